Context: an optimization exercise on an open-source flow, tuned for small area, a short achievable clock period and few clock cycles per item. The choices shown serve that exercise and are no tape-out recipe. Where RTL was checked, it was by simulation tests only, not by an equivalence proof against the original. Runs are listed by start time; runs that overlapped did not see each other's results, and the first one shown may already differ from the original design. Not every run is shown, and edits may drop behaviour that the tests do not exercise. The RTL of runs 2 to 6, 10 to 13, 18, 21 and 31 was laid out without a check of its function. Power is estimated from default activity; no workload was simulated.

<file path="design.v">
module csb_crc (
    input  wire        clk,
    input  wire        rst,         
    input  wire        in_valid,
    output wire        in_ready,
    input  wire        in_init,
    input  wire [2:0]  in_nbytes,   
    input  wire [31:0] in_data,
    output wire        idle,
    output wire [31:0] result
);
    localparam [31:0] POLY = 32'hEDB88320;
    reg [31:0] crc;        
    reg [31:0] shreg;      
    reg [2:0]  cnt;        
    function [31:0] crc_byte;
        input [31:0] c;
        input [7:0]  b;
        integer i;
        reg [31:0] t;
        begin
            t = c ^ {24'd0, b};
            for (i = 0; i < 8; i = i + 1)
                t = t[0] ? ((t >> 1) ^ POLY) : (t >> 1);
            crc_byte = t;
        end
    endfunction
    wire accept = in_valid && in_ready;
    always @(posedge clk) begin
        if (rst) begin
            crc   <= 32'hFFFFFFFF;
            shreg <= 32'd0;
            cnt   <= 3'd0;
        end else if (accept) begin
            if (in_init)
                crc <= 32'hFFFFFFFF;
            shreg <= in_data;
            cnt   <= in_nbytes;
        end else if (cnt != 3'd0) begin
            crc   <= crc_byte(crc, shreg[7:0]);
            shreg <= {8'd0, shreg[31:8]};
            cnt   <= cnt - 3'd1;
        end
    end
    assign in_ready = (cnt == 3'd0);
    assign idle     = (cnt == 3'd0);
    assign result   = ~crc;
endmodule
</file>
<file path="run.sh">
#!/bin/bash
# synth_recipe.tcl (not shown) runs the flow's synth.tcl, then flattens the netlist and writes it again
# the make line also repeats each setting of config.mk as NAME=value (left out here)
make -C /OpenROAD-flow-scripts/flow DESIGN_CONFIG=/design/flow/config.mk WORK_HOME=/design/flow/orfs CLKGATE_MAP_FILE= SYNTH_SCRIPT=/design/flow/synth_recipe.tcl finish
</file>
<file path="config.mk">
export PLATFORM = sky130hd
export DESIGN_NAME = csb_crc
export DESIGN_NICKNAME = csb_crc
export VERILOG_FILES = /design/flow/design.v
export SDC_FILE = /design/flow/constraint.sdc
export NUM_CORES = 4
export LEC_CHECK = 0
export CAP_MARGIN = 20
export CORE_MARGIN = 2
export CORE_UTILIZATION = 40
export SLEW_MARGIN = 20
</file>
<file path="constraint.sdc">
create_clock -name core_clock -period 5.0 [get_ports {clk}]
set_input_delay 1.0000 -clock core_clock [delete_from_list [all_inputs] [get_ports {clk}]]
set_output_delay 1.0000 -clock core_clock [all_outputs]
set_load 0.01 [all_outputs]
</file>
==> impl_metrics.env, run 1 <==
export IMPL_antenna_found_initial=0
export IMPL_nNetsFinal=473
export IMPL_ctsHtreeMaxLevel=3
export IMPL_cts_resized=0
export IMPL_mappedNetlistArea_um2=3746
export IMPL_fin_area_um2=4736
export IMPL_cp_required_ns=4.00
export IMPL_vias_per_cell=4.931
export IMPL_wirelength_mm=8.179
export IMPL_yosys_area_top_type="dfxtp_1"
export IMPL_drt_pass1_iter_count=4
export IMPL_cap_violations=0
export IMPL_ios=73
export IMPL_hpwl_mm=5.789
export IMPL_cp_max_fo=35
export IMPL_cts_tree="built"
export IMPL_grt_first_pass_wirelength_mm=13.15
export IMPL_core_um2=9153
export IMPL_start_kind="flip-flop"
export IMPL_r2r_setup_slack_ns=2.51
export IMPL_grt_pass1_vias=2621
export IMPL_fin_crit_sh_pct=65.46
export IMPL_dpl_cell_area_um2=4493
export IMPL_synth_ff_type="dfxtp_1"
export IMPL_fin_setup_tns_ns=0
export IMPL_hp_class="reg -> reg"
export IMPL_syn_num_nets=412
export IMPL_crit_type="reg -> out"
export IMPL_post_synth_top_count_cell="dfxtp_1"
export IMPL_clock_latency_ns=0.35
export IMPL_fin_cells=547
export IMPL_clk_pin_slew_ns=0.07
export IMPL_rr_worst_depth=8
export IMPL_die_width_um=100.8
export IMPL_min_to="cnt[2]"
export IMPL_rows=35
export IMPL_io_buffers=72
export IMPL_synth_edff_count=0
export IMPL_yosys_warnings=1
export IMPL_drv_slew=0
export IMPL_synthCells=371
export IMPL_finalSetupViolations=0
export IMPL_regToRegStartpoint="cnt[0]"
export IMPL_period_needed_ns=3.273
export IMPL_first_iter_violations=84
export IMPL_track_usage_pct=17.06
export IMPL_cts_num_sinks=67
export IMPL_start_util_pct=40.93
export IMPL_grt_start_max_net_pins=67
export IMPL_rsz0062_at_grt="false"
export IMPL_drive_above_1_share_pct=8.945
export IMPL_holdPathStages=1
export IMPL_ys_seq_elements=67
export IMPL_postSynth_asyncResetShare_pct=0
export IMPL_synthToLayoutAreaGrowth_pct=26.42
export IMPL_status="finished clean"
export IMPL_crit_arrival_ns=2.27
export IMPL_cts_hold_buf=0
export IMPL_postRouteAntennaNets=0
export IMPL_n_antenna_cell=0
export IMPL_avgSynthCellArea_um2=10.10
export IMPL_place_gp_congestion=0.7745
export IMPL_synthTopCellsByCount="dfxtp_1, nor2_1, inv_1"
export IMPL_hp_start="cnt[2]"
export IMPL_dpl_cell_count=532
export IMPL_worst_slew_pin_transition_ns=0.6423
export IMPL_fp_dieH_um=100.8
export IMPL_synth_top_area_share_pct=35.80
export IMPL_reg2reg_to="crc[22]"
export IMPL_skew_ns=0.008520
export IMPL_numCtsBuffers=9
export IMPL_routedWlPerCell_um=14.95
export IMPL_hold_viol_final=0
export IMPL_grt_overflow=0
export IMPL_drc_errors=0
export IMPL_synth_cell_types=37
export IMPL_dieArea_um2=10160
export IMPL_cts_path_max_buffers=2
export IMPL_cts_root_buffer="clkbuf_8"
export IMPL_critPathCaptureType="output port"
export IMPL_post_cts_setup_buffer_count=0
export IMPL_num_vias=2697
export IMPL_seq_area_frac_synth_pct=35.80
export IMPL_synth_area_leaders="dfxtp_1, mux2i_1, xnor2_1"
export IMPL_slew_headroom_pct=57.03
export IMPL_clock_fmax_ghz=0.3055
## stage by stage
step           utilization, %  setup WS (ns)  hold slack [ns]
2_1_floorplan               -          2.405           0.4313
3_3_place_gp            49.09          2.131           0.4627
3_5_place_dp            49.09          2.101           0.4499
4_1_cts                 51.72          1.706           0.4669
5_1_grt                 51.74          1.529           0.5035
6_report                51.74          1.727           0.4674
## flip-flops by register name (all words and copies together) (netlist names)
register	flops
crc	32
shreg	32
cnt	3
## worst max-delay path by stage
stage / start / slack (ns) / endpoint / cells after the start
after floorplan: cnt[0] / 2.41 / in_ready / 7
after global placement: in_valid / 2.13 / crc[20] / 6
after detailed placement: in_valid / 2.10 / crc[23] / 6
after CTS: cnt[0] / 1.71 / in_ready / 5
after global routing: cnt[0] / 1.53 / in_ready / 5
final: cnt[0] / 1.73 / idle / 5
## critical path, cell delays in order (launching register included)
cell             delay (ns)
dfxtp_1                0.31
inv_1                  0.09
ha_1                   0.20
nand2b_1               0.17
inv_2                  0.49
clkdlybuf4s50_1        0.66
## kinds of logic (layout without fill, tap and decap cells)
group	Yosys count	count (layout)	share of synthesized area [%]
buffers and inverters	60	125	6.847
flip-flops	67	67	35.81
XOR/XNOR	65	65	25.85
adder cells (fa/ha/maj)	2	2	0.6679
AO/OA/AOI/OAI	62	62	11.49
AND/OR/NAND/NOR	83	83	10.79
multiplexers	32	32	8.551
## final cells by class
| class | instances | area, um^2 |
|---|---|---|
| fill | 873 | 4417 |
| tap | 111 | 138.9 |
| inverter | 35 | 131.4 |
| multi-input combinational | 244 | 2151 |
| clock buffer | 11 | 141.4 |
| clock inverter | 4 | 98.84 |
| timing repair buffer | 75 | 733.2 |
| sequential | 67 | 1341 |
## placed cells by master, fill, tap and decap left out, types with 2 or more instances in the layout
master	n
clkdlybuf4s50_1	70
mux2i_1	32
nand2b_1	27
nand2_1	3
dfxtp_1	67
xnor2_1	32
ha_1	2
xnor2_2	5
xor2_1	5
o21bai_1	2
clkbuf_8	10
nor2_1	40
o22ai_1	24
nor4_1	2
inv_1	34
buf_2	2
xnor3_1	11
bufinv_16	3
a21oi_1	2
nor3_1	4
o21ai_0	2
buf_4	3
xnor2_4	9
a211oi_1	28
## layer usage
metal  share of wire [%]  track usage, %
met5                   0               0
met4                0.99           4.426
met3                 5.2           5.895
met2                  48           28.41
met1                  46           21.09
Testbench counts, summed over its fixed seeds: cycles 121,920, bytes 97,536.
Power of run 1 is not shown: the default activity estimate is doubtful for this run.
==> run 2, diff against run 1 <==
==> design.v (replaced) <==
module csb_crc (
    input  wire        clk,
    input  wire        rst,         
    input  wire        in_valid,
    output wire        in_ready,
    input  wire        in_init,
    input  wire [2:0]  in_nbytes,   
    input  wire [31:0] in_data,
    output wire        idle,
    output wire [31:0] result
);
    localparam [31:0] POLY = 32'hEDB88320;
    reg [31:0] code;       
    reg [3:0]  step;       
    function [31:0] shift2;
        input [31:0] c;
        integer i;
        reg [31:0] t;
        begin
            t = c;
            for (i = 0; i < 2; i = i + 1)
                t = t[0] ? ((t >> 1) ^ POLY) : (t >> 1);
            shift2 = t;
        end
    endfunction
    function [31:0] shift32;
        input [31:0] c;
        integer i;
        reg [31:0] t;
        begin
            t = c;
            for (i = 0; i < 32; i = i + 1)
                t = t[0] ? ((t >> 1) ^ POLY) : (t >> 1);
            shift32 = t;
        end
    endfunction
    wire full    = in_valid &  in_nbytes[2];
    wire partial = in_valid & ~in_nbytes[2] & (in_nbytes[1:0] != 2'd0);
    wire [1:0] nm1  = in_nbytes[1:0] - 2'd1;
    wire       last = (step == {nm1, 2'b11});
    wire        init_now = in_valid & in_init & (step == 4'd0);
    wire [31:0] crc      = ~code | {32{init_now}};
    wire [1:0]  pair     = in_data[2*step +: 2];
    wire [31:0] crc_full = shift32(crc ^ in_data);
    wire [31:0] crc_part = shift2(crc ^ {30'd0, pair});
    always @(posedge clk) begin
        if (rst) begin
            code <= 32'd0;
            step <= 4'd0;
        end else begin
            if (full)
                code <= ~crc_full;
            else if (partial)
                code <= ~crc_part;
            else
                code <= ~crc;
            step <= (partial && !last) ? step + 4'd1 : 4'd0;
        end
    end
    assign in_ready = ~partial | last;
    assign idle     = (step == 4'd0);
    assign result   = code;
endmodule
==> impl_metrics.env, run 2 <==
export IMPL_status="finished clean"
export IMPL_synthTopCellsByCount="xnor2_1, xor2_1, nor2_1"
export IMPL_reg2reg_to="code[22]"
export IMPL_drt_pass1_iter_count=5
export IMPL_cap_violations=0
export IMPL_cts_hold_buf=0
export IMPL_io_buffers=72
export IMPL_cts_num_sinks=36
export IMPL_grt_first_pass_wirelength_mm=32.74
export IMPL_antenna_found_initial=0
export IMPL_cts_path_max_buffers=2
export IMPL_largest_register="code"
export IMPL_final_common_cell="xnor2_1"
export IMPL_crit_arrival_ns=4.77
export IMPL_final_cell_mix="xnor2_1, xor2_1, clkdlybuf4s50_1, nor2_1, buf_4"
export IMPL_rows=46
export IMPL_numCtsBuffers=5
export IMPL_clock_latency_ns=0.29
export IMPL_cts_root_buffer="clkbuf_16"
export IMPL_first_iter_violations=405
export IMPL_synth_area_leaders="xnor2_1, xnor3_1, dfxtp_1"
export IMPL_cts_resized=0
export IMPL_track_usage_pct=24.51
export IMPL_nNetsFinal=822
export IMPL_routedWlPerCell_um=21.52
export IMPL_clock_fmax_ghz=0.2176
export IMPL_postRouteAntennaNets=0
export IMPL_ctsHtreeMaxLevel=2
export IMPL_synth_edff_count=0
export IMPL_synthXorXnorAreaFrac_pct=63.74
export IMPL_grt_start_max_net_pins=38
export IMPL_holdPathStages=2
export IMPL_die_width_um=132.5
export IMPL_syn_num_nets=744
export IMPL_slew_headroom_pct=39.29
export IMPL_synth_top_area_share_pct=29.95
export IMPL_start_kind="primary input"
export IMPL_critPathCaptureType="flip-flop"
export IMPL_drv_slew=0
export IMPL_core_um2=16000
export IMPL_fin_setup_tns_ns=0
export IMPL_cp_max_fo=6
export IMPL_wirelength_mm=21.45
export IMPL_start_util_pct=41.30
export IMPL_hp_class="reg -> reg"
export IMPL_synthSimpleGateAreaFrac_pct=7.630
export IMPL_r2r_setup_slack_ns=0.64
export IMPL_post_cts_setup_buffer_count=0
export IMPL_dieArea_um2=17570
export IMPL_worst_slew_pin_transition_ns=0.9073
export IMPL_rsz0062_at_grt="false"
export IMPL_top_regs="code x32, step x4"
export IMPL_finalSetupViolations=0
export IMPL_synth_mux_area_share_pct=3.484
export IMPL_synth_compound_area_share_pct=9.542
export IMPL_ys_seq_elements=36
export IMPL_synth_cell_types=43
export IMPL_crit_type="in -> reg"
export IMPL_synthCells=702
export IMPL_rr_worst_depth=13
export IMPL_avgSynthCellArea_um2=9.414
export IMPL_seq_area_frac_synth_pct=10.90
export IMPL_num_vias=5288
export IMPL_regToRegStartpoint="step[1]"
export IMPL_postSynth_asyncResetShare_pct=0
export IMPL_hpwl_mm=17.77
export IMPL_crit_path_end="code[6]"
export IMPL_largest_reg_flops=32
export IMPL_period_needed_ns=4.595
export IMPL_mappedNetlistArea_um2=6609
export IMPL_synthToLayoutAreaGrowth_pct=19.71
export IMPL_ios=73
export IMPL_fin_crit_sh_pct=91.91
export IMPL_synth_fa_ha_area_share_pct=0.5680
export IMPL_synth_comb_area_leader="XOR/XNOR gates"
export IMPL_synth_ff_type="dfxtp_1"
export IMPL_cp_required_ns=5.17
export IMPL_yosys_area_top_type="xnor2_1"
export IMPL_hold_viol_final=0
export IMPL_cts_tree="built"
export IMPL_post_synth_top_count_cell="xnor2_1"
export IMPL_clk_pin_slew_ns=0.06
export IMPL_grt_overflow=0
export IMPL_drc_errors=0
export IMPL_n_antenna_cell=0
export IMPL_fp_dieH_um=132.5
export IMPL_skew_ns=0.005587
export IMPL_crit_start="in_data[1]"
export IMPL_place_gp_congestion=0.9265
export IMPL_yosys_warnings=1
export IMPL_drive_above_1_share_pct=12.42
export IMPL_grt_pass1_vias=5384
export IMPL_vias_per_cell=5.304
run 2: final cells by class:
type | instances | area (um^2)
clock buffers | 5 | 125.1
clock inverters | 3 | 46.29
well taps | 216 | 270.3
inverters | 8 | 30.03
flip-flops and latches | 36 | 720.7
repair buffers | 121 | 1101
fillers | 1530 | 8089
multi-input cells | 608 | 5618
run 2: per-layer routing:
layer / track usage [%] / vias to the layer above / routed length [um]
li1: - / 2463 / -
met1: 34.46 / 2568 / 9787
met2: 40.39 / 228 / 9878
met3: 3.065 / 29 / 1327
met4: 5.257 / 0 / 459
met5: 0 / - / 0
run 2: worst min path at each step:
stage,from,to,slack (ns)
final,code[20],code[20],0.61
after CTS,code[20],code[20],0.60
after global routing,code[12],code[12],0.65
after detailed placement,code[20],code[20],0.59
after global placement,code[12],code[12],0.59
after floorplan,step[3],step[3],0.57
run 2: cell families (layout without fill, tap and decap cells):
kind of cell,count (synthesis),after routing
xor gates and xnor gates,379,379
buffers and inverters,58,137
and+or+nand+nor,120,120
AOI/OAI and AO/OA,93,93
DFF,36,36
adders and majority gates,3,3
muxes,13,13
run 2: per-stage QoR:
step           area, um^2  setup slack (ns)  cells  hold slack, ns  util [%]
3_3_place_gp         7740            0.1736    989          0.5901     48.37
4_1_cts              7911            0.4557    997          0.6032     49.44
3_5_place_dp         7740            0.1590    989          0.5947     48.37
2_1_floorplan        6609            0.7939    702          0.5732         -
5_1_grt              7911            0.2619    997          0.6477     49.44
6_report             7911            0.4047    997          0.6055     49.44
run 2: critical path, stage by stage:
cell and delay (ns):
clkdlybuf4s50_1 0.60, buf_4 0.26, xnor2_1 0.22, xnor2_1 0.18, xnor2_1 0.13, xnor2_2 0.45, xor3_1 0.66, xnor3_1 0.41
xnor2_1 0.27, xnor3_1 0.32, a22oi_1 0.21, nor2_1 0.05
Power of run 2 is left out: the tool's default activity adds up to more than one toggle a clock period on the data nets, which glitch-free logic cannot reach.
==> run 3, diff against run 2 <==
--- a/design.v
+++ b/design.v
@@ -23,17 +23,6 @@
             shift2 = t;
         end
     endfunction
-    function [31:0] shift32;
-        input [31:0] c;
-        integer i;
-        reg [31:0] t;
-        begin
-            t = c;
-            for (i = 0; i < 32; i = i + 1)
-                t = t[0] ? ((t >> 1) ^ POLY) : (t >> 1);
-            shift32 = t;
-        end
-    endfunction
     wire full    = in_valid &  in_nbytes[2];
     wire partial = in_valid & ~in_nbytes[2] & (in_nbytes[1:0] != 2'd0);
     wire [1:0] nm1  = in_nbytes[1:0] - 2'd1;
@@ -41,7 +30,248 @@
     wire        init_now = in_valid & in_init & (step == 4'd0);
     wire [31:0] crc      = ~code | {32{init_now}};
     wire [1:0]  pair     = in_data[2*step +: 2];
-    wire [31:0] crc_full = shift32(crc ^ in_data);
+    wire [31:0] x = crc ^ in_data;
+    wire [31:0] f;
+    wire m32 = x[2] ^ x[7];
+    wire m33 = x[0] ^ x[22];
+    wire m34 = x[3] ^ x[6];
+    wire m35 = x[1] ^ x[23];
+    wire m36 = x[4] ^ m33;
+    wire m37 = x[16] ^ x[28];
+    wire m38 = x[11] ^ x[25];
+    wire m39 = x[24] ^ x[30];
+    wire m40 = x[17] ^ x[29];
+    wire m41 = x[18] ^ x[26];
+    wire m42 = x[5] ^ x[31];
+    wire m43 = x[19] ^ x[27];
+    wire m44 = x[12] ^ x[13];
+    wire m45 = x[15] ^ m42;
+    wire m46 = x[8] ^ x[9];
+    wire m47 = x[20] ^ m32;
+    wire m48 = x[14] ^ m43;
+    wire m49 = m39 ^ m40;
+    wire m50 = x[23] ^ m37;
+    wire m51 = x[21] ^ m32;
+    wire m52 = x[10] ^ m35;
+    wire m53 = x[4] ^ x[11];
+    wire m54 = x[3] ^ x[10];
+    wire m55 = x[0] ^ x[21];
+    wire m56 = x[27] ^ m38;
+    wire m57 = x[5] ^ x[8];
+    wire m58 = x[30] ^ m36;
+    wire m59 = x[7] ^ x[25];
+    wire m60 = x[13] ^ m41;
+    wire m61 = x[15] ^ x[24];
+    wire m62 = x[28] ^ m41;
+    wire m63 = x[26] ^ m52;
+    wire m64 = x[2] ^ x[12];
+    wire m65 = x[29] ^ x[31];
+    wire m66 = x[14] ^ x[18];
+    wire m67 = m33 ^ m45;
+    wire m68 = x[28] ^ m46;
+    wire m69 = x[14] ^ m50;
+    wire m70 = x[25] ^ m34;
+    wire m71 = x[8] ^ m47;
+    wire m72 = x[6] ^ m47;
+    wire m73 = x[7] ^ m34;
+    wire m74 = x[10] ^ m65;
+    wire m75 = x[31] ^ m39;
+    wire m76 = x[9] ^ m44;
+    wire m77 = m38 ^ m58;
+    wire m78 = m53 ^ m72;
+    wire m79 = x[20] ^ m69;
+    wire m80 = x[4] ^ x[5];
+    wire m81 = m48 ^ m58;
+    wire m82 = m46 ^ m51;
+    wire m83 = x[16] ^ m59;
+    wire m84 = m59 ^ m66;
+    wire m85 = m36 ^ m71;
+    wire m86 = m40 ^ m57;
+    wire m87 = x[22] ^ m43;
+    wire m88 = x[12] ^ m54;
+    wire m89 = x[21] ^ m49;
+    wire m90 = m48 ^ m52;
+    wire m91 = m50 ^ m61;
+    wire m92 = x[13] ^ m53;
+    wire m93 = x[3] ^ x[20];
+    wire m94 = x[9] ^ m63;
+    wire m95 = m55 ^ m68;
+    wire m96 = x[1] ^ m60;
+    wire m97 = x[24] ^ m86;
+    wire m98 = x[5] ^ m36;
+    wire m99 = x[15] ^ x[22];
+    wire m100 = x[26] ^ m34;
+    wire m101 = x[17] ^ m45;
+    wire m102 = x[16] ^ m35;
+    wire m103 = m100 ^ m102;
+    wire m104 = m103 ^ m85;
+    wire m105 = x[3] ^ x[17];
+    wire m106 = x[24] ^ x[27];
+    wire m107 = m80 ^ m35;
+    wire m108 = m105 ^ m106;
+    wire m109 = m107 ^ m108;
+    wire m110 = m82 ^ m109;
+    wire m111 = x[2] ^ x[10];
+    wire m112 = x[18] ^ x[24];
+    wire m113 = m111 ^ m112;
+    wire m114 = m68 ^ m70;
+    wire m115 = m113 ^ m98;
+    wire m116 = m114 ^ m115;
+    wire m117 = x[19] ^ x[29];
+    wire m118 = m80 ^ m38;
+    wire m119 = m117 ^ m73;
+    wire m120 = m118 ^ m119;
+    wire m121 = m94 ^ m120;
+    wire m122 = x[10] ^ x[12];
+    wire m123 = x[26] ^ x[27];
+    wire m124 = m39 ^ m57;
+    wire m125 = m122 ^ m123;
+    wire m126 = m124 ^ m125;
+    wire m127 = m126 ^ m78;
+    wire m128 = m42 ^ m44;
+    wire m129 = m73 ^ m56;
+    wire m130 = m128 ^ m95;
+    wire m131 = m129 ^ m130;
+    wire m132 = x[0] ^ x[2];
+    wire m133 = x[29] ^ m54;
+    wire m134 = m132 ^ m76;
+    wire m135 = m133 ^ m134;
+    wire m136 = m79 ^ m135;
+    wire m137 = x[1] ^ x[14];
+    wire m138 = x[15] ^ m54;
+    wire m139 = m137 ^ m92;
+    wire m140 = m138 ^ m89;
+    wire m141 = m139 ^ m140;
+    wire m142 = x[16] ^ m64;
+    wire m143 = m66 ^ m45;
+    wire m144 = m142 ^ m143;
+    wire m145 = m77 ^ m144;
+    wire m146 = x[19] ^ m44;
+    wire m147 = m146 ^ m101;
+    wire m148 = m85 ^ m147;
+    wire m149 = x[9] ^ x[14];
+    wire m150 = m149 ^ m51;
+    wire m151 = m60 ^ m98;
+    wire m152 = m150 ^ m151;
+    wire m153 = m34 ^ m99;
+    wire m154 = m57 ^ m153;
+    wire m155 = m90 ^ m154;
+    wire m156 = x[9] ^ m91;
+    wire m157 = m78 ^ m156;
+    wire m158 = m55 ^ m83;
+    wire m159 = m88 ^ m97;
+    wire m160 = m158 ^ m159;
+    wire m161 = x[6] ^ x[17];
+    wire m162 = m46 ^ m161;
+    wire m163 = m162 ^ m96;
+    wire m164 = m77 ^ m163;
+    wire m165 = x[9] ^ x[12];
+    wire m166 = m32 ^ m41;
+    wire m167 = m42 ^ m165;
+    wire m168 = m166 ^ m167;
+    wire m169 = m90 ^ m168;
+    wire m170 = x[7] ^ m37;
+    wire m171 = m61 ^ m87;
+    wire m172 = m92 ^ m170;
+    wire m173 = m63 ^ m171;
+    wire m174 = m172 ^ m173;
+    wire m175 = m64 ^ m56;
+    wire m176 = m97 ^ m175;
+    wire m177 = m79 ^ m176;
+    wire m178 = x[15] ^ m55;
+    wire m179 = m70 ^ m76;
+    wire m180 = m49 ^ m62;
+    wire m181 = m178 ^ m179;
+    wire m182 = m180 ^ m181;
+    wire m183 = m74 ^ m83;
+    wire m184 = m96 ^ m183;
+    wire m185 = m81 ^ m184;
+    wire m186 = x[11] ^ m37;
+    wire m187 = m73 ^ m186;
+    wire m188 = m101 ^ m187;
+    wire m189 = m81 ^ m188;
+    wire m190 = x[3] ^ m64;
+    wire m191 = m40 ^ m62;
+    wire m192 = m190 ^ m67;
+    wire m193 = m191 ^ m192;
+    wire m194 = x[29] ^ x[30];
+    wire m195 = m194 ^ m87;
+    wire m196 = m60 ^ m71;
+    wire m197 = m195 ^ m196;
+    wire m198 = x[23] ^ x[30];
+    wire m199 = x[31] ^ m93;
+    wire m200 = m198 ^ m48;
+    wire m201 = m199 ^ m95;
+    wire m202 = m200 ^ m201;
+    wire m203 = m100 ^ m74;
+    wire m204 = m82 ^ m91;
+    wire m205 = m203 ^ m204;
+    wire m206 = x[2] ^ x[6];
+    wire m207 = x[20] ^ m206;
+    wire m208 = m49 ^ m56;
+    wire m209 = m207 ^ m208;
+    wire m210 = m94 ^ m209;
+    wire m211 = m75 ^ m88;
+    wire m212 = m51 ^ m56;
+    wire m213 = m62 ^ m211;
+    wire m214 = m212 ^ m213;
+    wire m215 = x[0] ^ m65;
+    wire m216 = m35 ^ m37;
+    wire m217 = m38 ^ m43;
+    wire m218 = m44 ^ m215;
+    wire m219 = m216 ^ m217;
+    wire m220 = m72 ^ m218;
+    wire m221 = m219 ^ m220;
+    wire m222 = x[6] ^ m44;
+    wire m223 = m36 ^ m222;
+    wire m224 = m69 ^ m89;
+    wire m225 = m223 ^ m224;
+    wire m226 = x[13] ^ m35;
+    wire m227 = m49 ^ m84;
+    wire m228 = m226 ^ m67;
+    wire m229 = m227 ^ m228;
+    wire m230 = x[4] ^ x[19];
+    wire m231 = m93 ^ m99;
+    wire m232 = m230 ^ m75;
+    wire m233 = m84 ^ m231;
+    wire m234 = m232 ^ m233;
+    wire m235 = x[1] ^ x[19];
+    wire m236 = m235 ^ m70;
+    wire m237 = m51 ^ m67;
+    wire m238 = m236 ^ m237;
+    assign f[0] = m104;
+    assign f[1] = m110;
+    assign f[2] = m116;
+    assign f[3] = m121;
+    assign f[4] = m127;
+    assign f[5] = m131;
+    assign f[6] = m136;
+    assign f[7] = m141;
+    assign f[8] = m145;
+    assign f[9] = m148;
+    assign f[10] = m152;
+    assign f[11] = m155;
+    assign f[12] = m157;
+    assign f[13] = m160;
+    assign f[14] = m164;
+    assign f[15] = m169;
+    assign f[16] = m174;
+    assign f[17] = m177;
+    assign f[18] = m182;
+    assign f[19] = m185;
+    assign f[20] = m189;
+    assign f[21] = m193;
+    assign f[22] = m197;
+    assign f[23] = m202;
+    assign f[24] = m205;
+    assign f[25] = m210;
+    assign f[26] = m214;
+    assign f[27] = m221;
+    assign f[28] = m225;
+    assign f[29] = m229;
+    assign f[30] = m234;
+    assign f[31] = m238;
+    wire [31:0] crc_full = f;
     wire [31:0] crc_part = shift2(crc ^ {30'd0, pair});
     always @(posedge clk) begin
         if (rst) begin
--- a/config.mk
+++ b/config.mk
@@ -5,6 +5,7 @@
 export SDC_FILE = /design/flow/constraint.sdc
 export NUM_CORES = 4
 export LEC_CHECK = 0
+export ABC_CLOCK_PERIOD_IN_PS = 1500
 export CAP_MARGIN = 20
 export CORE_MARGIN = 2
 export CORE_UTILIZATION = 40
==> impl_metrics.env, run 3 <==
export IMPL_status="finished clean"
export IMPL_cts_root_buffer="clkbuf_16"
export IMPL_regToRegStartpoint="step[1]"
export IMPL_largest_register="code"
export IMPL_yosys_warnings=1
export IMPL_fin_ws_ns=0.9854
export IMPL_n_antenna_cell=0
export IMPL_vias_per_cell=5.353
export IMPL_period_needed_ns=4.015
export IMPL_grt_use_met2_pct=40.69
export IMPL_grt_pass1_vias=5467
export IMPL_min_to="step[0]"
export IMPL_cp_max_fo=13
export IMPL_ctsHtreeMaxLevel=2
export IMPL_gr_usage_met1_pct=35.84
export IMPL_rr_worst_depth=9
export IMPL_place_ws_ns=0.9816
export IMPL_clk_pin_slew_ns=0.06
export IMPL_routedWlPerCell_um=22.41
export IMPL_synth_ff_type="dfxtp_1"
export IMPL_postRouteAntennaNets=0
export IMPL_nNetsFinal=870
export IMPL_synth_edff_count=0
export IMPL_crit_type="in -> out"
export IMPL_ios=73
export IMPL_rows=47
export IMPL_slowest_stage="clkdlybuf4s50_1"
export IMPL_grt_first_pass_wirelength_mm=34.71
export IMPL_path_buf_inv=3
export IMPL_synthTopCellsByCount="xnor2_1, xor2_1, nand2_1"
export IMPL_hpwl_mm=18.64
export IMPL_dieArea_um2=18210
export IMPL_path_cells="clkdlybuf4s50_1 -> inv_1 -> ha_1 -> nand2b_1 -> nor2_1 -> nand2_1 -> clkdlybuf4s50_1"
export IMPL_first_iter_violations=672
export IMPL_clock_latency_ns=0.29
export IMPL_synthCells=811
export IMPL_r2r_setup_slack_ns=1.67
export IMPL_fin_crit_sh_pct=80.29
export IMPL_regArea_um2=720.7
export IMPL_largest_reg_flops=32
export IMPL_io_buffers=72
export IMPL_num_vias=5615
export IMPL_cts_path_max_buffers=2
export IMPL_ys_seq_elements=36
export IMPL_holdPathStages=1
export IMPL_seq_area_frac_synth_pct=10.51
export IMPL_yosys_area_top_type="xnor2_1"
export IMPL_grt_busiest_layer="met2"
export IMPL_wirelength_mm=23.51
export IMPL_top_regs="code x32, step x4"
export IMPL_slew_headroom_pct=41.07
export IMPL_mappedNetlistArea_um2=6858
export IMPL_clock_fmax_ghz=0.2491
export IMPL_drv_slew=0
export IMPL_synth_cell_types=52
export IMPL_hold_viol_final=0
export IMPL_final_cell_mix="xnor2_1, xor2_1, clkdlybuf4s50_1, nand2_1, nor2_1"
export IMPL_fin_setup_tns_ns=0
export IMPL_synthToLayoutAreaGrowth_pct=13.57
export IMPL_cap_violations=0
export IMPL_syn_num_nets=853
export IMPL_crit_top_cell="clkdlybuf4s50_1"
export IMPL_drive_above_1_share_pct=5.187
export IMPL_avgSynthCellArea_um2=8.456
export IMPL_rsz0062_at_grt="false"
export IMPL_postSynth_asyncResetShare_pct=0
export IMPL_start_util_pct=41.21
export IMPL_fp_dieH_um=134.9
export IMPL_grt_use_met3_pct=4.805
export IMPL_track_usage_pct=25.84
export IMPL_multi_input_area_um2=5722
export IMPL_antenna_found_initial=0
export IMPL_worst_slew_pin_transition_ns=0.8809
export IMPL_hp_class="reg -> reg"
export IMPL_cp_required_ns=4.00
export IMPL_start_kind="primary input"
export IMPL_max_stage_delay_ns=0.53
export IMPL_grt_start_max_net_pins=37
export IMPL_cts_hold_buf=0
export IMPL_numCtsBuffers=5
export IMPL_cp_top_family="buffers and inverters"
export IMPL_finalSetupViolations=0
export IMPL_cts_resized=0
export IMPL_skew_ns=0.007014
export IMPL_final_common_cell="xnor2_1"
export IMPL_crit_arrival_ns=3.01
export IMPL_core_um2=16640
export IMPL_reg2reg_to="code[20]"
export IMPL_grt_overflow=0
export IMPL_synth_top_area_share_pct=37.29
export IMPL_cts_num_sinks=36
export IMPL_drc_errors=0
export IMPL_die_width_um=134.9
export IMPL_post_synth_top_count_cell="xnor2_1"
export IMPL_post_cts_setup_buffer_count=0
export IMPL_synth_area_leaders="xnor2_1, xor2_1, dfxtp_1"
export IMPL_cts_tree="built"
export IMPL_hp_start="step[0]"
export IMPL_place_gp_congestion=1.008
export IMPL_num_fill_cells=1663
export IMPL_critPathCaptureType="output port"
export IMPL_drt_pass1_iter_count=5
run 3: changes by cell type after synthesis, sizes merged, moves of 9 or more:
cell,previous run,this run
mux2i,5,23
nand2,39,57
clkbuf,26,43
xnor2,244,295
o21ai,16,40
xor2,87,100
xnor3,41,22
nor2,56,46
inv,8,17
buf,24,35
a211oi,12,1
o22ai,0,13
run 3: cells by family after synthesis:
group,Yosys count,synth area share [%]
XOR/XNOR,424,61.08
AND/OR/NAND/NOR,120,7.244
AO/OA/AOI/OAI,105,9.524
buffers and inverters,96,6.057
flip-flops,36,10.51
multiplexers,27,5.036
adder cells (fa/ha/maj),3,0.5474
run 3: area by class of cell:
type | instances | area share [%]
Multi-Input combinational cell | 679 | 73.46
Sequential cell | 36 | 9.253
Clock buffer | 7 | 1.831
Tap cell | 220 | 3.534
Inverter | 18 | 0.8675
Timing Repair Buffer | 88 | 10.96
Clock inverter | 1 | 0.09639
run 3: per-stage QoR:
step / area, um^2 / utilization [%] / hold WS, ns / std cells
after detailed placement: 7639 / 45.90 / 0.5602 / 1041
after global placement: 7639 / 45.90 / 0.5553 / 1041
after CTS: 7789 / 46.80 / 0.5750 / 1049
after global routing: 7789 / 46.80 / 0.5994 / 1049
after floorplan: 6858 / - / 0.5424 / 811
final: 7789 / 46.80 / 0.5733 / 1049
run 3: worst max path at each step:
| stage | startpoint | end | slack [ns] | cells past startpoint |
|---|---|---|---|---|
| after global placement | in_nbytes[0] | in_ready | 1.03 | 7 |
| after floorplan | in_data[6] | code[26] | 1.80 | 8 |
| after global routing | in_nbytes[0] | in_ready | 0.86 | 7 |
| after detailed placement | in_nbytes[0] | in_ready | 0.98 | 7 |
| after CTS | in_nbytes[0] | in_ready | 0.99 | 7 |
| final | in_nbytes[0] | in_ready | 0.99 | 7 |
run 3: worst register-to-register path, stage by stage, from the launching register on:
cell and delay (ns):
dfxtp_1 0.73, inv_2 0.14, ha_1 0.22, or3b_4 0.35, o21ai_1 0.13, xor2_1 0.19
xnor2_1 0.60, xnor3_1 0.54, xnor2_1 0.17, o22ai_1 0.10
run 3: per-layer routing:
layer | part of all wire, % | vias to the layer above | routed length (um)
li1 | - | 2631 | -
met4 | 2.8 | 0 | 663
met5 | 0 | - | 0
met2 | 45 | 330 | 10490
met3 | 9.7 | 50 | 2288
met1 | 43 | 2604 | 10060
Power of run 3 is not shown: the default activity estimate is doubtful for this run.
==> run 4, diff against run 3 <==
--- a/config.mk
+++ b/config.mk
@@ -9,4 +9,5 @@
 export CAP_MARGIN = 20
 export CORE_MARGIN = 2
 export CORE_UTILIZATION = 40
+export SETUP_SLACK_MARGIN = 2.8
 export SLEW_MARGIN = 20
==> impl_metrics.env, run 4 <==
export IMPL_drv_slew=0
export IMPL_cp_required_ns=5.18
export IMPL_clk_pin_slew_ns=0.06
export IMPL_place_gp_congestion=0.9231
export IMPL_rows=47
export IMPL_synthTopCellsByCount="xnor2_1, xor2_1, nand2_1"
export IMPL_grt_overflow=0
export IMPL_finalSetupViolations=0
export IMPL_synthCells=811
export IMPL_synthToLayoutAreaGrowth_pct=53.62
export IMPL_io_buffers=72
export IMPL_seq_area_frac_synth_pct=10.51
export IMPL_timing_hold_ws_ns=0.6183
export IMPL_hpwl_mm=18.61
export IMPL_num_fill_cells=1308
export IMPL_period_needed_ns=2.827
export IMPL_wirelength_mm=28.41
export IMPL_cts_root_buffer="clkbuf_16"
export IMPL_worst_slew_pin_transition_ns=0.7227
export IMPL_hold_viol_final=0
export IMPL_final_cell_mix="xnor2_1, buf_4, xor2_1, xnor2_2, nand2_1"
export IMPL_syn_num_nets=853
export IMPL_die_width_um=134.9
export IMPL_core_um2=16640
export IMPL_vias_per_cell=5.602
export IMPL_synth_mux_area_share_pct=5.036
export IMPL_first_iter_violations=695
export IMPL_hp_start="step[0]"
export IMPL_grt_pass1_vias=6228
export IMPL_n_antenna_cell=0
export IMPL_fin_area_um2=10540
export IMPL_drc_errors=0
export IMPL_grt_first_pass_wirelength_mm=40.10
export IMPL_synth_area_leaders="xnor2_1, xor2_1, dfxtp_1"
export IMPL_r2r_setup_slack_ns=2.30
export IMPL_slew_headroom_pct=51.47
export IMPL_dieArea_um2=18210
export IMPL_yosys_warnings=1
export IMPL_numCtsBuffers=5
export IMPL_clock_fmax_ghz=0.3537
export IMPL_cts_tree="built"
export IMPL_fp_dieH_um=134.9
export IMPL_cts_hold_buf=0
export IMPL_largest_register="code"
export IMPL_drt_pass1_iter_count=6
export IMPL_synth_top_area_share_pct=37.29
export IMPL_ios=73
export IMPL_synth_edff_count=0
export IMPL_nNetsFinal=985
export IMPL_yosys_area_top_type="xnor2_1"
export IMPL_postRouteAntennaNets=0
export IMPL_drive_above_1_share_pct=39.77
export IMPL_min_to="step[0]"
export IMPL_fin_crit_sh_pct=56.54
export IMPL_start_kind="primary input"
export IMPL_clock_latency_ns=0.28
export IMPL_post_synth_top_count_cell="xnor2_1"
export IMPL_crit_arrival_ns=3.00
export IMPL_synthSimpleGateAreaFrac_pct=7.243
export IMPL_postSynth_asyncResetShare_pct=0
export IMPL_rsz0062_at_grt="true"
export IMPL_num_vias=6515
export IMPL_rr_worst_depth=7
export IMPL_avgSynthCellArea_um2=8.456
export IMPL_status="finished clean"
export IMPL_cts_path_max_buffers=2
export IMPL_dpl_cell_area_um2=7790
export IMPL_skew_ns=0.004734
export IMPL_synth_fa_ha_area_share_pct=0.5473
export IMPL_final_common_cell="xnor2_1"
export IMPL_fin_setup_tns_ns=0
export IMPL_hp_class="reg -> reg"
export IMPL_synthXorXnorAreaFrac_pct=61.08
export IMPL_track_usage_pct=29.97
export IMPL_grt_start_max_net_pins=31
export IMPL_synth_ff_type="dfxtp_1"
export IMPL_largest_reg_flops=32
export IMPL_start_util_pct=41.21
export IMPL_synth_compound_area_share_pct=9.524
export IMPL_cts_num_sinks=36
export IMPL_synth_comb_area_leader="XOR/XNOR gates"
export IMPL_ys_seq_elements=36
export IMPL_cp_max_fo=5
export IMPL_mappedNetlistArea_um2=6858
export IMPL_routedWlPerCell_um=24.43
export IMPL_antenna_found_initial=0
export IMPL_crit_type="in -> reg"
export IMPL_top_regs="code x32, step x4"
export IMPL_cap_violations=0
export IMPL_ctsHtreeMaxLevel=2
export IMPL_critPathCaptureType="flip-flop"
export IMPL_holdPathStages=2
export IMPL_reg2reg_to="code[26]"
export IMPL_regToRegStartpoint="code[25]"
export IMPL_synth_cell_types=52
run 4: layout make-up:
type | instances | area (um^2) | share of cell area [%]
flip-flops and latches | 36 | 830.8 | 7.886
inverters | 18 | 95.09 | 0.9026
multi-input cells | 684 | 7134 | 67.72
repair buffers | 198 | 2047 | 19.43
well taps | 220 | 275.3 | 2.613
clock buffers | 7 | 152.6 | 1.449
run 4: repair_timing:
item | CTS | global route
hold endpoints to repair | 0 | 0
setup buffers | 91 | 25
setup endpoints to repair | 70 | 42
gates cloned | 6 | 0
pin swaps | 50 | 61
resized for setup | 467 | 100
run 4: metal layers:
metal  part of all wire [%]  GRT usage [%]  wire length, um
met3                    9.1          6.757             2592
met5                      0              0                0
met1                     38          39.09            10910
met4                    6.5          15.68             1859
met2                     46          46.39            13060
run 4: how the worst max path moves through the flow:
stage,start,endpoint,slack (ns),cells after the start
detailed placement,in_nbytes[1],in_ready,1.12,7
global placement,in_nbytes[1],in_ready,1.14,7
global route,in_data[2],code[9],2.12,8
CTS,in_data[14],code[26],2.13,10
finish,in_data[2],code[9],2.17,8
floorplan,in_data[2],code[26],2.04,8
run 4: logic make-up after synthesis:
| family | Yosys count |
|---|---|
| compound gates | 105 |
| xor+xnor | 424 |
| fa+ha+maj | 3 |
| buf+inv | 96 |
| flops | 36 |
| mux | 27 |
| simple gates | 120 |
run 4: through the flow:
stage | util, % | setup WS, ns | instances
2_1_floorplan | - | 2.039 | 811
3_3_place_gp | 46.81 | 1.141 | 1034
3_5_place_dp | 46.81 | 1.122 | 1034
4_1_cts | 58.33 | 2.132 | 1138
5_1_grt | 63.30 | 2.118 | 1163
6_report | 63.30 | 2.173 | 1163
run 4: critical path, stage by stage:
cell and delay (ns):
buf_4 0.16, xor2_1 0.40, xnor2_1 0.27, xor2_1 0.37, xnor2_2 0.20, xnor2_1 0.13, xnor2_1 0.16, a311oi_1 0.31
Power of run 4 is not shown: the default activity estimate is doubtful for this run.
==> run 5, diff against run 4 <==
--- a/design.v
+++ b/design.v
@@ -11,7 +11,11 @@
 );
     localparam [31:0] POLY = 32'hEDB88320;
     reg [31:0] code;       
-    reg [3:0]  step;       
+    reg [31:0] dat;        
+    reg        pend;       
+    reg        full;       
+    reg        busy;       
+    reg [3:0]  left;       
     function [31:0] shift2;
         input [31:0] c;
         integer i;
@@ -23,14 +27,9 @@
             shift2 = t;
         end
     endfunction
-    wire full    = in_valid &  in_nbytes[2];
-    wire partial = in_valid & ~in_nbytes[2] & (in_nbytes[1:0] != 2'd0);
-    wire [1:0] nm1  = in_nbytes[1:0] - 2'd1;
-    wire       last = (step == {nm1, 2'b11});
-    wire        init_now = in_valid & in_init & (step == 4'd0);
-    wire [31:0] crc      = ~code | {32{init_now}};
-    wire [1:0]  pair     = in_data[2*step +: 2];
-    wire [31:0] x = crc ^ in_data;
+    wire accept = in_valid & ~busy;
+    wire clear  = rst | (accept & in_init);
+    wire [31:0] x = ~code ^ dat;
     wire [31:0] f;
     wire m32 = x[2] ^ x[7];
     wire m33 = x[0] ^ x[22];
@@ -271,23 +270,40 @@
     assign f[29] = m229;
     assign f[30] = m234;
     assign f[31] = m238;
-    wire [31:0] crc_full = f;
-    wire [31:0] crc_part = shift2(crc ^ {30'd0, pair});
+    wire [31:0] s = shift2({~code[31:2], x[1:0]});
     always @(posedge clk) begin
-        if (rst) begin
+        if (clear)
             code <= 32'd0;
-            step <= 4'd0;
+        else if (pend & full)
+            code <= ~f;
+        else if (pend)
+            code <= ~s;
+    end
+    always @(posedge clk) begin
+        if (busy)
+            dat[21:0] <= dat[23:2];
+        else
+            dat[21:0] <= in_data[21:0];
+        dat[31:22] <= in_data[31:22];
+    end
+    always @(posedge clk) begin
+        if (rst) begin
+            pend <= 1'b0;
+            full <= 1'b0;
+            busy <= 1'b0;
+            left <= 4'd0;
+        end else if (accept) begin
+            pend <= (in_nbytes != 3'd0);
+            full <= in_nbytes[2];
+            busy <= ~in_nbytes[2] & (in_nbytes[1:0] != 2'd0);
+            left <= {in_nbytes[1:0], 2'b00};
         end else begin
-            if (full)
-                code <= ~crc_full;
-            else if (partial)
-                code <= ~crc_part;
-            else
-                code <= ~crc;
-            step <= (partial && !last) ? step + 4'd1 : 4'd0;
+            pend <= pend & ~full & (left != 4'd1);
+            busy <= busy & (left != 4'd2);
+            left <= left - {3'd0, left != 4'd0};
         end
     end
-    assign in_ready = ~partial | last;
-    assign idle     = (step == 4'd0);
+    assign in_ready = ~busy;
+    assign idle     = ~pend;
     assign result   = code;
 endmodule
--- a/config.mk
+++ b/config.mk
@@ -5,9 +5,8 @@
 export SDC_FILE = /design/flow/constraint.sdc
 export NUM_CORES = 4
 export LEC_CHECK = 0
-export ABC_CLOCK_PERIOD_IN_PS = 1500
 export CAP_MARGIN = 20
 export CORE_MARGIN = 2
 export CORE_UTILIZATION = 40
-export SETUP_SLACK_MARGIN = 2.8
+export SETUP_SLACK_MARGIN = 3.0
 export SLEW_MARGIN = 20
==> impl_metrics.env, run 5 <==
export IMPL_status="finished clean"
export IMPL_hold_viol_final=0
export IMPL_ctsHtreeMaxLevel=3
export IMPL_grt_start_max_net_pins=25
export IMPL_io_buffers=72
export IMPL_vias_per_cell=5.231
export IMPL_start_util_pct=41.14
export IMPL_drv_slew=0
export IMPL_cp_max_fo=4
export IMPL_clock_latency_ns=0.34
export IMPL_fp_dieH_um=118.2
export IMPL_grt_overflow=0
export IMPL_cts_tree="built"
export IMPL_final_common_cell="xnor2_1"
export IMPL_period_needed_ns=2.166
export IMPL_drive_above_1_share_pct=55.70
export IMPL_first_iter_violations=362
export IMPL_cp_required_ns=5.22
export IMPL_max_stage_delay_ns=0.40
export IMPL_synthTopCellsByCount="xnor2_1, dfxtp_1, xor2_1"
export IMPL_grt_pass1_vias=4276
export IMPL_synth_ff_type="dfxtp_1"
export IMPL_postSynth_asyncResetShare_pct=0
export IMPL_crit_arrival_ns=2.39
export IMPL_clock_fmax_ghz=0.4617
export IMPL_multi_input_area_um2=5162
export IMPL_slew_headroom_pct=57.52
export IMPL_synth_area_leaders="xnor2_1, dfxtp_1, xnor2_2"
export IMPL_track_usage_pct=25.34
export IMPL_p_total_mw=6.084
export IMPL_finalSetupViolations=0
export IMPL_skew_ns=0.005215
export IMPL_syn_num_nets=529
export IMPL_avgSynthCellArea_um2=10.68
export IMPL_grt_first_pass_wirelength_mm=26.25
export IMPL_cts_hold_buf=0
export IMPL_synth_top_area_share_pct=29.40
export IMPL_yosys_area_top_type="xnor2_1"
export IMPL_power_density_nw_per_um2=676.3
export IMPL_n_antenna_cell=0
export IMPL_start_kind="flip-flop"
export IMPL_fin_setup_tns_ns=0
export IMPL_cp_top_family="XOR/XNOR gates"
export IMPL_clk_pin_slew_ns=0.06
export IMPL_path_cells="xor2_4 -> xnor2_4 -> buf_12 -> xnor2_4 -> buf_4 -> xnor2_2 -> xnor2_2 -> a211oi_2 -> a31o_1"
export IMPL_crit_type="reg -> reg"
export IMPL_core_um2=12670
export IMPL_path_buf_inv=2
export IMPL_cts_path_max_buffers=2
export IMPL_postRouteAntennaNets=0
export IMPL_final_cell_mix="xnor2_1, buf_4, xnor2_4, xnor2_2, clkdlybuf4s50_1"
export IMPL_drt_pass1_iter_count=5
export IMPL_rows=41
export IMPL_cap_violations=0
export IMPL_numCtsBuffers=9
export IMPL_num_fill_cells=851
export IMPL_synthToLayoutAreaGrowth_pct=72.59
export IMPL_dieArea_um2=13960
export IMPL_post_synth_top_count_cell="xnor2_1"
export IMPL_die_width_um=118.2
export IMPL_synth_cell_types=35
export IMPL_top_regs="code x32, dat x32, left x4"
export IMPL_synthCells=488
export IMPL_synth_edff_count=0
export IMPL_antenna_found_initial=0
export IMPL_slowest_stage="dfxtp_4"
export IMPL_dpl_cell_count=718
export IMPL_drc_errors=0
export IMPL_fin_cells=847
export IMPL_wirelength_mm=18.96
export IMPL_mappedNetlistArea_um2=5212
export IMPL_yosys_warnings=1
export IMPL_hpwl_mm=11.90
export IMPL_nNetsFinal=711
export IMPL_vdd_drop_max_mv=0.2472
export IMPL_regArea_um2=1567
export IMPL_p_leak_nw=3.514
export IMPL_hp_class="reg -> reg"
export IMPL_cts_num_sinks=71
export IMPL_place_gp_congestion=0.9261
export IMPL_worst_slew_pin_transition_ns=0.6340
export IMPL_fin_crit_sh_pct=43.32
export IMPL_ios=73
export IMPL_critPathCaptureType="flip-flop"
export IMPL_num_vias=4431
export IMPL_routedWlPerCell_um=22.38
export IMPL_ys_seq_elements=71
export IMPL_rsz0062_at_grt="true"
export IMPL_cts_root_buffer="clkbuf_16"
export IMPL_seq_area_frac_synth_pct=27.27
-- run 5: cell count changes in the layout (fill, tap and decap cells not counted), moves of 23 or more --
cell and change:
nor2_1 -26, clkdlybuf4s50_1 +26, xnor2_1 -123, buf_6 -23
nand2_1 -40, xor2_1 -46, xnor2_4 +41, o21ai_1 -23
-- run 5: layout make-up --
class                           instances  area share [%]
Multi-Input combinational cell        399           57.39
Clock inverter                          5          0.9040
Inverter                                5          0.3477
Clock buffer                           11           2.698
Sequential cell                        71           17.41
Tap cell                              172           2.392
Timing Repair inverter                  1         0.09736
Timing Repair Buffer                  183           18.76
-- run 5: logic make-up after synthesis --
logic type	share of synthesized area, %
muxes	5.713
xor gates and xnor gates	52.93
DFF	27.27
and+or+nand+nor	3.433
buffers and inverters	1.584
AOI/OAI and AO/OA	8.594
adders and majority gates	0.4800
-- run 5: path summary, 6_finish.rpt --
kind                  from  endpoint  slack [ns]  cells past startpoint
hold reg to reg    code[6]   code[6]        0.52                      2
setup reg to reg  code[23]   code[1]        2.83                      9
setup / recovery  code[23]   code[1]        2.83                      9
hold / removal     code[6]   code[6]        0.52                      2
-- run 5: report_power, final --
| group | switching (mW) | internal, mW |
|---|---|---|
| registers | 0.121 | 0.636 |
| clock network | 0.248 | 0.450 |
| logic | 2.26 | 2.36 |
-- run 5: what timing repair did --
item                                    in CTS  in global routing
setup buffers                               64                 45
resized for setup                          239                107
endpoints found under the setup margin      67                 59
pin swaps                                   67                 73
gates cloned                                 1                  3
-- run 5: worst register-to-register path, cell delays in order (launching register included) --
cell      delay [ns]
dfxtp_4         0.40
xor2_4          0.28
xnor2_4         0.16
buf_12          0.16
xnor2_4         0.24
buf_4           0.18
xnor2_2         0.09
xnor2_2         0.24
a211oi_2        0.11
a31o_1          0.21
-- run 5: stage by stage --
step	hold WS (ns)	util, %	worst slack [ns]	area, um^2
3_3_place_gp	0.4937	49.63	2.116	6289
4_1_cts	0.5049	64.62	2.800	8188
5_1_grt	0.5485	71.00	2.787	8996
3_5_place_dp	0.4904	49.69	2.058	6296
2_1_floorplan	0.4783	-	2.965	5410
6_report	0.5198	71.00	2.834	8996
-- run 5: layer usage --
metal,up-vias,routed length [um],global-route usage [%]
li1,2007,-,-
met1,2140,7581,32.16
met2,227,9394,41.87
met3,57,1237,6.081
met4,0,745,9.187
met5,-,0,0
==> run 6, diff against run 5 <==
--- a/config.mk
+++ b/config.mk
@@ -8,5 +8,4 @@
 export CAP_MARGIN = 20
 export CORE_MARGIN = 2
 export CORE_UTILIZATION = 40
-export SETUP_SLACK_MARGIN = 3.0
 export SLEW_MARGIN = 20
==> impl_metrics.env, run 6 <==
export IMPL_status="finished clean"
export IMPL_drc_errors=0
export IMPL_fp_dieH_um=118.2
export IMPL_path_buf_inv=2
export IMPL_period_needed_ns=3.091
export IMPL_ys_seq_elements=71
export IMPL_synthCells=488
export IMPL_p_leak_nw=2.212
export IMPL_yosys_area_top_type="xnor2_1"
export IMPL_yosys_warnings=1
export IMPL_final_cell_mix="xnor2_1, clkdlybuf4s50_1, dfxtp_1, xor2_1, xnor2_2"
export IMPL_vdd_drop_max_mv=0.2387
export IMPL_grt_first_pass_wirelength_mm=22.78
export IMPL_slew_headroom_pct=30.13
export IMPL_top_regs="code x32, dat x32, left x4"
export IMPL_fin_setup_tns_ns=0
export IMPL_cp_top_family="buffers and inverters"
export IMPL_crit_path_end="idle"
export IMPL_start_kind="flip-flop"
export IMPL_clk_pin_slew_ns=0.05
export IMPL_cts_root_buffer="clkbuf_16"
export IMPL_seq_area_frac_synth_pct=27.27
export IMPL_numCtsBuffers=9
export IMPL_num_fill_cells=1158
export IMPL_num_vias=3737
export IMPL_hp_class="reg -> reg"
export IMPL_r2r_setup_slack_ns=2.19
export IMPL_gr_usage_met1_pct=29.39
export IMPL_synth_area_leaders="xnor2_1, dfxtp_1, xnor2_2"
export IMPL_grt_use_met2_pct=34.14
export IMPL_crit_start="pend"
export IMPL_routedWlPerCell_um=20.24
export IMPL_post_cts_setup_buffer_count=0
export IMPL_hold_viol_final=0
export IMPL_cp_max_fo=25
export IMPL_regToRegStartpoint="code[10]"
export IMPL_synth_edff_count=0
export IMPL_synthToLayoutAreaGrowth_pct=22.68
export IMPL_postRouteAntennaNets=0
export IMPL_grt_start_max_net_pins=26
export IMPL_cap_violations=0
export IMPL_grt_use_met3_pct=3.716
export IMPL_drt_pass1_iter_count=5
export IMPL_clock_latency_ns=0.33
export IMPL_cts_num_sinks=71
export IMPL_postSynth_asyncResetShare_pct=0
export IMPL_cts_tree="built"
export IMPL_power_density_nw_per_um2=703.8
export IMPL_path_cells="inv_2 -> clkdlybuf4s50_1"
export IMPL_die_width_um=118.2
export IMPL_grt_pass1_vias=3773
export IMPL_n_antenna_cell=0
export IMPL_nNetsFinal=598
export IMPL_syn_num_nets=529
export IMPL_post_route_util_pct=50.47
export IMPL_synthTopCellsByCount="xnor2_1, dfxtp_1, xor2_1"
export IMPL_rr_worst_depth=7
export IMPL_synth_cell_types=35
export IMPL_post_synth_top_count_cell="xnor2_1"
export IMPL_io_buffers=72
export IMPL_rsz0062_at_grt="false"
export IMPL_hpwl_mm=11.69
export IMPL_cts_resized=0
export IMPL_clock_fmax_ghz=0.3235
export IMPL_first_iter_violations=296
export IMPL_dieArea_um2=13960
export IMPL_cts_hold_buf=0
export IMPL_fin_crit_sh_pct=61.82
export IMPL_avgSynthCellArea_um2=10.68
export IMPL_synth_top_area_share_pct=29.40
export IMPL_mappedNetlistArea_um2=5212
export IMPL_max_stage_delay_ns=0.77
export IMPL_start_util_pct=41.14
export IMPL_drv_slew=0
export IMPL_ctsHtreeMaxLevel=3
export IMPL_crit_arrival_ns=2.09
export IMPL_track_usage_pct=21.65
export IMPL_slowest_stage="dfxtp_1"
export IMPL_crit_type="reg -> out"
export IMPL_timing_hold_ws_ns=0.5186
export IMPL_reg2reg_to="code[16]"
export IMPL_ios=73
export IMPL_core_um2=12670
export IMPL_place_gp_congestion=0.9278
export IMPL_critPathCaptureType="output port"
export IMPL_final_common_cell="xnor2_1"
export IMPL_grt_overflow=0
export IMPL_grt_busiest_layer="met2"
export IMPL_rows=41
export IMPL_vias_per_cell=5.091
export IMPL_wirelength_mm=14.86
export IMPL_worst_slew_pin_transition_ns=1.047
export IMPL_cts_path_max_buffers=2
export IMPL_synth_ff_type="dfxtp_1"
export IMPL_path_depth=2
export IMPL_finalSetupViolations=0
export IMPL_antenna_found_initial=0
export IMPL_drive_above_1_share_pct=13.88
export IMPL_cp_required_ns=4.00
export IMPL_skew_ns=0.006334
==> run 6: cell type report <==
class	count	area [um^2]	share of cell area (%)
multi-input cells	396	3711	58.03
flip-flops and latches	71	1421	22.23
repair buffers	74	735.7	11.50
clock buffers	13	250.2	3.913
well taps	172	215.2	3.365
clock inverters	3	42.54	0.6652
inverters	5	18.77	0.2935
==> run 6: cell families (layout without fill, tap and decap cells) <==
kind of cell / after synthesis / count (layout) / synth area share (%)
buf+inv: 21 / 95 / 1.584
mux: 27 / 27 / 5.713
simple gates: 40 / 40 / 3.433
xor+xnor: 258 / 258 / 52.93
fa+ha+maj: 2 / 2 / 0.4800
flops: 71 / 71 / 27.27
compound gates: 69 / 69 / 8.594
==> run 6: worst register-to-register path, stage by stage (launching register included) <==
cell,delay [ns]
dfxtp_1,0.35
xnor2_1,0.81
xnor2_1,0.32
xnor2_1,0.36
xnor2_1,0.13
xnor2_1,0.31
xnor2_1,0.24
o22ai_1,0.14
==> run 6: power by group <==
group | switching [mW] | internal, mW | total, mW
Combinational | 1.68 | 1.46 | 3.14
Clock | 0.234 | 0.399 | 0.633
Sequential | 0.0987 | 0.629 | 0.727
Total | 2.01 | 2.49 | 4.50
==> run 6: how the worst min path moves through the flow <==
| stage | startpoint | to | slack (ns) | cells after the start |
|---|---|---|---|---|
| floorplan | dat[17] | dat[15] | 0.48 | 1 |
| global placement | dat[19] | dat[17] | 0.49 | 1 |
| detailed placement | dat[18] | dat[16] | 0.50 | 1 |
| CTS | dat[20] | dat[18] | 0.52 | 1 |
| global route | dat[15] | dat[13] | 0.55 | 1 |
| finish | dat[20] | dat[18] | 0.52 | 1 |
==> run 6: through the flow <==
step	setup WS [ns]	cells	power, mW	instance area [um^2]
after floorplan	2.792	488	3.012	5213
after global placement	2.003	718	3.820	6100
after detailed placement	2.014	718	3.778	6102
after CTS	1.915	734	4.464	6395
after global routing	1.805	734	4.697	6395
final	1.909	734	4.501	6395
==> run 6: layer usage <==
layer / wire (um) / vias to the layer above
li1: - / 1771
met1: 6826 / 1816
met2: 6855 / 124
met3: 793 / 26
met4: 381 / 0
met5: 0 / -
==> run 7, diff against run 6 <==
--- a/design.v
+++ b/design.v
@@ -16,6 +16,8 @@
     reg        full;       
     reg        busy;       
     reg [3:0]  left;       
+    reg        idle_q;     
+    reg        ready_q;    
     function [31:0] shift2;
         input [31:0] c;
         integer i;
@@ -286,24 +288,33 @@
             dat[21:0] <= in_data[21:0];
         dat[31:22] <= in_data[31:22];
     end
-    always @(posedge clk) begin
+    reg       pend_n, busy_n;
+    reg [3:0] left_n;
+    always @(*) begin
         if (rst) begin
-            pend <= 1'b0;
-            full <= 1'b0;
-            busy <= 1'b0;
-            left <= 4'd0;
+            pend_n = 1'b0;
+            busy_n = 1'b0;
+            left_n = 4'd0;
         end else if (accept) begin
-            pend <= (in_nbytes != 3'd0);
-            full <= in_nbytes[2];
-            busy <= ~in_nbytes[2] & (in_nbytes[1:0] != 2'd0);
-            left <= {in_nbytes[1:0], 2'b00};
+            pend_n = (in_nbytes != 3'd0);
+            busy_n = ~in_nbytes[2] & (in_nbytes[1:0] != 2'd0);
+            left_n = {in_nbytes[1:0], 2'b00};
         end else begin
-            pend <= pend & ~full & (left != 4'd1);
-            busy <= busy & (left != 4'd2);
-            left <= left - {3'd0, left != 4'd0};
+            pend_n = pend & ~full & (left != 4'd1);
+            busy_n = busy & (left != 4'd2);
+            left_n = left - {3'd0, left != 4'd0};
         end
     end
-    assign in_ready = ~busy;
-    assign idle     = ~pend;
+    always @(posedge clk) begin
+        pend    <= pend_n;
+        idle_q  <= ~pend_n;
+        busy    <= busy_n;
+        ready_q <= ~busy_n;
+        left    <= left_n;
+        if (accept)
+            full <= in_nbytes[2];
+    end
+    assign in_ready = ready_q;
+    assign idle     = idle_q;
     assign result   = code;
 endmodule
==> flow/run.sh (new file) <==
#!/bin/bash
# Standard layout, with plain buf_1 cells as the port buffers.
export BUFFER_PORTS_ARGS="-buffer_cell sky130_fd_sc_hd__buf_1"
bash standard.sh > standard.log 2>&1
==> standard.sh (new file) <==
#!/bin/bash
# synth_recipe.tcl (not shown) runs the flow's synth.tcl, then flattens the netlist and writes it again
# the make line also repeats each setting of config.mk as NAME=value (left out here)
make -C /OpenROAD-flow-scripts/flow DESIGN_CONFIG=/design/flow/config.mk WORK_HOME=/design/flow/orfs CLKGATE_MAP_FILE= SYNTH_SCRIPT=/design/flow/synth_recipe.tcl "${@:-finish}"
removed: run.sh
==> impl_metrics.env, run 7 <==
export IMPL_status="finished clean"
export IMPL_fin_ws_ns=2.013
export IMPL_r2r_setup_slack_ns=2.01
export IMPL_drive_above_1_share_pct=11.39
export IMPL_finalSetupViolations=0
export IMPL_synth_cell_types=41
export IMPL_fin_crit_sh_pct=59.73
export IMPL_rows=42
export IMPL_grt_pass1_vias=3791
export IMPL_synth_comb_area_leader="XOR/XNOR gates"
export IMPL_regToRegStartpoint="busy"
export IMPL_synth_mux_area_share_pct=5.950
export IMPL_fin_area_um2=6080
export IMPL_reg2reg_to="code[16]"
export IMPL_ys_seq_elements=73
export IMPL_numCtsBuffers=9
export IMPL_die_width_um=119.6
export IMPL_clock_latency_ns=0.34
export IMPL_core_um2=13140
export IMPL_drv_slew=0
export IMPL_track_usage_pct=21.09
export IMPL_wirelength_mm=14.74
export IMPL_yosys_area_top_type="dfxtp_1"
export IMPL_routedWlPerCell_um=19.98
export IMPL_crit_arrival_ns=3.22
export IMPL_top_regs="code x32, dat x32, left x4"
export IMPL_critPathCaptureType="flip-flop"
export IMPL_skew_ns=0.008418
export IMPL_hold_viol_final=0
export IMPL_drt_pass1_iter_count=5
export IMPL_ios=73
export IMPL_post_synth_top_count_cell="xnor2_1"
export IMPL_rsz0062_at_grt="false"
export IMPL_ctsHtreeMaxLevel=3
export IMPL_cp_required_ns=5.23
export IMPL_holdPathStages=1
export IMPL_min_to="dat[11]"
export IMPL_synthXorXnorAreaFrac_pct=50.53
export IMPL_synthToLayoutAreaGrowth_pct=13.82
export IMPL_seq_area_frac_synth_pct=27.55
export IMPL_place_ws_ns=1.986
export IMPL_period_needed_ns=2.987
export IMPL_synth_compound_area_share_pct=8.152
export IMPL_start_kind="flip-flop"
export IMPL_fp_dieH_um=119.6
export IMPL_num_fill_cells=1298
export IMPL_synth_top_area_share_pct=26.99
export IMPL_postRouteAntennaNets=0
export IMPL_nNetsFinal=598
export IMPL_synthTopCellsByCount="xnor2_1, dfxtp_1, xnor3_1"
export IMPL_cts_resized=0
export IMPL_drc_errors=0
export IMPL_synthSimpleGateAreaFrac_pct=5.575
export IMPL_num_vias=3789
export IMPL_crit_type="reg -> reg"
export IMPL_mappedNetlistArea_um2=5341
export IMPL_cts_path_max_buffers=2
export IMPL_synth_ff_type="dfxtp_1"
export IMPL_io_buffers=72
export IMPL_clock_fmax_ghz=0.3348
export IMPL_slew_headroom_pct=26.20
export IMPL_avgSynthCellArea_um2=10.99
export IMPL_first_iter_violations=278
export IMPL_n_antenna_cell=0
export IMPL_dieArea_um2=14290
export IMPL_synthCells=486
export IMPL_syn_num_nets=527
export IMPL_synth_fa_ha_area_share_pct=0.4685
export IMPL_postSynth_asyncResetShare_pct=0
export IMPL_cp_max_fo=24
export IMPL_place_gp_congestion=0.9387
export IMPL_rr_worst_depth=6
export IMPL_synth_area_leaders="dfxtp_1, xnor2_1, xnor3_1"
export IMPL_antenna_found_initial=0
export IMPL_clk_pin_slew_ns=0.06
export IMPL_final_cell_mix="xnor2_1, dfxtp_1, buf_1, xnor3_1, xor2_1"
export IMPL_synth_edff_count=1
export IMPL_cts_tree="built"
export IMPL_post_route_util_pct=46.28
export IMPL_grt_overflow=0
export IMPL_cap_violations=0
export IMPL_yosys_warnings=1
export IMPL_cts_hold_buf=0
export IMPL_grt_start_max_net_pins=46
export IMPL_fin_setup_tns_ns=0
export IMPL_hpwl_mm=11.46
export IMPL_final_common_cell="xnor2_1"
export IMPL_post_cts_setup_buffer_count=0
export IMPL_dpl_cell_area_um2=5807
export IMPL_hp_start="dat[13]"
export IMPL_grt_first_pass_wirelength_mm=22.36
export IMPL_vias_per_cell=5.134
export IMPL_cts_num_sinks=73
export IMPL_start_util_pct=40.66
export IMPL_hp_class="reg -> reg"
export IMPL_worst_slew_pin_transition_ns=1.099
export IMPL_cts_root_buffer="clkbuf_16"
run 7: cell types whose count changed in the layout (fill, tap and decap cells not counted), moves of 6 or more:
cell | before | now
buf_1 | 0 | 72
clkdlybuf4s50_1 | 72 | 0
xnor2_1 | 175 | 142
xnor3_1 | 7 | 35
nor2b_1 | 6 | 20
xnor2_2 | 27 | 13
a22oi_1 | 12 | 0
o21ai_0 | 5 | 14
a21oi_1 | 12 | 20
xnor2_4 | 7 | 1
run 7: metal layers:
metal  wire (um)  vias up  track usage, %  part of all wire (%)
met3         827       23           2.947                   5.6
li1            -     1796               -                     -
met5           0        -               0                     0
met1        6529     1822           28.41                    44
met4         319        0           7.426                   2.2
met2        7068      148           34.75                    48
run 7: final cells by class:
class / instances / area [um^2] / area share, %
clock buffers: 10 / 229.0 / 3.766
clock inverters: 6 / 43.79 / 0.7203
inverters: 8 / 30.03 / 0.4939
multi-input cells: 388 / 3777 / 62.13
flip-flops and latches: 73 / 1471 / 24.20
well taps: 176 / 220.2 / 3.622
repair buffers: 77 / 307.8 / 5.063
run 7: kinds of logic after synthesis:
group	count (synthesis)
AOI/OAI and AO/OA	71
xor gates and xnor gates	231
adders and majority gates	2
buffers and inverters	25
DFF	73
muxes	29
and+or+nand+nor	55
run 7: per-stage QoR:
stage / instances / hold slack, ns
floorplan: 486 / 0.4769
global placement: 722 / 0.4948
detailed placement: 722 / 0.4958
CTS: 738 / 0.5057
global route: 738 / 0.5280
finish: 738 / 0.5006
run 7: critical path: stages, from the launching register on:
cell      delay (ns)
dfxtp_1         0.99
nand2b_1        0.31
inv_1           0.15
a21oi_1         0.18
buf_4           0.22
nand3_1         0.64
o22ai_1         0.39
run 7: worst max-delay path by stage:
stage,startpoint,to,slack (ns),cells past startpoint
after floorplan,code[13],code[14],2.77,6
after global placement,busy,code[18],2.13,6
after detailed placement,busy,code[18],1.99,6
after CTS,busy,code[18],1.97,6
after global routing,busy,code[18],1.64,6
final,busy,code[16],2.01,6
Testbench counts for the RTL of run 7, summed over its fixed seeds: cycles 24,576, bytes 97,536.
Power of run 7 is left out: the tool's default activity adds up to more than one toggle a clock period on the data nets, which glitch-free logic cannot reach.
==> run 8, diff against run 7 <==
==> run.sh (new file) <==
#!/bin/bash
# synth_recipe.tcl (not shown) runs the flow's synth.tcl, then flattens the netlist and writes it again
# the make line also repeats each setting of config.mk as NAME=value (left out here)
make -C /OpenROAD-flow-scripts/flow DESIGN_CONFIG=/design/flow/config.mk WORK_HOME=/design/flow/orfs CLKGATE_MAP_FILE= SYNTH_SCRIPT=/design/flow/synth_recipe.tcl finish
removed: flow/run.sh
removed: standard.sh
==> impl_metrics.env, run 8 <==
export IMPL_status="finished clean"
export IMPL_io_buffers=72
export IMPL_numCtsBuffers=9
export IMPL_dieArea_um2=14290
export IMPL_cts_hold_buf=0
export IMPL_hpwl_mm=11.78
export IMPL_synthTopCellsByCount="xnor2_1, dfxtp_1, xnor3_1"
export IMPL_ys_seq_elements=73
export IMPL_synthToLayoutAreaGrowth_pct=22.65
export IMPL_drt_met1_wl_mm=6.704
export IMPL_grt_pass1_vias=3838
export IMPL_start_kind="flip-flop"
export IMPL_hp_class="reg -> reg"
export IMPL_synthCells=486
export IMPL_clock_latency_ns=0.34
export IMPL_worst_slew_pin_transition_ns=1.031
export IMPL_drc_errors=0
export IMPL_crit_arrival_ns=3.12
export IMPL_cp_required_ns=5.20
export IMPL_yosys_warnings=1
export IMPL_critPathCaptureType="flip-flop"
export IMPL_post_synth_top_count_cell="xnor2_1"
export IMPL_routedWlPerCell_um=20.44
export IMPL_top_regs="code x32, dat x32, left x4"
export IMPL_period_needed_ns=2.921
export IMPL_cts_num_sinks=73
export IMPL_clock_fmax_ghz=0.3424
export IMPL_crit_type="reg -> reg"
export IMPL_slew_headroom_pct=31.16
export IMPL_fin_setup_tns_ns=0
export IMPL_drv_slew=0
export IMPL_vias_per_cell=5.097
export IMPL_antenna_found_initial=0
export IMPL_track_usage_pct=21.75
export IMPL_num_vias=3772
export IMPL_cts_path_max_buffers=2
export IMPL_avgSynthCellArea_um2=10.99
export IMPL_drt_pass1_iter_count=6
export IMPL_first_iter_violations=303
export IMPL_mappedNetlistArea_um2=5341
export IMPL_final_common_cell="xnor2_1"
export IMPL_postSynth_asyncResetShare_pct=0
export IMPL_fin_crit_sh_pct=58.41
export IMPL_cts_tree="built"
export IMPL_fp_dieH_um=119.6
export IMPL_yosys_area_top_type="dfxtp_1"
export IMPL_wl_met2_mm=6.802
export IMPL_cts_root_buffer="clkbuf_16"
export IMPL_drive_above_1_share_pct=12.06
export IMPL_nNetsFinal=600
export IMPL_cp_max_fo=5
export IMPL_num_fill_cells=1253
export IMPL_rsz0062_at_grt="false"
export IMPL_start_util_pct=40.66
export IMPL_core_um2=13140
export IMPL_hold_viol_final=0
export IMPL_cts_resized=0
export IMPL_top_layer_used="met4"
export IMPL_skew_ns=0.007893
export IMPL_wl_met3_mm=1.128
export IMPL_n_antenna_cell=0
export IMPL_grt_start_max_net_pins=46
export IMPL_synth_edff_count=1
export IMPL_finalSetupViolations=0
export IMPL_grt_overflow=0
export IMPL_r2r_setup_slack_ns=2.08
export IMPL_ios=73
export IMPL_synth_area_leaders="dfxtp_1, xnor2_1, xnor3_1"
export IMPL_die_width_um=119.6
export IMPL_synth_top_area_share_pct=26.99
export IMPL_place_gp_congestion=0.9578
export IMPL_post_cts_setup_buffer_count=0
export IMPL_cap_violations=0
export IMPL_clk_pin_slew_ns=0.06
export IMPL_ctsHtreeMaxLevel=3
export IMPL_synth_ff_type="dfxtp_1"
export IMPL_rows=42
export IMPL_seq_area_frac_synth_pct=27.55
export IMPL_synth_cell_types=41
export IMPL_grt_first_pass_wirelength_mm=22.79
export IMPL_postRouteAntennaNets=0
export IMPL_syn_num_nets=527
export IMPL_wirelength_mm=15.12
export IMPL_final_cell_mix="xnor2_1, dfxtp_1, clkdlybuf4s50_1, xnor3_1, xor2_1"
## run 8: cell count changes in the layout (fill, tap and decap cells not counted), sizes merged
cell,delta
buf,-70
clkbuf,-1
clkdlybuf4s50,+72
clkinv,-1
clkinvlp,+2
## run 8: cell type report
class	instances	area, um^2	area share [%]
well taps	176	220.2	3.361
inverters	8	30.03	0.4584
clock inverters	7	46.29	0.7066
multi-input cells	388	3785	57.77
repair buffers	79	773.2	11.80
flip-flops and latches	73	1471	22.46
clock buffers	9	225.2	3.438
## run 8: worst paths after layout
kind | end | depth (start not counted) | startpoint
worst max-delay path | code[24] | 6 | code[21]
worst min-delay path | dat[17] | 1 | dat[19]
worst max register to register | code[24] | 6 | code[21]
worst min register to register | dat[17] | 1 | dat[19]
## run 8: cells by family (layout without fill, tap and decap cells)
family	after synthesis	count (layout)	share of synthesized area, %
multiplexers	29	29	5.950
adder cells (fa/ha/maj)	2	2	0.4684
buffers and inverters	25	103	1.780
flip-flops	73	73	27.55
AND/OR/NAND/NOR	55	55	5.575
AO/OA/AOI/OAI	71	71	8.152
XOR/XNOR	231	231	50.53
## run 8: metal layers
metal | vias to the layer above | GRT usage [%]
met5 | - | 0
met2 | 159 | 34.18
met1 | 1777 | 28.64
met3 | 32 | 5.656
met4 | 0 | 8.676
li1 | 1804 | -
## run 8: critical path, cell delays in order (launching register included)
cell and delay (ns):
dfxtp_1 0.48, xor2_1 0.46, xnor3_1 0.73, xnor3_1 0.45
xnor2_1 0.30, xnor2_1 0.23, o22ai_1 0.13
## run 8: through the flow
step / setup WS, ns / instances / hold WS, ns / util, % / instance area, um^2
finish: 2.079 / 740 / 0.5037 / 49.87 / 6551
global route: 1.771 / 740 / 0.5263 / 49.87 / 6551
CTS: 2.054 / 740 / 0.5080 / 49.85 / 6549
detailed placement: 1.837 / 724 / 0.4946 / 47.78 / 6277
global placement: 1.880 / 724 / 0.4843 / 47.72 / 6270
floorplan: 2.770 / 486 / 0.4769 / - / 5341
Power of run 8 is left out for the same reason.
==> run 9, diff against run 8 <==
==> flow/run.sh (new file) <==
#!/bin/bash
# Standard layout, with plain buf_1 cells as the port buffers.
export BUFFER_PORTS_ARGS="-buffer_cell sky130_fd_sc_hd__buf_1"
bash standard.sh > standard.log 2>&1
==> standard.sh (new file) <==
#!/bin/bash
# synth_recipe.tcl (not shown) runs the flow's synth.tcl, then flattens the netlist and writes it again
# the make line also repeats each setting of config.mk as NAME=value (left out here)
make -C /OpenROAD-flow-scripts/flow DESIGN_CONFIG=/design/flow/config.mk WORK_HOME=/design/flow/orfs CLKGATE_MAP_FILE= SYNTH_SCRIPT=/design/flow/synth_recipe.tcl "${@:-finish}"
--- a/config.mk
+++ b/config.mk
@@ -8,4 +8,5 @@
 export CAP_MARGIN = 20
 export CORE_MARGIN = 2
 export CORE_UTILIZATION = 40
+export SETUP_SLACK_MARGIN = 2.0
 export SLEW_MARGIN = 20
removed: run.sh
==> impl_metrics.env, run 9 <==
export IMPL_status="finished clean"
export IMPL_cts_path_max_buffers=2
export IMPL_skew_ns=0.008953
export IMPL_clk_pin_slew_ns=0.06
export IMPL_track_usage_pct=21.09
export IMPL_synth_top_area_share_pct=26.99
export IMPL_cts_num_sinks=73
export IMPL_drive_above_1_share_pct=11.57
export IMPL_ctsHtreeMaxLevel=3
export IMPL_rsz0062_at_grt="false"
export IMPL_synth_cell_types=41
export IMPL_yosys_warnings=1
export IMPL_crit_arrival_ns=3.08
export IMPL_drt_pass1_iter_count=6
export IMPL_core_um2=13140
export IMPL_yosys_area_top_type="dfxtp_1"
export IMPL_critPathCaptureType="flip-flop"
export IMPL_num_vias=3783
export IMPL_seq_area_frac_synth_pct=27.55
export IMPL_top_regs="code x32, dat x32, left x4"
export IMPL_drt_met1_wl_mm=6.524
export IMPL_antenna_found_initial=0
export IMPL_max_stage_delay_ns=0.65
export IMPL_first_iter_violations=278
export IMPL_finalSetupViolations=0
export IMPL_hold_viol_final=0
export IMPL_synth_ff_type="dfxtp_1"
export IMPL_dieArea_um2=14290
export IMPL_grt_first_pass_wirelength_mm=22.36
export IMPL_cts_tree="built"
export IMPL_slowest_stage="xnor2_2"
export IMPL_cp_required_ns=5.17
export IMPL_place_gp_congestion=0.9387
export IMPL_synth_edff_count=1
export IMPL_n_antenna_cell=0
export IMPL_grt_start_max_net_pins=46
export IMPL_routedWlPerCell_um=19.97
export IMPL_fin_setup_tns_ns=0
export IMPL_cts_root_buffer="clkbuf_16"
export IMPL_path_cells="xnor2_2 -> xnor3_1 -> xor2_1 -> xnor2_1 -> xnor2_1 -> o22ai_1"
export IMPL_start_util_pct=40.66
export IMPL_crit_type="reg -> reg"
export IMPL_final_common_cell="xnor2_1"
export IMPL_cap_violations=0
export IMPL_ios=73
export IMPL_worst_slew_pin_transition_ns=1.100
export IMPL_wirelength_mm=14.74
export IMPL_numCtsBuffers=9
export IMPL_avgSynthCellArea_um2=10.99
export IMPL_postSynth_asyncResetShare_pct=0
export IMPL_post_synth_top_count_cell="xnor2_1"
export IMPL_io_buffers=72
export IMPL_top_layer_used="met4"
export IMPL_crit_top_cell="xnor2_1"
export IMPL_synth_area_leaders="dfxtp_1, xnor2_1, xnor3_1"
export IMPL_die_width_um=119.6
export IMPL_hpwl_mm=11.46
export IMPL_cts_hold_buf=0
export IMPL_wl_met3_um=828
export IMPL_fp_dieH_um=119.6
export IMPL_fin_crit_sh_pct=58.21
export IMPL_num_fill_cells=1297
export IMPL_grt_pass1_vias=3791
export IMPL_cp_max_fo=7
export IMPL_clock_fmax_ghz=0.3436
export IMPL_mappedNetlistArea_um2=5341
export IMPL_grt_overflow=0
export IMPL_nNetsFinal=598
export IMPL_synthCells=486
export IMPL_post_route_util_pct=46.29
export IMPL_drv_slew=0
export IMPL_slew_headroom_pct=26.15
export IMPL_ys_seq_elements=73
export IMPL_hp_class="reg -> reg"
export IMPL_rows=42
export IMPL_clock_latency_ns=0.34
export IMPL_drc_errors=0
export IMPL_period_needed_ns=2.911
export IMPL_postRouteAntennaNets=0
export IMPL_synthTopCellsByCount="xnor2_1, dfxtp_1, xnor3_1"
export IMPL_start_kind="flip-flop"
export IMPL_wl_met2_mm=7.072
export IMPL_synthToLayoutAreaGrowth_pct=13.84
export IMPL_vias_per_cell=5.126
export IMPL_final_cell_mix="xnor2_1, buf_1, dfxtp_1, xnor3_1, xor2_1"
export IMPL_syn_num_nets=527
[run 9: cell counts after synthesis]
No cell type changed its count.
[run 9: worst paths after layout]
path         startpoint        to  slack, ns  cells after the start
max             code[1]  code[16]       2.09                      6
max reg2reg     code[1]  code[16]       2.09                      6
min             dat[13]   dat[11]       0.50                      1
min reg2reg     dat[13]   dat[11]       0.50                      1
[run 9: cells by family (layout without fill, tap and decap cells)]
logic type,count (synthesis),after routing,share of synthesized area (%)
xor gates and xnor gates,231,231,50.53
adders and majority gates,2,2,0.4684
and+or+nand+nor,55,55,5.575
muxes,29,29,5.950
buffers and inverters,25,101,1.780
DFF,73,73,27.55
AOI/OAI and AO/OA,71,71,8.152
[run 9: layout make-up]
cell class / instances / area [um^2] / share of cell area, %
Timing Repair Buffer: 77 / 307.8 / 5.062
Tap cell: 176 / 220.2 / 3.621
Inverter: 8 / 30.03 / 0.4938
Clock inverter: 6 / 43.79 / 0.7202
Multi-Input combinational cell: 388 / 3777 / 62.12
Clock buffer: 10 / 229.0 / 3.765
Sequential cell: 73 / 1473 / 24.22
[run 9: per-layer routing]
layer | global-route usage (%) | vias to the layer above
li1 | - | 1796
met1 | 28.41 | 1818
met2 | 34.75 | 148
met5 | 0 | -
met4 | 7.426 | 0
met3 | 2.947 | 21
[run 9: critical path: cells and delay by family (launching register included)]
family,cells,cell delay (ns)
compound gates,1,0.17
xor+xnor,5,2.21
flops,1,0.36
[run 9: repair_timing]
action | 4_1_cts | 5_1_grt
endpoints found under the setup margin | 5 | 0
setup buffers | 0 | 0
gates resized for setup | 1 | 0
hold endpoints to repair | 0 | 0
[run 9: per-stage QoR]
step / instances / setup WS (ns) / instance area, um^2 / hold slack (ns)
finish: 738 / 2.089 / 6081 / 0.5005
global route: 738 / 2.018 / 6081 / 0.5279
CTS: 738 / 2.207 / 6081 / 0.5057
detailed placement: 722 / 1.986 / 5807 / 0.4958
global placement: 722 / 2.132 / 5804 / 0.4948
floorplan: 486 / 2.770 / 5341 / 0.4769
Power of run 9 is left out for the same reason.
==> run 10, diff against run 9 <==
==> design.v (replaced) <==
module csb_crc (
    input  wire        clk,
    input  wire        rst,         
    input  wire        in_valid,
    output wire        in_ready,
    input  wire        in_init,
    input  wire [2:0]  in_nbytes,   
    input  wire [31:0] in_data,
    output wire        idle,
    output wire [31:0] result
);
    localparam [31:0] POLY = 32'hEDB88320;
    reg [31:0] code;       
    reg [31:0] dat;        
    reg        fold;       
    reg        back;       
    reg [3:0]  left;       
    reg        busy;       
    reg        idle_q;     
    function [31:0] unshift2;
        input [31:0] c;
        integer i;
        reg [31:0] t;
        begin
            t = c;
            for (i = 0; i < 2; i = i + 1)
                t = t[31] ? (((t ^ POLY) << 1) | 32'd1) : (t << 1);
            unshift2 = t;
        end
    endfunction
    wire accept  = in_valid & ~busy;
    wire clear   = rst | (accept & in_init);
    wire partial = ~in_nbytes[2] & (in_nbytes[1:0] != 2'd0);
    wire [31:0] x = ~code ^ dat;
    wire [31:0] f;
    wire m32;
    csb_crc_xor2 u32 (.a(x[2]), .b(x[7]), .y(m32));
    wire m33;
    csb_crc_xor2 u33 (.a(x[0]), .b(x[22]), .y(m33));
    wire m34;
    csb_crc_xor2 u34 (.a(x[3]), .b(x[6]), .y(m34));
    wire m35;
    csb_crc_xor2 u35 (.a(x[1]), .b(x[23]), .y(m35));
    wire m36;
    csb_crc_xor2 u36 (.a(x[4]), .b(m33), .y(m36));
    wire m37;
    csb_crc_xor2 u37 (.a(x[16]), .b(x[28]), .y(m37));
    wire m38;
    csb_crc_xor2 u38 (.a(x[11]), .b(x[25]), .y(m38));
    wire m39;
    csb_crc_xor2 u39 (.a(x[24]), .b(x[30]), .y(m39));
    wire m40;
    csb_crc_xor2 u40 (.a(x[17]), .b(x[29]), .y(m40));
    wire m41;
    csb_crc_xor2 u41 (.a(x[18]), .b(x[26]), .y(m41));
    wire m42;
    csb_crc_xor2 u42 (.a(x[5]), .b(x[31]), .y(m42));
    wire m43;
    csb_crc_xor2 u43 (.a(x[19]), .b(x[27]), .y(m43));
    wire m44;
    csb_crc_xor2 u44 (.a(x[12]), .b(x[13]), .y(m44));
    wire m45;
    csb_crc_xor2 u45 (.a(x[15]), .b(m42), .y(m45));
    wire m46;
    csb_crc_xor2 u46 (.a(x[8]), .b(x[9]), .y(m46));
    wire m47;
    csb_crc_xor2 u47 (.a(x[20]), .b(m32), .y(m47));
    wire m48;
    csb_crc_xor2 u48 (.a(x[14]), .b(m43), .y(m48));
    wire m49;
    csb_crc_xor2 u49 (.a(m39), .b(m40), .y(m49));
    wire m50;
    csb_crc_xor2 u50 (.a(x[23]), .b(m37), .y(m50));
    wire m51;
    csb_crc_xor2 u51 (.a(x[21]), .b(m32), .y(m51));
    wire m52;
    csb_crc_xor2 u52 (.a(x[10]), .b(m35), .y(m52));
    wire m53;
    csb_crc_xor2 u53 (.a(x[4]), .b(x[11]), .y(m53));
    wire m54;
    csb_crc_xor2 u54 (.a(x[3]), .b(x[10]), .y(m54));
    wire m55;
    csb_crc_xor2 u55 (.a(x[0]), .b(x[21]), .y(m55));
    wire m56;
    csb_crc_xor2 u56 (.a(x[27]), .b(m38), .y(m56));
    wire m57;
    csb_crc_xor2 u57 (.a(x[5]), .b(x[8]), .y(m57));
    wire m58;
    csb_crc_xor2 u58 (.a(x[30]), .b(m36), .y(m58));
    wire m59;
    csb_crc_xor2 u59 (.a(x[7]), .b(x[25]), .y(m59));
    wire m60;
    csb_crc_xor2 u60 (.a(x[13]), .b(m41), .y(m60));
    wire m61;
    csb_crc_xor2 u61 (.a(x[15]), .b(x[24]), .y(m61));
    wire m62;
    csb_crc_xor2 u62 (.a(x[28]), .b(m41), .y(m62));
    wire m63;
    csb_crc_xor2 u63 (.a(x[26]), .b(m52), .y(m63));
    wire m64;
    csb_crc_xor2 u64 (.a(x[2]), .b(x[12]), .y(m64));
    wire m65;
    csb_crc_xor2 u65 (.a(x[29]), .b(x[31]), .y(m65));
    wire m66;
    csb_crc_xor2 u66 (.a(x[14]), .b(x[18]), .y(m66));
    wire m67;
    csb_crc_xor2 u67 (.a(m33), .b(m45), .y(m67));
    wire m68;
    csb_crc_xor2 u68 (.a(x[28]), .b(m46), .y(m68));
    wire m69;
    csb_crc_xor2 u69 (.a(x[14]), .b(m50), .y(m69));
    wire m70;
    csb_crc_xor2 u70 (.a(x[25]), .b(m34), .y(m70));
    wire m71;
    csb_crc_xor2 u71 (.a(x[8]), .b(m47), .y(m71));
    wire m72;
    csb_crc_xor2 u72 (.a(x[6]), .b(m47), .y(m72));
    wire m73;
    csb_crc_xor2 u73 (.a(x[7]), .b(m34), .y(m73));
    wire m74;
    csb_crc_xor2 u74 (.a(x[10]), .b(m65), .y(m74));
    wire m75;
    csb_crc_xor2 u75 (.a(x[31]), .b(m39), .y(m75));
    wire m76;
    csb_crc_xor2 u76 (.a(x[9]), .b(m44), .y(m76));
    wire m77;
    csb_crc_xor2 u77 (.a(m38), .b(m58), .y(m77));
    wire m78;
    csb_crc_xor2 u78 (.a(m53), .b(m72), .y(m78));
    wire m79;
    csb_crc_xor2 u79 (.a(x[20]), .b(m69), .y(m79));
    wire m80;
    csb_crc_xor2 u80 (.a(x[4]), .b(x[5]), .y(m80));
    wire m81;
    csb_crc_xor2 u81 (.a(m48), .b(m58), .y(m81));
    wire m82;
    csb_crc_xor2 u82 (.a(m46), .b(m51), .y(m82));
    wire m83;
    csb_crc_xor2 u83 (.a(x[16]), .b(m59), .y(m83));
    wire m84;
    csb_crc_xor2 u84 (.a(m59), .b(m66), .y(m84));
    wire m85;
    csb_crc_xor2 u85 (.a(m36), .b(m71), .y(m85));
    wire m86;
    csb_crc_xor2 u86 (.a(m40), .b(m57), .y(m86));
    wire m87;
    csb_crc_xor2 u87 (.a(x[22]), .b(m43), .y(m87));
    wire m88;
    csb_crc_xor2 u88 (.a(x[12]), .b(m54), .y(m88));
    wire m89;
    csb_crc_xor2 u89 (.a(x[21]), .b(m49), .y(m89));
    wire m90;
    csb_crc_xor2 u90 (.a(m48), .b(m52), .y(m90));
    wire m91;
    csb_crc_xor2 u91 (.a(m50), .b(m61), .y(m91));
    wire m92;
    csb_crc_xor2 u92 (.a(x[13]), .b(m53), .y(m92));
    wire m93;
    csb_crc_xor2 u93 (.a(x[3]), .b(x[20]), .y(m93));
    wire m94;
    csb_crc_xor2 u94 (.a(x[9]), .b(m63), .y(m94));
    wire m95;
    csb_crc_xor2 u95 (.a(m55), .b(m68), .y(m95));
    wire m96;
    csb_crc_xor2 u96 (.a(x[1]), .b(m60), .y(m96));
    wire m97;
    csb_crc_xor2 u97 (.a(x[24]), .b(m86), .y(m97));
    wire m98;
    csb_crc_xor2 u98 (.a(x[5]), .b(m36), .y(m98));
    wire m99;
    csb_crc_xor2 u99 (.a(x[15]), .b(x[22]), .y(m99));
    wire m100;
    csb_crc_xor2 u100 (.a(x[26]), .b(m34), .y(m100));
    wire m101;
    csb_crc_xor2 u101 (.a(x[17]), .b(m45), .y(m101));
    wire m102;
    csb_crc_xor2 u102 (.a(x[16]), .b(m35), .y(m102));
    wire m103;
    csb_crc_xor2 u103 (.a(m100), .b(m102), .y(m103));
    wire m104;
    csb_crc_xor2 u104 (.a(m103), .b(m85), .y(m104));
    wire m105;
    csb_crc_xor2 u105 (.a(x[3]), .b(x[17]), .y(m105));
    wire m106;
    csb_crc_xor2 u106 (.a(x[24]), .b(x[27]), .y(m106));
    wire m107;
    csb_crc_xor2 u107 (.a(m80), .b(m35), .y(m107));
    wire m108;
    csb_crc_xor2 u108 (.a(m105), .b(m106), .y(m108));
    wire m109;
    csb_crc_xor2 u109 (.a(m107), .b(m108), .y(m109));
    wire m110;
    csb_crc_xor2 u110 (.a(m82), .b(m109), .y(m110));
    wire m111;
    csb_crc_xor2 u111 (.a(x[2]), .b(x[10]), .y(m111));
    wire m112;
    csb_crc_xor2 u112 (.a(x[18]), .b(x[24]), .y(m112));
    wire m113;
    csb_crc_xor2 u113 (.a(m111), .b(m112), .y(m113));
    wire m114;
    csb_crc_xor2 u114 (.a(m68), .b(m70), .y(m114));
    wire m115;
    csb_crc_xor2 u115 (.a(m113), .b(m98), .y(m115));
    wire m116;
    csb_crc_xor2 u116 (.a(m114), .b(m115), .y(m116));
    wire m117;
    csb_crc_xor2 u117 (.a(x[19]), .b(x[29]), .y(m117));
    wire m118;
    csb_crc_xor2 u118 (.a(m80), .b(m38), .y(m118));
    wire m119;
    csb_crc_xor2 u119 (.a(m117), .b(m73), .y(m119));
    wire m120;
    csb_crc_xor2 u120 (.a(m118), .b(m119), .y(m120));
    wire m121;
    csb_crc_xor2 u121 (.a(m94), .b(m120), .y(m121));
    wire m122;
    csb_crc_xor2 u122 (.a(x[10]), .b(x[12]), .y(m122));
    wire m123;
    csb_crc_xor2 u123 (.a(x[26]), .b(x[27]), .y(m123));
    wire m124;
    csb_crc_xor2 u124 (.a(m39), .b(m57), .y(m124));
    wire m125;
    csb_crc_xor2 u125 (.a(m122), .b(m123), .y(m125));
    wire m126;
    csb_crc_xor2 u126 (.a(m124), .b(m125), .y(m126));
    wire m127;
    csb_crc_xor2 u127 (.a(m126), .b(m78), .y(m127));
    wire m128;
    csb_crc_xor2 u128 (.a(m42), .b(m44), .y(m128));
    wire m129;
    csb_crc_xor2 u129 (.a(m73), .b(m56), .y(m129));
    wire m130;
    csb_crc_xor2 u130 (.a(m128), .b(m95), .y(m130));
    wire m131;
    csb_crc_xor2 u131 (.a(m129), .b(m130), .y(m131));
    wire m132;
    csb_crc_xor2 u132 (.a(x[0]), .b(x[2]), .y(m132));
    wire m133;
    csb_crc_xor2 u133 (.a(x[29]), .b(m54), .y(m133));
    wire m134;
    csb_crc_xor2 u134 (.a(m132), .b(m76), .y(m134));
    wire m135;
    csb_crc_xor2 u135 (.a(m133), .b(m134), .y(m135));
    wire m136;
    csb_crc_xor2 u136 (.a(m79), .b(m135), .y(m136));
    wire m137;
    csb_crc_xor2 u137 (.a(x[1]), .b(x[14]), .y(m137));
    wire m138;
    csb_crc_xor2 u138 (.a(x[15]), .b(m54), .y(m138));
    wire m139;
    csb_crc_xor2 u139 (.a(m137), .b(m92), .y(m139));
    wire m140;
    csb_crc_xor2 u140 (.a(m138), .b(m89), .y(m140));
    wire m141;
    csb_crc_xor2 u141 (.a(m139), .b(m140), .y(m141));
    wire m142;
    csb_crc_xor2 u142 (.a(x[16]), .b(m64), .y(m142));
    wire m143;
    csb_crc_xor2 u143 (.a(m66), .b(m45), .y(m143));
    wire m144;
    csb_crc_xor2 u144 (.a(m142), .b(m143), .y(m144));
    wire m145;
    csb_crc_xor2 u145 (.a(m77), .b(m144), .y(m145));
    wire m146;
    csb_crc_xor2 u146 (.a(x[19]), .b(m44), .y(m146));
    wire m147;
    csb_crc_xor2 u147 (.a(m146), .b(m101), .y(m147));
    wire m148;
    csb_crc_xor2 u148 (.a(m85), .b(m147), .y(m148));
    wire m149;
    csb_crc_xor2 u149 (.a(x[9]), .b(x[14]), .y(m149));
    wire m150;
    csb_crc_xor2 u150 (.a(m149), .b(m51), .y(m150));
    wire m151;
    csb_crc_xor2 u151 (.a(m60), .b(m98), .y(m151));
    wire m152;
    csb_crc_xor2 u152 (.a(m150), .b(m151), .y(m152));
    wire m153;
    csb_crc_xor2 u153 (.a(m34), .b(m99), .y(m153));
    wire m154;
    csb_crc_xor2 u154 (.a(m57), .b(m153), .y(m154));
    wire m155;
    csb_crc_xor2 u155 (.a(m90), .b(m154), .y(m155));
    wire m156;
    csb_crc_xor2 u156 (.a(x[9]), .b(m91), .y(m156));
    wire m157;
    csb_crc_xor2 u157 (.a(m78), .b(m156), .y(m157));
    wire m158;
    csb_crc_xor2 u158 (.a(m55), .b(m83), .y(m158));
    wire m159;
    csb_crc_xor2 u159 (.a(m88), .b(m97), .y(m159));
    wire m160;
    csb_crc_xor2 u160 (.a(m158), .b(m159), .y(m160));
    wire m161;
    csb_crc_xor2 u161 (.a(x[6]), .b(x[17]), .y(m161));
    wire m162;
    csb_crc_xor2 u162 (.a(m46), .b(m161), .y(m162));
    wire m163;
    csb_crc_xor2 u163 (.a(m162), .b(m96), .y(m163));
    wire m164;
    csb_crc_xor2 u164 (.a(m77), .b(m163), .y(m164));
    wire m165;
    csb_crc_xor2 u165 (.a(x[9]), .b(x[12]), .y(m165));
    wire m166;
    csb_crc_xor2 u166 (.a(m32), .b(m41), .y(m166));
    wire m167;
    csb_crc_xor2 u167 (.a(m42), .b(m165), .y(m167));
    wire m168;
    csb_crc_xor2 u168 (.a(m166), .b(m167), .y(m168));
    wire m169;
    csb_crc_xor2 u169 (.a(m90), .b(m168), .y(m169));
    wire m170;
    csb_crc_xor2 u170 (.a(x[7]), .b(m37), .y(m170));
    wire m171;
    csb_crc_xor2 u171 (.a(m61), .b(m87), .y(m171));
    wire m172;
    csb_crc_xor2 u172 (.a(m92), .b(m170), .y(m172));
    wire m173;
    csb_crc_xor2 u173 (.a(m63), .b(m171), .y(m173));
    wire m174;
    csb_crc_xor2 u174 (.a(m172), .b(m173), .y(m174));
    wire m175;
    csb_crc_xor2 u175 (.a(m64), .b(m56), .y(m175));
    wire m176;
    csb_crc_xor2 u176 (.a(m97), .b(m175), .y(m176));
    wire m177;
    csb_crc_xor2 u177 (.a(m79), .b(m176), .y(m177));
    wire m178;
    csb_crc_xor2 u178 (.a(x[15]), .b(m55), .y(m178));
    wire m179;
    csb_crc_xor2 u179 (.a(m70), .b(m76), .y(m179));
    wire m180;
    csb_crc_xor2 u180 (.a(m49), .b(m62), .y(m180));
    wire m181;
    csb_crc_xor2 u181 (.a(m178), .b(m179), .y(m181));
    wire m182;
    csb_crc_xor2 u182 (.a(m180), .b(m181), .y(m182));
    wire m183;
    csb_crc_xor2 u183 (.a(m74), .b(m83), .y(m183));
    wire m184;
    csb_crc_xor2 u184 (.a(m96), .b(m183), .y(m184));
    wire m185;
    csb_crc_xor2 u185 (.a(m81), .b(m184), .y(m185));
    wire m186;
    csb_crc_xor2 u186 (.a(x[11]), .b(m37), .y(m186));
    wire m187;
    csb_crc_xor2 u187 (.a(m73), .b(m186), .y(m187));
    wire m188;
    csb_crc_xor2 u188 (.a(m101), .b(m187), .y(m188));
    wire m189;
    csb_crc_xor2 u189 (.a(m81), .b(m188), .y(m189));
    wire m190;
    csb_crc_xor2 u190 (.a(x[3]), .b(m64), .y(m190));
    wire m191;
    csb_crc_xor2 u191 (.a(m40), .b(m62), .y(m191));
    wire m192;
    csb_crc_xor2 u192 (.a(m190), .b(m67), .y(m192));
    wire m193;
    csb_crc_xor2 u193 (.a(m191), .b(m192), .y(m193));
    wire m194;
    csb_crc_xor2 u194 (.a(x[29]), .b(x[30]), .y(m194));
    wire m195;
    csb_crc_xor2 u195 (.a(m194), .b(m87), .y(m195));
    wire m196;
    csb_crc_xor2 u196 (.a(m60), .b(m71), .y(m196));
    wire m197;
    csb_crc_xor2 u197 (.a(m195), .b(m196), .y(m197));
    wire m198;
    csb_crc_xor2 u198 (.a(x[23]), .b(x[30]), .y(m198));
    wire m199;
    csb_crc_xor2 u199 (.a(x[31]), .b(m93), .y(m199));
    wire m200;
    csb_crc_xor2 u200 (.a(m198), .b(m48), .y(m200));
    wire m201;
    csb_crc_xor2 u201 (.a(m199), .b(m95), .y(m201));
    wire m202;
    csb_crc_xor2 u202 (.a(m200), .b(m201), .y(m202));
    wire m203;
    csb_crc_xor2 u203 (.a(m100), .b(m74), .y(m203));
    wire m204;
    csb_crc_xor2 u204 (.a(m82), .b(m91), .y(m204));
    wire m205;
    csb_crc_xor2 u205 (.a(m203), .b(m204), .y(m205));
    wire m206;
    csb_crc_xor2 u206 (.a(x[2]), .b(x[6]), .y(m206));
    wire m207;
    csb_crc_xor2 u207 (.a(x[20]), .b(m206), .y(m207));
    wire m208;
    csb_crc_xor2 u208 (.a(m49), .b(m56), .y(m208));
    wire m209;
    csb_crc_xor2 u209 (.a(m207), .b(m208), .y(m209));
    wire m210;
    csb_crc_xor2 u210 (.a(m94), .b(m209), .y(m210));
    wire m211;
    csb_crc_xor2 u211 (.a(m75), .b(m88), .y(m211));
    wire m212;
    csb_crc_xor2 u212 (.a(m51), .b(m56), .y(m212));
    wire m213;
    csb_crc_xor2 u213 (.a(m62), .b(m211), .y(m213));
    wire m214;
    csb_crc_xor2 u214 (.a(m212), .b(m213), .y(m214));
    wire m215;
    csb_crc_xor2 u215 (.a(x[0]), .b(m65), .y(m215));
    wire m216;
    csb_crc_xor2 u216 (.a(m35), .b(m37), .y(m216));
    wire m217;
    csb_crc_xor2 u217 (.a(m38), .b(m43), .y(m217));
    wire m218;
    csb_crc_xor2 u218 (.a(m44), .b(m215), .y(m218));
    wire m219;
    csb_crc_xor2 u219 (.a(m216), .b(m217), .y(m219));
    wire m220;
    csb_crc_xor2 u220 (.a(m72), .b(m218), .y(m220));
    wire m221;
    csb_crc_xor2 u221 (.a(m219), .b(m220), .y(m221));
    wire m222;
    csb_crc_xor2 u222 (.a(x[6]), .b(m44), .y(m222));
    wire m223;
    csb_crc_xor2 u223 (.a(m36), .b(m222), .y(m223));
    wire m224;
    csb_crc_xor2 u224 (.a(m69), .b(m89), .y(m224));
    wire m225;
    csb_crc_xor2 u225 (.a(m223), .b(m224), .y(m225));
    wire m226;
    csb_crc_xor2 u226 (.a(x[13]), .b(m35), .y(m226));
    wire m227;
    csb_crc_xor2 u227 (.a(m49), .b(m84), .y(m227));
    wire m228;
    csb_crc_xor2 u228 (.a(m226), .b(m67), .y(m228));
    wire m229;
    csb_crc_xor2 u229 (.a(m227), .b(m228), .y(m229));
    wire m230;
    csb_crc_xor2 u230 (.a(x[4]), .b(x[19]), .y(m230));
    wire m231;
    csb_crc_xor2 u231 (.a(m93), .b(m99), .y(m231));
    wire m232;
    csb_crc_xor2 u232 (.a(m230), .b(m75), .y(m232));
    wire m233;
    csb_crc_xor2 u233 (.a(m84), .b(m231), .y(m233));
    wire m234;
    csb_crc_xor2 u234 (.a(m232), .b(m233), .y(m234));
    wire m235;
    csb_crc_xor2 u235 (.a(x[1]), .b(x[19]), .y(m235));
    wire m236;
    csb_crc_xor2 u236 (.a(m235), .b(m70), .y(m236));
    wire m237;
    csb_crc_xor2 u237 (.a(m51), .b(m67), .y(m237));
    wire m238;
    csb_crc_xor2 u238 (.a(m236), .b(m237), .y(m238));
    assign f[0] = m104;
    assign f[1] = m110;
    assign f[2] = m116;
    assign f[3] = m121;
    assign f[4] = m127;
    assign f[5] = m131;
    assign f[6] = m136;
    assign f[7] = m141;
    assign f[8] = m145;
    assign f[9] = m148;
    assign f[10] = m152;
    assign f[11] = m155;
    assign f[12] = m157;
    assign f[13] = m160;
    assign f[14] = m164;
    assign f[15] = m169;
    assign f[16] = m174;
    assign f[17] = m177;
    assign f[18] = m182;
    assign f[19] = m185;
    assign f[20] = m189;
    assign f[21] = m193;
    assign f[22] = m197;
    assign f[23] = m202;
    assign f[24] = m205;
    assign f[25] = m210;
    assign f[26] = m214;
    assign f[27] = m221;
    assign f[28] = m225;
    assign f[29] = m229;
    assign f[30] = m234;
    assign f[31] = m238;
    always @(posedge clk) begin
        if (clear)
            code <= 32'd0;
        else if (fold)
            code <= ~f;
        else if (back)
            code <= ~unshift2(~code);
    end
    always @(posedge clk) begin
        dat[7:0]   <= in_data[7:0];
        dat[15:8]  <= in_data[15:8]  & {8{in_nbytes[2] | in_nbytes[1]}};
        dat[23:16] <= in_data[23:16] & {8{in_nbytes[2] | (in_nbytes[1] & in_nbytes[0])}};
        dat[31:24] <= in_data[31:24] & {8{in_nbytes[2]}};
    end
    reg       fold_n, back_n, busy_n;
    reg [3:0] left_n;
    always @(*) begin
        if (rst) begin
            fold_n = 1'b0;
            back_n = 1'b0;
            busy_n = 1'b0;
            left_n = 4'd0;
        end else if (accept) begin
            fold_n = (in_nbytes != 3'd0);
            back_n = 1'b0;
            busy_n = partial;
            left_n = partial ? {~in_nbytes[1:0], 2'b00} + 4'd4 : 4'd0;
        end else begin
            fold_n = 1'b0;
            back_n = (fold | back) & (left != 4'd0) & ~(back & left == 4'd1);
            busy_n = busy & ~(back & left == 4'd2);
            left_n = left - {3'd0, back};
        end
    end
    always @(posedge clk) begin
        fold   <= fold_n;
        back   <= back_n;
        busy   <= busy_n;
        left   <= left_n;
        idle_q <= ~(fold_n | back_n);
    end
    assign in_ready = ~busy;
    assign idle     = idle_q;
    assign result   = code;
endmodule
module csb_crc_xor2 (
    input  wire a,
    input  wire b,
    output wire y
);
    assign y = a ^ b;
endmodule
--- a/config.mk
+++ b/config.mk
@@ -8,5 +8,6 @@
 export CAP_MARGIN = 20
 export CORE_MARGIN = 2
 export CORE_UTILIZATION = 40
-export SETUP_SLACK_MARGIN = 2.0
+export SETUP_SLACK_MARGIN = 2.5
 export SLEW_MARGIN = 20
+export SYNTH_HIERARCHICAL = 1
==> impl_metrics.env, run 10 <==
export IMPL_synth_area_leaders="xor2_1, dfxtp_1, xnor2_1"
export IMPL_num_fill_cells=1070
export IMPL_hp_class="reg -> reg"
export IMPL_post_synth_top_count_cell="xor2_1"
export IMPL_mappedNetlistArea_um2=4911
export IMPL_synth_edff_count=0
export IMPL_ctsHtreeMaxLevel=3
export IMPL_io_buffers=72
export IMPL_avgSynthCellArea_um2=9.444
export IMPL_routedWlPerCell_um=20.06
export IMPL_slew_headroom_pct=38.19
export IMPL_final_cell_mix="xor2_1, buf_1, dfxtp_1, a211oi_1, nor2b_1"
export IMPL_clock_fmax_ghz=0.4125
export IMPL_start_kind="flip-flop"
export IMPL_die_width_um=114.8
export IMPL_cts_root_buffer="clkbuf_16"
export IMPL_critPathCaptureType="flip-flop"
export IMPL_syn_num_nets=563
export IMPL_drive_above_1_share_pct=20.68
export IMPL_fin_area_um2=6812
export IMPL_antenna_found_initial=0
export IMPL_multi_input_area_um2=4314
export IMPL_place_gp_congestion=1.006
export IMPL_crit_type="reg -> reg"
export IMPL_status="finished clean"
export IMPL_fp_dieH_um=114.8
export IMPL_fin_ws_ns=2.575
export IMPL_ys_seq_elements=72
export IMPL_wirelength_mm=15.37
export IMPL_seq_area_frac_synth_pct=29.35
export IMPL_postSynth_asyncResetShare_pct=0
export IMPL_synth_top_area_share_pct=37.10
export IMPL_clk_pin_slew_ns=0.06
export IMPL_clock_latency_ns=0.35
export IMPL_rsz0062_at_grt="true"
export IMPL_cp_max_fo=4
export IMPL_fin_setup_tns_ns=0
export IMPL_grt_overflow=0
export IMPL_post_route_util_pct=56.71
export IMPL_numCtsBuffers=9
export IMPL_dieArea_um2=13180
export IMPL_ios=73
export IMPL_grt_first_pass_wirelength_mm=22.81
export IMPL_final_common_cell="xor2_1"
export IMPL_synth_cell_types=31
export IMPL_cts_num_sinks=72
export IMPL_cts_hold_buf=0
export IMPL_postRouteAntennaNets=0
export IMPL_grt_start_max_net_pins=64
export IMPL_synthCells=520
export IMPL_skew_ns=0.01134
export IMPL_fin_crit_sh_pct=48.49
export IMPL_cts_tree="built"
export IMPL_synth_ff_type="dfxtp_1"
export IMPL_period_needed_ns=2.425
export IMPL_rows=40
export IMPL_start_util_pct=40.89
export IMPL_n_antenna_cell=0
export IMPL_grt_pass1_vias=3784
export IMPL_crit_arrival_ns=2.62
export IMPL_place_ws_ns=1.711
export IMPL_cp_required_ns=5.19
export IMPL_drc_errors=0
export IMPL_synthTopCellsByCount="xor2_1, dfxtp_1, a211oi_1"
export IMPL_vias_per_cell=5.091
export IMPL_yosys_area_top_type="xor2_1"
export IMPL_drt_pass1_iter_count=4
export IMPL_nNetsFinal=657
export IMPL_hpwl_mm=11.46
export IMPL_drv_slew=0
export IMPL_core_um2=12010
export IMPL_yosys_warnings=7
export IMPL_track_usage_pct=23.96
export IMPL_finalSetupViolations=0
export IMPL_num_vias=3900
export IMPL_dpl_cell_area_um2=5315
export IMPL_cap_violations=0
export IMPL_first_iter_violations=380
export IMPL_top_regs="code x32, dat x32, left x4"
export IMPL_regArea_um2=1459
export IMPL_hold_viol_final=0
export IMPL_synthToLayoutAreaGrowth_pct=38.70
export IMPL_worst_slew_pin_transition_ns=0.9238
export IMPL_cts_path_max_buffers=2
==> run 10: cell count changes in the layout (fill, tap and decap cells not counted), moves of 16 or more <==
cell / change
xor2_2: +24
a211oi_1: +47
xnor3_1: -35
xor2_1: +134
xnor2_4: +26
buf_4: +26
xnor2_1: -126
mux2_2: -22
o22ai_1: -16
nor2b_1: +23
==> run 10: repair_timing <==
item | CTS | global route
setup buffers | 6 | 20
resized for setup | 66 | 54
setup endpoints to repair | 33 | 26
pin swaps | 8 | 22
==> run 10: path summary, 6_finish.rpt <==
check	startpoint	endpoint	slack, ns	cells past startpoint
hold reg to reg	busy	busy	0.53	1
setup reg to reg	code[5]	code[31]	2.58	8
setup / recovery	code[5]	code[31]	2.58	8
hold / removal	busy	busy	0.53	1
==> run 10: cell families (layout without fill, tap and decap cells) <==
kind of cell	count (synthesis)	count (layout)	share of synthesized area [%]
xor+xnor	255	255	45.63
simple gates	87	87	10.78
flops	72	72	29.35
compound gates	70	70	10.32
buf+inv	32	131	2.904
fa+ha+maj	4	4	1.019
==> run 10: cell type report <==
type                       count  share of cell area (%)
clock buffer                  10                   3.508
sequential                    72                   21.42
timing repair buffer         103                   7.384
multi-input combinational    416                   63.34
tap                          147                   2.700
clock inverter                 6                  0.9919
inverter                      12                  0.6613
==> run 10: critical path, cell delays in order, from the launching register on <==
cell and delay, ns:
dfxtp_1 0.41, xnor2_4 0.36, xor2_4 0.25, xor2_2 0.27, buf_4 0.17, xor2_2 0.25
xor2_1 0.22, xor2_1 0.24, a211oi_1 0.11
==> run 10: Yosys stat by module, one instance, submodules excluded <==
module,times used,cell area (um^2),flops+latches
csb_crc,1,3098,72
csb_crc_xor2,207,8.758,0
==> run 10: stage by stage <==
| step | instances | hold slack (ns) |
|---|---|---|
| finish | 766 | 0.5297 |
| global route | 766 | 0.5528 |
| CTS | 746 | 0.5358 |
| detailed placement | 724 | 0.5214 |
| global placement | 724 | 0.5126 |
| floorplan | 520 | 0.4862 |
==> run 10: per-layer routing <==
layer	global-route usage, %	part of all wire, %
met3	6.009	5.7
met5	0	0
met2	38.66	47
met1	32.05	45
met4	6.747	1.5
Power of run 10 is not shown: the default activity estimate is doubtful for this run.
==> run 11, diff against run 10 <==
--- a/config.mk
+++ b/config.mk
@@ -8,6 +8,6 @@
 export CAP_MARGIN = 20
 export CORE_MARGIN = 2
 export CORE_UTILIZATION = 40
-export SETUP_SLACK_MARGIN = 2.5
+export SETUP_SLACK_MARGIN = 3.0
 export SLEW_MARGIN = 20
 export SYNTH_HIERARCHICAL = 1
==> impl_metrics.env, run 11 <==
export IMPL_fin_cells=862
export IMPL_n_antenna_cell=0
export IMPL_first_iter_violations=292
export IMPL_synthXorXnorAreaFrac_pct=45.63
export IMPL_place_gp_congestion=0.9513
export IMPL_drc_errors=0
export IMPL_fin_crit_sh_pct=47.58
export IMPL_postSynth_asyncResetShare_pct=0
export IMPL_top_regs="code x32, dat x32, left x4"
export IMPL_synth_comb_area_leader="XOR/XNOR gates"
export IMPL_ios=73
export IMPL_core_um2=12010
export IMPL_regToRegStartpoint="dat[2]"
export IMPL_synthCells=520
export IMPL_period_needed_ns=2.379
export IMPL_cts_num_sinks=72
export IMPL_holdPathStages=1
export IMPL_min_to="busy"
export IMPL_dieArea_um2=13180
export IMPL_postRouteAntennaNets=0
export IMPL_hpwl_mm=11.22
export IMPL_synth_ff_type="dfxtp_1"
export IMPL_drt_pass1_iter_count=5
export IMPL_synth_compound_area_share_pct=10.32
export IMPL_grt_overflow=0
export IMPL_post_synth_top_count_cell="xor2_1"
export IMPL_yosys_warnings=7
export IMPL_clk_pin_slew_ns=0.06
export IMPL_finalSetupViolations=0
export IMPL_avgSynthCellArea_um2=9.444
export IMPL_cp_required_ns=5.19
export IMPL_grt_first_pass_wirelength_mm=26.94
export IMPL_grt_pass1_vias=4561
export IMPL_yosys_area_top_type="xor2_1"
export IMPL_clock_latency_ns=0.35
export IMPL_cts_tree="built"
export IMPL_dpl_cell_area_um2=5918
export IMPL_crit_start="dat[2]"
export IMPL_wirelength_mm=19.86
export IMPL_rsz0062_at_grt="true"
export IMPL_synth_fa_ha_area_share_pct=1.019
export IMPL_synthSimpleGateAreaFrac_pct=10.78
export IMPL_routedWlPerCell_um=23.04
export IMPL_die_width_um=114.8
export IMPL_hp_start="busy"
export IMPL_skew_ns=0.007175
export IMPL_crit_type="reg -> reg"
export IMPL_start_util_pct=40.89
export IMPL_hp_class="reg -> reg"
export IMPL_drv_slew=0
export IMPL_reg2reg_to="code[9]"
export IMPL_num_fill_cells=776
export IMPL_num_vias=4570
export IMPL_seq_area_frac_synth_pct=29.35
export IMPL_synth_area_leaders="xor2_1, dfxtp_1, xnor2_1"
export IMPL_synth_top_area_share_pct=37.10
export IMPL_cap_violations=0
export IMPL_rr_worst_depth=10
export IMPL_slew_headroom_pct=51.09
export IMPL_ctsHtreeMaxLevel=3
export IMPL_synthToLayoutAreaGrowth_pct=76.41
export IMPL_antenna_found_initial=0
export IMPL_rows=40
export IMPL_synth_mux_area_share_pct=0
export IMPL_ys_seq_elements=72
export IMPL_critPathCaptureType="flip-flop"
export IMPL_nNetsFinal=753
export IMPL_fin_setup_tns_ns=0
export IMPL_clock_fmax_ghz=0.4204
export IMPL_timing_hold_ws_ns=0.5542
export IMPL_cts_path_max_buffers=2
export IMPL_synth_cell_types=31
export IMPL_status="finished clean"
export IMPL_drive_above_1_share_pct=44.90
export IMPL_grt_start_max_net_pins=69
export IMPL_worst_slew_pin_transition_ns=0.7337
export IMPL_synth_edff_count=0
export IMPL_syn_num_nets=563
export IMPL_numCtsBuffers=9
export IMPL_r2r_setup_slack_ns=2.62
export IMPL_track_usage_pct=28.25
export IMPL_cp_max_fo=2
export IMPL_hold_viol_final=0
export IMPL_fp_dieH_um=114.8
export IMPL_fin_area_um2=8663
export IMPL_mappedNetlistArea_um2=4911
export IMPL_final_common_cell="xor2_1"
export IMPL_final_cell_mix="xor2_1, buf_4, buf_1, a211oi_1, xor2_2"
export IMPL_dpl_cell_count=720
export IMPL_cts_root_buffer="clkbuf_16"
export IMPL_io_buffers=72
export IMPL_start_kind="flip-flop"
export IMPL_synthTopCellsByCount="xor2_1, dfxtp_1, a211oi_1"
export IMPL_vias_per_cell=5.302
export IMPL_crit_arrival_ns=2.57
==> run 11: critical path, cell delays in order, from the launching register on <==
cell and delay, ns:
dfxtp_2 0.35, xnor2_4 0.27, xor2_4 0.23, buf_6 0.15, xor2_4 0.24, xor2_2 0.29
xor2_2 0.24, xor2_1 0.16, inv_1 0.06, a21oi_1 0.12, a31oi_1 0.10
==> run 11: per-stage QoR <==
| stage | util, % | worst slack [ns] |
|---|---|---|
| 2_1_floorplan | - | 2.857 |
| 3_3_place_gp | 49.27 | 2.262 |
| 3_5_place_dp | 49.27 | 2.344 |
| 4_1_cts | 66.11 | 2.736 |
| 5_1_grt | 72.13 | 2.546 |
| 6_report | 72.13 | 2.621 |
==> run 11: area by class of cell <==
cell class / instances / area [um^2] / area share [%]
Multi-Input combinational cell: 416 / 5104 / 58.91
Sequential cell: 72 / 1540 / 17.78
Timing Repair Buffer: 199 / 1503 / 17.35
Clock buffer: 14 / 275.3 / 3.177
Tap cell: 147 / 183.9 / 2.123
Inverter: 12 / 45.04 / 0.5199
Clock inverter: 2 / 12.51 / 0.1444
==> run 11: logic make-up (layout without fill, tap and decap cells) <==
group | after synthesis | count (layout)
compound gates | 70 | 70
xor+xnor | 255 | 255
fa+ha+maj | 4 | 4
buf+inv | 32 | 227
flops | 72 | 72
simple gates | 87 | 87
==> run 11: repair_timing <==
action | in CTS | in global routing
endpoints found under the setup margin | 43 | 45
pin swaps | 94 | 79
gates resized for setup | 136 | 72
hold buffers | 0 | 0
setup buffers | 91 | 35
==> run 11: routing by layer <==
layer | part of all wire (%) | vias up | track usage, %
met5 | 0 | - | 0
met4 | 4.6 | 0 | 14.06
met3 | 6.4 | 67 | 6.168
met2 | 50 | 202 | 47.81
met1 | 39 | 2270 | 34.12
li1 | - | 2031 | -
==> run 11: modules after synthesis (local to each module, per instance) <==
module	copies in the design	area, um^2	flops+latches	cells inside
csb_crc	1	3098	72	313
csb_crc_xor2	207	8.758	0	1
==> run 11: worst max path at each step <==
stage / endpoint / slack, ns / depth (start not counted)
after detailed placement: code[28] / 2.34 / 7
after global placement: code[7] / 2.26 / 7
after CTS: code[27] / 2.74 / 10
after floorplan: code[9] / 2.86 / 10
final: code[9] / 2.62 / 10
after global routing: code[24] / 2.55 / 10
Power of run 11 is not shown: the default activity estimate is doubtful for this run.
==> run 12, diff against run 11 <==
--- a/design.v
+++ b/design.v
@@ -11,8 +11,6 @@
 );
     localparam [31:0] POLY = 32'hEDB88320;
     reg [31:0] code;       
-    reg [31:0] dat;        
-    reg        fold;       
     reg        back;       
     reg [3:0]  left;       
     reg        busy;       
@@ -29,9 +27,13 @@
         end
     endfunction
     wire accept  = in_valid & ~busy;
-    wire clear   = rst | (accept & in_init);
+    wire fold    = accept & (in_nbytes != 3'd0);
     wire partial = ~in_nbytes[2] & (in_nbytes[1:0] != 2'd0);
-    wire [31:0] x = ~code ^ dat;
+    wire [31:0] d = {in_data[31:24] & {8{in_nbytes[2]}},
+                     in_data[23:16] & {8{in_nbytes[2] | (in_nbytes[1] & in_nbytes[0])}},
+                     in_data[15:8]  & {8{in_nbytes[2] | in_nbytes[1]}},
+                     in_data[7:0]};
+    wire [31:0] x = ~(code & {32{~in_init}}) ^ d;
     wire [31:0] f;
     wire m32;
     csb_crc_xor2 u32 (.a(x[2]), .b(x[7]), .y(m32));
@@ -479,51 +481,52 @@
     assign f[29] = m229;
     assign f[30] = m234;
     assign f[31] = m238;
-    always @(posedge clk) begin
-        if (clear)
-            code <= 32'd0;
-        else if (fold)
-            code <= ~f;
-        else if (back)
-            code <= ~unshift2(~code);
-    end
-    always @(posedge clk) begin
-        dat[7:0]   <= in_data[7:0];
-        dat[15:8]  <= in_data[15:8]  & {8{in_nbytes[2] | in_nbytes[1]}};
-        dat[23:16] <= in_data[23:16] & {8{in_nbytes[2] | (in_nbytes[1] & in_nbytes[0])}};
-        dat[31:24] <= in_data[31:24] & {8{in_nbytes[2]}};
-    end
-    reg       fold_n, back_n, busy_n;
+    wire        keep  = ~rst & ~(accept & in_init);
+    wire [31:0] other = {32{keep}} & (back ? ~unshift2(~code) : code);
+    wire [31:0] code_n;
+    genvar k;
+    generate
+        for (k = 0; k < 32; k = k + 1) begin : g_pick
+            csb_crc_pick u (.s(fold & ~rst), .a(f[k]), .nb(~other[k]), .y(code_n[k]));
+        end
+    endgenerate
+    always @(posedge clk)
+        code <= code_n;
+    reg       back_n, busy_n;
     reg [3:0] left_n;
     always @(*) begin
         if (rst) begin
-            fold_n = 1'b0;
             back_n = 1'b0;
             busy_n = 1'b0;
             left_n = 4'd0;
         end else if (accept) begin
-            fold_n = (in_nbytes != 3'd0);
-            back_n = 1'b0;
-            busy_n = partial;
+            back_n = fold & partial;
+            busy_n = fold & partial;
             left_n = partial ? {~in_nbytes[1:0], 2'b00} + 4'd4 : 4'd0;
         end else begin
-            fold_n = 1'b0;
-            back_n = (fold | back) & (left != 4'd0) & ~(back & left == 4'd1);
-            busy_n = busy & ~(back & left == 4'd2);
+            back_n = back & (left != 4'd1);
+            busy_n = busy & (left != 4'd1);
             left_n = left - {3'd0, back};
         end
     end
     always @(posedge clk) begin
-        fold   <= fold_n;
         back   <= back_n;
         busy   <= busy_n;
         left   <= left_n;
-        idle_q <= ~(fold_n | back_n);
+        idle_q <= ~back_n;
     end
     assign in_ready = ~busy;
     assign idle     = idle_q;
     assign result   = code;
 endmodule
+module csb_crc_pick (
+    input  wire s,
+    input  wire a,
+    input  wire nb,
+    output wire y
+);
+    assign y = ~(s ? a : nb);
+endmodule
 module csb_crc_xor2 (
     input  wire a,
     input  wire b,
--- a/config.mk
+++ b/config.mk
@@ -8,6 +8,5 @@
 export CAP_MARGIN = 20
 export CORE_MARGIN = 2
 export CORE_UTILIZATION = 40
-export SETUP_SLACK_MARGIN = 3.0
 export SLEW_MARGIN = 20
 export SYNTH_HIERARCHICAL = 1
==> impl_metrics.env, run 12 <==
export IMPL_status="finished clean"
export IMPL_fp_dieH_um=110.4
export IMPL_synth_comb_area_leader="XOR/XNOR gates"
export IMPL_wirelength_mm=13.68
export IMPL_period_needed_ns=4.031
export IMPL_mappedNetlistArea_um2=4526
export IMPL_dieArea_um2=12180
export IMPL_cp_required_ns=5.17
export IMPL_hpwl_mm=10.99
export IMPL_place_gp_congestion=1.043
export IMPL_ys_seq_elements=39
export IMPL_synth_area_leaders="xor2_1, dfxtp_1, xnor2_1"
export IMPL_grt_first_pass_wirelength_mm=20.96
export IMPL_io_buffers=72
export IMPL_routedWlPerCell_um=18.56
export IMPL_drt_pass1_iter_count=4
export IMPL_final_cell_mix="xor2_1, buf_1, nand2_1, xnor2_1, dfxtp_1"
export IMPL_syn_num_nets=550
export IMPL_synth_cell_types=34
export IMPL_cts_path_max_buffers=2
export IMPL_cts_tree="built"
export IMPL_num_fill_cells=1136
export IMPL_synth_edff_count=0
export IMPL_crit_type="in -> reg"
export IMPL_seq_area_frac_synth_pct=17.25
export IMPL_antenna_found_initial=0
export IMPL_synthTopCellsByCount="xor2_1, nand2_1, xnor2_1"
export IMPL_grt_overflow=0
export IMPL_yosys_area_top_type="xor2_1"
export IMPL_yosys_warnings=7
export IMPL_drive_above_1_share_pct=12.40
export IMPL_largest_register="code"
export IMPL_avgSynthCellArea_um2=8.926
export IMPL_crit_arrival_ns=4.20
export IMPL_fin_crit_sh_pct=80.61
export IMPL_synth_ff_type="dfxtp_1"
export IMPL_timing_hold_ws_ns=0.5031
export IMPL_final_common_cell="xor2_1"
export IMPL_post_cts_setup_buffer_count=0
export IMPL_numCtsBuffers=5
export IMPL_slew_headroom_pct=44.75
export IMPL_hold_viol_final=0
export IMPL_synth_fa_ha_area_share_pct=1.106
export IMPL_clock_fmax_ghz=0.2481
export IMPL_post_synth_top_count_cell="xor2_1"
export IMPL_cts_num_sinks=39
export IMPL_track_usage_pct=23.32
export IMPL_num_vias=3680
export IMPL_synthSimpleGateAreaFrac_pct=13.49
export IMPL_synth_compound_area_share_pct=2.820
export IMPL_postSynth_asyncResetShare_pct=0
export IMPL_postRouteAntennaNets=0
export IMPL_power_density_nw_per_um2=677.2
export IMPL_path_cells="buf_1 -> or2_2 -> nand2_1 -> xnor2_1 -> xor2_1 -> xor2_1 -> xor2_1 -> xor2_1 -> xor2_1 -> mux2i_1"
export IMPL_post_route_util_pct=48.18
export IMPL_die_width_um=110.4
export IMPL_n_antenna_cell=0
export IMPL_synth_top_area_share_pct=40.25
export IMPL_synthXorXnorAreaFrac_pct=49.52
export IMPL_hp_class="reg -> reg"
export IMPL_drc_errors=0
export IMPL_cp_max_fo=14
export IMPL_fin_setup_tns_ns=0
export IMPL_vdd_drop_max_mv=0.2039
export IMPL_synthCells=507
export IMPL_vias_per_cell=4.993
export IMPL_critPathCaptureType="flip-flop"
export IMPL_start_util_pct=41.38
export IMPL_finalSetupViolations=0
export IMPL_max_stage_delay_ns=0.51
export IMPL_grt_pass1_vias=3683
export IMPL_synth_mux_area_share_pct=13.30
export IMPL_cts_hold_buf=0
export IMPL_nNetsFinal=639
export IMPL_clock_latency_ns=0.29
export IMPL_grt_start_max_net_pins=34
export IMPL_first_iter_violations=257
export IMPL_clk_pin_slew_ns=0.06
export IMPL_slowest_stage="xnor2_1"
export IMPL_cp_top_family="XOR/XNOR gates"
export IMPL_rows=38
export IMPL_path_buf_inv=1
export IMPL_largest_reg_flops=32
export IMPL_crit_top_cell="xor2_1"
export IMPL_start_kind="primary input"
export IMPL_rsz0062_at_grt="false"
export IMPL_skew_ns=0.006741
export IMPL_top_regs="code x32, left x4"
export IMPL_drv_slew=0
export IMPL_synthToLayoutAreaGrowth_pct=16.42
export IMPL_ios=73
export IMPL_cts_resized=0
export IMPL_cts_root_buffer="clkbuf_16"
export IMPL_cap_violations=0
export IMPL_ctsHtreeMaxLevel=2
export IMPL_p_leak_nw=2.119
export IMPL_worst_slew_pin_transition_ns=0.8246
export IMPL_core_um2=10940
-- run 12: changes by cell type after synthesis, sizes merged, moves of 6 or more --
cell    delta
nor2b     -27
nand3      -6
and2       -9
nand2b    +23
mux2i     +32
and3       +6
or3        -6
a211oi    -49
dfxtp     -33
mux2      +25
inv        -7
o31ai      +6
nand2     +48
-- run 12: area by class of cell --
cell class | count | area, um^2 | area share (%)
tap | 140 | 175.2 | 3.325
sequential | 39 | 780.7 | 14.82
inverter | 5 | 18.77 | 0.3562
clock inverter | 2 | 35.03 | 0.6649
clock buffer | 6 | 138.9 | 2.636
multi-input combinational | 445 | 3640 | 69.08
timing repair buffer | 100 | 480.5 | 9.119
-- run 12: Yosys stat by module (local to each module, per instance) --
module        flip-flops and latches  copies in the design
csb_crc                           39                     1
csb_crc_pick                       0                    32
csb_crc_xor2                       0                   207
-- run 12: cell families after synthesis --
logic type / after synthesis
xor+xnor: 255
simple gates: 113
mux: 57
flops: 39
buf+inv: 23
compound gates: 16
fa+ha+maj: 4
-- run 12: worst reg2reg max path, delay by kind of cell (launching register included) --
family | cells | cell delay [ns]
AND/OR/NAND/NOR | 1 | 0.16
flip-flops | 1 | 0.36
multiplexers | 1 | 0.11
XOR/XNOR | 6 | 2.26
-- run 12: worst paths after layout --
kind                     start       end  slack, ns  depth (start not counted)
setup / recovery  in_nbytes[2]  code[28]       0.97                         10
hold / removal            busy      busy       0.50                          1
setup reg to reg       code[7]  code[12]       1.99                          8
hold reg to reg           busy      busy       0.50                          1
-- run 12: routing by layer --
metal	share of wire [%]	up-vias	GRT usage, %
met3	3.9	20	3.116
met4	1.7	0	5.982
met5	0	-	0
li1	-	1802	-
met1	46	1770	30.94
met2	49	88	39.79
-- run 12: power breakdown --
part	internal, mW	switching, mW
registers	0.399	0.0919
logic	1.08	1.61
clock network	0.248	0.134
total	1.73	1.84
-- run 12: stage by stage --
stage                     cells  setup slack (ns)  power (mW)  cell area [um^2]
after detailed placement    729            0.6603       3.181              5095
after global routing        737            0.7095       3.831              5269
after global placement      729            0.9022       3.187              5095
after CTS                   737            0.9452       3.588              5269
after floorplan             507           0.03472       2.456              4526
final                       737            0.9694       3.568              5269
==> run 13, diff against run 12 <==
--- a/config.mk
+++ b/config.mk
@@ -8,5 +8,6 @@
 export CAP_MARGIN = 20
 export CORE_MARGIN = 2
 export CORE_UTILIZATION = 40
+export SETUP_SLACK_MARGIN = 2.5
 export SLEW_MARGIN = 20
 export SYNTH_HIERARCHICAL = 1
==> impl_metrics.env, run 13 <==
export IMPL_ys_seq_elements=39
export IMPL_synth_top_area_share_pct=40.25
export IMPL_mappedNetlistArea_um2=4526
export IMPL_timing_hold_ws_ns=0.5133
export IMPL_crit_type="in -> reg"
export IMPL_grt_overflow=0
export IMPL_grt_start_max_net_pins=49
export IMPL_reg2reg_to="code[7]"
export IMPL_synth_area_leaders="xor2_1, dfxtp_1, xnor2_1"
export IMPL_rr_worst_depth=9
export IMPL_finalSetupViolations=0
export IMPL_routedWlPerCell_um=22.91
export IMPL_status="finished clean"
export IMPL_top_regs="code x32, left x4"
export IMPL_min_to="busy"
export IMPL_synthTopCellsByCount="xor2_1, nand2_1, xnor2_1"
export IMPL_drt_pass1_iter_count=4
export IMPL_final_common_cell="xor2_1"
export IMPL_regToRegStartpoint="code[30]"
export IMPL_yosys_warnings=7
export IMPL_cp_required_ns=5.18
export IMPL_track_usage_pct=29.48
export IMPL_ctsHtreeMaxLevel=2
export IMPL_yosys_area_top_type="xor2_1"
export IMPL_worst_slew_pin_transition_ns=1.085
export IMPL_crit_arrival_ns=3.39
export IMPL_drv_slew=0
export IMPL_cts_num_sinks=39
export IMPL_largest_register="code"
export IMPL_cts_tree="built"
export IMPL_max_stage_delay_ns=0.33
export IMPL_place_gp_congestion=0.9977
export IMPL_synth_edff_count=0
export IMPL_post_synth_top_count_cell="xor2_1"
export IMPL_cap_violations=0
export IMPL_clock_fmax_ghz=0.3113
export IMPL_synthCells=507
export IMPL_antenna_found_initial=0
export IMPL_io_buffers=72
export IMPL_grt_first_pass_wirelength_mm=25.51
export IMPL_hp_start="busy"
export IMPL_synthToLayoutAreaGrowth_pct=76.61
export IMPL_holdPathStages=1
export IMPL_clock_latency_ns=0.30
export IMPL_die_width_um=110.4
export IMPL_synth_cell_types=34
export IMPL_hp_class="reg -> reg"
export IMPL_cts_path_max_buffers=2
export IMPL_syn_num_nets=550
export IMPL_first_iter_violations=214
export IMPL_crit_top_cell="xor2_1"
export IMPL_drive_above_1_share_pct=46.11
export IMPL_drc_errors=0
export IMPL_postRouteAntennaNets=0
export IMPL_largest_reg_flops=32
export IMPL_critPathCaptureType="flip-flop"
export IMPL_hpwl_mm=11.26
export IMPL_ios=73
export IMPL_rows=38
export IMPL_n_antenna_cell=0
export IMPL_cts_hold_buf=0
export IMPL_seq_area_frac_synth_pct=17.25
export IMPL_postSynth_asyncResetShare_pct=0
export IMPL_wirelength_mm=18.81
export IMPL_slowest_stage="or2_4"
export IMPL_nNetsFinal=723
export IMPL_fin_setup_tns_ns=0
export IMPL_final_cell_mix="xor2_1, buf_4, buf_1, xor2_2, xor2_4"
export IMPL_hold_viol_final=0
export IMPL_start_util_pct=41.38
export IMPL_cp_top_family="XOR/XNOR gates"
export IMPL_num_vias=4269
export IMPL_path_buf_inv=4
export IMPL_dieArea_um2=12180
export IMPL_grt_pass1_vias=4362
export IMPL_numCtsBuffers=5
export IMPL_rsz0062_at_grt="true"
export IMPL_fp_dieH_um=110.4
export IMPL_clk_pin_slew_ns=0.07
export IMPL_period_needed_ns=3.213
export IMPL_slew_headroom_pct=27.70
export IMPL_skew_ns=0.009307
export IMPL_core_um2=10940
export IMPL_synth_ff_type="dfxtp_1"
export IMPL_fin_crit_sh_pct=64.25
export IMPL_start_kind="primary input"
export IMPL_r2r_setup_slack_ns=2.31
export IMPL_avgSynthCellArea_um2=8.926
export IMPL_path_cells="buf_8 -> ha_4 -> or2_4 -> buf_4 -> nand2_4 -> xnor2_2 -> buf_6 -> buf_4 -> xor2_1 -> xor2_1 -> xor2_1 -> xor2_1 -> mux2i_1"
export IMPL_vias_per_cell=5.200
export IMPL_cp_max_fo=8
export IMPL_cts_root_buffer="clkbuf_16"
run 13: layout make-up:
type                    instances  area (um^2)
clock buffers                   5        125.1
clock inverters                 3        47.55
fillers                       716         2943
inverters                       5        18.77
multi-input cells             445         5463
flip-flops and latches         39        782.0
well taps                     140        175.2
repair buffers                184         1381
run 13: how the worst max path moves through the flow:
stage | startpoint | to | slack (ns) | depth (start not counted)
5_1_grt | in_nbytes[1] | code[3] | 1.74 | 13
3_3_place_gp | in_init | code[24] | 0.79 | 10
3_5_place_dp | in_init | code[28] | 0.84 | 10
2_1_floorplan | in_nbytes[0] | code[17] | 1.84 | 11
6_report | in_nbytes[1] | code[3] | 1.79 | 13
4_1_cts | in_nbytes[1] | code[28] | 1.99 | 11
run 13: worst reg2reg max path, stage by stage, from the launching register on:
cell and delay (ns):
dfxtp_1 0.78, nand2b_4 0.14, xnor2_4 0.28, xor2_4 0.28, xor2_4 0.22, xor2_2 0.21, buf_4 0.17, xor2_4 0.22
xor2_1 0.17, mux2i_1 0.10
run 13: timing repair:
item,4_1_cts,5_1_grt
cloned,0,1
endpoints found under the setup margin,32,32
resized for setup,144,40
pin swaps,81,49
setup buffers,71,27
run 13: routing by layer:
layer / up-vias / track usage (%) / wire [um]
li1: 1888 / - / -
met1: 2179 / 36.21 / 7440
met2: 159 / 50.66 / 9486
met3: 43 / 4.938 / 1071
met4: 0 / 13.13 / 812
met5: - / 0 / 0
run 13: Yosys stat by module (local to each module, per instance):
module        cells  copies in the design  area, um^2  flip-flops and latches
csb_crc         268                     1        2392                      39
csb_crc_xor2      1                   207       8.758                       0
csb_crc_pick      1                    32       10.01                       0
run 13: cell families (layout without fill, tap and decap cells):
| group | after synthesis | count (layout) | synth area share (%) |
|---|---|---|---|
| compound gates | 16 | 16 | 2.820 |
| flops | 39 | 39 | 17.25 |
| buf+inv | 23 | 197 | 2.516 |
| fa+ha+maj | 4 | 4 | 1.106 |
| mux | 57 | 57 | 13.30 |
| xor+xnor | 255 | 255 | 49.52 |
| simple gates | 113 | 113 | 13.49 |
run 13: stage by stage:
step / setup WS (ns) / util [%] / cells / instance area, um^2
after floorplan: 1.840 / - / 507 / 5204
after detailed placement: 0.8375 / 51.34 / 714 / 5614
final: 1.787 / 73.09 / 821 / 7993
after CTS: 1.990 / 67.85 / 793 / 7420
after global placement: 0.7937 / 51.34 / 714 / 5614
after global routing: 1.735 / 73.09 / 821 / 7993
Power of run 13 is not shown: the default activity estimate is doubtful for this run.
==> run 14, diff against run 13 <==
==> design.v: back to that of run 7 <==
--- a/config.mk
+++ b/config.mk
@@ -10,4 +10,3 @@
 export CORE_UTILIZATION = 40
 export SETUP_SLACK_MARGIN = 2.5
 export SLEW_MARGIN = 20
-export SYNTH_HIERARCHICAL = 1
==> impl_metrics.env, run 14 <==
export IMPL_cts_path_max_buffers=2
export IMPL_drv_slew=0
export IMPL_antenna_found_initial=0
export IMPL_synth_ff_type="dfxtp_1"
export IMPL_crit_arrival_ns=2.67
export IMPL_final_common_cell="xnor2_1"
export IMPL_fin_crit_sh_pct=49.22
export IMPL_fp_dieH_um=119.6
export IMPL_place_gp_congestion=0.9387
export IMPL_rows=42
export IMPL_die_width_um=119.6
export IMPL_num_vias=3810
export IMPL_synthToLayoutAreaGrowth_pct=20.75
export IMPL_worst_slew_pin_transition_ns=1.074
export IMPL_ys_seq_elements=73
export IMPL_ios=73
export IMPL_vias_per_cell=5.107
export IMPL_start_util_pct=40.66
export IMPL_mappedNetlistArea_um2=5341
export IMPL_status="finished clean"
export IMPL_synthTopCellsByCount="xnor2_1, dfxtp_1, xnor3_1"
export IMPL_top_regs="code x32, dat x32, left x4"
export IMPL_numCtsBuffers=9
export IMPL_yosys_warnings=1
export IMPL_drive_above_1_share_pct=17.72
export IMPL_ctsHtreeMaxLevel=3
export IMPL_dieArea_um2=14290
export IMPL_drt_pass1_iter_count=5
export IMPL_fin_ws_ns=2.539
export IMPL_cap_violations=0
export IMPL_hp_class="reg -> reg"
export IMPL_period_needed_ns=2.461
export IMPL_start_kind="flip-flop"
export IMPL_syn_num_nets=527
export IMPL_cts_tree="built"
export IMPL_synth_edff_count=1
export IMPL_track_usage_pct=21.23
export IMPL_grt_start_max_net_pins=46
export IMPL_io_buffers=72
export IMPL_clk_pin_slew_ns=0.06
export IMPL_cp_max_fo=5
export IMPL_grt_pass1_vias=3812
export IMPL_post_synth_top_count_cell="xnor2_1"
export IMPL_critPathCaptureType="flip-flop"
export IMPL_crit_type="reg -> reg"
export IMPL_nNetsFinal=606
export IMPL_place_ws_ns=1.986
export IMPL_drc_errors=0
export IMPL_yosys_area_top_type="dfxtp_1"
export IMPL_skew_ns=0.007742
export IMPL_cts_num_sinks=73
export IMPL_synthCells=486
export IMPL_final_cell_mix="xnor2_1, buf_1, dfxtp_1, xnor3_1, xor2_1"
export IMPL_seq_area_frac_synth_pct=27.55
export IMPL_postRouteAntennaNets=0
export IMPL_core_um2=13140
export IMPL_hold_viol_final=0
export IMPL_synth_area_leaders="dfxtp_1, xnor2_1, xnor3_1"
export IMPL_avgSynthCellArea_um2=10.99
export IMPL_fin_setup_tns_ns=0
export IMPL_wirelength_mm=14.86
export IMPL_postSynth_asyncResetShare_pct=0
export IMPL_timing_hold_ws_ns=0.5056
export IMPL_cp_required_ns=5.21
export IMPL_synth_cell_types=41
export IMPL_grt_overflow=0
export IMPL_synth_top_area_share_pct=26.99
export IMPL_cts_root_buffer="clkbuf_16"
export IMPL_rsz0062_at_grt="false"
export IMPL_clock_fmax_ghz=0.4064
export IMPL_finalSetupViolations=0
export IMPL_hpwl_mm=11.46
export IMPL_slew_headroom_pct=27.88
export IMPL_first_iter_violations=255
export IMPL_n_antenna_cell=0
export IMPL_clock_latency_ns=0.34
export IMPL_routedWlPerCell_um=19.92
export IMPL_grt_first_pass_wirelength_mm=22.49
[run 14: stage by stage]
stage	cells	utilization (%)	instance area [um^2]
2_1_floorplan	486	-	5341
3_3_place_gp	722	44.18	5804
3_5_place_dp	722	44.20	5807
4_1_cts	738	47.07	6183
5_1_grt	746	49.10	6450
6_report	746	49.10	6450
[run 14: per-layer routing]
layer  vias up  track usage (%)  wire length, um
met1      1839            28.50             6450
li1       1806                -                -
met2       145            35.11             7322
met5         -                0                0
met4         0            7.353              279
met3        20            3.042              805
[run 14: final cells by class]
type | instances | area, um^2
Clock buffer | 10 | 229.0
Clock inverter | 6 | 43.79
Fill cell | 1252 | 6688
Inverter | 8 | 30.03
Multi-Input combinational cell | 388 | 4081
Sequential cell | 73 | 1478
Tap cell | 176 | 220.2
Timing Repair Buffer | 85 | 367.9
[run 14: path summary, 6_finish.rpt]
kind              slack (ns)      end      from  depth (start not counted)
hold reg to reg         0.51  dat[12]   dat[14]                          1
setup / recovery        2.54  code[7]  code[24]                          6
hold / removal          0.51  dat[12]   dat[14]                          1
setup reg to reg        2.54  code[7]  code[24]                          6
[run 14: worst max-delay path: stages (launching register included)]
cell     delay, ns
dfxtp_1       0.37
xnor2_2       0.54
xnor2_2       0.25
xnor3_1       0.46
xnor2_1       0.35
xnor2_1       0.23
o22ai_1       0.14
[run 14: cells by family after synthesis]
family	after synthesis	synth area share (%)
adder cells (fa/ha/maj)	2	0.4684
buffers and inverters	25	1.780
AND/OR/NAND/NOR	55	5.575
XOR/XNOR	231	50.53
AO/OA/AOI/OAI	71	8.152
multiplexers	29	5.950
flip-flops	73	27.55
[run 14: repair_timing]
| item | CTS | global route |
|---|---|---|
| hold buffers | 0 | 0 |
| setup endpoints to repair | 29 | 30 |
| pin swaps | 1 | 5 |
| resized for setup | 14 | 28 |
| endpoints found under the hold margin | 0 | 0 |
| setup buffers | 0 | 8 |
Testbench counts for the RTL of run 14, summed over its fixed seeds: cycles 24,576, bytes 97,536.
Power of run 14 is left out: the tool's default activity adds up to more than one toggle a clock period on the data nets, which glitch-free logic cannot reach.
==> run 15, diff against run 14 <==
--- a/config.mk
+++ b/config.mk
@@ -7,6 +7,7 @@
 export LEC_CHECK = 0
 export CAP_MARGIN = 20
 export CORE_MARGIN = 2
-export CORE_UTILIZATION = 40
+export CORE_UTILIZATION = 65
+export PLACE_DENSITY = 0.75
 export SETUP_SLACK_MARGIN = 2.5
 export SLEW_MARGIN = 20
==> impl_metrics.env, run 15 <==
export IMPL_status="finished clean"
export IMPL_synthToLayoutAreaGrowth_pct=18.01
export IMPL_dpl_cell_area_um2=5708
export IMPL_synth_area_leaders="dfxtp_1, xnor2_1, xnor3_1"
export IMPL_yosys_warnings=1
export IMPL_grt_pass1_vias=3714
export IMPL_cts_hold_buf=0
export IMPL_seq_area_frac_synth_pct=27.55
export IMPL_hpwl_mm=10.83
export IMPL_avgSynthCellArea_um2=10.99
export IMPL_drv_slew=0
export IMPL_synth_edff_count=1
export IMPL_clk_pin_slew_ns=0.08
export IMPL_yosys_area_top_type="dfxtp_1"
export IMPL_fin_cells=674
export IMPL_cts_tree="built"
export IMPL_wirelength_mm=14.69
export IMPL_num_vias=3961
export IMPL_fp_dieH_um=94.65
export IMPL_drc_errors=0
export IMPL_critPathCaptureType="flip-flop"
export IMPL_slew_headroom_pct=45.54
export IMPL_start_util_pct=66.00
export IMPL_io_buffers=72
export IMPL_numCtsBuffers=9
export IMPL_synth_cell_types=41
export IMPL_routedWlPerCell_um=21.80
export IMPL_fin_ws_ns=2.465
export IMPL_synthTopCellsByCount="xnor2_1, dfxtp_1, xnor3_1"
export IMPL_top_layer_used="met4"
export IMPL_mappedNetlistArea_um2=5341
export IMPL_vias_per_cell=5.877
export IMPL_period_needed_ns=2.535
export IMPL_postRouteAntennaNets=0
export IMPL_syn_num_nets=527
export IMPL_clock_latency_ns=0.36
export IMPL_place_gp_congestion=0.9895
export IMPL_drt_met1_wl_mm=6.406
export IMPL_drt_pass1_iter_count=5
export IMPL_ys_seq_elements=73
export IMPL_first_iter_violations=412
export IMPL_post_synth_top_count_cell="xnor2_1"
export IMPL_top_regs="code x32, dat x32, left x4"
export IMPL_ctsHtreeMaxLevel=3
export IMPL_wl_met2_mm=6.940
export IMPL_place_ws_ns=1.558
export IMPL_cp_max_fo=5
export IMPL_hp_class="reg -> reg"
export IMPL_rows=33
export IMPL_rsz0062_at_grt="true"
export IMPL_final_common_cell="xnor2_1"
export IMPL_skew_ns=0.01036
export IMPL_cts_path_max_buffers=2
export IMPL_fin_setup_tns_ns=0
export IMPL_synth_ff_type="dfxtp_1"
export IMPL_synth_top_area_share_pct=26.99
export IMPL_fin_crit_sh_pct=50.70
export IMPL_grt_overflow=0
export IMPL_num_fill_cells=538
export IMPL_final_cell_mix="xnor2_1, buf_1, dfxtp_1, xor2_1, xnor3_1"
export IMPL_core_um2=8093
export IMPL_synthCells=486
export IMPL_crit_arrival_ns=2.77
export IMPL_grt_first_pass_wirelength_mm=21.85
export IMPL_clock_fmax_ghz=0.3945
export IMPL_cts_num_sinks=73
export IMPL_grt_start_max_net_pins=46
export IMPL_dpl_cell_count=650
export IMPL_ios=73
export IMPL_fin_area_um2=6304
export IMPL_cap_violations=0
export IMPL_drive_above_1_share_pct=18.80
export IMPL_hold_viol_final=0
export IMPL_start_kind="flip-flop"
export IMPL_wl_met3_um=908
export IMPL_cts_root_buffer="clkbuf_8"
export IMPL_track_usage_pct=34.19
export IMPL_antenna_found_initial=0
export IMPL_die_width_um=94.65
export IMPL_cp_required_ns=5.24
export IMPL_crit_type="reg -> reg"
export IMPL_worst_slew_pin_transition_ns=0.8111
export IMPL_dieArea_um2=8959
export IMPL_postSynth_asyncResetShare_pct=0
export IMPL_nNetsFinal=605
export IMPL_finalSetupViolations=0
export IMPL_n_antenna_cell=0
-- run 15: cell counts after synthesis --
No cell type changed its count.
-- run 15: cell families (layout without fill, tap and decap cells) --
kind of cell / count (synthesis) / count (layout) / synth area share (%)
XOR/XNOR: 231 / 231 / 50.53
adder cells (fa/ha/maj): 2 / 2 / 0.4684
AO/OA/AOI/OAI: 71 / 71 / 8.152
buffers and inverters: 25 / 108 / 1.780
AND/OR/NAND/NOR: 55 / 55 / 5.575
multiplexers: 29 / 29 / 5.950
flip-flops: 73 / 73 / 27.55
-- run 15: per-stage QoR --
step           hold WS [ns]  utilization [%]
3_5_place_dp         0.4947            70.53
4_1_cts              0.5124            74.85
6_report             0.5077            77.89
2_1_floorplan        0.4769                -
3_3_place_gp         0.4914            70.53
5_1_grt              0.5425            77.89
-- run 15: final cells by class --
| class | count | area [um^2] | share of cell area (%) |
|---|---|---|---|
| sequential | 73 | 1476 | 23.42 |
| multi-input combinational | 388 | 4131 | 65.54 |
| inverter | 8 | 30.03 | 0.4764 |
| clock buffer | 11 | 141.4 | 2.243 |
| clock inverter | 5 | 32.53 | 0.5161 |
| timing repair buffer | 84 | 360.3 | 5.717 |
| tap | 105 | 131.4 | 2.084 |
-- run 15: metal layers --
metal  global-route usage, %  up-vias
li1                        -     1813
met1                   47.18     1941
met2                   53.49      174
met3                   7.263       33
met4                   11.84        0
met5                       0        -
-- run 15: timing repair --
action / 4_1_cts / 5_1_grt
pin swaps: 0 / 4
setup endpoints to repair: 32 / 28
setup buffers: 0 / 8
cloned: 0 / 0
gates resized for setup: 28 / 22
-- run 15: path summary, 6_finish.rpt --
| path | end | slack (ns) | cells past startpoint | startpoint |
|---|---|---|---|---|
| hold / removal | dat[12] | 0.51 | 1 | dat[14] |
| setup reg to reg | code[18] | 2.47 | 6 | code[6] |
| setup / recovery | code[18] | 2.47 | 6 | code[6] |
| hold reg to reg | dat[12] | 0.51 | 1 | dat[14] |
-- run 15: worst max-delay path, cell delays in order (launching register included) --
cell and delay [ns]:
dfxtp_1 0.51, xor2_1 0.36, xnor3_1 0.63, xnor2_1 0.27
xnor3_1 0.30, xnor2_1 0.19, o221ai_1 0.14
Power of run 15 is left out for the same reason.
==> run 16, diff against run 15 <==
--- a/config.mk
+++ b/config.mk
@@ -7,7 +7,6 @@
 export LEC_CHECK = 0
 export CAP_MARGIN = 20
 export CORE_MARGIN = 2
-export CORE_UTILIZATION = 65
-export PLACE_DENSITY = 0.75
-export SETUP_SLACK_MARGIN = 2.5
+export CORE_UTILIZATION = 40
+export SETUP_SLACK_MARGIN = 2.8
 export SLEW_MARGIN = 20
==> impl_metrics.env, run 16 <==
export IMPL_nNetsFinal=668
export IMPL_grt_start_max_net_pins=46
export IMPL_cp_required_ns=5.19
export IMPL_worst_slew_pin_transition_ns=0.8932
export IMPL_gr_usage_met1_pct=28.85
export IMPL_finalSetupViolations=0
export IMPL_synthTopCellsByCount="xnor2_1, dfxtp_1, xnor3_1"
export IMPL_fp_dieH_um=119.6
export IMPL_rr_worst_depth=7
export IMPL_numCtsBuffers=9
export IMPL_cp_max_fo=5
export IMPL_dpl_cell_count=722
export IMPL_grt_use_met2_pct=37.21
export IMPL_slowest_stage="xnor3_2"
export IMPL_num_vias=4290
export IMPL_n_antenna_cell=0
export IMPL_synthToLayoutAreaGrowth_pct=45.42
export IMPL_drc_errors=0
export IMPL_seq_area_frac_synth_pct=27.55
export IMPL_core_um2=13140
export IMPL_track_usage_pct=22.75
export IMPL_final_common_cell="xnor2_1"
export IMPL_synth_ff_type="dfxtp_1"
export IMPL_top_regs="code x32, dat x32, left x4"
export IMPL_reg2reg_to="code[2]"
export IMPL_cts_tree="built"
export IMPL_status="finished clean"
export IMPL_cts_path_max_buffers=2
export IMPL_synth_top_area_share_pct=26.99
export IMPL_holdPathStages=1
export IMPL_hpwl_mm=11.66
export IMPL_synth_edff_count=1
export IMPL_ctsHtreeMaxLevel=3
export IMPL_drv_slew=0
export IMPL_vias_per_cell=5.309
export IMPL_ios=73
export IMPL_clock_latency_ns=0.34
export IMPL_synth_area_leaders="dfxtp_1, xnor2_1, xnor3_1"
export IMPL_skew_ns=0.004361
export IMPL_antenna_found_initial=0
export IMPL_crit_type="reg -> reg"
export IMPL_start_util_pct=40.66
export IMPL_drt_pass1_iter_count=5
export IMPL_period_needed_ns=2.380
export IMPL_cp_top_family="XOR/XNOR gates"
export IMPL_grt_pass1_vias=4091
export IMPL_first_iter_violations=328
export IMPL_r2r_setup_slack_ns=2.62
export IMPL_fin_cells=808
export IMPL_cap_violations=0
export IMPL_ys_seq_elements=73
export IMPL_grt_first_pass_wirelength_mm=24.11
export IMPL_hold_viol_final=0
export IMPL_grt_overflow=0
export IMPL_clock_fmax_ghz=0.4202
export IMPL_rows=42
export IMPL_fin_ws_ns=2.620
export IMPL_crit_arrival_ns=2.57
export IMPL_path_cells="xnor2_4 -> xnor3_2 -> buf_4 -> xnor2_2 -> xnor3_1 -> mux2i_1 -> a21oi_1"
export IMPL_yosys_area_top_type="dfxtp_1"
export IMPL_hp_start="code[0]"
export IMPL_min_to="code[0]"
export IMPL_place_ws_ns=1.985
export IMPL_synth_cell_types=41
export IMPL_yosys_warnings=1
export IMPL_postRouteAntennaNets=0
export IMPL_mappedNetlistArea_um2=5341
export IMPL_grt_use_met3_pct=5.798
export IMPL_rsz0062_at_grt="true"
export IMPL_timing_hold_ws_ns=0.5143
export IMPL_grt_busiest_layer="met2"
export IMPL_die_width_um=119.6
export IMPL_regToRegStartpoint="code[22]"
export IMPL_postSynth_asyncResetShare_pct=0
export IMPL_synthCells=486
export IMPL_drive_above_1_share_pct=37.50
export IMPL_cts_root_buffer="clkbuf_16"
export IMPL_max_stage_delay_ns=0.60
export IMPL_wirelength_mm=17.51
export IMPL_path_buf_inv=1
export IMPL_clk_pin_slew_ns=0.06
export IMPL_routedWlPerCell_um=21.67
export IMPL_critPathCaptureType="flip-flop"
export IMPL_fin_crit_sh_pct=47.59
export IMPL_io_buffers=72
export IMPL_place_gp_congestion=0.9601
export IMPL_syn_num_nets=527
export IMPL_fin_setup_tns_ns=0
export IMPL_final_cell_mix="xnor2_1, buf_1, buf_4, dfxtp_1, xnor2_4"
export IMPL_post_synth_top_count_cell="xnor2_1"
export IMPL_start_kind="flip-flop"
export IMPL_hp_class="reg -> reg"
export IMPL_avgSynthCellArea_um2=10.99
export IMPL_dieArea_um2=14290
export IMPL_cts_num_sinks=73
export IMPL_slew_headroom_pct=40.45
==> run 16: cell counts after synthesis <==
No cell type changed its count.
==> run 16: what timing repair did <==
item,4_1_cts,5_1_grt
setup buffers,19,51
endpoints found under the setup margin,32,33
hold buffers,0,0
gates resized for setup,90,71
pin swaps,26,37
==> run 16: worst max-delay path by stage <==
stage | from | to | slack, ns | cells after the start
3_3_place_gp | busy | code[18] | 2.13 | 6
6_report | code[22] | code[2] | 2.62 | 7
3_5_place_dp | busy | code[18] | 1.99 | 6
5_1_grt | dat[5] | code[2] | 2.60 | 8
2_1_floorplan | code[31] | code[21] | 2.81 | 6
4_1_cts | code[4] | code[4] | 2.74 | 6
==> run 16: kinds of logic after synthesis <==
logic type               Yosys count  share of synthesized area (%)
buffers and inverters             25                          1.780
AND/OR/NAND/NOR                   55                          5.575
multiplexers                      29                          5.950
adder cells (fa/ha/maj)            2                         0.4684
AO/OA/AOI/OAI                     71                          8.152
XOR/XNOR                         231                          50.53
flip-flops                        73                          27.55
==> run 16: per-stage QoR <==
step	utilization (%)	cell area, um^2
2_1_floorplan	-	5349
3_5_place_dp	44.26	5814
6_report	59.12	7767
3_3_place_gp	44.24	5812
4_1_cts	52.73	6928
5_1_grt	59.12	7767
==> run 16: final cells by class <==
class,instances,area [um^2]
fill,1038,5370
multi-input combinational,388,4737
sequential,73,1528
timing repair buffer,147,913.4
clock buffer,11,254.0
tap,176,220.2
clock inverter,5,85.08
inverter,8,30.03
==> run 16: routing by layer <==
layer	share of wire, %	vias up
li1	-	1940
met1	38	2086
met2	50	215
met3	7.4	49
met4	3.9	0
met5	0	-
Power of run 16 is left out for the same reason.
==> run 17, diff against run 16 <==
--- a/config.mk
+++ b/config.mk
@@ -8,5 +8,8 @@
 export CAP_MARGIN = 20
 export CORE_MARGIN = 2
 export CORE_UTILIZATION = 40
-export SETUP_SLACK_MARGIN = 2.8
+export CTS_BUF_LIST = sky130_fd_sc_hd__clkbuf_4 sky130_fd_sc_hd__clkbuf_8
+export CTS_CLUSTER_DIAMETER = 100
+export CTS_CLUSTER_SIZE = 30
+export SETUP_SLACK_MARGIN = 2.5
 export SLEW_MARGIN = 20
==> impl_metrics.env, run 17 <==
export IMPL_max_stage_delay_ns=0.54
export IMPL_cts_tree="built"
export IMPL_postSynth_asyncResetShare_pct=0
export IMPL_drc_errors=0
export IMPL_place_ws_ns=1.986
export IMPL_critPathCaptureType="flip-flop"
export IMPL_cts_path_max_buffers=2
export IMPL_reg2reg_to="code[7]"
export IMPL_fin_ws_ns=2.541
export IMPL_die_width_um=119.6
export IMPL_drt_pass1_iter_count=5
export IMPL_synth_ff_type="dfxtp_1"
export IMPL_fp_dieH_um=119.6
export IMPL_vias_per_cell=5.145
export IMPL_path_buf_inv=0
export IMPL_cp_top_family="XOR/XNOR gates"
export IMPL_synth_top_area_share_pct=26.99
export IMPL_num_vias=3828
export IMPL_routedWlPerCell_um=19.91
export IMPL_dieArea_um2=14290
export IMPL_hold_viol_final=0
export IMPL_synth_area_leaders="dfxtp_1, xnor2_1, xnor3_1"
export IMPL_rsz0062_at_grt="false"
export IMPL_synth_mux_area_share_pct=5.950
export IMPL_core_um2=13140
export IMPL_fin_area_um2=6339
export IMPL_skew_ns=0.01276
export IMPL_syn_num_nets=527
export IMPL_mappedNetlistArea_um2=5341
export IMPL_min_to="dat[12]"
export IMPL_slowest_stage="xnor2_2"
export IMPL_wirelength_mm=14.82
export IMPL_regToRegStartpoint="code[24]"
export IMPL_synth_comb_area_leader="XOR/XNOR gates"
export IMPL_status="finished clean"
export IMPL_start_util_pct=40.66
export IMPL_synth_cell_types=41
export IMPL_rr_worst_depth=6
export IMPL_worst_slew_pin_transition_ns=1.129
export IMPL_finalSetupViolations=0
export IMPL_track_usage_pct=21.16
export IMPL_clock_fmax_ghz=0.4066
export IMPL_ctsHtreeMaxLevel=3
export IMPL_avgSynthCellArea_um2=10.99
export IMPL_grt_start_max_net_pins=46
export IMPL_crit_type="reg -> reg"
export IMPL_cts_num_sinks=73
export IMPL_post_synth_top_count_cell="xnor2_1"
export IMPL_grt_first_pass_wirelength_mm=22.46
export IMPL_drv_slew=0
export IMPL_clock_latency_ns=0.37
export IMPL_synthTopCellsByCount="xnor2_1, dfxtp_1, xnor3_1"
export IMPL_place_gp_congestion=0.9387
export IMPL_numCtsBuffers=9
export IMPL_grt_pass1_vias=3835
export IMPL_cts_root_buffer="clkbuf_8"
export IMPL_grt_overflow=0
export IMPL_synthSimpleGateAreaFrac_pct=5.575
export IMPL_ios=73
export IMPL_cp_max_fo=5
export IMPL_synth_edff_count=1
export IMPL_synthXorXnorAreaFrac_pct=50.53
export IMPL_hp_class="reg -> reg"
export IMPL_dpl_cell_area_um2=5807
export IMPL_ys_seq_elements=73
export IMPL_postRouteAntennaNets=0
export IMPL_hpwl_mm=11.46
export IMPL_fin_setup_tns_ns=0
export IMPL_nNetsFinal=604
export IMPL_start_kind="flip-flop"
export IMPL_synth_compound_area_share_pct=8.152
export IMPL_io_buffers=72
export IMPL_yosys_warnings=1
export IMPL_cap_violations=0
export IMPL_hp_start="dat[14]"
export IMPL_rows=42
export IMPL_fin_crit_sh_pct=49.18
export IMPL_yosys_area_top_type="dfxtp_1"
export IMPL_slew_headroom_pct=24.22
export IMPL_final_cell_mix="xnor2_1, buf_1, dfxtp_1, xnor3_1, xor2_1"
export IMPL_synthToLayoutAreaGrowth_pct=18.67
export IMPL_seq_area_frac_synth_pct=27.55
export IMPL_n_antenna_cell=0
export IMPL_crit_arrival_ns=2.70
export IMPL_period_needed_ns=2.459
export IMPL_holdPathStages=1
export IMPL_drive_above_1_share_pct=17.61
export IMPL_synthCells=486
export IMPL_r2r_setup_slack_ns=2.54
export IMPL_top_regs="code x32, dat x32, left x4"
export IMPL_clk_pin_slew_ns=0.09
export IMPL_antenna_found_initial=0
export IMPL_synth_fa_ha_area_share_pct=0.4685
export IMPL_cp_required_ns=5.24
export IMPL_path_cells="xnor2_2 -> xnor2_2 -> xnor3_1 -> xnor2_1 -> xnor2_1 -> o22ai_1"
export IMPL_first_iter_violations=204
export IMPL_final_common_cell="xnor2_1"
## run 17: cell types whose count changed in the layout (fill, tap and decap cells not counted), sizes merged
cell    before  now
bufinv       2    0
clkbuf      11   10
buf        147   83
clkinv       1    4
## run 17: final cells by class
class,instances,area [um^2]
clock buffer,10,131.4
tap,176,220.2
fill,1286,6799
clock inverter,6,43.79
timing repair buffer,83,365.4
sequential,73,1478
multi-input combinational,388,4070
inverter,8,30.03
## run 17: per-layer routing
layer,up-vias,global-route usage (%),share of wire [%]
met1,1854,27.77,44
met3,31,4.278,5.1
li1,1815,-,-
met4,0,7.574,2.9
met2,128,34.71,48
met5,-,0,0
## run 17: worst reg2reg max path, cell delays in order, from the launching register on
cell,delay (ns)
dfxtp_1,0.38
xnor2_2,0.54
xnor2_2,0.25
xnor3_1,0.46
xnor2_1,0.35
xnor2_1,0.23
o22ai_1,0.14
## run 17: what timing repair did
item	CTS	global route
setup endpoints to repair	29	30
setup buffers	1	5
endpoints found under the hold margin	0	0
hold buffers	0	0
resized for setup	21	20
pin swaps	2	4
## run 17: kinds of logic (layout without fill, tap and decap cells)
group,after synthesis,in the layout
AO/OA/AOI/OAI,71,71
XOR/XNOR,231,231
adder cells (fa/ha/maj),2,2
buffers and inverters,25,107
flip-flops,73,73
multiplexers,29,29
AND/OR/NAND/NOR,55,55
## run 17: worst max-delay path by stage
stage                    end     start  depth (start not counted)
floorplan           code[14]  code[13]                          6
global placement    code[18]      busy                          6
detailed placement  code[18]      busy                          6
CTS                 code[25]  code[25]                          6
global route        code[17]  code[25]                          6
finish               code[7]  code[24]                          6
## run 17: stage by stage
step	cells	hold slack [ns]	utilization [%]
6_report	744	0.5038	48.25
5_1_grt	744	0.5327	48.25
4_1_cts	739	0.5184	46.74
3_5_place_dp	722	0.4958	44.20
3_3_place_gp	722	0.4948	44.18
2_1_floorplan	486	0.4769	-
Power of run 17 is left out for the same reason.
==> run 18, diff against run 17 <==
==> design.v: back to that of run 12 <==
==> config.mk (replaced) <==
export PLATFORM = sky130hd
export DESIGN_NAME = csb_crc
export DESIGN_NICKNAME = csb_crc
export VERILOG_FILES = /design/flow/design.v
export SDC_FILE = /design/flow/constraint.sdc
export NUM_CORES = 4
export LEC_CHECK = 0
export CAP_MARGIN = 20
export CORE_MARGIN = 2
export CORE_UTILIZATION = 40
export SETUP_SLACK_MARGIN = 2.3
export SLEW_MARGIN = 20
==> impl_metrics.env, run 18 <==
export IMPL_status="finished clean"
export IMPL_crit_start="in_nbytes[1]"
export IMPL_ys_seq_elements=39
export IMPL_ios=73
export IMPL_cts_tree="built"
export IMPL_synth_ff_type="dfxtp_1"
export IMPL_rows=42
export IMPL_period_needed_ns=2.989
export IMPL_worst_slew_pin_transition_ns=0.6884
export IMPL_critPathCaptureType="flip-flop"
export IMPL_synthCells=494
export IMPL_power_density_nw_per_um2=641.7
export IMPL_cts_num_sinks=39
export IMPL_numCtsBuffers=5
export IMPL_drt_pass1_iter_count=4
export IMPL_seq_area_frac_synth_pct=14.56
export IMPL_timing_hold_ws_ns=0.5231
export IMPL_post_route_util_pct=62.29
export IMPL_yosys_area_top_type="xnor3_1"
export IMPL_die_width_um=119.8
export IMPL_clk_pin_slew_ns=0.06
export IMPL_fp_dieH_um=119.8
export IMPL_start_kind="primary input"
export IMPL_vias_per_cell=5.439
export IMPL_regToRegStartpoint="code[30]"
export IMPL_grt_pass1_vias=4379
export IMPL_path_buf_inv=4
export IMPL_clock_fmax_ghz=0.3346
export IMPL_grt_overflow=0
export IMPL_drive_above_1_share_pct=39.97
export IMPL_postRouteAntennaNets=0
export IMPL_drv_slew=0
export IMPL_syn_num_nets=537
export IMPL_cp_max_fo=8
export IMPL_routedWlPerCell_um=25.12
export IMPL_crit_arrival_ns=3.21
export IMPL_fin_setup_tns_ns=0
export IMPL_crit_type="in -> reg"
export IMPL_p_leak_nw=3.510
export IMPL_hp_class="reg -> reg"
export IMPL_fin_crit_sh_pct=59.78
export IMPL_finalSetupViolations=0
export IMPL_cp_top_family="XOR/XNOR gates"
export IMPL_hpwl_mm=13.40
export IMPL_synthTopCellsByCount="xnor2_1, xnor3_1, xor2_1"
export IMPL_wl_met3_mm=1.904
export IMPL_place_gp_congestion=0.9382
export IMPL_final_cell_mix="xnor2_1, buf_4, buf_1, xnor3_1, dfxtp_1"
export IMPL_synth_top_area_share_pct=28.56
export IMPL_cap_violations=0
export IMPL_max_stage_delay_ns=0.44
export IMPL_drc_errors=0
export IMPL_dieArea_um2=14350
export IMPL_slowest_stage="xnor3_2"
export IMPL_io_buffers=72
export IMPL_num_vias=4482
export IMPL_mappedNetlistArea_um2=5363
export IMPL_largest_reg_flops=32
export IMPL_vdd_drop_max_mv=0.2582
export IMPL_final_common_cell="xnor2_1"
export IMPL_top_regs="code x32, left x4"
export IMPL_synthToLayoutAreaGrowth_pct=53.22
export IMPL_largest_register="code"
export IMPL_track_usage_pct=27.50
export IMPL_cts_path_max_buffers=2
export IMPL_skew_ns=0.01108
export IMPL_start_util_pct=40.66
export IMPL_grt_start_max_net_pins=35
export IMPL_synth_cell_types=29
export IMPL_hold_viol_final=0
export IMPL_postSynth_asyncResetShare_pct=0
export IMPL_grt_first_pass_wirelength_mm=28.47
export IMPL_nNetsFinal=690
export IMPL_cp_required_ns=5.22
export IMPL_first_iter_violations=359
export IMPL_wirelength_mm=20.70
export IMPL_antenna_found_initial=0
export IMPL_yosys_warnings=1
export IMPL_n_antenna_cell=0
export IMPL_path_cells="buf_1 -> buf_6 -> ha_4 -> o21ai_4 -> xnor2_4 -> buf_12 -> buf_4 -> xnor3_2 -> xnor2_2 -> xnor3_1 -> o22ai_1"
export IMPL_avgSynthCellArea_um2=10.86
export IMPL_wl_met2_mm=9.901
export IMPL_clock_latency_ns=0.30
export IMPL_top_layer_used="met4"
export IMPL_synth_edff_count=0
export IMPL_hp_start="busy"
export IMPL_ctsHtreeMaxLevel=2
export IMPL_rsz0062_at_grt="true"
export IMPL_cts_root_buffer="clkbuf_16"
export IMPL_core_um2=13190
export IMPL_synth_area_leaders="xnor3_1, xnor2_1, dfxtp_1"
export IMPL_drt_met1_wl_mm=8.198
export IMPL_post_synth_top_count_cell="xnor2_1"
export IMPL_slew_headroom_pct=54.11
run 18: cell count changes after synthesis, sizes merged, moves of 11 or more:
cell / before / now
a21oi: 20 / 1
buf: 2 / 13
dfxtp: 72 / 39
mux2: 22 / 0
mux2i: 7 / 31
nor2: 11 / 22
o22ai: 16 / 28
xnor2: 156 / 127
xnor3: 37 / 68
xor2: 36 / 51
run 18: logic make-up after synthesis:
group,Yosys count,synth area share (%)
buf+inv,34,2.636
flops,39,14.56
fa+ha+maj,4,0.9333
xor+xnor,254,62.72
simple gates,78,7.280
mux,31,5.786
compound gates,54,6.090
run 18: stage by stage:
step / instances / area [um^2] / worst slack [ns] / power [mW]
6_report: 824 / 8217 / 2.011 / 5.273
5_1_grt: 824 / 8217 / 1.972 / 5.456
4_1_cts: 792 / 7587 / 2.053 / 4.853
3_5_place_dp: 723 / 6332 / 1.098 / 4.032
3_3_place_gp: 723 / 6332 / 1.090 / 4.035
2_1_floorplan: 494 / 5943 / 2.159 / 3.316
run 18: area by class of cell:
cell class / count / area [um^2]
well taps: 176 / 220.2
fillers: 992 / 4974
multi-input cells: 421 / 5685
clock inverters: 2 / 35.03
inverters: 7 / 26.28
repair buffers: 173 / 1326
clock buffers: 6 / 138.9
flip-flops and latches: 39 / 784.5
run 18: what timing repair did:
| action | in CTS | in global routing |
|---|---|---|
| hold buffers | 0 | 0 |
| pin swaps | 44 | 48 |
| setup buffers | 59 | 30 |
| cloned | 2 | 2 |
| gates resized for setup | 84 | 50 |
| endpoints found under the setup margin | 32 | 32 |
run 18: worst reg2reg max path, stage by stage, from the launching register on:
cell and delay [ns]:
dfxtp_1 0.75, nor2b_1 0.24, xnor2_1 0.21, xor3_2 0.57, xnor3_1 0.29, xnor3_1 0.26
o2bb2ai_1 0.14
run 18: power breakdown:
part | leakage (nW) | total [mW] | internal, mW | switching (mW)
clock network | 0.0868 | 0.402 | 0.249 | 0.153
registers | 0.321 | 0.560 | 0.392 | 0.168
logic | 3.10 | 4.31 | 2.57 | 1.75
run 18: routing by layer:
metal / vias to the layer above / global-route usage, %
met5: - / 0
met4: 0 / 8.162
met3: 48 / 5.418
met2: 265 / 44.11
met1: 2210 / 37.86
li1: 1959 / -
run 18: path summary, 6_finish.rpt:
check,slack [ns],cells past startpoint,to
worst min-delay path,0.52,2,busy
worst max-delay path,2.01,11,code[23]
worst max register to register,2.43,6,code[19]
worst min register to register,0.52,2,busy
==> run 19, diff against run 18 <==
==> design.v (replaced) <==
module csb_crc (
    input  wire        clk,
    input  wire        rst,         
    input  wire        in_valid,
    output wire        in_ready,
    input  wire        in_init,
    input  wire [2:0]  in_nbytes,   
    input  wire [31:0] in_data,
    output wire        idle,
    output wire [31:0] result
);
    localparam [31:0] POLY = 32'hEDB88320;
    reg [31:0] code;       
    reg        pend;       
    reg        part;       
    reg        back;       
    reg [3:0]  left;       
    reg        busy;       
    reg        idle_q;     
    function [31:0] unshift2;
        input [31:0] c;
        integer i;
        reg [31:0] t;
        begin
            t = c;
            for (i = 0; i < 2; i = i + 1)
                t = t[31] ? (((t ^ POLY) << 1) | 32'd1) : (t << 1);
            unshift2 = t;
        end
    endfunction
    wire accept  = in_valid & ~busy & ~rst;
    wire partial = ~in_nbytes[2] & (in_nbytes[1:0] != 2'd0);
    wire clr     = rst | (accept & in_init);
    wire [31:0] b = {in_data[31:24] & {8{accept & in_nbytes[2]}},
                     in_data[23:16] & {8{accept & (in_nbytes[2] | (in_nbytes[1] & in_nbytes[0]))}},
                     in_data[15:8]  & {8{accept & (in_nbytes[2] | in_nbytes[1])}},
                     in_data[7:0]   & {8{accept & (in_nbytes != 3'd0)}}};
    wire [31:0] x = ~code;
    wire [31:0] f;
    wire m32 = x[2] ^ x[7];
    wire m33 = x[0] ^ x[22];
    wire m34 = x[3] ^ x[6];
    wire m35 = x[1] ^ x[23];
    wire m36 = x[4] ^ m33;
    wire m37 = x[16] ^ x[28];
    wire m38 = x[11] ^ x[25];
    wire m39 = x[24] ^ x[30];
    wire m40 = x[17] ^ x[29];
    wire m41 = x[18] ^ x[26];
    wire m42 = x[5] ^ x[31];
    wire m43 = x[19] ^ x[27];
    wire m44 = x[12] ^ x[13];
    wire m45 = x[15] ^ m42;
    wire m46 = x[8] ^ x[9];
    wire m47 = x[20] ^ m32;
    wire m48 = x[14] ^ m43;
    wire m49 = m39 ^ m40;
    wire m50 = x[23] ^ m37;
    wire m51 = x[21] ^ m32;
    wire m52 = x[10] ^ m35;
    wire m53 = x[4] ^ x[11];
    wire m54 = x[3] ^ x[10];
    wire m55 = x[0] ^ x[21];
    wire m56 = x[27] ^ m38;
    wire m57 = x[5] ^ x[8];
    wire m58 = x[30] ^ m36;
    wire m59 = x[7] ^ x[25];
    wire m60 = x[13] ^ m41;
    wire m61 = x[15] ^ x[24];
    wire m62 = x[28] ^ m41;
    wire m63 = x[26] ^ m52;
    wire m64 = x[2] ^ x[12];
    wire m65 = x[29] ^ x[31];
    wire m66 = x[14] ^ x[18];
    wire m67 = m33 ^ m45;
    wire m68 = x[28] ^ m46;
    wire m69 = x[14] ^ m50;
    wire m70 = x[25] ^ m34;
    wire m71 = x[8] ^ m47;
    wire m72 = x[6] ^ m47;
    wire m73 = x[7] ^ m34;
    wire m74 = x[10] ^ m65;
    wire m75 = x[31] ^ m39;
    wire m76 = x[9] ^ m44;
    wire m77 = m38 ^ m58;
    wire m78 = m53 ^ m72;
    wire m79 = x[20] ^ m69;
    wire m80 = x[4] ^ x[5];
    wire m81 = m48 ^ m58;
    wire m82 = m46 ^ m51;
    wire m83 = x[16] ^ m59;
    wire m84 = m59 ^ m66;
    wire m85 = m36 ^ m71;
    wire m86 = m40 ^ m57;
    wire m87 = x[22] ^ m43;
    wire m88 = x[12] ^ m54;
    wire m89 = x[21] ^ m49;
    wire m90 = m48 ^ m52;
    wire m91 = m50 ^ m61;
    wire m92 = x[13] ^ m53;
    wire m93 = x[3] ^ x[20];
    wire m94 = x[9] ^ m63;
    wire m95 = m55 ^ m68;
    wire m96 = x[1] ^ m60;
    wire m97 = x[24] ^ m86;
    wire m98 = x[5] ^ m36;
    wire m99 = x[15] ^ x[22];
    wire m100 = x[26] ^ m34;
    wire m101 = x[17] ^ m45;
    wire m102 = x[16] ^ m35;
    wire m103 = m100 ^ m102;
    wire m104 = m103 ^ m85;
    wire m105 = x[3] ^ x[17];
    wire m106 = x[24] ^ x[27];
    wire m107 = m80 ^ m35;
    wire m108 = m105 ^ m106;
    wire m109 = m107 ^ m108;
    wire m110 = m82 ^ m109;
    wire m111 = x[2] ^ x[10];
    wire m112 = x[18] ^ x[24];
    wire m113 = m111 ^ m112;
    wire m114 = m68 ^ m70;
    wire m115 = m113 ^ m98;
    wire m116 = m114 ^ m115;
    wire m117 = x[19] ^ x[29];
    wire m118 = m80 ^ m38;
    wire m119 = m117 ^ m73;
    wire m120 = m118 ^ m119;
    wire m121 = m94 ^ m120;
    wire m122 = x[10] ^ x[12];
    wire m123 = x[26] ^ x[27];
    wire m124 = m39 ^ m57;
    wire m125 = m122 ^ m123;
    wire m126 = m124 ^ m125;
    wire m127 = m126 ^ m78;
    wire m128 = m42 ^ m44;
    wire m129 = m73 ^ m56;
    wire m130 = m128 ^ m95;
    wire m131 = m129 ^ m130;
    wire m132 = x[0] ^ x[2];
    wire m133 = x[29] ^ m54;
    wire m134 = m132 ^ m76;
    wire m135 = m133 ^ m134;
    wire m136 = m79 ^ m135;
    wire m137 = x[1] ^ x[14];
    wire m138 = x[15] ^ m54;
    wire m139 = m137 ^ m92;
    wire m140 = m138 ^ m89;
    wire m141 = m139 ^ m140;
    wire m142 = x[16] ^ m64;
    wire m143 = m66 ^ m45;
    wire m144 = m142 ^ m143;
    wire m145 = m77 ^ m144;
    wire m146 = x[19] ^ m44;
    wire m147 = m146 ^ m101;
    wire m148 = m85 ^ m147;
    wire m149 = x[9] ^ x[14];
    wire m150 = m149 ^ m51;
    wire m151 = m60 ^ m98;
    wire m152 = m150 ^ m151;
    wire m153 = m34 ^ m99;
    wire m154 = m57 ^ m153;
    wire m155 = m90 ^ m154;
    wire m156 = x[9] ^ m91;
    wire m157 = m78 ^ m156;
    wire m158 = m55 ^ m83;
    wire m159 = m88 ^ m97;
    wire m160 = m158 ^ m159;
    wire m161 = x[6] ^ x[17];
    wire m162 = m46 ^ m161;
    wire m163 = m162 ^ m96;
    wire m164 = m77 ^ m163;
    wire m165 = x[9] ^ x[12];
    wire m166 = m32 ^ m41;
    wire m167 = m42 ^ m165;
    wire m168 = m166 ^ m167;
    wire m169 = m90 ^ m168;
    wire m170 = x[7] ^ m37;
    wire m171 = m61 ^ m87;
    wire m172 = m92 ^ m170;
    wire m173 = m63 ^ m171;
    wire m174 = m172 ^ m173;
    wire m175 = m64 ^ m56;
    wire m176 = m97 ^ m175;
    wire m177 = m79 ^ m176;
    wire m178 = x[15] ^ m55;
    wire m179 = m70 ^ m76;
    wire m180 = m49 ^ m62;
    wire m181 = m178 ^ m179;
    wire m182 = m180 ^ m181;
    wire m183 = m74 ^ m83;
    wire m184 = m96 ^ m183;
    wire m185 = m81 ^ m184;
    wire m186 = x[11] ^ m37;
    wire m187 = m73 ^ m186;
    wire m188 = m101 ^ m187;
    wire m189 = m81 ^ m188;
    wire m190 = x[3] ^ m64;
    wire m191 = m40 ^ m62;
    wire m192 = m190 ^ m67;
    wire m193 = m191 ^ m192;
    wire m194 = x[29] ^ x[30];
    wire m195 = m194 ^ m87;
    wire m196 = m60 ^ m71;
    wire m197 = m195 ^ m196;
    wire m198 = x[23] ^ x[30];
    wire m199 = x[31] ^ m93;
    wire m200 = m198 ^ m48;
    wire m201 = m199 ^ m95;
    wire m202 = m200 ^ m201;
    wire m203 = m100 ^ m74;
    wire m204 = m82 ^ m91;
    wire m205 = m203 ^ m204;
    wire m206 = x[2] ^ x[6];
    wire m207 = x[20] ^ m206;
    wire m208 = m49 ^ m56;
    wire m209 = m207 ^ m208;
    wire m210 = m94 ^ m209;
    wire m211 = m75 ^ m88;
    wire m212 = m51 ^ m56;
    wire m213 = m62 ^ m211;
    wire m214 = m212 ^ m213;
    wire m215 = x[0] ^ m65;
    wire m216 = m35 ^ m37;
    wire m217 = m38 ^ m43;
    wire m218 = m44 ^ m215;
    wire m219 = m216 ^ m217;
    wire m220 = m72 ^ m218;
    wire m221 = m219 ^ m220;
    wire m222 = x[6] ^ m44;
    wire m223 = m36 ^ m222;
    wire m224 = m69 ^ m89;
    wire m225 = m223 ^ m224;
    wire m226 = x[13] ^ m35;
    wire m227 = m49 ^ m84;
    wire m228 = m226 ^ m67;
    wire m229 = m227 ^ m228;
    wire m230 = x[4] ^ x[19];
    wire m231 = m93 ^ m99;
    wire m232 = m230 ^ m75;
    wire m233 = m84 ^ m231;
    wire m234 = m232 ^ m233;
    wire m235 = x[1] ^ x[19];
    wire m236 = m235 ^ m70;
    wire m237 = m51 ^ m67;
    wire m238 = m236 ^ m237;
    assign f[0] = m104;
    assign f[1] = m110;
    assign f[2] = m116;
    assign f[3] = m121;
    assign f[4] = m127;
    assign f[5] = m131;
    assign f[6] = m136;
    assign f[7] = m141;
    assign f[8] = m145;
    assign f[9] = m148;
    assign f[10] = m152;
    assign f[11] = m155;
    assign f[12] = m157;
    assign f[13] = m160;
    assign f[14] = m164;
    assign f[15] = m169;
    assign f[16] = m174;
    assign f[17] = m177;
    assign f[18] = m182;
    assign f[19] = m185;
    assign f[20] = m189;
    assign f[21] = m193;
    assign f[22] = m197;
    assign f[23] = m202;
    assign f[24] = m205;
    assign f[25] = m210;
    assign f[26] = m214;
    assign f[27] = m221;
    assign f[28] = m225;
    assign f[29] = m229;
    assign f[30] = m234;
    assign f[31] = m238;
    wire [31:0] stepped = ~f ^ b;
    wire [31:0] kept    = ({32{~clr}} & (back ? ~unshift2(~code) : code)) ^ b;
    always @(posedge clk)
        code <= (pend & ~clr) ? stepped : kept;
    reg       pend_n, part_n, back_n, busy_n;
    reg [3:0] left_n;
    always @(*) begin
        pend_n = accept & (in_nbytes != 3'd0);
        part_n = accept & partial;
        if (rst) begin
            back_n = 1'b0;
            busy_n = 1'b0;
            left_n = 4'd0;
        end else if (accept) begin
            back_n = 1'b0;
            busy_n = partial;
            left_n = {~in_nbytes[1:0], 2'b00} + 4'd4;
        end else begin
            back_n = (pend & part) | (back & (left != 4'd1));
            busy_n = busy & ~(back & (left == 4'd1));
            left_n = left - {3'd0, back};
        end
    end
    always @(posedge clk) begin
        pend   <= pend_n;
        part   <= part_n;
        back   <= back_n;
        busy   <= busy_n;
        left   <= left_n;
        idle_q <= ~(pend_n | back_n);
    end
    assign in_ready = ~busy;
    assign idle     = idle_q;
    assign result   = code;
endmodule
--- a/config.mk
+++ b/config.mk
@@ -8,5 +8,8 @@
 export CAP_MARGIN = 20
 export CORE_MARGIN = 2
 export CORE_UTILIZATION = 40
-export SETUP_SLACK_MARGIN = 2.3
+export CTS_BUF_LIST = sky130_fd_sc_hd__clkbuf_4 sky130_fd_sc_hd__clkbuf_8
+export CTS_CLUSTER_DIAMETER = 100
+export CTS_CLUSTER_SIZE = 30
+export SETUP_SLACK_MARGIN = 3.0
 export SLEW_MARGIN = 20
==> impl_metrics.env, run 19 <==
export IMPL_dieArea_um2=12200
export IMPL_rsz0062_at_grt="true"
export IMPL_grt_pass1_vias=3528
export IMPL_mappedNetlistArea_um2=4534
export IMPL_cts_tree="built"
export IMPL_drv_slew=0
export IMPL_yosys_area_top_type="xnor2_1"
export IMPL_cts_root_buffer="clkbuf_8"
export IMPL_crit_type="reg -> reg"
export IMPL_holdPathStages=3
export IMPL_routedWlPerCell_um=19.89
export IMPL_synth_fa_ha_area_share_pct=1.104
export IMPL_hpwl_mm=9.454
export IMPL_synth_area_leaders="xnor2_1, dfxtp_1, xnor3_1"
export IMPL_fin_ws_ns=2.916
export IMPL_hold_viol_final=0
export IMPL_cts_path_max_buffers=2
export IMPL_synthToLayoutAreaGrowth_pct=36.56
export IMPL_ys_seq_elements=41
export IMPL_syn_num_nets=501
export IMPL_synth_edff_count=0
export IMPL_largest_register="code"
export IMPL_synthCells=458
export IMPL_slew_headroom_pct=59.30
export IMPL_grt_start_max_net_pins=36
export IMPL_post_route_util_pct=56.62
export IMPL_track_usage_pct=21.65
export IMPL_drive_above_1_share_pct=31.78
export IMPL_skew_ns=0.007348
export IMPL_top_regs="code x32, left x4"
export IMPL_seq_area_frac_synth_pct=18.10
export IMPL_synth_top_area_share_pct=29.55
export IMPL_fin_crit_sh_pct=41.67
export IMPL_synth_comb_area_leader="XOR/XNOR gates"
export IMPL_postSynth_asyncResetShare_pct=0
export IMPL_ctsHtreeMaxLevel=2
export IMPL_grt_first_pass_wirelength_mm=20.42
export IMPL_reg2reg_to="code[4]"
export IMPL_final_cell_mix="xnor2_1, buf_1, buf_4, nand2_1, dfxtp_4"
export IMPL_post_synth_top_count_cell="xnor2_1"
export IMPL_antenna_found_initial=0
export IMPL_synth_cell_types=32
export IMPL_clock_fmax_ghz=0.4799
export IMPL_drt_pass1_iter_count=5
export IMPL_rows=38
export IMPL_synthTopCellsByCount="xnor2_1, xor2_1, dfxtp_1"
export IMPL_final_common_cell="xnor2_1"
export IMPL_clk_pin_slew_ns=0.09
export IMPL_n_antenna_cell=0
export IMPL_postRouteAntennaNets=0
export IMPL_core_um2=10940
export IMPL_synth_mux_area_share_pct=6.843
export IMPL_avgSynthCellArea_um2=9.900
export IMPL_gr_usage_met1_pct=29.22
export IMPL_numCtsBuffers=5
export IMPL_synthXorXnorAreaFrac_pct=57.26
export IMPL_hp_class="reg -> reg"
export IMPL_fin_setup_tns_ns=0
export IMPL_timing_hold_ws_ns=0.5723
export IMPL_place_ws_ns=2.099
export IMPL_yosys_warnings=1
export IMPL_synth_compound_area_share_pct=5.464
export IMPL_start_util_pct=41.46
export IMPL_io_buffers=72
export IMPL_period_needed_ns=2.084
export IMPL_worst_slew_pin_transition_ns=0.6105
export IMPL_rr_worst_depth=6
export IMPL_num_vias=3586
export IMPL_grt_use_met2_pct=36.20
export IMPL_cp_required_ns=5.21
export IMPL_fp_dieH_um=110.5
export IMPL_nNetsFinal=599
export IMPL_cts_hold_buf=0
export IMPL_cap_violations=0
export IMPL_grt_overflow=0
export IMPL_start_kind="flip-flop"
export IMPL_crit_arrival_ns=2.29
export IMPL_drc_errors=0
export IMPL_status="finished clean"
export IMPL_largest_reg_flops=32
export IMPL_cp_max_fo=8
export IMPL_regToRegStartpoint="code[30]"
export IMPL_place_gp_congestion=0.9206
export IMPL_synth_ff_type="dfxtp_1"
export IMPL_critPathCaptureType="flip-flop"
export IMPL_first_iter_violations=200
export IMPL_cts_num_sinks=41
export IMPL_hp_start="left[0]"
export IMPL_wirelength_mm=13.86
export IMPL_ios=73
export IMPL_grt_use_met3_pct=3.019
export IMPL_clock_latency_ns=0.32
export IMPL_vias_per_cell=5.145
export IMPL_grt_busiest_layer="met2"
export IMPL_r2r_setup_slack_ns=2.92
export IMPL_min_to="left[0]"
export IMPL_die_width_um=110.5
export IMPL_finalSetupViolations=0
export IMPL_synthSimpleGateAreaFrac_pct=5.519
-- run 19: cells by family (layout without fill, tap and decap cells) --
logic type	Yosys count	in the layout
buf+inv	47	146
simple gates	59	59
fa+ha+maj	4	4
flops	41	41
xor+xnor	237	237
mux	31	31
compound gates	39	39
-- run 19: worst max path at each step --
stage / cells past startpoint / to / start / slack [ns]
after floorplan: 7 / code[5] / code[28] / 2.99
final: 6 / code[4] / code[30] / 2.92
after CTS: 7 / code[9] / code[7] / 2.92
after detailed placement: 7 / code[8] / rst / 2.10
after global routing: 6 / code[4] / code[30] / 2.93
after global placement: 7 / code[8] / rst / 2.19
-- run 19: per-stage QoR --
stage                     cells  cell area [um^2]
final                       697              6192
after global routing        697              6192
after CTS                   670              5640
after detailed placement    629              4848
after global placement      629              4848
after floorplan             458              4683
-- run 19: area by class of cell --
type,count,area [um^2]
Fill cell,965,4743
Clock inverter,2,38.79
Inverter,5,18.77
Sequential cell,41,944.7
Multi-Input combinational cell,370,4090
Clock buffer,6,76.32
Tap cell,140,175.2
Timing Repair Buffer,133,848.3
-- run 19: critical path, cell delays in order, from the launching register on --
cell and delay (ns):
dfxtp_4 0.46, xnor3_1 0.44, xnor2_1 0.14, xnor2_1 0.28
xor2_1 0.35, a21oi_1 0.13, xor2_1 0.15
-- run 19: routing by layer --
metal	vias to the layer above	routed length [um]
met5	-	0
met4	0	327
met3	24	754
met2	112	6847
met1	1762	5933
li1	1688	-
-- run 19: what timing repair did --
item / CTS / global route
setup buffers: 33 / 27
pin swaps: 15 / 33
setup endpoints to repair: 65 / 37
gates resized for setup: 97 / 48
Testbench counts for the RTL of run 19, summed over its fixed seeds: cycles 24,576, bytes 97,536.
Power of run 19 is not shown: the default activity estimate is doubtful for this run.
==> run 20, diff against run 19 <==
--- a/config.mk
+++ b/config.mk
@@ -11,5 +11,5 @@
 export CTS_BUF_LIST = sky130_fd_sc_hd__clkbuf_4 sky130_fd_sc_hd__clkbuf_8
 export CTS_CLUSTER_DIAMETER = 100
 export CTS_CLUSTER_SIZE = 30
-export SETUP_SLACK_MARGIN = 3.0
+export SETUP_SLACK_MARGIN = 2.5
 export SLEW_MARGIN = 20
==> impl_metrics.env, run 20 <==
export IMPL_ys_seq_elements=41
export IMPL_synth_top_area_share_pct=29.55
export IMPL_top_regs="code x32, left x4"
export IMPL_yosys_warnings=1
export IMPL_drive_above_1_share_pct=8.566
export IMPL_skew_ns=0.01067
export IMPL_clock_latency_ns=0.32
export IMPL_cts_path_max_buffers=2
export IMPL_num_fill_cells=1092
export IMPL_syn_num_nets=501
export IMPL_finalSetupViolations=0
export IMPL_clock_fmax_ghz=0.4135
export IMPL_place_gp_congestion=0.9474
export IMPL_cap_violations=0
export IMPL_max_stage_delay_ns=0.59
export IMPL_largest_reg_flops=32
export IMPL_fp_dieH_um=110.5
export IMPL_cts_num_sinks=41
export IMPL_rsz0062_at_grt="false"
export IMPL_numCtsBuffers=5
export IMPL_seq_area_frac_synth_pct=18.10
export IMPL_ctsHtreeMaxLevel=2
export IMPL_hp_class="reg -> reg"
export IMPL_final_common_cell="xnor2_1"
export IMPL_wirelength_mm=12.35
export IMPL_io_buffers=72
export IMPL_crit_type="reg -> reg"
export IMPL_path_buf_inv=0
export IMPL_hold_viol_final=0
export IMPL_synthTopCellsByCount="xnor2_1, xor2_1, dfxtp_1"
export IMPL_cts_hold_buf=0
export IMPL_hpwl_mm=9.321
export IMPL_slowest_stage="dfxtp_1"
export IMPL_drc_errors=0
export IMPL_worst_slew_pin_transition_ns=1.093
export IMPL_cp_required_ns=5.20
export IMPL_die_width_um=110.5
export IMPL_dieArea_um2=12200
export IMPL_status="finished clean"
export IMPL_drv_slew=0
export IMPL_synth_ff_type="dfxtp_1"
export IMPL_post_synth_top_count_cell="xnor2_1"
export IMPL_postRouteAntennaNets=0
export IMPL_fin_crit_sh_pct=48.36
export IMPL_start_util_pct=41.46
export IMPL_cts_tree="built"
export IMPL_mappedNetlistArea_um2=4534
export IMPL_num_vias=3290
export IMPL_final_cell_mix="xnor2_1, buf_1, xor2_1, nand2_1, mux2i_1"
export IMPL_cp_max_fo=6
export IMPL_rows=38
export IMPL_first_iter_violations=135
export IMPL_postSynth_asyncResetShare_pct=0
export IMPL_cts_root_buffer="clkbuf_8"
export IMPL_drt_pass1_iter_count=5
export IMPL_synth_cell_types=32
export IMPL_antenna_found_initial=0
export IMPL_fin_setup_tns_ns=0
export IMPL_avgSynthCellArea_um2=9.900
export IMPL_synth_edff_count=0
export IMPL_grt_start_max_net_pins=36
export IMPL_crit_arrival_ns=2.62
export IMPL_ios=73
export IMPL_grt_pass1_vias=3416
export IMPL_synth_area_leaders="xnor2_1, dfxtp_1, xnor3_1"
export IMPL_slew_headroom_pct=27.16
export IMPL_critPathCaptureType="flip-flop"
export IMPL_synthToLayoutAreaGrowth_pct=8.720
export IMPL_period_needed_ns=2.418
export IMPL_grt_first_pass_wirelength_mm=19.71
export IMPL_nNetsFinal=544
export IMPL_clk_pin_slew_ns=0.10
export IMPL_path_cells="xor2_1 -> xnor2_2 -> xor2_1 -> xnor2_1 -> o22ai_1 -> xnor2_1"
export IMPL_track_usage_pct=20.62
export IMPL_largest_register="code"
export IMPL_cp_top_family="XOR/XNOR gates"
export IMPL_n_antenna_cell=0
export IMPL_grt_overflow=0
export IMPL_start_kind="flip-flop"
export IMPL_routedWlPerCell_um=19.23
export IMPL_core_um2=10940
export IMPL_synthCells=458
export IMPL_yosys_area_top_type="xnor2_1"
export IMPL_vias_per_cell=5.125
run 20: layout make-up:
class,count,area (um^2),area share [%]
inverter,5,18.77,0.3807
multi-input combinational,370,3492,70.84
clock inverter,3,25.02,0.5076
sequential,41,834.6,16.93
tap,140,175.2,3.553
timing repair buffer,78,315.3,6.396
clock buffer,5,68.82,1.396
run 20: logic make-up (layout without fill, tap and decap cells):
| logic type | Yosys count | count (layout) | synth area share [%] |
|---|---|---|---|
| AO/OA/AOI/OAI | 39 | 39 | 5.463 |
| flip-flops | 41 | 41 | 18.10 |
| multiplexers | 31 | 31 | 6.843 |
| buffers and inverters | 47 | 91 | 5.712 |
| XOR/XNOR | 237 | 237 | 57.26 |
| adder cells (fa/ha/maj) | 4 | 4 | 1.104 |
| AND/OR/NAND/NOR | 59 | 59 | 5.519 |
run 20: tightest hold or removal path, stage by stage (launching register included):
cell and delay, ns:
dfxtp_1 0.34, a21oi_1 0.12, nor2_1 0.05
run 20: final timing paths:
check	end	slack [ns]	cells after the start	start
worst min register to register	busy	0.54	2	busy
worst max register to register	code[6]	2.58	6	code[16]
worst min-delay path	busy	0.54	2	busy
worst max-delay path	code[6]	2.58	6	code[16]
run 20: metal layers:
metal  track usage, %  up-vias  wire length, um
li1                 -     1572                -
met1            27.66     1561             5258
met2            34.36      138             5969
met3            3.348       19              858
met4            5.750        0              261
met5                0        -                0
run 20: what timing repair did:
| action | CTS | global route |
|---|---|---|
| setup buffers | 0 | 3 |
| pin swaps | 0 | 1 |
| setup endpoints to repair | 29 | 17 |
| gates resized for setup | 3 | 12 |
run 20: stage by stage:
stage | setup WS (ns) | instance area, um^2 | hold WS (ns) | utilization [%] | instances
floorplan | 2.692 | 4534 | 0.4791 | - | 458
global route | 2.493 | 4930 | 0.5610 | 45.08 | 642
CTS | 2.530 | 4870 | 0.5441 | 44.53 | 639
finish | 2.582 | 4930 | 0.5378 | 45.08 | 642
detailed placement | 2.037 | 4771 | 0.5229 | 43.63 | 631
global placement | 1.904 | 4763 | 0.5113 | 43.56 | 631
Power of run 20 is not shown: the default activity estimate is doubtful for this run.
==> run 21, diff against run 20 <==
==> design.v (replaced) <==
module csb_crc (
    input  wire        clk,
    input  wire        rst,         
    input  wire        in_valid,
    output wire        in_ready,
    input  wire        in_init,
    input  wire [2:0]  in_nbytes,   
    input  wire [31:0] in_data,
    output wire        idle,
    output wire [31:0] result
);
    localparam [31:0] POLY = 32'hEDB88320;
    reg [31:0] code;       
    reg        pend;       
    reg        part;       
    reg        back;       
    reg [3:0]  left;       
    reg        busy;       
    reg        idle_q;     
    function [31:0] unshift2;
        input [31:0] c;
        integer i;
        reg [31:0] t;
        begin
            t = c;
            for (i = 0; i < 2; i = i + 1)
                t = t[31] ? (((t ^ POLY) << 1) | 32'd1) : (t << 1);
            unshift2 = t;
        end
    endfunction
    wire accept  = in_valid & ~busy & ~rst;
    wire partial = ~in_nbytes[2] & (in_nbytes[1:0] != 2'd0);
    wire clr     = rst | (accept & in_init);
    wire [31:0] b = {in_data[31:24] & {8{accept & in_nbytes[2]}},
                     in_data[23:16] & {8{accept & (in_nbytes[2] | (in_nbytes[1] & in_nbytes[0]))}},
                     in_data[15:8]  & {8{accept & (in_nbytes[2] | in_nbytes[1])}},
                     in_data[7:0]   & {8{accept & (in_nbytes != 3'd0)}}};
    wire [31:0] ns;
    wire n64;
    csb_crc_xor2 u64 (.a(code[2]), .b(code[7]), .y(n64));
    wire n65;
    csb_crc_xor2 u65 (.a(code[0]), .b(code[22]), .y(n65));
    wire n66;
    csb_crc_xor2 u66 (.a(code[4]), .b(n65), .y(n66));
    wire n67;
    csb_crc_xor2 u67 (.a(code[3]), .b(code[6]), .y(n67));
    wire n68;
    csb_crc_xor2 u68 (.a(code[1]), .b(code[23]), .y(n68));
    wire n69;
    csb_crc_xor2 u69 (.a(code[13]), .b(code[29]), .y(n69));
    wire n70;
    csb_crc_xor2 u70 (.a(code[19]), .b(code[27]), .y(n70));
    wire n71;
    csb_crc_xor2 u71 (.a(code[5]), .b(code[8]), .y(n71));
    wire n72;
    csb_crc_xor2 u72 (.a(code[16]), .b(code[28]), .y(n72));
    wire n73;
    csb_crc_xor2 u73 (.a(code[18]), .b(code[30]), .y(n73));
    wire n74;
    csb_crc_xor2 u74 (.a(code[10]), .b(code[26]), .y(n74));
    wire n75;
    csb_crc_xor2 u75 (.a(code[24]), .b(code[25]), .y(n75));
    wire n76;
    csb_crc_xor2 u76 (.a(code[15]), .b(code[31]), .y(n76));
    wire n77;
    csb_crc_xor2 u77 (.a(code[20]), .b(n64), .y(n77));
    wire n78;
    csb_crc_xor2 u78 (.a(code[12]), .b(code[17]), .y(n78));
    wire n79;
    csb_crc_xor2 u79 (.a(code[9]), .b(code[21]), .y(n79));
    wire n80;
    csb_crc_xor2 u80 (.a(code[5]), .b(code[14]), .y(n80));
    wire n81;
    csb_crc_xor2 u81 (.a(code[11]), .b(code[25]), .y(n81));
    wire n82;
    csb_crc_xor2 u82 (.a(code[23]), .b(n72), .y(n82));
    wire n83;
    csb_crc_xor2 u83 (.a(code[4]), .b(code[24]), .y(n83));
    wire n84;
    csb_crc_xor2 u84 (.a(code[11]), .b(n83), .y(n84));
    wire n85;
    csb_crc_xor2 u85 (.a(n68), .b(n70), .y(n85));
    wire n86;
    csb_crc_xor2 u86 (.a(code[12]), .b(code[31]), .y(n86));
    wire n87;
    csb_crc_xor2 u87 (.a(code[14]), .b(code[20]), .y(n87));
    wire n88;
    csb_crc_xor2 u88 (.a(code[27]), .b(n71), .y(n88));
    wire n89;
    csb_crc_xor2 u89 (.a(n69), .b(n73), .y(n89));
    wire n90;
    csb_crc_xor2 u90 (.a(n76), .b(n80), .y(n90));
    wire n91;
    csb_crc_xor2 u91 (.a(code[0]), .b(code[3]), .y(n91));
    wire n92;
    csb_crc_xor2 u92 (.a(code[16]), .b(n66), .y(n92));
    wire n93;
    csb_crc_xor2 u93 (.a(code[2]), .b(n75), .y(n93));
    wire n94;
    csb_crc_xor2 u94 (.a(code[9]), .b(n74), .y(n94));
    wire n95;
    csb_crc_xor2 u95 (.a(code[7]), .b(n75), .y(n95));
    wire n96;
    csb_crc_xor2 u96 (.a(code[29]), .b(n78), .y(n96));
    wire n97;
    csb_crc_xor2 u97 (.a(code[10]), .b(n71), .y(n97));
    wire n98;
    csb_crc_xor2 u98 (.a(code[28]), .b(n67), .y(n98));
    wire n99;
    csb_crc_xor2 u99 (.a(n64), .b(n79), .y(n99));
    wire n100;
    csb_crc_xor2 u100 (.a(code[8]), .b(code[26]), .y(n100));
    wire n101;
    csb_crc_xor2 u101 (.a(code[6]), .b(code[30]), .y(n101));
    wire n102;
    csb_crc_xor2 u102 (.a(code[19]), .b(n76), .y(n102));
    wire n103;
    csb_crc_xor2 u103 (.a(code[13]), .b(n66), .y(n103));
    wire n104;
    csb_crc_xor2 u104 (.a(code[17]), .b(n68), .y(n104));
    wire n105;
    csb_crc_xor2 u105 (.a(code[15]), .b(n84), .y(n105));
    wire n106;
    csb_crc_xor2 u106 (.a(code[30]), .b(n70), .y(n106));
    wire n107;
    csb_crc_xor2 u107 (.a(code[14]), .b(code[21]), .y(n107));
    wire n108;
    csb_crc_xor2 u108 (.a(code[7]), .b(n74), .y(n108));
    wire n109;
    csb_crc_xor2 u109 (.a(code[22]), .b(n85), .y(n109));
    wire n110;
    csb_crc_xor2 u110 (.a(code[1]), .b(code[25]), .y(n110));
    wire n111;
    csb_crc_xor2 u111 (.a(code[5]), .b(n65), .y(n111));
    wire n112;
    csb_crc_xor2 u112 (.a(code[29]), .b(n67), .y(n112));
    wire n113;
    csb_crc_xor2 u113 (.a(n69), .b(n107), .y(n113));
    wire n114;
    csb_crc_xor2 u114 (.a(code[0]), .b(n86), .y(n114));
    wire n115;
    csb_crc_xor2 u115 (.a(code[6]), .b(code[9]), .y(n115));
    wire n116;
    csb_crc_xor2 u116 (.a(n77), .b(n100), .y(n116));
    wire n117;
    csb_crc_xor2 u117 (.a(n82), .b(n87), .y(n117));
    wire n118;
    csb_crc_xor2 u118 (.a(code[1]), .b(code[17]), .y(n118));
    wire n119;
    csb_crc_xor2 u119 (.a(code[18]), .b(n80), .y(n119));
    wire n120;
    csb_crc_xor2 u120 (.a(n73), .b(n81), .y(n120));
    wire n121;
    csb_crc_xor2 u121 (.a(code[21]), .b(n64), .y(n121));
    wire n122;
    csb_crc_xor2 u122 (.a(code[7]), .b(n81), .y(n122));
    wire n123;
    csb_crc_xor2 u123 (.a(code[11]), .b(n93), .y(n123));
    wire n124;
    csb_crc_xor2 u124 (.a(n79), .b(n98), .y(n124));
    wire n125;
    csb_crc_xor2 u125 (.a(code[3]), .b(n73), .y(n125));
    wire n126;
    csb_crc_xor2 u126 (.a(code[24]), .b(n82), .y(n126));
    wire n127;
    csb_crc_xor2 u127 (.a(code[2]), .b(code[12]), .y(n127));
    wire n128;
    csb_crc_xor2 u128 (.a(n70), .b(n89), .y(n128));
    wire n129;
    csb_crc_xor2 u129 (.a(n67), .b(n68), .y(n129));
    wire n130;
    csb_crc_xor2 u130 (.a(n129), .b(n116), .y(n130));
    wire n131;
    csb_crc_xor2 u131 (.a(n92), .b(b[0]), .y(n131));
    csb_crc_xnor2 u132 (.a(n130), .b(n131), .y(ns[0]));
    wire n133;
    csb_crc_xor2 u133 (.a(code[3]), .b(n83), .y(n133));
    wire n134;
    csb_crc_xor2 u134 (.a(n99), .b(n104), .y(n134));
    wire n135;
    csb_crc_xor2 u135 (.a(n88), .b(n133), .y(n135));
    wire n136;
    csb_crc_xor2 u136 (.a(b[1]), .b(n134), .y(n136));
    csb_crc_xnor2 u137 (.a(n135), .b(n136), .y(ns[1]));
    wire n138;
    csb_crc_xor2 u138 (.a(code[9]), .b(code[18]), .y(n138));
    wire n139;
    csb_crc_xor2 u139 (.a(n138), .b(n97), .y(n139));
    wire n140;
    csb_crc_xor2 u140 (.a(n98), .b(n66), .y(n140));
    wire n141;
    csb_crc_xor2 u141 (.a(n93), .b(b[2]), .y(n141));
    wire n142;
    csb_crc_xor2 u142 (.a(n139), .b(n140), .y(n142));
    csb_crc_xor2 u143 (.a(n141), .b(n142), .y(ns[2]));
    wire n144;
    csb_crc_xor2 u144 (.a(code[4]), .b(code[5]), .y(n144));
    wire n145;
    csb_crc_xor2 u145 (.a(code[19]), .b(n68), .y(n145));
    wire n146;
    csb_crc_xor2 u146 (.a(n144), .b(n112), .y(n146));
    wire n147;
    csb_crc_xor2 u147 (.a(n122), .b(n94), .y(n147));
    wire n148;
    csb_crc_xor2 u148 (.a(n145), .b(b[3]), .y(n148));
    wire n149;
    csb_crc_xor2 u149 (.a(n146), .b(n147), .y(n149));
    csb_crc_xor2 u150 (.a(n148), .b(n149), .y(ns[3]));
    wire n151;
    csb_crc_xor2 u151 (.a(code[12]), .b(n101), .y(n151));
    wire n152;
    csb_crc_xor2 u152 (.a(n74), .b(n77), .y(n152));
    wire n153;
    csb_crc_xor2 u153 (.a(n84), .b(n88), .y(n153));
    wire n154;
    csb_crc_xor2 u154 (.a(n151), .b(b[4]), .y(n154));
    wire n155;
    csb_crc_xor2 u155 (.a(n152), .b(n153), .y(n155));
    csb_crc_xor2 u156 (.a(n154), .b(n155), .y(ns[4]));
    wire n157;
    csb_crc_xor2 u157 (.a(code[13]), .b(n114), .y(n157));
    wire n158;
    csb_crc_xor2 u158 (.a(n88), .b(n122), .y(n158));
    wire n159;
    csb_crc_xor2 u159 (.a(n124), .b(b[5]), .y(n159));
    wire n160;
    csb_crc_xor2 u160 (.a(n157), .b(n158), .y(n160));
    csb_crc_xnor2 u161 (.a(n159), .b(n160), .y(ns[5]));
    wire n162;
    csb_crc_xor2 u162 (.a(code[9]), .b(code[10]), .y(n162));
    wire n163;
    csb_crc_xor2 u163 (.a(n69), .b(n91), .y(n163));
    wire n164;
    csb_crc_xor2 u164 (.a(n127), .b(n162), .y(n164));
    wire n165;
    csb_crc_xor2 u165 (.a(n163), .b(n164), .y(n165));
    wire n166;
    csb_crc_xor2 u166 (.a(n117), .b(b[6]), .y(n166));
    csb_crc_xnor2 u167 (.a(n165), .b(n166), .y(ns[6]));
    wire n168;
    csb_crc_xor2 u168 (.a(code[3]), .b(code[10]), .y(n168));
    wire n169;
    csb_crc_xor2 u169 (.a(code[30]), .b(n118), .y(n169));
    wire n170;
    csb_crc_xor2 u170 (.a(n168), .b(n113), .y(n170));
    wire n171;
    csb_crc_xor2 u171 (.a(n169), .b(n105), .y(n171));
    wire n172;
    csb_crc_xor2 u172 (.a(b[7]), .b(n170), .y(n172));
    csb_crc_xnor2 u173 (.a(n171), .b(n172), .y(ns[7]));
    wire n174;
    csb_crc_xor2 u174 (.a(n127), .b(n120), .y(n174));
    wire n175;
    csb_crc_xor2 u175 (.a(n90), .b(n92), .y(n175));
    wire n176;
    csb_crc_xor2 u176 (.a(b[8]), .b(n174), .y(n176));
    csb_crc_xor2 u177 (.a(n175), .b(n176), .y(ns[8]));
    wire n178;
    csb_crc_xor2 u178 (.a(n71), .b(n78), .y(n178));
    wire n179;
    csb_crc_xor2 u179 (.a(n102), .b(n77), .y(n179));
    wire n180;
    csb_crc_xor2 u180 (.a(n178), .b(n103), .y(n180));
    wire n181;
    csb_crc_xor2 u181 (.a(b[9]), .b(n179), .y(n181));
    csb_crc_xor2 u182 (.a(n180), .b(n181), .y(ns[9]));
    wire n183;
    csb_crc_xor2 u183 (.a(code[26]), .b(n99), .y(n183));
    wire n184;
    csb_crc_xor2 u184 (.a(n119), .b(n103), .y(n184));
    wire n185;
    csb_crc_xor2 u185 (.a(b[10]), .b(n183), .y(n185));
    csb_crc_xor2 u186 (.a(n184), .b(n185), .y(ns[10]));
    wire n187;
    csb_crc_xor2 u187 (.a(code[14]), .b(code[15]), .y(n187));
    wire n188;
    csb_crc_xor2 u188 (.a(n67), .b(n187), .y(n188));
    wire n189;
    csb_crc_xor2 u189 (.a(n97), .b(n188), .y(n189));
    wire n190;
    csb_crc_xor2 u190 (.a(n109), .b(b[11]), .y(n190));
    csb_crc_xor2 u191 (.a(n189), .b(n190), .y(ns[11]));
    wire n192;
    csb_crc_xor2 u192 (.a(n115), .b(n82), .y(n192));
    wire n193;
    csb_crc_xor2 u193 (.a(n77), .b(n105), .y(n193));
    wire n194;
    csb_crc_xor2 u194 (.a(b[12]), .b(n192), .y(n194));
    csb_crc_xor2 u195 (.a(n193), .b(n194), .y(ns[12]));
    wire n196;
    csb_crc_xor2 u196 (.a(code[16]), .b(code[21]), .y(n196));
    wire n197;
    csb_crc_xor2 u197 (.a(n91), .b(n196), .y(n197));
    wire n198;
    csb_crc_xor2 u198 (.a(n96), .b(n97), .y(n198));
    wire n199;
    csb_crc_xor2 u199 (.a(n95), .b(n197), .y(n199));
    wire n200;
    csb_crc_xor2 u200 (.a(b[13]), .b(n198), .y(n200));
    csb_crc_xnor2 u201 (.a(n199), .b(n200), .y(ns[13]));
    wire n202;
    csb_crc_xor2 u202 (.a(n100), .b(n115), .y(n202));
    wire n203;
    csb_crc_xor2 u203 (.a(n118), .b(n120), .y(n203));
    wire n204;
    csb_crc_xor2 u204 (.a(n202), .b(n103), .y(n204));
    wire n205;
    csb_crc_xor2 u205 (.a(b[14]), .b(n203), .y(n205));
    csb_crc_xor2 u206 (.a(n204), .b(n205), .y(ns[14]));
    wire n207;
    csb_crc_xor2 u207 (.a(n64), .b(n86), .y(n207));
    wire n208;
    csb_crc_xor2 u208 (.a(n85), .b(n119), .y(n208));
    wire n209;
    csb_crc_xor2 u209 (.a(n94), .b(n207), .y(n209));
    wire n210;
    csb_crc_xor2 u210 (.a(b[15]), .b(n208), .y(n210));
    csb_crc_xor2 u211 (.a(n209), .b(n210), .y(ns[15]));
    wire n212;
    csb_crc_xor2 u212 (.a(code[13]), .b(n72), .y(n212));
    wire n213;
    csb_crc_xor2 u213 (.a(n108), .b(n212), .y(n213));
    wire n214;
    csb_crc_xor2 u214 (.a(n105), .b(n109), .y(n214));
    wire n215;
    csb_crc_xor2 u215 (.a(b[16]), .b(n213), .y(n215));
    csb_crc_xnor2 u216 (.a(n214), .b(n215), .y(ns[16]));
    wire n217;
    csb_crc_xor2 u217 (.a(n96), .b(n88), .y(n217));
    wire n218;
    csb_crc_xor2 u218 (.a(n123), .b(n117), .y(n218));
    wire n219;
    csb_crc_xor2 u219 (.a(b[17]), .b(n217), .y(n219));
    csb_crc_xnor2 u220 (.a(n218), .b(n219), .y(ns[17]));
    wire n221;
    csb_crc_xor2 u221 (.a(code[0]), .b(code[15]), .y(n221));
    wire n222;
    csb_crc_xor2 u222 (.a(code[26]), .b(n75), .y(n222));
    wire n223;
    csb_crc_xor2 u223 (.a(n78), .b(n221), .y(n223));
    wire n224;
    csb_crc_xor2 u224 (.a(n89), .b(n222), .y(n224));
    wire n225;
    csb_crc_xor2 u225 (.a(n223), .b(n124), .y(n225));
    wire n226;
    csb_crc_xor2 u226 (.a(b[18]), .b(n224), .y(n226));
    csb_crc_xor2 u227 (.a(n225), .b(n226), .y(ns[18]));
    wire n228;
    csb_crc_xor2 u228 (.a(code[14]), .b(code[31]), .y(n228));
    wire n229;
    csb_crc_xor2 u229 (.a(n110), .b(n228), .y(n229));
    wire n230;
    csb_crc_xor2 u230 (.a(n108), .b(n229), .y(n230));
    wire n231;
    csb_crc_xor2 u231 (.a(n128), .b(n92), .y(n231));
    wire n232;
    csb_crc_xor2 u232 (.a(b[19]), .b(n230), .y(n232));
    csb_crc_xnor2 u233 (.a(n231), .b(n232), .y(ns[19]));
    wire n234;
    csb_crc_xor2 u234 (.a(code[7]), .b(code[11]), .y(n234));
    wire n235;
    csb_crc_xor2 u235 (.a(code[17]), .b(n67), .y(n235));
    wire n236;
    csb_crc_xor2 u236 (.a(n72), .b(n234), .y(n236));
    wire n237;
    csb_crc_xor2 u237 (.a(n66), .b(n106), .y(n237));
    wire n238;
    csb_crc_xor2 u238 (.a(n90), .b(n235), .y(n238));
    wire n239;
    csb_crc_xor2 u239 (.a(n236), .b(b[20]), .y(n239));
    wire n240;
    csb_crc_xor2 u240 (.a(n237), .b(n238), .y(n240));
    csb_crc_xnor2 u241 (.a(n239), .b(n240), .y(ns[20]));
    wire n242;
    csb_crc_xor2 u242 (.a(code[2]), .b(code[3]), .y(n242));
    wire n243;
    csb_crc_xor2 u243 (.a(code[18]), .b(code[26]), .y(n243));
    wire n244;
    csb_crc_xor2 u244 (.a(code[28]), .b(n76), .y(n244));
    wire n245;
    csb_crc_xor2 u245 (.a(n242), .b(n243), .y(n245));
    wire n246;
    csb_crc_xor2 u246 (.a(n96), .b(n111), .y(n246));
    wire n247;
    csb_crc_xor2 u247 (.a(n244), .b(n245), .y(n247));
    wire n248;
    csb_crc_xor2 u248 (.a(b[21]), .b(n246), .y(n248));
    csb_crc_xnor2 u249 (.a(n247), .b(n248), .y(ns[21]));
    wire n250;
    csb_crc_xor2 u250 (.a(code[22]), .b(n128), .y(n250));
    wire n251;
    csb_crc_xor2 u251 (.a(n116), .b(b[22]), .y(n251));
    csb_crc_xor2 u252 (.a(n250), .b(n251), .y(ns[22]));
    wire n253;
    csb_crc_xor2 u253 (.a(code[8]), .b(code[23]), .y(n253));
    wire n254;
    csb_crc_xor2 u254 (.a(code[28]), .b(code[31]), .y(n254));
    wire n255;
    csb_crc_xor2 u255 (.a(n79), .b(n87), .y(n255));
    wire n256;
    csb_crc_xor2 u256 (.a(n91), .b(n253), .y(n256));
    wire n257;
    csb_crc_xor2 u257 (.a(n254), .b(n106), .y(n257));
    wire n258;
    csb_crc_xor2 u258 (.a(n255), .b(n256), .y(n258));
    wire n259;
    csb_crc_xor2 u259 (.a(b[23]), .b(n257), .y(n259));
    csb_crc_xnor2 u260 (.a(n258), .b(n259), .y(ns[23]));
    wire n261;
    csb_crc_xor2 u261 (.a(code[8]), .b(n74), .y(n261));
    wire n262;
    csb_crc_xor2 u262 (.a(n76), .b(n99), .y(n262));
    wire n263;
    csb_crc_xor2 u263 (.a(n112), .b(n261), .y(n263));
    wire n264;
    csb_crc_xor2 u264 (.a(n126), .b(b[24]), .y(n264));
    wire n265;
    csb_crc_xor2 u265 (.a(n262), .b(n263), .y(n265));
    csb_crc_xor2 u266 (.a(n264), .b(n265), .y(ns[24]));
    wire n267;
    csb_crc_xor2 u267 (.a(code[27]), .b(code[20]), .y(n267));
    wire n268;
    csb_crc_xor2 u268 (.a(code[29]), .b(n101), .y(n268));
    wire n269;
    csb_crc_xor2 u269 (.a(n267), .b(n104), .y(n269));
    wire n270;
    csb_crc_xor2 u270 (.a(n94), .b(n268), .y(n270));
    wire n271;
    csb_crc_xor2 u271 (.a(n123), .b(b[25]), .y(n271));
    wire n272;
    csb_crc_xor2 u272 (.a(n269), .b(n270), .y(n272));
    csb_crc_xnor2 u273 (.a(n271), .b(n272), .y(ns[25]));
    wire n274;
    csb_crc_xor2 u274 (.a(code[11]), .b(code[27]), .y(n274));
    wire n275;
    csb_crc_xor2 u275 (.a(code[28]), .b(n74), .y(n275));
    wire n276;
    csb_crc_xor2 u276 (.a(n75), .b(n86), .y(n276));
    wire n277;
    csb_crc_xor2 u277 (.a(n274), .b(n121), .y(n277));
    wire n278;
    csb_crc_xor2 u278 (.a(n125), .b(n275), .y(n278));
    wire n279;
    csb_crc_xor2 u279 (.a(n276), .b(b[26]), .y(n279));
    wire n280;
    csb_crc_xor2 u280 (.a(n277), .b(n278), .y(n280));
    csb_crc_xnor2 u281 (.a(n279), .b(n280), .y(ns[26]));
    wire n282;
    csb_crc_xor2 u282 (.a(code[6]), .b(n69), .y(n282));
    wire n283;
    csb_crc_xor2 u283 (.a(n72), .b(n81), .y(n283));
    wire n284;
    csb_crc_xor2 u284 (.a(n77), .b(n114), .y(n284));
    wire n285;
    csb_crc_xor2 u285 (.a(n85), .b(n282), .y(n285));
    wire n286;
    csb_crc_xor2 u286 (.a(n283), .b(b[27]), .y(n286));
    wire n287;
    csb_crc_xor2 u287 (.a(n284), .b(n285), .y(n287));
    csb_crc_xnor2 u288 (.a(n286), .b(n287), .y(ns[27]));
    wire n289;
    csb_crc_xor2 u289 (.a(n101), .b(n78), .y(n289));
    wire n290;
    csb_crc_xor2 u290 (.a(n66), .b(n113), .y(n290));
    wire n291;
    csb_crc_xor2 u291 (.a(n289), .b(n126), .y(n291));
    wire n292;
    csb_crc_xor2 u292 (.a(b[28]), .b(n290), .y(n292));
    csb_crc_xnor2 u293 (.a(n291), .b(n292), .y(ns[28]));
    wire n294;
    csb_crc_xor2 u294 (.a(n65), .b(n104), .y(n294));
    wire n295;
    csb_crc_xor2 u295 (.a(n89), .b(n90), .y(n295));
    wire n296;
    csb_crc_xor2 u296 (.a(n95), .b(b[29]), .y(n296));
    wire n297;
    csb_crc_xor2 u297 (.a(n294), .b(n295), .y(n297));
    csb_crc_xor2 u298 (.a(n296), .b(n297), .y(ns[29]));
    wire n299;
    csb_crc_xor2 u299 (.a(code[4]), .b(code[22]), .y(n299));
    wire n300;
    csb_crc_xor2 u300 (.a(n87), .b(n299), .y(n300));
    wire n301;
    csb_crc_xor2 u301 (.a(n102), .b(n125), .y(n301));
    wire n302;
    csb_crc_xor2 u302 (.a(n95), .b(n300), .y(n302));
    wire n303;
    csb_crc_xor2 u303 (.a(b[30]), .b(n301), .y(n303));
    csb_crc_xnor2 u304 (.a(n302), .b(n303), .y(ns[30]));
    wire n305;
    csb_crc_xor2 u305 (.a(n67), .b(n110), .y(n305));
    wire n306;
    csb_crc_xor2 u306 (.a(n102), .b(n111), .y(n306));
    wire n307;
    csb_crc_xor2 u307 (.a(n121), .b(n305), .y(n307));
    wire n308;
    csb_crc_xor2 u308 (.a(b[31]), .b(n306), .y(n308));
    csb_crc_xnor2 u309 (.a(n307), .b(n308), .y(ns[31]));
    wire [31:0] nk = ~(({32{~clr}} & (back ? ~unshift2(~code) : code)) ^ b);
    wire [31:0] code_n;
    genvar k;
    generate
        for (k = 0; k < 32; k = k + 1) begin : g_pick
            csb_crc_pick u (.s(pend & ~clr), .na(ns[k]), .nb(nk[k]), .y(code_n[k]));
        end
    endgenerate
    always @(posedge clk)
        code <= code_n;
    reg       pend_n, part_n, back_n, busy_n;
    reg [3:0] left_n;
    always @(*) begin
        pend_n = accept & (in_nbytes != 3'd0);
        part_n = accept & partial;
        if (rst) begin
            back_n = 1'b0;
            busy_n = 1'b0;
            left_n = 4'd0;
        end else if (accept) begin
            back_n = 1'b0;
            busy_n = partial;
            left_n = {~in_nbytes[1:0], 2'b00} + 4'd4;
        end else begin
            back_n = (pend & part) | (back & (left != 4'd1));
            busy_n = busy & ~(back & (left == 4'd1));
            left_n = left - {3'd0, back};
        end
    end
    always @(posedge clk) begin
        pend   <= pend_n;
        part   <= part_n;
        back   <= back_n;
        busy   <= busy_n;
        left   <= left_n;
        idle_q <= ~(pend_n | back_n);
    end
    assign in_ready = ~busy;
    assign idle     = idle_q;
    assign result   = code;
endmodule
module csb_crc_xor2 (
    input  wire a,
    input  wire b,
    output wire y
);
    assign y = a ^ b;
endmodule
module csb_crc_xnor2 (
    input  wire a,
    input  wire b,
    output wire y
);
    assign y = ~(a ^ b);
endmodule
module csb_crc_pick (
    input  wire s,
    input  wire na,
    input  wire nb,
    output wire y
);
    assign y = ~(s ? na : nb);
endmodule
--- a/config.mk
+++ b/config.mk
@@ -11,5 +11,6 @@
 export CTS_BUF_LIST = sky130_fd_sc_hd__clkbuf_4 sky130_fd_sc_hd__clkbuf_8
 export CTS_CLUSTER_DIAMETER = 100
 export CTS_CLUSTER_SIZE = 30
-export SETUP_SLACK_MARGIN = 2.5
+export SETUP_SLACK_MARGIN = 2.7
 export SLEW_MARGIN = 20
+export SYNTH_HIERARCHICAL = 1
==> impl_metrics.env, run 21 <==
export IMPL_numCtsBuffers=5
export IMPL_drv_slew=0
export IMPL_rows=39
export IMPL_synth_edff_count=0
export IMPL_drc_errors=0
export IMPL_worst_slew_pin_transition_ns=0.7160
export IMPL_cts_root_buffer="clkbuf_8"
export IMPL_cp_top_family="flip-flops"
export IMPL_antenna_found_initial=0
export IMPL_cap_violations=0
export IMPL_period_needed_ns=2.272
export IMPL_wirelength_mm=15.00
export IMPL_rsz0062_at_grt="true"
export IMPL_grt_overflow=0
export IMPL_start_util_pct=41.47
export IMPL_cts_hold_buf=0
export IMPL_syn_num_nets=571
export IMPL_cp_max_fo=8
export IMPL_grt_start_max_net_pins=37
export IMPL_clock_latency_ns=0.32
export IMPL_postSynth_asyncResetShare_pct=0
export IMPL_core_um2=11520
export IMPL_seq_area_frac_synth_pct=17.19
export IMPL_io_buffers=72
export IMPL_fin_crit_sh_pct=45.43
export IMPL_fin_setup_tns_ns=0
export IMPL_grt_first_pass_wirelength_mm=22.41
export IMPL_finalSetupViolations=0
export IMPL_status="finished clean"
export IMPL_nNetsFinal=656
export IMPL_synth_ff_type="dfxtp_1"
export IMPL_synthCells=528
export IMPL_avgSynthCellArea_um2=9.045
export IMPL_place_gp_congestion=0.9590
export IMPL_cp_required_ns=4.00
export IMPL_synth_top_area_share_pct=42.55
export IMPL_cts_num_sinks=41
export IMPL_final_cell_mix="xor2_1, buf_1, xnor2_1, mux2i_1, xor2_2"
export IMPL_ctsHtreeMaxLevel=2
export IMPL_drive_above_1_share_pct=19.71
export IMPL_synthToLayoutAreaGrowth_pct=23.97
export IMPL_post_synth_top_count_cell="xor2_1"
export IMPL_fp_dieH_um=113.3
export IMPL_postRouteAntennaNets=0
export IMPL_synthTopCellsByCount="xor2_1, xnor2_1, mux2i_1"
export IMPL_vias_per_cell=5.100
export IMPL_grt_pass1_vias=3939
export IMPL_ys_seq_elements=41
export IMPL_hold_viol_final=0
export IMPL_critPathCaptureType="output port"
export IMPL_ios=73
export IMPL_track_usage_pct=23.00
export IMPL_top_regs="code x32, left x4"
export IMPL_largest_register="code"
export IMPL_n_antenna_cell=0
export IMPL_cts_path_max_buffers=2
export IMPL_routedWlPerCell_um=19.81
export IMPL_hp_class="reg -> reg"
export IMPL_mappedNetlistArea_um2=4776
export IMPL_clk_pin_slew_ns=0.09
export IMPL_drt_pass1_iter_count=16
export IMPL_crit_type="reg -> out"
export IMPL_synth_area_leaders="xor2_1, dfxtp_1, mux2i_1"
export IMPL_crit_start="code[18]"
export IMPL_regToRegStartpoint="code[16]"
export IMPL_skew_ns=0.01058
export IMPL_yosys_warnings=7
export IMPL_slowest_stage="dfxtp_1"
export IMPL_start_kind="flip-flop"
export IMPL_first_iter_violations=321
export IMPL_yosys_area_top_type="xor2_1"
export IMPL_slew_headroom_pct=52.03
export IMPL_dieArea_um2=12830
export IMPL_hp_start="left[0]"
export IMPL_largest_reg_flops=32
export IMPL_max_stage_delay_ns=0.74
export IMPL_final_common_cell="xor2_1"
export IMPL_synth_cell_types=31
export IMPL_path_buf_inv=1
export IMPL_hpwl_mm=10.83
export IMPL_crit_arrival_ns=1.27
export IMPL_cts_tree="built"
export IMPL_clock_fmax_ghz=0.4402
export IMPL_path_cells="buf_1"
export IMPL_die_width_um=113.3
export IMPL_num_vias=3861
-- run 21: cell count changes in the layout (fill, tap and decap cells not counted), moves of 26 or more --
cell | previous run | this run
xor2_2 | 3 | 34
xnor2_1 | 150 | 61
xnor3_1 | 28 | 0
xor2_1 | 43 | 193
mux2i_1 | 31 | 58
o22ai_1 | 26 | 0
nand2_1 | 35 | 8
-- run 21: cell families (layout without fill, tap and decap cells) --
kind of cell             count (synthesis)  after routing  share of synthesized area (%)
XOR/XNOR                               294            294                          54.07
AND/OR/NAND/NOR                         96             97                          10.79
multiplexers                            58             58                          12.16
flip-flops                              41             41                          17.19
buffers and inverters                   21            105                          2.358
AO/OA/AOI/OAI                           14             15                          2.384
adder cells (fa/ha/maj)                  4              4                          1.048
-- run 21: per-stage QoR --
step	setup WS, ns	utilization [%]	cell area (um^2)	std cells	hold slack, ns
final	2.728	51.41	5921	757	0.5747
after global routing	2.665	51.41	5921	757	0.6228
after CTS	2.667	48.42	5577	747	0.5841
after detailed placement	1.848	44.99	5181	734	0.5726
after global placement	1.942	44.99	5181	734	0.5539
after floorplan	2.389	-	4791	528	0.5186
-- run 21: final timing paths --
kind | cells past startpoint | endpoint | slack [ns]
worst max register to register | 6 | code[24] | 2.77
worst min-delay path | 3 | left[0] | 0.57
worst max-delay path | 1 | result[18] | 2.73
worst min register to register | 3 | left[0] | 0.57
-- run 21: routing by layer --
metal	wire (um)	GRT usage [%]	share of wire, %	up-vias
met3	664	3.428	4.4	25
met1	6555	29.54	44	1883
met4	445	8.943	3.0	0
li1	-	-	-	1827
met2	7330	38.88	49	126
met5	0	0	0	-
-- run 21: area by class of cell --
| class | count | area (um^2) |
|---|---|---|
| sequential | 41 | 850.8 |
| multi-input combinational | 468 | 4278 |
| clock buffer | 7 | 90.09 |
| clock inverter | 1 | 30.03 |
| inverter | 8 | 30.03 |
| timing repair buffer | 89 | 462.9 |
| tap | 143 | 178.9 |
| fill | 1099 | 5595 |
-- run 21: timing repair --
| action | in CTS | in global routing |
|---|---|---|
| setup buffers | 4 | 9 |
| pin swaps | 5 | 10 |
| setup endpoints to repair | 33 | 31 |
| hold endpoints to repair | 0 | 0 |
| gates resized for setup | 41 | 55 |
| gates cloned | 1 | 1 |
-- run 21: Yosys stat by module, one instance, submodules excluded --
module	area, um^2	cells	times used	flops+latches
csb_crc	2301	250	1	41
csb_crc_pick	10.01	1	32	0
csb_crc_xor2	8.758	1	228	0
csb_crc_xnor2	8.758	1	18	0
Power of run 21 is not shown: the default activity estimate is doubtful for this run.
==> run 22, diff against run 21 <==
==> design.v: back to that of run 19 <==
--- a/config.mk
+++ b/config.mk
@@ -11,6 +11,5 @@
 export CTS_BUF_LIST = sky130_fd_sc_hd__clkbuf_4 sky130_fd_sc_hd__clkbuf_8
 export CTS_CLUSTER_DIAMETER = 100
 export CTS_CLUSTER_SIZE = 30
-export SETUP_SLACK_MARGIN = 2.7
+export SETUP_SLACK_MARGIN = 2.85
 export SLEW_MARGIN = 20
-export SYNTH_HIERARCHICAL = 1
==> impl_metrics.env, run 22 <==
export IMPL_fin_crit_sh_pct=43.32
export IMPL_nNetsFinal=564
export IMPL_largest_reg_flops=32
export IMPL_dpl_cell_count=630
export IMPL_synth_ff_type="dfxtp_1"
export IMPL_cp_top_family="flip-flops"
export IMPL_cp_max_fo=7
export IMPL_n_antenna_cell=0
export IMPL_rr_worst_depth=6
export IMPL_start_kind="flip-flop"
export IMPL_hp_class="reg -> reg"
export IMPL_grt_use_met3_pct=3.348
export IMPL_synth_cell_types=32
export IMPL_hold_viol_final=0
export IMPL_cp_required_ns=4.00
export IMPL_gr_usage_met1_pct=27.27
export IMPL_worst_slew_pin_transition_ns=0.5974
export IMPL_final_common_cell="xnor2_1"
export IMPL_num_fill_cells=1074
export IMPL_antenna_found_initial=0
export IMPL_synthCells=458
export IMPL_rsz0062_at_grt="true"
export IMPL_avgSynthCellArea_um2=9.900
export IMPL_timing_hold_ws_ns=0.5615
export IMPL_fin_ws_ns=2.834
export IMPL_synth_area_leaders="xnor2_1, dfxtp_1, xnor3_1"
export IMPL_crit_arrival_ns=1.17
export IMPL_routedWlPerCell_um=19.95
export IMPL_fp_dieH_um=110.5
export IMPL_cts_num_sinks=41
export IMPL_post_synth_top_count_cell="xnor2_1"
export IMPL_min_to="left[1]"
export IMPL_slew_headroom_pct=60.17
export IMPL_period_needed_ns=2.166
export IMPL_ys_seq_elements=41
export IMPL_grt_first_pass_wirelength_mm=19.90
export IMPL_fin_cells=662
export IMPL_drc_errors=0
export IMPL_rows=38
export IMPL_holdPathStages=3
export IMPL_place_gp_congestion=0.9166
export IMPL_core_um2=10940
export IMPL_num_vias=3418
export IMPL_path_cells="buf_1"
export IMPL_critPathCaptureType="output port"
export IMPL_fin_setup_tns_ns=0
export IMPL_cap_violations=0
export IMPL_hp_start="left[1]"
export IMPL_synth_top_area_share_pct=29.55
export IMPL_clk_pin_slew_ns=0.09
export IMPL_largest_register="code"
export IMPL_max_stage_delay_ns=0.66
export IMPL_drive_above_1_share_pct=20.69
export IMPL_start_util_pct=41.46
export IMPL_finalSetupViolations=0
export IMPL_wirelength_mm=13.21
export IMPL_grt_overflow=0
export IMPL_clock_latency_ns=0.31
export IMPL_yosys_area_top_type="xnor2_1"
export IMPL_track_usage_pct=20.87
export IMPL_synthTopCellsByCount="xnor2_1, xor2_1, dfxtp_1"
export IMPL_die_width_um=110.5
export IMPL_ctsHtreeMaxLevel=2
export IMPL_synth_edff_count=0
export IMPL_regToRegStartpoint="code[5]"
export IMPL_path_buf_inv=1
export IMPL_synthToLayoutAreaGrowth_pct=19.92
export IMPL_postRouteAntennaNets=0
export IMPL_drv_slew=0
export IMPL_io_buffers=72
export IMPL_numCtsBuffers=5
export IMPL_grt_busiest_layer="met2"
export IMPL_yosys_warnings=1
export IMPL_grt_use_met2_pct=35.01
export IMPL_cts_root_buffer="clkbuf_8"
export IMPL_cts_path_max_buffers=2
export IMPL_syn_num_nets=501
export IMPL_reg2reg_to="code[8]"
export IMPL_vias_per_cell=5.163
export IMPL_seq_area_frac_synth_pct=18.10
export IMPL_grt_pass1_vias=3473
export IMPL_slowest_stage="dfxtp_1"
export IMPL_first_iter_violations=228
export IMPL_final_cell_mix="xnor2_1, buf_1, nand2_1, xor2_1, mux2i_1"
export IMPL_ios=73
export IMPL_status="finished clean"
export IMPL_r2r_setup_slack_ns=2.88
export IMPL_drt_pass1_iter_count=4
export IMPL_place_ws_ns=2.150
export IMPL_cts_tree="built"
export IMPL_mappedNetlistArea_um2=4534
export IMPL_skew_ns=0.006779
export IMPL_grt_start_max_net_pins=36
export IMPL_clock_fmax_ghz=0.4616
export IMPL_top_regs="code x32, left x4"
export IMPL_hpwl_mm=9.260
export IMPL_dieArea_um2=12200
export IMPL_postSynth_asyncResetShare_pct=0
export IMPL_crit_type="reg -> out"
-- run 22: cell families after synthesis --
| logic type | share of synthesized area (%) |
|---|---|
| AOI/OAI and AO/OA | 5.463 |
| xor gates and xnor gates | 57.26 |
| adders and majority gates | 1.104 |
| buffers and inverters | 5.712 |
| DFF | 18.10 |
| muxes | 6.843 |
| and+or+nand+nor | 5.519 |
-- run 22: routing by layer --
| metal | part of all wire, % | up-vias | routed length [um] |
|---|---|---|---|
| met3 | 7.0 | 29 | 925 |
| met5 | 0 | - | 0 |
| met4 | 3.1 | 0 | 412 |
| met1 | 42 | 1657 | 5488 |
| met2 | 48 | 124 | 6383 |
| li1 | - | 1608 | - |
-- run 22: worst max path at each step --
stage	from	end	slack, ns	depth (start not counted)
after floorplan	rst	code[12]	2.86	6
after global placement	code[7]	code[5]	2.26	6
after detailed placement	in_valid	code[12]	2.15	6
after CTS	code[28]	code[5]	2.83	6
after global routing	code[5]	result[5]	2.82	1
final	code[5]	result[5]	2.83	1
-- run 22: through the flow --
stage / utilization (%) / instance area (um^2)
detailed placement: 43.56 / 4763
global placement: 43.56 / 4763
global route: 49.73 / 5438
finish: 49.73 / 5438
CTS: 47.19 / 5160
floorplan: - / 4548
-- run 22: layout make-up --
type / instances / area (um^2) / share of cell area (%)
clock buffers: 6 / 76.32 / 1.404
well taps: 140 / 175.2 / 3.221
multi-input cells: 371 / 3761 / 69.17
clock inverters: 2 / 38.79 / 0.7133
inverters: 5 / 18.77 / 0.3451
flip-flops and latches: 41 / 888.4 / 16.34
repair buffers: 97 / 479.2 / 8.813
-- run 22: tightest hold or removal path, stage by stage (launching register included) --
cell and delay [ns]:
dfxtp_1 0.32, inv_1 0.05, ha_1 0.12, nor3_1 0.04
-- run 22: what timing repair did --
action	4_1_cts	5_1_grt
hold buffers	0	0
setup endpoints to repair	44	34
setup buffers	9	14
gates cloned	0	1
gates resized for setup	57	31
pin swaps	2	4
Testbench counts for the RTL of run 22, summed over its fixed seeds: cycles 24,576, bytes 97,536.
Power of run 22 is not shown: the default activity estimate is doubtful for this run.
==> run 23, diff against run 22 <==
--- a/config.mk
+++ b/config.mk
@@ -11,5 +11,5 @@
 export CTS_BUF_LIST = sky130_fd_sc_hd__clkbuf_4 sky130_fd_sc_hd__clkbuf_8
 export CTS_CLUSTER_DIAMETER = 100
 export CTS_CLUSTER_SIZE = 30
-export SETUP_SLACK_MARGIN = 2.85
+export SETUP_SLACK_MARGIN = 2.7
 export SLEW_MARGIN = 20
==> impl_metrics.env, run 23 <==
export IMPL_mappedNetlistArea_um2=4534
export IMPL_fp_dieH_um=110.5
export IMPL_postRouteAntennaNets=0
export IMPL_cts_tree="built"
export IMPL_vias_per_cell=5.057
export IMPL_drc_errors=0
export IMPL_drv_slew=0
export IMPL_cap_violations=0
export IMPL_final_cell_mix="xnor2_1, buf_1, xor2_1, nand2_1, mux2i_1"
export IMPL_synth_edff_count=0
export IMPL_clk_pin_slew_ns=0.09
export IMPL_fin_crit_sh_pct=45.45
export IMPL_grt_start_max_net_pins=36
export IMPL_regToRegStartpoint="code[21]"
export IMPL_ios=73
export IMPL_grt_overflow=0
export IMPL_largest_register="code"
export IMPL_cts_num_sinks=41
export IMPL_cts_root_buffer="clkbuf_8"
export IMPL_final_common_cell="xnor2_1"
export IMPL_yosys_warnings=1
export IMPL_grt_first_pass_wirelength_mm=19.35
export IMPL_cp_required_ns=5.24
export IMPL_synthCells=458
export IMPL_die_width_um=110.5
export IMPL_cp_max_fo=9
export IMPL_hold_viol_final=0
export IMPL_synth_area_leaders="xnor2_1, dfxtp_1, xnor3_1"
export IMPL_crit_start="code[21]"
export IMPL_ys_seq_elements=41
export IMPL_dieArea_um2=12200
export IMPL_top_regs="code x32, left x4"
export IMPL_rows=38
export IMPL_drive_above_1_share_pct=12.90
export IMPL_largest_reg_flops=32
export IMPL_postSynth_asyncResetShare_pct=0
export IMPL_crit_arrival_ns=2.51
export IMPL_start_kind="flip-flop"
export IMPL_hp_class="reg -> reg"
export IMPL_grt_pass1_vias=3444
export IMPL_cts_hold_buf=0
export IMPL_status="finished clean"
export IMPL_seq_area_frac_synth_pct=18.10
export IMPL_avgSynthCellArea_um2=9.900
export IMPL_hpwl_mm=9.306
export IMPL_drt_pass1_iter_count=4
export IMPL_clock_fmax_ghz=0.4401
export IMPL_skew_ns=0.007594
export IMPL_synth_cell_types=32
export IMPL_period_needed_ns=2.272
export IMPL_synth_top_area_share_pct=29.55
export IMPL_numCtsBuffers=5
export IMPL_post_synth_top_count_cell="xnor2_1"
export IMPL_syn_num_nets=501
export IMPL_wirelength_mm=12.60
export IMPL_synthTopCellsByCount="xnor2_1, xor2_1, dfxtp_1"
export IMPL_routedWlPerCell_um=19.56
export IMPL_num_vias=3257
export IMPL_worst_slew_pin_transition_ns=1.082
export IMPL_io_buffers=72
export IMPL_crit_path_end="code[5]"
export IMPL_fin_setup_tns_ns=0
export IMPL_r2r_setup_slack_ns=2.73
export IMPL_rr_worst_depth=6
export IMPL_yosys_area_top_type="xnor2_1"
export IMPL_crit_type="reg -> reg"
export IMPL_fin_area_um2=5109
export IMPL_synthToLayoutAreaGrowth_pct=12.67
export IMPL_place_gp_congestion=0.9145
export IMPL_synth_ff_type="dfxtp_1"
export IMPL_ctsHtreeMaxLevel=2
export IMPL_nNetsFinal=546
export IMPL_rsz0062_at_grt="true"
export IMPL_core_um2=10940
export IMPL_start_util_pct=41.46
export IMPL_n_antenna_cell=0
export IMPL_num_fill_cells=1089
export IMPL_reg2reg_to="code[5]"
export IMPL_cts_path_max_buffers=2
export IMPL_place_ws_ns=2.069
export IMPL_track_usage_pct=20.46
export IMPL_critPathCaptureType="flip-flop"
export IMPL_dpl_cell_area_um2=4771
export IMPL_fin_ws_ns=2.728
export IMPL_slew_headroom_pct=27.84
export IMPL_first_iter_violations=187
export IMPL_finalSetupViolations=0
export IMPL_clock_latency_ns=0.31
export IMPL_antenna_found_initial=0
-- run 23: worst max-delay path, cell delays in order, from the launching register on --
cell and delay (ns):
dfxtp_1 0.70, xnor3_1 0.34, xor2_2 0.28, xnor3_1 0.39, xor2_1 0.16, o22ai_1 0.19, xnor2_1 0.14
-- run 23: timing repair --
item / CTS / global route
pin swaps: 2 / 0
setup buffers: 3 / 1
cloned: 0 / 1
gates resized for setup: 20 / 25
setup endpoints to repair: 34 / 16
-- run 23: how the worst min path moves through the flow --
stage / end / start / cells past startpoint
global placement: busy / busy / 2
finish: busy / busy / 2
global route: busy / busy / 2
floorplan: busy / busy / 2
CTS: busy / busy / 2
detailed placement: busy / busy / 2
-- run 23: routing by layer --
| metal | up-vias | GRT usage, % | routed length (um) |
|---|---|---|---|
| met5 | - | 0 | 0 |
| met4 | 0 | 6.167 | 282 |
| met3 | 21 | 3.293 | 816 |
| met2 | 105 | 35.50 | 6236 |
| met1 | 1559 | 26.11 | 5262 |
| li1 | 1572 | - | - |
-- run 23: metrics by stage --
step           std cells  hold WS (ns)  util (%)
2_1_floorplan        458        0.4791         -
3_3_place_gp         631        0.5063     43.60
3_5_place_dp         631        0.5294     43.63
4_1_cts              642        0.5448     45.58
5_1_grt              644        0.5960     46.72
6_report             644        0.5440     46.72
-- run 23: logic make-up after synthesis --
kind of cell             synth area share [%]
flip-flops                              18.10
multiplexers                            6.843
buffers and inverters                   5.712
AO/OA/AOI/OAI                           5.463
XOR/XNOR                                57.26
adder cells (fa/ha/maj)                 1.104
AND/OR/NAND/NOR                         5.519
-- run 23: cell type report --
cell class	count	area (um^2)	share of cell area, %
multi-input combinational	371	3612	70.71
sequential	41	852.1	16.68
timing repair buffer	79	335.3	6.564
tap	140	175.2	3.429
clock buffer	6	76.32	1.494
clock inverter	2	38.79	0.7592
inverter	5	18.77	0.3674
Power of run 23 is not shown: the default activity estimate is doubtful for this run.
==> run 24, diff against run 23 <==
==> flow/run.sh (replaced) <==
#!/bin/bash
# Standard layout, with plain buf_1 cells as the port buffers and the
# state flip-flops (which drive the whole next-state network and the
# result ports) upsized after placement.
set -e
export BUFFER_PORTS_ARGS="-buffer_cell sky130_fd_sc_hd__buf_1"
bash standard.sh place > standard_place.log 2>&1
openroad -no_init -exit flow/upsize.tcl > upsize.log 2>&1
bash standard.sh finish > standard.log 2>&1
==> flow/upsize.tcl (new file) <==
# Upsize the code register's flip-flops in the placed design, then
# legalize the placement again.
set odb orfs/results/sky130hd/csb_crc/base/3_place.odb
read_db $odb
read_liberty $::env(FLOW_HOME)/platforms/sky130hd/lib/sky130_fd_sc_hd__tt_025C_1v80.lib
set block [ord::get_db_block]
set n 0
foreach inst [$block getInsts] {
  if {[[$inst getMaster] getName] eq "sky130_fd_sc_hd__dfxtp_1" && [string match "code*" [$inst getName]]} {
    replace_cell [$inst getName] sky130_fd_sc_hd__dfxtp_4
    incr n
  }
}
puts "upsized $n flip-flops"
detailed_placement
check_placement
write_db $odb
--- a/config.mk
+++ b/config.mk
@@ -11,5 +11,5 @@
 export CTS_BUF_LIST = sky130_fd_sc_hd__clkbuf_4 sky130_fd_sc_hd__clkbuf_8
 export CTS_CLUSTER_DIAMETER = 100
 export CTS_CLUSTER_SIZE = 30
-export SETUP_SLACK_MARGIN = 2.7
+export SETUP_SLACK_MARGIN = 2.9
 export SLEW_MARGIN = 20
==> impl_metrics.env, run 24 <==
export IMPL_status="finished clean"
export IMPL_synth_top_area_share_pct=29.55
export IMPL_nNetsFinal=566
export IMPL_skew_ns=0.008457
export IMPL_cts_hold_buf=0
export IMPL_core_um2=10940
export IMPL_synth_cell_types=32
export IMPL_postSynth_asyncResetShare_pct=0
export IMPL_grt_pass1_vias=3425
export IMPL_start_kind="flip-flop"
export IMPL_io_buffers=72
export IMPL_dpl_cell_area_um2=4770
export IMPL_clock_latency_ns=0.31
export IMPL_postRouteAntennaNets=0
export IMPL_cts_tree="built"
export IMPL_max_stage_delay_ns=0.49
export IMPL_cts_num_sinks=41
export IMPL_fin_crit_sh_pct=41.16
export IMPL_cp_top_family="XOR/XNOR gates"
export IMPL_yosys_area_top_type="xnor2_1"
export IMPL_largest_reg_flops=32
export IMPL_crit_arrival_ns=2.27
export IMPL_rsz0062_at_grt="true"
export IMPL_drv_slew=0
export IMPL_synth_area_leaders="xnor2_1, dfxtp_1, xnor3_1"
export IMPL_antenna_found_initial=0
export IMPL_ios=73
export IMPL_hpwl_mm=9.633
export IMPL_ys_seq_elements=41
export IMPL_track_usage_pct=22.03
export IMPL_clock_fmax_ghz=0.4859
export IMPL_yosys_warnings=1
export IMPL_synth_edff_count=0
export IMPL_drt_pass1_iter_count=5
export IMPL_path_cells="xnor3_1 -> xnor3_1 -> xnor2_2 -> xnor2_2 -> o22ai_1 -> xnor2_1"
export IMPL_fin_setup_tns_ns=0
export IMPL_grt_first_pass_wirelength_mm=20.56
export IMPL_cts_root_buffer="clkbuf_8"
export IMPL_period_needed_ns=2.058
export IMPL_cp_required_ns=5.21
export IMPL_hp_class="reg -> reg"
export IMPL_synth_ff_type="dfxtp_1"
export IMPL_fin_ws_ns=2.942
export IMPL_post_synth_top_count_cell="xnor2_1"
export IMPL_fin_cells=664
export IMPL_grt_overflow=0
export IMPL_syn_num_nets=501
export IMPL_n_antenna_cell=0
export IMPL_slew_headroom_pct=58.70
export IMPL_place_ws_ns=2.437
export IMPL_wirelength_mm=13.47
export IMPL_die_width_um=110.5
export IMPL_synthCells=458
export IMPL_dieArea_um2=12200
export IMPL_synthTopCellsByCount="xnor2_1, xor2_1, dfxtp_1"
export IMPL_avgSynthCellArea_um2=9.900
export IMPL_path_buf_inv=0
export IMPL_drive_above_1_share_pct=21.18
export IMPL_routedWlPerCell_um=20.29
export IMPL_worst_slew_pin_transition_ns=0.6194
export IMPL_rows=38
export IMPL_final_common_cell="xnor2_1"
export IMPL_crit_type="reg -> reg"
export IMPL_fin_area_um2=5509
export IMPL_vias_per_cell=5.193
export IMPL_place_gp_congestion=0.9532
export IMPL_ctsHtreeMaxLevel=2
export IMPL_mappedNetlistArea_um2=4534
export IMPL_first_iter_violations=285
export IMPL_drc_errors=0
export IMPL_clk_pin_slew_ns=0.09
export IMPL_largest_register="code"
export IMPL_fp_dieH_um=110.5
export IMPL_critPathCaptureType="flip-flop"
export IMPL_num_vias=3448
export IMPL_cp_max_fo=9
export IMPL_final_cell_mix="xnor2_1, buf_1, nand2_1, xor2_1, dfxtp_4"
export IMPL_top_regs="code x32, left x4"
export IMPL_numCtsBuffers=5
export IMPL_slowest_stage="xnor3_1"
export IMPL_cts_path_max_buffers=2
export IMPL_seq_area_frac_synth_pct=18.10
export IMPL_grt_start_max_net_pins=36
export IMPL_cap_violations=0
export IMPL_finalSetupViolations=0
export IMPL_synthToLayoutAreaGrowth_pct=21.50
export IMPL_dpl_cell_count=630
export IMPL_start_util_pct=41.46
export IMPL_hold_viol_final=0
[run 24: worst paths after layout]
path                  from        to  slack, ns  cells after the start
setup / recovery  code[25]  code[19]       2.94                      6
hold / removal     left[1]   left[1]       0.56                      3
setup reg to reg  code[25]  code[19]       2.94                      6
hold reg to reg    left[1]   left[1]       0.56                      3
[run 24: timing repair]
action	4_1_cts	5_1_grt
endpoints found under the setup margin	33	34
setup buffers	10	16
resized for setup	23	21
pin swaps	3	7
[run 24: final cells by class]
cell class / count / area, um^2
fill: 1059 / 5426
multi-input combinational: 370 / 3754
sequential: 41 / 944.7
timing repair buffer: 100 / 528.0
tap: 140 / 175.2
clock buffer: 5 / 68.82
clock inverter: 3 / 20.02
inverter: 5 / 18.77
[run 24: cells by family (layout without fill, tap and decap cells)]
kind of cell	Yosys count	in the layout	synth area share, %
flops	41	41	18.10
compound gates	39	39	5.463
simple gates	59	59	5.519
xor+xnor	237	237	57.26
buf+inv	47	113	5.712
fa+ha+maj	4	4	1.104
mux	31	31	6.843
[run 24: through the flow]
stage	hold slack (ns)	utilization, %
final	0.5613	50.38
after global routing	0.5999	50.38
after CTS	0.5471	47.87
after detailed placement	0.5337	43.62
after global placement	0.5219	43.62
after floorplan	0.4983	-
[run 24: worst register-to-register path, stage by stage, from the launching register on]
cell and delay [ns]:
dfxtp_4 0.48, xnor3_1 0.49, xnor3_1 0.29, xnor2_2 0.26
xnor2_2 0.18, o22ai_1 0.13, xnor2_1 0.14
[run 24: per-layer routing]
| layer | up-vias | track usage, % | wire length [um] |
|---|---|---|---|
| met1 | 1666 | 29.74 | 5541 |
| met5 | - | 0 | 0 |
| met2 | 136 | 35.83 | 6471 |
| met3 | 30 | 3.238 | 968 |
| met4 | 0 | 8.083 | 490 |
| li1 | 1616 | - | - |
Power of run 24 is not shown: the default activity estimate is doubtful for this run.
==> run 25, diff against run 24 <==
--- a/config.mk
+++ b/config.mk
@@ -11,5 +11,5 @@
 export CTS_BUF_LIST = sky130_fd_sc_hd__clkbuf_4 sky130_fd_sc_hd__clkbuf_8
 export CTS_CLUSTER_DIAMETER = 100
 export CTS_CLUSTER_SIZE = 30
-export SETUP_SLACK_MARGIN = 2.9
+export SETUP_SLACK_MARGIN = 3.1
 export SLEW_MARGIN = 20
==> impl_metrics.env, run 25 <==
export IMPL_cp_top_family="XOR/XNOR gates"
export IMPL_path_cells="buf_4 -> xnor2_1 -> xnor2_2 -> xnor3_1 -> xor2_2 -> o22ai_2 -> xnor2_1"
export IMPL_drive_above_1_share_pct=48.89
export IMPL_finalSetupViolations=0
export IMPL_final_common_cell="xnor2_1"
export IMPL_grt_overflow=0
export IMPL_start_kind="flip-flop"
export IMPL_hp_class="reg -> reg"
export IMPL_fp_dieH_um=110.5
export IMPL_worst_slew_pin_transition_ns=0.6281
export IMPL_crit_arrival_ns=2.39
export IMPL_core_um2=10940
export IMPL_skew_ns=0.01436
export IMPL_cts_path_max_buffers=2
export IMPL_grt_first_pass_wirelength_mm=23.49
export IMPL_yosys_warnings=1
export IMPL_cts_num_sinks=41
export IMPL_synth_top_area_share_pct=29.55
export IMPL_slowest_stage="xnor3_1"
export IMPL_largest_reg_flops=32
export IMPL_antenna_found_initial=0
export IMPL_track_usage_pct=25.57
export IMPL_path_buf_inv=1
export IMPL_rsz0062_at_grt="true"
export IMPL_n_antenna_cell=0
export IMPL_cp_max_fo=7
export IMPL_crit_top_cell="xnor2_1"
export IMPL_largest_register="code"
export IMPL_holdPathStages=3
export IMPL_synthCells=458
export IMPL_postRouteAntennaNets=0
export IMPL_dieArea_um2=12200
export IMPL_cp_required_ns=5.25
export IMPL_synth_cell_types=32
export IMPL_ios=73
export IMPL_synthTopCellsByCount="xnor2_1, xor2_1, dfxtp_1"
export IMPL_grt_pass1_vias=4003
export IMPL_slew_headroom_pct=58.12
export IMPL_vias_per_cell=5.095
export IMPL_drv_slew=0
export IMPL_mappedNetlistArea_um2=4534
export IMPL_syn_num_nets=501
export IMPL_top_regs="code x32, left x4"
export IMPL_cap_violations=0
export IMPL_max_stage_delay_ns=0.45
export IMPL_ys_seq_elements=41
export IMPL_post_synth_top_count_cell="xnor2_1"
export IMPL_drt_pass1_iter_count=4
export IMPL_path_depth=7
export IMPL_synth_ff_type="dfxtp_1"
export IMPL_crit_type="reg -> reg"
export IMPL_drc_errors=0
export IMPL_cts_tree="built"
export IMPL_postSynth_asyncResetShare_pct=0
export IMPL_period_needed_ns=2.131
export IMPL_critPathCaptureType="flip-flop"
export IMPL_hpwl_mm=9.829
export IMPL_clock_fmax_ghz=0.4692
export IMPL_synthToLayoutAreaGrowth_pct=61.56
export IMPL_avgSynthCellArea_um2=9.900
export IMPL_fin_ws_ns=2.869
export IMPL_cts_hold_buf=0
export IMPL_grt_start_max_net_pins=36
export IMPL_num_fill_cells=815
export IMPL_timing_hold_ws_ns=0.5603
export IMPL_seq_area_frac_synth_pct=18.10
export IMPL_cts_root_buffer="clkbuf_8"
export IMPL_fin_crit_sh_pct=42.63
export IMPL_place_gp_congestion=0.9551
export IMPL_routedWlPerCell_um=21.50
export IMPL_status="finished clean"
export IMPL_ctsHtreeMaxLevel=2
export IMPL_start_util_pct=41.46
export IMPL_rr_worst_depth=7
export IMPL_numCtsBuffers=5
export IMPL_nNetsFinal=670
export IMPL_synth_edff_count=0
export IMPL_first_iter_violations=245
export IMPL_place_ws_ns=2.507
export IMPL_clock_latency_ns=0.34
export IMPL_clk_pin_slew_ns=0.10
export IMPL_rows=38
export IMPL_hold_viol_final=0
export IMPL_final_cell_mix="xnor2_1, buf_4, buf_1, nand2_1"
export IMPL_num_vias=3913
export IMPL_fin_setup_tns_ns=0
export IMPL_die_width_um=110.5
export IMPL_post_route_util_pct=66.99
export IMPL_synth_area_leaders="xnor2_1, dfxtp_1, xnor3_1"
export IMPL_yosys_area_top_type="xnor2_1"
export IMPL_wirelength_mm=16.51
export IMPL_io_buffers=72
run 25: final cells by class:
cell class	count	area (um^2)	share of cell area (%)
inverter	5	38.79	0.5295
clock buffer	5	68.82	0.9394
timing repair buffer	203	1733	23.65
clock inverter	3	45.04	0.6149
multi-input combinational	371	4319	58.96
tap	140	175.2	2.391
sequential	41	945.9	12.91
run 25: cell families after synthesis:
family / share of synthesized area [%]
flops: 18.10
mux: 6.843
simple gates: 5.519
xor+xnor: 57.26
buf+inv: 5.712
fa+ha+maj: 1.104
compound gates: 5.463
run 25: path summary, 6_finish.rpt:
path         endpoint     start  slack [ns]
max          code[17]  code[11]        2.87
min reg2reg   left[1]   left[1]        0.56
max reg2reg  code[17]  code[11]        2.87
min           left[1]   left[1]        0.56
run 25: worst min-delay path, stage by stage (launching register included):
cell	delay (ns)
dfxtp_1	0.32
inv_1	0.05
ha_1	0.12
nor3_1	0.04
run 25: timing repair:
action / CTS / global route
endpoints found under the hold margin: 0 / 0
setup endpoints to repair: 68 / 60
setup buffers: 91 / 40
pin swaps: 22 / 58
cloned: 1 / 0
gates resized for setup: 88 / 74
run 25: per-layer routing:
layer / vias to the layer above / share of wire (%) / GRT usage, % / wire (um)
met5: - / 0 / 0 / 0
met4: 0 / 3.5 / 9.583 / 586
met3: 35 / 5.7 / 6.970 / 945
met2: 125 / 50 / 42.41 / 8228
met1: 1921 / 41 / 31.77 / 6749
li1: 1832 / - / - / -
run 25: per-stage QoR:
step | area, um^2 | std cells
3_5_place_dp | 4974 | 628
2_1_floorplan | 4863 | 458
6_report | 7326 | 768
3_3_place_gp | 4974 | 628
4_1_cts | 6541 | 728
5_1_grt | 7326 | 768
Power of run 25 is not shown: the default activity estimate is doubtful for this run.
==> run 26, diff against run 25 <==
--- a/flow/upsize.tcl
+++ b/flow/upsize.tcl
@@ -7,7 +7,7 @@
 set n 0
 foreach inst [$block getInsts] {
   if {[[$inst getMaster] getName] eq "sky130_fd_sc_hd__dfxtp_1" && [string match "code*" [$inst getName]]} {
-    replace_cell [$inst getName] sky130_fd_sc_hd__dfxtp_4
+    replace_cell [$inst getName] sky130_fd_sc_hd__dfxtp_2
     incr n
   }
 }
--- a/config.mk
+++ b/config.mk
@@ -11,5 +11,5 @@
 export CTS_BUF_LIST = sky130_fd_sc_hd__clkbuf_4 sky130_fd_sc_hd__clkbuf_8
 export CTS_CLUSTER_DIAMETER = 100
 export CTS_CLUSTER_SIZE = 30
-export SETUP_SLACK_MARGIN = 3.1
+export SETUP_SLACK_MARGIN = 2.9
 export SLEW_MARGIN = 20
==> impl_metrics.env, run 26 <==
export IMPL_cts_tree="built"
export IMPL_hp_class="reg -> reg"
export IMPL_path_depth=8
export IMPL_wirelength_mm=13.42
export IMPL_die_width_um=110.5
export IMPL_synth_edff_count=0
export IMPL_period_needed_ns=2.085
export IMPL_cap_violations=0
export IMPL_largest_register="code"
export IMPL_rows=38
export IMPL_slowest_stage="xnor3_1"
export IMPL_path_cells="buf_12 -> xnor3_1 -> xnor3_1 -> buf_4 -> xnor2_1 -> xnor2_1 -> o22ai_1 -> xnor2_1"
export IMPL_clk_pin_slew_ns=0.09
export IMPL_vias_per_cell=5.163
export IMPL_num_vias=3449
export IMPL_drive_above_1_share_pct=20.64
export IMPL_core_um2=10940
export IMPL_dieArea_um2=12200
export IMPL_cp_required_ns=5.20
export IMPL_drt_pass1_iter_count=5
export IMPL_largest_reg_flops=32
export IMPL_path_buf_inv=2
export IMPL_top_regs="code x32, left x4"
export IMPL_yosys_warnings=1
export IMPL_fin_setup_tns_ns=0
export IMPL_first_iter_violations=240
export IMPL_start_kind="flip-flop"
export IMPL_synthTopCellsByCount="xnor2_1, xor2_1, dfxtp_1"
export IMPL_synth_top_area_share_pct=29.55
export IMPL_cts_hold_buf=0
export IMPL_cp_top_family="XOR/XNOR gates"
export IMPL_grt_pass1_vias=3414
export IMPL_grt_first_pass_wirelength_mm=20.54
export IMPL_clock_latency_ns=0.31
export IMPL_grt_overflow=0
export IMPL_avgSynthCellArea_um2=9.900
export IMPL_synthToLayoutAreaGrowth_pct=20.81
export IMPL_num_fill_cells=1042
export IMPL_synth_area_leaders="xnor2_1, dfxtp_1, xnor3_1"
export IMPL_holdPathStages=3
export IMPL_nNetsFinal=570
export IMPL_max_stage_delay_ns=0.40
export IMPL_postRouteAntennaNets=0
export IMPL_track_usage_pct=21.99
export IMPL_synthCells=458
export IMPL_rsz0062_at_grt="true"
export IMPL_hold_viol_final=0
export IMPL_place_gp_congestion=0.9532
export IMPL_post_route_util_pct=50.09
export IMPL_final_common_cell="xnor2_1"
export IMPL_cts_path_max_buffers=2
export IMPL_skew_ns=0.007738
export IMPL_antenna_found_initial=0
export IMPL_rr_worst_depth=8
export IMPL_start_util_pct=41.46
export IMPL_mappedNetlistArea_um2=4534
export IMPL_routedWlPerCell_um=20.09
export IMPL_cts_num_sinks=41
export IMPL_status="finished clean"
export IMPL_ctsHtreeMaxLevel=2
export IMPL_syn_num_nets=501
export IMPL_crit_arrival_ns=2.29
export IMPL_postSynth_asyncResetShare_pct=0
export IMPL_clock_fmax_ghz=0.4797
export IMPL_fin_crit_sh_pct=41.70
export IMPL_cp_max_fo=7
export IMPL_seq_area_frac_synth_pct=18.10
export IMPL_critPathCaptureType="flip-flop"
export IMPL_final_cell_mix="xnor2_1, buf_1, nand2_1, xor2_1, mux2i_1"
export IMPL_hpwl_mm=9.633
export IMPL_ys_seq_elements=41
export IMPL_crit_type="reg -> reg"
export IMPL_ios=73
export IMPL_io_buffers=72
export IMPL_finalSetupViolations=0
export IMPL_yosys_area_top_type="xnor2_1"
export IMPL_post_synth_top_count_cell="xnor2_1"
export IMPL_synth_cell_types=32
export IMPL_slew_headroom_pct=59.56
export IMPL_drv_slew=0
export IMPL_crit_top_cell="xnor2_1"
export IMPL_cts_root_buffer="clkbuf_8"
export IMPL_fp_dieH_um=110.5
export IMPL_drc_errors=0
export IMPL_synth_ff_type="dfxtp_1"
export IMPL_grt_start_max_net_pins=36
export IMPL_n_antenna_cell=0
export IMPL_worst_slew_pin_transition_ns=0.6066
export IMPL_numCtsBuffers=5
## run 26: cell counts after synthesis
No cell type changed its count.
## run 26: layer usage
| layer | vias up | global-route usage [%] | routed length [um] |
|---|---|---|---|
| met5 | - | 0 | 0 |
| met4 | 0 | 8.333 | 562 |
| met3 | 31 | 2.964 | 786 |
| met2 | 136 | 35.17 | 6374 |
| met1 | 1656 | 30.26 | 5700 |
| li1 | 1626 | - | - |
## run 26: worst paths after layout
| kind | start | to | slack, ns |
|---|---|---|---|
| max | code[31] | code[19] | 2.92 |
| max reg2reg | code[31] | code[19] | 2.92 |
| min reg2reg | left[1] | left[1] | 0.56 |
| min | left[1] | left[1] | 0.56 |
## run 26: cell families after synthesis
group / synth area share [%]
XOR/XNOR: 57.26
AND/OR/NAND/NOR: 5.519
multiplexers: 6.843
flip-flops: 18.10
AO/OA/AOI/OAI: 5.463
adder cells (fa/ha/maj): 1.104
buffers and inverters: 5.712
## run 26: final cells by class
class | count | area [um^2] | area share (%)
multi-input cells | 370 | 3716 | 67.84
flip-flops and latches | 41 | 912.1 | 16.65
repair buffers | 104 | 565.5 | 10.32
well taps | 140 | 175.2 | 3.198
clock buffers | 5 | 68.82 | 1.256
clock inverters | 3 | 21.27 | 0.3883
inverters | 5 | 18.77 | 0.3426
## run 26: per-stage QoR
step,std cells,instance area (um^2),hold WS (ns),setup slack (ns)
detailed placement,630,4770,0.5337,2.437
floorplan,458,4556,0.4983,2.920
finish,668,5478,0.5611,2.915
global route,668,5478,0.5999,2.863
CTS,648,5189,0.5471,2.870
global placement,630,4770,0.5219,2.335
## run 26: worst reg2reg max path, stage by stage (launching register included)
cell and delay [ns]:
dfxtp_2 0.36, buf_12 0.14, xnor3_1 0.41, xnor3_1 0.21, buf_4 0.15, xnor2_1 0.12
xnor2_1 0.30, o22ai_1 0.15, xnor2_1 0.14
## run 26: what timing repair did
action                     4_1_cts  5_1_grt
resized for setup               35       21
setup buffers                   10       20
setup endpoints to repair       35       34
pin swaps                        4        8
Power of run 26 is not shown: the default activity estimate is doubtful for this run.
==> run 27, diff against run 26 <==
--- a/config.mk
+++ b/config.mk
@@ -11,5 +11,5 @@
 export CTS_BUF_LIST = sky130_fd_sc_hd__clkbuf_4 sky130_fd_sc_hd__clkbuf_8
 export CTS_CLUSTER_DIAMETER = 100
 export CTS_CLUSTER_SIZE = 30
-export SETUP_SLACK_MARGIN = 2.9
+export SETUP_SLACK_MARGIN = 3.0
 export SLEW_MARGIN = 20
==> impl_metrics.env, run 27 <==
export IMPL_synth_comb_area_leader="XOR/XNOR gates"
export IMPL_slew_headroom_pct=60.03
export IMPL_status="finished clean"
export IMPL_num_vias=3498
export IMPL_vias_per_cell=5.019
export IMPL_mappedNetlistArea_um2=4534
export IMPL_multi_input_area_um2=4103
export IMPL_num_fill_cells=947
export IMPL_postRouteAntennaNets=0
export IMPL_numCtsBuffers=5
export IMPL_regArea_um2=944.7
export IMPL_postSynth_asyncResetShare_pct=0
export IMPL_critPathCaptureType="flip-flop"
export IMPL_clock_fmax_ghz=0.4919
export IMPL_grt_overflow=0
export IMPL_synthToLayoutAreaGrowth_pct=36.67
export IMPL_drc_errors=0
export IMPL_cap_violations=0
export IMPL_synth_mux_area_share_pct=6.843
export IMPL_skew_ns=0.008364
export IMPL_synth_edff_count=0
export IMPL_yosys_warnings=1
export IMPL_place_gp_congestion=0.9206
export IMPL_rsz0062_at_grt="true"
export IMPL_post_synth_top_count_cell="xnor2_1"
export IMPL_grt_start_max_net_pins=36
export IMPL_fin_setup_tns_ns=0
export IMPL_synthSimpleGateAreaFrac_pct=5.519
export IMPL_clk_pin_slew_ns=0.09
export IMPL_wirelength_mm=13.82
export IMPL_grt_pass1_vias=3497
export IMPL_largest_register="code"
export IMPL_cp_top_family="XOR/XNOR gates"
export IMPL_hpwl_mm=9.454
export IMPL_top_regs="code x32, left x4"
export IMPL_cts_hold_buf=0
export IMPL_synthCells=458
export IMPL_synth_compound_area_share_pct=5.464
export IMPL_period_needed_ns=2.033
export IMPL_max_stage_delay_ns=0.44
export IMPL_fin_crit_sh_pct=40.66
export IMPL_fin_cells=697
export IMPL_routedWlPerCell_um=19.82
export IMPL_nNetsFinal=599
export IMPL_syn_num_nets=501
export IMPL_fin_ws_ns=2.967
export IMPL_clock_latency_ns=0.31
export IMPL_synth_fa_ha_area_share_pct=1.104
export IMPL_ctsHtreeMaxLevel=2
export IMPL_grt_first_pass_wirelength_mm=20.47
export IMPL_post_route_util_pct=56.67
export IMPL_crit_top_cell="xnor3_1"
export IMPL_final_cell_mix="xnor2_1, buf_1, buf_4, nand2_1, dfxtp_4"
export IMPL_start_util_pct=41.46
export IMPL_drv_slew=0
export IMPL_start_kind="flip-flop"
export IMPL_drive_above_1_share_pct=30.88
export IMPL_slowest_stage="xnor3_1"
export IMPL_cp_required_ns=5.23
export IMPL_synth_cell_types=32
export IMPL_n_antenna_cell=0
export IMPL_final_common_cell="xnor2_1"
export IMPL_synthXorXnorAreaFrac_pct=57.26
export IMPL_hp_class="reg -> reg"
export IMPL_crit_arrival_ns=2.26
export IMPL_core_um2=10940
export IMPL_dieArea_um2=12200
export IMPL_place_ws_ns=2.099
export IMPL_cp_max_fo=4
export IMPL_synth_area_leaders="xnor2_1, dfxtp_1, xnor3_1"
export IMPL_rows=38
export IMPL_avgSynthCellArea_um2=9.900
export IMPL_synth_top_area_share_pct=29.55
export IMPL_yosys_area_top_type="xnor2_1"
export IMPL_dpl_cell_count=629
export IMPL_cts_num_sinks=41
export IMPL_io_buffers=72
export IMPL_cts_tree="built"
export IMPL_finalSetupViolations=0
export IMPL_largest_reg_flops=32
export IMPL_ys_seq_elements=41
export IMPL_path_cells="xnor3_1 -> xnor3_1 -> xnor3_1 -> xnor2_1 -> a21oi_1 -> xor2_1"
export IMPL_ios=73
export IMPL_cts_path_max_buffers=2
export IMPL_synth_ff_type="dfxtp_1"
export IMPL_drt_pass1_iter_count=4
export IMPL_synthTopCellsByCount="xnor2_1, xor2_1, dfxtp_1"
export IMPL_track_usage_pct=21.75
export IMPL_path_buf_inv=0
export IMPL_hold_viol_final=0
export IMPL_crit_type="reg -> reg"
export IMPL_die_width_um=110.5
export IMPL_cts_root_buffer="clkbuf_8"
export IMPL_antenna_found_initial=0
export IMPL_first_iter_violations=219
export IMPL_worst_slew_pin_transition_ns=0.5996
export IMPL_seq_area_frac_synth_pct=18.10
export IMPL_fp_dieH_um=110.5
## run 27: cell counts after synthesis
No cell type changed its count.
## run 27: worst paths after layout
| path | startpoint | to | slack [ns] | depth (start not counted) |
|---|---|---|---|---|
| setup / recovery | code[31] | code[15] | 2.97 | 6 |
| hold / removal | busy | busy | 0.57 | 2 |
| setup reg to reg | code[31] | code[15] | 2.97 | 6 |
| hold reg to reg | busy | busy | 0.57 | 2 |
## run 27: stage by stage
stage / hold WS [ns] / instance area, um^2
floorplan: 0.5167 / 4683
global placement: 0.5512 / 4848
detailed placement: 0.5603 / 4848
CTS: 0.5749 / 5638
global route: 0.6100 / 6197
finish: 0.5711 / 6197
## run 27: kinds of logic after synthesis
family / Yosys count
compound gates: 39
xor+xnor: 237
fa+ha+maj: 4
buf+inv: 47
flops: 41
mux: 31
simple gates: 59
## run 27: what timing repair did
action | in CTS | in global routing
setup buffers | 33 | 27
resized for setup | 58 | 53
endpoints found under the setup margin | 46 | 40
gates cloned | 0 | 0
pin swaps | 11 | 30
## run 27: area by class of cell
| cell class | count | share of cell area [%] |
|---|---|---|
| Tap cell | 140 | 2.827 |
| Multi-Input combinational cell | 370 | 66.20 |
| Timing Repair Buffer | 133 | 13.57 |
| Clock inverter | 2 | 0.6259 |
| Sequential cell | 41 | 15.24 |
| Inverter | 5 | 0.3028 |
| Clock buffer | 6 | 1.232 |
## run 27: layer usage
| layer | wire length (um) | up-vias | GRT usage [%] |
|---|---|---|---|
| met3 | 663 | 25 | 3.183 |
| met4 | 371 | 0 | 4.833 |
| met2 | 6940 | 99 | 36.77 |
| met5 | 0 | - | 0 |
| li1 | - | 1686 | - |
| met1 | 5841 | 1688 | 29.51 |
## run 27: worst reg2reg max path, cell delays in order (launching register included)
cell	delay, ns
dfxtp_4	0.39
xnor3_1	0.40
xnor3_1	0.27
xnor3_1	0.44
xnor2_1	0.14
a21oi_1	0.17
xor2_1	0.15
Power of run 27 is not shown: the default activity estimate is doubtful for this run.
==> run 28, diff against run 27 <==
--- a/config.mk
+++ b/config.mk
@@ -11,5 +11,6 @@
 export CTS_BUF_LIST = sky130_fd_sc_hd__clkbuf_4 sky130_fd_sc_hd__clkbuf_8
 export CTS_CLUSTER_DIAMETER = 100
 export CTS_CLUSTER_SIZE = 30
-export SETUP_SLACK_MARGIN = 3.0
+export SETUP_SLACK_MARGIN = 3.2
 export SLEW_MARGIN = 20
+export TNS_END_PERCENT = 0
==> impl_metrics.env, run 28 <==
export IMPL_status="finished clean"
export IMPL_top_regs="code x32, left x4"
export IMPL_cap_violations=0
export IMPL_regToRegStartpoint="code[2]"
export IMPL_antenna_found_initial=0
export IMPL_cp_top_family="XOR/XNOR gates"
export IMPL_worst_slew_pin_transition_ns=0.6458
export IMPL_max_stage_delay_ns=0.49
export IMPL_finalSetupViolations=0
export IMPL_crit_arrival_ns=2.23
export IMPL_yosys_area_top_type="xnor2_1"
export IMPL_period_needed_ns=2.019
export IMPL_nNetsFinal=624
export IMPL_routedWlPerCell_um=21.06
export IMPL_cts_path_max_buffers=2
export IMPL_largest_register="code"
export IMPL_io_buffers=72
export IMPL_reg2reg_to="code[8]"
export IMPL_track_usage_pct=22.43
export IMPL_drive_above_1_share_pct=39.00
export IMPL_postRouteAntennaNets=0
export IMPL_synthTopCellsByCount="xnor2_1, xor2_1, dfxtp_1"
export IMPL_rows=38
export IMPL_synth_edff_count=0
export IMPL_num_vias=3736
export IMPL_postSynth_asyncResetShare_pct=0
export IMPL_drc_errors=0
export IMPL_slowest_stage="xnor3_1"
export IMPL_drt_pass1_iter_count=4
export IMPL_mappedNetlistArea_um2=4534
export IMPL_hp_start="busy"
export IMPL_synth_top_area_share_pct=29.55
export IMPL_post_synth_top_count_cell="xnor2_1"
export IMPL_avgSynthCellArea_um2=9.900
export IMPL_path_cells="xnor2_4 -> xnor2_1 -> xnor3_1 -> xor2_1 -> a21oi_1 -> xor2_1"
export IMPL_clk_pin_slew_ns=0.10
export IMPL_path_depth=6
export IMPL_clock_latency_ns=0.32
export IMPL_r2r_setup_slack_ns=2.98
export IMPL_seq_area_frac_synth_pct=18.10
export IMPL_grt_overflow=0
export IMPL_slew_headroom_pct=56.95
export IMPL_synth_area_leaders="xnor2_1, dfxtp_1, xnor3_1"
export IMPL_wirelength_mm=15.21
export IMPL_fin_setup_tns_ns=0
export IMPL_hp_class="reg -> reg"
export IMPL_core_um2=10940
export IMPL_first_iter_violations=191
export IMPL_hpwl_mm=9.808
export IMPL_cp_max_fo=7
export IMPL_cts_tree="built"
export IMPL_yosys_warnings=1
export IMPL_cts_hold_buf=0
export IMPL_synthCells=458
export IMPL_ctsHtreeMaxLevel=2
export IMPL_critPathCaptureType="flip-flop"
export IMPL_crit_top_cell="xor2_1"
export IMPL_grt_first_pass_wirelength_mm=20.89
export IMPL_rr_worst_depth=6
export IMPL_grt_pass1_vias=3375
export IMPL_crit_type="reg -> reg"
export IMPL_skew_ns=0.005876
export IMPL_fin_crit_sh_pct=40.37
export IMPL_ys_seq_elements=41
export IMPL_start_kind="flip-flop"
export IMPL_hold_viol_final=0
export IMPL_final_cell_mix="xnor2_1, buf_4, buf_1, nand2_1, dfxtp_4"
export IMPL_ios=73
export IMPL_cp_required_ns=5.21
export IMPL_drv_slew=0
export IMPL_start_util_pct=41.46
export IMPL_rsz0062_at_grt="true"
export IMPL_holdPathStages=2
export IMPL_cts_root_buffer="clkbuf_8"
export IMPL_min_to="busy"
export IMPL_synth_ff_type="dfxtp_1"
export IMPL_path_buf_inv=0
export IMPL_dieArea_um2=12200
export IMPL_grt_start_max_net_pins=36
export IMPL_cts_num_sinks=41
export IMPL_final_common_cell="xnor2_1"
export IMPL_die_width_um=110.5
export IMPL_largest_reg_flops=32
export IMPL_syn_num_nets=501
export IMPL_synthToLayoutAreaGrowth_pct=44.26
export IMPL_place_gp_congestion=0.9813
export IMPL_vias_per_cell=5.175
export IMPL_numCtsBuffers=5
export IMPL_clock_fmax_ghz=0.4954
export IMPL_n_antenna_cell=0
export IMPL_fp_dieH_um=110.5
export IMPL_synth_cell_types=32
## run 28: timing repair
item | CTS | global route
gates resized for setup | 29 | 99
pin swaps | 1 | 45
gates cloned | 0 | 2
hold endpoints to repair | 0 | 0
setup buffers | 7 | 77
setup endpoints to repair | 70 | 69
## run 28: how the worst max path moves through the flow
| stage | startpoint | to | slack [ns] |
|---|---|---|---|
| global placement | code[30] | code[18] | 2.35 |
| finish | code[2] | code[8] | 2.98 |
| CTS | code[16] | code[6] | 2.93 |
| global route | code[2] | code[8] | 2.95 |
| detailed placement | code[30] | code[18] | 2.34 |
| floorplan | rst | code[10] | 3.06 |
## run 28: kinds of logic (layout without fill, tap and decap cells)
kind of cell / after synthesis / count (layout) / synth area share, %
xor+xnor: 237 / 237 / 57.26
simple gates: 59 / 61 / 5.519
buf+inv: 47 / 169 / 5.712
flops: 41 / 41 / 18.10
compound gates: 39 / 39 / 5.463
mux: 31 / 31 / 6.843
fa+ha+maj: 4 / 4 / 1.104
## run 28: cell type report
class | instances | area (um^2)
clock buffers | 5 | 68.82
clock inverters | 3 | 25.02
fillers | 917 | 4394
inverters | 5 | 23.77
multi-input cells | 372 | 4249
flip-flops and latches | 41 | 942.2
well taps | 140 | 175.2
repair buffers | 156 | 1057
## run 28: worst min-delay path, stage by stage (launching register included)
cell and delay, ns:
dfxtp_1 0.36, a21oi_1 0.14, nor2_1 0.04
## run 28: metal layers
metal	up-vias	GRT usage [%]	share of wire [%]	routed length (um)
met2	127	37.10	50	7540
met3	22	4.171	6.1	921
met4	0	4.667	2.0	301
met1	1849	30.68	42	6444
li1	1738	-	-	-
met5	-	0	0	0
## run 28: metrics by stage
step	cells	utilization [%]	setup slack, ns	hold WS, ns	instance area (um^2)
2_1_floorplan	458	-	3.061	0.5167	4806
4_1_cts	643	48.25	2.933	0.5755	5276
3_3_place_gp	628	45.00	2.347	0.5414	4921
3_5_place_dp	628	45.00	2.344	0.5591	4921
6_report	722	59.82	2.981	0.5729	6541
5_1_grt	722	59.82	2.949	0.6173	6541
Power of run 28 is not shown: the default activity estimate is doubtful for this run.
==> run 29, diff against run 28 <==
--- a/config.mk
+++ b/config.mk
@@ -11,6 +11,6 @@
 export CTS_BUF_LIST = sky130_fd_sc_hd__clkbuf_4 sky130_fd_sc_hd__clkbuf_8
 export CTS_CLUSTER_DIAMETER = 100
 export CTS_CLUSTER_SIZE = 30
-export SETUP_SLACK_MARGIN = 3.2
+export SETUP_SLACK_MARGIN = 2.9
 export SLEW_MARGIN = 20
 export TNS_END_PERCENT = 0
==> impl_metrics.env, run 29 <==
export IMPL_dieArea_um2=12200
export IMPL_grt_pass1_vias=3479
export IMPL_wirelength_mm=12.72
export IMPL_yosys_area_top_type="xnor2_1"
export IMPL_crit_start="code[7]"
export IMPL_cts_path_max_buffers=2
export IMPL_synthTopCellsByCount="xnor2_1, xor2_1, dfxtp_1"
export IMPL_clock_latency_ns=0.31
export IMPL_clk_pin_slew_ns=0.09
export IMPL_hp_class="reg -> reg"
export IMPL_ctsHtreeMaxLevel=2
export IMPL_synth_edff_count=0
export IMPL_grt_start_max_net_pins=36
export IMPL_antenna_found_initial=0
export IMPL_grt_overflow=0
export IMPL_crit_top_cell="xnor3_1"
export IMPL_ios=73
export IMPL_post_synth_top_count_cell="xnor2_1"
export IMPL_cts_num_sinks=41
export IMPL_clock_fmax_ghz=0.4687
export IMPL_n_antenna_cell=0
export IMPL_start_kind="flip-flop"
export IMPL_cap_violations=0
export IMPL_postRouteAntennaNets=0
export IMPL_cts_hold_buf=0
export IMPL_largest_reg_flops=32
export IMPL_cp_max_fo=12
export IMPL_drc_errors=0
export IMPL_start_util_pct=41.46
export IMPL_synth_ff_type="dfxtp_1"
export IMPL_first_iter_violations=169
export IMPL_yosys_warnings=1
export IMPL_place_gp_congestion=0.9145
export IMPL_drt_pass1_iter_count=5
export IMPL_top_regs="code x32, left x4"
export IMPL_cp_required_ns=5.20
export IMPL_fp_dieH_um=110.5
export IMPL_period_needed_ns=2.134
export IMPL_final_cell_mix="xnor2_1, buf_1, xor2_1, nand2_1, mux2i_1"
export IMPL_fin_crit_sh_pct=42.67
export IMPL_slew_headroom_pct=57.48
export IMPL_ys_seq_elements=41
export IMPL_vias_per_cell=5.068
export IMPL_path_cells="xnor3_1 -> xnor3_1 -> xnor3_1 -> xnor2_1 -> a21oi_2 -> xor2_1"
export IMPL_skew_ns=0.007542
export IMPL_synth_cell_types=32
export IMPL_num_vias=3284
export IMPL_mappedNetlistArea_um2=4534
export IMPL_grt_first_pass_wirelength_mm=19.87
export IMPL_drive_above_1_share_pct=16.93
export IMPL_cts_root_buffer="clkbuf_8"
export IMPL_max_stage_delay_ns=0.54
export IMPL_synthCells=458
export IMPL_hpwl_mm=9.306
export IMPL_hold_viol_final=0
export IMPL_rows=38
export IMPL_synth_top_area_share_pct=29.55
export IMPL_io_buffers=72
export IMPL_worst_slew_pin_transition_ns=0.6332
export IMPL_drv_slew=0
export IMPL_synth_area_leaders="xnor2_1, dfxtp_1, xnor3_1"
export IMPL_crit_arrival_ns=2.33
export IMPL_num_fill_cells=1081
export IMPL_syn_num_nets=501
export IMPL_cts_tree="built"
export IMPL_numCtsBuffers=5
export IMPL_slowest_stage="dfxtp_4"
export IMPL_hp_start="busy"
export IMPL_routedWlPerCell_um=19.63
export IMPL_regToRegStartpoint="code[7]"
export IMPL_crit_type="reg -> reg"
export IMPL_largest_register="code"
export IMPL_rsz0062_at_grt="true"
export IMPL_track_usage_pct=21.11
export IMPL_critPathCaptureType="flip-flop"
export IMPL_core_um2=10940
export IMPL_seq_area_frac_synth_pct=18.10
export IMPL_finalSetupViolations=0
export IMPL_postSynth_asyncResetShare_pct=0
export IMPL_final_common_cell="xnor2_1"
export IMPL_avgSynthCellArea_um2=9.900
export IMPL_die_width_um=110.5
export IMPL_fin_setup_tns_ns=0
export IMPL_status="finished clean"
export IMPL_nNetsFinal=550
export IMPL_synthToLayoutAreaGrowth_pct=16.17
-- run 29: cell count changes in the layout (fill, tap and decap cells not counted), moves of 20 or more --
cell	change
dfxtp_2	+23
dfxtp_4	-23
xnor2_2	-20
xnor2_1	+29
buf_4	-57
-- run 29: area by class of cell --
class / count / area [um^2] / area share, %
Multi-Input combinational cell: 371 / 3709 / 70.40
Sequential cell: 41 / 884.6 / 16.79
Timing Repair Buffer: 83 / 365.4 / 6.936
Tap cell: 140 / 175.2 / 3.325
Clock buffer: 6 / 76.32 / 1.449
Clock inverter: 2 / 38.79 / 0.7363
Inverter: 5 / 18.77 / 0.3563
-- run 29: stage by stage --
stage	instances	hold slack (ns)	area (um^2)	util [%]	setup slack (ns)
4_1_cts	642	0.5448	5125	46.87	2.837
3_3_place_gp	631	0.5063	4768	43.60	1.913
2_1_floorplan	458	0.4791	4539	-	2.708
3_5_place_dp	631	0.5294	4771	43.63	2.069
6_report	648	0.5594	5268	48.17	2.866
5_1_grt	648	0.6138	5268	48.17	2.804
-- run 29: critical path, delay by kind of cell (launching register included) --
family,cells,cell delay (ns)
xor+xnor,5,1.39
flops,1,0.54
compound gates,1,0.09
-- run 29: layer usage --
metal	track usage (%)	vias up	part of all wire (%)
met5	0	-	0
met4	6.750	0	1.9
met3	3.348	17	5.1
met2	36.36	100	49
met1	27.06	1586	44
li1	-	1581	-
-- run 29: cell families after synthesis --
group / after synthesis / synth area share [%]
simple gates: 59 / 5.519
fa+ha+maj: 4 / 1.104
buf+inv: 47 / 5.712
flops: 41 / 18.10
xor+xnor: 237 / 57.26
compound gates: 39 / 5.463
mux: 31 / 6.843
-- run 29: path summary, 6_finish.rpt --
path | to | slack (ns) | depth (start not counted)
setup reg to reg | code[15] | 2.87 | 6
hold / removal | busy | 0.56 | 2
setup / recovery | code[15] | 2.87 | 6
hold reg to reg | busy | 0.56 | 2
-- run 29: what timing repair did --
item | 4_1_cts | 5_1_grt
endpoints found under the setup margin | 35 | 34
gates resized for setup | 29 | 15
setup buffers | 2 | 6
cloned | 1 | 0
pin swaps | 2 | 0
Power of run 29 is not shown: the default activity estimate is doubtful for this run.
==> run 30, diff against run 29 <==
--- a/config.mk
+++ b/config.mk
@@ -11,6 +11,6 @@
 export CTS_BUF_LIST = sky130_fd_sc_hd__clkbuf_4 sky130_fd_sc_hd__clkbuf_8
 export CTS_CLUSTER_DIAMETER = 100
 export CTS_CLUSTER_SIZE = 30
-export SETUP_SLACK_MARGIN = 2.9
+export SETUP_SLACK_MARGIN = 3.0
 export SLEW_MARGIN = 20
 export TNS_END_PERCENT = 0
==> impl_metrics.env, run 30 <==
export IMPL_syn_num_nets=501
export IMPL_status="finished clean"
export IMPL_hold_viol_final=0
export IMPL_drc_errors=0
export IMPL_grt_first_pass_wirelength_mm=20.37
export IMPL_synthCells=458
export IMPL_postSynth_asyncResetShare_pct=0
export IMPL_first_iter_violations=208
export IMPL_crit_arrival_ns=2.33
export IMPL_yosys_area_top_type="xnor2_1"
export IMPL_cap_violations=0
export IMPL_synth_edff_count=0
export IMPL_cts_num_sinks=41
export IMPL_postRouteAntennaNets=0
export IMPL_num_vias=3290
export IMPL_fp_dieH_um=110.5
export IMPL_top_regs="code x32, left x4"
export IMPL_cts_path_max_buffers=2
export IMPL_clk_pin_slew_ns=0.10
export IMPL_routedWlPerCell_um=20.26
export IMPL_place_gp_congestion=0.9811
export IMPL_crit_type="reg -> reg"
export IMPL_drv_slew=0
export IMPL_hp_class="reg -> reg"
export IMPL_cts_root_buffer="clkbuf_8"
export IMPL_rows=38
export IMPL_clock_fmax_ghz=0.4707
export IMPL_start_kind="flip-flop"
export IMPL_drt_pass1_iter_count=4
export IMPL_synth_cell_types=32
export IMPL_start_util_pct=41.46
export IMPL_synthToLayoutAreaGrowth_pct=14.24
export IMPL_io_buffers=72
export IMPL_final_cell_mix="xnor2_1, buf_1, nand2_1, xor2_1, mux2i_1"
export IMPL_clock_latency_ns=0.31
export IMPL_core_um2=10940
export IMPL_ctsHtreeMaxLevel=2
export IMPL_finalSetupViolations=0
export IMPL_ios=73
export IMPL_nNetsFinal=547
export IMPL_rsz0062_at_grt="true"
export IMPL_cts_hold_buf=0
export IMPL_die_width_um=110.5
export IMPL_critPathCaptureType="flip-flop"
export IMPL_largest_reg_flops=32
export IMPL_worst_slew_pin_transition_ns=0.6090
export IMPL_antenna_found_initial=0
export IMPL_hpwl_mm=9.643
export IMPL_dieArea_um2=12200
export IMPL_grt_start_max_net_pins=36
export IMPL_drive_above_1_share_pct=16.24
export IMPL_wirelength_mm=13.07
export IMPL_slew_headroom_pct=59.26
export IMPL_grt_pass1_vias=3440
export IMPL_synth_top_area_share_pct=29.55
export IMPL_yosys_warnings=1
export IMPL_avgSynthCellArea_um2=9.900
export IMPL_synth_area_leaders="xnor2_1, dfxtp_1, xnor3_1"
export IMPL_cts_tree="built"
export IMPL_cp_required_ns=5.21
export IMPL_synthTopCellsByCount="xnor2_1, xor2_1, dfxtp_1"
export IMPL_grt_overflow=0
export IMPL_ys_seq_elements=41
export IMPL_post_synth_top_count_cell="xnor2_1"
export IMPL_seq_area_frac_synth_pct=18.10
export IMPL_num_fill_cells=1081
export IMPL_period_needed_ns=2.124
export IMPL_track_usage_pct=21.74
export IMPL_synth_ff_type="dfxtp_1"
export IMPL_vias_per_cell=5.101
export IMPL_numCtsBuffers=5
export IMPL_n_antenna_cell=0
export IMPL_final_common_cell="xnor2_1"
export IMPL_skew_ns=0.009909
export IMPL_cp_max_fo=9
export IMPL_largest_register="code"
export IMPL_fin_crit_sh_pct=42.49
export IMPL_fin_setup_tns_ns=0
export IMPL_mappedNetlistArea_um2=4534
-- run 30: changes by cell type in the layout (fill, tap and decap cells not counted), sizes merged --
| cell | before | now |
|---|---|---|
| clkinvlp | 0 | 1 |
| nand2b | 2 | 1 |
| buf | 83 | 81 |
| inv | 5 | 6 |
| clkbuf | 6 | 5 |
| bufinv | 1 | 0 |
-- run 30: path summary, 6_finish.rpt --
kind / start / to / slack [ns] / depth (start not counted)
hold / removal: busy / busy / 0.55 / 2
setup reg to reg: code[12] / code[17] / 2.88 / 6
hold reg to reg: busy / busy / 0.55 / 2
setup / recovery: code[12] / code[17] / 2.88 / 6
-- run 30: logic make-up (layout without fill, tap and decap cells) --
| family | after synthesis | in the layout | synth area share [%] |
|---|---|---|---|
| simple gates | 59 | 59 | 5.519 |
| xor+xnor | 237 | 237 | 57.26 |
| buf+inv | 47 | 94 | 5.712 |
| fa+ha+maj | 4 | 4 | 1.104 |
| compound gates | 39 | 39 | 5.463 |
| flops | 41 | 41 | 18.10 |
| mux | 31 | 31 | 6.843 |
-- run 30: critical path, cell delays in order, from the launching register on --
cell,delay [ns]
dfxtp_2,0.54
xnor2_1,0.16
xnor2_2,0.31
xnor3_1,0.39
xor2_1,0.30
o22ai_1,0.18
xnor2_1,0.15
-- run 30: per-layer routing --
metal / share of wire (%) / global-route usage (%)
met4: 2.6 / 7.083
met3: 6.4 / 2.854
met1: 43 / 29.29
met2: 48 / 36.11
met5: 0 / 0
-- run 30: what timing repair did --
action | in CTS | in global routing
setup buffers | 8 | 0
pin swaps | 3 | 0
setup endpoints to repair | 48 | 53
gates resized for setup | 30 | 5
-- run 30: final cells by class --
cell class / instances / area (um^2) / area share (%)
Inverter: 5 / 18.77 / 0.3623
Sequential cell: 41 / 889.6 / 17.17
Timing Repair Buffer: 81 / 341.6 / 6.594
Clock buffer: 5 / 68.82 / 1.329
Multi-Input combinational cell: 370 / 3661 / 70.68
Tap cell: 140 / 175.2 / 3.382
Clock inverter: 3 / 25.02 / 0.4831
-- run 30: per-stage QoR --
stage	std cells	util [%]	instance area (um^2)	hold WS [ns]	setup WS (ns)
final	645	47.37	5180	0.5518	2.876
after global routing	645	47.37	5180	0.5955	2.780
after CTS	645	47.04	5144	0.5524	2.905
after detailed placement	629	43.62	4770	0.5382	2.460
after global placement	629	43.62	4770	0.5216	2.421
after floorplan	458	-	4563	0.4983	2.948
Power of run 30 is not shown: the default activity estimate is doubtful for this run.
==> run 31, diff against run 30 <==
--- a/design.v
+++ b/design.v
@@ -12,11 +12,9 @@
     localparam [31:0] POLY = 32'hEDB88320;
     reg [31:0] code;       
     reg        pend;       
-    reg        part;       
     reg        back;       
     reg [3:0]  left;       
     reg        busy;       
-    reg        idle_q;     
     function [31:0] unshift2;
         input [31:0] c;
         integer i;
@@ -280,11 +278,10 @@
     wire [31:0] kept    = ({32{~clr}} & (back ? ~unshift2(~code) : code)) ^ b;
     always @(posedge clk)
         code <= (pend & ~clr) ? stepped : kept;
-    reg       pend_n, part_n, back_n, busy_n;
+    reg       pend_n, back_n, busy_n;
     reg [3:0] left_n;
     always @(*) begin
         pend_n = accept & (in_nbytes != 3'd0);
-        part_n = accept & partial;
         if (rst) begin
             back_n = 1'b0;
             busy_n = 1'b0;
@@ -292,22 +289,20 @@
         end else if (accept) begin
             back_n = 1'b0;
             busy_n = partial;
-            left_n = {~in_nbytes[1:0], 2'b00} + 4'd4;
+            left_n = partial ? {~in_nbytes[1:0], 2'b00} + 4'd4 : 4'd0;
         end else begin
-            back_n = (pend & part) | (back & (left != 4'd1));
+            back_n = (pend & (left != 4'd0)) | (back & (left != 4'd1));
             busy_n = busy & ~(back & (left == 4'd1));
             left_n = left - {3'd0, back};
         end
     end
     always @(posedge clk) begin
         pend   <= pend_n;
-        part   <= part_n;
         back   <= back_n;
         busy   <= busy_n;
         left   <= left_n;
-        idle_q <= ~(pend_n | back_n);
     end
     assign in_ready = ~busy;
-    assign idle     = idle_q;
+    assign idle     = ~(pend | back);
     assign result   = code;
 endmodule
==> impl_metrics.env, run 31 <==
export IMPL_status="finished clean"
export IMPL_path_buf_inv=0
export IMPL_skew_ns=0.006654
export IMPL_place_gp_congestion=0.9172
export IMPL_first_iter_violations=337
export IMPL_fp_dieH_um=117.1
export IMPL_drv_slew=0
export IMPL_rows=41
export IMPL_vias_per_cell=5.324
export IMPL_n_antenna_cell=0
export IMPL_largest_register="code"
export IMPL_synthToLayoutAreaGrowth_pct=24.40
export IMPL_core_um2=12570
export IMPL_worst_slew_pin_transition_ns=0.4888
export IMPL_grt_first_pass_wirelength_mm=22.52
export IMPL_numCtsBuffers=5
export IMPL_cap_violations=0
export IMPL_largest_reg_flops=32
export IMPL_regToRegStartpoint="code[16]"
export IMPL_ys_seq_elements=39
export IMPL_fin_ws_ns=2.864
export IMPL_clock_fmax_ghz=0.4681
export IMPL_routedWlPerCell_um=21.02
export IMPL_ios=73
export IMPL_cp_top_family="XOR/XNOR gates"
export IMPL_start_util_pct=40.73
export IMPL_grt_overflow=0
export IMPL_track_usage_pct=22.77
export IMPL_num_vias=3945
export IMPL_clock_latency_ns=0.31
export IMPL_final_cell_mix="buf_1, xnor2_1, xnor3_1, buf_4, xor2_1"
export IMPL_multi_input_area_um2=4332
export IMPL_antenna_found_initial=0
export IMPL_grt_pass1_vias=3840
export IMPL_place_ws_ns=2.142
export IMPL_start_kind="flip-flop"
export IMPL_cts_path_max_buffers=2
export IMPL_cp_required_ns=5.24
export IMPL_cp_max_fo=4
export IMPL_nNetsFinal=611
export IMPL_synthTopCellsByCount="xnor2_1, xnor3_1, dfxtp_1, xor2_1, nand2_1"
export IMPL_cts_num_sinks=39
export IMPL_hp_start="left[1]"
export IMPL_drt_pass1_iter_count=5
export IMPL_min_to="left[1]"
export IMPL_syn_num_nets=524
export IMPL_finalSetupViolations=0
export IMPL_wirelength_mm=15.58
export IMPL_slew_headroom_pct=67.21
export IMPL_io_buffers=72
export IMPL_post_synth_top_count_cell="xnor2_1"
export IMPL_hpwl_mm=10.87
export IMPL_holdPathStages=3
export IMPL_seq_area_frac_synth_pct=15.25
export IMPL_regArea_um2=878.3
export IMPL_avgSynthCellArea_um2=10.64
export IMPL_synth_area_leaders="xnor3_1, dfxtp_1, xnor2_1"
export IMPL_yosys_area_top_type="xnor3_1"
export IMPL_postRouteAntennaNets=0
export IMPL_rr_worst_depth=5
export IMPL_hold_viol_final=0
export IMPL_synth_ff_type="dfxtp_1"
export IMPL_slowest_stage="xnor3_1"
export IMPL_crit_type="reg -> reg"
export IMPL_period_needed_ns=2.136
export IMPL_fin_area_um2=6367
export IMPL_path_cells="xnor3_2 -> xor2_1 -> xnor3_1 -> o22ai_1 -> xnor2_1"
export IMPL_r2r_setup_slack_ns=2.86
export IMPL_dpl_cell_area_um2=5431
export IMPL_dieArea_um2=13720
export IMPL_postSynth_asyncResetShare_pct=0
export IMPL_mappedNetlistArea_um2=5119
export IMPL_synth_edff_count=0
export IMPL_synth_top_area_share_pct=24.20
export IMPL_die_width_um=117.1
export IMPL_synth_cell_types=51
export IMPL_fin_crit_sh_pct=42.73
export IMPL_drive_above_1_share_pct=27.07
export IMPL_clk_pin_slew_ns=0.08
export IMPL_yosys_warnings=1
export IMPL_cts_tree="built"
export IMPL_critPathCaptureType="flip-flop"
export IMPL_num_fill_cells=1158
export IMPL_cts_root_buffer="clkbuf_8"
export IMPL_reg2reg_to="code[12]"
export IMPL_max_stage_delay_ns=0.49
export IMPL_top_regs="code x32, left x4"
export IMPL_drc_errors=0
export IMPL_hp_class="reg -> reg"
export IMPL_ctsHtreeMaxLevel=2
export IMPL_synthCells=481
export IMPL_final_common_cell="buf_1"
export IMPL_grt_start_max_net_pins=24
export IMPL_rsz0062_at_grt="true"
export IMPL_fin_setup_tns_ns=0
export IMPL_crit_arrival_ns=2.37
==> run 31: cell count changes after synthesis, sizes merged, moves of 5 or more <==
cell and change:
xor2 -7, xor3 +16, o22ai -13, nor2 +17
xnor2 -78, xnor3 +32, a21oi +6, a211oi +11
nand3 +5, nand4 +7, clkbuf +10
==> run 31: timing repair <==
item | 4_1_cts | 5_1_grt
setup endpoints to repair | 55 | 50
gates resized for setup | 58 | 28
setup buffers | 27 | 22
gates cloned | 1 | 2
pin swaps | 8 | 11
hold buffers | 0 | 0
==> run 31: cells by family (layout without fill, tap and decap cells) <==
group | count (synthesis) | in the layout | share of synthesized area (%)
buf+inv | 60 | 148 | 5.475
xor+xnor | 200 | 200 | 56.88
compound gates | 55 | 55 | 7.260
simple gates | 95 | 95 | 8.654
mux | 28 | 28 | 5.500
flops | 39 | 39 | 15.25
fa+ha+maj | 4 | 4 | 0.9778
==> run 31: how the worst max path moves through the flow <==
stage	start	to	slack (ns)	cells after the start
after floorplan	rst	code[30]	2.64	8
after global placement	in_nbytes[0]	code[5]	2.20	7
after detailed placement	in_nbytes[0]	code[5]	2.14	7
after CTS	code[18]	code[19]	2.89	5
after global routing	code[16]	code[6]	2.81	5
final	code[16]	code[12]	2.86	5
==> run 31: tightest hold or removal path: cells and delay by family, from the launching register on <==
| kind | cells | cell delay [ns] |
|---|---|---|
| flops | 1 | 0.33 |
| buf+inv | 1 | 0.06 |
| simple gates | 1 | 0.04 |
| fa+ha+maj | 1 | 0.12 |
==> run 31: per-layer routing <==
layer / part of all wire (%) / global-route usage [%] / vias up / wire length [um]
met5: 0 / 0 / - / 0
met4: 1.8 / 6.431 / 0 / 284
met3: 7.3 / 3.913 / 19 / 1131
met2: 48 / 37.42 / 167 / 7540
met1: 43 / 31.17 / 1927 / 6623
li1: - / - / 1832 / -
==> run 31: per-stage QoR <==
step	util, %	hold WS (ns)	instances
floorplan	-	0.4922	481
finish	50.66	0.5770	741
global placement	43.22	0.5476	681
detailed placement	43.22	0.5643	681
CTS	48.20	0.5819	717
global route	50.66	0.5926	741
==> run 31: area by class of cell <==
class / count / area share (%)
multi-input combinational: 382 / 68.03
inverter: 10 / 0.5895
sequential: 39 / 13.79
clock inverter: 1 / 0.1376
clock buffer: 7 / 1.415
timing repair buffer: 130 / 12.65
tap: 172 / 3.380
Power of run 31 is left out: the tool's default activity adds up to more than one toggle a clock period on the data nets, which glitch-free logic cannot reach.
==> run 32, diff against run 31 <==
--- a/design.v
+++ b/design.v
@@ -12,9 +12,11 @@
     localparam [31:0] POLY = 32'hEDB88320;
     reg [31:0] code;       
     reg        pend;       
+    reg        part;       
     reg        back;       
     reg [3:0]  left;       
     reg        busy;       
+    reg        idle_q;     
     function [31:0] unshift2;
         input [31:0] c;
         integer i;
@@ -278,10 +280,11 @@
     wire [31:0] kept    = ({32{~clr}} & (back ? ~unshift2(~code) : code)) ^ b;
     always @(posedge clk)
         code <= (pend & ~clr) ? stepped : kept;
-    reg       pend_n, back_n, busy_n;
+    reg       pend_n, part_n, back_n, busy_n;
     reg [3:0] left_n;
     always @(*) begin
         pend_n = accept & (in_nbytes != 3'd0);
+        part_n = accept & partial;
         if (rst) begin
             back_n = 1'b0;
             busy_n = 1'b0;
@@ -289,20 +292,22 @@
         end else if (accept) begin
             back_n = 1'b0;
             busy_n = partial;
-            left_n = partial ? {~in_nbytes[1:0], 2'b00} + 4'd4 : 4'd0;
+            left_n = {~in_nbytes[1:0], 2'b00} + 4'd4;
         end else begin
-            back_n = (pend & (left != 4'd0)) | (back & (left != 4'd1));
+            back_n = (pend & part) | (back & (left != 4'd1));
             busy_n = busy & ~(back & (left == 4'd1));
             left_n = left - {3'd0, back};
         end
     end
     always @(posedge clk) begin
         pend   <= pend_n;
+        part   <= part_n;
         back   <= back_n;
         busy   <= busy_n;
         left   <= left_n;
+        idle_q <= ~(pend_n | back_n);
     end
     assign in_ready = ~busy;
-    assign idle     = ~(pend | back);
+    assign idle     = idle_q;
     assign result   = code;
 endmodule
--- a/config.mk
+++ b/config.mk
@@ -8,9 +8,9 @@
 export CAP_MARGIN = 20
 export CORE_MARGIN = 2
 export CORE_UTILIZATION = 40
-export CTS_BUF_LIST = sky130_fd_sc_hd__clkbuf_4 sky130_fd_sc_hd__clkbuf_8
-export CTS_CLUSTER_DIAMETER = 100
-export CTS_CLUSTER_SIZE = 30
+export CTS_BUF_LIST = sky130_fd_sc_hd__clkbuf_16
+export CTS_CLUSTER_DIAMETER = 300
+export CTS_CLUSTER_SIZE = 50
 export SETUP_SLACK_MARGIN = 3.0
 export SLEW_MARGIN = 20
 export TNS_END_PERCENT = 0
==> impl_metrics.env, run 32 <==
export IMPL_crit_top_cell="xnor2_1"
export IMPL_drt_pass1_iter_count=4
export IMPL_cts_tree="built"
export IMPL_multi_input_area_um2=3659
export IMPL_cap_violations=0
export IMPL_synth_fa_ha_area_share_pct=1.104
export IMPL_largest_register="code"
export IMPL_finalSetupViolations=0
export IMPL_cts_root_buffer="clkbuf_16"
export IMPL_synth_comb_area_leader="XOR/XNOR gates"
export IMPL_hp_class="reg -> reg"
export IMPL_numCtsBuffers=5
export IMPL_synth_mux_area_share_pct=6.843
export IMPL_place_gp_congestion=0.9811
export IMPL_synth_edff_count=0
export IMPL_slowest_stage="dfxtp_2"
export IMPL_grt_pass1_vias=3444
export IMPL_yosys_warnings=1
export IMPL_cts_path_max_buffers=2
export IMPL_synthSimpleGateAreaFrac_pct=5.519
export IMPL_regArea_um2=894.6
export IMPL_synthCells=458
export IMPL_n_antenna_cell=0
export IMPL_drv_slew=0
export IMPL_cts_num_sinks=41
export IMPL_top_regs="code x32, left x4"
export IMPL_dieArea_um2=12200
export IMPL_start_kind="flip-flop"
export IMPL_nNetsFinal=549
export IMPL_synthXorXnorAreaFrac_pct=57.26
export IMPL_track_usage_pct=21.89
export IMPL_synth_top_area_share_pct=29.55
export IMPL_max_stage_delay_ns=0.55
export IMPL_first_iter_violations=214
export IMPL_rows=38
export IMPL_largest_reg_flops=32
export IMPL_ios=73
export IMPL_synth_area_leaders="xnor2_1, dfxtp_1, xnor3_1"
export IMPL_path_cells="xnor3_2 -> xor2_4 -> xnor2_2 -> xnor2_1 -> o22ai_1 -> xnor2_1"
export IMPL_antenna_found_initial=0
export IMPL_fin_crit_sh_pct=41.95
export IMPL_grt_first_pass_wirelength_mm=20.45
export IMPL_drive_above_1_share_pct=16.37
export IMPL_status="finished clean"
export IMPL_skew_ns=0.01174
export IMPL_cp_max_fo=8
export IMPL_crit_type="reg -> reg"
export IMPL_synth_compound_area_share_pct=5.464
export IMPL_syn_num_nets=501
export IMPL_wirelength_mm=13.15
export IMPL_num_vias=3330
export IMPL_grt_overflow=0
export IMPL_critPathCaptureType="flip-flop"
export IMPL_post_synth_top_count_cell="xnor2_1"
export IMPL_yosys_area_top_type="xnor2_1"
export IMPL_synthToLayoutAreaGrowth_pct=16.14
export IMPL_grt_start_max_net_pins=36
export IMPL_seq_area_frac_synth_pct=18.10
export IMPL_final_common_cell="xnor2_1"
export IMPL_clock_latency_ns=0.30
export IMPL_crit_arrival_ns=2.32
export IMPL_postRouteAntennaNets=0
export IMPL_timing_hold_ws_ns=0.5678
export IMPL_rsz0062_at_grt="true"
export IMPL_start_util_pct=41.46
export IMPL_worst_slew_pin_transition_ns=0.6141
export IMPL_synthTopCellsByCount="xnor2_1, xor2_1, dfxtp_1"
export IMPL_cp_required_ns=5.22
export IMPL_routedWlPerCell_um=20.32
export IMPL_avgSynthCellArea_um2=9.900
export IMPL_cts_hold_buf=0
export IMPL_ctsHtreeMaxLevel=2
export IMPL_io_buffers=72
export IMPL_num_fill_cells=1069
export IMPL_fin_setup_tns_ns=0
export IMPL_clock_fmax_ghz=0.4767
export IMPL_synth_cell_types=32
export IMPL_mappedNetlistArea_um2=4534
export IMPL_clk_pin_slew_ns=0.07
export IMPL_vias_per_cell=5.147
export IMPL_postSynth_asyncResetShare_pct=0
export IMPL_die_width_um=110.5
export IMPL_hold_viol_final=0
export IMPL_slew_headroom_pct=59.06
export IMPL_ys_seq_elements=41
export IMPL_core_um2=10940
export IMPL_r2r_setup_slack_ns=2.90
export IMPL_period_needed_ns=2.098
export IMPL_fp_dieH_um=110.5
export IMPL_synth_ff_type="dfxtp_1"
export IMPL_drc_errors=0
export IMPL_final_cell_mix="xnor2_1, buf_1, xor2_1, nand2_1, mux2i_1"
export IMPL_hpwl_mm=9.643
run 32: cell types whose count changed after synthesis, sizes merged, moves of 7 or more:
cell,previous run,this run
xor3,18,2
nor2,28,11
xor2,39,46
xnor3,60,28
nand4,7,0
xnor2,83,161
clkbuf,20,10
o22ai,14,27
a211oi,13,2
run 32: path summary, 6_finish.rpt:
path,endpoint,depth (start not counted),start
max reg2reg,code[19],6,code[22]
max,code[19],6,code[22]
min reg2reg,left[0],3,left[0]
min,left[0],3,left[0]
run 32: worst max-delay path: cells and delay by family (launching register included):
family / cells / cell delay [ns]
AOI/OAI and AO/OA: 1 / 0.19
xor gates and xnor gates: 5 / 1.29
DFF: 1 / 0.55
run 32: routing by layer:
layer	vias up	routed length (um)	track usage, %	part of all wire (%)
met5	-	0	0	0
met4	0	384	7.583	2.9
met3	23	683	3.019	5.2
met2	117	6309	36.40	48
met1	1612	5772	29.20	44
li1	1578	-	-	-
run 32: area by class of cell:
type / count / share of cell area, %
multi-input cells: 370 / 69.47
flip-flops and latches: 41 / 16.99
repair buffers: 83 / 7.009
well taps: 140 / 3.326
clock buffers: 5 / 2.376
clock inverters: 3 / 0.4752
inverters: 5 / 0.3564
run 32: logic make-up (layout without fill, tap and decap cells):
| kind of cell | after synthesis | in the layout |
|---|---|---|
| fa+ha+maj | 4 | 4 |
| compound gates | 39 | 39 |
| xor+xnor | 237 | 237 |
| buf+inv | 47 | 96 |
| simple gates | 59 | 59 |
| flops | 41 | 41 |
| mux | 31 | 31 |
run 32: what timing repair did:
item                       4_1_cts  5_1_grt
pin swaps                        5        1
gates resized for setup         35        2
setup buffers                    9        1
setup endpoints to repair       41       44
gates cloned                     0        0
run 32: metrics by stage:
stage / util, % / setup slack (ns) / std cells / instance area (um^2)
floorplan: - / 2.948 / 458 / 4563
global placement: 43.62 / 2.421 / 629 / 4770
detailed placement: 43.62 / 2.460 / 629 / 4770
CTS: 47.88 / 2.932 / 646 / 5236
global route: 48.16 / 2.817 / 647 / 5266
finish: 48.16 / 2.902 / 647 / 5266
Testbench counts for the RTL of run 32, summed over its fixed seeds: cycles 24,576, bytes 97,536.
Power of run 32 is not shown: the default activity estimate is doubtful for this run.
==> run 33, diff against run 32 <==
--- a/config.mk
+++ b/config.mk
@@ -9,8 +9,8 @@
 export CORE_MARGIN = 2
 export CORE_UTILIZATION = 40
 export CTS_BUF_LIST = sky130_fd_sc_hd__clkbuf_16
-export CTS_CLUSTER_DIAMETER = 300
-export CTS_CLUSTER_SIZE = 50
+export CTS_CLUSTER_DIAMETER = 500
+export CTS_CLUSTER_SIZE = 100
 export SETUP_SLACK_MARGIN = 3.0
 export SLEW_MARGIN = 20
 export TNS_END_PERCENT = 0
==> impl_metrics.env, run 33 <==
export IMPL_n_antenna_cell=0
export IMPL_cts_hold_buf=0
export IMPL_r2r_setup_slack_ns=2.90
export IMPL_track_usage_pct=21.89
export IMPL_hold_viol_final=0
export IMPL_hpwl_mm=9.643
export IMPL_path_buf_inv=0
export IMPL_num_fill_cells=1069
export IMPL_fin_crit_sh_pct=41.95
export IMPL_core_um2=10940
export IMPL_slowest_stage="dfxtp_2"
export IMPL_syn_num_nets=501
export IMPL_post_route_util_pct=48.16
export IMPL_crit_start="code[22]"
export IMPL_start_util_pct=41.46
export IMPL_cts_path_max_buffers=2
export IMPL_drt_pass1_iter_count=4
export IMPL_fp_dieH_um=110.5
export IMPL_status="finished clean"
export IMPL_ios=73
export IMPL_synth_ff_type="dfxtp_1"
export IMPL_dpl_cell_count=629
export IMPL_path_depth=6
export IMPL_cts_root_buffer="clkbuf_16"
export IMPL_top_regs="code x32, left x4"
export IMPL_crit_type="reg -> reg"
export IMPL_regToRegStartpoint="code[22]"
export IMPL_final_common_cell="xnor2_1"
export IMPL_drc_errors=0
export IMPL_rsz0062_at_grt="true"
export IMPL_path_cells="xnor3_2 -> xor2_4 -> xnor2_2 -> xnor2_1 -> o22ai_1 -> xnor2_1"
export IMPL_avgSynthCellArea_um2=9.900
export IMPL_largest_register="code"
export IMPL_clock_latency_ns=0.30
export IMPL_drv_slew=0
export IMPL_period_needed_ns=2.098
export IMPL_clock_fmax_ghz=0.4767
export IMPL_antenna_found_initial=0
export IMPL_num_vias=3330
export IMPL_grt_first_pass_wirelength_mm=20.45
export IMPL_seq_area_frac_synth_pct=18.10
export IMPL_hp_class="reg -> reg"
export IMPL_slew_headroom_pct=59.06
export IMPL_post_synth_top_count_cell="xnor2_1"
export IMPL_critPathCaptureType="flip-flop"
export IMPL_crit_path_end="code[19]"
export IMPL_holdPathStages=3
export IMPL_final_cell_mix="xnor2_1, buf_1, xor2_1, nand2_1, mux2i_1"
export IMPL_skew_ns=0.01174
export IMPL_numCtsBuffers=5
export IMPL_cts_tree="built"
export IMPL_synthCells=458
export IMPL_cp_top_family="XOR/XNOR gates"
export IMPL_fin_setup_tns_ns=0
export IMPL_grt_start_max_net_pins=36
export IMPL_clk_pin_slew_ns=0.07
export IMPL_fin_cells=647
export IMPL_yosys_area_top_type="xnor2_1"
export IMPL_start_kind="flip-flop"
export IMPL_crit_arrival_ns=2.32
export IMPL_nNetsFinal=549
export IMPL_cp_max_fo=8
export IMPL_die_width_um=110.5
export IMPL_synthTopCellsByCount="xnor2_1, xor2_1, dfxtp_1"
export IMPL_cts_num_sinks=41
export IMPL_finalSetupViolations=0
export IMPL_synth_top_area_share_pct=29.55
export IMPL_crit_top_cell="xnor2_1"
export IMPL_synth_area_leaders="xnor2_1, dfxtp_1, xnor3_1"
export IMPL_dieArea_um2=12200
export IMPL_worst_slew_pin_transition_ns=0.6141
export IMPL_io_buffers=72
export IMPL_grt_pass1_vias=3444
export IMPL_routedWlPerCell_um=20.32
export IMPL_ctsHtreeMaxLevel=2
export IMPL_reg2reg_to="code[19]"
export IMPL_drive_above_1_share_pct=16.37
export IMPL_grt_overflow=0
export IMPL_first_iter_violations=214
export IMPL_vias_per_cell=5.147
export IMPL_cap_violations=0
export IMPL_rows=38
export IMPL_ys_seq_elements=41
export IMPL_place_gp_congestion=0.9811
export IMPL_synth_cell_types=32
export IMPL_yosys_warnings=1
export IMPL_synth_edff_count=0
export IMPL_mappedNetlistArea_um2=4534
export IMPL_synthToLayoutAreaGrowth_pct=16.14
export IMPL_max_stage_delay_ns=0.55
export IMPL_wirelength_mm=13.15
export IMPL_rr_worst_depth=6
export IMPL_largest_reg_flops=32
export IMPL_cp_required_ns=5.22
export IMPL_postRouteAntennaNets=0
export IMPL_postSynth_asyncResetShare_pct=0
-- run 33: how the worst min path moves through the flow --
| stage | startpoint | to |
|---|---|---|
| 2_1_floorplan | busy | busy |
| 3_3_place_gp | busy | busy |
| 3_5_place_dp | busy | busy |
| 4_1_cts | busy | busy |
| 5_1_grt | left[0] | left[0] |
| 6_report | left[0] | left[0] |
-- run 33: kinds of logic (layout without fill, tap and decap cells) --
group	after synthesis	in the layout	share of synthesized area (%)
XOR/XNOR	237	237	57.26
AND/OR/NAND/NOR	59	59	5.519
buffers and inverters	47	96	5.712
flip-flops	41	41	18.10
AO/OA/AOI/OAI	39	39	5.463
multiplexers	31	31	6.843
adder cells (fa/ha/maj)	4	4	1.104
-- run 33: per-stage QoR --
step           hold WS (ns)  worst slack, ns  cell area, um^2
5_1_grt              0.6115            2.817             5266
3_5_place_dp         0.5382            2.460             4770
2_1_floorplan        0.4983            2.948             4563
6_report             0.5678            2.902             5266
4_1_cts              0.5704            2.932             5236
3_3_place_gp         0.5216            2.421             4770
-- run 33: cell type report --
cell class / count / area, um^2 / area share, %
multi-input cells: 370 / 3659 / 69.47
flip-flops and latches: 41 / 894.6 / 16.99
repair buffers: 83 / 369.1 / 7.009
well taps: 140 / 175.2 / 3.326
clock buffers: 5 / 125.1 / 2.376
clock inverters: 3 / 25.02 / 0.4752
inverters: 5 / 18.77 / 0.3564
-- run 33: metal layers --
layer / wire [um] / up-vias / global-route usage [%]
li1: - / 1578 / -
met1: 5772 / 1612 / 29.20
met2: 6309 / 117 / 36.40
met3: 683 / 23 / 3.019
met4: 384 / 0 / 7.583
met5: 0 / - / 0
-- run 33: repair_timing --
action | in CTS | in global routing
endpoints found under the hold margin | 0 | 0
setup buffers | 9 | 1
setup endpoints to repair | 41 | 44
pin swaps | 5 | 1
resized for setup | 35 | 2
-- run 33: tightest hold or removal path, stage by stage, from the launching register on --
cell,delay [ns]
dfxtp_1,0.33
inv_1,0.06
ha_1,0.11
nor3_1,0.04
Power of run 33 is not shown: the default activity estimate is doubtful for this run.
==> run 34, diff against run 33 <==
==> config.mk (replaced) <==
export PLATFORM = sky130hd
export DESIGN_NAME = csb_crc
export DESIGN_NICKNAME = csb_crc
export VERILOG_FILES = /design/flow/design.v
export SDC_FILE = /design/flow/constraint.sdc
export NUM_CORES = 4
export LEC_CHECK = 0
export CAP_MARGIN = 20
export CORE_MARGIN = 2
export CORE_UTILIZATION = 55
export CTS_BUF_LIST = sky130_fd_sc_hd__clkbuf_4 sky130_fd_sc_hd__clkbuf_8
export CTS_CLUSTER_DIAMETER = 100
export CTS_CLUSTER_SIZE = 30
export SETUP_SLACK_MARGIN = 3.0
export SLEW_MARGIN = 20
export TNS_END_PERCENT = 0
==> impl_metrics.env, run 34 <==
export IMPL_synth_top_area_share_pct=29.55
export IMPL_postRouteAntennaNets=0
export IMPL_path_cells="xnor2_4 -> buf_4 -> xnor3_1 -> xnor2_1 -> xnor2_1 -> o22ai_1 -> xnor2_1"
export IMPL_clock_fmax_ghz=0.4802
export IMPL_synthCells=458
export IMPL_status="finished clean"
export IMPL_routedWlPerCell_um=20.96
export IMPL_synth_cell_types=32
export IMPL_avgSynthCellArea_um2=9.900
export IMPL_rows=33
export IMPL_place_gp_congestion=0.9788
export IMPL_grt_busiest_layer="met2"
export IMPL_period_needed_ns=2.082
export IMPL_mappedNetlistArea_um2=4534
export IMPL_n_antenna_cell=0
export IMPL_slew_headroom_pct=56.71
export IMPL_regToRegStartpoint="code[27]"
export IMPL_gr_usage_met1_pct=41.46
export IMPL_vias_per_cell=5.483
export IMPL_finalSetupViolations=0
export IMPL_min_to="busy"
export IMPL_post_synth_top_count_cell="xnor2_1"
export IMPL_critPathCaptureType="flip-flop"
export IMPL_seq_area_frac_synth_pct=18.10
export IMPL_cts_num_sinks=41
export IMPL_hpwl_mm=9.303
export IMPL_syn_num_nets=501
export IMPL_cp_required_ns=5.21
export IMPL_dieArea_um2=8986
export IMPL_synthToLayoutAreaGrowth_pct=27.54
export IMPL_ys_seq_elements=41
export IMPL_die_width_um=94.80
export IMPL_synthTopCellsByCount="xnor2_1, xor2_1, dfxtp_1"
export IMPL_skew_ns=0.005579
export IMPL_grt_start_max_net_pins=36
export IMPL_track_usage_pct=29.13
export IMPL_crit_type="reg -> reg"
export IMPL_yosys_area_top_type="xnor2_1"
export IMPL_io_buffers=72
export IMPL_cap_violations=0
export IMPL_drive_above_1_share_pct=27.21
export IMPL_clock_latency_ns=0.32
export IMPL_synth_ff_type="dfxtp_1"
export IMPL_ios=73
export IMPL_largest_register="code"
export IMPL_postSynth_asyncResetShare_pct=0
export IMPL_place_ws_ns=2.445
export IMPL_final_cell_mix="xnor2_1, buf_1, buf_4, nand2_1, mux2i_1"
export IMPL_grt_use_met2_pct=45.57
export IMPL_cp_top_family="XOR/XNOR gates"
export IMPL_drv_slew=0
export IMPL_hp_start="busy"
export IMPL_core_um2=8093
export IMPL_cp_max_fo=8
export IMPL_cts_tree="built"
export IMPL_yosys_warnings=1
export IMPL_rsz0062_at_grt="true"
export IMPL_fp_dieH_um=94.80
export IMPL_crit_top_cell="xnor2_1"
export IMPL_hold_viol_final=0
export IMPL_slowest_stage="dfxtp_4"
export IMPL_path_buf_inv=1
export IMPL_fin_setup_tns_ns=0
export IMPL_grt_use_met3_pct=3.990
export IMPL_post_route_util_pct=71.46
export IMPL_synth_area_leaders="xnor2_1, dfxtp_1, xnor3_1"
export IMPL_antenna_found_initial=0
export IMPL_synth_edff_count=0
export IMPL_final_common_cell="xnor2_1"
export IMPL_start_util_pct=56.03
export IMPL_drc_errors=0
export IMPL_grt_first_pass_wirelength_mm=18.94
export IMPL_num_fill_cells=629
export IMPL_numCtsBuffers=5
export IMPL_num_vias=3619
export IMPL_holdPathStages=2
export IMPL_clk_pin_slew_ns=0.09
export IMPL_cts_root_buffer="clkbuf_8"
export IMPL_drt_pass1_iter_count=5
export IMPL_max_stage_delay_ns=0.43
export IMPL_largest_reg_flops=32
export IMPL_grt_pass1_vias=3081
export IMPL_worst_slew_pin_transition_ns=0.6493
export IMPL_reg2reg_to="code[20]"
export IMPL_start_kind="flip-flop"
export IMPL_fin_ws_ns=2.918
export IMPL_first_iter_violations=293
export IMPL_crit_arrival_ns=2.29
export IMPL_hp_class="reg -> reg"
export IMPL_wirelength_mm=13.83
export IMPL_grt_overflow=0
export IMPL_cts_hold_buf=0
export IMPL_r2r_setup_slack_ns=2.92
export IMPL_cts_path_max_buffers=2
export IMPL_top_regs="code x32, left x4"
export IMPL_fin_crit_sh_pct=41.65
export IMPL_rr_worst_depth=7
export IMPL_ctsHtreeMaxLevel=2
export IMPL_nNetsFinal=597
==> run 34: metrics by stage <==
stage / instances / cell area, um^2 / hold WS [ns]
2_1_floorplan: 458 / 4563 / 0.4983
3_3_place_gp: 594 / 4726 / 0.5191
3_5_place_dp: 594 / 4726 / 0.5319
4_1_cts: 609 / 5102 / 0.5502
5_1_grt: 660 / 5783 / 0.6015
6_report: 660 / 5783 / 0.5653
==> run 34: cell type report <==
class                      count  area [um^2]  share of cell area, %
clock buffer                   5        68.82                  1.190
clock inverter                 3        21.27                 0.3678
inverter                       5        18.77                 0.3245
multi-input combinational    370         3826                  66.16
sequential                    41        919.6                  15.90
tap                          105        131.4                  2.272
timing repair buffer         131        797.0                  13.78
==> run 34: logic make-up after synthesis <==
family | Yosys count | share of synthesized area, %
AO/OA/AOI/OAI | 39 | 5.463
XOR/XNOR | 237 | 57.26
adder cells (fa/ha/maj) | 4 | 1.104
buffers and inverters | 47 | 5.712
flip-flops | 41 | 18.10
multiplexers | 31 | 6.843
AND/OR/NAND/NOR | 59 | 5.519
==> run 34: worst min-delay path: stages (launching register included) <==
cell and delay (ns):
dfxtp_1 0.35, a21oi_1 0.13, nor2_1 0.04
==> run 34: worst max-delay path by stage <==
stage	startpoint	to	slack [ns]	depth (start not counted)
finish	code[27]	code[20]	2.92	7
detailed placement	rst	code[0]	2.44	5
global route	code[19]	code[20]	2.85	7
global placement	rst	code[0]	2.47	5
CTS	code[31]	code[8]	2.92	6
floorplan	in_valid	code[26]	2.95	7
==> run 34: routing by layer <==
layer  vias up  part of all wire, %
met5         -                    0
met4         0                  4.1
met3        42                  7.3
met2       169                   47
met1      1734                   42
li1       1674                    -
==> run 34: repair_timing <==
action                                  in CTS  in global routing
endpoints found under the setup margin      48                 49
gates resized for setup                     36                 38
pin swaps                                    5                 19
setup buffers                                7                 50
Power of run 34 is not shown: the default activity estimate is doubtful for this run.
==> run 35, diff against run 34 <==
--- a/config.mk
+++ b/config.mk
@@ -7,10 +7,11 @@
 export LEC_CHECK = 0
 export CAP_MARGIN = 20
 export CORE_MARGIN = 2
-export CORE_UTILIZATION = 55
+export CORE_UTILIZATION = 40
 export CTS_BUF_LIST = sky130_fd_sc_hd__clkbuf_4 sky130_fd_sc_hd__clkbuf_8
 export CTS_CLUSTER_DIAMETER = 100
 export CTS_CLUSTER_SIZE = 30
+export PLACE_DENSITY = 0.75
 export SETUP_SLACK_MARGIN = 3.0
 export SLEW_MARGIN = 20
 export TNS_END_PERCENT = 0
==> impl_metrics.env, run 35 <==
export IMPL_n_antenna_cell=0
export IMPL_synth_cell_types=32
export IMPL_fin_crit_sh_pct=43.06
export IMPL_die_width_um=110.5
export IMPL_num_vias=3384
export IMPL_largest_register="code"
export IMPL_final_common_cell="xnor2_1"
export IMPL_path_cells="xor2_4 -> xnor2_4 -> xor2_1 -> xnor2_1 -> o22ai_1 -> xnor2_1"
export IMPL_clk_pin_slew_ns=0.09
export IMPL_cp_max_fo=6
export IMPL_synth_top_area_share_pct=29.55
export IMPL_post_synth_top_count_cell="xnor2_1"
export IMPL_skew_ns=0.006889
export IMPL_ctsHtreeMaxLevel=2
export IMPL_nNetsFinal=547
export IMPL_avgSynthCellArea_um2=9.900
export IMPL_drv_slew=0
export IMPL_start_util_pct=41.46
export IMPL_largest_reg_flops=32
export IMPL_fin_setup_tns_ns=0
export IMPL_synthTopCellsByCount="xnor2_1, xor2_1, dfxtp_1"
export IMPL_crit_start="code[16]"
export IMPL_regToRegStartpoint="code[16]"
export IMPL_period_needed_ns=2.153
export IMPL_crit_arrival_ns=2.40
export IMPL_routedWlPerCell_um=20.14
export IMPL_synthToLayoutAreaGrowth_pct=14.76
export IMPL_io_buffers=72
export IMPL_rsz0062_at_grt="true"
export IMPL_track_usage_pct=21.40
export IMPL_clock_fmax_ghz=0.4645
export IMPL_syn_num_nets=501
export IMPL_dieArea_um2=12200
export IMPL_num_fill_cells=1056
export IMPL_hp_start="busy"
export IMPL_wirelength_mm=12.99
export IMPL_fp_dieH_um=110.5
export IMPL_synth_edff_count=0
export IMPL_path_buf_inv=0
export IMPL_top_regs="code x32, left x4"
export IMPL_numCtsBuffers=5
export IMPL_postSynth_asyncResetShare_pct=0
export IMPL_seq_area_frac_synth_pct=18.10
export IMPL_critPathCaptureType="flip-flop"
export IMPL_core_um2=10940
export IMPL_grt_first_pass_wirelength_mm=20.38
export IMPL_hp_class="reg -> reg"
export IMPL_mappedNetlistArea_um2=4534
export IMPL_first_iter_violations=260
export IMPL_max_stage_delay_ns=0.54
export IMPL_cts_path_max_buffers=2
export IMPL_vias_per_cell=5.247
export IMPL_finalSetupViolations=0
export IMPL_synth_area_leaders="xnor2_1, dfxtp_1, xnor3_1"
export IMPL_slew_headroom_pct=59.07
export IMPL_place_gp_congestion=1.034
export IMPL_cts_num_sinks=41
export IMPL_rows=38
export IMPL_hpwl_mm=9.689
export IMPL_crit_type="reg -> reg"
export IMPL_grt_use_met3_pct=5.214
export IMPL_cp_required_ns=5.24
export IMPL_ios=73
export IMPL_grt_busiest_layer="met2"
export IMPL_drt_pass1_iter_count=5
export IMPL_antenna_found_initial=0
export IMPL_synth_ff_type="dfxtp_1"
export IMPL_cts_root_buffer="clkbuf_8"
export IMPL_synthCells=458
export IMPL_hold_viol_final=0
export IMPL_grt_pass1_vias=3626
export IMPL_yosys_warnings=1
export IMPL_postRouteAntennaNets=0
export IMPL_start_kind="flip-flop"
export IMPL_cts_tree="built"
export IMPL_drive_above_1_share_pct=16.44
export IMPL_clock_latency_ns=0.31
export IMPL_grt_start_max_net_pins=36
export IMPL_drc_errors=0
export IMPL_crit_top_cell="xnor2_1"
export IMPL_cp_top_family="XOR/XNOR gates"
export IMPL_grt_use_met2_pct=35.21
export IMPL_slowest_stage="xor2_1"
export IMPL_status="finished clean"
export IMPL_final_cell_mix="xnor2_1, buf_1, xor2_1, nand2_1, mux2i_1"
export IMPL_cap_violations=0
export IMPL_grt_overflow=0
export IMPL_ys_seq_elements=41
export IMPL_worst_slew_pin_transition_ns=0.6119
export IMPL_yosys_area_top_type="xnor2_1"
export IMPL_gr_usage_met1_pct=26.38
-- run 35: final timing paths --
kind / end / slack, ns / cells after the start
max reg2reg: code[6] / 2.85 / 6
min: busy / 0.55 / 2
max: code[6] / 2.85 / 6
min reg2reg: busy / 0.55 / 2
-- run 35: layout make-up --
cell class	instances	area [um^2]	share of cell area, %
inverter	5	18.77	0.3607
clock inverter	1	8.758	0.1683
tap	140	175.2	3.366
clock buffer	7	96.34	1.851
timing repair buffer	81	355.3	6.829
sequential	41	889.6	17.10
multi-input combinational	370	3660	70.33
-- run 35: what timing repair did --
action	4_1_cts	5_1_grt
setup buffers	8	0
resized for setup	36	1
hold endpoints to repair	0	0
setup endpoints to repair	45	57
gates cloned	0	0
hold buffers	0	0
pin swaps	4	0
-- run 35: kinds of logic (layout without fill, tap and decap cells) --
logic type | Yosys count | count (layout) | share of synthesized area (%)
buffers and inverters | 47 | 94 | 5.712
and+or+nand+nor | 59 | 59 | 5.519
AOI/OAI and AO/OA | 39 | 39 | 5.463
adders and majority gates | 4 | 4 | 1.104
xor gates and xnor gates | 237 | 237 | 57.26
DFF | 41 | 41 | 18.10
muxes | 31 | 31 | 6.843
-- run 35: worst reg2reg max path: stages, from the launching register on --
cell and delay, ns:
dfxtp_2 0.52, xor2_4 0.26, xnor2_4 0.19, xor2_1 0.54, xnor2_1 0.21, o22ai_1 0.24
xnor2_1 0.13
-- run 35: metal layers --
metal / routed length [um] / vias up
li1: - / 1576
met1: 5196 / 1594
met2: 6107 / 169
met3: 1116 / 45
met4: 573 / 0
met5: 0 / -
-- run 35: through the flow --
stage          instances  hold WS (ns)  setup slack (ns)  utilization, %  cell area, um^2
3_5_place_dp         629        0.5429             2.453           43.62             4770
5_1_grt              645        0.5906             2.763           47.59             5204
6_report             645        0.5505             2.847           47.59             5204
4_1_cts              645        0.5573             2.912           47.56             5201
2_1_floorplan        458        0.4983             2.948               -             4563
3_3_place_gp         629        0.5144             2.508           43.62             4770
Power of run 35 is not shown: the default activity estimate is doubtful for this run.
==> run 36, diff against run 35 <==
--- a/flow/upsize.tcl
+++ b/flow/upsize.tcl
@@ -7,7 +7,7 @@
 set n 0
 foreach inst [$block getInsts] {
   if {[[$inst getMaster] getName] eq "sky130_fd_sc_hd__dfxtp_1" && [string match "code*" [$inst getName]]} {
-    replace_cell [$inst getName] sky130_fd_sc_hd__dfxtp_2
+    replace_cell [$inst getName] sky130_fd_sc_hd__dfxtp_4
     incr n
   }
 }
--- a/config.mk
+++ b/config.mk
@@ -11,7 +11,6 @@
 export CTS_BUF_LIST = sky130_fd_sc_hd__clkbuf_4 sky130_fd_sc_hd__clkbuf_8
 export CTS_CLUSTER_DIAMETER = 100
 export CTS_CLUSTER_SIZE = 30
-export PLACE_DENSITY = 0.75
 export SETUP_SLACK_MARGIN = 3.0
 export SLEW_MARGIN = 20
 export TNS_END_PERCENT = 0
==> impl_metrics.env, run 36 <==
export IMPL_first_iter_violations=196
export IMPL_synthToLayoutAreaGrowth_pct=14.90
export IMPL_dieArea_um2=12200
export IMPL_seq_area_frac_synth_pct=18.10
export IMPL_ios=73
export IMPL_clock_fmax_ghz=0.4755
export IMPL_cts_tree="built"
export IMPL_postRouteAntennaNets=0
export IMPL_yosys_area_top_type="xnor2_1"
export IMPL_grt_first_pass_wirelength_mm=20.58
export IMPL_hp_class="reg -> reg"
export IMPL_synth_cell_types=32
export IMPL_die_width_um=110.5
export IMPL_mappedNetlistArea_um2=4534
export IMPL_path_cells="xnor2_1 -> xnor2_2 -> xnor2_1 -> xor2_1 -> o22ai_1 -> xnor2_1"
export IMPL_worst_slew_pin_transition_ns=0.6132
export IMPL_core_um2=10940
export IMPL_rsz0062_at_grt="true"
export IMPL_track_usage_pct=21.93
export IMPL_grt_start_max_net_pins=36
export IMPL_cts_path_max_buffers=2
export IMPL_cts_num_sinks=41
export IMPL_fin_setup_tns_ns=0
export IMPL_status="finished clean"
export IMPL_final_cell_mix="xnor2_1, buf_1, xor2_1, nand2_1, dfxtp_4"
export IMPL_synth_ff_type="dfxtp_1"
export IMPL_clk_pin_slew_ns=0.10
export IMPL_cp_top_family="XOR/XNOR gates"
export IMPL_num_vias=3297
export IMPL_postSynth_asyncResetShare_pct=0
export IMPL_hold_viol_final=0
export IMPL_grt_overflow=0
export IMPL_drc_errors=0
export IMPL_synth_top_area_share_pct=29.55
export IMPL_period_needed_ns=2.103
export IMPL_r2r_setup_slack_ns=2.90
export IMPL_fp_dieH_um=110.5
export IMPL_start_kind="flip-flop"
export IMPL_top_regs="code x32, left x4"
export IMPL_hpwl_mm=9.643
export IMPL_final_common_cell="xnor2_1"
export IMPL_max_stage_delay_ns=0.44
export IMPL_routedWlPerCell_um=20.17
export IMPL_start_util_pct=41.46
export IMPL_place_gp_congestion=0.9811
export IMPL_path_buf_inv=0
export IMPL_cts_root_buffer="clkbuf_8"
export IMPL_critPathCaptureType="flip-flop"
export IMPL_drv_slew=0
export IMPL_ctsHtreeMaxLevel=2
export IMPL_largest_register="code"
export IMPL_wirelength_mm=13.03
export IMPL_synth_area_leaders="xnor2_1, dfxtp_1, xnor3_1"
export IMPL_rows=38
export IMPL_crit_top_cell="xnor2_1"
export IMPL_synthTopCellsByCount="xnor2_1, xor2_1, dfxtp_1"
export IMPL_grt_pass1_vias=3514
export IMPL_crit_type="reg -> reg"
export IMPL_io_buffers=72
export IMPL_synthCells=458
export IMPL_post_synth_top_count_cell="xnor2_1"
export IMPL_antenna_found_initial=0
export IMPL_drive_above_1_share_pct=15.42
export IMPL_slowest_stage="dfxtp_4"
export IMPL_clock_latency_ns=0.31
export IMPL_cp_max_fo=11
export IMPL_skew_ns=0.01000
export IMPL_cap_violations=0
export IMPL_cp_required_ns=5.20
export IMPL_drt_pass1_iter_count=4
export IMPL_n_antenna_cell=0
export IMPL_synth_edff_count=0
export IMPL_slew_headroom_pct=59.12
export IMPL_vias_per_cell=5.104
export IMPL_yosys_warnings=1
export IMPL_avgSynthCellArea_um2=9.900
export IMPL_largest_reg_flops=32
export IMPL_fin_crit_sh_pct=42.06
export IMPL_nNetsFinal=548
export IMPL_syn_num_nets=501
export IMPL_finalSetupViolations=0
export IMPL_numCtsBuffers=5
export IMPL_ys_seq_elements=41
export IMPL_crit_arrival_ns=2.30
run 36: changes by cell type in the layout (fill, tap and decap cells not counted), sizes merged:
cell	delta
clkinv	+1
buf	+1
inv	+1
clkbuf	-2
run 36: tightest hold or removal path: cells and delay by family (launching register included):
kind	cells	cell delay, ns
AND/OR/NAND/NOR	1	0.05
AO/OA/AOI/OAI	1	0.13
flip-flops	1	0.34
run 36: worst paths after layout:
| path | start | end | cells past startpoint |
|---|---|---|---|
| min reg2reg | busy | busy | 2 |
| min | busy | busy | 2 |
| max reg2reg | code[30] | code[7] | 6 |
| max | code[30] | code[7] | 6 |
run 36: layer usage:
layer  global-route usage [%]  share of wire (%)
met2                    36.44                 48
met1                    28.92                 43
met4                    7.833                2.9
met3                    3.403                6.0
met5                        0                  0
run 36: cells by family after synthesis:
logic type	share of synthesized area (%)
AND/OR/NAND/NOR	5.519
flip-flops	18.10
buffers and inverters	5.712
XOR/XNOR	57.26
adder cells (fa/ha/maj)	1.104
AO/OA/AOI/OAI	5.463
multiplexers	6.843
run 36: final cells by class:
| type | count | area (um^2) |
|---|---|---|
| sequential | 41 | 944.7 |
| clock inverter | 3 | 23.77 |
| clock buffer | 5 | 68.82 |
| timing repair buffer | 82 | 349.1 |
| tap | 140 | 175.2 |
| inverter | 5 | 18.77 |
| fill | 1075 | 5725 |
| multi-input combinational | 370 | 3630 |
run 36: per-stage QoR:
| stage | util [%] | setup WS (ns) | cell area (um^2) | hold slack (ns) | cells |
|---|---|---|---|---|---|
| after floorplan | - | 2.948 | 4563 | 0.4983 | 458 |
| after global placement | 43.62 | 2.421 | 4770 | 0.5216 | 629 |
| after detailed placement | 43.62 | 2.460 | 4770 | 0.5382 | 629 |
| after CTS | 47.62 | 2.930 | 5207 | 0.5524 | 646 |
| after global routing | 47.64 | 2.785 | 5210 | 0.5955 | 646 |
| final | 47.64 | 2.897 | 5210 | 0.5514 | 646 |
run 36: timing repair:
action                                  in CTS  in global routing
gates resized for setup                     20                  1
hold buffers                                 0                  0
endpoints found under the setup margin      36                 38
setup buffers                                9                  0
pin swaps                                    4                  0
Power of run 36 is not shown: the default activity estimate is doubtful for this run.
==> run 37, diff against run 36 <==
--- a/flow/upsize.tcl
+++ b/flow/upsize.tcl
@@ -7,7 +7,7 @@
 set n 0
 foreach inst [$block getInsts] {
   if {[[$inst getMaster] getName] eq "sky130_fd_sc_hd__dfxtp_1" && [string match "code*" [$inst getName]]} {
-    replace_cell [$inst getName] sky130_fd_sc_hd__dfxtp_4
+    replace_cell [$inst getName] sky130_fd_sc_hd__dfxtp_2
     incr n
   }
 }
--- a/config.mk
+++ b/config.mk
@@ -5,12 +5,12 @@
 export SDC_FILE = /design/flow/constraint.sdc
 export NUM_CORES = 4
 export LEC_CHECK = 0
-export CAP_MARGIN = 20
+export CAP_MARGIN = 0
 export CORE_MARGIN = 2
 export CORE_UTILIZATION = 40
 export CTS_BUF_LIST = sky130_fd_sc_hd__clkbuf_4 sky130_fd_sc_hd__clkbuf_8
 export CTS_CLUSTER_DIAMETER = 100
 export CTS_CLUSTER_SIZE = 30
 export SETUP_SLACK_MARGIN = 3.0
-export SLEW_MARGIN = 20
+export SLEW_MARGIN = 0
 export TNS_END_PERCENT = 0
==> impl_metrics.env, run 37 <==
export IMPL_status="finished clean"
export IMPL_hp_class="reg -> reg"
export IMPL_crit_arrival_ns=2.33
export IMPL_final_common_cell="xnor2_1"
export IMPL_grt_first_pass_wirelength_mm=20.37
export IMPL_seq_area_frac_synth_pct=18.10
export IMPL_start_kind="flip-flop"
export IMPL_core_um2=10940
export IMPL_max_stage_delay_ns=0.54
export IMPL_timing_hold_ws_ns=0.5518
export IMPL_postSynth_asyncResetShare_pct=0
export IMPL_fin_area_um2=5180
export IMPL_antenna_found_initial=0
export IMPL_finalSetupViolations=0
export IMPL_synthCells=458
export IMPL_drive_above_1_share_pct=16.24
export IMPL_clock_latency_ns=0.31
export IMPL_path_cells="xnor2_1 -> xnor2_2 -> xnor3_1 -> xor2_1 -> o22ai_1 -> xnor2_1"
export IMPL_fin_setup_tns_ns=0
export IMPL_dpl_cell_area_um2=4770
export IMPL_hold_viol_final=0
export IMPL_num_fill_cells=1081
export IMPL_cts_tree="built"
export IMPL_synth_top_area_share_pct=29.55
export IMPL_slew_headroom_pct=59.26
export IMPL_critPathCaptureType="flip-flop"
export IMPL_avgSynthCellArea_um2=9.900
export IMPL_grt_start_max_net_pins=36
export IMPL_mappedNetlistArea_um2=4534
export IMPL_fin_crit_sh_pct=42.49
export IMPL_track_usage_pct=21.74
export IMPL_period_needed_ns=2.124
export IMPL_cp_top_family="XOR/XNOR gates"
export IMPL_largest_reg_flops=32
export IMPL_cap_violations=0
export IMPL_drt_pass1_iter_count=4
export IMPL_cp_required_ns=5.21
export IMPL_place_gp_congestion=0.9811
export IMPL_rsz0062_at_grt="true"
export IMPL_die_width_um=110.5
export IMPL_final_cell_mix="xnor2_1, buf_1, nand2_1, xor2_1, mux2i_1"
export IMPL_synthTopCellsByCount="xnor2_1, xor2_1, dfxtp_1"
export IMPL_clk_pin_slew_ns=0.10
export IMPL_drv_slew=0
export IMPL_top_regs="code x32, left x4"
export IMPL_io_buffers=72
export IMPL_synth_edff_count=0
export IMPL_synth_ff_type="dfxtp_1"
export IMPL_skew_ns=0.009909
export IMPL_multi_input_area_um2=3661
export IMPL_slowest_stage="dfxtp_2"
export IMPL_vias_per_cell=5.101
export IMPL_dieArea_um2=12200
export IMPL_start_util_pct=41.46
export IMPL_yosys_warnings=1
export IMPL_crit_top_cell="xnor2_1"
export IMPL_cts_path_max_buffers=2
export IMPL_routedWlPerCell_um=20.26
export IMPL_wirelength_mm=13.07
export IMPL_rows=38
export IMPL_cp_max_fo=9
export IMPL_yosys_area_top_type="xnor2_1"
export IMPL_grt_pass1_vias=3440
export IMPL_path_buf_inv=0
export IMPL_ys_seq_elements=41
export IMPL_grt_overflow=0
export IMPL_synth_cell_types=32
export IMPL_synth_area_leaders="xnor2_1, dfxtp_1, xnor3_1"
export IMPL_cts_num_sinks=41
export IMPL_first_iter_violations=208
export IMPL_crit_type="reg -> reg"
export IMPL_regArea_um2=889.6
export IMPL_worst_slew_pin_transition_ns=0.6090
export IMPL_post_synth_top_count_cell="xnor2_1"
export IMPL_fp_dieH_um=110.5
export IMPL_postRouteAntennaNets=0
export IMPL_largest_register="code"
export IMPL_hpwl_mm=9.643
export IMPL_nNetsFinal=547
export IMPL_ios=73
export IMPL_clock_fmax_ghz=0.4707
export IMPL_numCtsBuffers=5
export IMPL_drc_errors=0
export IMPL_n_antenna_cell=0
export IMPL_num_vias=3290
export IMPL_ctsHtreeMaxLevel=2
export IMPL_syn_num_nets=501
export IMPL_synthToLayoutAreaGrowth_pct=14.24
export IMPL_cts_root_buffer="clkbuf_8"
-- run 37: cell counts after synthesis --
Identical to the previous run, type by type.
-- run 37: final timing paths --
check | slack [ns] | start | cells past startpoint | endpoint
worst max-delay path | 2.88 | code[12] | 6 | code[17]
worst min-delay path | 0.55 | busy | 2 | busy
worst max register to register | 2.88 | code[12] | 6 | code[17]
worst min register to register | 0.55 | busy | 2 | busy
-- run 37: cell families (layout without fill, tap and decap cells) --
logic type / after synthesis / in the layout / synth area share, %
AOI/OAI and AO/OA: 39 / 39 / 5.463
buffers and inverters: 47 / 94 / 5.712
xor gates and xnor gates: 237 / 237 / 57.26
and+or+nand+nor: 59 / 59 / 5.519
adders and majority gates: 4 / 4 / 1.104
muxes: 31 / 31 / 6.843
DFF: 41 / 41 / 18.10
-- run 37: through the flow --
stage	setup slack [ns]	instances	util, %
2_1_floorplan	2.948	458	-
5_1_grt	2.780	645	47.37
4_1_cts	2.905	645	47.04
3_5_place_dp	2.460	629	43.62
3_3_place_gp	2.421	629	43.62
6_report	2.876	645	47.37
-- run 37: repair_timing --
item / 4_1_cts / 5_1_grt
pin swaps: 3 / 0
setup endpoints to repair: 48 / 53
resized for setup: 30 / 5
hold buffers: 0 / 0
endpoints found under the hold margin: 0 / 0
setup buffers: 8 / 0
-- run 37: layout make-up --
| type | instances | share of cell area, % |
|---|---|---|
| multi-input combinational | 370 | 70.68 |
| clock buffer | 5 | 1.329 |
| tap | 140 | 3.382 |
| clock inverter | 3 | 0.4831 |
| inverter | 5 | 0.3623 |
| sequential | 41 | 17.17 |
| timing repair buffer | 81 | 6.594 |
-- run 37: routing by layer --
metal	vias up	wire (um)	global-route usage (%)
met5	-	0	0
met3	19	836	2.854
li1	1575	-	-
met4	0	337	7.083
met2	113	6312	36.11
met1	1583	5580	29.29
-- run 37: worst min-delay path, cell delays in order, from the launching register on --
cell     delay [ns]
dfxtp_1        0.34
a21oi_1        0.13
nor2_1         0.05
Power of run 37 is not shown: the default activity estimate is doubtful for this run.
==> run 38, diff against run 37 <==
--- a/flow/upsize.tcl
+++ b/flow/upsize.tcl
@@ -7,7 +7,7 @@
 set n 0
 foreach inst [$block getInsts] {
   if {[[$inst getMaster] getName] eq "sky130_fd_sc_hd__dfxtp_1" && [string match "code*" [$inst getName]]} {
-    replace_cell [$inst getName] sky130_fd_sc_hd__dfxtp_2
+    replace_cell [$inst getName] sky130_fd_sc_hd__dfxtp_4
     incr n
   }
 }
--- a/config.mk
+++ b/config.mk
@@ -5,12 +5,13 @@
 export SDC_FILE = /design/flow/constraint.sdc
 export NUM_CORES = 4
 export LEC_CHECK = 0
-export CAP_MARGIN = 0
+export CAP_MARGIN = 20
 export CORE_MARGIN = 2
 export CORE_UTILIZATION = 40
 export CTS_BUF_LIST = sky130_fd_sc_hd__clkbuf_4 sky130_fd_sc_hd__clkbuf_8
 export CTS_CLUSTER_DIAMETER = 100
 export CTS_CLUSTER_SIZE = 30
+export GPL_ROUTABILITY_DRIVEN = 0
 export SETUP_SLACK_MARGIN = 3.0
-export SLEW_MARGIN = 0
+export SLEW_MARGIN = 20
 export TNS_END_PERCENT = 0
==> impl_metrics.env, run 38 <==
export IMPL_largest_register="code"
export IMPL_die_width_um=110.5
export IMPL_drt_pass1_iter_count=5
export IMPL_fp_dieH_um=110.5
export IMPL_path_cells="xnor2_1 -> xnor2_1 -> xnor3_1 -> xnor2_1 -> o22ai_1 -> xnor2_1"
export IMPL_cp_max_fo=11
export IMPL_syn_num_nets=501
export IMPL_cts_num_sinks=41
export IMPL_cts_path_max_buffers=2
export IMPL_ctsHtreeMaxLevel=2
export IMPL_grt_first_pass_wirelength_mm=20.28
export IMPL_hpwl_mm=9.475
export IMPL_drc_errors=0
export IMPL_ys_seq_elements=41
export IMPL_crit_arrival_ns=2.31
export IMPL_skew_ns=0.009006
export IMPL_seq_area_frac_synth_pct=18.10
export IMPL_synth_fa_ha_area_share_pct=1.104
export IMPL_yosys_area_top_type="xnor2_1"
export IMPL_synthSimpleGateAreaFrac_pct=5.519
export IMPL_first_iter_violations=217
export IMPL_track_usage_pct=21.70
export IMPL_postRouteAntennaNets=0
export IMPL_synthTopCellsByCount="xnor2_1, xor2_1, dfxtp_1"
export IMPL_synth_area_leaders="xnor2_1, dfxtp_1, xnor3_1"
export IMPL_clock_fmax_ghz=0.4852
export IMPL_avgSynthCellArea_um2=9.900
export IMPL_rsz0062_at_grt="true"
export IMPL_synth_top_area_share_pct=29.55
export IMPL_drive_above_1_share_pct=16.60
export IMPL_cap_violations=0
export IMPL_critPathCaptureType="flip-flop"
export IMPL_synth_comb_area_leader="XOR/XNOR gates"
export IMPL_n_antenna_cell=0
export IMPL_core_um2=10940
export IMPL_ios=73
export IMPL_nNetsFinal=554
export IMPL_cts_hold_buf=0
export IMPL_fin_cells=652
export IMPL_synth_mux_area_share_pct=6.843
export IMPL_numCtsBuffers=5
export IMPL_final_common_cell="xnor2_1"
export IMPL_final_cell_mix="xnor2_1, buf_1, nand2_1, xor2_1, dfxtp_4"
export IMPL_hp_class="reg -> reg"
export IMPL_top_regs="code x32, left x4"
export IMPL_slew_headroom_pct=59.19
export IMPL_synth_ff_type="dfxtp_1"
export IMPL_rows=38
export IMPL_dpl_cell_count=629
export IMPL_grt_start_max_net_pins=36
export IMPL_slowest_stage="dfxtp_4"
export IMPL_period_needed_ns=2.061
export IMPL_status="finished clean"
export IMPL_holdPathStages=2
export IMPL_mappedNetlistArea_um2=4534
export IMPL_clk_pin_slew_ns=0.10
export IMPL_cts_root_buffer="clkbuf_8"
export IMPL_start_kind="flip-flop"
export IMPL_fin_crit_sh_pct=41.22
export IMPL_wirelength_mm=13.07
export IMPL_drv_slew=0
export IMPL_cp_required_ns=5.25
export IMPL_synthXorXnorAreaFrac_pct=57.26
export IMPL_dieArea_um2=12200
export IMPL_synth_edff_count=0
export IMPL_routedWlPerCell_um=20.05
export IMPL_clock_latency_ns=0.32
export IMPL_vias_per_cell=5.144
export IMPL_num_vias=3354
export IMPL_finalSetupViolations=0
export IMPL_antenna_found_initial=0
export IMPL_io_buffers=72
export IMPL_rr_worst_depth=6
export IMPL_synth_cell_types=32
export IMPL_synthToLayoutAreaGrowth_pct=16.64
export IMPL_dpl_cell_area_um2=4770
export IMPL_synthCells=458
export IMPL_post_route_util_pct=48.36
export IMPL_synth_compound_area_share_pct=5.464
export IMPL_hold_viol_final=0
export IMPL_post_synth_top_count_cell="xnor2_1"
export IMPL_max_stage_delay_ns=0.51
export IMPL_yosys_warnings=1
export IMPL_postSynth_asyncResetShare_pct=0
export IMPL_worst_slew_pin_transition_ns=0.6122
export IMPL_largest_reg_flops=32
export IMPL_crit_top_cell="xnor2_1"
export IMPL_grt_pass1_vias=3484
export IMPL_cts_tree="built"
export IMPL_crit_type="reg -> reg"
export IMPL_grt_overflow=0
export IMPL_fin_setup_tns_ns=0
export IMPL_start_util_pct=41.46
export IMPL_fin_area_um2=5289
-- run 38: cells by family after synthesis --
family,Yosys count
and+or+nand+nor,59
adders and majority gates,4
xor gates and xnor gates,237
buffers and inverters,47
DFF,41
AOI/OAI and AO/OA,39
muxes,31
-- run 38: area by class of cell --
cell class / count / area, um^2
clock buffers: 5 / 68.82
well taps: 140 / 175.2
fillers: 1037 / 5647
inverters: 5 / 18.77
multi-input cells: 370 / 3641
repair buffers: 88 / 420.4
clock inverters: 3 / 20.02
flip-flops and latches: 41 / 944.7
-- run 38: worst max-delay path, delay by kind of cell, from the launching register on --
family,cells,cell delay [ns]
xor gates and xnor gates,5,1.30
DFF,1,0.51
AOI/OAI and AO/OA,1,0.19
-- run 38: layer usage --
metal / share of wire (%) / wire (um) / vias to the layer above / GRT usage, %
li1: - / - / 1583 / -
met1: 42 / 5539 / 1606 / 28.02
met2: 48 / 6237 / 133 / 36.07
met3: 6.6 / 864 / 32 / 3.787
met4: 3.3 / 430 / 0 / 8.583
met5: 0 / 0 / - / 0
-- run 38: metrics by stage --
stage	setup WS, ns	hold slack, ns
floorplan	2.948	0.4983
finish	2.939	0.5519
global route	2.798	0.5734
global placement	2.378	0.5213
CTS	2.954	0.5505
detailed placement	2.443	0.5338
-- run 38: final timing paths --
kind / startpoint / endpoint / slack [ns]
max: code[30] / code[25] / 2.94
min: busy / busy / 0.55
max reg2reg: code[30] / code[25] / 2.94
min reg2reg: busy / busy / 0.55
-- run 38: what timing repair did --
item	in CTS	in global routing
gates resized for setup	22	1
gates cloned	0	0
endpoints found under the setup margin	36	38
setup buffers	15	0
pin swaps	5	0
Power of run 38 is not shown: the default activity estimate is doubtful for this run.
==> run 39, diff against run 38 <==
--- a/flow/upsize.tcl
+++ b/flow/upsize.tcl
@@ -7,7 +7,7 @@
 set n 0
 foreach inst [$block getInsts] {
   if {[[$inst getMaster] getName] eq "sky130_fd_sc_hd__dfxtp_1" && [string match "code*" [$inst getName]]} {
-    replace_cell [$inst getName] sky130_fd_sc_hd__dfxtp_4
+    replace_cell [$inst getName] sky130_fd_sc_hd__dfxtp_2
     incr n
   }
 }
--- a/config.mk
+++ b/config.mk
@@ -12,6 +12,7 @@
 export CTS_CLUSTER_DIAMETER = 100
 export CTS_CLUSTER_SIZE = 30
 export GPL_ROUTABILITY_DRIVEN = 0
+export GPL_TIMING_DRIVEN = 0
 export SETUP_SLACK_MARGIN = 3.0
 export SLEW_MARGIN = 20
 export TNS_END_PERCENT = 0
==> impl_metrics.env, run 39 <==
export IMPL_yosys_warnings=1
export IMPL_final_common_cell="xnor2_1"
export IMPL_core_um2=10940
export IMPL_critPathCaptureType="flip-flop"
export IMPL_postRouteAntennaNets=0
export IMPL_mappedNetlistArea_um2=4534
export IMPL_synth_area_leaders="xnor2_1, dfxtp_1, xnor3_1"
export IMPL_grt_pass1_vias=3702
export IMPL_fin_crit_sh_pct=43.42
export IMPL_worst_slew_pin_transition_ns=0.4682
export IMPL_cts_num_sinks=41
export IMPL_synth_top_area_share_pct=29.55
export IMPL_antenna_found_initial=0
export IMPL_track_usage_pct=21.52
export IMPL_cts_tree="built"
export IMPL_clock_fmax_ghz=0.4606
export IMPL_synth_compound_area_share_pct=5.464
export IMPL_wirelength_mm=13.60
export IMPL_drv_slew=0
export IMPL_n_antenna_cell=0
export IMPL_hold_viol_final=0
export IMPL_drc_errors=0
export IMPL_seq_area_frac_synth_pct=18.10
export IMPL_drt_pass1_iter_count=4
export IMPL_clk_pin_slew_ns=0.10
export IMPL_die_width_um=110.5
export IMPL_top_regs="code x32, left x4"
export IMPL_cp_required_ns=5.21
export IMPL_crit_type="reg -> reg"
export IMPL_crit_arrival_ns=2.38
export IMPL_cts_root_buffer="clkbuf_8"
export IMPL_num_vias=3573
export IMPL_start_kind="flip-flop"
export IMPL_grt_first_pass_wirelength_mm=20.58
export IMPL_hpwl_mm=9.587
export IMPL_status="finished clean"
export IMPL_synthCells=458
export IMPL_synth_ff_type="dfxtp_1"
export IMPL_synth_fa_ha_area_share_pct=1.104
export IMPL_largest_register="code"
export IMPL_postSynth_asyncResetShare_pct=0
export IMPL_grt_start_max_net_pins=17
export IMPL_avgSynthCellArea_um2=9.900
export IMPL_fp_dieH_um=110.5
export IMPL_period_needed_ns=2.171
export IMPL_first_iter_violations=296
export IMPL_routedWlPerCell_um=19.46
export IMPL_grt_overflow=0
export IMPL_syn_num_nets=501
export IMPL_post_synth_top_count_cell="xnor2_1"
export IMPL_numCtsBuffers=5
export IMPL_cp_max_fo=8
export IMPL_timing_hold_ws_ns=0.5617
export IMPL_io_buffers=71
export IMPL_synthToLayoutAreaGrowth_pct=29.25
export IMPL_largest_reg_flops=32
export IMPL_final_cell_mix="xnor2_1, buf_1, nand2_1, xor2_1"
export IMPL_yosys_area_top_type="xnor2_1"
export IMPL_skew_ns=0.004016
export IMPL_synthSimpleGateAreaFrac_pct=5.519
export IMPL_clock_latency_ns=0.32
export IMPL_synth_mux_area_share_pct=6.843
export IMPL_drive_above_1_share_pct=28.44
export IMPL_hp_class="reg -> reg"
export IMPL_ios=73
export IMPL_finalSetupViolations=0
export IMPL_rsz0062_at_grt="true"
export IMPL_synthTopCellsByCount="xnor2_1, xor2_1, dfxtp_1"
export IMPL_dieArea_um2=12200
export IMPL_fin_setup_tns_ns=0
export IMPL_synth_cell_types=32
export IMPL_ctsHtreeMaxLevel=2
export IMPL_cap_violations=0
export IMPL_rows=38
export IMPL_slew_headroom_pct=68.79
export IMPL_cts_path_max_buffers=2
export IMPL_synthXorXnorAreaFrac_pct=57.26
export IMPL_ys_seq_elements=41
export IMPL_synth_comb_area_leader="XOR/XNOR gates"
export IMPL_vias_per_cell=5.112
export IMPL_nNetsFinal=601
export IMPL_synth_edff_count=0
export IMPL_start_util_pct=41.46
## run 39: through the flow
step | utilization, % | setup WS, ns | cell area (um^2) | std cells
floorplan | - | 2.948 | 4563 | 458
CTS | 50.86 | 2.875 | 5562 | 689
global route | 53.59 | 2.778 | 5861 | 699
detailed placement | 45.77 | 2.484 | 5005 | 669
global placement | 45.77 | 2.445 | 5005 | 669
finish | 53.59 | 2.829 | 5861 | 699
## run 39: path summary, 6_finish.rpt
kind / from / to / slack [ns] / cells after the start
min reg2reg: left[1] / left[1] / 0.56 / 3
max reg2reg: code[25] / code[19] / 2.83 / 7
min: left[1] / left[1] / 0.56 / 3
max: code[25] / code[19] / 2.83 / 7
## run 39: layout make-up
class / count / area [um^2]
Buffer: 42 / 312.8
Multi-Input combinational cell: 370 / 3941
Tap cell: 140 / 175.2
Fill cell: 1019 / 5075
Clock buffer: 5 / 68.82
Sequential cell: 41 / 863.3
Inverter: 5 / 18.77
Timing Repair Buffer: 93 / 451.7
Clock inverter: 3 / 28.78
## run 39: what timing repair did
action,in CTS,in global routing
pin swaps,13,19
hold buffers,0,0
setup buffers,12,10
setup endpoints to repair,32,35
resized for setup,50,40
## run 39: cells by family after synthesis
logic type,count (synthesis)
adder cells (fa/ha/maj),4
AND/OR/NAND/NOR,59
flip-flops,41
buffers and inverters,47
multiplexers,31
XOR/XNOR,237
AO/OA/AOI/OAI,39
## run 39: metal layers
metal  wire length, um  share of wire [%]  global-route usage, %  up-vias
met5                 0                  0                      0        -
met4               348                2.6                  6.833        0
met3               860                6.3                  4.720       30
met2              6631                 49                  35.58      133
met1              5761                 42                  28.04     1733
li1                  -                  -                      -     1677
## run 39: worst max-delay path, cell delays in order, from the launching register on
cell and delay (ns):
dfxtp_2 0.33, clkbuf_4 0.24, xnor3_2 0.49, xnor3_2 0.30, xnor2_2 0.17, xnor2_2 0.25
o22ai_2 0.14, xnor2_1 0.13
Power of run 39 is not shown: the default activity estimate is doubtful for this run.
==> run 40, diff against run 39 <==
--- a/config.mk
+++ b/config.mk
@@ -12,7 +12,6 @@
 export CTS_CLUSTER_DIAMETER = 100
 export CTS_CLUSTER_SIZE = 30
 export GPL_ROUTABILITY_DRIVEN = 0
-export GPL_TIMING_DRIVEN = 0
 export SETUP_SLACK_MARGIN = 3.0
 export SLEW_MARGIN = 20
 export TNS_END_PERCENT = 0
==> impl_metrics.env, run 40 <==
export IMPL_status="finished clean"
export IMPL_hp_start="busy"
export IMPL_synth_top_area_share_pct=29.55
export IMPL_cap_violations=0
export IMPL_fin_crit_sh_pct=42.50
export IMPL_holdPathStages=2
export IMPL_final_common_cell="xnor2_1"
export IMPL_drc_errors=0
export IMPL_rr_worst_depth=6
export IMPL_clk_pin_slew_ns=0.10
export IMPL_track_usage_pct=21.61
export IMPL_regToRegStartpoint="code[8]"
export IMPL_start_kind="flip-flop"
export IMPL_max_stage_delay_ns=0.50
export IMPL_yosys_warnings=1
export IMPL_grt_pass1_vias=3418
export IMPL_ys_seq_elements=41
export IMPL_final_cell_mix="xnor2_1, buf_1, xor2_1, nand2_1, mux2i_1"
export IMPL_largest_register="code"
export IMPL_synthToLayoutAreaGrowth_pct=14.13
export IMPL_vias_per_cell=5.069
export IMPL_io_buffers=72
export IMPL_top_regs="code x32, left x4"
export IMPL_fin_ws_ns=2.875
export IMPL_synth_ff_type="dfxtp_1"
export IMPL_cts_hold_buf=0
export IMPL_seq_area_frac_synth_pct=18.10
export IMPL_die_width_um=110.5
export IMPL_fin_setup_tns_ns=0
export IMPL_start_util_pct=41.46
export IMPL_crit_start="code[8]"
export IMPL_post_synth_top_count_cell="xnor2_1"
export IMPL_ios=73
export IMPL_grt_start_max_net_pins=36
export IMPL_cts_root_buffer="clkbuf_8"
export IMPL_cts_tree="built"
export IMPL_ctsHtreeMaxLevel=2
export IMPL_path_cells="xor2_1 -> xnor2_1 -> xnor2_1 -> xor2_1 -> o22ai_1 -> xnor2_1"
export IMPL_core_um2=10940
export IMPL_numCtsBuffers=5
export IMPL_crit_type="reg -> reg"
export IMPL_synth_edff_count=0
export IMPL_synthCells=458
export IMPL_drv_slew=0
export IMPL_hold_viol_final=0
export IMPL_n_antenna_cell=0
export IMPL_slowest_stage="dfxtp_2"
export IMPL_dieArea_um2=12200
export IMPL_grt_first_pass_wirelength_mm=20.23
export IMPL_routedWlPerCell_um=20.09
export IMPL_largest_reg_flops=32
export IMPL_finalSetupViolations=0
export IMPL_hpwl_mm=9.475
export IMPL_critPathCaptureType="flip-flop"
export IMPL_cp_max_fo=6
export IMPL_cts_path_max_buffers=2
export IMPL_postSynth_asyncResetShare_pct=0
export IMPL_period_needed_ns=2.125
export IMPL_syn_num_nets=501
export IMPL_wirelength_mm=13.06
export IMPL_hp_class="reg -> reg"
export IMPL_synth_cell_types=32
export IMPL_min_to="busy"
export IMPL_clock_latency_ns=0.32
export IMPL_drive_above_1_share_pct=16.08
export IMPL_postRouteAntennaNets=0
export IMPL_drt_pass1_iter_count=4
export IMPL_synthTopCellsByCount="xnor2_1, xor2_1, dfxtp_1"
export IMPL_skew_ns=0.006762
export IMPL_reg2reg_to="code[17]"
export IMPL_grt_overflow=0
export IMPL_mappedNetlistArea_um2=4534
export IMPL_avgSynthCellArea_um2=9.900
export IMPL_fp_dieH_um=110.5
export IMPL_rsz0062_at_grt="true"
export IMPL_rows=38
export IMPL_synth_area_leaders="xnor2_1, dfxtp_1, xnor3_1"
export IMPL_path_buf_inv=0
export IMPL_slew_headroom_pct=57.24
export IMPL_crit_top_cell="xnor2_1"
export IMPL_cts_num_sinks=41
export IMPL_crit_arrival_ns=2.33
export IMPL_yosys_area_top_type="xnor2_1"
export IMPL_r2r_setup_slack_ns=2.88
export IMPL_place_ws_ns=2.443
export IMPL_nNetsFinal=552
export IMPL_cp_top_family="XOR/XNOR gates"
export IMPL_clock_fmax_ghz=0.4706
export IMPL_first_iter_violations=250
export IMPL_cp_required_ns=5.21
export IMPL_num_vias=3295
export IMPL_antenna_found_initial=0
export IMPL_worst_slew_pin_transition_ns=0.6393
run 40: cell count changes in the layout (fill, tap and decap cells not counted), sizes merged:
cell / previous run / this run
inv: 8 / 6
buf: 122 / 86
clkinv: 0 / 1
clkbuf: 18 / 5
clkinvlp: 0 / 1
run 40: repair_timing:
item | CTS | global route
cloned | 0 | 0
pin swaps | 5 | 0
gates resized for setup | 31 | 1
endpoints found under the hold margin | 0 | 0
endpoints found under the setup margin | 52 | 57
setup buffers | 13 | 0
run 40: worst reg2reg max path, cell delays in order, from the launching register on:
cell and delay (ns):
dfxtp_2 0.50, xor2_1 0.43, xnor2_1 0.16, xnor2_1 0.30
xor2_1 0.31, o22ai_1 0.17, xnor2_1 0.15
run 40: per-layer routing:
metal  share of wire (%)  track usage, %
met1                  40           28.41
met2                  49           36.24
met3                 8.4           3.293
met4                 2.8           7.417
met5                   0               0
run 40: stage by stage:
step	util (%)	instance area, um^2	instances	hold WS [ns]
2_1_floorplan	-	4563	458	0.4983
3_5_place_dp	43.62	4770	629	0.5338
5_1_grt	47.32	5175	650	0.5735
4_1_cts	47.30	5172	650	0.5505
3_3_place_gp	43.62	4770	629	0.5213
6_report	47.32	5175	650	0.5524
run 40: how the worst max path moves through the flow:
stage,to,cells past startpoint
after floorplan,code[26],7
after global placement,code[19],6
after detailed placement,code[19],6
after CTS,result[27],1
after global routing,code[15],8
final,code[17],6
run 40: cell families after synthesis:
family / count (synthesis) / synth area share [%]
XOR/XNOR: 237 / 57.26
AND/OR/NAND/NOR: 59 / 5.519
buffers and inverters: 47 / 5.712
flip-flops: 41 / 18.10
AO/OA/AOI/OAI: 39 / 5.463
multiplexers: 31 / 6.843
adder cells (fa/ha/maj): 4 / 1.104
run 40: final cells by class:
type | count | area, um^2
fillers | 1058 | 5761
multi-input cells | 370 | 3616
flip-flops and latches | 41 | 894.6
repair buffers | 86 | 380.4
well taps | 140 | 175.2
clock buffers | 5 | 68.82
clock inverters | 3 | 21.27
inverters | 5 | 18.77
Power of run 40 is not shown: the default activity estimate is doubtful for this run.
==> run 41, diff against run 40 <==
--- a/config.mk
+++ b/config.mk
@@ -12,6 +12,6 @@
 export CTS_CLUSTER_DIAMETER = 100
 export CTS_CLUSTER_SIZE = 30
 export GPL_ROUTABILITY_DRIVEN = 0
-export SETUP_SLACK_MARGIN = 3.0
+export SETUP_SLACK_MARGIN = 3.1
 export SLEW_MARGIN = 20
 export TNS_END_PERCENT = 0
==> impl_metrics.env, run 41 <==
export IMPL_cp_max_fo=7
export IMPL_hp_class="reg -> reg"
export IMPL_first_iter_violations=212
export IMPL_nNetsFinal=554
export IMPL_post_synth_top_count_cell="xnor2_1"
export IMPL_clock_fmax_ghz=0.4806
export IMPL_skew_ns=0.01485
export IMPL_fin_cells=652
export IMPL_final_common_cell="xnor2_1"
export IMPL_synthTopCellsByCount="xnor2_1, xor2_1, dfxtp_1"
export IMPL_clk_pin_slew_ns=0.10
export IMPL_hpwl_mm=9.518
export IMPL_critPathCaptureType="flip-flop"
export IMPL_synth_cell_types=32
export IMPL_status="finished clean"
export IMPL_synth_fa_ha_area_share_pct=1.104
export IMPL_track_usage_pct=21.54
export IMPL_synthCells=458
export IMPL_grt_overflow=0
export IMPL_synthToLayoutAreaGrowth_pct=18.10
export IMPL_numCtsBuffers=5
export IMPL_ys_seq_elements=41
export IMPL_postRouteAntennaNets=0
export IMPL_grt_start_max_net_pins=36
export IMPL_ctsHtreeMaxLevel=2
export IMPL_cap_violations=0
export IMPL_die_width_um=110.5
export IMPL_worst_slew_pin_transition_ns=0.6064
export IMPL_min_to="busy"
export IMPL_antenna_found_initial=0
export IMPL_io_buffers=72
export IMPL_drive_above_1_share_pct=19.92
export IMPL_fin_crit_sh_pct=41.62
export IMPL_final_cell_mix="xnor2_1, buf_1, xor2_1, nand2_1, mux2i_1"
export IMPL_cts_num_sinks=41
export IMPL_period_needed_ns=2.081
export IMPL_n_antenna_cell=0
export IMPL_r2r_setup_slack_ns=2.92
export IMPL_num_vias=3373
export IMPL_yosys_warnings=1
export IMPL_hold_viol_final=0
export IMPL_grt_pass1_vias=3512
export IMPL_start_util_pct=41.46
export IMPL_drt_pass1_iter_count=4
export IMPL_reg2reg_to="code[3]"
export IMPL_num_fill_cells=1063
export IMPL_drc_errors=0
export IMPL_ios=73
export IMPL_dpl_cell_count=628
export IMPL_largest_reg_flops=32
export IMPL_hp_start="busy"
export IMPL_slew_headroom_pct=59.57
export IMPL_cts_path_max_buffers=2
export IMPL_regToRegStartpoint="code[1]"
export IMPL_avgSynthCellArea_um2=9.900
export IMPL_synthSimpleGateAreaFrac_pct=5.519
export IMPL_cts_root_buffer="clkbuf_8"
export IMPL_synth_comb_area_leader="XOR/XNOR gates"
export IMPL_holdPathStages=2
export IMPL_top_regs="code x32, left x4"
export IMPL_start_kind="flip-flop"
export IMPL_core_um2=10940
export IMPL_synth_area_leaders="xnor2_1, dfxtp_1, xnor3_1"
export IMPL_drv_slew=0
export IMPL_grt_first_pass_wirelength_mm=20.38
export IMPL_postSynth_asyncResetShare_pct=0
export IMPL_vias_per_cell=5.173
export IMPL_cts_tree="built"
export IMPL_synth_edff_count=0
export IMPL_largest_register="code"
export IMPL_synthXorXnorAreaFrac_pct=57.26
export IMPL_wirelength_mm=13.36
export IMPL_synth_compound_area_share_pct=5.464
export IMPL_rr_worst_depth=5
export IMPL_synth_mux_area_share_pct=6.843
export IMPL_yosys_area_top_type="xnor2_1"
export IMPL_routedWlPerCell_um=20.49
export IMPL_crit_type="reg -> reg"
export IMPL_rows=38
export IMPL_mappedNetlistArea_um2=4534
export IMPL_regArea_um2=892.1
export IMPL_finalSetupViolations=0
export IMPL_rsz0062_at_grt="true"
export IMPL_syn_num_nets=501
export IMPL_fp_dieH_um=110.5
export IMPL_cp_required_ns=5.20
export IMPL_seq_area_frac_synth_pct=18.10
export IMPL_multi_input_area_um2=3775
export IMPL_clock_latency_ns=0.32
export IMPL_synth_ff_type="dfxtp_1"
export IMPL_crit_arrival_ns=2.28
export IMPL_fin_setup_tns_ns=0
export IMPL_dieArea_um2=12200
export IMPL_synth_top_area_share_pct=29.55
[run 41: cell families (layout without fill, tap and decap cells)]
kind of cell	after synthesis	count (layout)
multiplexers	31	31
flip-flops	41	41
buffers and inverters	47	100
AND/OR/NAND/NOR	59	60
AO/OA/AOI/OAI	39	39
adder cells (fa/ha/maj)	4	4
XOR/XNOR	237	237
[run 41: cell type report]
cell class              instances  share of cell area [%]
multi-input cells             371                   70.49
flip-flops and latches         41                   16.66
inverters                       5                  0.4439
repair buffers                 87                   7.407
clock buffers                   5                   1.285
well taps                     140                   3.271
clock inverters                 3                  0.4439
[run 41: what timing repair did]
item | 4_1_cts | 5_1_grt
endpoints found under the setup margin | 66 | 69
gates resized for setup | 25 | 5
hold buffers | 0 | 0
pin swaps | 1 | 1
hold endpoints to repair | 0 | 0
setup buffers | 8 | 7
gates cloned | 0 | 1
[run 41: worst max-delay path, cell delays in order (launching register included)]
cell and delay (ns):
dfxtp_2 0.49, xnor3_1 0.50, xnor2_1 0.49, xnor2_1 0.21, o22ai_1 0.14, xnor2_1 0.14
[run 41: stage by stage]
stage / area (um^2) / setup slack (ns) / hold slack (ns) / util, %
5_1_grt: 5355 / 2.843 / 0.6130 / 48.97
3_3_place_gp: 4921 / 2.305 / 0.5412 / 45.00
6_report: 5355 / 2.919 / 0.5649 / 48.97
2_1_floorplan: 4806 / 3.061 / 0.5167 / -
3_5_place_dp: 4921 / 2.286 / 0.5539 / 45.00
4_1_cts: 5280 / 2.925 / 0.5684 / 48.28
[run 41: layer usage]
layer / track usage [%] / share of wire (%) / vias up
met5: 0 / 0 / -
met4: 7.250 / 2.3 / 0
met3: 3.513 / 6.0 / 26
met2: 36.32 / 48 / 128
met1: 28.05 / 44 / 1627
li1: - / - / 1592
[run 41: worst max-delay path by stage]
stage              from        to  slack, ns  cells after the start
2_1_floorplan       rst  code[10]       3.06                      7
3_5_place_dp   code[30]  code[18]       2.29                      6
3_3_place_gp   code[30]  code[18]       2.31                      6
6_report        code[1]   code[3]       2.92                      5
5_1_grt         code[4]  code[19]       2.84                      6
4_1_cts        code[28]  code[17]       2.92                      6
Power of run 41 is not shown: the default activity estimate is doubtful for this run.
==> run 42, diff against run 41 <==
--- a/config.mk
+++ b/config.mk
@@ -12,6 +12,6 @@
 export CTS_CLUSTER_DIAMETER = 100
 export CTS_CLUSTER_SIZE = 30
 export GPL_ROUTABILITY_DRIVEN = 0
-export SETUP_SLACK_MARGIN = 3.1
+export SETUP_SLACK_MARGIN = 2.9
 export SLEW_MARGIN = 20
 export TNS_END_PERCENT = 0
==> impl_metrics.env, run 42 <==
export IMPL_ctsHtreeMaxLevel=2
export IMPL_max_stage_delay_ns=0.52
export IMPL_synth_fa_ha_area_share_pct=1.104
export IMPL_synthToLayoutAreaGrowth_pct=17.19
export IMPL_yosys_area_top_type="xnor2_1"
export IMPL_vias_per_cell=5.176
export IMPL_path_cells="xor2_4 -> xnor2_4 -> xnor3_1 -> xor2_1 -> o22ai_1 -> xnor2_1"
export IMPL_grt_pass1_vias=3367
export IMPL_synth_cell_types=32
export IMPL_dpl_cell_area_um2=4761
export IMPL_final_cell_mix="xnor2_1, buf_1, xor2_1, nand2_1, mux2i_1"
export IMPL_wirelength_mm=12.81
export IMPL_syn_num_nets=501
export IMPL_rows=38
export IMPL_clock_fmax_ghz=0.4733
export IMPL_synthTopCellsByCount="xnor2_1, xor2_1, dfxtp_1"
export IMPL_crit_start="code[16]"
export IMPL_crit_arrival_ns=2.31
export IMPL_io_buffers=72
export IMPL_avgSynthCellArea_um2=9.900
export IMPL_hold_viol_final=0
export IMPL_first_iter_violations=231
export IMPL_hp_class="reg -> reg"
export IMPL_grt_overflow=0
export IMPL_largest_reg_flops=32
export IMPL_synthSimpleGateAreaFrac_pct=5.519
export IMPL_n_antenna_cell=0
export IMPL_synth_ff_type="dfxtp_1"
export IMPL_fin_setup_tns_ns=0
export IMPL_grt_start_max_net_pins=36
export IMPL_drive_above_1_share_pct=17.77
export IMPL_grt_first_pass_wirelength_mm=19.20
export IMPL_synth_top_area_share_pct=29.55
export IMPL_crit_type="reg -> reg"
export IMPL_seq_area_frac_synth_pct=18.10
export IMPL_final_common_cell="xnor2_1"
export IMPL_finalSetupViolations=0
export IMPL_drv_slew=0
export IMPL_routedWlPerCell_um=19.65
export IMPL_largest_register="code"
export IMPL_cp_required_ns=5.20
export IMPL_fin_cells=652
export IMPL_period_needed_ns=2.113
export IMPL_synth_area_leaders="xnor2_1, dfxtp_1, xnor3_1"
export IMPL_cts_hold_buf=0
export IMPL_r2r_setup_slack_ns=2.89
export IMPL_cts_tree="built"
export IMPL_postRouteAntennaNets=0
export IMPL_nNetsFinal=554
export IMPL_postSynth_asyncResetShare_pct=0
export IMPL_worst_slew_pin_transition_ns=0.6093
export IMPL_fin_crit_sh_pct=42.26
export IMPL_clk_pin_slew_ns=0.09
export IMPL_path_buf_inv=0
export IMPL_num_vias=3375
export IMPL_numCtsBuffers=5
export IMPL_rsz0062_at_grt="true"
export IMPL_reg2reg_to="code[17]"
export IMPL_status="finished clean"
export IMPL_cts_num_sinks=41
export IMPL_place_ws_ns=1.831
export IMPL_cp_max_fo=6
export IMPL_yosys_warnings=1
export IMPL_drc_errors=0
export IMPL_dpl_cell_count=630
export IMPL_ys_seq_elements=41
export IMPL_fin_area_um2=5314
export IMPL_mappedNetlistArea_um2=4534
export IMPL_critPathCaptureType="flip-flop"
export IMPL_die_width_um=110.5
export IMPL_slew_headroom_pct=59.38
export IMPL_slowest_stage="dfxtp_2"
export IMPL_cp_top_family="XOR/XNOR gates"
export IMPL_antenna_found_initial=0
export IMPL_clock_latency_ns=0.30
export IMPL_hp_start="busy"
export IMPL_track_usage_pct=20.16
export IMPL_synth_edff_count=0
export IMPL_hpwl_mm=8.984
export IMPL_synth_comb_area_leader="XOR/XNOR gates"
export IMPL_dieArea_um2=12200
export IMPL_top_regs="code x32, left x4"
export IMPL_core_um2=10940
export IMPL_synthCells=458
export IMPL_drt_pass1_iter_count=5
export IMPL_fp_dieH_um=110.5
export IMPL_crit_path_end="code[17]"
export IMPL_regToRegStartpoint="code[16]"
export IMPL_cts_root_buffer="clkbuf_8"
export IMPL_synth_mux_area_share_pct=6.843
export IMPL_cts_path_max_buffers=2
export IMPL_synth_compound_area_share_pct=5.464
export IMPL_post_synth_top_count_cell="xnor2_1"
export IMPL_cap_violations=0
export IMPL_ios=73
export IMPL_fin_ws_ns=2.887
export IMPL_rr_worst_depth=6
export IMPL_skew_ns=0.01368
export IMPL_start_util_pct=41.46
export IMPL_synthXorXnorAreaFrac_pct=57.26
export IMPL_start_kind="flip-flop"
export IMPL_path_depth=6
-- run 42: cell counts after synthesis --
Identical to the previous run, type by type.
-- run 42: worst min-delay path by stage --
stage           end  depth (start not counted)  slack [ns]
2_1_floorplan  busy                          2        0.48
3_3_place_gp   busy                          2        0.51
3_5_place_dp   busy                          2        0.51
4_1_cts        busy                          2        0.54
5_1_grt        busy                          2        0.58
6_report       busy                          2        0.54
-- run 42: what timing repair did --
action | in CTS | in global routing
cloned | 0 | 1
gates resized for setup | 17 | 32
endpoints found under the setup margin | 35 | 33
setup buffers | 3 | 10
pin swaps | 1 | 3
hold endpoints to repair | 0 | 0
-- run 42: per-layer routing --
metal	track usage, %	vias up	wire length, um
met4	6.333	0	339
met2	33.87	134	6155
met5	0	-	0
li1	-	1597	-
met3	2.634	28	808
met1	26.93	1616	5508
-- run 42: final cells by class --
cell class / count / area [um^2]
inverters: 5 / 18.77
clock buffers: 6 / 76.32
multi-input cells: 371 / 3701
well taps: 140 / 175.2
repair buffers: 87 / 409.1
clock inverters: 2 / 38.79
flip-flops and latches: 41 / 894.6
fillers: 1058 / 5622
-- run 42: worst reg2reg max path, stage by stage, from the launching register on --
cell and delay (ns):
dfxtp_2 0.52, xor2_4 0.26, xnor2_4 0.20, xnor3_1 0.46, xor2_1 0.26, o22ai_1 0.16, xnor2_1 0.15
-- run 42: cells by family after synthesis --
kind of cell             after synthesis
XOR/XNOR                             237
AND/OR/NAND/NOR                       59
buffers and inverters                 47
flip-flops                            41
AO/OA/AOI/OAI                         39
multiplexers                          31
adder cells (fa/ha/maj)                4
-- run 42: metrics by stage --
stage | hold slack (ns) | utilization [%]
floorplan | 0.4791 | -
global placement | 0.5089 | 43.54
detailed placement | 0.5134 | 43.54
CTS | 0.5364 | 46.00
global route | 0.5849 | 48.59
finish | 0.5436 | 48.59
Power of run 42 is not shown: the default activity estimate is doubtful for this run.
==> run 43, diff against run 42 <==
--- a/config.mk
+++ b/config.mk
@@ -12,6 +12,7 @@
 export CTS_CLUSTER_DIAMETER = 100
 export CTS_CLUSTER_SIZE = 30
 export GPL_ROUTABILITY_DRIVEN = 0
-export SETUP_SLACK_MARGIN = 2.9
+export PLACE_DENSITY = 0.65
+export SETUP_SLACK_MARGIN = 3.0
 export SLEW_MARGIN = 20
 export TNS_END_PERCENT = 0
==> impl_metrics.env, run 43 <==
export IMPL_path_cells="xnor3_2 -> xor2_2 -> xnor2_1 -> xnor2_1 -> o22ai_1 -> xnor2_1"
export IMPL_synthToLayoutAreaGrowth_pct=13.44
export IMPL_fin_cells=642
export IMPL_wirelength_mm=12.73
export IMPL_fp_dieH_um=110.5
export IMPL_fin_crit_sh_pct=43.78
export IMPL_critPathCaptureType="flip-flop"
export IMPL_synth_edff_count=0
export IMPL_routedWlPerCell_um=19.82
export IMPL_skew_ns=0.01035
export IMPL_hp_class="reg -> reg"
export IMPL_clk_pin_slew_ns=0.10
export IMPL_largest_reg_flops=32
export IMPL_postRouteAntennaNets=0
export IMPL_synthTopCellsByCount="xnor2_1, xor2_1, dfxtp_1"
export IMPL_drc_errors=0
export IMPL_hpwl_mm=9.512
export IMPL_cts_root_buffer="clkbuf_8"
export IMPL_crit_top_cell="xnor2_1"
export IMPL_cp_max_fo=10
export IMPL_cts_path_max_buffers=2
export IMPL_cp_required_ns=5.20
export IMPL_dpl_cell_area_um2=4770
export IMPL_synth_area_leaders="xnor2_1, dfxtp_1, xnor3_1"
export IMPL_synth_ff_type="dfxtp_1"
export IMPL_final_cell_mix="xnor2_1, buf_1, xor2_1, nand2_1, mux2i_1"
export IMPL_cp_top_family="XOR/XNOR gates"
export IMPL_numCtsBuffers=5
export IMPL_synth_cell_types=32
export IMPL_top_regs="code x32, left x4"
export IMPL_status="finished clean"
export IMPL_synth_top_area_share_pct=29.55
export IMPL_seq_area_frac_synth_pct=18.10
export IMPL_track_usage_pct=21.00
export IMPL_cap_violations=0
export IMPL_io_buffers=72
export IMPL_num_vias=3361
export IMPL_n_antenna_cell=0
export IMPL_grt_first_pass_wirelength_mm=20.06
export IMPL_dieArea_um2=12200
export IMPL_worst_slew_pin_transition_ns=0.6419
export IMPL_hold_viol_final=0
export IMPL_dpl_cell_count=629
export IMPL_slowest_stage="xnor3_2"
export IMPL_slew_headroom_pct=57.06
export IMPL_largest_register="code"
export IMPL_cts_num_sinks=41
export IMPL_mappedNetlistArea_um2=4534
export IMPL_num_fill_cells=1075
export IMPL_post_synth_top_count_cell="xnor2_1"
export IMPL_nNetsFinal=544
export IMPL_synthCells=458
export IMPL_first_iter_violations=257
export IMPL_yosys_area_top_type="xnor2_1"
export IMPL_grt_pass1_vias=3467
export IMPL_period_needed_ns=2.189
export IMPL_drive_above_1_share_pct=15.14
export IMPL_start_kind="flip-flop"
export IMPL_syn_num_nets=501
export IMPL_final_common_cell="xnor2_1"
export IMPL_vias_per_cell=5.235
export IMPL_yosys_warnings=1
export IMPL_clock_fmax_ghz=0.4568
export IMPL_core_um2=10940
export IMPL_ios=73
export IMPL_cts_tree="built"
export IMPL_die_width_um=110.5
export IMPL_grt_overflow=0
export IMPL_drt_pass1_iter_count=5
export IMPL_crit_arrival_ns=2.39
export IMPL_ctsHtreeMaxLevel=2
export IMPL_antenna_found_initial=0
export IMPL_max_stage_delay_ns=0.53
export IMPL_finalSetupViolations=0
export IMPL_start_util_pct=41.46
export IMPL_avgSynthCellArea_um2=9.900
export IMPL_clock_latency_ns=0.30
export IMPL_crit_type="reg -> reg"
export IMPL_rsz0062_at_grt="true"
export IMPL_grt_start_max_net_pins=36
export IMPL_drv_slew=0
export IMPL_rows=38
export IMPL_path_buf_inv=0
export IMPL_fin_area_um2=5144
export IMPL_fin_setup_tns_ns=0
export IMPL_postSynth_asyncResetShare_pct=0
export IMPL_ys_seq_elements=41
==> run 43: path summary, 6_finish.rpt <==
check | slack [ns] | depth (start not counted) | endpoint | start
setup / recovery | 2.81 | 6 | code[19] | code[4]
hold / removal | 0.56 | 3 | left[1] | left[1]
setup reg to reg | 2.81 | 6 | code[19] | code[4]
hold reg to reg | 0.56 | 3 | left[1] | left[1]
==> run 43: stage by stage <==
step	hold WS, ns	setup slack, ns	util (%)
after global placement	0.5128	2.423	43.62
after detailed placement	0.5372	2.480	43.62
after floorplan	0.4983	2.948	-
after CTS	0.5525	2.902	46.85
final	0.5587	2.811	47.04
after global routing	0.5960	2.795	47.04
==> run 43: worst register-to-register path: cells and delay by family (launching register included) <==
family                    cells  cell delay, ns
xor gates and xnor gates      5            1.45
DFF                           1            0.47
AOI/OAI and AO/OA             1            0.16
==> run 43: cell type report <==
type	count	area [um^2]	share of cell area (%)
multi-input cells	370	3625	70.47
flip-flops and latches	41	892.1	17.34
repair buffers	78	320.3	6.227
well taps	140	175.2	3.405
clock buffers	5	68.82	1.338
clock inverters	3	43.79	0.8514
inverters	5	18.77	0.3649
==> run 43: metal layers <==
layer	vias up	wire, um	global-route usage [%]
met3	32	823	3.403
li1	1570	-	-
met5	-	0	0
met4	0	583	9.417
met2	139	5936	33.78
met1	1620	5381	27.79
==> run 43: timing repair <==
action / CTS / global route
pin swaps: 4 / 0
setup buffers: 5 / 0
gates resized for setup: 29 / 4
setup endpoints to repair: 46 / 55
hold buffers: 0 / 0
gates cloned: 0 / 0
==> run 43: cell families (layout without fill, tap and decap cells) <==
group                      count (synthesis)  after routing  synth area share, %
AOI/OAI and AO/OA                         39             39                5.463
xor gates and xnor gates                 237            237                57.26
adders and majority gates                  4              4                1.104
buffers and inverters                     47             91                5.712
DFF                                       41             41                18.10
muxes                                     31             31                6.843
and+or+nand+nor                           59             59                5.519
Power of run 43 is not shown: the default activity estimate is doubtful for this run.
==> run 44, diff against run 43 <==
--- a/config.mk
+++ b/config.mk
@@ -12,7 +12,7 @@
 export CTS_CLUSTER_DIAMETER = 100
 export CTS_CLUSTER_SIZE = 30
 export GPL_ROUTABILITY_DRIVEN = 0
-export PLACE_DENSITY = 0.65
+export PLACE_DENSITY = 0.55
 export SETUP_SLACK_MARGIN = 3.0
 export SLEW_MARGIN = 20
 export TNS_END_PERCENT = 0
==> impl_metrics.env, run 44 <==
export IMPL_synthToLayoutAreaGrowth_pct=19.15
export IMPL_ctsHtreeMaxLevel=2
export IMPL_start_util_pct=41.46
export IMPL_cap_violations=0
export IMPL_clock_latency_ns=0.31
export IMPL_nNetsFinal=564
export IMPL_drv_slew=0
export IMPL_synth_edff_count=0
export IMPL_vias_per_cell=5.103
export IMPL_cts_root_buffer="clkbuf_8"
export IMPL_fin_cells=662
export IMPL_grt_pass1_vias=3504
export IMPL_synth_area_leaders="xnor2_1, dfxtp_1, xnor3_1"
export IMPL_place_ws_ns=2.220
export IMPL_final_cell_mix="xnor2_1, buf_1, nand2_1, xor2_1, mux2i_1"
export IMPL_routedWlPerCell_um=19.80
export IMPL_cts_num_sinks=41
export IMPL_hp_class="reg -> reg"
export IMPL_cts_tree="built"
export IMPL_die_width_um=110.5
export IMPL_critPathCaptureType="flip-flop"
export IMPL_rsz0062_at_grt="true"
export IMPL_period_needed_ns=2.097
export IMPL_ys_seq_elements=41
export IMPL_num_vias=3378
export IMPL_dpl_cell_count=629
export IMPL_hpwl_mm=9.209
export IMPL_mappedNetlistArea_um2=4534
export IMPL_postSynth_asyncResetShare_pct=0
export IMPL_grt_start_max_net_pins=36
export IMPL_largest_register="code"
export IMPL_timing_hold_ws_ns=0.5751
export IMPL_yosys_warnings=1
export IMPL_yosys_area_top_type="xnor2_1"
export IMPL_io_buffers=72
export IMPL_grt_use_met2_pct=35.79
export IMPL_core_um2=10940
export IMPL_top_regs="code x32, left x4"
export IMPL_crit_type="reg -> reg"
export IMPL_status="finished clean"
export IMPL_n_antenna_cell=0
export IMPL_finalSetupViolations=0
export IMPL_wirelength_mm=13.11
export IMPL_synthTopCellsByCount="xnor2_1, xor2_1, dfxtp_1"
export IMPL_rows=38
export IMPL_fin_crit_sh_pct=41.94
export IMPL_avgSynthCellArea_um2=9.900
export IMPL_start_kind="flip-flop"
export IMPL_gr_usage_met1_pct=28.97
export IMPL_drt_pass1_iter_count=4
export IMPL_clk_pin_slew_ns=0.10
export IMPL_drive_above_1_share_pct=20.11
export IMPL_fp_dieH_um=110.5
export IMPL_numCtsBuffers=5
export IMPL_syn_num_nets=501
export IMPL_fin_setup_tns_ns=0
export IMPL_first_iter_violations=185
export IMPL_synth_cell_types=32
export IMPL_ios=73
export IMPL_post_synth_top_count_cell="xnor2_1"
export IMPL_cp_required_ns=5.21
export IMPL_synth_top_area_share_pct=29.55
export IMPL_seq_area_frac_synth_pct=18.10
export IMPL_slew_headroom_pct=60.03
export IMPL_crit_arrival_ns=2.30
export IMPL_grt_use_met3_pct=3.458
export IMPL_largest_reg_flops=32
export IMPL_antenna_found_initial=0
export IMPL_drc_errors=0
export IMPL_worst_slew_pin_transition_ns=0.5953
export IMPL_postRouteAntennaNets=0
export IMPL_r2r_setup_slack_ns=2.90
export IMPL_clock_fmax_ghz=0.4769
export IMPL_grt_first_pass_wirelength_mm=20.52
export IMPL_fin_ws_ns=2.903
export IMPL_dieArea_um2=12200
export IMPL_track_usage_pct=21.75
export IMPL_grt_busiest_layer="met2"
export IMPL_grt_overflow=0
export IMPL_synthCells=458
export IMPL_hold_viol_final=0
export IMPL_skew_ns=0.008745
export IMPL_cts_path_max_buffers=2
export IMPL_final_common_cell="xnor2_1"
export IMPL_synth_ff_type="dfxtp_1"
export IMPL_cp_max_fo=6
run 44: logic make-up after synthesis:
group | Yosys count | synth area share (%)
XOR/XNOR | 237 | 57.26
AND/OR/NAND/NOR | 59 | 5.519
buffers and inverters | 47 | 5.712
flip-flops | 41 | 18.10
AO/OA/AOI/OAI | 39 | 5.463
multiplexers | 31 | 6.843
adder cells (fa/ha/maj) | 4 | 1.104
run 44: worst paths after layout:
check,start,endpoint,cells after the start
worst max-delay path,code[24],code[25],6
worst min-delay path,left[1],left[1],3
worst max register to register,code[24],code[25],6
worst min register to register,left[1],left[1],3
run 44: timing repair:
| action | CTS | global route |
|---|---|---|
| hold buffers | 0 | 0 |
| setup endpoints to repair | 44 | 51 |
| pin swaps | 9 | 0 |
| setup buffers | 25 | 0 |
| resized for setup | 51 | 1 |
run 44: layer usage:
| layer | wire [um] | up-vias |
|---|---|---|
| met4 | 380 | 0 |
| met3 | 730 | 22 |
| met1 | 5643 | 1655 |
| li1 | - | 1602 |
| met5 | 0 | - |
| met2 | 6350 | 99 |
run 44: final cells by class:
class | count | area [um^2]
Multi-Input combinational cell | 370 | 3721
Tap cell | 140 | 175.2
Fill cell | 1068 | 5533
Clock inverter | 2 | 38.79
Clock buffer | 6 | 76.32
Sequential cell | 41 | 904.6
Inverter | 5 | 18.77
Timing Repair Buffer | 98 | 467.9
run 44: critical path: stages, from the launching register on:
cell and delay, ns:
dfxtp_2 0.40, xnor2_2 0.44, xnor2_2 0.24, xnor3_1 0.47, xnor2_1 0.19, o22ai_1 0.12
xnor2_1 0.14
run 44: stage by stage:
stage               cell area, um^2  util, %
floorplan                      4563        -
global placement               4770    43.62
detailed placement             4770    43.62
CTS                            5400    49.38
global route                   5403    49.41
finish                         5403    49.41
Power of run 44 is not shown: the default activity estimate is doubtful for this run.
==> run 45, diff against run 44 <==
==> flow/run.sh (replaced) <==
#!/bin/bash
# Standard layout, with plain buf_1 cells as the port buffers, the
# three-input XOR cells kept out (they take more area than two two-input
# ones), and the state flip-flops (which drive the whole next-state network
# and the result ports) upsized after placement.
set -e
export BUFFER_PORTS_ARGS="-buffer_cell sky130_fd_sc_hd__buf_1"
# the platform's own DONT_USE_CELLS, then the three-input XORs
DU="sky130_fd_sc_hd__probe_p_8 sky130_fd_sc_hd__probec_p_8 sky130_fd_sc_hd__lpflow_bleeder_1 sky130_fd_sc_hd__lpflow_clkbufkapwr_1 sky130_fd_sc_hd__lpflow_clkbufkapwr_16 sky130_fd_sc_hd__lpflow_clkbufkapwr_2 sky130_fd_sc_hd__lpflow_clkbufkapwr_4 sky130_fd_sc_hd__lpflow_clkbufkapwr_8 sky130_fd_sc_hd__lpflow_clkinvkapwr_1 sky130_fd_sc_hd__lpflow_clkinvkapwr_16 sky130_fd_sc_hd__lpflow_clkinvkapwr_2 sky130_fd_sc_hd__lpflow_clkinvkapwr_4 sky130_fd_sc_hd__lpflow_clkinvkapwr_8 sky130_fd_sc_hd__lpflow_decapkapwr_12 sky130_fd_sc_hd__lpflow_decapkapwr_3 sky130_fd_sc_hd__lpflow_decapkapwr_4 sky130_fd_sc_hd__lpflow_decapkapwr_6 sky130_fd_sc_hd__lpflow_decapkapwr_8 sky130_fd_sc_hd__lpflow_inputiso0n_1 sky130_fd_sc_hd__lpflow_inputiso0p_1 sky130_fd_sc_hd__lpflow_inputiso1n_1 sky130_fd_sc_hd__lpflow_inputiso1p_1 sky130_fd_sc_hd__lpflow_inputisolatch_1 sky130_fd_sc_hd__lpflow_isobufsrc_1 sky130_fd_sc_hd__lpflow_isobufsrc_16 sky130_fd_sc_hd__lpflow_isobufsrc_2 sky130_fd_sc_hd__lpflow_isobufsrc_4 sky130_fd_sc_hd__lpflow_isobufsrc_8 sky130_fd_sc_hd__lpflow_isobufsrckapwr_16 sky130_fd_sc_hd__lpflow_lsbuf_lh_hl_isowell_tap_1 sky130_fd_sc_hd__lpflow_lsbuf_lh_hl_isowell_tap_2 sky130_fd_sc_hd__lpflow_lsbuf_lh_hl_isowell_tap_4 sky130_fd_sc_hd__lpflow_lsbuf_lh_isowell_4 sky130_fd_sc_hd__lpflow_lsbuf_lh_isowell_tap_1 sky130_fd_sc_hd__lpflow_lsbuf_lh_isowell_tap_2 sky130_fd_sc_hd__lpflow_lsbuf_lh_isowell_tap_4 sky130_fd_sc_hd__xnor3_1 sky130_fd_sc_hd__xnor3_2 sky130_fd_sc_hd__xnor3_4 sky130_fd_sc_hd__xor3_1 sky130_fd_sc_hd__xor3_2 sky130_fd_sc_hd__xor3_4"
bash standard.sh "DONT_USE_CELLS=$DU" place > standard_place.log 2>&1
openroad -no_init -exit flow/upsize.tcl > upsize.log 2>&1
bash standard.sh "DONT_USE_CELLS=$DU" finish > standard.log 2>&1
--- a/config.mk
+++ b/config.mk
@@ -12,7 +12,6 @@
 export CTS_CLUSTER_DIAMETER = 100
 export CTS_CLUSTER_SIZE = 30
 export GPL_ROUTABILITY_DRIVEN = 0
-export PLACE_DENSITY = 0.55
 export SETUP_SLACK_MARGIN = 3.0
 export SLEW_MARGIN = 20
 export TNS_END_PERCENT = 0
==> impl_metrics.env, run 45 <==
export IMPL_status="finished clean"
export IMPL_synth_top_area_share_pct=38.79
export IMPL_cts_hold_buf=0
export IMPL_syn_num_nets=535
export IMPL_dieArea_um2=11980
export IMPL_start_util_pct=41.03
export IMPL_postRouteAntennaNets=0
export IMPL_critPathCaptureType="flip-flop"
export IMPL_seq_area_frac_synth_pct=18.45
export IMPL_synthToLayoutAreaGrowth_pct=15.86
export IMPL_synthXorXnorAreaFrac_pct=56.23
export IMPL_largest_register="code"
export IMPL_rows=38
export IMPL_antenna_found_initial=0
export IMPL_grt_pass1_vias=3555
export IMPL_fin_ws_ns=2.909
export IMPL_cts_root_buffer="clkbuf_8"
export IMPL_vias_per_cell=5.019
export IMPL_cp_required_ns=5.21
export IMPL_ctsHtreeMaxLevel=2
export IMPL_num_fill_cells=1053
export IMPL_track_usage_pct=21.13
export IMPL_cap_violations=0
export IMPL_cts_tree="built"
export IMPL_cp_top_family="XOR/XNOR gates"
export IMPL_cts_num_sinks=41
export IMPL_finalSetupViolations=0
export IMPL_final_common_cell="xnor2_1"
export IMPL_path_buf_inv=0
export IMPL_top_regs="code x32, left x4"
export IMPL_drc_errors=0
export IMPL_numCtsBuffers=5
export IMPL_skew_ns=0.01182
export IMPL_crit_arrival_ns=2.30
export IMPL_timing_hold_ws_ns=0.5759
export IMPL_nNetsFinal=588
export IMPL_avgSynthCellArea_um2=9.041
export IMPL_grt_first_pass_wirelength_mm=19.00
export IMPL_synthTopCellsByCount="xnor2_1, dfxtp_1, xor2_1"
export IMPL_synthSimpleGateAreaFrac_pct=5.907
export IMPL_mappedNetlistArea_um2=4448
export IMPL_drt_pass1_iter_count=4
export IMPL_grt_start_max_net_pins=33
export IMPL_synth_edff_count=0
export IMPL_io_buffers=72
export IMPL_die_width_um=109.5
export IMPL_cts_path_max_buffers=2
export IMPL_routedWlPerCell_um=17.54
export IMPL_hold_viol_final=0
export IMPL_yosys_warnings=1
export IMPL_start_kind="flip-flop"
export IMPL_ios=73
export IMPL_post_synth_top_count_cell="xnor2_1"
export IMPL_final_cell_mix="xnor2_1, buf_1, xor2_1, nand2_1, o22ai_1"
export IMPL_core_um2=10840
export IMPL_largest_reg_flops=32
export IMPL_synth_area_leaders="xnor2_1, dfxtp_1, xor2_1"
export IMPL_cp_max_fo=8
export IMPL_max_stage_delay_ns=0.49
export IMPL_period_needed_ns=2.091
export IMPL_drv_slew=0
export IMPL_path_cells="xnor2_2 -> xnor2_1 -> xor2_1 -> xnor2_1 -> xnor2_1 -> o22ai_1 -> xnor2_1"
export IMPL_rsz0062_at_grt="true"
export IMPL_place_ws_ns=2.139
export IMPL_n_antenna_cell=0
export IMPL_synthCells=492
export IMPL_clock_latency_ns=0.31
export IMPL_wirelength_mm=12.04
export IMPL_hp_class="reg -> reg"
export IMPL_fin_setup_tns_ns=0
export IMPL_synth_compound_area_share_pct=7.511
export IMPL_postSynth_asyncResetShare_pct=0
export IMPL_slowest_stage="dfxtp_2"
export IMPL_synth_fa_ha_area_share_pct=1.125
export IMPL_synth_ff_type="dfxtp_1"
export IMPL_grt_overflow=0
export IMPL_num_vias=3443
export IMPL_slew_headroom_pct=50.24
export IMPL_post_route_util_pct=47.54
export IMPL_crit_top_cell="xnor2_1"
export IMPL_fp_dieH_um=109.5
export IMPL_ys_seq_elements=41
export IMPL_clk_pin_slew_ns=0.10
export IMPL_first_iter_violations=165
export IMPL_drive_above_1_share_pct=19.05
export IMPL_fin_crit_sh_pct=41.83
export IMPL_crit_type="reg -> reg"
export IMPL_synth_mux_area_share_pct=4.726
export IMPL_yosys_area_top_type="xnor2_1"
export IMPL_synth_cell_types=32
export IMPL_clock_fmax_ghz=0.4782
export IMPL_hpwl_mm=9.041
export IMPL_worst_slew_pin_transition_ns=0.7456
export IMPL_synth_comb_area_leader="XOR/XNOR gates"
-- run 45: cell types whose count changed in the layout (fill, tap and decap cells not counted), moves of 9 or more --
| cell | before | now |
|---|---|---|
| dfxtp_4 | 17 | 8 |
| mux2i_1 | 31 | 21 |
| xnor2_1 | 144 | 184 |
| xnor2_2 | 12 | 23 |
| xnor3_1 | 26 | 0 |
-- run 45: worst register-to-register path, cell delays in order, from the launching register on --
cell,delay (ns)
dfxtp_2,0.49
xnor2_2,0.20
xnor2_1,0.42
xor2_1,0.26
xnor2_1,0.20
xnor2_1,0.17
o22ai_1,0.12
xnor2_1,0.14
-- run 45: cell families (layout without fill, tap and decap cells) --
kind of cell | after synthesis | after routing
compound gates | 53 | 53
xor+xnor | 259 | 259
fa+ha+maj | 4 | 4
buf+inv | 51 | 105
flops | 41 | 41
mux | 21 | 21
simple gates | 63 | 63
-- run 45: routing by layer --
| layer | global-route usage [%] | share of wire [%] |
|---|---|---|
| met1 | 27.21 | 43 |
| met5 | 0 | 0 |
| met4 | 9.042 | 2.7 |
| met3 | 2.727 | 5.0 |
| met2 | 35.41 | 49 |
-- run 45: through the flow --
| step | cell area (um^2) | std cells |
|---|---|---|
| finish | 5154 | 686 |
| global placement | 4681 | 662 |
| detailed placement | 4681 | 662 |
| CTS | 4915 | 675 |
| floorplan | 4466 | 492 |
| global route | 5154 | 686 |
-- run 45: repair_timing --
item                       in CTS  in global routing
cloned                          0                  0
setup buffers                   5                 11
pin swaps                       1                  4
setup endpoints to repair      46                 59
resized for setup              13                 22
-- run 45: path summary, 6_finish.rpt --
| path | startpoint | end | slack, ns | cells after the start |
|---|---|---|---|---|
| hold reg to reg | left[1] | left[1] | 0.58 | 3 |
| hold / removal | left[1] | left[1] | 0.58 | 3 |
| setup reg to reg | code[25] | code[5] | 2.91 | 7 |
| setup / recovery | code[25] | code[5] | 2.91 | 7 |
-- run 45: area by class of cell --
type	count	area [um^2]	area share, %
well taps	140	175.2	3.399
flip-flops and latches	41	880.8	17.09
clock buffers	5	68.82	1.335
clock inverters	3	22.52	0.4370
inverters	6	22.52	0.4370
repair buffers	91	435.4	8.449
multi-input cells	400	3548	68.85
Power of run 45 is not shown: the default activity estimate is doubtful for this run.

[what the ideal ports hide]
How much do the figures lean on ideal ports? The routed layouts below were timed once more, with nothing changed but the port constraints.
Step 1: set_driving_cell puts a clkbuf_16 on clk and a buf_2 on each other input, an assumption about the parent block.
Step 2 also shifts input and output timing later by t, the mid clock arrival at the registers, as if the neighbouring blocks saw the same clock.
Three values: ideal ports, drivers, drivers and shift; two values: the first two.
run | t, ns | setup slack, ns | hold WS [ns] | worst register clock-pin slew, ns | worst data-port slew with drivers (ns)
run 1 | 0.373 | 1.727 / 1.696 / 2.069 | 0.467 / 0.467 / 0.467 | 0.08 / 0.08 | 0.04
run 2 | 0.324 | 0.405 / 0.417 / 0.094 | 0.605 / 0.605 / 0.605 | 0.06 / 0.06 | 0.04
run 3 | 0.329 | 0.985 / 0.964 / 0.964 | 0.573 / 0.573 / 0.573 | 0.06 / 0.06 | 0.04
run 4 | 0.321 | 2.173 / 2.160 / 1.867 | 0.618 / 0.618 / 0.618 | 0.06 / 0.06 | 0.08
run 5 | 0.371 | 2.834 / 2.834 / 2.744 | 0.520 / 0.520 / 0.520 | 0.06 / 0.06 | 0.04
run 6 | 0.367 | 1.909 / 1.869 / 1.969 | 0.519 / 0.519 / 0.519 | 0.06 / 0.06 | 0.04
run 7 | 0.383 | 2.013 / 2.013 / 2.013 | 0.501 / 0.501 / 0.501 | 0.06 / 0.06 | 0.04
run 8 | 0.381 | 2.079 / 2.079 / 1.820 | 0.504 / 0.504 / 0.504 | 0.06 / 0.06 | 0.04
run 9 | 0.381 | 2.089 / 2.089 / 2.067 | 0.501 / 0.501 / 0.501 | 0.06 / 0.06 | 0.04
run 10 | 0.387 | 2.575 / 2.575 / 2.575 | 0.530 / 0.530 / 0.530 | 0.06 / 0.06 | 0.04
run 11 | 0.378 | 2.621 / 2.621 / 2.621 | 0.554 / 0.554 / 0.554 | 0.06 / 0.06 | 0.03
run 12 | 0.324 | 0.969 / 0.984 / 0.661 | 0.503 / 0.503 / 0.503 | 0.06 / 0.06 | 0.04
run 13 | 0.329 | 1.787 / 1.786 / 1.457 | 0.513 / 0.513 / 0.513 | 0.07 / 0.07 | 0.05
run 14 | 0.381 | 2.539 / 2.539 / 2.373 | 0.506 / 0.506 / 0.506 | 0.06 / 0.06 | 0.04
run 15 | 0.391 | 2.465 / 2.465 / 2.465 | 0.508 / 0.508 / 0.508 | 0.08 / 0.08 | 0.04
run 16 | 0.379 | 2.620 / 2.620 / 2.442 | 0.514 / 0.514 / 0.514 | 0.06 / 0.06 | 0.04
run 17 | 0.397 | 2.541 / 2.541 / 2.359 | 0.504 / 0.504 / 0.504 | 0.09 / 0.09 | 0.04
run 18 | 0.335 | 2.011 / 2.030 / 1.695 | 0.523 / 0.523 / 0.523 | 0.07 / 0.07 | 0.12
run 19 | 0.349 | 2.916 / 2.916 / 2.712 | 0.572 / 0.572 / 0.572 | 0.09 / 0.09 | 0.03
run 20 | 0.344 | 2.582 / 2.582 / 2.332 | 0.538 / 0.538 / 0.538 | 0.10 / 0.10 | 0.04
run 21 | 0.344 | 2.728 / 2.696 / 2.380 | 0.575 / 0.575 / 0.575 | 0.09 / 0.09 | 0.06
run 22 | 0.334 | 2.834 / 2.804 / 2.682 | 0.562 / 0.562 / 0.562 | 0.09 / 0.09 | 0.03
run 23 | 0.337 | 2.728 / 2.728 / 2.501 | 0.544 / 0.544 / 0.544 | 0.09 / 0.09 | 0.03
run 24 | 0.342 | 2.942 / 2.909 / 2.695 | 0.561 / 0.561 / 0.561 | 0.09 / 0.09 | 0.03
run 25 | 0.367 | 2.869 / 2.869 / 2.747 | 0.560 / 0.560 / 0.560 | 0.10 / 0.10 | 0.04
run 26 | 0.340 | 2.915 / 2.882 / 2.690 | 0.561 / 0.561 / 0.561 | 0.09 / 0.09 | 0.04
run 27 | 0.339 | 2.967 / 2.943 / 2.716 | 0.571 / 0.571 / 0.571 | 0.09 / 0.09 | 0.03
run 28 | 0.356 | 2.981 / 2.981 / 2.721 | 0.573 / 0.573 / 0.573 | 0.10 / 0.10 | 0.04
run 29 | 0.338 | 2.866 / 2.866 / 2.601 | 0.559 / 0.559 / 0.559 | 0.09 / 0.09 | 0.03
run 30 | 0.343 | 2.876 / 2.876 / 2.620 | 0.552 / 0.552 / 0.552 | 0.10 / 0.10 | 0.03
run 31 | 0.345 | 2.864 / 2.864 / 2.541 | 0.577 / 0.577 / 0.577 | 0.08 / 0.08 | 0.06
run 32 | 0.333 | 2.902 / 2.902 / 2.614 | 0.568 / 0.568 / 0.568 | 0.07 / 0.07 | 0.03
run 33 | 0.333 | 2.902 / 2.902 / 2.614 | 0.568 / 0.568 / 0.568 | 0.07 / 0.07 | 0.03
run 34 | 0.349 | 2.918 / 2.911 / 2.690 | 0.565 / 0.565 / 0.565 | 0.09 / 0.09 | 0.04
run 35 | 0.336 | 2.847 / 2.847 / 2.623 | 0.550 / 0.550 / 0.550 | 0.09 / 0.09 | 0.04
run 36 | 0.343 | 2.897 / 2.897 / 2.625 | 0.551 / 0.551 / 0.551 | 0.10 / 0.10 | 0.03
run 37 | 0.343 | 2.876 / 2.876 / 2.620 | 0.552 / 0.552 / 0.552 | 0.10 / 0.10 | 0.03
run 38 | 0.347 | 2.939 / 2.939 / 2.655 | 0.552 / 0.552 / 0.552 | 0.10 / 0.10 | 0.04
run 39 | 0.353 | 2.829 / 2.829 / 2.637 | 0.562 / 0.562 / 0.562 | 0.10 / 0.10 | 0.03
run 40 | 0.350 | 2.875 / 2.875 / 2.659 | 0.552 / 0.552 / 0.552 | 0.10 / 0.10 | 0.04
run 41 | 0.345 | 2.919 / 2.901 / 2.639 | 0.565 / 0.565 / 0.565 | 0.10 / 0.10 | 0.03
run 42 | 0.334 | 2.887 / 2.887 / 2.575 | 0.544 / 0.544 / 0.544 | 0.09 / 0.09 | 0.03
run 43 | 0.332 | 2.811 / 2.811 / 2.692 | 0.559 / 0.559 / 0.559 | 0.10 / 0.10 | 0.04
run 44 | 0.333 | 2.903 / 2.903 / 2.636 | 0.575 / 0.575 / 0.575 | 0.10 / 0.10 | 0.03
run 45 | 0.341 | 2.909 / 2.909 / 2.723 | 0.576 / 0.576 / 0.576 | 0.10 / 0.10 | 0.04
After both steps setup and hold are still met in every run listed. For run 21, which loses most, drivers alone change the setup slack by -0.032 ns; drivers and shift together by -0.348 ns.
